Context: an optimization exercise on an open-source flow, tuned for small area, a short achievable clock period and few clock cycles per item. The choices shown serve that exercise and are no tape-out recipe.
At most, simulation tests tie the RTL to the original design; equivalence was not proved.
Order is by start time. A run may have started before the one above it ended, and the first run may already hold edits.
Not every run is shown, and edits may drop behaviour that the tests do not exercise.
Function not checked in runs 3 to 5, 7, 10, 11, 13, 22 to 24, 27 and 31: the RTL went through the layout flow alone.
No activity file was given, so power comes from the tool's default toggle rates.

$ cat flow/constraint.sdc
create_clock -name core_clock -period 11.0 [get_ports {clk}]
set_input_delay 2.2000 -clock core_clock [delete_from_list [all_inputs] [get_ports {clk}]]
set_output_delay 2.2000 -clock core_clock [all_outputs]
set_load 0.01 [all_outputs]
$ cat flow/config.mk
export PLATFORM = sky130hd
export DESIGN_NAME = upb_freq_codec
export DESIGN_NICKNAME = upb_freq_codec
export VERILOG_FILES = /design/flow/design.v
export SDC_FILE = /design/flow/constraint.sdc
export NUM_CORES = 4
export LEC_CHECK = 0
export CAP_MARGIN = 20
export CORE_MARGIN = 2
export CORE_UTILIZATION = 40
export SLEW_MARGIN = 20
$ cat flow/design.v
module upb_freq_codec (
    input             clk,
    input             rst,           
    input             in_valid,
    output            in_ready,
    input      [3:0]  in_op,         
    input             in_layout,     
    input      [31:0] in_freq,
    input      [31:0] in_fcint,
    input      [31:0] in_fcfrac,
    input      [15:0] in_dreg0,
    input      [15:0] in_dreg1,
    output reg        out_valid,
    output reg [3:0]  out_fcause,    
    output reg [31:0] out_freq,
    output reg [7:0]  out_fcint,
    output reg [23:0] out_fcfrac,
    output reg [15:0] out_dreg0,
    output reg [15:0] out_dreg1
);
    localparam [3:0] OP_HZ2REG  = 4'hB;
    localparam [3:0] OP_REG2HZ  = 4'hC;
    localparam [3:0] OP_STORE   = 4'hD;
    localparam [3:0] OP_RESTORE = 4'hE;
    localparam [3:0] FC_OK         = 4'd0;
    localparam [3:0] FC_ILLEGAL_OP = 4'd2;
    localparam [3:0] FC_FREQ_RANGE = 4'd6;
    localparam [3:0] FC_REG_RANGE  = 4'd7;
    localparam [31:0] XO_HZ = 32'd27_600_000;
    localparam [31:0] F_MIN = 32'd775_000_000;
    localparam [31:0] F_MAX = 32'd1_100_000_000;
    localparam DIVIDEND_W = 50;
    localparam DIVISOR_W  = 25;
    localparam S_IDLE = 1'b0;
    localparam S_DIV  = 1'b1;
    reg                   state;
    reg [5:0]             div_cnt;
    reg [DIVISOR_W-1:0]   div_rem;
    reg [DIVIDEND_W-1:0]  div_q;    
    assign in_ready = (state == S_IDLE);
    wire accept = in_valid && in_ready;
    wire freq_bad   = (in_freq < F_MIN) || (in_freq > F_MAX);
    wire domain_a_bad = (in_fcint > 32'd63)  || (in_fcfrac > 32'h0007_FFFF);
    wire domain_b_bad = (in_fcint > 32'd255) || (in_fcfrac > 32'h00FF_FFFF);
    reg [3:0] launch_fcause;
    always @(*) begin
        case (in_op)
            OP_HZ2REG:  launch_fcause = freq_bad ? FC_FREQ_RANGE : FC_OK;
            OP_REG2HZ:  launch_fcause = domain_a_bad ? FC_REG_RANGE : FC_OK;
            OP_STORE:   launch_fcause = (in_layout ? domain_a_bad : domain_b_bad) ? FC_REG_RANGE : FC_OK;
            OP_RESTORE: launch_fcause = FC_OK;
            default:    launch_fcause = FC_ILLEGAL_OP;
        endcase
    end
    wire [18:0] r_ff = in_fcfrac[18:0];
    wire [5:0]  r_fi = in_fcint[5:0];
    wire [31:0] r_frac_hi = (32'd5266 * {13'd0, r_ff} + 32'd2048) >> 13;
    wire [31:0] r_freq    = r_frac_hi + 32'd52 * {13'd0, r_ff} + {26'd0, r_fi} * XO_HZ;
    wire [15:0] st_dreg0 = in_layout ? {6'd0, 1'b1, in_fcfrac[8:0]}
                                     : {in_fcint[7:0], in_fcfrac[23:16]};
    wire [15:0] st_dreg1 = in_layout ? {in_fcint[5:0], in_fcfrac[18:9]}
                                     : in_fcfrac[15:0];
    wire [7:0]  rs_fcint  = in_layout ? {2'd0, in_dreg1[15:10]} : in_dreg0[15:8];
    wire [23:0] rs_fcfrac = in_layout ? {5'd0, in_dreg1[9:0], in_dreg0[8:0]}
                                      : {in_dreg0[7:0], in_dreg1};
    wire [DIVISOR_W:0] div_trial = {div_rem, div_q[DIVIDEND_W-1]};
    wire               div_ge    = (div_trial >= {1'b0, XO_HZ[DIVISOR_W-1:0]});
    wire [DIVISOR_W:0] div_diff  = div_trial - {1'b0, XO_HZ[DIVISOR_W-1:0]};
    always @(posedge clk) begin
        if (rst) begin
            state     <= S_IDLE;
            out_valid <= 1'b0;
            div_cnt   <= 6'd0;
        end else begin
            out_valid <= 1'b0;
            case (state)
                S_IDLE: begin
                    if (accept) begin
                        if (launch_fcause != FC_OK) begin
                            out_valid  <= 1'b1;
                            out_fcause <= launch_fcause;
                        end else begin
                            case (in_op)
                                OP_HZ2REG: begin
                                    state   <= S_DIV;
                                    div_cnt <= 6'd0;
                                    div_rem <= {DIVISOR_W{1'b0}};
                                    div_q   <= {in_freq[30:0], 19'd0};
                                end
                                OP_REG2HZ: begin
                                    out_valid  <= 1'b1;
                                    out_fcause <= FC_OK;
                                    out_freq   <= r_freq;
                                end
                                OP_STORE: begin
                                    out_valid  <= 1'b1;
                                    out_fcause <= FC_OK;
                                    out_dreg0  <= st_dreg0;
                                    out_dreg1  <= st_dreg1;
                                end
                                default: begin  
                                    out_valid  <= 1'b1;
                                    out_fcause <= FC_OK;
                                    out_fcint  <= rs_fcint;
                                    out_fcfrac <= rs_fcfrac;
                                end
                            endcase
                        end
                    end
                end
                S_DIV: begin
                    if (div_ge) div_rem <= div_diff[DIVISOR_W-1:0];
                    else        div_rem <= div_trial[DIVISOR_W-1:0];
                    div_q   <= {div_q[DIVIDEND_W-2:0], div_ge};
                    div_cnt <= div_cnt + 6'd1;
                    if (div_cnt == DIVIDEND_W - 1) begin
                        state      <= S_IDLE;
                        out_valid  <= 1'b1;
                        out_fcause <= FC_OK;
                        out_fcint  <= div_q[25:18];       
                        out_fcfrac <= {5'd0, div_q[17:0], div_ge};
                    end
                end
            endcase
        end
    end
endmodule
$ cat flow/run.sh
#!/bin/bash
# synth_recipe.tcl (not shown) runs the flow's synth.tcl, then flattens the netlist and writes it again
# the make line also repeats each setting of config.mk as NAME=value (left out here)
make -C /OpenROAD-flow-scripts/flow DESIGN_CONFIG=/design/flow/config.mk WORK_HOME=/design/flow/orfs CLKGATE_MAP_FILE= SYNTH_SCRIPT=/design/flow/synth_recipe.tcl finish
==> out/metrics.csv, run 1 <==
stage,metric,value,unit
status,status,"complete, no violations",
synthesis,synthDistinctLibCells,83,
setup_path,r2r_start,div_rem[7],
synthesis,syn_area_per_cell,10.4,um2
clock_network,clock_path_buffers,2,
clock_network,numCtsBuffers,17,
synthesis,ys_seq_elements,182,
route,vias,11994,
clock_network,cts_max_level,4,
clock_network,clk_pin_slew,0.08,ns
setup_path,critPathKind,primary input to flip-flop,
route,dr.pass1.iters,5,
setup_path,startpoint_type,primary input,
sta,finalSetupViolations,0,
global_routing,grt_overflow,0,
pwr,total_power,4.86,mW
sta,finalHoldViolations,0,
clock_network,post_cts_buffers,0,
min_path,hold_depth,2,
min_path,min_to,div_cnt[2],
setup_path,crit_path_end_kind,flip-flop,
route,avgViaCountPerCell,5.20,
die,die_area,41100,um2
route,ant_nets,0,
synthesis,synth-main-ff-cell,edfxtp_1,
sta,fmax,94.0,MHz
die,core-area,38800,um2
die,die_h,203,um
global_routing,grt_pass1_wl,63500,um
sta,worst_clock_skew,0.0145,ns
min_path,min_path_type,flip-flop to flip-flop,
sta,worst_pin_slew,1.01,ns
sta,slew_headroom,32.4,%
synthesis,ys_warn_count,1,
setup_path,r2r-end,out_fcfrac[0],
global_routing,grtUsageTotal,19.8,%
clock_network,clock-sinks,182,
global_routing,first_global_vias,11919,
die,fp.dieW,203,um
setup_path,max_stage_delay,0.71,ns
place,io_buffers,236,
global_routing,grt_antenna_before_repair,1,
synthesis,ys_async_sr_fraction,0,%
synthesis,seq_area_frac_synth,34.1,%
synthesis,synth-edff-count,174,
sta,fin_hold_ws,0.517,ns
sta,finalSetupTns,0,ns
setup_path,slowest_stage,or4_1,
die,placementRows,72,
route,post_drt_wl_per_cell,17.8,um
setup_path,r2r_slack,7.80,ns
setup_path,critical_path_required,11.19,ns
synthesis,netlist_area,15800,um2
route,drc,0,
flow_run,maxCapViolCount,0,
sta,final-max-slew-violation-count,0,
layout,nFillCells,3540,
die,start_util,40.7,%
place,hpwl,32900,um
setup_path,crit_family,adder cells,
min_path,holdCritStartpoint,div_cnt[2],
clock_network,clkLatencyLatePin,0.44,ns
sta,finalCritPeriodShare,96.7,%
layout,drive_above_1_share,7.73,%
route,wirelength,41000,um
clock_network,cts_tree,done,
pwr,irDropWorstVdd,0.000235,V
pwr,leakagePower,8.23,nW
setup_path,arrival,10.83,ns
setup_path,r2r_cells,11,
sta,rsz0062_at_grt,no,
route,drtIter0Drc,672,
layout,final_common_cell,clkdlybuf4s50_1,
die,ioPinCount,238,
layout,layout-area-overhead-vs-synth,23.8,%
layout,finish.net_count,2197,
setup_path,cp.buffers_inverters,3,
sta,min_period,10.64,ns
pwr,p_per_area,248,nW/um2
clock_network,root_buffer,clkbuf_16,
synthesis,syn_inst,1518,
global_routing,grt_max_degree,102,
setup_path,crit_fanout,8,
layout,final_cell_mix,"clkdlybuf4s50_1 (235), ha_1 (215), inv_1 (197)",
place,gp_routability_congestion,0.902,
==> worst reg2reg max path: cells and delay by family, from the launching register on <==
kind,cells,cell delay (ns)
compound gates,7,1.68
simple gates,3,0.55
flops,1,0.44
buf+inv,1,0.24
==> synthesized netlist by cell type, types with 4 or more instances <==
cell       number  area share [%]
nand3b_1        5            0.24
o21a_1         10            0.48
xor2_1         33             1.8
a2111oi_0       4            0.22
a221oi_1        7            0.39
nor3_1         28            0.89
fa_1           72             9.1
a311oi_1        5            0.28
mux2_2         36             2.6
o211ai_1        5            0.24
o21ai_0        68             2.2
o311ai_0        5            0.28
and2_1         37             1.5
or4_1           6            0.29
nand3_1        24            0.76
nor4_1         18            0.71
clkbuf_1       31            0.74
nand2b_1       14            0.55
or3_1          11            0.44
edfxtp_1      174              33
a31oi_1         8            0.32
a21o_1         19            0.90
o31a_1          7            0.39
ha_1          215              17
or2_2           5            0.20
xnor2_1        63             3.5
nor2_1         85             2.0
a21boi_0        7            0.33
and3_1          7            0.28
dfxtp_1         8             1.0
nand4_1        12            0.48
nand2_1        69             1.6
a21oi_1        74             2.3
nor3b_1         6            0.29
nor2b_1        20            0.79
o21bai_1       29             1.4
mux2i_1        27             1.7
inv_1         197             4.7
==> state kept, by name, summed over array words and instances (netlist names) <==
signal      count
div_q          50
out_freq       32
div_rem        25
out_fcfrac     24
out_dreg0      16
out_dreg1      16
out_fcint       8
div_cnt         6
out_fcause      3
out_valid       1
state           1
==> worst max path at each step <==
stage,start,end,slack [ns],cells after the start
after floorplan,in_fcfrac[3],out_freq[31],1.06,31
after global placement,in_fcfrac[2],out_freq[31],0.13,30
after detailed placement,in_fcfrac[2],out_freq[31],-0.06,30
after CTS,in_fcfrac[2],out_freq[31],0.39,30
after global routing,in_fcfrac[2],out_freq[31],0.02,30
final,in_fcfrac[2],out_freq[31],0.36,30
==> final cells by class <==
type / instances / area (um2) / area share (%)
inverters: 198 / 743 / 3.80
flip-flops and latches: 182 / 5390 / 27.5
multi-input cells: 1102 / 9550 / 48.8
diodes: 3 / 7.51 / 0.0384
repair buffers: 273 / 2640 / 13.5
clock buffers: 19 / 433 / 2.21
well taps: 518 / 648 / 3.31
clock inverters: 12 / 163 / 0.831
==> per-layer routing <==
layer  wire length [um]  up-vias  GRT usage (%)
met4                713        0           5.66
li1                   -     5919              -
met5                  0        -              0
met2              19900      285           34.3
met3               1920       42           3.23
met1              18500     5748           25.7
==> logic make-up (layout without fill, tap and decap cells) <==
logic type	Yosys count	in the layout	synth area share (%)
adder cells (fa/ha/maj)	287	287	26.1
other	1	4	0.0237
buffers and inverters	234	502	5.69
AO/OA/AOI/OAI	288	288	12.2
multiplexers	63	63	4.28
AND/OR/NAND/NOR	367	367	12.3
flip-flops	182	182	34.1
XOR/XNOR	96	96	5.32
==> stage by stage <==
stage	cells	setup slack, ns	instance area, um2	utilization, %
floorplan	1518	1.06	15800	-
global placement	2273	0.129	19000	48.8
detailed placement	2273	-0.0565	19000	48.8
CTS	2304	0.393	19600	50.4
global route	2305	0.0165	19600	50.4
finish	2307	0.360	19600	50.4
==> power by group <==
group | internal (mW) | switching (mW) | leakage [nW] | total (mW)
Sequential | 0.925 | 0.00363 | 1.68 | 0.928
Combinational | 1.41 | 1.87 | 6.25 | 3.28
Clock | 0.344 | 0.301 | 0.290 | 0.645
==> timing repair <==
action | 4_1_cts | 5_1_grt
hold buffers | 0 | 0
resized for setup | 0 | 1
setup endpoints to repair | 0 | 6
Testbench counts, summed over its fixed seeds: cycles 50,958, items 2,400.
==> run 2, diff against run 1 <==
==> flow/design.v (replaced) <==
module upb_freq_codec (
    input             clk,
    input             rst,           
    input             in_valid,
    output            in_ready,
    input      [3:0]  in_op,         
    input             in_layout,     
    input      [31:0] in_freq,
    input      [31:0] in_fcint,
    input      [31:0] in_fcfrac,
    input      [15:0] in_dreg0,
    input      [15:0] in_dreg1,
    output            out_valid,
    output     [3:0]  out_fcause,    
    output     [31:0] out_freq,
    output     [7:0]  out_fcint,
    output     [23:0] out_fcfrac,
    output     [15:0] out_dreg0,
    output     [15:0] out_dreg1
);
    localparam [17:0] D     = 18'd215625;
    localparam [31:0] F_MIN = 32'd775_000_000;
    localparam [31:0] F_MAX = 32'd1_100_000_000;
    reg          busy;       
    reg          mode;       
    reg  [3:0]   cnt;
    reg  [17:0]  rem;        
    reg  [32:0]  S;          
    reg          ov;
    reg  [2:0]   fc;
    assign in_ready = ~busy;
    assign out_valid = ov;
    assign out_fcause = {1'b0, fc};
    wire hz = (in_op == 4'hB);
    wire rh = (in_op == 4'hC);
    wire st = (in_op == 4'hD);
    wire rs = (in_op == 4'hE);
    wire freq_bad = (in_freq < F_MIN) || (in_freq > F_MAX);
    wire a_bad = (|in_fcint[31:6]) || (|in_fcfrac[31:19]);
    wire b_bad = (|in_fcint[31:8]) || (|in_fcfrac[31:24]);
    wire f_flt = hz & freq_bad;
    wire r_flt = (rh & a_bad) | (st & (in_layout ? a_bad : b_bad));
    wire ill   = ~(hz | rh | st | rs);
    wire go    = (hz & ~freq_bad) | (rh & ~a_bad);
    wire [18:0] p0 = 1024 + D * in_fcfrac[0:0];
    reg  [32:0] S_ld;
    always @(*) begin
        case ({in_op[1:0], in_layout})
            3'b110, 3'b111: S_ld = {in_freq[12], in_freq[11], in_freq[10], in_freq[9], in_freq[8], in_freq[7], in_freq[6], in_freq[5], in_freq[4], in_freq[3], in_freq[2], in_freq[1], in_freq[0], 1'b0, 1'b0, 1'b0, 1'b0, 1'b0, 1'b0, 1'b0, 1'b0, 1'b0, 1'b0, 1'b0, 1'b0, 1'b0, 1'b0, 1'b0, 1'b0, 1'b0, 1'b0, 1'b0, 1'b0};
            3'b000, 3'b001: S_ld = {p0[0], 1'b0, 1'b0, 1'b0, 1'b0, 1'b0, 1'b0, 1'b0, 1'b0, in_fcint[5], in_fcint[4], in_fcint[3], in_fcint[2], in_fcint[1], in_fcint[0], in_fcfrac[18], in_fcfrac[17], in_fcfrac[16], in_fcfrac[15], in_fcfrac[14], in_fcfrac[13], in_fcfrac[12], in_fcfrac[11], in_fcfrac[10], in_fcfrac[9], in_fcfrac[8], in_fcfrac[7], in_fcfrac[6], in_fcfrac[5], in_fcfrac[4], in_fcfrac[3], in_fcfrac[2], in_fcfrac[1]};
            3'b010:         S_ld = {1'b0, in_fcint[7], in_fcint[6], in_fcfrac[23], in_fcfrac[22], in_fcfrac[21], in_fcfrac[20], in_fcfrac[19], in_fcfrac[0], in_fcint[5], in_fcint[4], in_fcint[3], in_fcint[2], in_fcint[1], in_fcint[0], in_fcfrac[18], in_fcfrac[17], in_fcfrac[16], in_fcfrac[15], in_fcfrac[14], in_fcfrac[13], in_fcfrac[12], in_fcfrac[11], in_fcfrac[10], in_fcfrac[9], in_fcfrac[8], in_fcfrac[7], in_fcfrac[6], in_fcfrac[5], in_fcfrac[4], in_fcfrac[3], in_fcfrac[2], in_fcfrac[1]};
            3'b011:         S_ld = {1'b0, 1'b0, 1'b0, in_fcfrac[7], in_fcfrac[6], in_fcfrac[5], in_fcfrac[4], in_fcfrac[3], in_fcfrac[9], 1'b0, 1'b0, 1'b0, 1'b0, 1'b1, in_fcfrac[8], in_fcfrac[2], in_fcfrac[1], in_fcfrac[0], in_fcint[5], in_fcint[4], in_fcint[3], in_fcint[2], in_fcint[1], in_fcint[0], in_fcfrac[18], in_fcfrac[17], in_fcfrac[16], in_fcfrac[15], in_fcfrac[14], in_fcfrac[13], in_fcfrac[12], in_fcfrac[11], in_fcfrac[10]};
            3'b100:         S_ld = {in_dreg0[15], in_dreg0[14], in_dreg0[7], in_dreg0[6], in_dreg0[5], in_dreg0[4], in_dreg0[3], in_dreg0[13], in_dreg0[12], in_dreg0[11], in_dreg0[10], in_dreg0[9], in_dreg0[8], in_dreg0[2], in_dreg0[1], in_dreg0[0], in_dreg1[15], in_dreg1[14], in_dreg1[13], in_dreg1[12], in_dreg1[11], in_dreg1[10], in_dreg1[9], in_dreg1[8], in_dreg1[7], in_dreg1[6], in_dreg1[5], in_dreg1[4], in_dreg1[3], in_dreg1[2], in_dreg1[1], in_dreg1[0], 1'b0};
            default:        S_ld = {1'b0, 1'b0, 1'b0, 1'b0, 1'b0, 1'b0, 1'b0, in_dreg1[15], in_dreg1[14], in_dreg1[13], in_dreg1[12], in_dreg1[11], in_dreg1[10], in_dreg1[9], in_dreg1[8], in_dreg1[7], in_dreg1[6], in_dreg1[5], in_dreg1[4], in_dreg1[3], in_dreg1[2], in_dreg1[1], in_dreg1[0], in_dreg0[8], in_dreg0[7], in_dreg0[6], in_dreg0[5], in_dreg0[4], in_dreg0[3], in_dreg0[2], in_dreg0[1], in_dreg0[0], 1'b0};
        endcase
    end
    wire [17:0] rem_ld = in_op[0] ? in_freq[30:13] : p0[18:1];
    wire [19:0] T = {rem, S[32:31]};
    wire [20:0] dv1 = {1'b0, T} - 21'd215625;
    wire [20:0] dv2 = {1'b0, T} - 21'd431250;
    wire [20:0] dv3 = {1'b0, T} - 21'd646875;
    reg  [1:0] dq;
    reg  [17:0] dr;
    always @(*) begin
        dq = 2'd0; dr = T[17:0];
        if (!dv1[20]) begin dq = 2'd1; dr = dv1[17:0]; end
        if (!dv2[20]) begin dq = 2'd2; dr = dv2[17:0]; end
        if (!dv3[20]) begin dq = 2'd3; dr = dv3[17:0]; end
    end
    reg  [20:0] md;
    always @(*) begin
        case (S[2:0])
            3'd0: md = 21'd0;
            3'd1: md = 21'd215625;
            3'd2: md = 21'd431250;
            3'd3: md = 21'd646875;
            3'd4: md = 21'd862500;
            3'd5: md = 21'd1078125;
            3'd6: md = 21'd1293750;
            3'd7: md = 21'd1509375;
            default: md = 21'd0;
        endcase
    end
    wire [20:0] ms = {3'd0, rem} + md;
    wire last = (cnt == 4'd15);
    always @(posedge clk) begin
        if (rst) begin
            busy <= 1'b0;
            ov   <= 1'b0;
        end else if (busy) begin
            ov <= last;
            if (last) busy <= 1'b0;
        end else begin
            ov   <= in_valid & ~go;
            busy <= in_valid & go;
        end
    end
    always @(posedge clk) begin
        if (busy) begin
            cnt <= cnt + 4'd1;
            if (mode) begin
                rem <= dr;
                S   <= {S[30:0], dq};
            end else begin
                rem <= ms[20:3];
                S   <= {ms[2:0], S[32:3]};
            end
        end else begin
            mode <= in_op[0];
            cnt  <= in_op[0] ? 4'd3 : 4'd8;
            fc   <= {f_flt | r_flt, ill | f_flt | r_flt, r_flt};
            rem  <= rem_ld;
            S    <= S_ld;
        end
    end
    assign {out_fcint, out_fcfrac} = {S[32], S[31], S[25], S[24], S[23], S[22], S[21], S[20], S[30], S[29], S[28], S[27], S[26], S[19], S[18], S[17], S[16], S[15], S[14], S[13], S[12], S[11], S[10], S[9], S[8], S[7], S[6], S[5], S[4], S[3], S[2], S[1]};
    assign {out_dreg0, out_dreg1}  = {S[31], S[30], S[23], S[22], S[21], S[20], S[19], S[18], S[29], S[28], S[27], S[26], S[25], S[17], S[16], S[15], S[14], S[13], S[12], S[11], S[10], S[9], S[8], S[7], S[6], S[5], S[4], S[3], S[2], S[1], S[0], S[24]};
    assign out_freq = {1'b0, rem[17:0], S[32:20]};
endmodule
==> out/metrics.csv, run 2 <==
stage,metric,value,unit,change
pwr,power_frac_comb,36.2,%,-31 points
synthesis,synth_top_area_cell,dfxtp_1,,
sta,finalCritPeriodShare,44.1,%,-53 points
sta,rsz0062_at_grt,no,,
clock_network,cts_max_level,3,,-1
route,avgViaCountPerCell,6.08,,+17%
synthesis,ys_seq_elements,71,,-61%
die,start_util,40.9,%,+0.22 points
route,vias,7287,,-39%
clock_network,numCtsBuffers,9,,-8
pwr,p_clk_share,31.9,%,+19 points
clock_network,root_buffer,clkbuf_16,,
status,status,"complete, no violations",,
place,gp_routability_congestion,1.02,,+13%
synthesis,synth_xor_area_share,5.41,%,+0.088 points
synthesis,seq_area_frac_synth,22.6,%,-12 points
sta,finalHoldViolations,0,,unchanged
sta,fin_hold_ws,0.487,ns,-0.0304 ns
setup_path,r2r_start,S[31],,
pwr,irDropWorstVdd,0.0000826,V,-65%
sta,finalSetupTns,0,ns,unchanged
sta,slew_headroom,27.0,%,-5.4 points
layout,top_register,S,,
synthesis,ys_warn_count,1,,unchanged
route,drc,0,,unchanged
global_routing,first_global_vias,6889,,-42%
global_routing,grt_antenna_before_repair,0,,-1
global_routing,grt_max_degree,36,,-65%
min_path,min_path_type,flip-flop to flip-flop,,
global_routing,grtUsageTotal,30.8,%,+11 points
clock_network,clk_pin_slew,0.06,ns,-0.02 ns
layout,final_common_cell,clkdlybuf4s50_1,,
layout,instances_no_fill,1199,,-48%
die,die_area,17200,um2,-58%
route,ant_nets,0,,unchanged
setup_path,crit_fanout,25,,+17
clock_network,holdBufCountCts,0,,unchanged
route,post_drt_wl_per_cell,22.9,um,+29%
die,placementRows,46,,-36%
place,hpwl,21500,um,-35%
min_path,hold_depth,1,,-1
clock_network,clkLatencyLatePin,0.35,ns,-0.09 ns
clock_network,post_cts_buffers,0,,unchanged
die,die_h,131,um,-35%
synthesis,synth.area.top_cells,"dfxtp_1 (21%), a21oi_1 (6.4%), buf_4 (5.8%)",,
setup_path,crit_path_end_kind,flip-flop,,
pwr,leakagePower,3.37,nW,-59%
layout,layout-area-overhead-vs-synth,37.3,%,
synthesis,ys_async_sr_fraction,0,%,unchanged
setup_path,r2r_slack,7.59,ns,-0.21 ns
synthesis,ys_top_cells_by_count,"a21oi_1 (83), dfxtp_1 (67), nand2_1 (56), buf_4 (50)",,
route,drtIter0Drc,820,,+22%
sta,worst_clock_skew,0.00612,ns,-0.00839 ns
min_path,min_to,cnt[0],,
layout,finish.net_count,1145,,-48%
min_path,holdCritStartpoint,cnt[0],,
clock_network,cts_resized,0,,unchanged
setup_path,arrival,5.09,ns,-5.74 ns
die,fp.dieW,131,um,-35%
pwr,switchingPower,0.353,mW,-84%
sta,min_period,4.85,ns,-5.79 ns
route,dr.pass1.iters,5,,unchanged
layout,largest_reg_flops,33,,-34%
synthesis,synth_compound_area_share,32.5,%,+20 points
place,io_buffers,235,,-0.42%
setup_path,r2r_cells,8,,-3
pwr,p_sw_share,34.2,%,-11 points
clock_network,clock_path_buffers,2,,unchanged
layout,drive_above_1_share,6.82,%,-0.91 points
die,ioPinCount,238,,unchanged
sta,fmax,206,MHz,+120%
synthesis,synth_top_area_share,20.7,%,-12 points
synthesis,synthDistinctLibCells,80,,-3.6%
global_routing,grt_pass1_wl,41300,um,-35%
synthesis,muxShareOfSynthArea,7.69,%,+3.4 points
pwr,internal-power,0.681,mW,-75%
pwr,total_power,1.03,mW,-79%
synthesis,syn_area_per_cell,7.87,um2,-24%
layout,fin_util,56.2,%,+5.8 points
synthesis,syn_inst,823,,-46%
sta,worst_pin_slew,1.09,ns,+0.0775 ns
sta,final-max-slew-violation-count,0,,unchanged
synthesis,netlist_area,6480,um2,-59%
synthesis,synth-main-ff-cell,dfxtp_1,,
place,dpl.cell_count,1183,,-48%
flow_run,maxCapViolCount,0,,unchanged
sta,finalSetupViolations,0,,unchanged
synthesis,synth_comb_area_leader,compound AO/OA/AOI/OAI gates,,
global_routing,grt_overflow,0,,unchanged
pwr,p_per_area,116,nW/um2,-53%
setup_path,critPathKind,primary input to flip-flop,,
layout,antenna_cells,0,,-3
route,wirelength,27500,um,-33%
pwr,seqPwrFrac,31.9,%,+13 points
synthesis,synth-simple-area-share,15.4,%,+3.1 points
synthesis,synthAdderAreaFrac,6.10,%,-20 points
die,core-area,15800,um2,-59%
clock_network,clock-sinks,71,,-61%
clock_network,cts_tree,done,,
layout,final_cell_mix,"clkdlybuf4s50_1 (235), a21oi_1 (83), dfxtp_1 (67)",,
setup_path,critical_path_required,11.24,ns,+0.05 ns
setup_path,startpoint_type,primary input,,
synthesis,synth_most_common_cell,a21oi_1,,
setup_path,r2r-end,rem[8],,
synthesis,synth-edff-count,4,,-98%
[run 2: cell count changes after synthesis, moves of 39 or more]
cell	before	now
buf_4	1	50
dfxtp_1	8	67
edfxtp_1	174	4
fa_1	72	1
ha_1	215	30
inv_1	197	15
xnor2_1	63	24
[run 2: worst max-delay path by stage]
stage / slack (ns) / cells after the start / from / end
finish: 6.15 / 8 / in_layout / md[18]
global route: 5.96 / 8 / in_op[0] / md[18]
CTS: 6.21 / 8 / in_layout / md[18]
detailed placement: 5.83 / 8 / in_layout / md[18]
global placement: 5.91 / 8 / in_op[0] / md[18]
floorplan: 7.02 / 7 / in_layout / md[18]
[run 2: power groups by stage]
stage / registers [mW] / clock network [mW] / logic [mW]
final: 0.330 / 0.330 / 0.374
after global placement: 0.335 / 0 / 0.365
after detailed placement: 0.335 / 0 / 0.367
after CTS: 0.330 / 0.333 / 0.370
after global routing: 0.334 / 0.342 / 0.401
after floorplan: 0.316 / 0 / 0.227
[run 2: cells by family after synthesis]
| group | after synthesis |
|---|---|
| compound gates | 314 |
| xor+xnor | 40 |
| fa+ha+maj | 31 |
| buf+inv | 118 |
| flops | 71 |
| mux | 47 |
| other cells | 1 |
| simple gates | 201 |
[run 2: worst max-delay path, stage by stage]
cell and delay [ns]:
clkdlybuf4s50_1 0.47, buf_4 0.31, nand2_1 0.09, nor2_1 0.79, a22oi_1 0.33, o22ai_4 0.32, ha_1 0.31, mux2_2 0.26
[run 2: per-layer routing]
layer  up-vias  GRT usage (%)  wire length (um)
met2       398           48.3             12400
met4         0           8.82               597
met3        39           7.68              2530
met5         -              0                 0
li1       3366              -                 -
met1      3484           42.0             12000
[run 2: final cells by class]
cell class	count	area, um2
clock buffers	9	225
repair buffers	244	2420
inverters	17	63.8
fillers	1482	6930
clock inverters	7	103
well taps	216	270
flip-flops and latches	71	1460
multi-input cells	635	4350
[run 2: stage by stage]
stage	area [um2]	setup WS, ns
3_5_place_dp	8570	5.83
4_1_cts	8890	6.21
3_3_place_gp	8570	5.91
6_report	8890	6.15
5_1_grt	8890	5.96
2_1_floorplan	6480	7.02
Testbench counts for the RTL of run 2, summed over its fixed seeds: cycles 20,663, items 2,400.
==> run 3, diff against run 2 <==
==> flow/design.v (replaced) <==
module upb_freq_codec (
    input             clk,
    input             rst,           
    input             in_valid,
    output            in_ready,
    input      [3:0]  in_op,         
    input             in_layout,     
    input      [31:0] in_freq,
    input      [31:0] in_fcint,
    input      [31:0] in_fcfrac,
    input      [15:0] in_dreg0,
    input      [15:0] in_dreg1,
    output            out_valid,
    output     [3:0]  out_fcause,    
    output     [31:0] out_freq,
    output     [7:0]  out_fcint,
    output     [23:0] out_fcfrac,
    output     [15:0] out_dreg0,
    output     [15:0] out_dreg1
);
    localparam [17:0] D     = 18'd215625;
    localparam [31:0] F_MIN = 32'd775_000_000;
    localparam [31:0] F_MAX = 32'd1_100_000_000;
    reg          busy;       
    reg          mode;       
    reg  [3:0]   cnt;
    reg  [17:0]  rem;        
    reg  [31:0]  S;          
    reg          ov;
    reg  [2:0]   fc;
    assign in_ready = ~busy;
    assign out_valid = ov;
    assign out_fcause = {1'b0, fc};
    wire hz = (in_op == 4'hB);
    wire rh = (in_op == 4'hC);
    wire st = (in_op == 4'hD);
    wire rs = (in_op == 4'hE);
    wire freq_bad = (in_freq < F_MIN) || (in_freq > F_MAX);
    wire a_bad = (|in_fcint[31:6]) || (|in_fcfrac[31:19]);
    wire b_bad = (|in_fcint[31:8]) || (|in_fcfrac[31:24]);
    wire f_flt = hz & freq_bad;
    wire r_flt = (rh & a_bad) | (st & (in_layout ? a_bad : b_bad));
    wire ill   = ~(hz | rh | st | rs);
    wire go    = (hz & ~freq_bad) | (rh & ~a_bad);
    wire [22:0] p0 = 1024 + D * in_fcfrac[4:0];
    reg  [31:0] S_ld;
    always @(*) begin
        case ({in_op[1:0], in_layout})
            3'b110, 3'b111: S_ld = {in_freq[12], in_freq[11], in_freq[10], in_freq[9], in_freq[8], in_freq[7], in_freq[6], in_freq[5], in_freq[4], in_freq[3], in_freq[2], in_freq[1], in_freq[0], 1'b0, 1'b0, 1'b0, 1'b0, 1'b0, 1'b0, 1'b0, 1'b0, 1'b0, 1'b0, 1'b0, 1'b0, 1'b0, 1'b0, 1'b0, 1'b0, 1'b0, 1'b0, 1'b0};
            3'b000, 3'b001: S_ld = {p0[4], p0[3], p0[2], p0[1], p0[0], 1'b0, 1'b0, 1'b0, 1'b0, 1'b0, 1'b0, 1'b0, in_fcint[5], in_fcint[4], in_fcint[3], in_fcint[2], in_fcint[1], in_fcint[0], in_fcfrac[18], in_fcfrac[17], in_fcfrac[16], in_fcfrac[15], in_fcfrac[14], in_fcfrac[13], in_fcfrac[12], in_fcfrac[11], in_fcfrac[10], in_fcfrac[9], in_fcfrac[8], in_fcfrac[7], in_fcfrac[6], in_fcfrac[5]};
            3'b010:         S_ld = {in_fcint[7], in_fcint[6], in_fcfrac[23], in_fcfrac[22], in_fcfrac[21], in_fcfrac[20], in_fcfrac[19], in_fcfrac[4], in_fcfrac[3], in_fcfrac[2], in_fcfrac[1], in_fcfrac[0], in_fcint[5], in_fcint[4], in_fcint[3], in_fcint[2], in_fcint[1], in_fcint[0], in_fcfrac[18], in_fcfrac[17], in_fcfrac[16], in_fcfrac[15], in_fcfrac[14], in_fcfrac[13], in_fcfrac[12], in_fcfrac[11], in_fcfrac[10], in_fcfrac[9], in_fcfrac[8], in_fcfrac[7], in_fcfrac[6], in_fcfrac[5]};
            3'b011:         S_ld = {1'b0, 1'b0, in_fcfrac[7], in_fcfrac[6], in_fcfrac[5], in_fcfrac[4], in_fcfrac[3], in_fcfrac[13], in_fcfrac[12], in_fcfrac[11], in_fcfrac[10], in_fcfrac[9], 1'b0, 1'b0, 1'b0, 1'b0, 1'b1, in_fcfrac[8], in_fcfrac[2], in_fcfrac[1], in_fcfrac[0], in_fcint[5], in_fcint[4], in_fcint[3], in_fcint[2], in_fcint[1], in_fcint[0], in_fcfrac[18], in_fcfrac[17], in_fcfrac[16], in_fcfrac[15], in_fcfrac[14]};
            3'b100:         S_ld = {in_dreg0[15], in_dreg0[14], in_dreg0[7], in_dreg0[6], in_dreg0[5], in_dreg0[4], in_dreg0[3], in_dreg0[13], in_dreg0[12], in_dreg0[11], in_dreg0[10], in_dreg0[9], in_dreg0[8], in_dreg0[2], in_dreg0[1], in_dreg0[0], in_dreg1[15], in_dreg1[14], in_dreg1[13], in_dreg1[12], in_dreg1[11], in_dreg1[10], in_dreg1[9], in_dreg1[8], in_dreg1[7], in_dreg1[6], in_dreg1[5], in_dreg1[4], in_dreg1[3], in_dreg1[2], in_dreg1[1], in_dreg1[0]};
            default:        S_ld = {1'b0, 1'b0, 1'b0, 1'b0, 1'b0, 1'b0, 1'b0, in_dreg1[15], in_dreg1[14], in_dreg1[13], in_dreg1[12], in_dreg1[11], in_dreg1[10], in_dreg1[9], in_dreg1[8], in_dreg1[7], in_dreg1[6], in_dreg1[5], in_dreg1[4], in_dreg1[3], in_dreg1[2], in_dreg1[1], in_dreg1[0], in_dreg0[8], in_dreg0[7], in_dreg0[6], in_dreg0[5], in_dreg0[4], in_dreg0[3], in_dreg0[2], in_dreg0[1], in_dreg0[0]};
        endcase
    end
    wire [17:0] rem_ld = in_op[0] ? in_freq[30:13] : p0[22:5];
    wire [22:0] T = {rem, S[31:27]};
    wire [5:0] tt = T[22:17];
    wire [16:0] tu = T[16:0];
    reg  [4:0] jlo;
    reg  [17:0] ra;
    reg  [18:0] rb;
    always @(*) begin
        case (tt)
            6'd0: begin jlo = 5'd0; ra = 18'd0; rb = 19'd308663; end
            6'd1: begin jlo = 5'd0; ra = 18'd131072; rb = 19'd439735; end
            6'd2: begin jlo = 5'd1; ra = 18'd46519; rb = 19'd355182; end
            6'd3: begin jlo = 5'd1; ra = 18'd177591; rb = 19'd486254; end
            6'd4: begin jlo = 5'd2; ra = 18'd93038; rb = 19'd401701; end
            6'd5: begin jlo = 5'd3; ra = 18'd8485; rb = 19'd317148; end
            6'd6: begin jlo = 5'd3; ra = 18'd139557; rb = 19'd448220; end
            6'd7: begin jlo = 5'd4; ra = 18'd55004; rb = 19'd363667; end
            6'd8: begin jlo = 5'd4; ra = 18'd186076; rb = 19'd494739; end
            6'd9: begin jlo = 5'd5; ra = 18'd101523; rb = 19'd410186; end
            6'd10: begin jlo = 5'd6; ra = 18'd16970; rb = 19'd325633; end
            6'd11: begin jlo = 5'd6; ra = 18'd148042; rb = 19'd456705; end
            6'd12: begin jlo = 5'd7; ra = 18'd63489; rb = 19'd372152; end
            6'd13: begin jlo = 5'd7; ra = 18'd194561; rb = 19'd503224; end
            6'd14: begin jlo = 5'd8; ra = 18'd110008; rb = 19'd418671; end
            6'd15: begin jlo = 5'd9; ra = 18'd25455; rb = 19'd334118; end
            6'd16: begin jlo = 5'd9; ra = 18'd156527; rb = 19'd465190; end
            6'd17: begin jlo = 5'd10; ra = 18'd71974; rb = 19'd380637; end
            6'd18: begin jlo = 5'd10; ra = 18'd203046; rb = 19'd511709; end
            6'd19: begin jlo = 5'd11; ra = 18'd118493; rb = 19'd427156; end
            6'd20: begin jlo = 5'd12; ra = 18'd33940; rb = 19'd342603; end
            6'd21: begin jlo = 5'd12; ra = 18'd165012; rb = 19'd473675; end
            6'd22: begin jlo = 5'd13; ra = 18'd80459; rb = 19'd389122; end
            6'd23: begin jlo = 5'd13; ra = 18'd211531; rb = 19'd520194; end
            6'd24: begin jlo = 5'd14; ra = 18'd126978; rb = 19'd435641; end
            6'd25: begin jlo = 5'd15; ra = 18'd42425; rb = 19'd351088; end
            6'd26: begin jlo = 5'd15; ra = 18'd173497; rb = 19'd482160; end
            6'd27: begin jlo = 5'd16; ra = 18'd88944; rb = 19'd397607; end
            6'd28: begin jlo = 5'd17; ra = 18'd4391; rb = 19'd313054; end
            6'd29: begin jlo = 5'd17; ra = 18'd135463; rb = 19'd444126; end
            6'd30: begin jlo = 5'd18; ra = 18'd50910; rb = 19'd359573; end
            6'd31: begin jlo = 5'd18; ra = 18'd181982; rb = 19'd490645; end
            6'd32: begin jlo = 5'd19; ra = 18'd97429; rb = 19'd406092; end
            6'd33: begin jlo = 5'd20; ra = 18'd12876; rb = 19'd321539; end
            6'd34: begin jlo = 5'd20; ra = 18'd143948; rb = 19'd452611; end
            6'd35: begin jlo = 5'd21; ra = 18'd59395; rb = 19'd368058; end
            6'd36: begin jlo = 5'd21; ra = 18'd190467; rb = 19'd499130; end
            6'd37: begin jlo = 5'd22; ra = 18'd105914; rb = 19'd414577; end
            6'd38: begin jlo = 5'd23; ra = 18'd21361; rb = 19'd330024; end
            6'd39: begin jlo = 5'd23; ra = 18'd152433; rb = 19'd461096; end
            6'd40: begin jlo = 5'd24; ra = 18'd67880; rb = 19'd376543; end
            6'd41: begin jlo = 5'd24; ra = 18'd198952; rb = 19'd507615; end
            6'd42: begin jlo = 5'd25; ra = 18'd114399; rb = 19'd423062; end
            6'd43: begin jlo = 5'd26; ra = 18'd29846; rb = 19'd338509; end
            6'd44: begin jlo = 5'd26; ra = 18'd160918; rb = 19'd469581; end
            6'd45: begin jlo = 5'd27; ra = 18'd76365; rb = 19'd385028; end
            6'd46: begin jlo = 5'd27; ra = 18'd207437; rb = 19'd516100; end
            6'd47: begin jlo = 5'd28; ra = 18'd122884; rb = 19'd431547; end
            6'd48: begin jlo = 5'd29; ra = 18'd38331; rb = 19'd346994; end
            6'd49: begin jlo = 5'd29; ra = 18'd169403; rb = 19'd478066; end
            6'd50: begin jlo = 5'd30; ra = 18'd84850; rb = 19'd393513; end
            6'd51: begin jlo = 5'd31; ra = 18'd297; rb = 19'd308960; end
            6'd52: begin jlo = 5'd31; ra = 18'd131369; rb = 19'd440032; end
            6'd53: begin jlo = 5'd31; ra = 18'd262441; rb = 19'd46816; end
            6'd54: begin jlo = 5'd31; ra = 18'd393513; rb = 19'd177888; end
            6'd55: begin jlo = 5'd31; ra = 18'd524585; rb = 19'd308960; end
            6'd56: begin jlo = 5'd31; ra = 18'd655657; rb = 19'd440032; end
            6'd57: begin jlo = 5'd31; ra = 18'd786729; rb = 19'd46816; end
            6'd58: begin jlo = 5'd31; ra = 18'd917801; rb = 19'd177888; end
            6'd59: begin jlo = 5'd31; ra = 18'd1048873; rb = 19'd308960; end
            6'd60: begin jlo = 5'd31; ra = 18'd1179945; rb = 19'd440032; end
            6'd61: begin jlo = 5'd31; ra = 18'd1311017; rb = 19'd46816; end
            6'd62: begin jlo = 5'd31; ra = 18'd1442089; rb = 19'd177888; end
            6'd63: begin jlo = 5'd31; ra = 18'd1573161; rb = 19'd308960; end
        endcase
    end
    wire [18:0] da = {1'b0, ra} + {2'b0, tu};
    wire [18:0] db = rb + {2'b0, tu};
    wire        bge = ~db[18];
    wire [4:0] dq = jlo + {{4{1'b0}}, bge};
    wire [17:0] dr = bge ? db[17:0] : da[17:0];
    reg  [22:0] md;
    always @(*) begin
        case (S[4:0])
            5'd0: md = 23'd0;
            5'd1: md = 23'd215625;
            5'd2: md = 23'd431250;
            5'd3: md = 23'd646875;
            5'd4: md = 23'd862500;
            5'd5: md = 23'd1078125;
            5'd6: md = 23'd1293750;
            5'd7: md = 23'd1509375;
            5'd8: md = 23'd1725000;
            5'd9: md = 23'd1940625;
            5'd10: md = 23'd2156250;
            5'd11: md = 23'd2371875;
            5'd12: md = 23'd2587500;
            5'd13: md = 23'd2803125;
            5'd14: md = 23'd3018750;
            5'd15: md = 23'd3234375;
            5'd16: md = 23'd3450000;
            5'd17: md = 23'd3665625;
            5'd18: md = 23'd3881250;
            5'd19: md = 23'd4096875;
            5'd20: md = 23'd4312500;
            5'd21: md = 23'd4528125;
            5'd22: md = 23'd4743750;
            5'd23: md = 23'd4959375;
            5'd24: md = 23'd5175000;
            5'd25: md = 23'd5390625;
            5'd26: md = 23'd5606250;
            5'd27: md = 23'd5821875;
            5'd28: md = 23'd6037500;
            5'd29: md = 23'd6253125;
            5'd30: md = 23'd6468750;
            5'd31: md = 23'd6684375;
            default: md = 23'd0;
        endcase
    end
    wire [22:0] ms = {5'd0, rem} + md;
    wire last = (cnt == 4'd15);
    always @(posedge clk) begin
        if (rst) begin
            busy <= 1'b0;
            ov   <= 1'b0;
        end else if (busy) begin
            ov <= last;
            if (last) busy <= 1'b0;
        end else begin
            ov   <= in_valid & ~go;
            busy <= in_valid & go;
        end
    end
    always @(posedge clk) begin
        if (busy) begin
            cnt <= cnt + 4'd1;
            if (mode) begin
                rem <= dr;
                S   <= {S[26:0], dq};
            end else begin
                rem <= ms[22:5];
                S   <= {ms[4:0], S[31:5]};
            end
        end else begin
            mode <= in_op[0];
            cnt  <= in_op[0] ? 4'd11 : 4'd12;
            fc   <= {f_flt | r_flt, ill | f_flt | r_flt, r_flt};
            rem  <= rem_ld;
            S    <= S_ld;
        end
    end
    assign {out_fcint, out_fcfrac} = {S[31], S[30], S[24], S[23], S[22], S[21], S[20], S[19], S[29], S[28], S[27], S[26], S[25], S[18], S[17], S[16], S[15], S[14], S[13], S[12], S[11], S[10], S[9], S[8], S[7], S[6], S[5], S[4], S[3], S[2], S[1], S[0]};
    assign {out_dreg0, out_dreg1}  = {S[31], S[30], S[19], S[18], S[17], S[16], S[15], S[14], S[29], S[28], S[27], S[26], S[25], S[13], S[12], S[11], S[10], S[9], S[8], S[7], S[6], S[5], S[4], S[3], S[2], S[1], S[0], S[24], S[23], S[22], S[21], S[20]};
    assign out_freq = {1'b0, rem[17:0], S[31:19]};
endmodule
==> flow/flow/run.sh (new file) <==
#!/bin/bash
# Standard ORFS layout (standard.sh), with the port buffers made of the smallest buffer
# and timing repair aiming below the clock period. Each step's output goes to its own log.
set -euo pipefail
export BUFFER_PORTS_ARGS="-buffer_cell sky130_fd_sc_hd__buf_1"
if [[ -f flow/margin.txt ]]; then export SETUP_SLACK_MARGIN=$(cat flow/margin.txt); fi
bash standard.sh synth > synth.log 2>&1
bash standard.sh floorplan > floorplan.log 2>&1
bash standard.sh place > place.log 2>&1
bash standard.sh cts > cts.log 2>&1
bash standard.sh route > route.log 2>&1
bash standard.sh finish > finish.log 2>&1
==> flow/standard.sh (new file) <==
#!/bin/bash
# synth_recipe.tcl (not shown) runs the flow's synth.tcl, then flattens the netlist and writes it again
# the make line also repeats each setting of config.mk as NAME=value (left out here)
make -C /OpenROAD-flow-scripts/flow DESIGN_CONFIG=/design/flow/config.mk WORK_HOME=/design/flow/orfs CLKGATE_MAP_FILE= SYNTH_SCRIPT=/design/flow/synth_recipe.tcl "${@:-finish}"
removed: flow/run.sh
==> out/metrics.csv, run 3 <==
stage,metric,value,unit,change
synthesis,seq_area_frac_synth,18.3,%,-4.3 points
clock_network,root_buffer,clkbuf_16,,
pwr,power_frac_comb,60.6,%,+24 points
clock_network,cts_resized,0,,unchanged
synthesis,synthDistinctLibCells,90,,+13%
die,die_area,32900,um2,+91%
pwr,seqPwrFrac,20.9,%,-11 points
layout,final_common_cell,buf_1,,
layout,top_register,S,,
route,drtIter0Drc,1822,,+120%
die,start_util,40.9,%,-0.052 points
sta,finalHoldViolations,0,,unchanged
setup_path,critPathKind,primary input to flip-flop,,
clock_network,clk_pin_slew,0.06,ns,about the same
min_path,holdCritStartpoint,cnt[0],,
route,vias,14260,,+96%
sta,worst_clock_skew,0.0151,ns,+0.00895 ns
setup_path,startpoint_type,primary input,,
clock_network,clock_path_buffers,2,,unchanged
place,place_area,13300,um2,+55%
clock_network,holdBufCountCts,0,,unchanged
setup_path,cp.buffers_inverters,5,,+3
synthesis,synth-main-ff-cell,dfxtp_1,,
synthesis,synth_top_area_share,17.3,%,-3.4 points
synthesis,synth_most_common_cell,a21oi_1,,
route,dr.pass1.iters,6,,+1
synthesis,ys_warn_count,12,,+11
synthesis,ys_async_sr_fraction,0,%,unchanged
flow_run,maxCapViolCount,0,,unchanged
layout,final_cell_mix,"buf_1 (232), a21oi_1 (188), nand2_1 (184)",,
global_routing,grt_max_degree,64,,+78%
synthesis,netlist_area,12600,um2,+95%
pwr,p_clk_share,18.4,%,-14 points
route,drc,0,,unchanged
sta,fmax,128,MHz,-38%
pwr,total_power,3.07,mW,+200%
die,die_h,181,um,+38%
pwr,p_sw_share,51.2,%,+17 points
layout,finish.net_count,2108,,+84%
sta,worst_pin_slew,1.12,ns,+0.0239 ns
pwr,leakagePower,5.54,nW,+64%
synthesis,ys_seq_elements,113,,+59%
clock_network,post_cts_buffers,0,,unchanged
sta,rsz0062_at_grt,no,,
layout,antenna_cells,0,,unchanged
route,post_drt_wl_per_cell,22.8,um,-0.37%
layout,drive_above_1_share,5.37,%,-1.4 points
synthesis,synth-edff-count,4,,unchanged
route,ant_nets,0,,unchanged
setup_path,crit_chain,buf_1 > ha_1 > inv_1 > ha_1 > ha_1 > inv_1 > fa_1 > nand4b_1 > a211oi_1 > o21ai_0 > nand2_1 > a31oi_1 > nand4_1 > nand3_1 > a211oi_4 > inv_1 > ha_1 > inv_1 > nand2_1 > nand3_1 > and3_1 > o21ai_0 > o211ai_1,,
global_routing,first_global_vias,13111,,+90%
min_path,min_path_type,flip-flop to flip-flop,,
layout,layout-area-overhead-vs-synth,10.2,%,
setup_path,max_stage_delay,0.73,ns,-0.06 ns
synthesis,ys_top_cells_by_count,"a21oi_1 (188), nand2_1 (184), nor2_1 (145), o21ai_0 (120), ha_1 (115)",,
sta,slew_headroom,25.6,%,-1.3 points
global_routing,grtUsageTotal,30.5,%,-0.28 points
clock_network,numCtsBuffers,17,,+8
place,io_buffers,235,,unchanged
clock_network,clock-sinks,113,,+59%
synthesis,synth_top_area_cell,dfxtp_1,,
clock_network,cts_tree,done,,
sta,min_period,7.81,ns,+2.96 ns
sta,finalSetupTns,0,ns,unchanged
layout,finalInstanceArea,13900,um2,+56%
route,avgViaCountPerCell,6.31,,+3.9%
die,placementRows,64,,+39%
global_routing,grt_pass1_wl,78000,um,+89%
setup_path,crit_family,adder cells,,
setup_path,r2r_slack,4.84,ns,-2.75 ns
pwr,irDropWorstVdd,0.000136,V,+65%
sta,finalCritPeriodShare,71.0,%,+27 points
setup_path,arrival,8.11,ns,+3.02 ns
setup_path,crit_path_end_kind,flip-flop,,
setup_path,crit_path_start,in_fcfrac[1],,
setup_path,critical_path_required,11.30,ns,+0.06 ns
synthesis,syn_inst,1730,,+110%
layout,nFillCells,3255,,+120%
pwr,switchingPower,1.57,mW,+340%
setup_path,crit_fanout,15,,-40%
route,wirelength,51600,um,+88%
status,status,"complete, no violations",,
sta,final-max-slew-violation-count,0,,unchanged
layout,largest_reg_flops,32,,-3.0%
clock_network,clkLatencyLatePin,0.44,ns,+0.09 ns
pwr,internal-power,1.50,mW,+120%
setup_path,slowest_stage,ha_1,,
die,fp.dieW,181,um,+38%
place,hpwl,39500,um,+84%
global_routing,grt_overflow,0,,unchanged
die,core-area,30800,um2,+95%
global_routing,grt_antenna_before_repair,3,,+3
die,ioPinCount,238,,unchanged
pwr,p_per_area,221,nW/um2,+90%
setup_path,r2r_start,rb[0],,
place,gp_routability_congestion,1.00,,-1.6%
synthesis,synth.area.top_cells,"dfxtp_1 (17%), ha_1 (11%), a21oi_1 (7.5%)",,
sta,finalSetupViolations,0,,unchanged
clock_network,cts_max_level,4,,+1
synthesis,syn_area_per_cell,7.28,um2,-7.5%
[run 3: cell types whose count changed after synthesis, moves of 40 or more]
cell / delta
nand2_1: +128
nand3_1: +45
inv_1: +40
nor2_1: +97
dfxtp_1: +42
ha_1: +85
o21ai_0: +72
a21oi_1: +105
[run 3: final cells by class]
class                           count  area, um2  area share (%)
Clock buffer                       17        425            3.06
Timing Repair Buffer              251       1010            7.24
Clock inverter                     15        150            1.08
Inverter                           63        236            1.70
Multi-Input combinational cell   1404       9270            66.8
Sequential cell                   113       2300            16.6
Tap cell                          396        495            3.57
[run 3: layer usage]
layer / share of wire (%) / GRT usage (%) / up-vias
met1: 43 / 41.1 / 6703
met2: 44 / 48.5 / 788
met3: 8.2 / 4.55 / 132
met4: 4.3 / 13.4 / 4
li1: - / - / 6633
met5: 0.048 / 0 / -
[run 3: path summary, 6_finish.rpt]
check,to,cells past startpoint
min reg2reg,cnt[0],1
max,ra[9],23
max reg2reg,md[16],22
min,cnt[0],1
[run 3: stage by stage]
stage	hold WS (ns)	setup WS [ns]	cells	utilization (%)
CTS	0.480	3.38	2259	45.0
finish	0.477	3.19	2259	45.0
detailed placement	0.470	2.95	2227	43.2
floorplan	0.442	4.74	1731	-
global placement	0.465	3.09	2227	43.2
global route	0.510	2.85	2259	45.0
[run 3: kinds of logic (layout without fill, tap and decap cells)]
family	after synthesis	count (layout)	share of synthesized area, %
AOI/OAI and AO/OA	613	613	31.6
and+or+nand+nor	538	538	19.5
buffers and inverters	214	346	8.33
adders and majority gates	123	123	12.6
DFF	113	113	18.3
xor gates and xnor gates	66	66	4.59
muxes	62	62	5.09
other	1	2	0.0298
[run 3: power by group through the flow]
| stage | clock (mW) | combinational [mW] | sequential (mW) |
|---|---|---|---|
| 3_5_place_dp | 0 | 1.81 | 0.646 |
| 6_report | 0.565 | 1.86 | 0.643 |
| 3_3_place_gp | 0 | 1.81 | 0.647 |
| 2_1_floorplan | 0 | 1.34 | 0.579 |
| 4_1_cts | 0.568 | 1.82 | 0.637 |
| 5_1_grt | 0.586 | 2.04 | 0.647 |
[run 3: worst reg2reg max path, cell delays in order, from the launching register on]
cell and delay (ns):
dfxtp_1 0.49, ha_1 0.26, inv_1 0.06, fa_1 0.38
nand2b_1 0.19, a21oi_1 0.26, o211ai_1 0.21, o211a_1 0.33
o221a_2 0.31, nand2_2 0.22, inv_2 0.22, ha_1 0.26
nand3_1 0.10, xor2_1 0.23, a211oi_1 0.13, a31oi_2 0.26
buf_4 0.31, clkinv_1 0.75, nor2_1 0.57, a21oi_1 0.08
nor2_1 0.14, nor3_1 0.07, a21oi_1 0.23
==> run 4, diff against run 3 <==
==> flow/flow/margin.txt (new file) <==
7.5
--- a/flow/config.mk
+++ b/flow/config.mk
@@ -7,5 +7,6 @@
 export LEC_CHECK = 0
+export ABC_CLOCK_PERIOD_IN_PS = 3500
 export CAP_MARGIN = 20
 export CORE_MARGIN = 2
-export CORE_UTILIZATION = 40
+export CORE_UTILIZATION = 60
 export SLEW_MARGIN = 20
==> out/metrics.csv, run 4 <==
stage,metric,value,unit,change
status,status,aborted with a tool error,,
status,lastStage,global routing,,
status,stop_error,[ERROR GRT-0232] Routing congestion too high. Check the congestion heatmap in the GUI.,,
clock_network,root_buffer,clkbuf_16,,
place,gp_routability_congestion,1.10,,+9.9%
clock_network,cts_max_level,4,,unchanged
clock_network,clock_path_buffers,2,,unchanged
synthesis,synth-main-ff-cell,dfxtp_1,,
synthesis,ys_async_sr_fraction,0,%,unchanged
synthesis,synth.area.top_cells,"dfxtp_1 (17%), ha_1 (11%), a21oi_1 (7.5%)",,
global_routing,grtUsageTotal,77.7,%,
synthesis,syn_inst,1730,,unchanged
synthesis,synthDistinctLibCells,90,,unchanged
sta,endpoint_type,sequential cell input,,
place,hpwl,38700,um,-1.9%
synthesis,ys_seq_elements,113,,unchanged
die,fp.dieW,149,um,-18%
global_routing,grt_max_degree,59,,
synthesis,synth_top_area_share,17.3,%,unchanged
place,place_area,13900,um2,+4.5%
synthesis,ys_top_cells_by_count,"a21oi_1 (188), nand2_1 (184), nor2_1 (145), o21ai_0 (120), ha_1 (115)",,
synthesis,synth_top_area_cell,dfxtp_1,,
die,placementRows,53,,-17%
synthesis,syn_area_per_cell,7.28,um2,unchanged
place,io_buffers,235,,unchanged
die,die_h,149,um,-18%
die,ioPinCount,238,,unchanged
clock_network,clock-sinks,113,,unchanged
synthesis,ys_warn_count,12,,unchanged
synthesis,synth_most_common_cell,a21oi_1,,
clock_network,numCtsBuffers,17,,unchanged
global_routing,grt_overflow,72,,
sta,worst_endpoint,rb[0]$_DFF_P_/D,,
synthesis,netlist_area,12600,um2,unchanged
synthesis,synth-edff-count,4,,unchanged
die,start_util,60.5,%,+20 points
synthesis,seq_area_frac_synth,18.3,%,unchanged
[run 4: cell counts after synthesis]
Identical to the previous run, type by type.
[run 4: worst max path at each step]
stage               slack, ns  cells after the start     end         start
global placement         3.48                     21  ra[15]  in_fcfrac[4]
detailed placement       3.50                     21  ra[15]  in_fcfrac[4]
CTS                      5.29                     18  rb[15]  in_fcfrac[4]
floorplan                5.13                     22   ra[0]  in_fcfrac[4]
[run 4: through the flow]
stage,power [mW],setup slack [ns],utilization [%],std cells,hold slack [ns]
floorplan,2.06,5.13,-,1731,0.442
detailed placement,2.53,3.50,66.8,2106,0.473
CTS,3.60,5.29,83.2,2287,0.482
global placement,2.51,3.48,66.8,2106,0.463
[run 4: cells by family after synthesis]
logic type	after synthesis	share of synthesized area (%)
AO/OA/AOI/OAI	613	31.6
AND/OR/NAND/NOR	538	19.5
buffers and inverters	214	8.33
adder cells (fa/ha/maj)	123	12.6
flip-flops	113	18.3
XOR/XNOR	66	4.59
multiplexers	62	5.09
other	1	0.0298
[run 4: per-layer routing]
| layer | GRT overflow | track usage (%) |
|---|---|---|
| met1 | 1 | 76.5 |
| met2 | 35 | 95.8 |
| met3 | 0 | 60.3 |
| met4 | 36 | 80.5 |
| met5 | 0 | 29.3 |
[run 4: power by group through the flow]
stage	logic [mW]	clock network [mW]	registers, mW
floorplan	1.48	0	0.580
global placement	1.88	0	0.634
detailed placement	1.90	0	0.635
CTS	2.31	0.655	0.634
[run 4: timing repair]
item	CTS
gates resized for setup	273
setup buffers	126
endpoints found under the setup margin	105
pin swaps	72
gates cloned	23
hold buffers	0
==> run 5, diff against run 4 <==
==> flow/design.v (replaced) <==
module upb_freq_codec (
    input             clk,
    input             rst,           
    input             in_valid,
    output            in_ready,
    input      [3:0]  in_op,         
    input             in_layout,     
    input      [31:0] in_freq,
    input      [31:0] in_fcint,
    input      [31:0] in_fcfrac,
    input      [15:0] in_dreg0,
    input      [15:0] in_dreg1,
    output            out_valid,
    output     [3:0]  out_fcause,    
    output     [31:0] out_freq,
    output     [7:0]  out_fcint,
    output     [23:0] out_fcfrac,
    output     [15:0] out_dreg0,
    output     [15:0] out_dreg1
);
    localparam [17:0] D     = 18'd215625;
    localparam [31:0] F_MIN = 32'd775_000_000;
    localparam [31:0] F_MAX = 32'd1_100_000_000;
    reg          busy;       
    reg          mode;       
    reg  [3:0]   cnt;
    reg  [17:0]  rem;        
    reg  [31:0]  S;          
    reg          ov;
    reg  [2:0]   fc;
    assign in_ready = ~busy;
    assign out_valid = ov;
    assign out_fcause = {1'b0, fc};
    wire hz = (in_op == 4'hB);
    wire rh = (in_op == 4'hC);
    wire st = (in_op == 4'hD);
    wire rs = (in_op == 4'hE);
    wire freq_bad = (in_freq < F_MIN) || (in_freq > F_MAX);
    wire a_bad = (|in_fcint[31:6]) || (|in_fcfrac[31:19]);
    wire b_bad = (|in_fcint[31:8]) || (|in_fcfrac[31:24]);
    wire f_flt = hz & freq_bad;
    wire r_flt = (rh & a_bad) | (st & (in_layout ? a_bad : b_bad));
    wire ill   = ~(hz | rh | st | rs);
    wire go    = (hz & ~freq_bad) | (rh & ~a_bad);
    wire [31:0] p0_dec = {{31{1'b0}}, 1'b1} << in_fcfrac[4:0];
    wire [22:0] p0;
    assign p0[0] = |(p0_dec & 32'haaaaaaaa);
    assign p0[1] = |(p0_dec & 32'hcccccccc);
    assign p0[2] = |(p0_dec & 32'hf0f0f0f0);
    assign p0[3] = |(p0_dec & 32'h55aa55aa);
    assign p0[4] = |(p0_dec & 32'h993366cc);
    assign p0[5] = |(p0_dec & 32'h1e3c78f0);
    assign p0[6] = |(p0_dec & 32'hb56ad5aa);
    assign p0[7] = |(p0_dec & 32'hd9b366cc);
    assign p0[8] = |(p0_dec & 32'h1e3c78f0);
    assign p0[9] = |(p0_dec & 32'hb56ad5aa);
    assign p0[10] = |(p0_dec & 32'h264c9933);
    assign p0[11] = |(p0_dec & 32'h6d25b496);
    assign p0[12] = |(p0_dec & 32'h49b6d924);
    assign p0[13] = |(p0_dec & 32'h71c71e38);
    assign p0[14] = |(p0_dec & 32'h2b52b56a);
    assign p0[15] = |(p0_dec & 32'h4d9b264c);
    assign p0[16] = |(p0_dec & 32'h24b692da);
    assign p0[17] = |(p0_dec & 32'he38e71c6);
    assign p0[18] = |(p0_dec & 32'hb52b5a94);
    assign p0[19] = |(p0_dec & 32'h39cc6318);
    assign p0[20] = |(p0_dec & 32'h3e0f83e0);
    assign p0[21] = |(p0_dec & 32'hc00ffc00);
    assign p0[22] = |(p0_dec & 32'hfff00000);
    reg  [31:0] S_ld;
    always @(*) begin
        case ({in_op[1:0], in_layout})
            3'b110, 3'b111: S_ld = {in_freq[12], in_freq[11], in_freq[10], in_freq[9], in_freq[8], in_freq[7], in_freq[6], in_freq[5], in_freq[4], in_freq[3], in_freq[2], in_freq[1], in_freq[0], 1'b0, 1'b0, 1'b0, 1'b0, 1'b0, 1'b0, 1'b0, 1'b0, 1'b0, 1'b0, 1'b0, 1'b0, 1'b0, 1'b0, 1'b0, 1'b0, 1'b0, 1'b0, 1'b0};
            3'b000, 3'b001: S_ld = {p0[4], p0[3], p0[2], p0[1], p0[0], 1'b0, 1'b0, 1'b0, 1'b0, 1'b0, 1'b0, 1'b0, in_fcint[5], in_fcint[4], in_fcint[3], in_fcint[2], in_fcint[1], in_fcint[0], in_fcfrac[18], in_fcfrac[17], in_fcfrac[16], in_fcfrac[15], in_fcfrac[14], in_fcfrac[13], in_fcfrac[12], in_fcfrac[11], in_fcfrac[10], in_fcfrac[9], in_fcfrac[8], in_fcfrac[7], in_fcfrac[6], in_fcfrac[5]};
            3'b010:         S_ld = {in_fcint[7], in_fcint[6], in_fcfrac[23], in_fcfrac[22], in_fcfrac[21], in_fcfrac[20], in_fcfrac[19], in_fcfrac[4], in_fcfrac[3], in_fcfrac[2], in_fcfrac[1], in_fcfrac[0], in_fcint[5], in_fcint[4], in_fcint[3], in_fcint[2], in_fcint[1], in_fcint[0], in_fcfrac[18], in_fcfrac[17], in_fcfrac[16], in_fcfrac[15], in_fcfrac[14], in_fcfrac[13], in_fcfrac[12], in_fcfrac[11], in_fcfrac[10], in_fcfrac[9], in_fcfrac[8], in_fcfrac[7], in_fcfrac[6], in_fcfrac[5]};
            3'b011:         S_ld = {1'b0, 1'b0, in_fcfrac[7], in_fcfrac[6], in_fcfrac[5], in_fcfrac[4], in_fcfrac[3], in_fcfrac[13], in_fcfrac[12], in_fcfrac[11], in_fcfrac[10], in_fcfrac[9], 1'b0, 1'b0, 1'b0, 1'b0, 1'b1, in_fcfrac[8], in_fcfrac[2], in_fcfrac[1], in_fcfrac[0], in_fcint[5], in_fcint[4], in_fcint[3], in_fcint[2], in_fcint[1], in_fcint[0], in_fcfrac[18], in_fcfrac[17], in_fcfrac[16], in_fcfrac[15], in_fcfrac[14]};
            3'b100:         S_ld = {in_dreg0[15], in_dreg0[14], in_dreg0[7], in_dreg0[6], in_dreg0[5], in_dreg0[4], in_dreg0[3], in_dreg0[13], in_dreg0[12], in_dreg0[11], in_dreg0[10], in_dreg0[9], in_dreg0[8], in_dreg0[2], in_dreg0[1], in_dreg0[0], in_dreg1[15], in_dreg1[14], in_dreg1[13], in_dreg1[12], in_dreg1[11], in_dreg1[10], in_dreg1[9], in_dreg1[8], in_dreg1[7], in_dreg1[6], in_dreg1[5], in_dreg1[4], in_dreg1[3], in_dreg1[2], in_dreg1[1], in_dreg1[0]};
            default:        S_ld = {1'b0, 1'b0, 1'b0, 1'b0, 1'b0, 1'b0, 1'b0, in_dreg1[15], in_dreg1[14], in_dreg1[13], in_dreg1[12], in_dreg1[11], in_dreg1[10], in_dreg1[9], in_dreg1[8], in_dreg1[7], in_dreg1[6], in_dreg1[5], in_dreg1[4], in_dreg1[3], in_dreg1[2], in_dreg1[1], in_dreg1[0], in_dreg0[8], in_dreg0[7], in_dreg0[6], in_dreg0[5], in_dreg0[4], in_dreg0[3], in_dreg0[2], in_dreg0[1], in_dreg0[0]};
        endcase
    end
    wire [17:0] rem_ld = in_op[0] ? in_freq[30:13] : p0[22:5];
    wire [22:0] T = {rem, S[31:27]};
    wire [5:0] tt = T[22:17];
    wire [16:0] tu = T[16:0];
    wire [63:0] jlo_dec = {{63{1'b0}}, 1'b1} << tt;
    wire [4:0] jlo;
    assign jlo[0] = |(jlo_dec & 64'hfffb64d936c9b26c);
    assign jlo[1] = |(jlo_dec & 64'hfffc78e1c70e3c70);
    assign jlo[2] = |(jlo_dec & 64'hffff80fe07f03f80);
    assign jlo[3] = |(jlo_dec & 64'hffffff0007ffc000);
    assign jlo[4] = |(jlo_dec & 64'hfffffffff8000000);
    wire [63:0] ra_dec = {{63{1'b0}}, 1'b1} << tt;
    wire [17:0] ra;
    assign ra[0] = |(ra_dec & 64'hfffb64d936c9b26c);
    assign ra[1] = |(ra_dec & 64'h71c38f1c78e1c);
    assign ra[2] = |(ra_dec & 64'hfc07f03f81fc);
    assign ra[3] = |(ra_dec & 64'hfffb6726c6c9cd90);
    assign ra[4] = |(ra_dec & 64'h71ce1ce38438c);
    assign ra[5] = |(ra_dec & 64'hffff03e03e07c07c);
    assign ra[6] = |(ra_dec & 64'h464c6c8c98d90);
    assign ra[7] = |(ra_dec & 64'h31c21c638438c);
    assign ra[8] = |(ra_dec & 64'hffff03e03e07c07c);
    assign ra[9] = |(ra_dec & 64'h464c6c8c98d90);
    assign ra[10] = |(ra_dec & 64'h31c21c638438c);
    assign ra[11] = |(ra_dec & 64'h4673908ce7210);
    assign ra[12] = |(ra_dec & 64'h31ce739c6318c);
    assign ra[13] = |(ra_dec & 64'hfc1f07c1f07c);
    assign ra[14] = |(ra_dec & 64'h498d9c909bd90);
    assign ra[15] = |(ra_dec & 64'h38438c738738c);
    assign ra[16] = |(ra_dec & 64'h4e72109ce4210);
    assign ra[17] = |(ra_dec & 64'h55525294a4a5294a);
    wire [63:0] rb_dec = {{63{1'b0}}, 1'b1} << tt;
    wire [18:0] rb;
    assign rb[0] = |(rb_dec & 64'h49b26c9364d93);
    assign rb[1] = |(rb_dec & 64'h3871e38f1c38f);
    assign rb[2] = |(rb_dec & 64'h7f01f80fc07f);
    assign rb[3] = |(rb_dec & 64'h49bd93136726c);
    assign rb[4] = |(rb_dec & 64'h38738f70e31e3);
    assign rb[5] = |(rb_dec & 64'hffff80f80f01f01f);
    assign rb[6] = |(rb_dec & 64'hfffb1b213636426c);
    assign rb[7] = |(rb_dec & 64'hfff88718f10e31e3);
    assign rb[8] = |(rb_dec & 64'h780f80f01f01f);
    assign rb[9] = |(rb_dec & 64'hfffb1b213636426c);
    assign rb[10] = |(rb_dec & 64'hfff88718f10e31e3);
    assign rb[11] = |(rb_dec & 64'h31bdec637bd8c);
    assign rb[12] = |(rb_dec & 64'hfff88739cef18c63);
    assign rb[13] = |(rb_dec & 64'hfff87f07c1f07c1f);
    assign rb[14] = |(rb_dec & 64'h36426f6c64e6c);
    assign rb[15] = |(rb_dec & 64'hfff8e31e31ce3de3);
    assign rb[16] = |(rb_dec & 64'h37bd8c6f7b18c);
    assign rb[17] = |(rb_dec & 64'h5556d6b5adad6b5a);
    assign rb[18] = |(rb_dec & 64'hffffffffffffffff);
    wire [18:0] da = {1'b0, ra} + {2'b0, tu};
    wire [18:0] db = rb + {2'b0, tu};
    wire        bge = ~db[18];
    wire [63:0] jhi_dec = {{63{1'b0}}, 1'b1} << tt;
    wire [4:0] jhi;
    assign jhi[0] = |(jhi_dec & 64'hfffc9b26c9364d93);
    assign jhi[1] = |(jhi_dec & 64'hffff1c38f1c78e1c);
    assign jhi[2] = |(jhi_dec & 64'hffffe03f01f80fe0);
    assign jhi[3] = |(jhi_dec & 64'hffffffc001fff000);
    assign jhi[4] = |(jhi_dec & 64'hfffffffffe000000);
    wire [4:0] dq = bge ? jhi : jlo;
    wire [17:0] dr = bge ? db[17:0] : da[17:0];
    wire [31:0] md_dec = {{31{1'b0}}, 1'b1} << S[4:0];
    wire [22:0] md;
    assign md[0] = |(md_dec & 32'haaaaaaaa);
    assign md[1] = |(md_dec & 32'hcccccccc);
    assign md[2] = |(md_dec & 32'hf0f0f0f0);
    assign md[3] = |(md_dec & 32'h55aa55aa);
    assign md[4] = |(md_dec & 32'h993366cc);
    assign md[5] = |(md_dec & 32'h1e3c78f0);
    assign md[6] = |(md_dec & 32'hb56ad5aa);
    assign md[7] = |(md_dec & 32'hd9b366cc);
    assign md[8] = |(md_dec & 32'h1e3c78f0);
    assign md[9] = |(md_dec & 32'hb56ad5aa);
    assign md[10] = |(md_dec & 32'hd9b366cc);
    assign md[11] = |(md_dec & 32'hb496d25a);
    assign md[12] = |(md_dec & 32'hd9249b6c);
    assign md[13] = |(md_dec & 32'he1c71c70);
    assign md[14] = |(md_dec & 32'hab52b52a);
    assign md[15] = |(md_dec & 32'hcd9b264c);
    assign md[16] = |(md_dec & 32'ha4b692da);
    assign md[17] = |(md_dec & 32'h638e71c6);
    assign md[18] = |(md_dec & 32'hb52b5a94);
    assign md[19] = |(md_dec & 32'h39cc6318);
    assign md[20] = |(md_dec & 32'h3e0f83e0);
    assign md[21] = |(md_dec & 32'hc00ffc00);
    assign md[22] = |(md_dec & 32'hfff00000);
    wire [22:0] ms = {5'd0, rem} + md;
    wire last = (cnt == 4'd15);
    always @(posedge clk) begin
        if (rst) begin
            busy <= 1'b0;
            ov   <= 1'b0;
        end else if (busy) begin
            ov <= last;
            if (last) busy <= 1'b0;
        end else begin
            ov   <= in_valid & ~go;
            busy <= in_valid & go;
        end
    end
    always @(posedge clk) begin
        if (busy) begin
            cnt <= cnt + 4'd1;
            if (mode) begin
                rem <= dr;
                S   <= {S[26:0], dq};
            end else begin
                rem <= ms[22:5];
                S   <= {ms[4:0], S[31:5]};
            end
        end else begin
            mode <= in_op[0];
            cnt  <= in_op[0] ? 4'd11 : 4'd12;
            fc   <= {f_flt | r_flt, ill | f_flt | r_flt, r_flt};
            rem  <= rem_ld;
            S    <= S_ld;
        end
    end
    assign {out_fcint, out_fcfrac} = {S[31], S[30], S[24], S[23], S[22], S[21], S[20], S[19], S[29], S[28], S[27], S[26], S[25], S[18], S[17], S[16], S[15], S[14], S[13], S[12], S[11], S[10], S[9], S[8], S[7], S[6], S[5], S[4], S[3], S[2], S[1], S[0]};
    assign {out_dreg0, out_dreg1}  = {S[31], S[30], S[19], S[18], S[17], S[16], S[15], S[14], S[29], S[28], S[27], S[26], S[25], S[13], S[12], S[11], S[10], S[9], S[8], S[7], S[6], S[5], S[4], S[3], S[2], S[1], S[0], S[24], S[23], S[22], S[21], S[20]};
    assign out_freq = {1'b0, rem[17:0], S[31:19]};
endmodule
--- a/flow/config.mk
+++ b/flow/config.mk
@@ -7,6 +7,5 @@
 export LEC_CHECK = 0
-export ABC_CLOCK_PERIOD_IN_PS = 3500
 export CAP_MARGIN = 20
 export CORE_MARGIN = 2
-export CORE_UTILIZATION = 60
+export CORE_UTILIZATION = 40
 export SLEW_MARGIN = 20
removed: flow/flow/margin.txt
==> out/metrics.csv, run 5 <==
stage,metric,value,unit,change
status,status,"complete, no violations",,
clock_network,cts_max_level,3,,-1
min_path,holdCritStartpoint,cnt[0],,
clock_network,root_buffer,clkbuf_16,,
synthesis,synth_comb_area_leader,compound AO/OA/AOI/OAI gates,,
synthesis,synth_top_area_cell,dfxtp_1,,
layout,multi_input_area,8500,um2,
setup_path,startpoint_type,flip-flop,,
setup_path,crit_fanout,79,,
pwr,p_per_area,143,nW/um2,
sta,finalSetupTns,0,ns,
route,vias,13418,,
synthesis,ys_async_sr_fraction,0,%,unchanged
sta,slew_headroom,37.3,%,
route,avgViaCountPerCell,6.50,,
route,post_drt_wl_per_cell,22.5,um,
layout,seq_area,1250,um2,
min_path,min_to,cnt[0],,
synthesis,synth_top_area_share,10.4,%,-6.9 points
global_routing,grtUsageTotal,31.5,%,
layout,final_common_cell,buf_1,,
clock_network,numCtsBuffers,9,,-8
setup_path,arrival,5.82,ns,
synthesis,synth_xor_area_share,4.47,%,-0.12 points
synthesis,netlist_area,10800,um2,-14%
clock_network,post_cts_buffers,0,,-100%
layout,final_cell_mix,"buf_1 (232), a21oi_1 (177), o21ai_0 (172)",,
setup_path,r2r-end,S[0],,
clock_network,holdBufCountCts,0,,unchanged
setup_path,critPathKind,flip-flop to flip-flop,,
die,ioPinCount,238,,unchanged
sta,rsz0062_at_grt,no,,
synthesis,synth-main-ff-cell,dfxtp_1,,
sta,finalCritPeriodShare,51.2,%,
setup_path,crit_family,compound AO/OA/AOI/OAI gates,,
setup_path,critical_path_required,11.19,ns,
synthesis,synth.area.top_cells,"dfxtp_1 (10%), a21oi_1 (8.2%), o21ai_0 (8.0%)",,
layout,finalInstanceArea,11700,um2,
clock_network,cts_resized,0,,-100%
sta,worst_clock_skew,0.00773,ns,
synthesis,synth_compound_area_share,39.6,%,+8.0 points
synthesis,ys_warn_count,1,,-11
global_routing,grt_antenna_before_repair,0,,
layout,drive_above_1_share,5.80,%,
synthesis,synthAdderAreaFrac,6.80,%,-5.8 points
synthesis,synthDistinctLibCells,89,,-1.1%
global_routing,grt_overflow,0,,
sta,finalSetupViolations,0,,
synthesis,syn_inst,1629,,-5.8%
synthesis,synth-edff-count,4,,unchanged
clock_network,cts_tree,done,,
setup_path,crit_path_end_kind,flip-flop,,
sta,worst_pin_slew,0.941,ns,
sta,fin_ws,5.37,ns,
setup_path,slowest_stage,o21ai_4,,
place,hpwl,34700,um,-10%
global_routing,grt_pass1_wl,70500,um,
setup_path,r2r_slack,5.37,ns,
die,placementRows,60,,+13%
synthesis,syn_area_per_cell,6.62,um2,-9.2%
die,die_h,168,um,+13%
die,die_area,28300,um2,
synthesis,muxShareOfSynthArea,6.70,%,+1.6 points
die,start_util,40.3,%,-20 points
die,core-area,26700,um2,
sta,finalHoldViolations,0,,
layout,top_register,S,,
die,fp.dieW,168,um,+13%
sta,fin_hold_ws,0.485,ns,
setup_path,max_stage_delay,0.70,ns,
layout,finish.net_count,1910,,
place,place_ws,5.58,ns,+2.08 ns
route,ant_nets,0,,
pwr,total_power,1.67,mW,
layout,nFillCells,2875,,
layout,antenna_cells,0,,
min_path,hold_depth,1,,
global_routing,first_global_vias,11973,,
pwr,leakagePower,4.41,nW,
synthesis,ys_top_cells_by_count,"a21oi_1 (177), o21ai_0 (172), nor2_1 (165), nand2_1 (152), clkbuf_1 (101)",,
synthesis,seq_area_frac_synth,11.5,%,-6.8 points
layout,largest_reg_flops,32,,
synthesis,synth_most_common_cell,a21oi_1,,
clock_network,clock_path_buffers,2,,unchanged
clock_network,clkLatencyLatePin,0.33,ns,
pwr,irDropWorstVdd,0.000109,V,
sta,min_period,5.63,ns,
sta,final-max-slew-violation-count,0,,
route,drc,0,,
min_path,min_path_type,flip-flop to flip-flop,,
place,place_area,11400,um2,-18%
flow_run,maxCapViolCount,0,,
setup_path,crit_chain,buf_4 > nor2_1 > a221oi_1 > a31oi_1 > nor3_1 > inv_1 > ha_1 > inv_1 > fa_1 > nor2b_4 > o31a_1 > o21ai_2 > a2111oi_2 > o41a_1 > o21ai_4 > nor3_1 > a211oi_1 > o22ai_1,,
setup_path,r2r_start,rem[14],,
setup_path,cp.buffers_inverters,3,,
synthesis,synth-simple-area-share,21.2,%,+1.7 points
layout,layout-area-overhead-vs-synth,8.63,%,
synthesis,ys_seq_elements,60,,-47%
route,wirelength,46400,um,
place,io_buffers,235,,unchanged
clock_network,clk_pin_slew,0.06,ns,
setup_path,r2r_cells,18,,
route,dr.pass1.iters,10,,
global_routing,grt_max_degree,94,,
place,gp_routability_congestion,0.980,,-11%
clock_network,clock-sinks,60,,-47%
sta,fmax,178,MHz,
route,drtIter0Drc,2117,,
[run 5: cell types whose count changed after synthesis, moves of 15 or more]
cell	previous run	this run
ha_1	115	53
dfxtp_1	109	56
o21ai_0	120	172
clkbuf_1	59	101
nand2_1	184	152
inv_1	55	28
nand3_1	63	40
o211ai_1	33	12
nor2_1	145	165
o22ai_1	17	36
a211oi_1	37	22
[run 5: cells by family (layout without fill, tap and decap cells)]
kind of cell	after synthesis	count (layout)
muxes	70	70
xor gates and xnor gates	55	55
AOI/OAI and AO/OA	664	664
adders and majority gates	57	57
other	1	2
and+or+nand+nor	500	500
buffers and inverters	222	315
DFF	60	60
[run 5: metal layers]
layer	share of wire (%)	global-route usage [%]	vias up
met5	0	0	-
met4	3.8	11.2	0
met3	9.7	4.16	118
met2	45	50.5	852
met1	41	43.3	6206
li1	-	-	6242
[run 5: worst reg2reg max path, cell delays in order, from the launching register on]
cell and delay (ns):
dfxtp_2 0.31, buf_4 0.58, nor2_1 0.43, a221oi_1 0.44, a31oi_1 0.07, nor3_1 0.57, inv_1 0.10, ha_1 0.23
inv_1 0.08, fa_1 0.25, nor2b_4 0.06, o31a_1 0.27, o21ai_2 0.19, a2111oi_2 0.12, o41a_1 0.45, o21ai_4 0.70
nor3_1 0.17, a211oi_1 0.33, o22ai_1 0.14
[run 5: how the worst max path moves through the flow]
stage	depth (start not counted)	end	slack [ns]	start
final	18	S[0]	5.37	rem[14]
after global routing	18	S[0]	5.11	rem[14]
after CTS	18	S[0]	5.53	rem[14]
after detailed placement	18	S[0]	5.58	rem[14]
after global placement	18	S[0]	5.75	rem[14]
after floorplan	21	S[1]	6.58	rem[12]
[run 5: where the power goes]
part | internal (mW) | switching, mW | leakage, nW
Sequential | 0.242 | 0.0336 | 0.515
Clock | 0.167 | 0.109 | 0.140
Combinational | 0.412 | 0.709 | 3.76
[run 5: cell type report]
class,count,share of cell area (%)
Multi-Input combinational cell,1348,72.6
Sequential cell,60,10.7
Timing Repair Buffer,264,9.43
Tap cell,341,3.64
Clock buffer,10,2.14
Inverter,35,1.12
Clock inverter,6,0.395
[run 5: metrics by stage]
step,util [%],cells
after CTS,43.8,2064
final,43.8,2064
after global routing,43.8,2064
after detailed placement,42.7,2048
after global placement,42.7,2048
after floorplan,-,1630
==> run 6, diff against run 5 <==
==> flow/design.v: back to that of run 2 <==
==> out/metrics.csv, run 6 <==
stage,metric,value,unit,change
layout,final_cell_mix,"buf_1 (235), a21oi_1 (83), dfxtp_1 (67)",,
global_routing,grtUsageTotal,27.8,%,-3.7 points
layout,layout-area-overhead-vs-synth,14.1,%,
synthesis,syn_inst,823,,-49%
layout,top_register,S,,
layout,finish.net_count,1144,,-40%
route,drtIter0Drc,755,,-64%
sta,final-max-slew-violation-count,0,,unchanged
setup_path,r2r_start,S[32],,
clock_network,cts_max_level,3,,unchanged
sta,finalHoldViolations,0,,unchanged
synthesis,synth_top_area_cell,dfxtp_1,,
global_routing,first_global_vias,6608,,-45%
setup_path,arrival,4.65,ns,-1.17 ns
route,dr.pass1.iters,6,,-4
synthesis,synth_most_common_cell,a21oi_1,,
setup_path,crit_path_start,in_op[1],,
synthesis,ys_warn_count,1,,unchanged
die,ioPinCount,238,,unchanged
synthesis,ys_top_cells_by_count,"a21oi_1 (83), dfxtp_1 (67), nand2_1 (56), buf_4 (50)",,
die,start_util,40.9,%,+0.60 points
synthesis,synthDistinctLibCells,80,,-10%
sta,fin_ws,6.59,ns,+1.23 ns
route,vias,7151,,-47%
clock_network,clock-sinks,71,,+18%
die,fp.dieW,131,um,-22%
sta,finalSetupViolations,0,,unchanged
min_path,holdCritStartpoint,cnt[0],,
clock_network,cts_tree,done,,
synthesis,synth_top_area_share,20.7,%,+10 points
sta,min_period,4.41,ns,-1.23 ns
place,place_ws,6.23,ns,+0.648 ns
place,place_area,7090,um2,-38%
route,wirelength,24800,um,-46%
setup_path,crit_path_end_kind,flip-flop,,
clock_network,clk_pin_slew,0.06,ns,about the same
pwr,p_clk_share,32.2,%,+16 points
clock_network,root_buffer,clkbuf_16,,
layout,drive_above_1_share,6.72,%,+0.92 points
layout,antenna_cells,0,,unchanged
die,die_h,131,um,-22%
pwr,switchingPower,0.350,mW,-59%
route,ant_nets,0,,unchanged
layout,final_common_cell,buf_1,,
flow_run,maxCapViolCount,0,,unchanged
synthesis,syn_area_per_cell,7.87,um2,+19%
layout,nFillCells,1677,,-42%
synthesis,synth-main-ff-cell,dfxtp_1,,
die,core-area,15800,um2,-41%
die,placementRows,46,,-23%
synthesis,netlist_area,6480,um2,-40%
clock_network,clkLatencyLatePin,0.35,ns,+0.02 ns
sta,finalCritPeriodShare,40.1,%,-11 points
route,drc,0,,unchanged
sta,rsz0062_at_grt,no,,
clock_network,post_cts_buffers,0,,unchanged
sta,slew_headroom,26.3,%,-11 points
clock_network,numCtsBuffers,9,,unchanged
place,io_buffers,235,,unchanged
global_routing,grt_max_degree,36,,-62%
pwr,internal-power,0.577,mW,-30%
sta,fmax,227,MHz,+28%
pwr,leakagePower,2.72,nW,-38%
synthesis,ys_async_sr_fraction,0,%,unchanged
clock_network,clock_path_buffers,2,,unchanged
synthesis,seq_area_frac_synth,22.6,%,+11 points
place,hpwl,19100,um,-45%
sta,worst_clock_skew,0.00798,ns,+0.000248 ns
setup_path,critPathKind,primary input to flip-flop,,
clock_network,cts_resized,0,,unchanged
pwr,seqPwrFrac,35.5,%,+19 points
global_routing,grt_pass1_wl,37900,um,-46%
setup_path,critical_path_required,11.24,ns,+0.05 ns
synthesis,ys_seq_elements,71,,+18%
min_path,min_path_type,flip-flop to flip-flop,,
layout,finalInstanceArea,7390,um2,-37%
route,post_drt_wl_per_cell,20.7,um,-7.7%
pwr,p_per_area,125,nW/um2,-12%
sta,finalSetupTns,0,ns,unchanged
setup_path,crit_fanout,34,,-57%
die,die_area,17200,um2,-39%
pwr,irDropWorstVdd,0.0000816,V,-25%
pwr,total_power,0.927,mW,-45%
synthesis,synth.area.top_cells,"dfxtp_1 (21%), a21oi_1 (6.4%), buf_4 (5.8%)",,
global_routing,grt_overflow,0,,unchanged
layout,largest_reg_flops,33,,+3.1%
synthesis,synth-edff-count,4,,unchanged
place,gp_routability_congestion,0.963,,-1.8%
status,status,"complete, no violations",,
global_routing,grt_antenna_before_repair,0,,unchanged
pwr,power_frac_comb,32.3,%,-35 points
sta,worst_pin_slew,1.10,ns,+0.161 ns
setup_path,startpoint_type,primary input,,
clock_network,holdBufCountCts,0,,unchanged
route,avgViaCountPerCell,5.97,,-8.2%
pwr,p_sw_share,37.8,%,-13 points
==> run 6: changes by cell type after synthesis, moves of 14 or more <==
cell,change
a21oi_1,-94
nor2_1,-117
nand3_1,-22
ha_1,-23
o21ai_0,-124
nor3_1,-22
a21o_1,-16
o221ai_1,-20
nand2_1,-96
a221oi_1,-14
clkbuf_1,-71
buf_1,-18
mux2i_1,-28
==> run 6: critical path, cell delays in order <==
cell and delay, ns:
buf_1 0.07, buf_4 0.30, nor2b_1 0.35, nand2_1 0.09
nand2_1 0.77, o22ai_4 0.24, ha_1 0.35, mux2_2 0.26
==> run 6: per-stage QoR <==
step	hold WS [ns]	std cells	utilization, %
5_1_grt	0.485	1198	46.7
4_1_cts	0.469	1198	46.7
6_report	0.465	1198	46.7
3_5_place_dp	0.457	1182	44.8
3_3_place_gp	0.451	1182	44.8
2_1_floorplan	0.432	824	-
==> run 6: cells by family (layout without fill, tap and decap cells) <==
logic type	Yosys count	in the layout	synth area share, %
and+or+nand+nor	201	201	15.4
xor gates and xnor gates	40	40	5.41
adders and majority gates	31	31	6.10
other	1	2	0.0579
buffers and inverters	118	276	10.3
DFF	71	71	22.6
muxes	47	47	7.69
AOI/OAI and AO/OA	314	314	32.5
==> run 6: path summary, 6_finish.rpt <==
kind	endpoint	slack, ns	cells past startpoint
min	cnt[0]	0.47	1
max	md[18]	6.59	8
max reg2reg	md[18]	7.83	10
min reg2reg	cnt[0]	0.47	1
==> run 6: cell type report <==
class / instances / area [um2] / area share (%)
Timing Repair Buffer: 243 / 942 / 12.7
Multi-Input combinational cell: 635 / 4350 / 58.9
Clock buffer: 10 / 250 / 3.39
Sequential cell: 71 / 1460 / 19.8
Inverter: 17 / 63.8 / 0.864
Clock inverter: 6 / 50.0 / 0.677
Tap cell: 216 / 270 / 3.66
==> run 6: routing by layer <==
layer  up-vias  global-route usage (%)  wire, um
met5         -                       0         0
met4         0                    8.15       580
met1      3354                    37.7     11100
met3        42                    5.90      2040
met2       390                    44.3     11100
li1       3365                       -         -
==> run 6: power by group through the flow <==
stage | clock network, mW | registers [mW] | logic [mW]
2_1_floorplan | 0 | 0.316 | 0.227
3_3_place_gp | 0 | 0.334 | 0.294
3_5_place_dp | 0 | 0.334 | 0.294
4_1_cts | 0.301 | 0.328 | 0.296
5_1_grt | 0.311 | 0.333 | 0.328
6_report | 0.298 | 0.329 | 0.299
Testbench counts for the RTL of run 6, summed over its fixed seeds: cycles 20,663, items 2,400.
==> run 7, diff against run 6 <==
==> flow/design.v (replaced) <==
module upb_freq_codec (
    input             clk,
    input             rst,           
    input             in_valid,
    output            in_ready,
    input      [3:0]  in_op,         
    input             in_layout,     
    input      [31:0] in_freq,
    input      [31:0] in_fcint,
    input      [31:0] in_fcfrac,
    input      [15:0] in_dreg0,
    input      [15:0] in_dreg1,
    output            out_valid,
    output     [3:0]  out_fcause,    
    output     [31:0] out_freq,
    output     [7:0]  out_fcint,
    output     [23:0] out_fcfrac,
    output     [15:0] out_dreg0,
    output     [15:0] out_dreg1
);
    localparam [17:0] D     = 18'd215625;
    localparam [31:0] F_MIN = 32'd775_000_000;
    localparam [31:0] F_MAX = 32'd1_100_000_000;
    reg          busy;       
    reg          mode;       
    reg  [3:0]   cnt;
    reg  [17:0]  rem;        
    reg  [31:0]  S;          
    reg          ov;
    reg  [2:0]   fc;
    assign in_ready = ~busy;
    assign out_valid = ov;
    assign out_fcause = {1'b0, fc};
    wire hz = (in_op == 4'hB);
    wire rh = (in_op == 4'hC);
    wire st = (in_op == 4'hD);
    wire rs = (in_op == 4'hE);
    wire freq_bad = (in_freq < F_MIN) || (in_freq > F_MAX);
    wire a_bad = (|in_fcint[31:6]) || (|in_fcfrac[31:19]);
    wire b_bad = (|in_fcint[31:8]) || (|in_fcfrac[31:24]);
    wire f_flt = hz & freq_bad;
    wire r_flt = (rh & a_bad) | (st & (in_layout ? a_bad : b_bad));
    wire ill   = ~(hz | rh | st | rs);
    wire go    = (hz & ~freq_bad) | (rh & ~a_bad);
    wire [31:0] p0_dec = {{31{1'b0}}, 1'b1} << in_fcfrac[4:0];
    wire [22:0] p0;
    assign p0[0] = |(p0_dec & 32'haaaaaaaa);
    assign p0[1] = |(p0_dec & 32'hcccccccc);
    assign p0[2] = |(p0_dec & 32'hf0f0f0f0);
    assign p0[3] = |(p0_dec & 32'h55aa55aa);
    assign p0[4] = |(p0_dec & 32'h993366cc);
    assign p0[5] = |(p0_dec & 32'h1e3c78f0);
    assign p0[6] = |(p0_dec & 32'hb56ad5aa);
    assign p0[7] = |(p0_dec & 32'hd9b366cc);
    assign p0[8] = |(p0_dec & 32'h1e3c78f0);
    assign p0[9] = |(p0_dec & 32'hb56ad5aa);
    assign p0[10] = |(p0_dec & 32'h264c9933);
    assign p0[11] = |(p0_dec & 32'h6d25b496);
    assign p0[12] = |(p0_dec & 32'h49b6d924);
    assign p0[13] = |(p0_dec & 32'h71c71e38);
    assign p0[14] = |(p0_dec & 32'h2b52b56a);
    assign p0[15] = |(p0_dec & 32'h4d9b264c);
    assign p0[16] = |(p0_dec & 32'h24b692da);
    assign p0[17] = |(p0_dec & 32'he38e71c6);
    assign p0[18] = |(p0_dec & 32'hb52b5a94);
    assign p0[19] = |(p0_dec & 32'h39cc6318);
    assign p0[20] = |(p0_dec & 32'h3e0f83e0);
    assign p0[21] = |(p0_dec & 32'hc00ffc00);
    assign p0[22] = |(p0_dec & 32'hfff00000);
    reg  [31:0] S_ld;
    always @(*) begin
        case ({in_op[1:0], in_layout})
            3'b110, 3'b111: S_ld = {in_freq[12], in_freq[11], in_freq[10], in_freq[9], in_freq[8], in_freq[7], in_freq[6], in_freq[5], in_freq[4], in_freq[3], in_freq[2], in_freq[1], in_freq[0], 1'b0, 1'b0, 1'b0, 1'b0, 1'b0, 1'b0, 1'b0, 1'b0, 1'b0, 1'b0, 1'b0, 1'b0, 1'b0, 1'b0, 1'b0, 1'b0, 1'b0, 1'b0, 1'b0};
            3'b000, 3'b001: S_ld = {p0[4], p0[3], p0[2], p0[1], p0[0], 1'b0, 1'b0, 1'b0, 1'b0, 1'b0, 1'b0, 1'b0, in_fcint[5], in_fcint[4], in_fcint[3], in_fcint[2], in_fcint[1], in_fcint[0], in_fcfrac[18], in_fcfrac[17], in_fcfrac[16], in_fcfrac[15], in_fcfrac[14], in_fcfrac[13], in_fcfrac[12], in_fcfrac[11], in_fcfrac[10], in_fcfrac[9], in_fcfrac[8], in_fcfrac[7], in_fcfrac[6], in_fcfrac[5]};
            3'b010:         S_ld = {in_fcint[7], in_fcint[6], in_fcfrac[23], in_fcfrac[22], in_fcfrac[21], in_fcfrac[20], in_fcfrac[19], in_fcfrac[4], in_fcfrac[3], in_fcfrac[2], in_fcfrac[1], in_fcfrac[0], in_fcint[5], in_fcint[4], in_fcint[3], in_fcint[2], in_fcint[1], in_fcint[0], in_fcfrac[18], in_fcfrac[17], in_fcfrac[16], in_fcfrac[15], in_fcfrac[14], in_fcfrac[13], in_fcfrac[12], in_fcfrac[11], in_fcfrac[10], in_fcfrac[9], in_fcfrac[8], in_fcfrac[7], in_fcfrac[6], in_fcfrac[5]};
            3'b011:         S_ld = {1'b0, 1'b0, in_fcfrac[7], in_fcfrac[6], in_fcfrac[5], in_fcfrac[4], in_fcfrac[3], in_fcfrac[13], in_fcfrac[12], in_fcfrac[11], in_fcfrac[10], in_fcfrac[9], 1'b0, 1'b0, 1'b0, 1'b0, 1'b1, in_fcfrac[8], in_fcfrac[2], in_fcfrac[1], in_fcfrac[0], in_fcint[5], in_fcint[4], in_fcint[3], in_fcint[2], in_fcint[1], in_fcint[0], in_fcfrac[18], in_fcfrac[17], in_fcfrac[16], in_fcfrac[15], in_fcfrac[14]};
            3'b100:         S_ld = {in_dreg0[15], in_dreg0[14], in_dreg0[7], in_dreg0[6], in_dreg0[5], in_dreg0[4], in_dreg0[3], in_dreg0[13], in_dreg0[12], in_dreg0[11], in_dreg0[10], in_dreg0[9], in_dreg0[8], in_dreg0[2], in_dreg0[1], in_dreg0[0], in_dreg1[15], in_dreg1[14], in_dreg1[13], in_dreg1[12], in_dreg1[11], in_dreg1[10], in_dreg1[9], in_dreg1[8], in_dreg1[7], in_dreg1[6], in_dreg1[5], in_dreg1[4], in_dreg1[3], in_dreg1[2], in_dreg1[1], in_dreg1[0]};
            default:        S_ld = {1'b0, 1'b0, 1'b0, 1'b0, 1'b0, 1'b0, 1'b0, in_dreg1[15], in_dreg1[14], in_dreg1[13], in_dreg1[12], in_dreg1[11], in_dreg1[10], in_dreg1[9], in_dreg1[8], in_dreg1[7], in_dreg1[6], in_dreg1[5], in_dreg1[4], in_dreg1[3], in_dreg1[2], in_dreg1[1], in_dreg1[0], in_dreg0[8], in_dreg0[7], in_dreg0[6], in_dreg0[5], in_dreg0[4], in_dreg0[3], in_dreg0[2], in_dreg0[1], in_dreg0[0]};
        endcase
    end
    wire [17:0] rem_ld = in_op[0] ? in_freq[30:13] : p0[22:5];
    wire [22:0] T = {rem, S[31:27]};
    wire [5:0] tt = T[22:17];
    wire [16:0] tu = T[16:0];
    wire [63:0] jlo_dec = {{63{1'b0}}, 1'b1} << tt;
    wire [4:0] jlo;
    assign jlo[0] = |(jlo_dec & 64'h1b64d936c9b26c);
    assign jlo[1] = |(jlo_dec & 64'h1c78e1c70e3c70);
    assign jlo[2] = |(jlo_dec & 64'h1f80fe07f03f80);
    assign jlo[3] = |(jlo_dec & 64'h1fff0007ffc000);
    assign jlo[4] = |(jlo_dec & 64'h1ffffff8000000);
    wire [63:0] ra_dec = {{63{1'b0}}, 1'b1} << tt;
    wire [17:0] ra;
    assign ra[0] = |(ra_dec & 64'h1b64d936c9b26c);
    assign ra[1] = |(ra_dec & 64'h71c38f1c78e1c);
    assign ra[2] = |(ra_dec & 64'hfc07f03f81fc);
    assign ra[3] = |(ra_dec & 64'h1b6726c6c9cd90);
    assign ra[4] = |(ra_dec & 64'h71ce1ce38438c);
    assign ra[5] = |(ra_dec & 64'h1f03e03e07c07c);
    assign ra[6] = |(ra_dec & 64'h464c6c8c98d90);
    assign ra[7] = |(ra_dec & 64'h31c21c638438c);
    assign ra[8] = |(ra_dec & 64'h1f03e03e07c07c);
    assign ra[9] = |(ra_dec & 64'h464c6c8c98d90);
    assign ra[10] = |(ra_dec & 64'h31c21c638438c);
    assign ra[11] = |(ra_dec & 64'h4673908ce7210);
    assign ra[12] = |(ra_dec & 64'h31ce739c6318c);
    assign ra[13] = |(ra_dec & 64'hfc1f07c1f07c);
    assign ra[14] = |(ra_dec & 64'h498d9c909bd90);
    assign ra[15] = |(ra_dec & 64'h38438c738738c);
    assign ra[16] = |(ra_dec & 64'h4e72109ce4210);
    assign ra[17] = |(ra_dec & 64'h125294a4a5294a);
    wire [63:0] rb_dec = {{63{1'b0}}, 1'b1} << tt;
    wire [18:0] rb;
    assign rb[0] = |(rb_dec & 64'hffe49b26c9364d93);
    assign rb[1] = |(rb_dec & 64'hffe3871e38f1c38f);
    assign rb[2] = |(rb_dec & 64'hffe07f01f80fc07f);
    assign rb[3] = |(rb_dec & 64'h49bd93136726c);
    assign rb[4] = |(rb_dec & 64'hffe38738f70e31e3);
    assign rb[5] = |(rb_dec & 64'hffff80f80f01f01f);
    assign rb[6] = |(rb_dec & 64'h1b1b213636426c);
    assign rb[7] = |(rb_dec & 64'hfff88718f10e31e3);
    assign rb[8] = |(rb_dec & 64'hffe780f80f01f01f);
    assign rb[9] = |(rb_dec & 64'h1b1b213636426c);
    assign rb[10] = |(rb_dec & 64'hfff88718f10e31e3);
    assign rb[11] = |(rb_dec & 64'h31bdec637bd8c);
    assign rb[12] = |(rb_dec & 64'hfff88739cef18c63);
    assign rb[13] = |(rb_dec & 64'hfff87f07c1f07c1f);
    assign rb[14] = |(rb_dec & 64'h36426f6c64e6c);
    assign rb[15] = |(rb_dec & 64'hfff8e31e31ce3de3);
    assign rb[16] = |(rb_dec & 64'h37bd8c6f7b18c);
    assign rb[17] = |(rb_dec & 64'h16d6b5adad6b5a);
    assign rb[18] = |(rb_dec & 64'hffffffffffffffff);
    wire [18:0] da = {1'b0, ra} + {2'b0, tu};
    wire [18:0] db = rb + {2'b0, tu};
    wire        bge = ~db[18];
    wire [63:0] jhi_dec = {{63{1'b0}}, 1'b1} << tt;
    wire [4:0] jhi;
    assign jhi[0] = |(jhi_dec & 64'hfffc9b26c9364d93);
    assign jhi[1] = |(jhi_dec & 64'h1f1c38f1c78e1c);
    assign jhi[2] = |(jhi_dec & 64'h1fe03f01f80fe0);
    assign jhi[3] = |(jhi_dec & 64'h1fffc001fff000);
    assign jhi[4] = |(jhi_dec & 64'h1ffffffe000000);
    wire [4:0] dq = bge ? jhi : jlo;
    wire [17:0] dr = bge ? db[17:0] : da[17:0];
    wire [31:0] md_dec = {{31{1'b0}}, 1'b1} << S[4:0];
    wire [22:0] md;
    assign md[0] = |(md_dec & 32'haaaaaaaa);
    assign md[1] = |(md_dec & 32'hcccccccc);
    assign md[2] = |(md_dec & 32'hf0f0f0f0);
    assign md[3] = |(md_dec & 32'h55aa55aa);
    assign md[4] = |(md_dec & 32'h993366cc);
    assign md[5] = |(md_dec & 32'h1e3c78f0);
    assign md[6] = |(md_dec & 32'hb56ad5aa);
    assign md[7] = |(md_dec & 32'hd9b366cc);
    assign md[8] = |(md_dec & 32'h1e3c78f0);
    assign md[9] = |(md_dec & 32'hb56ad5aa);
    assign md[10] = |(md_dec & 32'hd9b366cc);
    assign md[11] = |(md_dec & 32'hb496d25a);
    assign md[12] = |(md_dec & 32'hd9249b6c);
    assign md[13] = |(md_dec & 32'he1c71c70);
    assign md[14] = |(md_dec & 32'hab52b52a);
    assign md[15] = |(md_dec & 32'hcd9b264c);
    assign md[16] = |(md_dec & 32'ha4b692da);
    assign md[17] = |(md_dec & 32'h638e71c6);
    assign md[18] = |(md_dec & 32'hb52b5a94);
    assign md[19] = |(md_dec & 32'h39cc6318);
    assign md[20] = |(md_dec & 32'h3e0f83e0);
    assign md[21] = |(md_dec & 32'hc00ffc00);
    assign md[22] = |(md_dec & 32'hfff00000);
    wire [22:0] ms = {5'd0, rem} + md;
    wire last = (cnt == 4'd15);
    always @(posedge clk) begin
        if (rst) begin
            busy <= 1'b0;
            ov   <= 1'b0;
        end else if (busy) begin
            ov <= last;
            if (last) busy <= 1'b0;
        end else begin
            ov   <= in_valid & ~go;
            busy <= in_valid & go;
        end
    end
    always @(posedge clk) begin
        if (busy) begin
            cnt <= cnt + 4'd1;
            if (mode) begin
                rem <= dr;
                S   <= {S[26:0], dq};
            end else begin
                rem <= ms[22:5];
                S   <= {ms[4:0], S[31:5]};
            end
        end else begin
            mode <= in_op[0];
            cnt  <= in_op[0] ? 4'd11 : 4'd12;
            fc   <= {f_flt | r_flt, ill | f_flt | r_flt, r_flt};
            rem  <= rem_ld;
            S    <= S_ld;
        end
    end
    assign {out_fcint, out_fcfrac} = {S[31], S[30], S[24], S[23], S[22], S[21], S[20], S[19], S[29], S[28], S[27], S[26], S[25], S[18], S[17], S[16], S[15], S[14], S[13], S[12], S[11], S[10], S[9], S[8], S[7], S[6], S[5], S[4], S[3], S[2], S[1], S[0]};
    assign {out_dreg0, out_dreg1}  = {S[31], S[30], S[19], S[18], S[17], S[16], S[15], S[14], S[29], S[28], S[27], S[26], S[25], S[13], S[12], S[11], S[10], S[9], S[8], S[7], S[6], S[5], S[4], S[3], S[2], S[1], S[0], S[24], S[23], S[22], S[21], S[20]};
    assign out_freq = {1'b0, rem[17:0], S[31:19]};
endmodule
--- a/flow/config.mk
+++ b/flow/config.mk
@@ -9,3 +9,3 @@
 export CORE_MARGIN = 2
-export CORE_UTILIZATION = 40
+export CORE_UTILIZATION = 50
 export SLEW_MARGIN = 20
==> out/metrics.csv, run 7 <==
stage,metric,value,unit,change
synthesis,synth_top_area_cell,dfxtp_1,,
synthesis,synth.area.top_cells,"dfxtp_1 (10%), a21oi_1 (8.0%), o21ai_0 (8.0%)",,
die,die_area,22700,um2,+32%
synthesis,synth-edff-count,4,,unchanged
synthesis,ys_async_sr_fraction,0,%,unchanged
clock_network,root_buffer,clkbuf_16,,
setup_path,critical_path_required,11.23,ns,about the same
layout,largest_reg_flops,32,,-3.0%
layout,seq_area,1250,um2,-15%
synthesis,synthDistinctLibCells,90,,+13%
die,core-area,21100,um2,+33%
status,status,"complete, no violations",,
global_routing,grt_pass1_wl,67300,um,+78%
place,io_buffers,235,,unchanged
sta,finalSetupViolations,0,,unchanged
synthesis,ys_top_cells_by_count,"a21oi_1 (173), o21ai_0 (173), nand2_1 (163), nor2_1 (158), clkbuf_1 (76)",,
synthesis,synth-simple-area-share,20.8,%,+5.4 points
sta,min_period,5.39,ns,+0.980 ns
die,placementRows,53,,+15%
layout,finish.net_count,1899,,+66%
min_path,min_path_type,flip-flop to flip-flop,,
layout,nFillCells,2189,,+31%
clock_network,post_cts_buffers,0,,unchanged
clock_network,clk_pin_slew,0.06,ns,about the same
sta,worst_pin_slew,1.01,ns,-0.0929 ns
sta,fin_ws,5.61,ns,-0.980 ns
place,gp_routability_congestion,1.04,,+8.5%
sta,fmax,186,MHz,-18%
layout,top_register,S,,
setup_path,crit_path_end_kind,flip-flop,,
global_routing,grt_overflow,0,,unchanged
route,wirelength,44300,um,+78%
synthesis,synth_top_area_share,10.4,%,-10 points
route,ant_nets,0,,unchanged
synthesis,synth_compound_area_share,39.1,%,+6.7 points
layout,drive_above_1_share,5.02,%,-1.7 points
global_routing,first_global_vias,11644,,+76%
synthesis,synthAdderAreaFrac,7.10,%,+0.99 points
sta,worst_clock_skew,0.00776,ns,-0.000220 ns
pwr,irDropWorstVdd,0.0000896,V,+9.8%
layout,final_cell_mix,"buf_1 (232), a21oi_1 (173), o21ai_0 (173)",,
route,avgViaCountPerCell,6.69,,+12%
route,drtIter0Drc,1781,,+140%
synthesis,synth-main-ff-cell,dfxtp_1,,
setup_path,r2r_slack,5.61,ns,-2.22 ns
setup_path,crit_fanout,85,,+150%
setup_path,startpoint_type,flip-flop,,
synthesis,ys_seq_elements,60,,-15%
global_routing,grtUsageTotal,38.2,%,+10 points
global_routing,grt_max_degree,86,,+140%
synthesis,synth_comb_area_leader,compound AO/OA/AOI/OAI gates,,
synthesis,syn_area_per_cell,6.65,um2,-16%
clock_network,cts_resized,0,,unchanged
clock_network,cts_max_level,3,,unchanged
layout,antenna_cells,0,,unchanged
clock_network,cts_tree,done,,
route,drc,0,,unchanged
global_routing,grt_antenna_before_repair,0,,unchanged
sta,finalCritPeriodShare,49.0,%,+8.9 points
pwr,leakagePower,4.40,nW,+61%
clock_network,clock-sinks,60,,-15%
place,place_ws,5.78,ns,-0.453 ns
setup_path,critPathKind,flip-flop to flip-flop,,
setup_path,arrival,5.62,ns,+0.97 ns
layout,multi_input_area,8410,um2,+93%
clock_network,clock_path_buffers,2,,unchanged
clock_network,clkLatencyLatePin,0.35,ns,about the same
die,ioPinCount,238,,unchanged
synthesis,syn_inst,1618,,+97%
die,die_h,151,um,+15%
synthesis,synth_xor_area_share,4.89,%,-0.52 points
sta,finalHoldViolations,0,,unchanged
clock_network,holdBufCountCts,0,,unchanged
clock_network,numCtsBuffers,9,,unchanged
min_path,hold_depth,1,,unchanged
die,fp.dieW,151,um,+15%
layout,final_common_cell,buf_1,,
pwr,p_per_area,141,nW/um2,+13%
route,dr.pass1.iters,6,,unchanged
route,vias,13298,,+86%
synthesis,netlist_area,10800,um2,+66%
place,hpwl,32900,um,+72%
setup_path,r2r_cells,15,,+5
sta,final-max-slew-violation-count,0,,unchanged
flow_run,maxCapViolCount,0,,unchanged
synthesis,muxShareOfSynthArea,6.12,%,-1.6 points
sta,rsz0062_at_grt,no,,
synthesis,ys_warn_count,1,,unchanged
route,post_drt_wl_per_cell,22.3,um,+7.5%
layout,layout-area-overhead-vs-synth,7.49,%,
synthesis,seq_area_frac_synth,11.5,%,-11 points
sta,slew_headroom,31.9,%,+5.6 points
die,start_util,51.0,%,+10 points
sta,finalSetupTns,0,ns,unchanged
[run 7: path summary, 6_finish.rpt]
| kind | from | endpoint |
|---|---|---|
| max reg2reg | rem[15] | rem[0] |
| min | cnt[0] | cnt[0] |
| max | rem[15] | rem[0] |
| min reg2reg | cnt[0] | cnt[0] |
[run 7: stage by stage]
stage	cell area, um2	power, mW	cells	hold slack, ns	util, %
floorplan	10800	1.03	1619	0.441	-
finish	11600	1.63	1987	0.481	54.8
detailed placement	11200	1.29	1971	0.470	53.3
CTS	11600	1.60	1987	0.477	54.8
global route	11600	1.74	1987	0.503	54.8
global placement	11200	1.29	1971	0.466	53.3
[run 7: layout make-up]
cell class	count	area share, %
inverter	44	1.43
clock buffer	13	2.52
tap	275	2.98
sequential	60	10.8
timing repair buffer	259	9.22
clock inverter	3	0.346
multi-input combinational	1333	72.7
[run 7: power breakdown]
| group | total, mW | switching, mW | internal, mW |
|---|---|---|---|
| logic | 1.04 | 0.648 | 0.388 |
| registers | 0.281 | 0.0404 | 0.241 |
| clock network | 0.317 | 0.110 | 0.207 |
| total | 1.63 | 0.798 | 0.835 |
[run 7: kinds of logic (layout without fill, tap and decap cells)]
group,count (synthesis),in the layout
fa+ha+maj,60,60
flops,60,60
xor+xnor,60,60
simple gates,493,493
compound gates,654,654
buf+inv,226,319
other cells,1,2
mux,64,64
[run 7: routing by layer]
layer	wire length, um	share of wire, %	global-route usage (%)	vias up
li1	-	-	-	6155
met5	0	0	0	-
met1	18600	42	52.8	6148
met2	19600	44	59.2	849
met4	1840	4.2	14.3	0
met3	4250	9.6	6.76	146
[run 7: critical path, cell delays in order, from the launching register on]
cell      delay, ns
dfxtp_2        0.31
buf_4          0.65
inv_1          0.62
nor2_1         0.76
a32oi_1        0.09
o221a_2        0.34
ha_1           0.35
a211o_1        0.30
a21oi_1        0.15
nand2b_1       0.15
a31oi_2        0.13
o221ai_4       0.35
buf_4          0.41
mux2i_1        0.23
a21oi_1        0.09
a221o_1        0.29
==> run 8, diff against run 7 <==
==> flow/design.v: back to that of run 2 <==
==> flow/flow/margin.txt (new file) <==
7.5
--- a/flow/config.mk
+++ b/flow/config.mk
@@ -9,3 +9,3 @@
 export CORE_MARGIN = 2
-export CORE_UTILIZATION = 50
+export CORE_UTILIZATION = 40
 export SLEW_MARGIN = 20
==> out/metrics.csv, run 8 <==
stage,metric,value,unit,change
status,status,"complete, no violations",,
die,placementRows,46,,-13%
setup_path,critical_path_required,11.23,ns,about the same
place,io_buffers,235,,unchanged
sta,rsz0062_at_grt,yes,,
synthesis,syn_area_per_cell,7.87,um2,+18%
pwr,irDropWorstVdd,0.0000794,V,-11%
sta,final-max-slew-violation-count,0,,unchanged
setup_path,critPathKind,primary input to flip-flop,,
setup_path,startpoint_type,primary input,,
layout,nFillCells,1598,,-27%
layout,instances_no_fill,1234,,-38%
layout,final_cell_mix,"buf_1 (224), a21oi_1 (79), dfxtp_1 (62)",,
setup_path,crit_fanout,3,,-96%
synthesis,ys_top_cells_by_count,"a21oi_1 (83), dfxtp_1 (67), nand2_1 (56), buf_4 (50)",,
place,gp_routability_congestion,0.952,,-8.9%
synthesis,netlist_area,6480,um2,-40%
layout,fin_util,51.4,%,-3.4 points
pwr,leakagePower,3.08,nW,-30%
clock_network,clkLatencyLatePin,0.35,ns,about the same
layout,finalInstanceArea,8140,um2,-30%
route,drtIter0Drc,768,,-57%
synthesis,synth-main-ff-cell,dfxtp_1,,
synthesis,syn_inst,823,,-49%
sta,finalSetupTns,0,ns,unchanged
die,die_area,17200,um2,-24%
layout,largest_reg_flops,33,,+3.1%
place,place_area,7110,um2,-37%
clock_network,clock-sinks,71,,+18%
synthesis,synthDistinctLibCells,80,,-11%
clock_network,clock_path_buffers,2,,unchanged
clock_network,root_buffer,clkbuf_16,,
layout,seq_area,1470,um2,+18%
synthesis,synth.area.top_cells,"dfxtp_1 (21%), a21oi_1 (6.4%), buf_4 (5.8%)",,
layout,antenna_cells,0,,unchanged
route,wirelength,26600,um,-40%
synthesis,synth_most_common_cell,a21oi_1,,
sta,slew_headroom,30.3,%,-1.6 points
pwr,total_power,0.977,mW,-40%
sta,finalSetupViolations,0,,unchanged
sta,worst_pin_slew,1.04,ns,+0.0331 ns
global_routing,grt_overflow,0,,unchanged
synthesis,ys_warn_count,1,,unchanged
flow_run,maxCapViolCount,0,,unchanged
setup_path,arrival,3.92,ns,-1.70 ns
route,post_drt_wl_per_cell,21.5,um,-3.3%
clock_network,numCtsBuffers,9,,unchanged
sta,finalCritPeriodShare,33.6,%,-15 points
die,start_util,40.9,%,-10 points
layout,final_common_cell,buf_1,,
route,drc,0,,unchanged
setup_path,crit_path_end_kind,flip-flop,,
clock_network,cts_tree,done,,
place,dpl.cell_count,1181,,-40%
die,fp.dieW,131,um,-13%
place,hpwl,19100,um,-42%
global_routing,grtUsageTotal,29.1,%,-9.1 points
global_routing,grt_antenna_before_repair,0,,unchanged
layout,multi_input_area,4610,um2,-45%
synthesis,ys_async_sr_fraction,0,%,unchanged
layout,finish.net_count,1180,,-38%
sta,fmax,271,MHz,+46%
layout,drive_above_1_share,14.6,%,+9.6 points
route,dr.pass1.iters,6,,unchanged
pwr,p_per_area,120,nW/um2,-15%
die,die_h,131,um,-13%
global_routing,grt_max_degree,42,,-51%
route,avgViaCountPerCell,6.05,,-9.6%
clock_network,holdBufCountCts,0,,unchanged
sta,min_period,3.69,ns,-1.70 ns
clock_network,clk_pin_slew,0.06,ns,about the same
die,ioPinCount,238,,unchanged
synthesis,synth_top_area_cell,dfxtp_1,,
synthesis,synth-edff-count,4,,unchanged
synthesis,ys_seq_elements,71,,+18%
sta,worst_clock_skew,0.00856,ns,+0.000801 ns
route,ant_nets,0,,unchanged
route,vias,7463,,-44%
layout,layout-area-overhead-vs-synth,25.6,%,
layout,top_register,S,,
global_routing,first_global_vias,7002,,-40%
sta,finalHoldViolations,0,,unchanged
synthesis,seq_area_frac_synth,22.6,%,+11 points
clock_network,cts_max_level,3,,unchanged
global_routing,grt_pass1_wl,39500,um,-41%
synthesis,synth_top_area_share,20.7,%,+10 points
min_path,min_path_type,flip-flop to flip-flop,,
die,core-area,15800,um2,-25%
==> run 8: cell count changes after synthesis, moves of 18 or more <==
cell,change
nor3_1,-20
inv_1,-25
clkbuf_1,-46
mux2i_1,-25
a211oi_1,-26
ha_1,-23
nand2b_1,-19
nand3_1,-18
nand2_1,-107
nor2_1,-110
a21oi_1,-90
o21ai_0,-125
==> run 8: cells by family after synthesis <==
group	Yosys count	synth area share [%]
buf+inv	118	10.3
other cells	1	0.0579
flops	71	22.6
mux	47	7.69
fa+ha+maj	31	6.10
xor+xnor	40	5.41
simple gates	201	15.4
compound gates	314	32.5
==> run 8: what timing repair did <==
item	CTS	global route
pin swaps	6	11
endpoints found under the setup margin	58	46
setup buffers	9	21
endpoints found under the hold margin	0	0
gates cloned	5	2
gates resized for setup	47	34
==> run 8: report_power, final <==
group / total, mW / internal (mW) / switching, mW / leakage [nW]
registers: 0.328 / 0.284 / 0.0444 / 0.605
logic: 0.333 / 0.145 / 0.188 / 2.31
clock network: 0.316 / 0.195 / 0.121 / 0.160
total: 0.977 / 0.624 / 0.353 / 3.08
==> run 8: worst paths after layout <==
| path | from | to | slack [ns] | cells past startpoint |
|---|---|---|---|---|
| min reg2reg | cnt[0] | cnt[0] | 0.46 | 1 |
| min | cnt[0] | cnt[0] | 0.46 | 1 |
| max reg2reg | S[32] | md[18] | 7.87 | 11 |
| max | in_freq[27] | ov | 7.31 | 7 |
==> run 8: through the flow <==
stage | setup WS, ns | hold WS, ns
after floorplan | 7.34 | 0.432
after global placement | 6.55 | 0.447
after detailed placement | 6.45 | 0.458
after CTS | 7.38 | 0.466
after global routing | 7.26 | 0.486
final | 7.31 | 0.460
==> run 8: per-layer routing <==
layer | global-route usage, % | routed length, um | share of wire [%] | vias up
met2 | 45.9 | 12000 | 45 | 447
met3 | 6.75 | 2420 | 9.1 | 82
li1 | - | - | - | 3452
met5 | 0 | 0 | 0 | -
met1 | 38.4 | 11100 | 42 | 3482
met4 | 11.8 | 972 | 3.7 | 0
==> run 8: final cells by class <==
| class | instances | share of cell area, % |
|---|---|---|
| clock buffers | 11 | 3.25 |
| clock inverters | 5 | 0.661 |
| inverters | 17 | 0.861 |
| multi-input cells | 638 | 56.7 |
| flip-flops and latches | 71 | 18.0 |
| well taps | 216 | 3.32 |
| repair buffers | 276 | 17.1 |
==> run 8: critical path: stages <==
cell and delay, ns:
buf_6 0.09, or4b_4 0.53, nor3_4 0.20, nand4_1 0.28
o2111ai_2 0.28, a21oi_2 0.10, a2111oi_0 0.24
Testbench counts for the RTL of run 8, summed over its fixed seeds: cycles 20,663, items 2,400.
==> run 9, diff against run 8 <==
==> flow/design.v (replaced) <==
module upb_freq_codec (
    input             clk,
    input             rst,           
    input             in_valid,
    output            in_ready,
    input      [3:0]  in_op,         
    input             in_layout,     
    input      [31:0] in_freq,
    input      [31:0] in_fcint,
    input      [31:0] in_fcfrac,
    input      [15:0] in_dreg0,
    input      [15:0] in_dreg1,
    output            out_valid,
    output     [3:0]  out_fcause,    
    output     [31:0] out_freq,
    output     [7:0]  out_fcint,
    output     [23:0] out_fcfrac,
    output     [15:0] out_dreg0,
    output     [15:0] out_dreg1
);
    localparam [31:0] F_MIN = 32'd775_000_000;
    localparam [31:0] F_MAX = 32'd1_100_000_000;
    reg          busy;       
    reg          mode;       
    reg  [2:0]   cnt;
    reg  [17:0]  rem;        
    reg  [31:0]  S;          
    reg          ov;
    reg  [2:0]   fc;
    assign in_ready = ~busy;
    assign out_valid = ov;
    assign out_fcause = {1'b0, fc};
    wire hz = (in_op == 4'hB);
    wire rh = (in_op == 4'hC);
    wire st = (in_op == 4'hD);
    wire rs = (in_op == 4'hE);
    wire freq_bad = (in_freq < F_MIN) || (in_freq > F_MAX);
    wire a_bad = (|in_fcint[31:6]) || (|in_fcfrac[31:19]);
    wire b_bad = (|in_fcint[31:8]) || (|in_fcfrac[31:24]);
    wire f_flt = hz & freq_bad;
    wire r_flt = (rh & a_bad) | (st & (in_layout ? a_bad : b_bad));
    wire ill   = ~(hz | rh | st | rs);
    wire go    = (hz & ~freq_bad) | (rh & ~a_bad);
    wire [31:0] p0_dec = {{31{1'b0}}, 1'b1} << in_fcfrac[4:0];
    wire [22:0] p0;
    assign p0[0] = |(p0_dec & 32'haaaaaaaa);
    assign p0[1] = |(p0_dec & 32'hcccccccc);
    assign p0[2] = |(p0_dec & 32'hf0f0f0f0);
    assign p0[3] = |(p0_dec & 32'h55aa55aa);
    assign p0[4] = |(p0_dec & 32'h993366cc);
    assign p0[5] = |(p0_dec & 32'h1e3c78f0);
    assign p0[6] = |(p0_dec & 32'hb56ad5aa);
    assign p0[7] = |(p0_dec & 32'hd9b366cc);
    assign p0[8] = |(p0_dec & 32'h1e3c78f0);
    assign p0[9] = |(p0_dec & 32'hb56ad5aa);
    assign p0[10] = |(p0_dec & 32'h264c9933);
    assign p0[11] = |(p0_dec & 32'h6d25b496);
    assign p0[12] = |(p0_dec & 32'h49b6d924);
    assign p0[13] = |(p0_dec & 32'h71c71e38);
    assign p0[14] = |(p0_dec & 32'h2b52b56a);
    assign p0[15] = |(p0_dec & 32'h4d9b264c);
    assign p0[16] = |(p0_dec & 32'h24b692da);
    assign p0[17] = |(p0_dec & 32'he38e71c6);
    assign p0[18] = |(p0_dec & 32'hb52b5a94);
    assign p0[19] = |(p0_dec & 32'h39cc6318);
    assign p0[20] = |(p0_dec & 32'h3e0f83e0);
    assign p0[21] = |(p0_dec & 32'hc00ffc00);
    assign p0[22] = |(p0_dec & 32'hfff00000);
    reg  [31:0] S_ld;
    always @(*) begin
        case ({in_op[1:0], in_layout})
            3'b110, 3'b111: S_ld = {in_freq[12], in_freq[11], in_freq[10], in_freq[9], in_freq[8], in_freq[7], in_freq[6], in_freq[5], in_freq[4], in_freq[3], in_freq[2], in_freq[1], in_freq[0], 1'b0, 1'b0, 1'b0, 1'b0, 1'b0, 1'b0, 1'b0, 1'b0, 1'b0, 1'b0, 1'b0, 1'b0, 1'b0, 1'b0, 1'b0, 1'b0, 1'b0, 1'b0, 1'b0};
            3'b000, 3'b001: S_ld = {in_fcfrac[9], in_fcfrac[8], in_fcfrac[7], in_fcfrac[6], in_fcfrac[5], in_fcfrac[14], in_fcfrac[13], in_fcfrac[12], in_fcfrac[11], in_fcfrac[10], in_fcint[0], in_fcfrac[18], in_fcfrac[17], in_fcfrac[16], in_fcfrac[15], in_fcint[5], in_fcint[4], in_fcint[3], in_fcint[2], in_fcint[1], 1'b0, 1'b0, 1'b0, 1'b0, 1'b0, 1'b0, 1'b0, p0[4], p0[3], p0[2], p0[1], p0[0]};
            3'b010:         S_ld = {in_fcfrac[9], in_fcfrac[8], in_fcfrac[7], in_fcfrac[6], in_fcfrac[5], in_fcfrac[14], in_fcfrac[13], in_fcfrac[12], in_fcfrac[11], in_fcfrac[10], in_fcint[0], in_fcfrac[18], in_fcfrac[17], in_fcfrac[16], in_fcfrac[15], in_fcint[5], in_fcint[4], in_fcint[3], in_fcint[2], in_fcint[1], in_fcint[7], in_fcint[6], in_fcfrac[23], in_fcfrac[22], in_fcfrac[21], in_fcfrac[20], in_fcfrac[19], in_fcfrac[4], in_fcfrac[3], in_fcfrac[2], in_fcfrac[1], in_fcfrac[0]};
            3'b011:         S_ld = {in_fcfrac[18], in_fcfrac[17], in_fcfrac[16], in_fcfrac[15], in_fcfrac[14], in_fcint[4], in_fcint[3], in_fcint[2], in_fcint[1], in_fcint[0], in_fcfrac[8], in_fcfrac[2], in_fcfrac[1], in_fcfrac[0], in_fcint[5], 1'b0, 1'b0, 1'b0, 1'b0, 1'b1, 1'b0, 1'b0, in_fcfrac[7], in_fcfrac[6], in_fcfrac[5], in_fcfrac[4], in_fcfrac[3], in_fcfrac[13], in_fcfrac[12], in_fcfrac[11], in_fcfrac[10], in_fcfrac[9]};
            3'b100:         S_ld = {in_dreg0[15], in_dreg0[14], in_dreg0[7], in_dreg0[6], in_dreg0[5], in_dreg0[4], in_dreg0[3], in_dreg0[13], in_dreg0[12], in_dreg0[11], in_dreg0[10], in_dreg0[9], in_dreg0[8], in_dreg0[2], in_dreg0[1], in_dreg0[0], in_dreg1[15], in_dreg1[14], in_dreg1[13], in_dreg1[12], in_dreg1[11], in_dreg1[10], in_dreg1[9], in_dreg1[8], in_dreg1[7], in_dreg1[6], in_dreg1[5], in_dreg1[4], in_dreg1[3], in_dreg1[2], in_dreg1[1], in_dreg1[0]};
            default:        S_ld = {1'b0, 1'b0, 1'b0, 1'b0, 1'b0, 1'b0, 1'b0, in_dreg1[15], in_dreg1[14], in_dreg1[13], in_dreg1[12], in_dreg1[11], in_dreg1[10], in_dreg1[9], in_dreg1[8], in_dreg1[7], in_dreg1[6], in_dreg1[5], in_dreg1[4], in_dreg1[3], in_dreg1[2], in_dreg1[1], in_dreg1[0], in_dreg0[8], in_dreg0[7], in_dreg0[6], in_dreg0[5], in_dreg0[4], in_dreg0[3], in_dreg0[2], in_dreg0[1], in_dreg0[0]};
        endcase
    end
    wire [17:0] rem_ld = in_op[0] ? in_freq[30:13] : p0[22:5];
    wire [22:0] T  = {rem, S[31:27]};
    wire [5:0]  tt = T[22:17];
    wire [16:0] tu = T[16:0];
    wire [63:0] jlo_dec = {{63{1'b0}}, 1'b1} << tt;
    wire [4:0] jlo;
    assign jlo[0] = |(jlo_dec & 64'h1b64d936c9b26c);
    assign jlo[1] = |(jlo_dec & 64'h1c78e1c70e3c70);
    assign jlo[2] = |(jlo_dec & 64'h1f80fe07f03f80);
    assign jlo[3] = |(jlo_dec & 64'h1fff0007ffc000);
    assign jlo[4] = |(jlo_dec & 64'h1ffffff8000000);
    wire [63:0] jhi_dec = {{63{1'b0}}, 1'b1} << tt;
    wire [4:0] jhi;
    assign jhi[0] = |(jhi_dec & 64'hfffc9b26c9364d93);
    assign jhi[1] = |(jhi_dec & 64'h1f1c38f1c78e1c);
    assign jhi[2] = |(jhi_dec & 64'h1fe03f01f80fe0);
    assign jhi[3] = |(jhi_dec & 64'h1fffc001fff000);
    assign jhi[4] = |(jhi_dec & 64'h1ffffffe000000);
    wire [63:0] ra_dec = {{63{1'b0}}, 1'b1} << tt;
    wire [17:0] ra;
    assign ra[0] = |(ra_dec & 64'h1b64d936c9b26c);
    assign ra[1] = |(ra_dec & 64'h71c38f1c78e1c);
    assign ra[2] = |(ra_dec & 64'hfc07f03f81fc);
    assign ra[3] = |(ra_dec & 64'h1b6726c6c9cd90);
    assign ra[4] = |(ra_dec & 64'h71ce1ce38438c);
    assign ra[5] = |(ra_dec & 64'h1f03e03e07c07c);
    assign ra[6] = |(ra_dec & 64'h464c6c8c98d90);
    assign ra[7] = |(ra_dec & 64'h31c21c638438c);
    assign ra[8] = |(ra_dec & 64'h1f03e03e07c07c);
    assign ra[9] = |(ra_dec & 64'h464c6c8c98d90);
    assign ra[10] = |(ra_dec & 64'h31c21c638438c);
    assign ra[11] = |(ra_dec & 64'h4673908ce7210);
    assign ra[12] = |(ra_dec & 64'h31ce739c6318c);
    assign ra[13] = |(ra_dec & 64'hfc1f07c1f07c);
    assign ra[14] = |(ra_dec & 64'h498d9c909bd90);
    assign ra[15] = |(ra_dec & 64'h38438c738738c);
    assign ra[16] = |(ra_dec & 64'h4e72109ce4210);
    assign ra[17] = |(ra_dec & 64'h125294a4a5294a);
    wire [63:0] rb_dec = {{63{1'b0}}, 1'b1} << tt;
    wire [18:0] rb;
    assign rb[0] = |(rb_dec & 64'hffe49b26c9364d93);
    assign rb[1] = |(rb_dec & 64'hffe3871e38f1c38f);
    assign rb[2] = |(rb_dec & 64'hffe07f01f80fc07f);
    assign rb[3] = |(rb_dec & 64'h49bd93136726c);
    assign rb[4] = |(rb_dec & 64'hffe38738f70e31e3);
    assign rb[5] = |(rb_dec & 64'hffff80f80f01f01f);
    assign rb[6] = |(rb_dec & 64'h1b1b213636426c);
    assign rb[7] = |(rb_dec & 64'hfff88718f10e31e3);
    assign rb[8] = |(rb_dec & 64'hffe780f80f01f01f);
    assign rb[9] = |(rb_dec & 64'h1b1b213636426c);
    assign rb[10] = |(rb_dec & 64'hfff88718f10e31e3);
    assign rb[11] = |(rb_dec & 64'h31bdec637bd8c);
    assign rb[12] = |(rb_dec & 64'hfff88739cef18c63);
    assign rb[13] = |(rb_dec & 64'hfff87f07c1f07c1f);
    assign rb[14] = |(rb_dec & 64'h36426f6c64e6c);
    assign rb[15] = |(rb_dec & 64'hfff8e31e31ce3de3);
    assign rb[16] = |(rb_dec & 64'h37bd8c6f7b18c);
    assign rb[17] = |(rb_dec & 64'h16d6b5adad6b5a);
    assign rb[18] = |(rb_dec & 64'hffffffffffffffff);
    wire [18:0] da  = {1'b0, ra} + {2'b0, tu};
    wire [18:0] db  = rb + {2'b0, tu};
    wire        bge = ~db[18];
    wire [4:0]  dq  = bge ? jhi : jlo;
    wire [17:0] dr  = bge ? db[17:0] : da[17:0];
    wire [31:0] md_dec = {{31{1'b0}}, 1'b1} << S[31:27];
    wire [22:0] md;
    assign md[0] = |(md_dec & 32'haaaaaaaa);
    assign md[1] = |(md_dec & 32'hcccccccc);
    assign md[2] = |(md_dec & 32'hf0f0f0f0);
    assign md[3] = |(md_dec & 32'h55aa55aa);
    assign md[4] = |(md_dec & 32'h993366cc);
    assign md[5] = |(md_dec & 32'h1e3c78f0);
    assign md[6] = |(md_dec & 32'hb56ad5aa);
    assign md[7] = |(md_dec & 32'hd9b366cc);
    assign md[8] = |(md_dec & 32'h1e3c78f0);
    assign md[9] = |(md_dec & 32'hb56ad5aa);
    assign md[10] = |(md_dec & 32'hd9b366cc);
    assign md[11] = |(md_dec & 32'hb496d25a);
    assign md[12] = |(md_dec & 32'hd9249b6c);
    assign md[13] = |(md_dec & 32'he1c71c70);
    assign md[14] = |(md_dec & 32'hab52b52a);
    assign md[15] = |(md_dec & 32'hcd9b264c);
    assign md[16] = |(md_dec & 32'ha4b692da);
    assign md[17] = |(md_dec & 32'h638e71c6);
    assign md[18] = |(md_dec & 32'hb52b5a94);
    assign md[19] = |(md_dec & 32'h39cc6318);
    assign md[20] = |(md_dec & 32'h3e0f83e0);
    assign md[21] = |(md_dec & 32'hc00ffc00);
    assign md[22] = |(md_dec & 32'hfff00000);
    wire [22:0] ms = {5'd0, rem} + md;
    wire last = (cnt == 3'd7);
    always @(posedge clk) begin
        if (rst) begin
            busy <= 1'b0;
            ov   <= 1'b0;
        end else if (busy) begin
            ov <= last;
            if (last) busy <= 1'b0;
        end else begin
            ov   <= in_valid & ~go;
            busy <= in_valid & go;
        end
    end
    always @(posedge clk) begin
        if (busy) begin
            cnt <= cnt + 3'd1;
            rem <= mode ? dr : ms[22:5];
            S   <= {S[26:0], mode ? dq : ms[4:0]};
        end else begin
            mode <= in_op[0];
            cnt  <= in_op[0] ? 3'd3 : 3'd4;
            fc   <= {f_flt | r_flt, ill | f_flt | r_flt, r_flt};
            rem  <= rem_ld;
            S    <= S_ld;
        end
    end
    assign {out_fcint, out_fcfrac} = {S[31], S[30], S[24], S[23], S[22], S[21], S[20], S[19], S[29], S[28], S[27], S[26], S[25], S[18], S[17], S[16], S[15], S[14], S[13], S[12], S[11], S[10], S[9], S[8], S[7], S[6], S[5], S[4], S[3], S[2], S[1], S[0]};
    assign {out_dreg0, out_dreg1}  = {S[11], S[10], S[16], S[15], S[14], S[13], S[12], S[21], S[9], S[8], S[7], S[6], S[5], S[20], S[19], S[18], S[17], S[26], S[25], S[24], S[23], S[22], S[31], S[30], S[29], S[28], S[27], S[4], S[3], S[2], S[1], S[0]};
    assign out_freq = {1'b0, rem, S[4:0], S[9:5], S[14:12]};    
endmodule
==> flow/flow/margin.txt (replaced) <==
7
==> out/metrics.csv, run 9 <==
stage,metric,value,unit,change
clock_network,clock_path_buffers,2,,unchanged
die,die_area,26900,um2,+56%
global_routing,grt_pass1_wl,73900,um,+87%
route,vias,13849,,+86%
route,post_drt_wl_per_cell,24.7,um,+15%
route,dr.pass1.iters,14,,+8
place,hpwl,33400,um,+75%
synthesis,seq_area_frac_synth,11.9,%,-11 points
die,core-area,25200,um2,+59%
setup_path,crit_fanout,13,,+10
place,gp_routability_congestion,0.991,,+4.1%
min_path,min_path_type,flip-flop to flip-flop,,
global_routing,grt_overflow,0,,unchanged
global_routing,grt_max_degree,78,,+86%
setup_path,r2r-end,S[0],,
sta,rsz0062_at_grt,yes,,
layout,finish.net_count,1899,,+61%
synthesis,ys_warn_count,1,,unchanged
setup_path,r2r_cells,19,,+8
synthesis,netlist_area,10200,um2,+58%
synthesis,synth_top_area_share,10.7,%,-10 points
synthesis,synth-main-ff-cell,dfxtp_1,,
sta,min_period,4.14,ns,+0.453 ns
sta,worst_clock_skew,0.0109,ns,+0.00238 ns
layout,multi_input_area,8510,um2,+84%
setup_path,critical_path_required,11.19,ns,-0.04 ns
synthesis,synth_most_common_cell,o21ai_0,,
route,ant_nets,0,,unchanged
sta,finalHoldViolations,0,,unchanged
min_path,hold_depth,1,,unchanged
clock_network,clock-sinks,59,,-17%
synthesis,synth_top_area_cell,dfxtp_1,,
route,drc,0,,unchanged
layout,layout-area-overhead-vs-synth,24.4,%,
layout,top_register,S,,
layout,instances_no_fill,2041,,+65%
layout,nFillCells,2476,,+55%
layout,final_cell_mix,"buf_1 (232), o21ai_0 (155), a21oi_1 (146)",,
die,die_h,164,um,+25%
flow_run,maxCapViolCount,0,,unchanged
sta,finalCritPeriodShare,37.7,%,+4.1 points
place,dpl.cell_count,1951,,+65%
clock_network,root_buffer,clkbuf_16,,
setup_path,r2r_slack,6.86,ns,-1.01 ns
layout,final_common_cell,buf_1,,
clock_network,cts_max_level,3,,unchanged
sta,worst_pin_slew,1.00,ns,-0.0383 ns
setup_path,crit_path_end_kind,flip-flop,,
sta,slew_headroom,32.3,%,+2.0 points
route,drtIter0Drc,2195,,+190%
layout,drive_above_1_share,14.6,%,-0.084 points
synthesis,ys_top_cells_by_count,"o21ai_0 (165), nor2_1 (155), a21oi_1 (152), nand2_1 (146), clkbuf_1 (92)",,
min_path,min_to,cnt[0],,
pwr,irDropWorstVdd,0.0000793,V,-0.13%
synthesis,ys_async_sr_fraction,0,%,unchanged
layout,antenna_cells,0,,unchanged
layout,largest_reg_flops,32,,-3.0%
synthesis,ys_seq_elements,59,,-17%
status,status,"complete, no violations",,
die,fp.dieW,164,um,+25%
min_path,holdCritStartpoint,cnt[0],,
pwr,p_per_area,149,nW/um2,+24%
synthesis,synthDistinctLibCells,81,,+1.3%
sta,finalSetupViolations,0,,unchanged
synthesis,syn_inst,1537,,+87%
synthesis,synth.area.top_cells,"dfxtp_1 (11%), o21ai_0 (8.1%), a21oi_1 (7.4%)",,
sta,final-max-slew-violation-count,0,,unchanged
clock_network,clkLatencyLatePin,0.34,ns,about the same
die,ioPinCount,238,,unchanged
die,placementRows,58,,+26%
setup_path,arrival,4.33,ns,+0.41 ns
sta,fin_hold_ws,0.448,ns,-0.0116 ns
synthesis,synth-edff-count,4,,unchanged
pwr,leakagePower,4.82,nW,+57%
global_routing,first_global_vias,12373,,+77%
synthesis,syn_area_per_cell,6.67,um2,-15%
setup_path,critPathKind,flip-flop to flip-flop,,
global_routing,grt_antenna_before_repair,0,,unchanged
global_routing,grtUsageTotal,35.5,%,+6.4 points
setup_path,r2r_start,rem[14],,
clock_network,numCtsBuffers,9,,unchanged
sta,finalSetupTns,0,ns,unchanged
setup_path,startpoint_type,flip-flop,,
clock_network,cts_tree,done,,
sta,fmax,241,MHz,-11%
route,wirelength,50400,um,+90%
die,start_util,40.7,%,-0.22 points
place,io_buffers,235,,unchanged
clock_network,clk_pin_slew,0.06,ns,about the same
layout,seq_area,1250,um2,-15%
clock_network,holdBufCountCts,0,,unchanged
route,avgViaCountPerCell,6.79,,+12%
pwr,total_power,1.90,mW,+94%
run 9: changes by cell type after synthesis, sizes merged, moves of 19 or more:
cell	previous run	this run
o221ai	1	21
clkbuf	30	92
a221oi	11	30
a21oi	84	153
inv	16	35
nor2	48	155
a211oi	11	34
mux2	22	3
ha	30	54
nand2	56	146
o21ai	54	166
run 9: layer usage:
layer,vias to the layer above,share of wire [%],global-route usage (%),routed length [um]
li1,6112,-,-,-
met1,6336,38,46.6,19200
met2,1101,43,54.1,21700
met3,300,13,9.92,6450
met4,0,5.9,15.5,3000
met5,-,0,0,0
run 9: cells by family (layout without fill, tap and decap cells):
family / after synthesis / after routing / share of synthesized area, %
AOI/OAI and AO/OA: 657 / 657 / 42.4
xor gates and xnor gates: 50 / 50 / 4.27
adders and majority gates: 59 / 59 / 7.37
buffers and inverters: 216 / 389 / 9.88
DFF: 59 / 59 / 11.9
muxes: 39 / 39 / 3.85
other: 1 / 2 / 0.0366
and+or+nand+nor: 456 / 456 / 20.3
run 9: worst max path at each step:
stage,from,to,slack [ns],cells after the start
finish,rem[14],S[0],6.86,19
global placement,rem[14],rem[0],5.71,17
global route,rem[12],S[0],6.76,20
CTS,rem[13],S[0],6.87,20
detailed placement,rem[14],rem[0],5.57,16
floorplan,rem[16],rem[2],7.01,16
run 9: worst max-delay path, stage by stage (launching register included):
cell and delay [ns]:
dfxtp_4 0.39, buf_12 0.17, clkinvlp_4 0.08, buf_4 0.21, nor2_4 0.23, o21ai_0 0.10, a221oi_1 0.25, nor2_1 0.09
a221oi_2 0.34, ha_2 0.32, a211o_1 0.14, o211ai_1 0.12, a211o_1 0.31, a21oi_2 0.22, o41ai_4 0.10, buf_4 0.17
buf_12 0.12, or3b_4 0.37, a31oi_1 0.18, a21oi_1 0.09
run 9: per-stage QoR:
step           instance area [um2]  utilization, %  worst slack (ns)
2_1_floorplan                10300               -              7.01
3_3_place_gp                 10900            43.2              5.71
3_5_place_dp                 10900            43.2              5.57
4_1_cts                      12200            48.3              6.87
5_1_grt                      12700            50.6              6.76
6_report                     12700            50.6              6.86
run 9: timing repair:
| item | CTS | global route |
|---|---|---|
| gates cloned | 14 | 3 |
| endpoints found under the setup margin | 47 | 33 |
| resized for setup | 103 | 85 |
| pin swaps | 9 | 45 |
| setup buffers | 29 | 28 |
run 9: power by group:
| part | total [mW] | internal [mW] | switching (mW) |
|---|---|---|---|
| Sequential | 0.277 | 0.238 | 0.0391 |
| Combinational | 1.34 | 0.547 | 0.791 |
| Clock | 0.280 | 0.161 | 0.119 |
run 9: final cells by class:
| class | instances | share of cell area [%] |
|---|---|---|
| multi-input combinational | 1263 | 66.7 |
| timing repair buffer | 330 | 16.4 |
| sequential | 59 | 9.78 |
| tap | 330 | 3.24 |
| clock buffer | 10 | 1.87 |
| inverter | 41 | 1.56 |
| clock inverter | 6 | 0.363 |
| timing repair inverter | 2 | 0.0981 |
Testbench counts for the RTL of run 9, summed over its fixed seeds: cycles 10,079, items 2,400.
==> run 10, diff against run 9 <==
--- a/flow/design.v
+++ b/flow/design.v
@@ -29,2 +29,3 @@
     reg  [2:0]   fc;
+    reg          f31;        
     assign in_ready = ~busy;
@@ -36,34 +37,7 @@
     wire rs = (in_op == 4'hE);
-    wire freq_bad = (in_freq < F_MIN) || (in_freq > F_MAX);
     wire a_bad = (|in_fcint[31:6]) || (|in_fcfrac[31:19]);
     wire b_bad = (|in_fcint[31:8]) || (|in_fcfrac[31:24]);
-    wire f_flt = hz & freq_bad;
     wire r_flt = (rh & a_bad) | (st & (in_layout ? a_bad : b_bad));
     wire ill   = ~(hz | rh | st | rs);
-    wire go    = (hz & ~freq_bad) | (rh & ~a_bad);
-    wire [31:0] p0_dec = {{31{1'b0}}, 1'b1} << in_fcfrac[4:0];
-    wire [22:0] p0;
-    assign p0[0] = |(p0_dec & 32'haaaaaaaa);
-    assign p0[1] = |(p0_dec & 32'hcccccccc);
-    assign p0[2] = |(p0_dec & 32'hf0f0f0f0);
-    assign p0[3] = |(p0_dec & 32'h55aa55aa);
-    assign p0[4] = |(p0_dec & 32'h993366cc);
-    assign p0[5] = |(p0_dec & 32'h1e3c78f0);
-    assign p0[6] = |(p0_dec & 32'hb56ad5aa);
-    assign p0[7] = |(p0_dec & 32'hd9b366cc);
-    assign p0[8] = |(p0_dec & 32'h1e3c78f0);
-    assign p0[9] = |(p0_dec & 32'hb56ad5aa);
-    assign p0[10] = |(p0_dec & 32'h264c9933);
-    assign p0[11] = |(p0_dec & 32'h6d25b496);
-    assign p0[12] = |(p0_dec & 32'h49b6d924);
-    assign p0[13] = |(p0_dec & 32'h71c71e38);
-    assign p0[14] = |(p0_dec & 32'h2b52b56a);
-    assign p0[15] = |(p0_dec & 32'h4d9b264c);
-    assign p0[16] = |(p0_dec & 32'h24b692da);
-    assign p0[17] = |(p0_dec & 32'he38e71c6);
-    assign p0[18] = |(p0_dec & 32'hb52b5a94);
-    assign p0[19] = |(p0_dec & 32'h39cc6318);
-    assign p0[20] = |(p0_dec & 32'h3e0f83e0);
-    assign p0[21] = |(p0_dec & 32'hc00ffc00);
-    assign p0[22] = |(p0_dec & 32'hfff00000);
+    wire go    = hz | rh;
     reg  [31:0] S_ld;
@@ -72,5 +46,5 @@
             3'b110, 3'b111: S_ld = {in_freq[12], in_freq[11], in_freq[10], in_freq[9], in_freq[8], in_freq[7], in_freq[6], in_freq[5], in_freq[4], in_freq[3], in_freq[2], in_freq[1], in_freq[0], 1'b0, 1'b0, 1'b0, 1'b0, 1'b0, 1'b0, 1'b0, 1'b0, 1'b0, 1'b0, 1'b0, 1'b0, 1'b0, 1'b0, 1'b0, 1'b0, 1'b0, 1'b0, 1'b0};
-            3'b000, 3'b001: S_ld = {in_fcfrac[9], in_fcfrac[8], in_fcfrac[7], in_fcfrac[6], in_fcfrac[5], in_fcfrac[14], in_fcfrac[13], in_fcfrac[12], in_fcfrac[11], in_fcfrac[10], in_fcint[0], in_fcfrac[18], in_fcfrac[17], in_fcfrac[16], in_fcfrac[15], in_fcint[5], in_fcint[4], in_fcint[3], in_fcint[2], in_fcint[1], 1'b0, 1'b0, 1'b0, 1'b0, 1'b0, 1'b0, 1'b0, p0[4], p0[3], p0[2], p0[1], p0[0]};
-            3'b010:         S_ld = {in_fcfrac[9], in_fcfrac[8], in_fcfrac[7], in_fcfrac[6], in_fcfrac[5], in_fcfrac[14], in_fcfrac[13], in_fcfrac[12], in_fcfrac[11], in_fcfrac[10], in_fcint[0], in_fcfrac[18], in_fcfrac[17], in_fcfrac[16], in_fcfrac[15], in_fcint[5], in_fcint[4], in_fcint[3], in_fcint[2], in_fcint[1], in_fcint[7], in_fcint[6], in_fcfrac[23], in_fcfrac[22], in_fcfrac[21], in_fcfrac[20], in_fcfrac[19], in_fcfrac[4], in_fcfrac[3], in_fcfrac[2], in_fcfrac[1], in_fcfrac[0]};
-            3'b011:         S_ld = {in_fcfrac[18], in_fcfrac[17], in_fcfrac[16], in_fcfrac[15], in_fcfrac[14], in_fcint[4], in_fcint[3], in_fcint[2], in_fcint[1], in_fcint[0], in_fcfrac[8], in_fcfrac[2], in_fcfrac[1], in_fcfrac[0], in_fcint[5], 1'b0, 1'b0, 1'b0, 1'b0, 1'b1, 1'b0, 1'b0, in_fcfrac[7], in_fcfrac[6], in_fcfrac[5], in_fcfrac[4], in_fcfrac[3], in_fcfrac[13], in_fcfrac[12], in_fcfrac[11], in_fcfrac[10], in_fcfrac[9]};
+            3'b000, 3'b001: S_ld = {in_fcfrac[4], in_fcfrac[3], in_fcfrac[2], in_fcfrac[1], in_fcfrac[0], in_fcfrac[9], in_fcfrac[8], in_fcfrac[7], in_fcfrac[6], in_fcfrac[5], in_fcfrac[14], in_fcfrac[13], in_fcfrac[12], in_fcfrac[11], in_fcfrac[10], in_fcint[0], in_fcfrac[18], in_fcfrac[17], in_fcfrac[16], in_fcfrac[15], in_fcint[5], in_fcint[4], in_fcint[3], in_fcint[2], in_fcint[1], 1'b0, 1'b0, 1'b0, 1'b0, 1'b0, 1'b0, 1'b0};
+            3'b010:         S_ld = {in_fcfrac[4], in_fcfrac[3], in_fcfrac[2], in_fcfrac[1], in_fcfrac[0], in_fcfrac[9], in_fcfrac[8], in_fcfrac[7], in_fcfrac[6], in_fcfrac[5], in_fcfrac[14], in_fcfrac[13], in_fcfrac[12], in_fcfrac[11], in_fcfrac[10], in_fcint[0], in_fcfrac[18], in_fcfrac[17], in_fcfrac[16], in_fcfrac[15], in_fcint[5], in_fcint[4], in_fcint[3], in_fcint[2], in_fcint[1], in_fcint[7], in_fcint[6], in_fcfrac[23], in_fcfrac[22], in_fcfrac[21], in_fcfrac[20], in_fcfrac[19]};
+            3'b011:         S_ld = {in_fcfrac[13], in_fcfrac[12], in_fcfrac[11], in_fcfrac[10], in_fcfrac[9], in_fcfrac[18], in_fcfrac[17], in_fcfrac[16], in_fcfrac[15], in_fcfrac[14], in_fcint[4], in_fcint[3], in_fcint[2], in_fcint[1], in_fcint[0], in_fcfrac[8], in_fcfrac[2], in_fcfrac[1], in_fcfrac[0], in_fcint[5], 1'b0, 1'b0, 1'b0, 1'b0, 1'b1, 1'b0, 1'b0, in_fcfrac[7], in_fcfrac[6], in_fcfrac[5], in_fcfrac[4], in_fcfrac[3]};
             3'b100:         S_ld = {in_dreg0[15], in_dreg0[14], in_dreg0[7], in_dreg0[6], in_dreg0[5], in_dreg0[4], in_dreg0[3], in_dreg0[13], in_dreg0[12], in_dreg0[11], in_dreg0[10], in_dreg0[9], in_dreg0[8], in_dreg0[2], in_dreg0[1], in_dreg0[0], in_dreg1[15], in_dreg1[14], in_dreg1[13], in_dreg1[12], in_dreg1[11], in_dreg1[10], in_dreg1[9], in_dreg1[8], in_dreg1[7], in_dreg1[6], in_dreg1[5], in_dreg1[4], in_dreg1[3], in_dreg1[2], in_dreg1[1], in_dreg1[0]};
@@ -79,3 +53,3 @@
     end
-    wire [17:0] rem_ld = in_op[0] ? in_freq[30:13] : p0[22:5];
+    wire [17:0] rem_ld = in_op[0] ? in_freq[30:13] : 18'd1024;
     wire [22:0] T  = {rem, S[31:27]};
@@ -138,4 +112,4 @@
     assign rb[18] = |(rb_dec & 64'hffffffffffffffff);
-    wire [18:0] da  = {1'b0, ra} + {2'b0, tu};
-    wire [18:0] db  = rb + {2'b0, tu};
+    wire [18:0] da = {1'b0, ra} + {2'b0, tu};
+    wire [18:0] db = rb + {2'b0, tu};
     wire        bge = ~db[18];
@@ -169,3 +143,7 @@
     wire [22:0] ms = {5'd0, rem} + md;
-    wire last = (cnt == 3'd7);
+    wire last  = mode ? (cnt == 3'd4) : (cnt == 3'd4);
+    wire first = (cnt == 3'd0);
+    wire [31:0] fop = {f31, rem, S[31:19]};            
+    wire fbad  = (fop < F_MIN) || (fop > F_MAX);
+    wire abort = first & (fc[0] | (mode & fbad));
     always @(posedge clk) begin
@@ -175,4 +153,4 @@
         end else if (busy) begin
-            ov <= last;
-            if (last) busy <= 1'b0;
+            ov <= last | abort;
+            if (last | abort) busy <= 1'b0;
         end else begin
@@ -187,6 +165,8 @@
             S   <= {S[26:0], mode ? dq : ms[4:0]};
+            if (first & mode & fbad) fc <= 3'b110;
         end else begin
             mode <= in_op[0];
-            cnt  <= in_op[0] ? 3'd3 : 3'd4;
-            fc   <= {f_flt | r_flt, ill | f_flt | r_flt, r_flt};
+            cnt  <= 3'd0;
+            fc   <= {r_flt, ill | r_flt, r_flt};
+            f31  <= in_freq[31];
             rem  <= rem_ld;
@@ -196,4 +176,4 @@
     assign {out_fcint, out_fcfrac} = {S[31], S[30], S[24], S[23], S[22], S[21], S[20], S[19], S[29], S[28], S[27], S[26], S[25], S[18], S[17], S[16], S[15], S[14], S[13], S[12], S[11], S[10], S[9], S[8], S[7], S[6], S[5], S[4], S[3], S[2], S[1], S[0]};
-    assign {out_dreg0, out_dreg1}  = {S[11], S[10], S[16], S[15], S[14], S[13], S[12], S[21], S[9], S[8], S[7], S[6], S[5], S[20], S[19], S[18], S[17], S[26], S[25], S[24], S[23], S[22], S[31], S[30], S[29], S[28], S[27], S[4], S[3], S[2], S[1], S[0]};
-    assign out_freq = {1'b0, rem, S[4:0], S[9:5], S[14:12]};    
+    assign {out_dreg0, out_dreg1}  = {S[6], S[5], S[11], S[10], S[9], S[8], S[7], S[16], S[4], S[3], S[2], S[1], S[0], S[15], S[14], S[13], S[12], S[21], S[20], S[19], S[18], S[17], S[26], S[25], S[24], S[23], S[22], S[31], S[30], S[29], S[28], S[27]};
+    assign out_freq = {1'b0, rem, S[4], S[3], S[2], S[1], S[0], S[9], S[8], S[7], S[6], S[5], S[14], S[13], S[12]};    
 endmodule
==> flow/flow/margin.txt (replaced) <==
7.3
--- a/flow/config.mk
+++ b/flow/config.mk
@@ -9,3 +9,3 @@
 export CORE_MARGIN = 2
-export CORE_UTILIZATION = 40
+export CORE_UTILIZATION = 50
 export SLEW_MARGIN = 20
==> out/metrics.csv, run 10 <==
stage,metric,value,unit,change
sta,slew_headroom,21.0,%,-11 points
setup_path,critPathKind,flip-flop to flip-flop,,
place,place_ws,5.52,ns,-0.0432 ns
setup_path,crit_path_end_kind,flip-flop,,
synthesis,ys_top_cells_by_count,"a21oi_1 (161), o21ai_0 (144), nor2_1 (141), nand2_1 (137), clkbuf_1 (67)",,
die,die_area,20600,um2,-23%
sta,fin_hold_ws,0.440,ns,-0.00790 ns
layout,top_register,S,,
route,avgViaCountPerCell,6.84,,+0.82%
place,gp_routability_congestion,1.05,,+6.0%
die,ioPinCount,238,,unchanged
layout,largest_reg_flops,32,,unchanged
min_path,min_to,cnt[0],,
sta,fmax,242,MHz,+0.44%
clock_network,clk_pin_slew,0.05,ns,about the same
layout,finish.net_count,1835,,-3.4%
sta,finalSetupTns,0,ns,unchanged
clock_network,cts_max_level,3,,unchanged
synthesis,synth_top_area_cell,dfxtp_1,,
route,post_drt_wl_per_cell,25.3,um,+2.6%
die,fp.dieW,144,um,-12%
route,vias,13101,,-5.4%
layout,nFillCells,1789,,-28%
status,status,"complete, no violations",,
synthesis,ys_warn_count,1,,unchanged
pwr,p_per_area,151,nW/um2,+1.3%
die,placementRows,51,,-12%
synthesis,synth-edff-count,5,,+1
setup_path,critical_path_required,11.26,ns,+0.07 ns
flow_run,maxCapViolCount,0,,unchanged
sta,final-max-slew-violation-count,0,,unchanged
sta,worst_pin_slew,1.17,ns,+0.170 ns
layout,finalInstanceArea,12300,um2,-3.5%
setup_path,r2r_cells,15,,-4
layout,final_cell_mix,"buf_1 (233), a21oi_1 (153), o21ai_0 (134)",,
layout,final_common_cell,buf_1,,
synthesis,ys_async_sr_fraction,0,%,unchanged
synthesis,synth_most_common_cell,a21oi_1,,
die,start_util,50.6,%,+9.9 points
global_routing,grt_max_degree,74,,-5.1%
synthesis,ys_seq_elements,60,,+1.7%
synthesis,netlist_area,9750,um2,-4.8%
sta,finalSetupViolations,0,,unchanged
place,hpwl,31600,um,-5.4%
sta,fin_ws,6.87,ns,+0.0183 ns
route,dr.pass1.iters,11,,-3
pwr,leakagePower,4.57,nW,-5.2%
global_routing,grt_pass1_wl,69700,um,-5.7%
setup_path,r2r-end,rem[17],,
route,wirelength,48500,um,-3.7%
sta,finalHoldViolations,0,,unchanged
route,ant_nets,0,,unchanged
layout,multi_input_area,8100,um2,-4.8%
synthesis,seq_area_frac_synth,12.8,%,+0.91 points
synthesis,syn_inst,1462,,-4.9%
clock_network,numCtsBuffers,9,,unchanged
layout,drive_above_1_share,15.6,%,+1.1 points
min_path,min_path_type,flip-flop to flip-flop,,
synthesis,synth_top_area_share,11.3,%,+0.55 points
synthesis,synth.area.top_cells,"dfxtp_1 (11%), a21oi_1 (8.3%), o21ai_0 (7.4%)",,
sta,min_period,4.13,ns,-0.0183 ns
global_routing,grtUsageTotal,44.8,%,+9.3 points
sta,worst_clock_skew,0.00735,ns,-0.00359 ns
die,die_h,144,um,-12%
global_routing,first_global_vias,11577,,-6.4%
sta,rsz0062_at_grt,yes,,
setup_path,startpoint_type,flip-flop,,
clock_network,clkLatencyLatePin,0.34,ns,about the same
clock_network,clock-sinks,60,,+1.7%
layout,layout-area-overhead-vs-synth,26.1,%,
min_path,hold_depth,1,,unchanged
synthesis,synth-main-ff-cell,dfxtp_1,,
place,io_buffers,235,,unchanged
setup_path,crit_path_start,rem[17],,
min_path,holdCritStartpoint,cnt[0],,
layout,fin_util,63.8,%,+13 points
setup_path,r2r_start,rem[17],,
die,core-area,19300,um2,-23%
setup_path,crit_fanout,15,,+2
clock_network,root_buffer,clkbuf_16,,
setup_path,r2r_slack,6.87,ns,+0.02 ns
synthesis,syn_area_per_cell,6.67,um2,about the same
sta,finalCritPeriodShare,37.5,%,-0.17 points
route,drc,0,,unchanged
clock_network,clock_path_buffers,2,,unchanged
place,place_area,10300,um2,-5.3%
synthesis,synthDistinctLibCells,89,,+9.9%
route,drtIter0Drc,1904,,-13%
pwr,irDropWorstVdd,0.0000729,V,-8.1%
global_routing,grt_antenna_before_repair,4,,+4
global_routing,grt_overflow,0,,unchanged
clock_network,cts_tree,done,,
setup_path,arrival,4.39,ns,+0.06 ns
layout,seq_area,1280,um2,+2.8%
[run 10: repair_timing]
| item | 4_1_cts | 5_1_grt |
|---|---|---|
| setup buffers | 44 | 28 |
| gates cloned | 9 | 3 |
| resized for setup | 106 | 79 |
| hold buffers | 0 | 0 |
| pin swaps | 15 | 24 |
| endpoints found under the setup margin | 37 | 43 |
[run 10: cells by family after synthesis]
family	share of synthesized area, %
adders and majority gates	7.64
xor gates and xnor gates	4.40
DFF	12.8
buffers and inverters	10.5
muxes	3.48
AOI/OAI and AO/OA	40.3
and+or+nand+nor	20.8
other	0.0384
[run 10: how the worst max path moves through the flow]
stage / to / slack, ns / cells past startpoint
2_1_floorplan: rem[0] / 7.21 / 20
3_3_place_gp: rem[15] / 5.59 / 19
3_5_place_dp: rem[15] / 5.52 / 19
4_1_cts: rem[14] / 7.07 / 18
5_1_grt: rem[14] / 6.83 / 16
6_report: rem[17] / 6.87 / 15
[run 10: stage by stage]
step / instances / power, mW
after floorplan: 1463 / 1.06
after global placement: 1812 / 1.32
after detailed placement: 1812 / 1.31
after CTS: 1881 / 1.70
after global routing: 1912 / 1.94
final: 1915 / 1.85
[run 10: final cells by class]
cell class              count  area share (%)
diodes                      3          0.0610
clock buffers              11            2.06
clock inverters             5           0.275
inverters                  39            1.38
multi-input cells        1195            65.8
flip-flops and latches     60            10.4
well taps                 265            2.69
repair buffers            335            17.2
repair inverters            2          0.0814
[run 10: worst max-delay path: stages, from the launching register on]
cell and delay [ns]:
dfxtp_4 0.50, buf_4 0.21, clkinvlp_2 0.51, nand2_1 0.39
o22ai_1 0.13, a22oi_1 0.16, o21ai_0 0.25, ha_1 0.46
nand3_1 0.10, nor2_1 0.11, nor2_1 0.07, o21ai_0 0.29
nor3_2 0.10, o31a_1 0.31, o311a_4 0.36, nor3_2 0.09
[run 10: power by group]
| group | switching (mW) | internal, mW | leakage (nW) |
|---|---|---|---|
| registers | 0.0514 | 0.244 | 0.517 |
| logic | 0.764 | 0.516 | 3.91 |
| clock network | 0.112 | 0.166 | 0.137 |
[run 10: metal layers]
| layer | share of wire [%] | track usage (%) |
|---|---|---|
| met1 | 36 | 55.2 |
| met2 | 44 | 69.9 |
| met3 | 12 | 12.8 |
| met4 | 7.4 | 25.4 |
| met5 | 0.047 | 0 |
==> run 11, diff against run 10 <==
==> flow/design.v (replaced) <==
module upb_freq_codec (
    input             clk,
    input             rst,           
    input             in_valid,
    output            in_ready,
    input      [3:0]  in_op,         
    input             in_layout,     
    input      [31:0] in_freq,
    input      [31:0] in_fcint,
    input      [31:0] in_fcfrac,
    input      [15:0] in_dreg0,
    input      [15:0] in_dreg1,
    output            out_valid,
    output     [3:0]  out_fcause,    
    output     [31:0] out_freq,
    output     [7:0]  out_fcint,
    output     [23:0] out_fcfrac,
    output     [15:0] out_dreg0,
    output     [15:0] out_dreg1
);
    localparam [31:0] F_MIN = 32'd775_000_000;
    localparam [31:0] F_MAX = 32'd1_100_000_000;
    reg          busy;       
    reg          rdy;        
    reg          mode;       
    reg  [2:0]   cnt;
    reg  [17:0]  rem;        
    reg  [34:0]  S;          
    reg          ov;
    reg  [2:0]   fc;
    reg          f31;        
    assign in_ready = rdy;
    assign out_valid = ov;
    assign out_fcause = {1'b0, fc};
    wire hz = (in_op == 4'hB);
    wire rh = (in_op == 4'hC);
    wire st = (in_op == 4'hD);
    wire rs = (in_op == 4'hE);
    wire a_bad = (|in_fcint[31:6]) || (|in_fcfrac[31:19]);
    wire b_bad = (|in_fcint[31:8]) || (|in_fcfrac[31:24]);
    wire r_flt = (rh & a_bad) | (st & (in_layout ? a_bad : b_bad));
    wire ill   = ~(hz | rh | st | rs);
    wire go    = hz | rh;
    wire [1:0] p0_dec = {{1{1'b0}}, 1'b1} << in_fcfrac[0:0];
    wire [18:0] p0;
    assign p0[0] = |(p0_dec & 2'h2);
    assign p0[1] = 1'b0;
    assign p0[2] = 1'b0;
    assign p0[3] = |(p0_dec & 2'h2);
    assign p0[4] = 1'b0;
    assign p0[5] = 1'b0;
    assign p0[6] = |(p0_dec & 2'h2);
    assign p0[7] = 1'b0;
    assign p0[8] = 1'b0;
    assign p0[9] = |(p0_dec & 2'h2);
    assign p0[10] = |(p0_dec & 2'h3);
    assign p0[11] = |(p0_dec & 2'h2);
    assign p0[12] = 1'b0;
    assign p0[13] = 1'b0;
    assign p0[14] = |(p0_dec & 2'h2);
    assign p0[15] = 1'b0;
    assign p0[16] = |(p0_dec & 2'h2);
    assign p0[17] = |(p0_dec & 2'h2);
    assign p0[18] = 1'b0;
    reg  [34:0] S_ld;
    always @(*) begin
        case ({in_op[1:0], in_layout})
            3'b110, 3'b111: S_ld = {in_freq[12], in_freq[11], in_freq[10], in_freq[9], in_freq[8], in_freq[7], in_freq[6], in_freq[5], in_freq[4], in_freq[3], in_freq[2], in_freq[1], in_freq[0], 1'b0, 1'b0, 1'b0, 1'b0, 1'b0, 1'b0, 1'b0, 1'b0, 1'b0, 1'b0, 1'b0, 1'b0, 1'b0, 1'b0, 1'b0, 1'b0, 1'b0, 1'b0, 1'b0, 1'b0, 1'b0, 1'b0};
            3'b000, 3'b001: S_ld = {in_fcfrac[4], in_fcfrac[3], in_fcfrac[2], in_fcfrac[1], in_fcfrac[8], in_fcfrac[7], in_fcfrac[6], in_fcfrac[5], in_fcfrac[12], in_fcfrac[11], in_fcfrac[10], in_fcfrac[9], in_fcfrac[16], in_fcfrac[15], in_fcfrac[14], in_fcfrac[13], in_fcint[1], in_fcint[0], in_fcfrac[18], in_fcfrac[17], in_fcint[5], in_fcint[4], in_fcint[3], in_fcint[2], 1'b0, 1'b0, 1'b0, 1'b0, 1'b0, 1'b0, 1'b0, 1'b0, 1'b0, 1'b0, p0[0]};
            3'b010:         S_ld = {in_fcfrac[4], in_fcfrac[3], in_fcfrac[2], in_fcfrac[1], in_fcfrac[8], in_fcfrac[7], in_fcfrac[6], in_fcfrac[5], in_fcfrac[12], in_fcfrac[11], in_fcfrac[10], in_fcfrac[9], in_fcfrac[16], in_fcfrac[15], in_fcfrac[14], in_fcfrac[13], in_fcint[1], in_fcint[0], in_fcfrac[18], in_fcfrac[17], in_fcint[5], in_fcint[4], in_fcint[3], in_fcint[2], 1'b0, 1'b0, 1'b0, in_fcint[7], in_fcint[6], in_fcfrac[23], in_fcfrac[22], in_fcfrac[21], in_fcfrac[20], in_fcfrac[19], in_fcfrac[0]};
            3'b011:         S_ld = {in_fcfrac[13], in_fcfrac[12], in_fcfrac[11], in_fcfrac[10], in_fcfrac[17], in_fcfrac[16], in_fcfrac[15], in_fcfrac[14], in_fcint[2], in_fcint[1], in_fcint[0], in_fcfrac[18], in_fcfrac[0], in_fcint[5], in_fcint[4], in_fcint[3], 1'b1, in_fcfrac[8], in_fcfrac[2], in_fcfrac[1], 1'b0, 1'b0, 1'b0, 1'b0, 1'b0, 1'b0, 1'b0, 1'b0, 1'b0, in_fcfrac[7], in_fcfrac[6], in_fcfrac[5], in_fcfrac[4], in_fcfrac[3], in_fcfrac[9]};
            3'b100:         S_ld = {in_dreg0[15], in_dreg0[14], in_dreg0[7], in_dreg0[6], in_dreg0[5], in_dreg0[4], in_dreg0[3], in_dreg0[13], in_dreg0[12], in_dreg0[11], in_dreg0[10], in_dreg0[9], in_dreg0[8], in_dreg0[2], in_dreg0[1], in_dreg0[0], in_dreg1[15], in_dreg1[14], in_dreg1[13], in_dreg1[12], in_dreg1[11], in_dreg1[10], in_dreg1[9], in_dreg1[8], in_dreg1[7], in_dreg1[6], in_dreg1[5], in_dreg1[4], in_dreg1[3], in_dreg1[2], in_dreg1[1], in_dreg1[0], 1'b0, 1'b0, 1'b0};
            default:        S_ld = {1'b0, 1'b0, 1'b0, 1'b0, 1'b0, 1'b0, 1'b0, in_dreg1[15], in_dreg1[14], in_dreg1[13], in_dreg1[12], in_dreg1[11], in_dreg1[10], in_dreg1[9], in_dreg1[8], in_dreg1[7], in_dreg1[6], in_dreg1[5], in_dreg1[4], in_dreg1[3], in_dreg1[2], in_dreg1[1], in_dreg1[0], in_dreg0[8], in_dreg0[7], in_dreg0[6], in_dreg0[5], in_dreg0[4], in_dreg0[3], in_dreg0[2], in_dreg0[1], in_dreg0[0], 1'b0, 1'b0, 1'b0};
        endcase
    end
    wire [17:0] rem_ld = in_op[0] ? in_freq[30:13] : p0[18:1];
    wire [21:0] T  = {rem, S[34:31]};
    wire [4:0]  tt = T[21:17];
    wire [16:0] tu = T[16:0];
    wire [31:0] jlo_dec = {{31{1'b0}}, 1'b1} << tt;
    wire [3:0] jlo;
    assign jlo[0] = |(jlo_dec & 32'h6c9b26c);
    assign jlo[1] = |(jlo_dec & 32'h70e3c70);
    assign jlo[2] = |(jlo_dec & 32'h7f03f80);
    assign jlo[3] = |(jlo_dec & 32'h7ffc000);
    wire [31:0] jhi_dec = {{31{1'b0}}, 1'b1} << tt;
    wire [3:0] jhi;
    assign jhi[0] = |(jhi_dec & 32'hff364d93);
    assign jhi[1] = |(jhi_dec & 32'h7c78e1c);
    assign jhi[2] = |(jhi_dec & 32'h7f80fe0);
    assign jhi[3] = |(jhi_dec & 32'h7fff000);
    wire [31:0] ra_dec = {{31{1'b0}}, 1'b1} << tt;
    wire [17:0] ra;
    assign ra[0] = |(ra_dec & 32'h6c9b26c);
    assign ra[1] = |(ra_dec & 32'h1c78e1c);
    assign ra[2] = |(ra_dec & 32'h3f81fc);
    assign ra[3] = |(ra_dec & 32'h6c9cd90);
    assign ra[4] = |(ra_dec & 32'h638438c);
    assign ra[5] = |(ra_dec & 32'h607c07c);
    assign ra[6] = |(ra_dec & 32'hc98d90);
    assign ra[7] = |(ra_dec & 32'h638438c);
    assign ra[8] = |(ra_dec & 32'h607c07c);
    assign ra[9] = |(ra_dec & 32'hc98d90);
    assign ra[10] = |(ra_dec & 32'h638438c);
    assign ra[11] = |(ra_dec & 32'hce7210);
    assign ra[12] = |(ra_dec & 32'h1c6318c);
    assign ra[13] = |(ra_dec & 32'h7c1f07c);
    assign ra[14] = |(ra_dec & 32'h109bd90);
    assign ra[15] = |(ra_dec & 32'h738738c);
    assign ra[16] = |(ra_dec & 32'h1ce4210);
    assign ra[17] = |(ra_dec & 32'h4a5294a);
    wire [31:0] rb_dec = {{31{1'b0}}, 1'b1} << tt;
    wire [18:0] rb;
    assign rb[0] = |(rb_dec & 32'hf9364d93);
    assign rb[1] = |(rb_dec & 32'hf8f1c38f);
    assign rb[2] = |(rb_dec & 32'hf80fc07f);
    assign rb[3] = |(rb_dec & 32'h136726c);
    assign rb[4] = |(rb_dec & 32'hff0e31e3);
    assign rb[5] = |(rb_dec & 32'hff01f01f);
    assign rb[6] = |(rb_dec & 32'h636426c);
    assign rb[7] = |(rb_dec & 32'hf90e31e3);
    assign rb[8] = |(rb_dec & 32'hff01f01f);
    assign rb[9] = |(rb_dec & 32'h636426c);
    assign rb[10] = |(rb_dec & 32'hf90e31e3);
    assign rb[11] = |(rb_dec & 32'h637bd8c);
    assign rb[12] = |(rb_dec & 32'hfef18c63);
    assign rb[13] = |(rb_dec & 32'hf9f07c1f);
    assign rb[14] = |(rb_dec & 32'h6c64e6c);
    assign rb[15] = |(rb_dec & 32'hf9ce3de3);
    assign rb[16] = |(rb_dec & 32'h6f7b18c);
    assign rb[17] = |(rb_dec & 32'h5ad6b5a);
    assign rb[18] = |(rb_dec & 32'hffffffff);
    wire [18:0] da = {1'b0, ra} + {2'b0, tu};
    wire [18:0] db = rb + {2'b0, tu};
    wire        bge = ~db[18];
    wire [3:0]  dq  = bge ? jhi : jlo;
    wire [17:0] dr  = bge ? db[17:0] : da[17:0];
    wire [15:0] md_dec = {{15{1'b0}}, 1'b1} << S[34:31];
    wire [21:0] md;
    assign md[0] = |(md_dec & 16'haaaa);
    assign md[1] = |(md_dec & 16'hcccc);
    assign md[2] = |(md_dec & 16'hf0f0);
    assign md[3] = |(md_dec & 16'h55aa);
    assign md[4] = |(md_dec & 16'h66cc);
    assign md[5] = |(md_dec & 16'h78f0);
    assign md[6] = |(md_dec & 16'hd5aa);
    assign md[7] = |(md_dec & 16'h66cc);
    assign md[8] = |(md_dec & 16'h78f0);
    assign md[9] = |(md_dec & 16'hd5aa);
    assign md[10] = |(md_dec & 16'h66cc);
    assign md[11] = |(md_dec & 16'hd25a);
    assign md[12] = |(md_dec & 16'h9b6c);
    assign md[13] = |(md_dec & 16'h1c70);
    assign md[14] = |(md_dec & 16'hb52a);
    assign md[15] = |(md_dec & 16'h264c);
    assign md[16] = |(md_dec & 16'h92da);
    assign md[17] = |(md_dec & 16'h71c6);
    assign md[18] = |(md_dec & 16'h5a94);
    assign md[19] = |(md_dec & 16'h6318);
    assign md[20] = |(md_dec & 16'h83e0);
    assign md[21] = |(md_dec & 16'hfc00);
    wire [21:0] ms = {4'd0, rem} + md;
    wire last  = mode ? (cnt == 3'd6) : (cnt == 3'd5);
    wire first = (cnt == 3'd0);
    wire [31:0] fop = {f31, rem, S[34:22]};            
    wire fbad  = (fop < F_MIN) || (fop > F_MAX);
    wire abort = first & (fc[0] | (mode & fbad));
    always @(posedge clk) begin
        if (rst) begin
            busy <= 1'b0;
            ov   <= 1'b0;
        end else if (busy) begin
            ov <= last | abort;
            if (last | abort) busy <= 1'b0;
        end else begin
            ov   <= in_valid & ~go;
            busy <= in_valid & go;
        end
    end
    always @(posedge clk) begin
        if (rst)       rdy <= 1'b1;
        else if (busy) rdy <= last | abort;
        else           rdy <= ~(in_valid & go);
    end
    always @(posedge clk) begin
        if (busy) begin
            cnt <= cnt + 3'd1;
            rem <= mode ? dr : ms[21:4];
            S   <= {S[30:0], mode ? dq : ms[3:0]};
            if (first & mode & fbad) fc <= 3'b110;
        end else begin
            mode <= in_op[0];
            cnt  <= 3'd0;
            fc   <= {r_flt, ill | r_flt, r_flt};
            f31  <= in_freq[31];
            rem  <= rem_ld;
            S    <= S_ld;
        end
    end
    assign {out_fcint, out_fcfrac} = {S[34], S[33], S[27], S[26], S[25], S[24], S[23], S[22], S[32], S[31], S[30], S[29], S[28], S[21], S[20], S[19], S[18], S[17], S[16], S[15], S[14], S[13], S[12], S[11], S[10], S[9], S[8], S[7], S[6], S[5], S[4], S[3]};
    assign {out_dreg0, out_dreg1}  = {S[7], S[6], S[14], S[13], S[12], S[11], S[18], S[17], S[5], S[4], S[3], S[2], S[1], S[16], S[15], S[22], S[21], S[20], S[19], S[26], S[25], S[24], S[23], S[30], S[29], S[28], S[27], S[34], S[33], S[32], S[31], S[0]};
    assign out_freq = {1'b0, rem, S[3], S[2], S[1], S[0], S[7], S[6], S[5], S[4], S[11], S[10], S[9], S[8], S[15]};    
endmodule
==> flow/flow/margin.txt (replaced) <==
7.7
==> out/metrics.csv, run 11 <==
stage,metric,value,unit,change
status,status,"complete, no violations",,
die,fp.dieW,132,um,-8.4%
global_routing,top_usage_layer,met2,,
pwr,leakagePower,4.30,nW,-6.0%
sta,finalCritPeriodShare,33.1,%,-4.4 points
sta,worst_clock_skew,0.0102,ns,+0.00285 ns
synthesis,synth_top_area_share,14.5,%,+3.2 points
layout,layout-area-overhead-vs-synth,36.5,%,
setup_path,crit_fanout,31,,+16
synthesis,netlist_area,8140,um2,-17%
route,ant_nets,0,,unchanged
clock_network,clock_path_buffers,2,,unchanged
place,gp_routability_congestion,1.00,,-4.7%
clock_network,numCtsBuffers,9,,unchanged
setup_path,max_stage_delay,0.46,ns,-0.05 ns
clock_network,cts_max_level,3,,unchanged
sta,min_period,3.64,ns,-0.482 ns
synthesis,ys_async_sr_fraction,0,%,unchanged
synthesis,synth.area.top_cells,"dfxtp_1 (15%), ha_1 (8.3%), o21ai_0 (7.1%)",,
min_path,holdCritStartpoint,cnt[0],,
sta,finalHoldViolations,0,,unchanged
layout,finish.net_count,1584,,-14%
layout,instances_no_fill,1612,,-16%
layout,drive_above_1_share,21.8,%,+6.2 points
clock_network,clk_pin_slew,0.07,ns,+0.02 ns
synthesis,seq_area_frac_synth,16.3,%,+3.5 points
synthesis,synthDistinctLibCells,80,,-10%
setup_path,critical_path_required,11.24,ns,-0.02 ns
route,drc,0,,unchanged
setup_path,r2r_slack,7.36,ns,+0.48 ns
layout,finalInstanceArea,11100,um2,-9.7%
die,placementRows,46,,-9.8%
synthesis,ys_top_cells_by_count,"o21ai_0 (116), a21oi_1 (112), nand2_1 (109), nor2_1 (105)",,
clock_network,cts_tree,done,,
layout,largest_reg_flops,35,,+9.4%
route,wirelength,35900,um,-26%
die,ioPinCount,238,,unchanged
layout,multi_input_area,6880,um2,-15%
setup_path,crit_chain,buf_4 > buf_16 > nand2_1 > nand2_1 > a221oi_1 > ha_1 > o2bb2ai_1 > o211a_4 > a211oi_4 > buf_6 > buf_6 > a221o_1 > a21oi_1 > a21oi_1 > a221o_1,,
layout,nFillCells,1394,,-22%
die,die_h,132,um,-8.4%
global_routing,grt_pass1_wl,52100,um,-25%
synthesis,ys_warn_count,1,,unchanged
setup_path,r2r_start,rem[15],,
global_routing,grt_use_met2,64.1,%,-5.8 points
sta,slew_headroom,26.5,%,+5.5 points
pwr,p_per_area,152,nW/um2,+1.1%
clock_network,clkLatencyLatePin,0.35,ns,about the same
place,io_buffers,235,,unchanged
global_routing,use_met1,45.6,%,-9.5 points
clock_network,clock-sinks,64,,+6.7%
synthesis,synth-main-ff-cell,dfxtp_1,,
place,dpl.cell_count,1495,,-17%
route,drtIter0Drc,1098,,-42%
sta,finalSetupViolations,0,,unchanged
synthesis,synth_most_common_cell,o21ai_0,,
sta,fin_hold_ws,0.462,ns,+0.0216 ns
route,avgViaCountPerCell,6.45,,-5.7%
synthesis,syn_area_per_cell,7.06,um2,+5.9%
layout,final_common_cell,buf_1,,
layout,antenna_cells,0,,-3
global_routing,grt_util_met3,6.56,%,-6.2 points
place,hpwl,24000,um,-24%
sta,fmax,274,MHz,+13%
global_routing,grtUsageTotal,38.1,%,-6.7 points
synthesis,synth_top_area_cell,dfxtp_1,,
die,die_area,17300,um2,-16%
die,core-area,15900,um2,-18%
route,post_drt_wl_per_cell,22.3,um,-12%
die,start_util,51.3,%,+0.65 points
clock_network,root_buffer,clkbuf_16,,
setup_path,r2r_cells,15,,unchanged
setup_path,arrival,3.89,ns,-0.50 ns
setup_path,r2r-end,S[1],,
setup_path,slowest_stage,a221oi_1,,
global_routing,first_global_vias,9473,,-18%
layout,final_cell_mix,"buf_1 (229), nand2_1 (98), a21oi_1 (97), o21ai_0 (97), nor2_1 (90)",,
setup_path,crit_path_end_kind,flip-flop,,
global_routing,grt_antenna_before_repair,0,,-4
sta,rsz0062_at_grt,yes,,
setup_path,crit_family,compound AO/OA/AOI/OAI gates,,
global_routing,grt_max_degree,75,,+1.4%
min_path,min_path_type,flip-flop to flip-flop,,
synthesis,syn_inst,1153,,-21%
route,dr.pass1.iters,8,,-3
sta,final-max-slew-violation-count,0,,unchanged
setup_path,startpoint_type,flip-flop,,
setup_path,cp.buffers_inverters,4,,+2
global_routing,grt_overflow,0,,unchanged
synthesis,synth-edff-count,5,,unchanged
pwr,irDropWorstVdd,0.000109,V,+50%
sta,finalSetupTns,0,ns,unchanged
synthesis,ys_seq_elements,64,,+6.7%
place,place_area,8840,um2,-14%
layout,seq_area,1370,um2,+6.7%
sta,worst_pin_slew,1.10,ns,-0.0749 ns
setup_path,critPathKind,flip-flop to flip-flop,,
layout,top_register,S,,
min_path,hold_depth,1,,unchanged
min_path,min_to,cnt[0],,
clock_network,holdBufCountCts,0,,unchanged
route,vias,10404,,-21%
flow_run,maxCapViolCount,0,,unchanged
run 11: cell count changes after synthesis, moves of 17 or more:
cell / delta
o21ai_0: -28
buf_2: -26
a21oi_1: -49
nor2_1: -36
nand2_1: -28
nor3_1: -17
o22ai_1: -18
run 11: layer usage:
metal  part of all wire [%]  up-vias
li1                       -     4727
met1                     36     4726
met2                     47      741
met3                    9.8      210
met4                    7.1        0
met5                      0        -
run 11: cells by family after synthesis:
kind of cell / share of synthesized area [%]
adder cells (fa/ha/maj): 9.16
XOR/XNOR: 5.05
other: 0.0460
buffers and inverters: 9.76
multiplexers: 4.47
AO/OA/AOI/OAI: 35.5
AND/OR/NAND/NOR: 19.7
flip-flops: 16.3
run 11: report_power, final:
| part | leakage, nW | total (mW) | switching, mW | internal (mW) |
|---|---|---|---|---|
| registers | 0.551 | 0.301 | 0.0424 | 0.259 |
| clock network | 0.170 | 0.331 | 0.120 | 0.211 |
| logic | 3.57 | 1.06 | 0.596 | 0.464 |
run 11: through the flow:
stage / util (%) / setup WS (ns) / power (mW)
after global placement: 55.6 / 6.42 / 1.07
final: 70.0 / 7.36 / 1.69
after detailed placement: 55.6 / 6.41 / 1.07
after global routing: 70.0 / 7.31 / 1.77
after CTS: 65.8 / 7.48 / 1.57
after floorplan: - / 7.67 / 0.897
run 11: timing repair:
| action | 4_1_cts | 5_1_grt |
|---|---|---|
| pin swaps | 63 | 46 |
| gates cloned | 7 | 2 |
| endpoints found under the setup margin | 76 | 55 |
| setup buffers | 60 | 32 |
| resized for setup | 164 | 80 |
| hold endpoints to repair | 0 | 0 |
run 11: how the worst max path moves through the flow:
stage / end / depth (start not counted) / slack [ns] / start
2_1_floorplan: rem[0] / 17 / 7.67 / rem[15]
3_3_place_gp: S[15] / 6 / 6.42 / in_op[1]
3_5_place_dp: S[15] / 6 / 6.41 / in_op[1]
4_1_cts: out_freq[28] / 3 / 7.48 / rem[15]
5_1_grt: rem[16] / 16 / 7.31 / rem[14]
6_report: S[1] / 15 / 7.36 / rem[15]
run 11: final cells by class:
| cell class | count | share of cell area, % |
|---|---|---|
| well taps | 216 | 2.43 |
| repair inverters | 1 | 0.0788 |
| flip-flops and latches | 64 | 12.3 |
| multi-input cells | 933 | 61.9 |
| clock inverters | 4 | 0.484 |
| clock buffers | 12 | 2.60 |
| repair buffers | 347 | 18.8 |
| inverters | 35 | 1.46 |
==> run 12, diff against run 11 <==
--- a/flow/design.v
+++ b/flow/design.v
@@ -23,3 +23,2 @@
     reg          busy;       
-    reg          rdy;        
     reg          mode;       
@@ -31,3 +30,3 @@
     reg          f31;        
-    assign in_ready = rdy;
+    assign in_ready = ~busy;
     assign out_valid = ov;
@@ -180,7 +179,2 @@
     always @(posedge clk) begin
-        if (rst)       rdy <= 1'b1;
-        else if (busy) rdy <= last | abort;
-        else           rdy <= ~(in_valid & go);
-    end
-    always @(posedge clk) begin
         if (busy) begin
==> flow/flow/margin.txt (replaced) <==
7.3
--- a/flow/config.mk
+++ b/flow/config.mk
@@ -9,3 +9,3 @@
 export CORE_MARGIN = 2
-export CORE_UTILIZATION = 50
+export CORE_UTILIZATION = 40
 export SLEW_MARGIN = 20
==> out/metrics.csv, run 12 <==
stage,metric,value,unit,change
clock_network,holdBufCountCts,0,,unchanged
clock_network,clock_path_buffers,2,,unchanged
sta,worst_clock_skew,0.0147,ns,+0.00449 ns
pwr,power_frac_comb,60.2,%,-2.5 points
clock_network,cts_max_level,3,,unchanged
setup_path,r2r_slack,7.35,ns,about the same
setup_path,critPathKind,flip-flop to flip-flop,,
setup_path,r2r_cells,17,,+2
setup_path,startpoint_type,flip-flop,,
route,dr.pass1.iters,8,,unchanged
synthesis,ys_seq_elements,63,,-1.6%
setup_path,r2r-end,rem[10],,
die,start_util,40.7,%,-11 points
setup_path,crit_fanout,13,,-58%
sta,min_period,3.65,ns,+0.00825 ns
clock_network,numCtsBuffers,9,,unchanged
pwr,switchingPower,0.714,mW,-5.8%
sta,final-max-slew-violation-count,0,,unchanged
place,hpwl,26300,um,+9.3%
status,status,"complete, no violations",,
setup_path,arrival,3.89,ns,about the same
layout,final_cell_mix,"buf_1 (232), o21ai_0 (117), nor2_1 (115)",,
pwr,p_per_area,152,nW/um2,-0.27%
synthesis,syn_area_per_cell,6.95,um2,-1.7%
layout,finish.net_count,1574,,-0.63%
global_routing,grt_overflow,0,,unchanged
min_path,holdCritStartpoint,cnt[0],,
die,die_area,21700,um2,+25%
synthesis,syn_inst,1185,,+2.8%
synthesis,synth_top_area_share,14.1,%,-0.40 points
min_path,min_to,cnt[0],,
flow_run,maxCapViolCount,0,,unchanged
sta,slew_headroom,34.1,%,+7.5 points
layout,antenna_cells,0,,unchanged
die,placementRows,52,,+13%
global_routing,grt_antenna_before_repair,0,,unchanged
global_routing,grt_pass1_wl,54200,um,+4.2%
global_routing,grt_max_degree,67,,-11%
pwr,p_sw_share,45.4,%,+0.62 points
pwr,leakagePower,4.00,nW,-7.0%
sta,finalSetupTns,0,ns,unchanged
sta,rsz0062_at_grt,yes,,
min_path,hold_depth,1,,unchanged
place,io_buffers,235,,unchanged
synthesis,ys_warn_count,1,,unchanged
synthesis,synth-main-ff-cell,dfxtp_1,,
sta,worst_pin_slew,0.989,ns,-0.109 ns
route,avgViaCountPerCell,6.16,,-4.5%
route,wirelength,37100,um,+3.2%
layout,top_register,S,,
sta,finalSetupViolations,0,,unchanged
min_path,min_path_type,flip-flop to flip-flop,,
layout,layout-area-overhead-vs-synth,25.8,%,
clock_network,clk_pin_slew,0.07,ns,about the same
die,die_h,147,um,+12%
route,drtIter0Drc,1275,,+16%
clock_network,root_buffer,clkbuf_16,,
pwr,seqPwrFrac,18.6,%,+0.8 points
sta,fmax,274,MHz,-0.23%
sta,finalHoldViolations,0,,unchanged
layout,final_common_cell,buf_1,,
setup_path,cpMostUsedCell,o21ai_1,,
route,ant_nets,0,,unchanged
pwr,p_clk_share,21.2,%,+1.7 points
clock_network,cts_tree,done,,
layout,largest_reg_flops,35,,unchanged
setup_path,crit_path_end_kind,flip-flop,,
die,ioPinCount,238,,unchanged
setup_path,max_stage_delay,0.37,ns,-0.09 ns
synthesis,ys_top_cells_by_count,"o21ai_0 (126), nor2_1 (124), a21oi_1 (114), nand2_1 (109), dfxtp_1 (58)",,
die,fp.dieW,147,um,+12%
synthesis,synth-edff-count,5,,unchanged
synthesis,synth_top_area_cell,dfxtp_1,,
layout,drive_above_1_share,13.3,%,-8.6 points
sta,finalCritPeriodShare,33.2,%,+0.075 points
synthesis,netlist_area,8230,um2,+1.1%
global_routing,grtUsageTotal,32.2,%,-5.9 points
setup_path,slowest_stage,dfxtp_4,,
route,vias,10199,,-2.0%
setup_path,crit_chain,buf_12 > clkinvlp_4 > buf_4 > nor2_4 > buf_4 > o21ai_1 > a21oi_1 > a211o_1 > ha_1 > o21a_1 > o31ai_4 > a211oi_1 > o21ai_1 > mux2i_1 > o21ai_1 > o211a_1 > a221oi_1,,
synthesis,ys_async_sr_fraction,0,%,unchanged
synthesis,synthDistinctLibCells,79,,-1.3%
route,post_drt_wl_per_cell,22.4,um,+0.50%
clock_network,clock-sinks,63,,-1.6%
synthesis,seq_area_frac_synth,15.9,%,-0.41 points
synthesis,synth.area.top_cells,"dfxtp_1 (14%), ha_1 (8.2%), o21ai_0 (7.7%)",,
die,core-area,20200,um2,+27%
clock_network,clkLatencyLatePin,0.35,ns,about the same
setup_path,critical_path_required,11.24,ns,about the same
route,drc,0,,unchanged
synthesis,synth_most_common_cell,o21ai_0,,
pwr,irDropWorstVdd,0.0000853,V,-22%
pwr,total_power,1.57,mW,-7.1%
sta,fin_hold_ws,0.465,ns,+0.00244 ns
pwr,internal-power,0.858,mW,-8.1%
global_routing,first_global_vias,9175,,-3.1%
place,gp_routability_congestion,0.950,,-5.1%
setup_path,r2r_start,rem[13],,
run 12: cell types whose count changed after synthesis, moves of 6 or more:
cell and change:
a21o_1 -8, mux2_2 +7, o22ai_1 +6, nor3_1 +8
o31ai_1 +7, nor2_1 +19, o211ai_1 +6, o21ai_0 +10
run 12: how the worst max path moves through the flow:
stage	from	to	slack (ns)	cells after the start
finish	rem[13]	rem[10]	7.35	17
global route	rem[14]	rem[10]	7.21	16
CTS	rem[14]	S[1]	7.25	19
detailed placement	rem[13]	S[2]	6.17	19
global placement	rem[13]	S[2]	6.22	19
floorplan	rem[16]	rem[0]	7.30	16
run 12: worst max-delay path: cells and delay by family (launching register included):
family | cells | cell delay, ns
AND/OR/NAND/NOR | 1 | 0.05
multiplexers | 1 | 0.30
AO/OA/AOI/OAI | 10 | 1.87
adder cells (fa/ha/maj) | 1 | 0.37
buffers and inverters | 4 | 0.58
flip-flops | 1 | 0.37
run 12: area by class of cell:
type	instances	area, um2
multi-input combinational	968	6490
timing repair buffer	304	1710
inverter	35	148
sequential	63	1330
fill	2029	9880
clock buffer	11	264
tap	270	338
clock inverter	4	76.3
run 12: power by group through the flow:
| stage | registers, mW | clock network (mW) | logic (mW) |
|---|---|---|---|
| 3_3_place_gp | 0.292 | 0 | 0.802 |
| 3_5_place_dp | 0.292 | 0 | 0.796 |
| 5_1_grt | 0.294 | 0.346 | 1.01 |
| 4_1_cts | 0.289 | 0.334 | 0.867 |
| 6_report | 0.292 | 0.333 | 0.947 |
| 2_1_floorplan | 0.291 | 0 | 0.582 |
run 12: logic make-up after synthesis:
family	share of synthesized area, %
adder cells (fa/ha/maj)	9.08
buffers and inverters	9.35
AND/OR/NAND/NOR	19.9
other	0.0456
AO/OA/AOI/OAI	35.6
flip-flops	15.9
multiplexers	5.17
XOR/XNOR	4.90
run 12: timing repair:
item / 4_1_cts / 5_1_grt
resized for setup: 60 / 62
cloned: 6 / 3
setup buffers: 30 / 15
pin swaps: 12 / 23
setup endpoints to repair: 38 / 39
run 12: stage by stage:
step / util (%) / cell area (um2) / setup slack [ns] / instances
2_1_floorplan: - / 8240 / 7.30 / 1186
3_5_place_dp: 44.2 / 8950 / 6.17 / 1586
3_3_place_gp: 44.2 / 8950 / 6.22 / 1586
4_1_cts: 49.0 / 9920 / 7.25 / 1637
5_1_grt: 51.2 / 10400 / 7.21 / 1655
6_report: 51.2 / 10400 / 7.35 / 1655
run 12: routing by layer:
layer | vias to the layer above | share of wire [%] | GRT usage [%]
met5 | - | 0 | 0
met4 | 0 | 3.4 | 10.8
met3 | 98 | 10 | 5.31
met2 | 624 | 45 | 51.1
met1 | 4722 | 41 | 44.4
li1 | 4755 | - | -
Testbench counts for the RTL of run 12, summed over its fixed seeds: cycles 13,429, items 2,400.
==> run 13, diff against run 12 <==
--- a/flow/design.v
+++ b/flow/design.v
@@ -23,2 +23,3 @@
     reg          busy;       
+    reg          rdy;        
     reg          mode;       
@@ -26,3 +27,3 @@
     reg  [17:0]  rem;        
-    reg  [34:0]  S;          
+    reg  [31:0]  S;          
     reg          ov;
@@ -30,3 +31,3 @@
     reg          f31;        
-    assign in_ready = ~busy;
+    assign in_ready = rdy;
     assign out_valid = ov;
@@ -63,11 +64,11 @@
     assign p0[18] = 1'b0;
-    reg  [34:0] S_ld;
+    reg  [31:0] S_ld;
     always @(*) begin
         case ({in_op[1:0], in_layout})
-            3'b110, 3'b111: S_ld = {in_freq[12], in_freq[11], in_freq[10], in_freq[9], in_freq[8], in_freq[7], in_freq[6], in_freq[5], in_freq[4], in_freq[3], in_freq[2], in_freq[1], in_freq[0], 1'b0, 1'b0, 1'b0, 1'b0, 1'b0, 1'b0, 1'b0, 1'b0, 1'b0, 1'b0, 1'b0, 1'b0, 1'b0, 1'b0, 1'b0, 1'b0, 1'b0, 1'b0, 1'b0, 1'b0, 1'b0, 1'b0};
-            3'b000, 3'b001: S_ld = {in_fcfrac[4], in_fcfrac[3], in_fcfrac[2], in_fcfrac[1], in_fcfrac[8], in_fcfrac[7], in_fcfrac[6], in_fcfrac[5], in_fcfrac[12], in_fcfrac[11], in_fcfrac[10], in_fcfrac[9], in_fcfrac[16], in_fcfrac[15], in_fcfrac[14], in_fcfrac[13], in_fcint[1], in_fcint[0], in_fcfrac[18], in_fcfrac[17], in_fcint[5], in_fcint[4], in_fcint[3], in_fcint[2], 1'b0, 1'b0, 1'b0, 1'b0, 1'b0, 1'b0, 1'b0, 1'b0, 1'b0, 1'b0, p0[0]};
-            3'b010:         S_ld = {in_fcfrac[4], in_fcfrac[3], in_fcfrac[2], in_fcfrac[1], in_fcfrac[8], in_fcfrac[7], in_fcfrac[6], in_fcfrac[5], in_fcfrac[12], in_fcfrac[11], in_fcfrac[10], in_fcfrac[9], in_fcfrac[16], in_fcfrac[15], in_fcfrac[14], in_fcfrac[13], in_fcint[1], in_fcint[0], in_fcfrac[18], in_fcfrac[17], in_fcint[5], in_fcint[4], in_fcint[3], in_fcint[2], 1'b0, 1'b0, 1'b0, in_fcint[7], in_fcint[6], in_fcfrac[23], in_fcfrac[22], in_fcfrac[21], in_fcfrac[20], in_fcfrac[19], in_fcfrac[0]};
-            3'b011:         S_ld = {in_fcfrac[13], in_fcfrac[12], in_fcfrac[11], in_fcfrac[10], in_fcfrac[17], in_fcfrac[16], in_fcfrac[15], in_fcfrac[14], in_fcint[2], in_fcint[1], in_fcint[0], in_fcfrac[18], in_fcfrac[0], in_fcint[5], in_fcint[4], in_fcint[3], 1'b1, in_fcfrac[8], in_fcfrac[2], in_fcfrac[1], 1'b0, 1'b0, 1'b0, 1'b0, 1'b0, 1'b0, 1'b0, 1'b0, 1'b0, in_fcfrac[7], in_fcfrac[6], in_fcfrac[5], in_fcfrac[4], in_fcfrac[3], in_fcfrac[9]};
-            3'b100:         S_ld = {in_dreg0[15], in_dreg0[14], in_dreg0[7], in_dreg0[6], in_dreg0[5], in_dreg0[4], in_dreg0[3], in_dreg0[13], in_dreg0[12], in_dreg0[11], in_dreg0[10], in_dreg0[9], in_dreg0[8], in_dreg0[2], in_dreg0[1], in_dreg0[0], in_dreg1[15], in_dreg1[14], in_dreg1[13], in_dreg1[12], in_dreg1[11], in_dreg1[10], in_dreg1[9], in_dreg1[8], in_dreg1[7], in_dreg1[6], in_dreg1[5], in_dreg1[4], in_dreg1[3], in_dreg1[2], in_dreg1[1], in_dreg1[0], 1'b0, 1'b0, 1'b0};
-            default:        S_ld = {1'b0, 1'b0, 1'b0, 1'b0, 1'b0, 1'b0, 1'b0, in_dreg1[15], in_dreg1[14], in_dreg1[13], in_dreg1[12], in_dreg1[11], in_dreg1[10], in_dreg1[9], in_dreg1[8], in_dreg1[7], in_dreg1[6], in_dreg1[5], in_dreg1[4], in_dreg1[3], in_dreg1[2], in_dreg1[1], in_dreg1[0], in_dreg0[8], in_dreg0[7], in_dreg0[6], in_dreg0[5], in_dreg0[4], in_dreg0[3], in_dreg0[2], in_dreg0[1], in_dreg0[0], 1'b0, 1'b0, 1'b0};
+            3'b110, 3'b111: S_ld = {in_freq[12], in_freq[11], in_freq[10], in_freq[9], in_freq[8], in_freq[7], in_freq[6], in_freq[5], in_freq[4], in_freq[3], in_freq[2], in_freq[1], in_freq[0], 1'b0, 1'b0, 1'b0, 1'b0, 1'b0, 1'b0, 1'b0, 1'b0, 1'b0, 1'b0, 1'b0, 1'b0, 1'b0, 1'b0, 1'b0, 1'b0, 1'b0, 1'b0, 1'b0};
+            3'b000, 3'b001: S_ld = {in_fcfrac[4], in_fcfrac[3], in_fcfrac[2], in_fcfrac[1], in_fcfrac[8], in_fcfrac[7], in_fcfrac[6], in_fcfrac[5], in_fcfrac[12], in_fcfrac[11], in_fcfrac[10], in_fcfrac[9], in_fcfrac[16], in_fcfrac[15], in_fcfrac[14], in_fcfrac[13], in_fcint[1], in_fcint[0], in_fcfrac[18], in_fcfrac[17], in_fcint[5], in_fcint[4], in_fcint[3], in_fcint[2], 1'b0, 1'b0, 1'b0, 1'b0, 1'b0, 1'b0, 1'b0, p0[0]};
+            3'b010:         S_ld = {in_fcfrac[4], in_fcfrac[3], in_fcfrac[2], in_fcfrac[1], in_fcfrac[8], in_fcfrac[7], in_fcfrac[6], in_fcfrac[5], in_fcfrac[12], in_fcfrac[11], in_fcfrac[10], in_fcfrac[9], in_fcfrac[16], in_fcfrac[15], in_fcfrac[14], in_fcfrac[13], in_fcint[1], in_fcint[0], in_fcfrac[18], in_fcfrac[17], in_fcint[5], in_fcint[4], in_fcint[3], in_fcint[2], in_fcint[7], in_fcint[6], in_fcfrac[23], in_fcfrac[22], in_fcfrac[21], in_fcfrac[20], in_fcfrac[19], in_fcfrac[0]};
+            3'b011:         S_ld = {in_fcfrac[13], in_fcfrac[12], in_fcfrac[11], in_fcfrac[10], in_fcfrac[17], in_fcfrac[16], in_fcfrac[15], in_fcfrac[14], in_fcint[2], in_fcint[1], in_fcint[0], in_fcfrac[18], in_fcfrac[0], in_fcint[5], in_fcint[4], in_fcint[3], 1'b1, in_fcfrac[8], in_fcfrac[2], in_fcfrac[1], 1'b0, 1'b0, 1'b0, 1'b0, 1'b0, 1'b0, in_fcfrac[7], in_fcfrac[6], in_fcfrac[5], in_fcfrac[4], in_fcfrac[3], in_fcfrac[9]};
+            3'b100:         S_ld = {in_dreg1[0], in_dreg0[15], in_dreg0[14], in_dreg0[7], in_dreg0[6], in_dreg0[5], in_dreg0[4], in_dreg0[3], in_dreg0[13], in_dreg0[12], in_dreg0[11], in_dreg0[10], in_dreg0[9], in_dreg0[8], in_dreg0[2], in_dreg0[1], in_dreg0[0], in_dreg1[15], in_dreg1[14], in_dreg1[13], in_dreg1[12], in_dreg1[11], in_dreg1[10], in_dreg1[9], in_dreg1[8], in_dreg1[7], in_dreg1[6], in_dreg1[5], in_dreg1[4], in_dreg1[3], in_dreg1[2], in_dreg1[1]};
+            default:        S_ld = {in_dreg0[0], 1'b0, 1'b0, 1'b0, 1'b0, 1'b0, 1'b0, 1'b0, in_dreg1[15], in_dreg1[14], in_dreg1[13], in_dreg1[12], in_dreg1[11], in_dreg1[10], in_dreg1[9], in_dreg1[8], in_dreg1[7], in_dreg1[6], in_dreg1[5], in_dreg1[4], in_dreg1[3], in_dreg1[2], in_dreg1[1], in_dreg1[0], in_dreg0[8], in_dreg0[7], in_dreg0[6], in_dreg0[5], in_dreg0[4], in_dreg0[3], in_dreg0[2], in_dreg0[1]};
         endcase
@@ -75,3 +76,3 @@
     wire [17:0] rem_ld = in_op[0] ? in_freq[30:13] : p0[18:1];
-    wire [21:0] T  = {rem, S[34:31]};
+    wire [21:0] T  = {rem, S[31:28]};
     wire [4:0]  tt = T[21:17];
@@ -136,3 +137,3 @@
     wire [17:0] dr  = bge ? db[17:0] : da[17:0];
-    wire [15:0] md_dec = {{15{1'b0}}, 1'b1} << S[34:31];
+    wire [15:0] md_dec = {{15{1'b0}}, 1'b1} << S[31:28];
     wire [21:0] md;
@@ -161,5 +162,5 @@
     wire [21:0] ms = {4'd0, rem} + md;
-    wire last  = mode ? (cnt == 3'd6) : (cnt == 3'd5);
+    wire last  = mode ? (cnt == 3'd5) : (cnt == 3'd5);
     wire first = (cnt == 3'd0);
-    wire [31:0] fop = {f31, rem, S[34:22]};            
+    wire [31:0] fop = {f31, rem, S[31:19]};            
     wire fbad  = (fop < F_MIN) || (fop > F_MAX);
@@ -179,2 +180,7 @@
     always @(posedge clk) begin
+        if (rst)       rdy <= 1'b1;
+        else if (busy) rdy <= last | abort;
+        else           rdy <= ~(in_valid & go);
+    end
+    always @(posedge clk) begin
         if (busy) begin
@@ -182,3 +188,3 @@
             rem <= mode ? dr : ms[21:4];
-            S   <= {S[30:0], mode ? dq : ms[3:0]};
+            S   <= {S[27:0], mode ? dq : ms[3:0]};
             if (first & mode & fbad) fc <= 3'b110;
@@ -193,4 +199,4 @@
     end
-    assign {out_fcint, out_fcfrac} = {S[34], S[33], S[27], S[26], S[25], S[24], S[23], S[22], S[32], S[31], S[30], S[29], S[28], S[21], S[20], S[19], S[18], S[17], S[16], S[15], S[14], S[13], S[12], S[11], S[10], S[9], S[8], S[7], S[6], S[5], S[4], S[3]};
-    assign {out_dreg0, out_dreg1}  = {S[7], S[6], S[14], S[13], S[12], S[11], S[18], S[17], S[5], S[4], S[3], S[2], S[1], S[16], S[15], S[22], S[21], S[20], S[19], S[26], S[25], S[24], S[23], S[30], S[29], S[28], S[27], S[34], S[33], S[32], S[31], S[0]};
+    assign {out_fcint, out_fcfrac} = {S[30], S[29], S[23], S[22], S[21], S[20], S[19], S[18], S[28], S[27], S[26], S[25], S[24], S[17], S[16], S[15], S[14], S[13], S[12], S[11], S[10], S[9], S[8], S[7], S[6], S[5], S[4], S[3], S[2], S[1], S[0], S[31] | (mode & (rem >= 18'd107813))};
+    assign {out_dreg0, out_dreg1}  = {S[7], S[6], S[11], S[10], S[9], S[8], S[15], S[14], S[5], S[4], S[3], S[2], S[1], S[13], S[12], S[19], S[18], S[17], S[16], S[23], S[22], S[21], S[20], S[27], S[26], S[25], S[24], S[31], S[30], S[29], S[28], S[0]};
     assign out_freq = {1'b0, rem, S[3], S[2], S[1], S[0], S[7], S[6], S[5], S[4], S[11], S[10], S[9], S[8], S[15]};    
--- a/flow/config.mk
+++ b/flow/config.mk
@@ -9,3 +9,3 @@
 export CORE_MARGIN = 2
-export CORE_UTILIZATION = 40
+export CORE_UTILIZATION = 45
 export SLEW_MARGIN = 20
==> out/metrics.csv, run 13 <==
stage,metric,value,unit,change
status,status,finished with violations,,
status,so.violations,"capacitance limit, slew limit",,
clock_network,cts_max_level,3,,unchanged
global_routing,first_global_vias,8813,,-3.9%
layout,antenna_cells,0,,unchanged
setup_path,r2r_start,rem[13],,
pwr,p_per_area,150,nW/um2,-1.5%
place,gp_routability_congestion,1.02,,+7.2%
route,vias,10330,,+1.3%
min_path,hold_depth,1,,unchanged
die,die_h,138,um,-6.1%
synthesis,muxShareOfSynthArea,3.37,%,-1.8 points
synthesis,ys_warn_count,1,,unchanged
setup_path,r2r_slack,7.06,ns,-0.29 ns
pwr,irDropWorstVdd,0.000100,V,+18%
synthesis,synth_top_area_cell,dfxtp_1,,
sta,worst_clock_skew,0.0143,ns,-0.000413 ns
synthesis,synth-edff-count,5,,unchanged
global_routing,grtUsageTotal,32.8,%,+0.60 points
place,place_ws,5.88,ns,-0.285 ns
synthesis,seq_area_frac_synth,15.6,%,-0.31 points
synthesis,syn_area_per_cell,6.97,um2,+0.31%
sta,final-max-slew-violation-count,7,,+7
synthesis,synthDistinctLibCells,79,,unchanged
synthesis,synth-main-ff-cell,dfxtp_1,,
layout,final_common_cell,buf_1,,
setup_path,crit_path_start,rem[12],,
setup_path,critical_path_required,8.80,ns,-2.44 ns
route,avgViaCountPerCell,6.40,,+3.9%
clock_network,numCtsBuffers,9,,unchanged
clock_network,cts_tree,done,,
synthesis,synthAdderAreaFrac,9.33,%,+0.26 points
layout,top_register,S,,
clock_network,clock_path_buffers,2,,unchanged
global_routing,grt_max_degree,76,,+13%
route,post_drt_wl_per_cell,22.3,um,-0.24%
setup_path,crit_fanout,8,,-5
sta,fin_ws,7.01,ns,-0.339 ns
synthesis,synth_top_area_share,13.8,%,-0.33 points
place,hpwl,25200,um,-4.3%
die,placementRows,49,,-5.8%
setup_path,r2r_cells,22,,+5
setup_path,arrival,1.79,ns,-2.10 ns
setup_path,critPathKind,flip-flop to output pin,,
sta,slew_headroom,-21.7,%,-56 points
setup_path,startpoint_type,flip-flop,,
route,ant_nets,0,,unchanged
sta,rsz0062_at_grt,yes,,
setup_path,crit_path_end_kind,output pin,,
global_routing,grt_antenna_before_repair,0,,unchanged
layout,finish.net_count,1573,,-0.064%
sta,finalHoldViolations,0,,unchanged
global_routing,grt_pass1_wl,49900,um,-8.1%
synthesis,netlist_area,8140,um2,-1.1%
route,dr.pass1.iters,8,,unchanged
clock_network,holdBufCountCts,0,,unchanged
min_path,min_to,cnt[0],,
synthesis,synth_comb_area_leader,compound AO/OA/AOI/OAI gates,,
pwr,leakagePower,4.05,nW,+1.3%
layout,finalInstanceArea,10400,um2,+0.91%
place,place_area,8770,um2,-1.9%
sta,finalSetupViolations,0,,unchanged
route,wirelength,36000,um,-2.8%
clock_network,clkLatencyLatePin,0.35,ns,about the same
layout,layout-area-overhead-vs-synth,28.4,%,
synthesis,syn_inst,1168,,-1.4%
flow_run,maxCapViolCount,1,,+1
sta,finalSetupTns,0,ns,unchanged
synthesis,synth.area.top_cells,"dfxtp_1 (14%), ha_1 (8.5%), o21ai_0 (6.8%)",,
layout,final_cell_mix,"buf_1 (231), a21oi_1 (99), nor2_1 (99)",,
clock_network,clk_pin_slew,0.06,ns,about the same
route,drc,0,,unchanged
synthesis,ys_async_sr_fraction,0,%,unchanged
sta,worst_pin_slew,1.82,ns,+0.829 ns
sta,finalCritPeriodShare,36.3,%,+3.1 points
synthesis,synth_xor_area_share,5.27,%,+0.38 points
layout,drive_above_1_share,16.7,%,+3.4 points
sta,fin_hold_ws,0.475,ns,+0.0103 ns
global_routing,grt_overflow,0,,unchanged
setup_path,r2r-end,S[0],,
die,die_area,19200,um2,-12%
min_path,min_path_type,flip-flop to flip-flop,,
synthesis,synth_compound_area_share,36.1,%,+0.47 points
layout,largest_reg_flops,32,,-8.6%
synthesis,ys_seq_elements,61,,-3.2%
place,io_buffers,235,,unchanged
sta,fmax,251,MHz,-8.5%
die,core-area,17800,um2,-12%
sta,min_period,3.99,ns,+0.339 ns
clock_network,clock-sinks,61,,-3.2%
clock_network,root_buffer,clkbuf_16,,
pwr,total_power,1.56,mW,-0.56%
min_path,holdCritStartpoint,cnt[0],,
synthesis,synth-simple-area-share,20.4,%,+0.43 points
die,fp.dieW,138,um,-6.1%
route,drtIter0Drc,1229,,-3.6%
die,ioPinCount,238,,unchanged
die,start_util,45.6,%,+4.9 points
synthesis,ys_top_cells_by_count,"nor2_1 (111), o21ai_0 (111), a21oi_1 (109), nand2_1 (106), clkbuf_1 (62)",,
-- run 13: changes by cell type in the layout (fill, tap and decap cells not counted), sizes merged, moves of 7 or more --
| cell | change |
|---|---|
| a21o | +10 |
| a21oi | -7 |
| a221oi | +12 |
| buf | +19 |
| inv | +8 |
| mux2 | -7 |
| nor2 | -12 |
| o21ai | -9 |
-- run 13: repair_timing --
| action | CTS | global route |
|---|---|---|
| endpoints found under the setup margin | 48 | 31 |
| gates cloned | 1 | 9 |
| setup buffers | 15 | 49 |
| pin swaps | 4 | 45 |
| gates resized for setup | 61 | 114 |
-- run 13: worst max path at each step --
stage | depth (start not counted) | to | slack (ns)
after floorplan | 18 | S[1] | 7.26
after global placement | 16 | S[0] | 5.95
after detailed placement | 16 | S[0] | 5.88
after CTS | 8 | out_fcfrac[0] | 7.03
after global routing | 22 | S[0] | 6.94
final | 6 | out_fcfrac[0] | 7.01
-- run 13: cells by family after synthesis --
kind of cell	count (synthesis)
compound gates	450
simple gates	357
buf+inv	164
flops	61
fa+ha+maj	59
xor+xnor	49
mux	27
other cells	1
-- run 13: where the power goes --
| part | switching, mW | internal, mW | total [mW] |
|---|---|---|---|
| sequential | 0.0406 | 0.247 | 0.288 |
| combinational | 0.564 | 0.405 | 0.970 |
| clock | 0.128 | 0.178 | 0.306 |
| total | 0.733 | 0.831 | 1.56 |
-- run 13: worst max-delay path, stage by stage, from the launching register on --
cell and delay, ns:
dfxtp_1 0.48, nor4b_1 0.37, a31oi_1 0.13, a21oi_1 0.17
o21ai_1 0.09, nand2_1 0.08, buf_2 0.12
-- run 13: layout make-up --
type,count,area (um2)
Fill cell,1723,7390
Multi-Input combinational cell,948,6560
Timing Repair Buffer,321,1820
Sequential cell,61,1310
Tap cell,229,287
Clock buffer,9,225
Inverter,38,170
Clock inverter,7,77.6
-- run 13: per-layer routing --
layer / routed length [um] / up-vias / global-route usage (%)
met5: 0 / - / 0
li1: - / 4735 / -
met4: 1730 / 0 / 12.4
met2: 16700 / 704 / 54.7
met3: 3540 / 143 / 4.95
met1: 14100 / 4748 / 42.8
-- run 13: through the flow --
step,util (%),instances
after floorplan,-,1169
after global placement,49.2,1523
after detailed placement,49.2,1523
after CTS,52.8,1555
after global routing,58.6,1613
final,58.6,1613
==> run 14, diff against run 13 <==
==> flow/design.v: back to that of run 12 <==
--- a/flow/config.mk
+++ b/flow/config.mk
@@ -9,3 +9,3 @@
 export CORE_MARGIN = 2
-export CORE_UTILIZATION = 45
+export CORE_UTILIZATION = 55
 export SLEW_MARGIN = 20
==> out/metrics.csv, run 14 <==
stage,metric,value,unit,change
status,status,"complete, no violations",,
setup_path,crit_fanout,6,,-2
synthesis,netlist_area,8230,um2,+1.1%
place,gp_routability_congestion,0.967,,-5.1%
global_routing,grt_antenna_before_repair,0,,unchanged
synthesis,synth_top_area_share,14.1,%,+0.33 points
layout,largest_reg_flops,35,,+9.4%
sta,slew_headroom,48.9,%,+71 points
setup_path,arrival,3.98,ns,+2.19 ns
die,core-area,14600,um2,-18%
place,io_buffers,235,,unchanged
setup_path,slowest_stage,nor2b_1,,
setup_path,critPathKind,flip-flop to flip-flop,,
synthesis,synth-edff-count,5,,unchanged
place,place_area,8840,um2,+0.76%
synthesis,ys_top_cells_by_count,"o21ai_0 (126), nor2_1 (124), a21oi_1 (114), nand2_1 (109), dfxtp_1 (58)",,
sta,final-max-slew-violation-count,0,,-7
sta,finalCritPeriodShare,33.9,%,-2.4 points
pwr,power_frac_comb,62.0,%,about the same
clock_network,clock-sinks,63,,+3.3%
sta,finalSetupTns,0,ns,unchanged
synthesis,synth_most_common_cell,o21ai_0,,
sta,worst_pin_slew,0.766,ns,-1.05 ns
die,fp.dieW,126,um,-8.8%
sta,worst_clock_skew,0.00725,ns,-0.00703 ns
layout,finish.net_count,1579,,+0.38%
die,ioPinCount,238,,unchanged
clock_network,holdBufCountCts,0,,unchanged
layout,nFillCells,1312,,-24%
place,hpwl,23300,um,-7.3%
clock_network,root_buffer,clkbuf_16,,
global_routing,first_global_vias,8899,,+0.98%
global_routing,grt_pass1_wl,49500,um,-0.73%
layout,top_register,S,,
clock_network,clock_path_buffers,2,,unchanged
pwr,p_sw_share,46.4,%,-0.49 points
sta,finalHoldViolations,0,,unchanged
setup_path,startpoint_type,flip-flop,,
global_routing,grt_max_degree,77,,+1.3%
sta,rsz0062_at_grt,yes,,
layout,layout-area-overhead-vs-synth,23.1,%,
die,die_area,16000,um2,-17%
pwr,total_power,1.49,mW,-4.7%
route,drtIter0Drc,1467,,+19%
synthesis,synth_top_area_cell,dfxtp_1,,
die,start_util,56.4,%,+11 points
synthesis,synth.area.top_cells,"dfxtp_1 (14%), ha_1 (8.2%), o21ai_0 (7.7%)",,
pwr,leakagePower,3.99,nW,-1.5%
synthesis,ys_async_sr_fraction,0,%,unchanged
clock_network,numCtsBuffers,9,,unchanged
die,placementRows,44,,-10%
sta,min_period,3.73,ns,-0.263 ns
pwr,internal-power,0.799,mW,-3.8%
global_routing,grtUsageTotal,39.3,%,+6.6 points
flow_run,maxCapViolCount,0,,-1
die,die_h,126,um,-8.8%
synthesis,syn_area_per_cell,6.95,um2,-0.31%
synthesis,seq_area_frac_synth,15.9,%,+0.31 points
sta,fin_hold_ws,0.468,ns,-0.00650 ns
layout,drive_above_1_share,12.7,%,-4.0 points
clock_network,clkLatencyLatePin,0.35,ns,about the same
sta,fmax,268,MHz,+7.1%
pwr,seqPwrFrac,19.4,%,+1.0 points
global_routing,grt_overflow,0,,unchanged
min_path,min_path_type,flip-flop to flip-flop,,
route,vias,10316,,-0.14%
pwr,irDropWorstVdd,0.0000838,V,-16%
route,post_drt_wl_per_cell,21.8,um,-2.6%
clock_network,clk_pin_slew,0.06,ns,about the same
pwr,p_per_area,147,nW/um2,-1.7%
synthesis,synth-main-ff-cell,dfxtp_1,,
route,ant_nets,0,,unchanged
route,drc,0,,unchanged
route,avgViaCountPerCell,6.55,,+2.3%
route,dr.pass1.iters,6,,-2
clock_network,cts_tree,done,,
layout,final_cell_mix,"buf_1 (232), o21ai_0 (123), nor2_1 (116)",,
setup_path,r2r_slack,7.27,ns,+0.21 ns
synthesis,syn_inst,1185,,+1.5%
synthesis,ys_seq_elements,63,,+3.3%
setup_path,cpMostUsedCell,buf_12,,
layout,final_common_cell,buf_1,,
setup_path,crit_chain,buf_12 > buf_2 > nor2b_1 > a221oi_4 > ha_1 > a21oi_1 > o211ai_1 > o2111ai_1 > nand4_1 > buf_6 > a21oi_4 > buf_12 > buf_4 > mux2i_1 > a31oi_1 > o31ai_1,,
route,wirelength,34300,um,-4.9%
pwr,p_clk_share,18.6,%,-1.0 points
setup_path,max_stage_delay,0.57,ns,+0.09 ns
synthesis,synthDistinctLibCells,79,,unchanged
clock_network,cts_max_level,3,,unchanged
layout,finalInstanceArea,10100,um2,-3.0%
sta,finalSetupViolations,0,,unchanged
setup_path,critical_path_required,11.25,ns,+2.45 ns
synthesis,ys_warn_count,1,,unchanged
setup_path,crit_path_end_kind,flip-flop,,
layout,antenna_cells,0,,unchanged
pwr,switchingPower,0.691,mW,-5.7%
## run 14: changes by cell type after synthesis, moves of 7 or more
cell / before / now
a221oi_1: 26 / 14
nor2_1: 111 / 124
buf_1: 9 / 16
a21o_1: 19 / 9
clkbuf_1: 62 / 55
mux2_2: 3 / 10
o221ai_1: 12 / 5
o21ai_0: 111 / 126
## run 14: per-stage QoR
step	utilization, %	cells	setup slack [ns]
after floorplan	-	1186	7.30
after global placement	60.6	1500	6.00
after detailed placement	60.6	1500	5.80
after CTS	65.7	1537	7.22
after global routing	69.5	1575	7.16
final	69.5	1575	7.27
## run 14: layer usage
metal	vias to the layer above	global-route usage [%]	wire, um
met5	-	0	0
met4	0	19.5	2150
met3	169	6.07	3860
met2	750	64.0	15600
met1	4639	50.9	12600
li1	4758	-	-
## run 14: cell families (layout without fill, tap and decap cells)
kind of cell             Yosys count  after routing  share of synthesized area [%]
other                              1              2                         0.0456
flip-flops                        63             63                           15.9
multiplexers                      40             40                           5.17
AND/OR/NAND/NOR                  364            364                           19.9
XOR/XNOR                          46             46                           4.90
adder cells (fa/ha/maj)           58             58                           9.08
buffers and inverters            156            360                           9.35
AO/OA/AOI/OAI                    457            458                           35.6
## run 14: critical path, delay by kind of cell, from the launching register on
kind	cells	cell delay (ns)
AO/OA/AOI/OAI	7	1.18
adder cells (fa/ha/maj)	1	0.40
buffers and inverters	5	0.74
flip-flops	1	0.38
multiplexers	1	0.18
AND/OR/NAND/NOR	2	0.72
## run 14: path summary, 6_finish.rpt
check	from	end	cells past startpoint
worst max-delay path	rem[14]	S[1]	16
worst min-delay path	cnt[0]	cnt[0]	1
worst max register to register	rem[14]	S[1]	16
worst min register to register	cnt[0]	cnt[0]	1
## run 14: final cells by class
type | count | area [um2] | share of cell area [%]
sequential | 63 | 1330 | 13.1
inverter | 35 | 146 | 1.44
multi-input combinational | 968 | 6440 | 63.5
tap | 184 | 230 | 2.27
clock inverter | 6 | 43.8 | 0.432
timing repair buffer | 309 | 1710 | 16.9
clock buffer | 10 | 239 | 2.36
## run 14: power by group through the flow
stage	Sequential (mW)	Combinational (mW)	Clock, mW
after floorplan	0.291	0.582	0
after global placement	0.291	0.768	0
after detailed placement	0.291	0.768	0
after CTS	0.287	0.823	0.279
after global routing	0.290	0.995	0.289
final	0.289	0.923	0.278
## run 14: repair_timing
action / in CTS / in global routing
setup buffers: 16 / 35
pin swaps: 5 / 15
cloned: 5 / 3
endpoints found under the setup margin: 36 / 32
gates resized for setup: 48 / 45
Testbench counts for the RTL of run 14, summed over its fixed seeds: cycles 13,429, items 2,400.
==> run 15, diff against run 14 <==
--- a/flow/config.mk
+++ b/flow/config.mk
@@ -9,3 +9,4 @@
 export CORE_MARGIN = 2
-export CORE_UTILIZATION = 55
+export CORE_UTILIZATION = 40
+export CTS_BUF_LIST = sky130_fd_sc_hd__clkbuf_4 sky130_fd_sc_hd__clkbuf_8
 export SLEW_MARGIN = 20
==> out/metrics.csv, run 15 <==
stage,metric,value,unit,change
status,status,"complete, no violations",,
synthesis,netlist_area,8230,um2,unchanged
setup_path,crit_fanout,8,,+2
route,drc,0,,unchanged
global_routing,first_global_vias,9196,,+3.3%
layout,drive_above_1_share,15.5,%,+2.8 points
synthesis,synth_top_area_cell,dfxtp_1,,
layout,final_common_cell,buf_1,,
layout,top_register,S,,
setup_path,r2r_cells,22,,+6
sta,min_period,3.73,ns,+0.00169 ns
layout,antenna_cells,0,,unchanged
setup_path,critical_path_required,11.28,ns,+0.03 ns
clock_network,numCtsBuffers,9,,unchanged
route,vias,10501,,+1.8%
die,die_area,21700,um2,+36%
layout,finish.net_count,1599,,+1.3%
die,fp.dieW,147,um,+17%
layout,largest_reg_flops,35,,unchanged
setup_path,r2r_slack,7.27,ns,about the same
place,place_ws,6.17,ns,+0.364 ns
die,ioPinCount,238,,unchanged
clock_network,clkLatencyLatePin,0.38,ns,+0.03 ns
die,core-area,20200,um2,+39%
synthesis,seq_area_frac_synth,15.9,%,unchanged
global_routing,grtUsageTotal,32.4,%,-6.9 points
layout,finalInstanceArea,10600,um2,+4.2%
setup_path,r2r_start,rem[13],,
pwr,p_clk_share,17.0,%,-1.6 points
pwr,seqPwrFrac,18.9,%,-0.5 points
synthesis,synthDistinctLibCells,79,,unchanged
clock_network,cts_tree,done,,
place,io_buffers,235,,unchanged
route,post_drt_wl_per_cell,22.5,um,+3.6%
place,place_area,8950,um2,+1.2%
pwr,power_frac_comb,64.2,%,+2.2 points
setup_path,cpMostUsedCell,buf_12,,
global_routing,grt_pass1_wl,54600,um,+10%
sta,finalSetupTns,0,ns,unchanged
min_path,hold_depth,1,,unchanged
sta,fmax,268,MHz,about the same
pwr,total_power,1.54,mW,+3.4%
sta,fin_ws,7.27,ns,-0.00169 ns
pwr,leakagePower,4.11,nW,+3.2%
setup_path,cp.buffers_inverters,7,,+2
clock_network,clk_pin_slew,0.09,ns,+0.03 ns
synthesis,synth.area.top_cells,"dfxtp_1 (14%), ha_1 (8.2%), o21ai_0 (7.7%)",,
synthesis,ys_top_cells_by_count,"o21ai_0 (126), nor2_1 (124), a21oi_1 (114), nand2_1 (109), dfxtp_1 (58)",,
sta,final-max-slew-violation-count,0,,unchanged
layout,layout-area-overhead-vs-synth,28.3,%,
synthesis,ys_async_sr_fraction,0,%,unchanged
place,hpwl,26300,um,+13%
min_path,holdCritStartpoint,cnt[0],,
die,die_h,147,um,+17%
setup_path,critPathKind,flip-flop to flip-flop,,
min_path,min_path_type,flip-flop to flip-flop,,
synthesis,syn_inst,1185,,unchanged
place,gp_routability_congestion,0.950,,-1.7%
setup_path,arrival,4.01,ns,+0.03 ns
clock_network,clock_path_buffers,2,,unchanged
synthesis,ys_seq_elements,63,,unchanged
sta,finalHoldViolations,0,,unchanged
pwr,internal-power,0.823,mW,+3.0%
setup_path,crit_chain,buf_12 > clkinvlp_4 > nand2_4 > nand2_1 > nand2_1 > a22oi_2 > o21ai_2 > inv_2 > ha_4 > inv_2 > fa_2 > nor2b_4 > o31a_1 > o211ai_2 > nand4_1 > buf_6 > a21oi_4 > buf_12 > buf_12 > mux2i_1 > a21oi_1 > a22o_1,,
sta,finalCritPeriodShare,33.9,%,about the same
clock_network,cts_max_level,3,,unchanged
synthesis,synth_top_area_share,14.1,%,unchanged
sta,worst_pin_slew,0.974,ns,+0.208 ns
setup_path,r2r-end,rem[6],,
sta,finalSetupViolations,0,,unchanged
setup_path,max_stage_delay,0.41,ns,-0.16 ns
global_routing,grt_antenna_before_repair,0,,unchanged
route,ant_nets,0,,unchanged
global_routing,grt_overflow,0,,unchanged
synthesis,synth_most_common_cell,o21ai_0,,
global_routing,grt_max_degree,67,,-13%
route,drtIter0Drc,1348,,-8.1%
route,avgViaCountPerCell,6.25,,-4.6%
flow_run,maxCapViolCount,0,,unchanged
synthesis,synth-edff-count,5,,unchanged
setup_path,crit_path_end_kind,flip-flop,,
clock_network,clock-sinks,63,,unchanged
route,wirelength,37800,um,+10%
setup_path,slowest_stage,dfxtp_4,,
clock_network,root_buffer,clkbuf_8,,
synthesis,syn_area_per_cell,6.95,um2,unchanged
setup_path,crit_family,compound AO/OA/AOI/OAI gates,,
die,placementRows,52,,+18%
sta,worst_clock_skew,0.0220,ns,+0.0148 ns
pwr,p_per_area,146,nW/um2,-0.75%
pwr,p_sw_share,46.6,%,+0.23 points
die,start_util,40.7,%,-16 points
route,dr.pass1.iters,8,,+2
layout,fin_util,52.2,%,-17 points
pwr,irDropWorstVdd,0.0000761,V,-9.2%
synthesis,synth-main-ff-cell,dfxtp_1,,
synthesis,ys_warn_count,1,,unchanged
layout,final_cell_mix,"buf_1 (232), o21ai_0 (113), nor2_1 (111)",,
sta,slew_headroom,35.1,%,-14 points
sta,rsz0062_at_grt,yes,,
min_path,min_to,cnt[0],,
pwr,switchingPower,0.718,mW,+3.9%
setup_path,startpoint_type,flip-flop,,
==> run 15: how the worst max path moves through the flow <==
stage / startpoint / end / cells past startpoint
floorplan: rem[16] / rem[0] / 16
global placement: rem[13] / S[2] / 19
detailed placement: rem[13] / S[2] / 19
CTS: rem[15] / S[1] / 15
global route: rem[15] / rem[6] / 17
finish: rem[13] / rem[6] / 22
==> run 15: stage by stage <==
stage	std cells	hold WS, ns
2_1_floorplan	1186	0.430
3_3_place_gp	1586	0.447
3_5_place_dp	1586	0.452
4_1_cts	1636	0.473
5_1_grt	1680	0.518
6_report	1680	0.470
==> run 15: area by class of cell <==
cell class                      instances  area, um2
Timing Repair Buffer                  328       1980
Timing Repair inverter                  1       5.00
Multi-Input combinational cell        968       6510
Tap cell                              270        338
Clock buffer                           10        138
Sequential cell                        63       1330
Clock inverter                          5        106
Fill cell                            1999       9670
Inverter                               35        151
==> run 15: what timing repair did <==
| action | 4_1_cts | 5_1_grt |
|---|---|---|
| gates resized for setup | 69 | 73 |
| hold buffers | 0 | 0 |
| cloned | 8 | 4 |
| setup buffers | 27 | 40 |
| setup endpoints to repair | 37 | 39 |
| pin swaps | 16 | 38 |
==> run 15: cell families after synthesis <==
| logic type | share of synthesized area, % |
|---|---|
| compound gates | 35.6 |
| simple gates | 19.9 |
| flops | 15.9 |
| mux | 5.17 |
| xor+xnor | 4.90 |
| fa+ha+maj | 9.08 |
| buf+inv | 9.35 |
| other cells | 0.0456 |
==> run 15: power by group through the flow <==
| stage | sequential, mW | clock (mW) | combinational (mW) |
|---|---|---|---|
| 6_report | 0.291 | 0.261 | 0.989 |
| 5_1_grt | 0.293 | 0.274 | 1.05 |
| 4_1_cts | 0.289 | 0.262 | 0.876 |
| 3_5_place_dp | 0.292 | 0 | 0.796 |
| 3_3_place_gp | 0.292 | 0 | 0.802 |
| 2_1_floorplan | 0.291 | 0 | 0.582 |
==> run 15: worst reg2reg max path, delay by kind of cell, from the launching register on <==
kind	cells	cell delay [ns]
adders and majority gates	2	0.39
and+or+nand+nor	5	0.56
muxes	1	0.16
buffers and inverters	7	0.86
DFF	1	0.41
AOI/OAI and AO/OA	7	1.29
==> run 15: per-layer routing <==
| metal | vias to the layer above | global-route usage, % | part of all wire (%) |
|---|---|---|---|
| li1 | 4789 | - | - |
| met1 | 4881 | 44.0 | 41 |
| met2 | 691 | 52.0 | 45 |
| met3 | 140 | 6.20 | 9.8 |
| met4 | 0 | 10.5 | 3.9 |
| met5 | - | 0 | 0 |
==> run 16, diff against run 15 <==
==> flow/design.v (replaced) <==
module upb_freq_codec (
    input             clk,
    input             rst,           
    input             in_valid,
    output            in_ready,
    input      [3:0]  in_op,         
    input             in_layout,     
    input      [31:0] in_freq,
    input      [31:0] in_fcint,
    input      [31:0] in_fcfrac,
    input      [15:0] in_dreg0,
    input      [15:0] in_dreg1,
    output            out_valid,
    output     [3:0]  out_fcause,    
    output     [31:0] out_freq,
    output     [7:0]  out_fcint,
    output     [23:0] out_fcfrac,
    output     [15:0] out_dreg0,
    output     [15:0] out_dreg1
);
    localparam [31:0] F_MIN = 32'd775_000_000;
    localparam [31:0] F_MAX = 32'd1_100_000_000;
    reg          busy;       
    reg          rdy;        
    reg          mode;       
    reg  [2:0]   cnt;
    reg  [18:0]  rem;        
    reg  [31:0]  S;          
    reg          ov;
    reg  [2:0]   fc;
    reg          f31;        
    assign in_ready = rdy;
    assign out_valid = ov;
    assign out_fcause = {1'b0, fc};
    wire hz = (in_op == 4'hB);
    wire rh = (in_op == 4'hC);
    wire st = (in_op == 4'hD);
    wire rs = (in_op == 4'hE);
    wire a_bad = (|in_fcint[31:6]) || (|in_fcfrac[31:19]);
    wire b_bad = (|in_fcint[31:8]) || (|in_fcfrac[31:24]);
    wire r_flt = (rh & a_bad) | (st & (in_layout ? a_bad : b_bad));
    wire ill   = ~(hz | rh | st | rs);
    wire go    = hz | rh;
    wire [1:0] p0_dec = {{1{1'b0}}, 1'b1} << in_fcfrac[0:0];
    wire [18:0] p0;
    assign p0[0] = |(p0_dec & 2'h2);
    assign p0[1] = 1'b0;
    assign p0[2] = 1'b0;
    assign p0[3] = |(p0_dec & 2'h2);
    assign p0[4] = 1'b0;
    assign p0[5] = 1'b0;
    assign p0[6] = |(p0_dec & 2'h2);
    assign p0[7] = 1'b0;
    assign p0[8] = 1'b0;
    assign p0[9] = |(p0_dec & 2'h2);
    assign p0[10] = |(p0_dec & 2'h3);
    assign p0[11] = |(p0_dec & 2'h2);
    assign p0[12] = 1'b0;
    assign p0[13] = 1'b0;
    assign p0[14] = |(p0_dec & 2'h2);
    assign p0[15] = 1'b0;
    assign p0[16] = |(p0_dec & 2'h2);
    assign p0[17] = |(p0_dec & 2'h2);
    assign p0[18] = 1'b0;
    reg  [31:0] S_ld;
    always @(*) begin
        case ({in_op[1:0], in_layout})
            3'b110, 3'b111: S_ld = {in_freq[11], in_freq[10], in_freq[9], in_freq[8], in_freq[7], in_freq[6], in_freq[5], in_freq[4], in_freq[3], in_freq[2], in_freq[1], in_freq[0], 1'b0, 1'b0, 1'b0, 1'b0, 1'b0, 1'b0, 1'b0, 1'b0, 1'b0, 1'b0, 1'b0, 1'b0, 1'b0, 1'b0, 1'b0, 1'b0, 1'b0, 1'b0, 1'b0, 1'b0};
            3'b000, 3'b001: S_ld = {in_fcfrac[4], in_fcfrac[3], in_fcfrac[2], in_fcfrac[1], in_fcfrac[8], in_fcfrac[7], in_fcfrac[6], in_fcfrac[5], in_fcfrac[12], in_fcfrac[11], in_fcfrac[10], in_fcfrac[9], in_fcfrac[16], in_fcfrac[15], in_fcfrac[14], in_fcfrac[13], in_fcint[1], in_fcint[0], in_fcfrac[18], in_fcfrac[17], in_fcint[5], in_fcint[4], in_fcint[3], in_fcint[2], 1'b0, 1'b0, 1'b0, 1'b0, 1'b0, 1'b0, 1'b0, p0[0]};
            3'b010:         S_ld = {in_fcfrac[4], in_fcfrac[3], in_fcfrac[2], in_fcfrac[1], in_fcfrac[8], in_fcfrac[7], in_fcfrac[6], in_fcfrac[5], in_fcfrac[12], in_fcfrac[11], in_fcfrac[10], in_fcfrac[9], in_fcfrac[16], in_fcfrac[15], in_fcfrac[14], in_fcfrac[13], in_fcint[1], in_fcint[0], in_fcfrac[18], in_fcfrac[17], in_fcint[5], in_fcint[4], in_fcint[3], in_fcint[2], in_fcint[7], in_fcint[6], in_fcfrac[23], in_fcfrac[22], in_fcfrac[21], in_fcfrac[20], in_fcfrac[19], in_fcfrac[0]};
            3'b011:         S_ld = {in_fcfrac[13], in_fcfrac[12], in_fcfrac[11], in_fcfrac[10], in_fcfrac[17], in_fcfrac[16], in_fcfrac[15], in_fcfrac[14], in_fcint[2], in_fcint[1], in_fcint[0], in_fcfrac[18], in_fcfrac[0], in_fcint[5], in_fcint[4], in_fcint[3], 1'b1, in_fcfrac[8], in_fcfrac[2], in_fcfrac[1], 1'b0, 1'b0, 1'b0, 1'b0, 1'b0, 1'b0, in_fcfrac[7], in_fcfrac[6], in_fcfrac[5], in_fcfrac[4], in_fcfrac[3], in_fcfrac[9]};
            3'b100:         S_ld = {in_dreg0[15], in_dreg0[14], in_dreg0[7], in_dreg0[6], in_dreg0[5], in_dreg0[4], in_dreg0[3], in_dreg0[13], in_dreg0[12], in_dreg0[11], in_dreg0[10], in_dreg0[9], in_dreg0[8], in_dreg0[2], in_dreg0[1], in_dreg0[0], in_dreg1[15], in_dreg1[14], in_dreg1[13], in_dreg1[12], in_dreg1[11], in_dreg1[10], in_dreg1[9], in_dreg1[8], in_dreg1[7], in_dreg1[6], in_dreg1[5], in_dreg1[4], in_dreg1[3], in_dreg1[2], in_dreg1[1], in_dreg1[0]};
            default:        S_ld = {1'b0, 1'b0, 1'b0, 1'b0, 1'b0, 1'b0, 1'b0, in_dreg1[15], in_dreg1[14], in_dreg1[13], in_dreg1[12], in_dreg1[11], in_dreg1[10], in_dreg1[9], in_dreg1[8], in_dreg1[7], in_dreg1[6], in_dreg1[5], in_dreg1[4], in_dreg1[3], in_dreg1[2], in_dreg1[1], in_dreg1[0], in_dreg0[8], in_dreg0[7], in_dreg0[6], in_dreg0[5], in_dreg0[4], in_dreg0[3], in_dreg0[2], in_dreg0[1], in_dreg0[0]};
        endcase
    end
    wire [18:0] rem_ld = in_op[0] ? in_freq[30:12] : {1'b0, p0[18:1]};
    wire [22:0] T  = {rem, S[31:28]};
    wire [5:0]  tt = T[22:17];
    wire [16:0] tu = T[16:0];
    wire [63:0] jlo_dec = {{63{1'b0}}, 1'b1} << tt;
    wire [4:0] jlo;
    assign jlo[0] = |(jlo_dec & 64'h136c9b26c);
    assign jlo[1] = |(jlo_dec & 64'h1c70e3c70);
    assign jlo[2] = |(jlo_dec & 64'h7f03f80);
    assign jlo[3] = |(jlo_dec & 64'h7ffc000);
    assign jlo[4] = |(jlo_dec & 64'h1f8000000);
    wire [63:0] jhi_dec = {{63{1'b0}}, 1'b1} << tt;
    wire [4:0] jhi;
    assign jhi[0] = |(jhi_dec & 64'hfffffffec9364d93);
    assign jhi[1] = |(jhi_dec & 64'hf1c78e1c);
    assign jhi[2] = |(jhi_dec & 64'h101f80fe0);
    assign jhi[3] = |(jhi_dec & 64'h1fff000);
    assign jhi[4] = |(jhi_dec & 64'h1fe000000);
    wire [63:0] ra_dec = {{63{1'b0}}, 1'b1} << tt;
    wire [17:0] ra;
    assign ra[0] = |(ra_dec & 64'h136c9b26c);
    assign ra[1] = |(ra_dec & 64'hf1c78e1c);
    assign ra[2] = |(ra_dec & 64'h1f03f81fc);
    assign ra[3] = |(ra_dec & 64'hc6c9cd90);
    assign ra[4] = |(ra_dec & 64'h1ce38438c);
    assign ra[5] = |(ra_dec & 64'h3e07c07c);
    assign ra[6] = |(ra_dec & 64'hc8c98d90);
    assign ra[7] = |(ra_dec & 64'h1c638438c);
    assign ra[8] = |(ra_dec & 64'h3e07c07c);
    assign ra[9] = |(ra_dec & 64'hc8c98d90);
    assign ra[10] = |(ra_dec & 64'h1c638438c);
    assign ra[11] = |(ra_dec & 64'h108ce7210);
    assign ra[12] = |(ra_dec & 64'h139c6318c);
    assign ra[13] = |(ra_dec & 64'h107c1f07c);
    assign ra[14] = |(ra_dec & 64'h1c909bd90);
    assign ra[15] = |(ra_dec & 64'hc738738c);
    assign ra[16] = |(ra_dec & 64'h109ce4210);
    assign ra[17] = |(ra_dec & 64'ha4a5294a);
    wire [63:0] rb_dec = {{63{1'b0}}, 1'b1} << tt;
    wire [18:0] rb;
    assign rb[0] = |(rb_dec & 64'hfffffffec9364d93);
    assign rb[1] = |(rb_dec & 64'hfffffffe38f1c38f);
    assign rb[2] = |(rb_dec & 64'hfffffffff80fc07f);
    assign rb[3] = |(rb_dec & 64'h13136726c);
    assign rb[4] = |(rb_dec & 64'hfffffffef70e31e3);
    assign rb[5] = |(rb_dec & 64'hfffffffe0f01f01f);
    assign rb[6] = |(rb_dec & 64'h13636426c);
    assign rb[7] = |(rb_dec & 64'hfffffffef10e31e3);
    assign rb[8] = |(rb_dec & 64'hfffffffe0f01f01f);
    assign rb[9] = |(rb_dec & 64'h13636426c);
    assign rb[10] = |(rb_dec & 64'hfffffffef10e31e3);
    assign rb[11] = |(rb_dec & 64'hc637bd8c);
    assign rb[12] = |(rb_dec & 64'hffffffffcef18c63);
    assign rb[13] = |(rb_dec & 64'hffffffffc1f07c1f);
    assign rb[14] = |(rb_dec & 64'hf6c64e6c);
    assign rb[15] = |(rb_dec & 64'hfffffffe31ce3de3);
    assign rb[16] = |(rb_dec & 64'hc6f7b18c);
    assign rb[17] = |(rb_dec & 64'h1adad6b5a);
    assign rb[18] = |(rb_dec & 64'hffffffffffffffff);
    wire [18:0] da = {1'b0, ra} + {2'b0, tu};
    wire [18:0] db = rb + {2'b0, tu};
    wire        bge = ~db[18];
    wire [4:0]  dq  = bge ? jhi : jlo;
    wire [17:0] dr  = bge ? db[17:0] : da[17:0];
    wire [15:0] md_dec = {{15{1'b0}}, 1'b1} << S[31:28];
    wire [21:0] md;
    assign md[0] = |(md_dec & 16'haaaa);
    assign md[1] = |(md_dec & 16'hcccc);
    assign md[2] = |(md_dec & 16'hf0f0);
    assign md[3] = |(md_dec & 16'h55aa);
    assign md[4] = |(md_dec & 16'h66cc);
    assign md[5] = |(md_dec & 16'h78f0);
    assign md[6] = |(md_dec & 16'hd5aa);
    assign md[7] = |(md_dec & 16'h66cc);
    assign md[8] = |(md_dec & 16'h78f0);
    assign md[9] = |(md_dec & 16'hd5aa);
    assign md[10] = |(md_dec & 16'h66cc);
    assign md[11] = |(md_dec & 16'hd25a);
    assign md[12] = |(md_dec & 16'h9b6c);
    assign md[13] = |(md_dec & 16'h1c70);
    assign md[14] = |(md_dec & 16'hb52a);
    assign md[15] = |(md_dec & 16'h264c);
    assign md[16] = |(md_dec & 16'h92da);
    assign md[17] = |(md_dec & 16'h71c6);
    assign md[18] = |(md_dec & 16'h5a94);
    assign md[19] = |(md_dec & 16'h6318);
    assign md[20] = |(md_dec & 16'h83e0);
    assign md[21] = |(md_dec & 16'hfc00);
    wire [21:0] ms = {4'd0, rem[17:0]} + md;
    wire last  = mode ? (cnt == 3'd5) : (cnt == 3'd5);
    wire first = (cnt == 3'd0);
    wire [31:0] fop = {f31, rem, S[31:20]};            
    wire fbad  = (fop < F_MIN) || (fop > F_MAX);
    wire abort = first & (fc[0] | (mode & fbad));
    always @(posedge clk) begin
        if (rst) begin
            busy <= 1'b0;
            ov   <= 1'b0;
        end else if (busy) begin
            ov <= last | abort;
            if (last | abort) busy <= 1'b0;
        end else begin
            ov   <= in_valid & ~go;
            busy <= in_valid & go;
        end
    end
    always @(posedge clk) begin
        if (rst)       rdy <= 1'b1;
        else if (busy) rdy <= last | abort;
        else           rdy <= ~(in_valid & go);
    end
    always @(posedge clk) begin
        if (busy) begin
            cnt <= cnt + 3'd1;
            rem <= mode ? {1'b0, dr} : {1'b0, ms[21:4]};
            S   <= {S[27:1], (first & mode) ? dq[4] : S[0], mode ? dq[3:0] : ms[3:0]};
            if (first & mode & fbad) fc <= 3'b110;
        end else begin
            mode <= in_op[0];
            cnt  <= 3'd0;
            fc   <= {r_flt, ill | r_flt, r_flt};
            f31  <= in_freq[31];
            rem  <= rem_ld;
            S    <= S_ld;
        end
    end
    assign {out_fcint, out_fcfrac} = {S[31], S[30], S[24], S[23], S[22], S[21], S[20], S[19], S[29], S[28], S[27], S[26], S[25], S[18], S[17], S[16], S[15], S[14], S[13], S[12], S[11], S[10], S[9], S[8], S[7], S[6], S[5], S[4], S[3], S[2], S[1], S[0]};
    assign {out_dreg0, out_dreg1}  = {S[7], S[6], S[11], S[10], S[9], S[8], S[15], S[14], S[5], S[4], S[3], S[2], S[1], S[13], S[12], S[19], S[18], S[17], S[16], S[23], S[22], S[21], S[20], S[27], S[26], S[25], S[24], S[31], S[30], S[29], S[28], S[0]};
    assign out_freq = {1'b0, rem[17:0], S[3], S[2], S[1], S[0], S[7], S[6], S[5], S[4], S[11], S[10], S[9], S[8], S[15]};    
endmodule
==> flow/flow/margin.txt (replaced) <==
7.1
--- a/flow/config.mk
+++ b/flow/config.mk
@@ -9,4 +9,3 @@
 export CORE_MARGIN = 2
-export CORE_UTILIZATION = 40
-export CTS_BUF_LIST = sky130_fd_sc_hd__clkbuf_4 sky130_fd_sc_hd__clkbuf_8
+export CORE_UTILIZATION = 45
 export SLEW_MARGIN = 20
==> out/metrics.csv, run 16 <==
stage,metric,value,unit,change
synthesis,syn_area_per_cell,7.07,um2,+1.9%
route,avgViaCountPerCell,6.36,,+1.8%
clock_network,cts_max_level,3,,unchanged
synthesis,synth.area.top_cells,"dfxtp_1 (13%), ha_1 (8.3%), o21ai_0 (6.9%)",,
layout,final_common_cell,buf_1,,
min_path,min_path_type,flip-flop to flip-flop,,
route,vias,10176,,-3.1%
setup_path,r2r_cells,16,,-27%
route,drtIter0Drc,1173,,-13%
sta,worst_clock_skew,0.0145,ns,-0.00759 ns
setup_path,r2r_start,rem[14],,
setup_path,crit_path_end,rem[17],,
setup_path,slowest_stage,fa_2,,
sta,rsz0062_at_grt,yes,,
sta,finalSetupTns,0,ns,unchanged
layout,antenna_cells,0,,unchanged
setup_path,startpoint_type,flip-flop,,
layout,top_register,S,,
layout,nFillCells,1876,,-6.2%
layout,final_cell_mix,"buf_1 (232), o21ai_0 (113), a21oi_1 (107)",,
global_routing,grtUsageTotal,33.3,%,+0.93 points
layout,largest_reg_flops,32,,-8.6%
setup_path,critPathKind,flip-flop to flip-flop,,
global_routing,grt_overflow,0,,unchanged
global_routing,first_global_vias,9029,,-1.8%
die,die_area,20200,um2,-7.2%
setup_path,path_depth,16,,-27%
clock_network,clkLatencyLatePin,0.36,ns,-0.02 ns
synthesis,synth-edff-count,5,,unchanged
clock_network,holdBufCountCts,0,,unchanged
setup_path,crit_path_start,rem[14],,
clock_network,cts_tree,done,,
place,gp_routability_congestion,0.968,,+1.9%
clock_network,root_buffer,clkbuf_16,,
synthesis,synth-main-ff-cell,dfxtp_1,,
synthesis,ys_top_cells_by_count,"o21ai_0 (118), a21oi_1 (110), nand2_1 (98), nor2_1 (98), buf_4 (70)",,
setup_path,crit_fanout,10,,+2
global_routing,grt_pass1_wl,51900,um,-4.9%
global_routing,grt_antenna_before_repair,0,,unchanged
clock_network,clock-sinks,62,,-1.6%
setup_path,crit_family,compound AO/OA/AOI/OAI gates,,
synthesis,seq_area_frac_synth,15.1,%,-0.87 points
clock_network,clk_pin_slew,0.06,ns,-0.03 ns
synthesis,ys_seq_elements,62,,-1.6%
pwr,irDropWorstVdd,0.0000811,V,+6.5%
sta,final-max-slew-violation-count,0,,unchanged
layout,finish.net_count,1556,,-2.7%
sta,fmax,264,MHz,-1.7%
synthesis,netlist_area,8570,um2,+4.2%
place,place_area,9000,um2,+0.59%
die,start_util,45.8,%,+5.2 points
setup_path,arrival,4.02,ns,about the same
flow_run,maxCapViolCount,0,,unchanged
setup_path,max_stage_delay,0.37,ns,-0.04 ns
die,core-area,18700,um2,-7.6%
sta,slew_headroom,33.8,%,-1.3 points
sta,finalCritPeriodShare,34.5,%,+0.59 points
sta,min_period,3.80,ns,+0.0654 ns
sta,finalHoldViolations,0,,unchanged
die,die_h,142,um,-3.7%
die,fp.dieW,142,um,-3.7%
die,placementRows,50,,-3.8%
sta,fin_hold_ws,0.486,ns,+0.0163 ns
pwr,leakagePower,3.93,nW,-4.6%
route,wirelength,36200,um,-4.3%
layout,drive_above_1_share,11.0,%,-4.5 points
setup_path,r2r_slack,7.20,ns,-0.07 ns
status,status,"complete, no violations",,
synthesis,synth_most_common_cell,o21ai_0,,
sta,worst_pin_slew,0.990,ns,+0.0157 ns
synthesis,ys_warn_count,1,,unchanged
route,dr.pass1.iters,8,,unchanged
place,hpwl,26100,um,-0.52%
setup_path,crit_path_end_kind,flip-flop,,
route,drc,0,,unchanged
die,ioPinCount,238,,unchanged
clock_network,clock_path_buffers,2,,unchanged
pwr,p_per_area,147,nW/um2,+0.97%
synthesis,syn_inst,1212,,+2.3%
synthesis,ys_async_sr_fraction,0,%,unchanged
synthesis,synthDistinctLibCells,79,,unchanged
place,io_buffers,235,,unchanged
route,post_drt_wl_per_cell,22.7,um,+0.59%
clock_network,numCtsBuffers,9,,unchanged
layout,layout-area-overhead-vs-synth,17.3,%,
route,ant_nets,0,,unchanged
synthesis,synth_top_area_share,13.3,%,-0.80 points
setup_path,crit_chain,buf_12 > nor2b_4 > xor2_1 > a2bb2oi_2 > a21oi_2 > nor2_1 > ha_2 > inv_1 > fa_2 > nor2b_4 > o31a_1 > o31a_1 > a221o_2 > a21oi_2 > and4_1 > or3_1,,
synthesis,synth_top_area_cell,dfxtp_1,,
sta,finalSetupViolations,0,,unchanged
setup_path,critical_path_required,11.23,ns,-0.05 ns
setup_path,cp.buffers_inverters,2,,-5
global_routing,grt_max_degree,71,,+6.0%
layout,finalInstanceArea,10100,um2,-4.8%
setup_path,r2r-end,rem[17],,
## run 16: cell types whose count changed after synthesis, sizes merged, moves of 10 or more
cell    before  now
nor2       124   98
buf         66   91
a21o         9   23
a221oi      14   27
o21ai      134  121
nand2      109   99
## run 16: metrics by stage
step                      utilization (%)  std cells  power (mW)  setup WS [ns]
final                                53.8       1599        1.48           7.20
after global routing                 53.8       1599        1.57           7.00
after CTS                            51.0       1569        1.40           7.10
after detailed placement             48.1       1541        1.08           5.94
after global placement               48.1       1541        1.08           6.07
after floorplan                         -       1213       0.890           7.12
## run 16: area by class of cell
class / count / area [um2] / area share, %
multi-input combinational: 963 / 6550 / 65.1
sequential: 62 / 1320 / 13.1
tap: 234 / 293 / 2.91
inverter: 35 / 150 / 1.49
timing repair inverter: 1 / 5.00 / 0.0498
timing repair buffer: 288 / 1480 / 14.7
clock inverter: 4 / 25.0 / 0.249
clock buffer: 12 / 246 / 2.45
## run 16: timing repair
item / 4_1_cts / 5_1_grt
setup buffers: 10 / 23
endpoints found under the setup margin: 29 / 34
pin swaps: 5 / 17
gates cloned: 2 / 7
gates resized for setup: 44 / 49
## run 16: layer usage
metal / global-route usage (%) / part of all wire [%] / vias to the layer above
met4: 17.5 / 5.2 / 0
li1: - / - / 4745
met2: 55.7 / 47 / 658
met5: 0 / 0 / -
met3: 6.36 / 9.5 / 117
met1: 40.7 / 38 / 4656
## run 16: worst min-delay path by stage
stage | slack (ns) | cells past startpoint | from | to
after floorplan | 0.42 | 1 | cnt[0] | cnt[0]
after global placement | 0.44 | 1 | cnt[0] | cnt[0]
after detailed placement | 0.46 | 1 | cnt[0] | cnt[0]
after CTS | 0.51 | 2 | S[12] | S[16]
after global routing | 0.52 | 2 | S[12] | S[16]
final | 0.49 | 1 | cnt[0] | cnt[0]
## run 16: report_power, final
| part | internal [mW] | switching (mW) | total, mW | leakage, nW |
|---|---|---|---|---|
| Clock | 0.158 | 0.125 | 0.283 | 0.129 |
| Combinational | 0.366 | 0.535 | 0.900 | 3.26 |
| Sequential | 0.251 | 0.0479 | 0.299 | 0.533 |
| Total | 0.775 | 0.707 | 1.48 | 3.93 |
## run 16: cells by family (layout without fill, tap and decap cells)
family	count (synthesis)	after routing	share of synthesized area [%]
compound gates	468	468	35.6
simple gates	343	344	19.0
buf+inv	189	340	11.5
flops	62	62	15.1
fa+ha+maj	61	61	9.13
xor+xnor	51	51	5.21
mux	37	37	4.39
other cells	1	2	0.0437
Testbench counts for the RTL of run 16, summed over its fixed seeds: cycles 12,458, items 2,400.
==> run 17, diff against run 16 <==
==> flow/flow/margin.txt (replaced) <==
7.3
--- a/flow/config.mk
+++ b/flow/config.mk
@@ -9,3 +9,3 @@
 export CORE_MARGIN = 2
-export CORE_UTILIZATION = 45
+export CORE_UTILIZATION = 40
 export SLEW_MARGIN = 20
==> out/metrics.csv, run 17 <==
stage,metric,value,unit,change
status,status,"complete, no violations",,
sta,finalSetupViolations,0,,unchanged
sta,finalHoldViolations,0,,unchanged
layout,layout-area-overhead-vs-synth,24.0,%,
layout,nFillCells,2114,,+13%
die,die_area,22600,um2,+12%
synthesis,netlist_area,8570,um2,unchanged
global_routing,grt_max_degree,72,,+1.4%
layout,drive_above_1_share,15.5,%,+4.5 points
die,start_util,40.8,%,-5.1 points
global_routing,first_global_vias,9294,,+2.9%
flow_run,maxCapViolCount,0,,unchanged
sta,final-max-slew-violation-count,0,,unchanged
synthesis,synthDistinctLibCells,79,,unchanged
sta,min_period,3.73,ns,-0.0673 ns
synthesis,syn_inst,1212,,unchanged
clock_network,clk_pin_slew,0.07,ns,about the same
layout,largest_reg_flops,32,,unchanged
route,drtIter0Drc,973,,-17%
place,dpl.cell_count,1584,,+2.8%
setup_path,arrival,3.95,ns,-0.07 ns
route,ant_nets,0,,unchanged
setup_path,r2r_start,rem[17],,
route,avgViaCountPerCell,6.24,,-2.0%
setup_path,max_stage_delay,0.50,ns,+0.13 ns
min_path,hold_depth,1,,unchanged
synthesis,synth.area.top_cells,"dfxtp_1 (13%), ha_1 (8.3%), o21ai_0 (6.9%)",,
route,vias,10447,,+2.7%
pwr,irDropWorstVdd,0.0000724,V,-11%
min_path,min_path_type,flip-flop to flip-flop,,
layout,top_register,S,,
setup_path,crit_path_start,rem[17],,
synthesis,synth_most_common_cell,o21ai_0,,
global_routing,grt_antenna_before_repair,0,,unchanged
setup_path,critical_path_required,11.22,ns,about the same
synthesis,synth-main-ff-cell,dfxtp_1,,
route,dr.pass1.iters,7,,-1
synthesis,ys_async_sr_fraction,0,%,unchanged
die,placementRows,53,,+6.0%
synthesis,ys_seq_elements,62,,unchanged
pwr,power_frac_comb,61.7,%,+1.0 points
synthesis,synth-edff-count,5,,unchanged
route,post_drt_wl_per_cell,22.1,um,-2.7%
pwr,internal-power,0.826,mW,+6.6%
setup_path,crit_chain,buf_12 > nand2_1 > and2_4 > a211oi_2 > or2_2 > ha_1 > nand2_1 > nor2_1 > and3_2 > a221o_4 > a211o_1 > a31oi_2 > o21ai_1,,
pwr,p_clk_share,19.0,%,about the same
sta,finalSetupTns,0,ns,unchanged
place,gp_routability_congestion,0.966,,-0.22%
place,io_buffers,235,,unchanged
layout,finish.net_count,1591,,+2.2%
sta,slew_headroom,35.0,%,+1.2 points
die,ioPinCount,238,,unchanged
pwr,seqPwrFrac,19.3,%,-0.9 points
place,hpwl,25800,um,-1.4%
synthesis,synth_top_area_cell,dfxtp_1,,
synthesis,synth_top_area_share,13.3,%,unchanged
setup_path,crit_fanout,35,,+25
sta,finalCritPeriodShare,33.9,%,-0.61 points
synthesis,syn_area_per_cell,7.07,um2,unchanged
clock_network,numCtsBuffers,9,,unchanged
pwr,leakagePower,4.17,nW,+6.1%
layout,antenna_cells,0,,unchanged
sta,fmax,268,MHz,+1.8%
setup_path,crit_path_end_kind,flip-flop,,
sta,rsz0062_at_grt,yes,,
die,core-area,21000,um2,+12%
clock_network,clkLatencyLatePin,0.35,ns,about the same
route,drc,0,,unchanged
layout,final_common_cell,buf_1,,
die,fp.dieW,150,um,+5.9%
synthesis,seq_area_frac_synth,15.1,%,unchanged
route,wirelength,36900,um,+1.9%
min_path,holdCritStartpoint,cnt[0],,
synthesis,ys_top_cells_by_count,"o21ai_0 (118), a21oi_1 (110), nand2_1 (98), nor2_1 (98), buf_4 (70)",,
layout,instances_no_fill,1675,,+4.8%
setup_path,r2r_cells,13,,-3
clock_network,cts_max_level,3,,unchanged
pwr,switchingPower,0.727,mW,+2.8%
setup_path,cpMostUsedCell,nand2_1,,
die,die_h,150,um,+5.9%
sta,worst_clock_skew,0.0114,ns,-0.00305 ns
clock_network,root_buffer,clkbuf_16,,
global_routing,grt_overflow,0,,unchanged
layout,final_cell_mix,"buf_1 (232), o21ai_0 (107), a21oi_1 (103)",,
pwr,p_per_area,146,nW/um2,-0.91%
clock_network,cts_tree,done,,
setup_path,startpoint_type,flip-flop,,
global_routing,grt_pass1_wl,53100,um,+2.4%
clock_network,clock-sinks,62,,unchanged
sta,worst_pin_slew,0.971,ns,-0.0185 ns
setup_path,slowest_stage,a221o_4,,
setup_path,critPathKind,flip-flop to flip-flop,,
global_routing,grtUsageTotal,30.5,%,-2.8 points
pwr,p_sw_share,46.8,%,-0.91 points
synthesis,ys_warn_count,1,,unchanged
clock_network,clock_path_buffers,2,,unchanged
==> run 17: cell counts after synthesis <==
Identical to the previous run, type by type.
==> run 17: final timing paths <==
check / end / slack, ns
worst max-delay path: S[0] / 7.27
worst max register to register: S[0] / 7.27
worst min-delay path: cnt[0] / 0.46
worst min register to register: cnt[0] / 0.46
==> run 17: critical path: cells and delay by family (launching register included) <==
kind	cells	cell delay [ns]
AO/OA/AOI/OAI	5	1.45
AND/OR/NAND/NOR	6	1.17
flip-flops	1	0.43
adder cells (fa/ha/maj)	1	0.30
buffers and inverters	1	0.23
==> run 17: area by class of cell <==
| class | count | area [um2] | area share [%] |
|---|---|---|---|
| clock buffer | 10 | 229 | 2.15 |
| clock inverter | 6 | 62.6 | 0.588 |
| inverter | 35 | 146 | 1.38 |
| multi-input combinational | 964 | 6750 | 63.5 |
| sequential | 62 | 1320 | 12.4 |
| tap | 275 | 344 | 3.24 |
| timing repair buffer | 323 | 1790 | 16.8 |
==> run 17: stage by stage <==
step	hold slack, ns	setup slack (ns)	power (mW)	cell area [um2]	utilization (%)
floorplan	0.418	7.32	0.890	8590	-
global placement	0.435	6.03	1.08	9070	43.1
detailed placement	0.443	5.94	1.08	9070	43.1
CTS	0.457	7.24	1.44	9980	47.5
global route	0.504	7.18	1.64	10600	50.6
finish	0.457	7.27	1.55	10600	50.6
==> run 17: logic make-up after synthesis <==
| group | share of synthesized area [%] |
|---|---|
| AND/OR/NAND/NOR | 19.0 |
| adder cells (fa/ha/maj) | 9.13 |
| AO/OA/AOI/OAI | 35.6 |
| XOR/XNOR | 5.21 |
| multiplexers | 4.39 |
| flip-flops | 15.1 |
| buffers and inverters | 11.5 |
| other | 0.0437 |
==> run 17: what timing repair did <==
| action | in CTS | in global routing |
|---|---|---|
| setup buffers | 33 | 34 |
| endpoints found under the setup margin | 41 | 44 |
| pin swaps | 12 | 29 |
| gates cloned | 4 | 4 |
| hold buffers | 0 | 0 |
| gates resized for setup | 74 | 80 |
==> run 17: per-layer routing <==
layer	routed length, um	global-route usage [%]	part of all wire, %
met1	14600	39.9	40
met2	17000	49.5	46
met3	3360	4.64	9.1
met4	1990	14.0	5.4
met5	0	0	0
==> run 17: power groups by stage <==
| stage | Clock [mW] | Combinational [mW] | Sequential [mW] |
|---|---|---|---|
| after global placement | 0 | 0.781 | 0.300 |
| after CTS | 0.295 | 0.851 | 0.297 |
| final | 0.295 | 0.958 | 0.299 |
| after detailed placement | 0 | 0.779 | 0.300 |
| after floorplan | 0 | 0.607 | 0.283 |
| after global routing | 0.305 | 1.03 | 0.301 |
==> run 18, diff against run 17 <==
==> flow/flow/margin.txt (replaced) <==
6.9
--- a/flow/config.mk
+++ b/flow/config.mk
@@ -9,3 +9,3 @@
 export CORE_MARGIN = 2
-export CORE_UTILIZATION = 40
+export CORE_UTILIZATION = 50
 export SLEW_MARGIN = 20
==> out/metrics.csv, run 18 <==
stage,metric,value,unit,change
synthesis,synthDistinctLibCells,79,,unchanged
die,ioPinCount,238,,unchanged
die,core-area,16700,um2,-21%
synthesis,ys_warn_count,1,,unchanged
setup_path,arrival,4.08,ns,+0.13 ns
clock_network,numCtsBuffers,9,,unchanged
clock_network,cts_tree,done,,
place,gp_routability_congestion,0.976,,+1.0%
pwr,irDropWorstVdd,0.0000850,V,+17%
setup_path,crit_chain,clkbuf_2 > buf_4 > inv_1 > a2bb2oi_1 > o311ai_0 > nand4_1,,
sta,finalSetupViolations,0,,unchanged
synthesis,ys_top_cells_by_count,"o21ai_0 (118), a21oi_1 (110), nand2_1 (98), nor2_1 (98), buf_4 (70)",,
setup_path,critPathKind,primary input to flip-flop,,
place,place_area,8970,um2,-1.0%
setup_path,startpoint_type,primary input,,
synthesis,syn_area_per_cell,7.07,um2,unchanged
layout,layout-area-overhead-vs-synth,12.5,%,
pwr,internal-power,0.761,mW,-7.8%
layout,top_register,S,,
synthesis,synth_top_area_share,13.3,%,unchanged
sta,min_period,4.01,ns,+0.284 ns
sta,fmax,249,MHz,-7.1%
sta,fin_hold_ws,0.471,ns,+0.0137 ns
setup_path,crit_path_end_kind,flip-flop,,
route,post_drt_wl_per_cell,22.0,um,-0.22%
setup_path,crit_family,buffers and inverters,,
layout,final_cell_mix,"buf_1 (232), o21ai_0 (114), a21oi_1 (109)",,
layout,finalInstanceArea,9650,um2,-9.2%
clock_network,clock_path_buffers,2,,unchanged
route,drc,0,,unchanged
synthesis,ys_async_sr_fraction,0,%,unchanged
layout,finish.net_count,1529,,-3.9%
route,dr.pass1.iters,5,,-2
clock_network,root_buffer,clkbuf_16,,
layout,final_common_cell,buf_1,,
pwr,power_frac_comb,58.1,%,-3.6 points
setup_path,max_stage_delay,0.56,ns,+0.06 ns
global_routing,first_global_vias,8897,,-4.3%
sta,slew_headroom,37.9,%,+2.9 points
sta,fin_ws,6.99,ns,-0.284 ns
synthesis,ys_seq_elements,62,,unchanged
sta,finalCritPeriodShare,36.5,%,+2.6 points
synthesis,synth.area.top_cells,"dfxtp_1 (13%), ha_1 (8.3%), o21ai_0 (6.9%)",,
setup_path,critical_path_required,11.06,ns,-0.16 ns
pwr,p_per_area,149,nW/um2,+2.2%
setup_path,cp.buffers_inverters,3,,+2
setup_path,crit_fanout,51,,+46%
sta,finalHoldViolations,0,,unchanged
setup_path,r2r_slack,7.06,ns,-0.21 ns
global_routing,grt_overflow,0,,unchanged
clock_network,clk_pin_slew,0.06,ns,about the same
die,die_h,135,um,-10%
synthesis,synth_top_area_cell,dfxtp_1,,
route,avgViaCountPerCell,6.39,,+2.5%
pwr,switchingPower,0.679,mW,-6.6%
status,status,"complete, no violations",,
layout,largest_reg_flops,32,,unchanged
pwr,seqPwrFrac,20.9,%,+1.6 points
route,ant_nets,0,,unchanged
die,fp.dieW,135,um,-10%
pwr,p_clk_share,21.0,%,+2.0 points
clock_network,clock-sinks,62,,unchanged
synthesis,synth-edff-count,5,,unchanged
layout,drive_above_1_share,7.92,%,-7.6 points
layout,instances_no_fill,1558,,-7.0%
route,vias,9962,,-4.6%
global_routing,grtUsageTotal,36.0,%,+5.5 points
die,placementRows,47,,-11%
flow_run,maxCapViolCount,0,,unchanged
synthesis,synth_most_common_cell,o21ai_0,,
clock_network,clkLatencyLatePin,0.35,ns,about the same
synthesis,netlist_area,8570,um2,unchanged
clock_network,holdBufCountCts,0,,unchanged
min_path,min_path_type,flip-flop to flip-flop,,
die,die_area,18200,um2,-19%
place,hpwl,25900,um,+0.55%
sta,worst_pin_slew,0.928,ns,-0.0434 ns
sta,final-max-slew-violation-count,0,,unchanged
place,place_ws,6.00,ns,+0.0524 ns
global_routing,grt_antenna_before_repair,1,,+1
sta,rsz0062_at_grt,no,,
place,io_buffers,235,,unchanged
clock_network,cts_max_level,3,,unchanged
synthesis,syn_inst,1212,,unchanged
layout,antenna_cells,0,,unchanged
pwr,p_sw_share,47.1,%,+0.34 points
setup_path,slowest_stage,o311ai_0,,
synthesis,seq_area_frac_synth,15.1,%,unchanged
route,drtIter0Drc,990,,+1.7%
sta,worst_clock_skew,0.0142,ns,+0.00281 ns
sta,finalSetupTns,0,ns,unchanged
die,start_util,51.3,%,+11 points
synthesis,synth-main-ff-cell,dfxtp_1,,
place,dpl.cell_count,1526,,-3.7%
global_routing,grt_max_degree,71,,-1.4%
global_routing,grt_pass1_wl,50500,um,-5.0%
pwr,leakagePower,3.78,nW,-9.3%
route,wirelength,34300,um,-7.2%
run 18: cell counts after synthesis:
Identical to the previous run, type by type.
run 18: timing repair:
| action | 4_1_cts | 5_1_grt |
|---|---|---|
| gates resized for setup | 24 | 42 |
| gates cloned | 0 | 1 |
| pin swaps | 3 | 7 |
| endpoints found under the setup margin | 36 | 28 |
| setup buffers | 4 | 11 |
run 18: final timing paths:
kind | from | to | depth (start not counted)
setup / recovery | in_op[0] | fc[1] | 6
hold / removal | cnt[0] | cnt[0] | 1
setup reg to reg | rem[15] | S[0] | 17
hold reg to reg | cnt[0] | cnt[0] | 1
run 18: cell type report:
cell class	count	area, um2
fill	1697	7050
clock inverter	7	78.8
inverter	35	139
timing repair buffer	263	1180
tap	220	275
clock buffer	9	225
sequential	62	1310
multi-input combinational	962	6440
run 18: kinds of logic (layout without fill, tap and decap cells):
logic type	after synthesis	after routing	share of synthesized area [%]
other cells	1	2	0.0437
compound gates	468	468	35.6
fa+ha+maj	61	61	9.13
xor+xnor	51	51	5.21
flops	62	62	15.1
buf+inv	189	314	11.5
mux	37	37	4.39
simple gates	343	343	19.0
run 18: layer usage:
layer | up-vias | global-route usage [%] | routed length (um)
met5 | - | 0 | 13
met4 | 2 | 15.6 | 1470
met3 | 88 | 5.71 | 2710
met2 | 530 | 60.5 | 16200
met1 | 4642 | 45.7 | 13900
li1 | 4700 | - | -
run 18: per-stage QoR:
stage,util [%],power [mW]
2_1_floorplan,-,0.890
3_3_place_gp,53.7,1.08
3_5_place_dp,53.7,1.08
4_1_cts,56.2,1.40
5_1_grt,57.8,1.53
6_report,57.8,1.44
run 18: worst reg2reg max path, cell delays in order (launching register included):
cell	delay [ns]
dfxtp_2	0.36
buf_12	0.17
or2_4	0.32
nor3_2	0.19
o21ai_1	0.11
a21oi_2	0.22
nor2_1	0.09
ha_2	0.20
inv_1	0.08
fa_2	0.24
nor2b_4	0.05
o31a_1	0.28
o31a_1	0.38
a221o_2	0.48
buf_12	0.18
a211o_1	0.25
a31oi_1	0.17
o21ai_1	0.07
run 18: power groups by stage:
stage,Clock [mW],Sequential (mW),Combinational (mW)
3_5_place_dp,0,0.303,0.774
6_report,0.303,0.302,0.836
2_1_floorplan,0,0.283,0.607
4_1_cts,0.304,0.299,0.792
3_3_place_gp,0,0.303,0.780
5_1_grt,0.313,0.303,0.910
==> run 19, diff against run 18 <==
==> flow/flow/margin.txt (replaced) <==
6.7
--- a/flow/config.mk
+++ b/flow/config.mk
@@ -9,3 +9,3 @@
 export CORE_MARGIN = 2
-export CORE_UTILIZATION = 50
+export CORE_UTILIZATION = 45
 export SLEW_MARGIN = 20
==> out/metrics.csv, run 19 <==
stage,metric,value,unit,change
die,fp.dieW,142,um,+5.2%
route,avgViaCountPerCell,6.30,,-1.5%
sta,finalHoldViolations,0,,unchanged
sta,finalSetupViolations,0,,unchanged
synthesis,synth-edff-count,5,,unchanged
setup_path,crit_path_end_kind,flip-flop,,
route,ant_nets,0,,unchanged
route,dr.pass1.iters,5,,unchanged
clock_network,clock-sinks,62,,unchanged
setup_path,startpoint_type,flip-flop,,
clock_network,cts_max_level,3,,unchanged
flow_run,maxCapViolCount,0,,unchanged
setup_path,crit_fanout,47,,-7.8%
die,placementRows,50,,+6.4%
synthesis,syn_inst,1212,,unchanged
route,vias,9848,,-1.1%
die,die_area,20200,um2,+11%
synthesis,seq_area_frac_synth,15.1,%,unchanged
pwr,irDropWorstVdd,0.0000830,V,-2.4%
layout,top_register,S,,
global_routing,grt_max_degree,73,,+2.8%
synthesis,syn_area_per_cell,7.07,um2,unchanged
setup_path,critPathKind,flip-flop to flip-flop,,
setup_path,crit_chain,buf_6 > or2_4 > nor3_1 > o21ai_0 > a21oi_2 > nor2_1 > ha_1 > inv_1 > fa_1 > nor2b_4 > o31a_1 > o31a_1 > a221o_2 > buf_4 > a211o_1 > a31oi_1 > o21ai_1,,
route,post_drt_wl_per_cell,22.0,um,about the same
synthesis,synth.area.top_cells,"dfxtp_1 (13%), ha_1 (8.3%), o21ai_0 (6.9%)",,
route,wirelength,34400,um,+0.47%
clock_network,clock_path_buffers,2,,unchanged
sta,finalSetupTns,0,ns,unchanged
setup_path,cp.buffers_inverters,3,,unchanged
clock_network,numCtsBuffers,9,,unchanged
global_routing,grt_pass1_wl,51400,um,+1.9%
synthesis,ys_warn_count,1,,unchanged
place,io_buffers,235,,unchanged
synthesis,synth_top_area_cell,dfxtp_1,,
synthesis,synth_top_area_share,13.3,%,unchanged
layout,drive_above_1_share,5.94,%,-2.0 points
pwr,leakagePower,3.70,nW,-2.0%
die,start_util,45.8,%,-5.5 points
setup_path,crit_family,compound AO/OA/AOI/OAI gates,,
place,hpwl,26400,um,+1.8%
sta,rsz0062_at_grt,no,,
synthesis,synth-main-ff-cell,dfxtp_1,,
layout,finish.net_count,1521,,-0.52%
route,drc,0,,unchanged
sta,worst_clock_skew,0.00800,ns,-0.00621 ns
layout,final_cell_mix,"buf_1 (232), o21ai_0 (118), a21oi_1 (109)",,
min_path,min_path_type,flip-flop to flip-flop,,
setup_path,max_stage_delay,0.45,ns,-0.11 ns
synthesis,ys_async_sr_fraction,0,%,unchanged
die,core-area,18700,um2,+12%
synthesis,synthDistinctLibCells,79,,unchanged
layout,antenna_cells,0,,unchanged
clock_network,cts_tree,done,,
min_path,hold_depth,1,,unchanged
sta,min_period,4.09,ns,+0.0807 ns
setup_path,r2r_cells,17,,unchanged
die,die_h,142,um,+5.2%
sta,slew_headroom,38.2,%,+0.31 points
setup_path,path_depth,17,,+11
layout,final_common_cell,buf_1,,
setup_path,critical_path_required,11.23,ns,+0.17 ns
layout,largest_reg_flops,32,,unchanged
global_routing,grtUsageTotal,33.2,%,-2.8 points
sta,fmax,244,MHz,-2.0%
pwr,total_power,1.42,mW,-1.7%
setup_path,slowest_stage,a221o_2,,
route,drtIter0Drc,833,,-16%
clock_network,clkLatencyLatePin,0.35,ns,about the same
clock_network,root_buffer,clkbuf_16,,
clock_network,clk_pin_slew,0.06,ns,about the same
status,status,"complete, no violations",,
pwr,p_per_area,150,nW/um2,+0.44%
synthesis,synth_most_common_cell,o21ai_0,,
sta,worst_pin_slew,0.925,ns,-0.00317 ns
place,place_ws,5.90,ns,-0.100 ns
clock_network,holdBufCountCts,0,,unchanged
global_routing,grt_overflow,0,,unchanged
synthesis,ys_top_cells_by_count,"o21ai_0 (118), a21oi_1 (110), nand2_1 (98), nor2_1 (98), buf_4 (70)",,
die,ioPinCount,238,,unchanged
place,gp_routability_congestion,0.980,,+0.43%
synthesis,netlist_area,8570,um2,unchanged
sta,fin_ws,6.91,ns,-0.0807 ns
layout,layout-area-overhead-vs-synth,10.2,%,
setup_path,cpMostUsedCell,o31a_1,,
sta,finalCritPeriodShare,37.2,%,+0.73 points
setup_path,r2r_slack,6.91,ns,-0.15 ns
global_routing,grt_antenna_before_repair,0,,-1
sta,final-max-slew-violation-count,0,,unchanged
setup_path,arrival,4.32,ns,+0.24 ns
global_routing,first_global_vias,9095,,+2.2%
synthesis,ys_seq_elements,62,,unchanged
run 19: cell count changes in the layout (fill, tap and decap cells not counted), sizes merged:
| cell | delta |
|---|---|
| buf | -7 |
| clkinv | +2 |
| inv | -2 |
| clkbuf | -1 |
run 19: power by group:
group / switching (mW) / internal, mW
clock network: 0.122 / 0.176
registers: 0.0454 / 0.251
logic: 0.506 / 0.316
total: 0.674 / 0.742
run 19: final cells by class:
type,instances,area (um2)
Fill cell,1963,9260
Multi-Input combinational cell,962,6360
Sequential cell,62,1300
Timing Repair Buffer,255,1050
Tap cell,234,293
Clock buffer,9,225
Inverter,35,135
Clock inverter,7,72.6
run 19: what timing repair did:
item | CTS | global route
setup buffers | 0 | 6
resized for setup | 8 | 19
pin swaps | 0 | 4
setup endpoints to repair | 23 | 23
run 19: metrics by stage:
stage	hold slack, ns	instances	instance area (um2)	utilization [%]
after detailed placement	0.442	1542	9010	48.2
after floorplan	0.418	1213	8580	-
final	0.457	1564	9450	50.5
after global placement	0.437	1542	9010	48.2
after CTS	0.455	1558	9330	49.9
after global routing	0.479	1564	9450	50.5
run 19: per-layer routing:
layer	track usage [%]	up-vias	wire length, um
li1	-	4688	-
met1	40.8	4489	13900
met2	53.5	549	15700
met3	6.90	122	2780
met4	19.6	0	2090
met5	0	-	0
run 19: kinds of logic (layout without fill, tap and decap cells):
family / count (synthesis) / count (layout) / synth area share [%]
AOI/OAI and AO/OA: 468 / 468 / 35.6
and+or+nand+nor: 343 / 343 / 19.0
buffers and inverters: 189 / 306 / 11.5
DFF: 62 / 62 / 15.1
adders and majority gates: 61 / 61 / 9.13
xor gates and xnor gates: 51 / 51 / 5.21
muxes: 37 / 37 / 4.39
other: 1 / 2 / 0.0437
run 19: worst register-to-register path, stage by stage, from the launching register on:
cell	delay, ns
dfxtp_1	0.32
buf_6	0.22
or2_4	0.35
nor3_1	0.17
o21ai_0	0.13
a21oi_2	0.25
nor2_1	0.10
ha_1	0.23
inv_1	0.08
fa_1	0.25
nor2b_4	0.06
o31a_1	0.29
o31a_1	0.37
a221o_2	0.45
buf_4	0.20
a211o_1	0.26
a31oi_1	0.17
o21ai_1	0.08
run 19: path summary, 6_finish.rpt:
path | startpoint | end
max | rem[15] | S[0]
min reg2reg | cnt[0] | cnt[0]
max reg2reg | rem[15] | S[0]
min | cnt[0] | cnt[0]
==> run 20, diff against run 19 <==
==> flow/flow/margin.txt (replaced) <==
7.4
--- a/flow/config.mk
+++ b/flow/config.mk
@@ -7,2 +7,3 @@
 export LEC_CHECK = 0
+export ABC_AREA = 1
 export CAP_MARGIN = 20
==> out/metrics.csv, run 20 <==
stage,metric,value,unit,change
status,status,"complete, no violations",,
global_routing,grt_use_met2,62.6,%,+9.1 points
layout,instances_no_fill,2032,,+30%
setup_path,r2r_start,rem[18],,
layout,antenna_cells,0,,unchanged
clock_network,clock-sinks,62,,unchanged
pwr,switchingPower,0.801,mW,+19%
setup_path,crit_path_end_kind,flip-flop,,
route,avgViaCountPerCell,5.93,,-5.8%
global_routing,grt_antenna_before_repair,1,,+1
die,core-area,19600,um2,+4.7%
layout,top_register,S,,
setup_path,r2r-end,rem[13],,
sta,worst_clock_skew,0.00895,ns,+0.000950 ns
synthesis,synthDistinctLibCells,52,,-34%
layout,finalInstanceArea,11300,um2,+19%
synthesis,syn_area_per_cell,5.78,um2,-18%
pwr,total_power,1.57,mW,+11%
sta,min_period,3.62,ns,-0.477 ns
setup_path,crit_fanout,14,,-70%
clock_network,cts_max_level,3,,unchanged
die,die_area,21200,um2,+5.0%
route,ant_nets,0,,unchanged
global_routing,grt_overflow,0,,unchanged
setup_path,arrival,3.89,ns,-0.43 ns
pwr,power_frac_comb,63.9,%,+5.9 points
global_routing,grt_util_met3,5.89,%,-1.0 points
sta,finalHoldViolations,0,,unchanged
layout,final_cell_mix,"nand2_1 (431), buf_1 (232), inv_1 (137)",,
sta,finalCritPeriodShare,32.9,%,-4.3 points
route,dr.pass1.iters,9,,+4
synthesis,synth_top_area_share,19.7,%,+6.4 points
clock_network,clk_pin_slew,0.05,ns,about the same
sta,fmax,277,MHz,+13%
layout,final_common_cell,nand2_1,,
synthesis,ys_warn_count,1,,unchanged
pwr,seqPwrFrac,19.2,%,-1.7 points
sta,finalSetupViolations,0,,unchanged
synthesis,synth-main-ff-cell,dfxtp_1,,
route,drtIter0Drc,1332,,+60%
sta,worst_pin_slew,1.04,ns,+0.120 ns
layout,finish.net_count,1958,,+29%
place,place_ws,5.96,ns,+0.0670 ns
sta,fin_hold_ws,0.470,ns,+0.0125 ns
synthesis,ys_top_cells_by_count,"nand2_1 (473), inv_1 (144), nand3_1 (141), nor2_1 (133), a21oi_1 (100)",,
synthesis,netlist_area,9020,um2,+5.2%
sta,rsz0062_at_grt,yes,,
synthesis,ys_seq_elements,62,,unchanged
clock_network,holdBufCountCts,0,,unchanged
global_routing,first_global_vias,10827,,+19%
die,ioPinCount,238,,unchanged
pwr,p_sw_share,51.0,%,+3.4 points
route,vias,12050,,+22%
place,hpwl,31700,um,+20%
synthesis,synth_top_area_cell,nand2_1,,
setup_path,crit_path_end,rem[13],,
place,dpl.cell_count,1957,,+27%
sta,finalSetupTns,0,ns,unchanged
synthesis,syn_inst,1561,,+29%
clock_network,clkLatencyLatePin,0.34,ns,about the same
global_routing,top_usage_layer,met2,,
sta,fin_ws,7.38,ns,+0.477 ns
pwr,p_per_area,140,nW/um2,-6.8%
flow_run,maxCapViolCount,0,,unchanged
setup_path,startpoint_type,flip-flop,,
clock_network,cts_tree,done,,
layout,drive_above_1_share,15.9,%,+10 points
synthesis,ys_async_sr_fraction,0,%,unchanged
place,place_area,9550,um2,+6.0%
die,die_h,146,um,+2.5%
pwr,p_clk_share,16.9,%,-4.1 points
setup_path,crit_path_start,rem[18],,
global_routing,use_met1,44.3,%,+3.5 points
pwr,leakagePower,5.47,nW,+48%
die,start_util,46.0,%,+0.19 points
die,placementRows,51,,+2.0%
route,post_drt_wl_per_cell,20.6,um,-6.3%
clock_network,clock_path_buffers,2,,unchanged
synthesis,seq_area_frac_synth,14.3,%,-0.74 points
sta,slew_headroom,30.3,%,-8.0 points
pwr,internal-power,0.770,mW,+3.8%
pwr,irDropWorstVdd,0.0000712,V,-14%
global_routing,grtUsageTotal,36.8,%,+3.6 points
clock_network,root_buffer,clkbuf_16,,
setup_path,r2r_slack,7.38,ns,+0.48 ns
die,fp.dieW,146,um,+2.5%
global_routing,grt_pass1_wl,61000,um,+19%
route,wirelength,41900,um,+22%
place,io_buffers,235,,unchanged
setup_path,r2r_cells,21,,+4
route,drc,0,,unchanged
clock_network,numCtsBuffers,9,,unchanged
layout,layout-area-overhead-vs-synth,24.8,%,
sta,final-max-slew-violation-count,0,,unchanged
layout,largest_reg_flops,32,,unchanged
place,gp_routability_congestion,1.06,,+7.7%
setup_path,critPathKind,flip-flop to flip-flop,,
setup_path,critical_path_required,11.27,ns,+0.04 ns
synthesis,synth.area.top_cells,"nand2_1 (20%), dfxtp_1 (13%), ha_1 (7.9%)",,
global_routing,grt_max_degree,66,,-9.6%
synthesis,synth_most_common_cell,nand2_1,,
layout,fin_util,57.4,%,+6.9 points
synthesis,synth-edff-count,5,,unchanged
min_path,min_path_type,flip-flop to flip-flop,,
-- run 20: worst min path at each step --
stage / depth (start not counted) / startpoint / slack, ns / endpoint
finish: 1 / cnt[0] / 0.47 / cnt[0]
floorplan: 1 / cnt[0] / 0.43 / cnt[0]
detailed placement: 1 / cnt[0] / 0.47 / cnt[0]
global placement: 1 / cnt[0] / 0.45 / cnt[0]
CTS: 1 / cnt[0] / 0.47 / cnt[0]
global route: 2 / S[14] / 0.52 / S[18]
-- run 20: routing by layer --
metal | up-vias | wire length (um)
li1 | 5580 | -
met1 | 5370 | 15000
met2 | 890 | 19100
met3 | 208 | 4590
met4 | 2 | 3150
met5 | - | 10
-- run 20: power groups by stage --
stage / combinational (mW) / sequential, mW / clock (mW)
floorplan: 0.596 / 0.282 / 0
global placement: 0.805 / 0.302 / 0
detailed placement: 0.798 / 0.302 / 0
CTS: 0.854 / 0.298 / 0.270
global route: 1.09 / 0.302 / 0.281
finish: 1.00 / 0.301 / 0.266
-- run 20: layout make-up --
cell class                 instances  area [um2]
timing repair buffer             295        1450
timing repair inverter             2        15.0
tap                              265         332
clock buffer                      12         246
clock inverter                     4        21.3
sequential                        62        1320
inverter                         159         626
multi-input combinational       1233        7250
fill                            2004        8340
-- run 20: cell families after synthesis --
| group | after synthesis | share of synthesized area [%] |
|---|---|---|
| and+or+nand+nor | 918 | 45.8 |
| AOI/OAI and AO/OA | 223 | 13.8 |
| buffers and inverters | 273 | 15.0 |
| DFF | 62 | 14.3 |
| adders and majority gates | 60 | 8.57 |
| other | 1 | 0.0416 |
| xor gates and xnor gates | 24 | 2.33 |
-- run 20: repair_timing --
| item | CTS | global route |
|---|---|---|
| endpoints found under the setup margin | 51 | 44 |
| pin swaps | 13 | 60 |
| cloned | 5 | 5 |
| setup buffers | 11 | 38 |
| resized for setup | 62 | 163 |
-- run 20: critical path, cell delays in order, from the launching register on --
cell and delay [ns]:
dfxtp_4 0.37, buf_4 0.27, nor2_4 0.10, buf_4 0.16, nand2_1 0.16, nand2_1 0.10
nor4_1 0.37, nand4_1 0.29, ha_4 0.39, nand2_4 0.06, nor2_4 0.13, and3_4 0.21
nand2_4 0.05, nand2_4 0.09, nand2_8 0.08, nand2_8 0.17, nand2_4 0.12, nand2_1 0.12
nand3_1 0.08, nand2_1 0.07, nand2_1 0.05, nand2_1 0.08
==> run 21, diff against run 20 <==
==> flow/flow/margin.txt (replaced) <==
7.0
--- a/flow/config.mk
+++ b/flow/config.mk
@@ -7,6 +7,5 @@
 export LEC_CHECK = 0
-export ABC_AREA = 1
 export CAP_MARGIN = 20
 export CORE_MARGIN = 2
-export CORE_UTILIZATION = 45
+export CORE_UTILIZATION = 55
 export SLEW_MARGIN = 20
==> out/metrics.csv, run 21 <==
stage,metric,value,unit,change
sta,rsz0062_at_grt,no,,
setup_path,critical_path_required,11.22,ns,-0.05 ns
clock_network,numCtsBuffers,9,,unchanged
sta,min_period,3.86,ns,+0.246 ns
setup_path,crit_family,compound AO/OA/AOI/OAI gates,,
global_routing,grt_antenna_before_repair,0,,-1
route,drtIter0Drc,1123,,-16%
min_path,holdCritStartpoint,cnt[0],,
pwr,p_per_area,150,nW/um2,+7.6%
route,drc,0,,unchanged
sta,fmax,259,MHz,-6.4%
synthesis,syn_inst,1212,,-22%
status,status,"complete, no violations",,
setup_path,max_stage_delay,0.37,ns,-0.02 ns
layout,final_cell_mix,"buf_1 (232), o21ai_0 (115), a21oi_1 (109)",,
clock_network,clock_path_buffers,2,,unchanged
pwr,total_power,1.47,mW,-6.4%
layout,fin_util,64.4,%,+7.0 points
route,avgViaCountPerCell,6.63,,+12%
layout,top_register,S,,
clock_network,root_buffer,clkbuf_16,,
setup_path,r2r_slack,7.14,ns,-0.25 ns
setup_path,slowest_stage,dfxtp_4,,
setup_path,r2r_cells,17,,-19%
min_path,min_path_type,flip-flop to flip-flop,,
layout,antenna_cells,0,,unchanged
synthesis,netlist_area,8570,um2,-4.9%
clock_network,cts_tree,done,,
synthesis,ys_async_sr_fraction,0,%,unchanged
setup_path,crit_chain,buf_12 > or2_4 > nor3_2 > o21ai_1 > a21oi_2 > nor2_1 > ha_2 > inv_1 > fa_2 > nor2b_4 > o31a_1 > o31a_1 > buf_4 > a221oi_4 > a2111o_1 > o211ai_1 > or3_1,,
sta,fin_ws,7.14,ns,-0.246 ns
setup_path,cpMostUsedCell,o31a_1,,
setup_path,cp.buffers_inverters,3,,+1
layout,final_common_cell,buf_1,,
pwr,irDropWorstVdd,0.000114,V,+60%
layout,drive_above_1_share,8.85,%,-7.1 points
setup_path,crit_path_end_kind,flip-flop,,
synthesis,ys_warn_count,1,,unchanged
sta,final-max-slew-violation-count,0,,unchanged
place,io_buffers,235,,unchanged
place,hpwl,24600,um,-22%
route,post_drt_wl_per_cell,22.0,um,+6.6%
layout,largest_reg_flops,32,,unchanged
sta,finalCritPeriodShare,35.1,%,+2.2 points
die,placementRows,45,,-12%
global_routing,grt_pass1_wl,49200,um,-19%
route,dr.pass1.iters,7,,-2
setup_path,r2r-end,rem[17],,
layout,layout-area-overhead-vs-synth,14.2,%,
global_routing,first_global_vias,9016,,-17%
synthesis,syn_area_per_cell,7.07,um2,+22%
global_routing,grtUsageTotal,38.1,%,+1.3 points
global_routing,grt_overflow,0,,unchanged
synthesis,ys_top_cells_by_count,"o21ai_0 (118), a21oi_1 (110), nand2_1 (98), nor2_1 (98), buf_4 (70)",,
setup_path,path_depth,17,,-19%
route,wirelength,33700,um,-20%
min_path,hold_depth,1,,unchanged
sta,slew_headroom,36.9,%,+6.6 points
route,ant_nets,0,,unchanged
sta,finalHoldViolations,0,,unchanged
synthesis,synth-edff-count,5,,unchanged
synthesis,synth_top_area_share,13.3,%,-6.4 points
sta,worst_pin_slew,0.944,ns,-0.101 ns
setup_path,arrival,4.08,ns,+0.19 ns
clock_network,cts_max_level,3,,unchanged
flow_run,maxCapViolCount,0,,unchanged
die,start_util,56.4,%,+10 points
setup_path,r2r_start,rem[15],,
setup_path,critPathKind,flip-flop to flip-flop,,
synthesis,synth.area.top_cells,"dfxtp_1 (13%), ha_1 (8.3%), o21ai_0 (6.9%)",,
global_routing,grt_max_degree,72,,+9.1%
die,die_h,129,um,-11%
clock_network,clkLatencyLatePin,0.35,ns,about the same
route,vias,10159,,-16%
synthesis,synth_most_common_cell,o21ai_0,,
clock_network,clk_pin_slew,0.06,ns,about the same
die,die_area,16600,um2,-22%
clock_network,clock-sinks,62,,unchanged
layout,nFillCells,1467,,-27%
place,gp_routability_congestion,1.00,,-4.8%
layout,seq_area,1320,um2,-0.19%
synthesis,ys_seq_elements,62,,unchanged
synthesis,synthDistinctLibCells,79,,+52%
die,ioPinCount,238,,unchanged
min_path,min_to,cnt[0],,
setup_path,crit_fanout,24,,+10
sta,finalSetupTns,0,ns,unchanged
die,fp.dieW,129,um,-11%
die,core-area,15200,um2,-22%
layout,finish.net_count,1536,,-22%
synthesis,seq_area_frac_synth,15.1,%,+0.74 points
sta,worst_clock_skew,0.0121,ns,+0.00319 ns
synthesis,synth-main-ff-cell,dfxtp_1,,
setup_path,startpoint_type,flip-flop,,
layout,multi_input_area,6480,um2,-11%
pwr,leakagePower,3.84,nW,-30%
synthesis,synth_top_area_cell,dfxtp_1,,
sta,finalSetupViolations,0,,unchanged
place,place_ws,5.96,ns,-0.00470 ns
clock_network,holdBufCountCts,0,,unchanged
-- run 21: cell count changes after synthesis, moves of 35 or more --
cell,previous run,this run
clkbuf_1,20,63
inv_1,144,34
nand2_1,473,98
nand3_1,141,23
nand4_1,47,7
nor2_1,133,98
o21ai_0,77,118
-- run 21: stage by stage --
step,std cells,cell area [um2],hold WS (ns)
global placement,1492,8920,0.435
detailed placement,1492,8920,0.451
floorplan,1213,8580,0.418
finish,1533,9790,0.464
global route,1533,9790,0.490
CTS,1516,9380,0.465
-- run 21: per-layer routing --
| metal | global-route usage [%] | routed length (um) | vias to the layer above | part of all wire (%) |
|---|---|---|---|---|
| met1 | 46.9 | 12800 | 4604 | 38 |
| met3 | 5.49 | 3130 | 132 | 9.3 |
| li1 | - | - | 4717 | - |
| met5 | 0 | 0 | - | 0 |
| met2 | 64.2 | 15800 | 706 | 47 |
| met4 | 20.7 | 1940 | 0 | 5.8 |
-- run 21: worst max-delay path by stage --
stage,slack (ns),startpoint,end
finish,7.14,rem[15],rem[17]
global route,6.97,rem[14],rem[14]
CTS,6.91,in_op[0],rem[17]
detailed placement,5.96,rem[13],rem[17]
global placement,5.97,rem[13],rem[17]
floorplan,7.04,rem[17],S[0]
-- run 21: area by class of cell --
class                   instances  share of cell area, %
clock inverters                 6                  0.779
clock buffers                  10                   2.44
repair buffers                270                   13.3
multi-input cells             962                   66.2
inverters                      35                   1.46
flip-flops and latches         62                   13.4
well taps                     188                   2.40
-- run 21: worst reg2reg max path, stage by stage (launching register included) --
cell      delay, ns
dfxtp_4        0.37
buf_12         0.16
or2_4          0.28
nor3_2         0.19
o21ai_1        0.10
a21oi_2        0.21
nor2_1         0.09
ha_2           0.20
inv_1          0.08
fa_2           0.24
nor2b_4        0.05
o31a_1         0.31
o31a_1         0.37
buf_4          0.17
a221oi_4       0.31
a2111o_1       0.17
o211ai_1       0.08
or3_1          0.37
-- run 21: cell families (layout without fill, tap and decap cells) --
logic type	after synthesis	after routing	share of synthesized area, %
AO/OA/AOI/OAI	468	468	35.6
XOR/XNOR	51	51	5.21
adder cells (fa/ha/maj)	61	61	9.13
buffers and inverters	189	321	11.5
flip-flops	62	62	15.1
multiplexers	37	37	4.39
other	1	2	0.0437
AND/OR/NAND/NOR	343	343	19.0
-- run 21: power by group --
part / switching, mW / internal (mW) / total [mW]
clock: 0.125 / 0.186 / 0.311
sequential: 0.0482 / 0.251 / 0.299
combinational: 0.515 / 0.346 / 0.861
total: 0.688 / 0.783 / 1.47
-- run 21: what timing repair did --
action	CTS	global route
endpoints found under the setup margin	39	34
gates resized for setup	26	53
cloned	0	5
pin swaps	2	12
setup buffers	8	12
==> run 22, diff against run 21 <==
--- a/flow/design.v
+++ b/flow/design.v
@@ -68,5 +68,5 @@
             3'b110, 3'b111: S_ld = {in_freq[11], in_freq[10], in_freq[9], in_freq[8], in_freq[7], in_freq[6], in_freq[5], in_freq[4], in_freq[3], in_freq[2], in_freq[1], in_freq[0], 1'b0, 1'b0, 1'b0, 1'b0, 1'b0, 1'b0, 1'b0, 1'b0, 1'b0, 1'b0, 1'b0, 1'b0, 1'b0, 1'b0, 1'b0, 1'b0, 1'b0, 1'b0, 1'b0, 1'b0};
-            3'b000, 3'b001: S_ld = {in_fcfrac[4], in_fcfrac[3], in_fcfrac[2], in_fcfrac[1], in_fcfrac[8], in_fcfrac[7], in_fcfrac[6], in_fcfrac[5], in_fcfrac[12], in_fcfrac[11], in_fcfrac[10], in_fcfrac[9], in_fcfrac[16], in_fcfrac[15], in_fcfrac[14], in_fcfrac[13], in_fcint[1], in_fcint[0], in_fcfrac[18], in_fcfrac[17], in_fcint[5], in_fcint[4], in_fcint[3], in_fcint[2], 1'b0, 1'b0, 1'b0, 1'b0, 1'b0, 1'b0, 1'b0, p0[0]};
-            3'b010:         S_ld = {in_fcfrac[4], in_fcfrac[3], in_fcfrac[2], in_fcfrac[1], in_fcfrac[8], in_fcfrac[7], in_fcfrac[6], in_fcfrac[5], in_fcfrac[12], in_fcfrac[11], in_fcfrac[10], in_fcfrac[9], in_fcfrac[16], in_fcfrac[15], in_fcfrac[14], in_fcfrac[13], in_fcint[1], in_fcint[0], in_fcfrac[18], in_fcfrac[17], in_fcint[5], in_fcint[4], in_fcint[3], in_fcint[2], in_fcint[7], in_fcint[6], in_fcfrac[23], in_fcfrac[22], in_fcfrac[21], in_fcfrac[20], in_fcfrac[19], in_fcfrac[0]};
-            3'b011:         S_ld = {in_fcfrac[13], in_fcfrac[12], in_fcfrac[11], in_fcfrac[10], in_fcfrac[17], in_fcfrac[16], in_fcfrac[15], in_fcfrac[14], in_fcint[2], in_fcint[1], in_fcint[0], in_fcfrac[18], in_fcfrac[0], in_fcint[5], in_fcint[4], in_fcint[3], 1'b1, in_fcfrac[8], in_fcfrac[2], in_fcfrac[1], 1'b0, 1'b0, 1'b0, 1'b0, 1'b0, 1'b0, in_fcfrac[7], in_fcfrac[6], in_fcfrac[5], in_fcfrac[4], in_fcfrac[3], in_fcfrac[9]};
+            3'b000, 3'b001: S_ld = {in_fcfrac[8], in_fcfrac[7], in_fcfrac[6], in_fcfrac[5], in_fcfrac[4], in_fcfrac[3], in_fcfrac[2], in_fcfrac[1], in_fcfrac[16], in_fcfrac[15], in_fcfrac[14], in_fcfrac[13], in_fcfrac[12], in_fcfrac[11], in_fcfrac[10], in_fcfrac[9], in_fcint[5], in_fcint[4], in_fcint[3], in_fcint[2], in_fcint[1], in_fcint[0], in_fcfrac[18], in_fcfrac[17], 1'b0, 1'b0, 1'b0, 1'b0, 1'b0, 1'b0, 1'b0, p0[0]};
+            3'b010:         S_ld = {in_fcfrac[8], in_fcfrac[7], in_fcfrac[6], in_fcfrac[5], in_fcfrac[4], in_fcfrac[3], in_fcfrac[2], in_fcfrac[1], in_fcfrac[16], in_fcfrac[15], in_fcfrac[14], in_fcfrac[13], in_fcfrac[12], in_fcfrac[11], in_fcfrac[10], in_fcfrac[9], in_fcint[5], in_fcint[4], in_fcint[3], in_fcint[2], in_fcint[1], in_fcint[0], in_fcfrac[18], in_fcfrac[17], in_fcint[7], in_fcint[6], in_fcfrac[23], in_fcfrac[22], in_fcfrac[21], in_fcfrac[20], in_fcfrac[19], in_fcfrac[0]};
+            3'b011:         S_ld = {in_fcfrac[17], in_fcfrac[16], in_fcfrac[15], in_fcfrac[14], in_fcfrac[13], in_fcfrac[12], in_fcfrac[11], in_fcfrac[10], in_fcfrac[0], in_fcint[5], in_fcint[4], in_fcint[3], in_fcint[2], in_fcint[1], in_fcint[0], in_fcfrac[18], 1'b0, 1'b0, 1'b0, 1'b0, 1'b1, in_fcfrac[8], in_fcfrac[2], in_fcfrac[1], 1'b0, 1'b0, in_fcfrac[7], in_fcfrac[6], in_fcfrac[5], in_fcfrac[4], in_fcfrac[3], in_fcfrac[9]};
             3'b100:         S_ld = {in_dreg0[15], in_dreg0[14], in_dreg0[7], in_dreg0[6], in_dreg0[5], in_dreg0[4], in_dreg0[3], in_dreg0[13], in_dreg0[12], in_dreg0[11], in_dreg0[10], in_dreg0[9], in_dreg0[8], in_dreg0[2], in_dreg0[1], in_dreg0[0], in_dreg1[15], in_dreg1[14], in_dreg1[13], in_dreg1[12], in_dreg1[11], in_dreg1[10], in_dreg1[9], in_dreg1[8], in_dreg1[7], in_dreg1[6], in_dreg1[5], in_dreg1[4], in_dreg1[3], in_dreg1[2], in_dreg1[1], in_dreg1[0]};
@@ -139,29 +139,54 @@
     wire [17:0] dr  = bge ? db[17:0] : da[17:0];
-    wire [15:0] md_dec = {{15{1'b0}}, 1'b1} << S[31:28];
-    wire [21:0] md;
-    assign md[0] = |(md_dec & 16'haaaa);
-    assign md[1] = |(md_dec & 16'hcccc);
-    assign md[2] = |(md_dec & 16'hf0f0);
-    assign md[3] = |(md_dec & 16'h55aa);
-    assign md[4] = |(md_dec & 16'h66cc);
-    assign md[5] = |(md_dec & 16'h78f0);
-    assign md[6] = |(md_dec & 16'hd5aa);
-    assign md[7] = |(md_dec & 16'h66cc);
-    assign md[8] = |(md_dec & 16'h78f0);
-    assign md[9] = |(md_dec & 16'hd5aa);
-    assign md[10] = |(md_dec & 16'h66cc);
-    assign md[11] = |(md_dec & 16'hd25a);
-    assign md[12] = |(md_dec & 16'h9b6c);
-    assign md[13] = |(md_dec & 16'h1c70);
-    assign md[14] = |(md_dec & 16'hb52a);
-    assign md[15] = |(md_dec & 16'h264c);
-    assign md[16] = |(md_dec & 16'h92da);
-    assign md[17] = |(md_dec & 16'h71c6);
-    assign md[18] = |(md_dec & 16'h5a94);
-    assign md[19] = |(md_dec & 16'h6318);
-    assign md[20] = |(md_dec & 16'h83e0);
-    assign md[21] = |(md_dec & 16'hfc00);
-    wire [21:0] ms = {4'd0, rem[17:0]} + md;
-    wire last  = mode ? (cnt == 3'd5) : (cnt == 3'd5);
+    wire [15:0] mdl_dec = {{15{1'b0}}, 1'b1} << S[27:24];
+    wire [21:0] mdl;
+    assign mdl[0] = |(mdl_dec & 16'haaaa);
+    assign mdl[1] = |(mdl_dec & 16'hcccc);
+    assign mdl[2] = |(mdl_dec & 16'hf0f0);
+    assign mdl[3] = |(mdl_dec & 16'h55aa);
+    assign mdl[4] = |(mdl_dec & 16'h66cc);
+    assign mdl[5] = |(mdl_dec & 16'h78f0);
+    assign mdl[6] = |(mdl_dec & 16'hd5aa);
+    assign mdl[7] = |(mdl_dec & 16'h66cc);
+    assign mdl[8] = |(mdl_dec & 16'h78f0);
+    assign mdl[9] = |(mdl_dec & 16'hd5aa);
+    assign mdl[10] = |(mdl_dec & 16'h66cc);
+    assign mdl[11] = |(mdl_dec & 16'hd25a);
+    assign mdl[12] = |(mdl_dec & 16'h9b6c);
+    assign mdl[13] = |(mdl_dec & 16'h1c70);
+    assign mdl[14] = |(mdl_dec & 16'hb52a);
+    assign mdl[15] = |(mdl_dec & 16'h264c);
+    assign mdl[16] = |(mdl_dec & 16'h92da);
+    assign mdl[17] = |(mdl_dec & 16'h71c6);
+    assign mdl[18] = |(mdl_dec & 16'h5a94);
+    assign mdl[19] = |(mdl_dec & 16'h6318);
+    assign mdl[20] = |(mdl_dec & 16'h83e0);
+    assign mdl[21] = |(mdl_dec & 16'hfc00);
+    wire [15:0] mdh_dec = {{15{1'b0}}, 1'b1} << S[31:28];
+    wire [21:0] mdh;
+    assign mdh[0] = |(mdh_dec & 16'haaaa);
+    assign mdh[1] = |(mdh_dec & 16'hcccc);
+    assign mdh[2] = |(mdh_dec & 16'hf0f0);
+    assign mdh[3] = |(mdh_dec & 16'h55aa);
+    assign mdh[4] = |(mdh_dec & 16'h66cc);
+    assign mdh[5] = |(mdh_dec & 16'h78f0);
+    assign mdh[6] = |(mdh_dec & 16'hd5aa);
+    assign mdh[7] = |(mdh_dec & 16'h66cc);
+    assign mdh[8] = |(mdh_dec & 16'h78f0);
+    assign mdh[9] = |(mdh_dec & 16'hd5aa);
+    assign mdh[10] = |(mdh_dec & 16'h66cc);
+    assign mdh[11] = |(mdh_dec & 16'hd25a);
+    assign mdh[12] = |(mdh_dec & 16'h9b6c);
+    assign mdh[13] = |(mdh_dec & 16'h1c70);
+    assign mdh[14] = |(mdh_dec & 16'hb52a);
+    assign mdh[15] = |(mdh_dec & 16'h264c);
+    assign mdh[16] = |(mdh_dec & 16'h92da);
+    assign mdh[17] = |(mdh_dec & 16'h71c6);
+    assign mdh[18] = |(mdh_dec & 16'h5a94);
+    assign mdh[19] = |(mdh_dec & 16'h6318);
+    assign mdh[20] = |(mdh_dec & 16'h83e0);
+    assign mdh[21] = |(mdh_dec & 16'hfc00);
+    wire [25:0] ms = {8'd0, rem[17:0]} + {4'd0, mdl} + {mdh, 4'd0};
+    wire last  = mode ? (cnt == 3'd5) : (cnt == 3'd2);
     wire first = (cnt == 3'd0);
+    wire [18:0] rem_st = mode ? {1'b0, dr} : {1'b0, ms[25:8]};
     wire [31:0] fop = {f31, rem, S[31:20]};            
@@ -189,4 +214,4 @@
             cnt <= cnt + 3'd1;
-            rem <= mode ? {1'b0, dr} : {1'b0, ms[21:4]};
-            S   <= {S[27:1], (first & mode) ? dq[4] : S[0], mode ? dq[3:0] : ms[3:0]};
+            rem <= rem_st;
+            S   <= mode ? {S[27:1], first ? dq[4] : S[0], dq[3:0]} : {S[23:0], ms[7:0]};
             if (first & mode & fbad) fc <= 3'b110;
@@ -202,4 +227,4 @@
     assign {out_fcint, out_fcfrac} = {S[31], S[30], S[24], S[23], S[22], S[21], S[20], S[19], S[29], S[28], S[27], S[26], S[25], S[18], S[17], S[16], S[15], S[14], S[13], S[12], S[11], S[10], S[9], S[8], S[7], S[6], S[5], S[4], S[3], S[2], S[1], S[0]};
-    assign {out_dreg0, out_dreg1}  = {S[7], S[6], S[11], S[10], S[9], S[8], S[15], S[14], S[5], S[4], S[3], S[2], S[1], S[13], S[12], S[19], S[18], S[17], S[16], S[23], S[22], S[21], S[20], S[27], S[26], S[25], S[24], S[31], S[30], S[29], S[28], S[0]};
-    assign out_freq = {1'b0, rem[17:0], S[3], S[2], S[1], S[0], S[7], S[6], S[5], S[4], S[11], S[10], S[9], S[8], S[15]};    
+    assign {out_dreg0, out_dreg1}  = {S[7], S[6], S[15], S[14], S[13], S[12], S[11], S[10], S[5], S[4], S[3], S[2], S[1], S[9], S[8], S[23], S[22], S[21], S[20], S[19], S[18], S[17], S[16], S[31], S[30], S[29], S[28], S[27], S[26], S[25], S[24], S[0]};
+    assign out_freq = {1'b0, rem[17:0], S[7], S[6], S[5], S[4], S[3], S[2], S[1], S[0], S[15], S[14], S[13], S[12], S[11]};    
 endmodule
==> out/metrics.csv, run 22 <==
stage,metric,value,unit,change
global_routing,grt_max_degree,71,,-1.4%
layout,drive_above_1_share,13.5,%,+4.6 points
route,drc,0,,unchanged
die,start_util,56.1,%,-0.26 points
clock_network,numCtsBuffers,9,,unchanged
clock_network,clkLatencyLatePin,0.35,ns,about the same
synthesis,synth_top_area_cell,dfxtp_1,,
setup_path,crit_path_end_kind,flip-flop,,
place,hpwl,27800,um,+13%
die,core-area,17200,um2,+13%
sta,final-max-slew-violation-count,0,,unchanged
setup_path,arrival,4.37,ns,+0.29 ns
layout,fin_util,67.3,%,+2.9 points
pwr,switchingPower,1.04,mW,+50%
layout,final_common_cell,buf_1,,
layout,nFillCells,1534,,+4.6%
clock_network,cts_max_level,3,,unchanged
synthesis,netlist_area,9680,um2,+13%
route,post_drt_wl_per_cell,22.4,um,+2.0%
synthesis,seq_area_frac_synth,13.3,%,-1.7 points
synthesis,synth_most_common_cell,nand2_1,,
pwr,internal-power,0.984,mW,+26%
clock_network,clock-sinks,62,,unchanged
clock_network,root_buffer,clkbuf_16,,
status,status,"complete, no violations",,
die,placementRows,48,,+6.7%
route,wirelength,39800,um,+18%
clock_network,clk_pin_slew,0.06,ns,about the same
setup_path,startpoint_type,flip-flop,,
route,dr.pass1.iters,7,,unchanged
sta,finalCritPeriodShare,37.1,%,+2.0 points
synthesis,synth.area.top_cells,"dfxtp_1 (12%), ha_1 (8.8%), a21oi_1 (6.2%)",,
synthesis,ys_warn_count,1,,unchanged
pwr,p_per_area,174,nW/um2,+16%
sta,finalSetupViolations,0,,unchanged
sta,finalSetupTns,0,ns,unchanged
pwr,leakagePower,4.77,nW,+24%
synthesis,ys_seq_elements,62,,unchanged
synthesis,synth_top_area_share,11.8,%,-1.5 points
global_routing,grt_antenna_before_repair,1,,+1
sta,finalHoldViolations,0,,unchanged
setup_path,crit_fanout,26,,+8.3%
synthesis,ys_top_cells_by_count,"nand2_1 (140), a21oi_1 (119), o21ai_0 (111), nor2_1 (101)",,
place,gp_routability_congestion,1.02,,+1.6%
clock_network,clock_path_buffers,2,,unchanged
setup_path,critPathKind,flip-flop to flip-flop,,
die,ioPinCount,238,,unchanged
sta,fmax,245,MHz,-5.5%
sta,slew_headroom,49.8,%,+13 points
synthesis,synth-main-ff-cell,dfxtp_1,,
layout,antenna_cells,0,,unchanged
clock_network,cts_tree,done,,
pwr,seqPwrFrac,15.1,%,-5.2 points
layout,finish.net_count,1767,,+15%
synthesis,ys_async_sr_fraction,0,%,unchanged
pwr,p_clk_share,13.8,%,-7.4 points
global_routing,grt_pass1_wl,56400,um,+15%
route,drtIter0Drc,1587,,+41%
flow_run,maxCapViolCount,0,,unchanged
sta,min_period,4.09,ns,+0.224 ns
route,vias,11737,,+16%
place,dpl.cell_count,1693,,+13%
route,avgViaCountPerCell,6.61,,-0.27%
pwr,power_frac_comb,71.1,%,+13 points
global_routing,grtUsageTotal,39.1,%,+0.97 points
setup_path,critical_path_required,11.28,ns,+0.06 ns
layout,layout-area-overhead-vs-synth,19.9,%,
sta,rsz0062_at_grt,yes,,
sta,worst_clock_skew,0.00606,ns,-0.00608 ns
synthesis,synth-edff-count,5,,unchanged
synthesis,syn_inst,1376,,+14%
global_routing,grt_overflow,0,,unchanged
min_path,min_path_type,flip-flop to flip-flop,,
synthesis,syn_area_per_cell,7.03,um2,-0.60%
place,io_buffers,235,,unchanged
route,ant_nets,0,,unchanged
pwr,irDropWorstVdd,0.000128,V,+12%
die,die_area,18700,um2,+12%
layout,top_register,S,,
layout,instances_no_fill,1776,,+16%
sta,worst_pin_slew,0.746,ns,-0.198 ns
pwr,p_sw_share,51.3,%,+4.5 points
global_routing,first_global_vias,10010,,+11%
die,die_h,137,um,+6.0%
layout,largest_reg_flops,32,,unchanged
layout,final_cell_mix,"buf_1 (233), nand2_1 (137), a21oi_1 (110)",,
die,fp.dieW,137,um,+6.0%
synthesis,synthDistinctLibCells,78,,-1.3%
[run 22: cell types whose count changed after synthesis, sizes merged, moves of 7 or more]
cell	delta
inv	+41
nand2	+41
mux2i	+16
fa	+14
clkbuf	+12
nor3	+12
ha	+11
a21oi	+10
o211ai	-10
o21ai	-10
nor2b	-7
[run 22: critical path, stage by stage (launching register included)]
cell,delay (ns)
dfxtp_2,0.41
buf_12,0.21
clkinvlp_4,0.17
buf_4,0.17
nand2_1,0.06
a21oi_1,0.08
nor3_1,0.21
a31oi_1,0.11
nor3_2,0.43
ha_4,0.30
a21o_1,0.21
or2_2,0.31
o21a_1,0.19
o21a_1,0.19
o21a_1,0.18
or3_1,0.35
a32o_2,0.28
nor3_2,0.15
[run 22: repair_timing]
action,CTS,global route
setup endpoints to repair,29,26
setup buffers,21,38
pin swaps,1,19
hold buffers,0,0
gates resized for setup,60,85
gates cloned,1,7
[run 22: routing by layer]
layer	vias up	routed length, um	GRT usage [%]
met3	181	4570	7.15
met2	845	17000	58.7
li1	5331	-	-
met4	2	2180	17.3
met1	5378	16100	54.4
met5	-	13	0
[run 22: cells by family (layout without fill, tap and decap cells)]
kind of cell	count (synthesis)	after routing	share of synthesized area, %
compound gates	469	469	31.7
xor+xnor	56	56	5.07
fa+ha+maj	86	86	12.4
buf+inv	241	415	12.1
flops	62	62	13.3
mux	56	56	5.90
other cells	1	2	0.0388
simple gates	405	405	19.5
[run 22: cell type report]
type                    instances  area, um2  share of cell area, %
inverters                      79        325                   2.80
multi-input cells            1074       7610                   65.6
repair buffers                320       1780                   15.3
flip-flops and latches         62       1330                   11.4
clock inverters                 7       56.3                  0.485
well taps                     225        282                   2.43
clock buffers                   9        225                   1.94
[run 22: path summary, 6_finish.rpt]
| check | from | endpoint | slack, ns | depth (start not counted) |
|---|---|---|---|---|
| max | rem[13] | rem[10] | 6.91 | 17 |
| min | cnt[0] | cnt[0] | 0.48 | 1 |
| max reg2reg | rem[13] | rem[10] | 6.91 | 17 |
| min reg2reg | cnt[0] | cnt[0] | 0.48 | 1 |
[run 22: power by group through the flow]
| stage | sequential [mW] | combinational [mW] | clock, mW |
|---|---|---|---|
| after floorplan | 0.287 | 0.928 | 0 |
| after detailed placement | 0.305 | 1.22 | 0 |
| after global routing | 0.306 | 1.54 | 0.289 |
| after CTS | 0.302 | 1.27 | 0.278 |
| final | 0.304 | 1.44 | 0.279 |
| after global placement | 0.305 | 1.22 | 0 |
[run 22: stage by stage]
step / hold WS [ns] / power [mW] / instance area [um2] / setup slack (ns)
global placement: 0.449 / 1.52 / 10100 / 6.26
global route: 0.501 / 2.14 / 11600 / 6.51
floorplan: 0.430 / 1.21 / 9690 / 7.02
CTS: 0.491 / 1.85 / 10800 / 6.86
finish: 0.479 / 2.02 / 11600 / 6.91
detailed placement: 0.477 / 1.52 / 10100 / 6.15
==> run 23, diff against run 22 <==
--- a/flow/design.v
+++ b/flow/design.v
@@ -27,2 +27,3 @@
     reg  [18:0]  rem;        
+    reg  [5:0]   ttn;        
     reg  [31:0]  S;          
@@ -79,3 +80,68 @@
     wire [16:0] tu = T[16:0];
-    wire [63:0] jlo_dec = {{63{1'b0}}, 1'b1} << tt;
+    wire [63:0] tdec;
+    assign tdec[0] = &{ttn[0], ttn[1], ttn[2], ttn[3], ttn[4], ttn[5]};
+    assign tdec[1] = &{tt[0], ttn[1], ttn[2], ttn[3], ttn[4], ttn[5]};
+    assign tdec[2] = &{ttn[0], tt[1], ttn[2], ttn[3], ttn[4], ttn[5]};
+    assign tdec[3] = &{tt[0], tt[1], ttn[2], ttn[3], ttn[4], ttn[5]};
+    assign tdec[4] = &{ttn[0], ttn[1], tt[2], ttn[3], ttn[4], ttn[5]};
+    assign tdec[5] = &{tt[0], ttn[1], tt[2], ttn[3], ttn[4], ttn[5]};
+    assign tdec[6] = &{ttn[0], tt[1], tt[2], ttn[3], ttn[4], ttn[5]};
+    assign tdec[7] = &{tt[0], tt[1], tt[2], ttn[3], ttn[4], ttn[5]};
+    assign tdec[8] = &{ttn[0], ttn[1], ttn[2], tt[3], ttn[4], ttn[5]};
+    assign tdec[9] = &{tt[0], ttn[1], ttn[2], tt[3], ttn[4], ttn[5]};
+    assign tdec[10] = &{ttn[0], tt[1], ttn[2], tt[3], ttn[4], ttn[5]};
+    assign tdec[11] = &{tt[0], tt[1], ttn[2], tt[3], ttn[4], ttn[5]};
+    assign tdec[12] = &{ttn[0], ttn[1], tt[2], tt[3], ttn[4], ttn[5]};
+    assign tdec[13] = &{tt[0], ttn[1], tt[2], tt[3], ttn[4], ttn[5]};
+    assign tdec[14] = &{ttn[0], tt[1], tt[2], tt[3], ttn[4], ttn[5]};
+    assign tdec[15] = &{tt[0], tt[1], tt[2], tt[3], ttn[4], ttn[5]};
+    assign tdec[16] = &{ttn[0], ttn[1], ttn[2], ttn[3], tt[4], ttn[5]};
+    assign tdec[17] = &{tt[0], ttn[1], ttn[2], ttn[3], tt[4], ttn[5]};
+    assign tdec[18] = &{ttn[0], tt[1], ttn[2], ttn[3], tt[4], ttn[5]};
+    assign tdec[19] = &{tt[0], tt[1], ttn[2], ttn[3], tt[4], ttn[5]};
+    assign tdec[20] = &{ttn[0], ttn[1], tt[2], ttn[3], tt[4], ttn[5]};
+    assign tdec[21] = &{tt[0], ttn[1], tt[2], ttn[3], tt[4], ttn[5]};
+    assign tdec[22] = &{ttn[0], tt[1], tt[2], ttn[3], tt[4], ttn[5]};
+    assign tdec[23] = &{tt[0], tt[1], tt[2], ttn[3], tt[4], ttn[5]};
+    assign tdec[24] = &{ttn[0], ttn[1], ttn[2], tt[3], tt[4], ttn[5]};
+    assign tdec[25] = &{tt[0], ttn[1], ttn[2], tt[3], tt[4], ttn[5]};
+    assign tdec[26] = &{ttn[0], tt[1], ttn[2], tt[3], tt[4], ttn[5]};
+    assign tdec[27] = &{tt[0], tt[1], ttn[2], tt[3], tt[4], ttn[5]};
+    assign tdec[28] = &{ttn[0], ttn[1], tt[2], tt[3], tt[4], ttn[5]};
+    assign tdec[29] = &{tt[0], ttn[1], tt[2], tt[3], tt[4], ttn[5]};
+    assign tdec[30] = &{ttn[0], tt[1], tt[2], tt[3], tt[4], ttn[5]};
+    assign tdec[31] = &{tt[0], tt[1], tt[2], tt[3], tt[4], ttn[5]};
+    assign tdec[32] = &{ttn[0], ttn[1], ttn[2], ttn[3], ttn[4], tt[5]};
+    assign tdec[33] = &{tt[0], ttn[1], ttn[2], ttn[3], ttn[4], tt[5]};
+    assign tdec[34] = &{ttn[0], tt[1], ttn[2], ttn[3], ttn[4], tt[5]};
+    assign tdec[35] = &{tt[0], tt[1], ttn[2], ttn[3], ttn[4], tt[5]};
+    assign tdec[36] = &{ttn[0], ttn[1], tt[2], ttn[3], ttn[4], tt[5]};
+    assign tdec[37] = &{tt[0], ttn[1], tt[2], ttn[3], ttn[4], tt[5]};
+    assign tdec[38] = &{ttn[0], tt[1], tt[2], ttn[3], ttn[4], tt[5]};
+    assign tdec[39] = &{tt[0], tt[1], tt[2], ttn[3], ttn[4], tt[5]};
+    assign tdec[40] = &{ttn[0], ttn[1], ttn[2], tt[3], ttn[4], tt[5]};
+    assign tdec[41] = &{tt[0], ttn[1], ttn[2], tt[3], ttn[4], tt[5]};
+    assign tdec[42] = &{ttn[0], tt[1], ttn[2], tt[3], ttn[4], tt[5]};
+    assign tdec[43] = &{tt[0], tt[1], ttn[2], tt[3], ttn[4], tt[5]};
+    assign tdec[44] = &{ttn[0], ttn[1], tt[2], tt[3], ttn[4], tt[5]};
+    assign tdec[45] = &{tt[0], ttn[1], tt[2], tt[3], ttn[4], tt[5]};
+    assign tdec[46] = &{ttn[0], tt[1], tt[2], tt[3], ttn[4], tt[5]};
+    assign tdec[47] = &{tt[0], tt[1], tt[2], tt[3], ttn[4], tt[5]};
+    assign tdec[48] = &{ttn[0], ttn[1], ttn[2], ttn[3], tt[4], tt[5]};
+    assign tdec[49] = &{tt[0], ttn[1], ttn[2], ttn[3], tt[4], tt[5]};
+    assign tdec[50] = &{ttn[0], tt[1], ttn[2], ttn[3], tt[4], tt[5]};
+    assign tdec[51] = &{tt[0], tt[1], ttn[2], ttn[3], tt[4], tt[5]};
+    assign tdec[52] = &{ttn[0], ttn[1], tt[2], ttn[3], tt[4], tt[5]};
+    assign tdec[53] = &{tt[0], ttn[1], tt[2], ttn[3], tt[4], tt[5]};
+    assign tdec[54] = &{ttn[0], tt[1], tt[2], ttn[3], tt[4], tt[5]};
+    assign tdec[55] = &{tt[0], tt[1], tt[2], ttn[3], tt[4], tt[5]};
+    assign tdec[56] = &{ttn[0], ttn[1], ttn[2], tt[3], tt[4], tt[5]};
+    assign tdec[57] = &{tt[0], ttn[1], ttn[2], tt[3], tt[4], tt[5]};
+    assign tdec[58] = &{ttn[0], tt[1], ttn[2], tt[3], tt[4], tt[5]};
+    assign tdec[59] = &{tt[0], tt[1], ttn[2], tt[3], tt[4], tt[5]};
+    assign tdec[60] = &{ttn[0], ttn[1], tt[2], tt[3], tt[4], tt[5]};
+    assign tdec[61] = &{tt[0], ttn[1], tt[2], tt[3], tt[4], tt[5]};
+    assign tdec[62] = &{ttn[0], tt[1], tt[2], tt[3], tt[4], tt[5]};
+    assign tdec[63] = &{tt[0], tt[1], tt[2], tt[3], tt[4], tt[5]};
+    wire [63:0] jlo_dec = tdec;
     wire [4:0] jlo;
@@ -86,3 +152,3 @@
     assign jlo[4] = |(jlo_dec & 64'h1f8000000);
-    wire [63:0] jhi_dec = {{63{1'b0}}, 1'b1} << tt;
+    wire [63:0] jhi_dec = tdec;
     wire [4:0] jhi;
@@ -93,3 +159,3 @@
     assign jhi[4] = |(jhi_dec & 64'h1fe000000);
-    wire [63:0] ra_dec = {{63{1'b0}}, 1'b1} << tt;
+    wire [63:0] ra_dec = tdec;
     wire [17:0] ra;
@@ -113,3 +179,3 @@
     assign ra[17] = |(ra_dec & 64'ha4a5294a);
-    wire [63:0] rb_dec = {{63{1'b0}}, 1'b1} << tt;
+    wire [63:0] rb_dec = tdec;
     wire [18:0] rb;
@@ -215,2 +281,3 @@
             rem <= rem_st;
+            ttn <= ~rem_st[18:13];
             S   <= mode ? {S[27:1], first ? dq[4] : S[0], dq[3:0]} : {S[23:0], ms[7:0]};
@@ -223,2 +290,3 @@
             rem  <= rem_ld;
+            ttn  <= ~rem_ld[18:13];
             S    <= S_ld;
==> out/metrics.csv, run 23 <==
stage,metric,value,unit,change
synthesis,netlist_area,9490,um2,-2.0%
synthesis,ys_async_sr_fraction,0,%,unchanged
sta,rsz0062_at_grt,yes,,
synthesis,ys_top_cells_by_count,"nor2_1 (122), nand2_1 (119), a21oi_1 (92), o21ai_0 (79), inv_1 (71)",,
die,placementRows,48,,unchanged
clock_network,clkLatencyLatePin,0.35,ns,about the same
global_routing,first_global_vias,10206,,+2.0%
clock_network,cts_max_level,3,,unchanged
synthesis,synth.area.top_cells,"dfxtp_1 (13%), ha_1 (8.8%), buf_4 (5.5%)",,
place,hpwl,29200,um,+5.2%
die,core-area,17100,um2,-1.0%
sta,worst_pin_slew,0.872,ns,+0.127 ns
sta,final-max-slew-violation-count,0,,unchanged
die,die_h,135,um,-0.96%
pwr,seqPwrFrac,13.9,%,-1.2 points
place,io_buffers,235,,unchanged
route,avgViaCountPerCell,6.66,,+0.82%
pwr,leakagePower,4.92,nW,+3.1%
layout,drive_above_1_share,17.9,%,+4.5 points
setup_path,critPathKind,flip-flop to flip-flop,,
synthesis,synthDistinctLibCells,81,,+3.8%
pwr,p_clk_share,13.3,%,-0.5 points
clock_network,clock-sinks,68,,+9.7%
synthesis,synth_xor_area_share,4.89,%,-0.17 points
sta,slew_headroom,41.8,%,-8.1 points
synthesis,ys_warn_count,1,,unchanged
layout,finish.net_count,1736,,-1.8%
sta,fmax,236,MHz,-3.4%
layout,largest_reg_flops,32,,unchanged
synthesis,ys_seq_elements,68,,+9.7%
synthesis,synth_comb_area_leader,compound AO/OA/AOI/OAI gates,,
synthesis,synth-main-ff-cell,dfxtp_1,,
pwr,internal-power,1.29,mW,+31%
clock_network,clk_pin_slew,0.06,ns,about the same
synthesis,synth_top_area_cell,dfxtp_1,,
sta,min_period,4.23,ns,+0.145 ns
pwr,p_per_area,217,nW/um2,+25%
layout,layout-area-overhead-vs-synth,24.4,%,
route,drc,0,,unchanged
place,dpl.cell_count,1654,,-2.3%
clock_network,cts_tree,done,,
synthesis,synthAdderAreaFrac,12.5,%,+0.12 points
global_routing,grtUsageTotal,41.4,%,+2.3 points
pwr,irDropWorstVdd,0.000152,V,+19%
sta,finalCritPeriodShare,38.5,%,+1.3 points
layout,antenna_cells,0,,unchanged
synthesis,synth-edff-count,5,,unchanged
synthesis,muxShareOfSynthArea,5.16,%,-0.74 points
min_path,min_path_type,flip-flop to flip-flop,,
sta,finalSetupViolations,0,,unchanged
synthesis,syn_inst,1322,,-3.9%
global_routing,grt_pass1_wl,58400,um,+3.6%
sta,fin_hold_ws,0.472,ns,-0.00688 ns
global_routing,grt_antenna_before_repair,1,,unchanged
global_routing,grt_overflow,0,,unchanged
pwr,p_sw_share,49.7,%,-1.6 points
sta,finalHoldViolations,0,,unchanged
die,die_area,18300,um2,-1.9%
layout,final_common_cell,buf_1,,
synthesis,seq_area_frac_synth,14.9,%,+1.5 points
setup_path,arrival,4.46,ns,+0.09 ns
clock_network,numCtsBuffers,9,,unchanged
route,dr.pass1.iters,6,,-1
setup_path,critical_path_required,11.23,ns,-0.05 ns
clock_network,clock_path_buffers,2,,unchanged
synthesis,synth_top_area_share,13.3,%,+1.5 points
clock_network,root_buffer,clkbuf_16,,
sta,worst_clock_skew,0.00697,ns,+0.000914 ns
clock_network,holdBufCountCts,0,,unchanged
synthesis,syn_area_per_cell,7.17,um2,+2.0%
sta,finalSetupTns,0,ns,unchanged
layout,top_register,S,,
setup_path,crit_fanout,15,,-42%
flow_run,maxCapViolCount,0,,unchanged
route,ant_nets,0,,unchanged
route,drtIter0Drc,1377,,-13%
global_routing,grt_max_degree,60,,-15%
layout,final_cell_mix,"buf_1 (234), nand2_1 (109), nor2_1 (105)",,
pwr,switchingPower,1.27,mW,+23%
synthesis,synth-simple-area-share,23.3,%,+3.8 points
setup_path,crit_path_end_kind,flip-flop,,
setup_path,r2r_slack,6.77,ns,-0.15 ns
place,gp_routability_congestion,1.03,,+0.91%
synthesis,synth_most_common_cell,nor2_1,,
route,post_drt_wl_per_cell,22.8,um,+1.7%
die,start_util,55.6,%,-0.53 points
route,vias,11633,,-0.89%
die,ioPinCount,238,,unchanged
layout,instances_no_fill,1746,,-1.7%
status,status,"complete, no violations",,
synthesis,synth_compound_area_share,27.5,%,-4.2 points
route,wirelength,39800,um,about the same
pwr,power_frac_comb,72.8,%,+1.7 points
setup_path,startpoint_type,flip-flop,,
die,fp.dieW,135,um,-0.96%
==> run 23: changes by cell type in the layout (fill, tap and decap cells not counted), sizes merged, moves of 9 or more <==
| cell | before | now |
|---|---|---|
| nand3 | 28 | 38 |
| nor2 | 101 | 122 |
| o21ai | 111 | 89 |
| or2 | 4 | 13 |
| nor3 | 34 | 44 |
| nand2b | 11 | 20 |
| nand2 | 140 | 120 |
| nor4 | 16 | 26 |
| a31oi | 21 | 12 |
| nand4 | 8 | 27 |
| a21oi | 121 | 92 |
==> run 23: metal layers <==
layer | vias up | share of wire (%) | wire length, um | GRT usage [%]
li1 | 5174 | - | - | -
met1 | 5427 | 38 | 15200 | 53.3
met2 | 852 | 46 | 18200 | 67.2
met3 | 178 | 10 | 4110 | 6.43
met4 | 2 | 5.7 | 2270 | 21.2
met5 | - | 0.040 | 16 | 0
==> run 23: through the flow <==
step | setup WS [ns] | cell area, um2 | power [mW] | util [%]
final | 6.77 | 11800 | 2.56 | 69.2
after global routing | 6.67 | 11800 | 2.70 | 69.2
after CTS | 6.76 | 11000 | 2.30 | 64.3
after detailed placement | 5.74 | 9900 | 1.80 | 58.1
after global placement | 5.87 | 9900 | 1.79 | 58.1
after floorplan | 7.05 | 9490 | 1.45 | -
==> run 23: area by class of cell <==
class,count,area [um2]
clock buffers,9,225
clock inverters,7,115
fillers,1481,5260
inverters,75,295
multi-input cells,1041,7800
flip-flops and latches,68,1470
well taps,225,282
repair buffers,321,1610
==> run 23: worst paths after layout <==
path,start,cells past startpoint,end
worst min register to register,cnt[0],1,cnt[0]
worst max register to register,rem[14],18,ttn[2]
worst max-delay path,rem[14],18,ttn[2]
worst min-delay path,cnt[0],1,cnt[0]
==> run 23: worst max-delay path, stage by stage, from the launching register on <==
cell	delay, ns
dfxtp_4	0.42
nor2_1	0.36
nor4_4	0.09
a31oi_4	0.19
o221ai_4	0.17
buf_4	0.19
nor4_4	0.20
nand2_2	0.12
buf_4	0.16
ha_1	0.37
or2_2	0.32
a211o_1	0.29
o41a_1	0.13
a31oi_2	0.18
o22a_4	0.23
buf_6	0.14
o311a_1	0.18
nor3_2	0.06
a221o_1	0.31
==> run 23: kinds of logic (layout without fill, tap and decap cells) <==
family / count (synthesis) / count (layout)
flip-flops: 68 / 68
AO/OA/AOI/OAI: 393 / 393
AND/OR/NAND/NOR: 460 / 460
multiplexers: 48 / 48
adder cells (fa/ha/maj): 85 / 85
buffers and inverters: 214 / 412
other: 1 / 2
XOR/XNOR: 53 / 53
==> run 23: power groups by stage <==
stage          Combinational [mW]  Sequential, mW  Clock, mW
2_1_floorplan                1.13           0.319          0
3_5_place_dp                 1.44           0.358          0
4_1_cts                      1.61           0.355      0.339
3_3_place_gp                 1.44           0.359          0
6_report                     1.86           0.356      0.341
5_1_grt                      1.99           0.359      0.349
==> run 23: timing repair <==
action / CTS / global route
pin swaps: 26 / 48
gates cloned: 1 / 2
setup buffers: 35 / 38
endpoints found under the setup margin: 41 / 38
resized for setup: 119 / 108
==> run 24, diff against run 23 <==
==> flow/design.v (replaced) <==
module upb_freq_codec (
    input             clk,
    input             rst,           
    input             in_valid,
    output            in_ready,
    input      [3:0]  in_op,         
    input             in_layout,     
    input      [31:0] in_freq,
    input      [31:0] in_fcint,
    input      [31:0] in_fcfrac,
    input      [15:0] in_dreg0,
    input      [15:0] in_dreg1,
    output            out_valid,
    output     [3:0]  out_fcause,    
    output     [31:0] out_freq,
    output     [7:0]  out_fcint,
    output     [23:0] out_fcfrac,
    output     [15:0] out_dreg0,
    output     [15:0] out_dreg1
);
    localparam [31:0] F_MIN = 32'd775_000_000;
    localparam [31:0] F_MAX = 32'd1_100_000_000;
    reg          busy;       
    reg          rdy;        
    reg          mode;       
    reg  [2:0]   cnt;
    reg  [18:0]  rem;        
    reg  [31:0]  S;          
    reg          ov;
    reg  [2:0]   fc;
    reg          f31;        
    assign in_ready = rdy;
    assign out_valid = ov;
    assign out_fcause = {1'b0, fc};
    wire hz = (in_op == 4'hB);
    wire rh = (in_op == 4'hC);
    wire st = (in_op == 4'hD);
    wire rs = (in_op == 4'hE);
    wire a_bad = (|in_fcint[31:6]) || (|in_fcfrac[31:19]);
    wire b_bad = (|in_fcint[31:8]) || (|in_fcfrac[31:24]);
    wire r_flt = (rh & a_bad) | (st & (in_layout ? a_bad : b_bad));
    wire ill   = ~(hz | rh | st | rs);
    wire go    = hz | rh;
    wire [31:0] p0_dec = {{31{1'b0}}, 1'b1} << in_fcfrac[4:0];
    wire [22:0] p0;
    assign p0[0] = |(p0_dec & 32'haaaaaaaa);
    assign p0[1] = |(p0_dec & 32'hcccccccc);
    assign p0[2] = |(p0_dec & 32'hf0f0f0f0);
    assign p0[3] = |(p0_dec & 32'h55aa55aa);
    assign p0[4] = |(p0_dec & 32'h993366cc);
    assign p0[5] = |(p0_dec & 32'h1e3c78f0);
    assign p0[6] = |(p0_dec & 32'hb56ad5aa);
    assign p0[7] = |(p0_dec & 32'hd9b366cc);
    assign p0[8] = |(p0_dec & 32'h1e3c78f0);
    assign p0[9] = |(p0_dec & 32'hb56ad5aa);
    assign p0[10] = |(p0_dec & 32'h264c9933);
    assign p0[11] = |(p0_dec & 32'h6d25b496);
    assign p0[12] = |(p0_dec & 32'h49b6d924);
    assign p0[13] = |(p0_dec & 32'h71c71e38);
    assign p0[14] = |(p0_dec & 32'h2b52b56a);
    assign p0[15] = |(p0_dec & 32'h4d9b264c);
    assign p0[16] = |(p0_dec & 32'h24b692da);
    assign p0[17] = |(p0_dec & 32'he38e71c6);
    assign p0[18] = |(p0_dec & 32'hb52b5a94);
    assign p0[19] = |(p0_dec & 32'h39cc6318);
    assign p0[20] = |(p0_dec & 32'h3e0f83e0);
    assign p0[21] = |(p0_dec & 32'hc00ffc00);
    assign p0[22] = |(p0_dec & 32'hfff00000);
    reg  [31:0] S_ld;
    always @(*) begin
        case ({in_op[1:0], in_layout})
            3'b110, 3'b111: S_ld = {in_freq[11], in_freq[10], in_freq[9], in_freq[8], in_freq[7], in_freq[6], in_freq[5], in_freq[4], in_freq[3], in_freq[2], in_freq[1], in_freq[0], 1'b0, 1'b0, 1'b0, 1'b0, 1'b0, 1'b0, 1'b0, 1'b0, 1'b0, 1'b0, 1'b0, 1'b0, 1'b0, 1'b0, 1'b0, 1'b0, 1'b0, 1'b0, 1'b0, 1'b0};
            3'b000, 3'b001: S_ld = {in_fcfrac[8], in_fcfrac[7], in_fcfrac[6], in_fcfrac[5], in_fcfrac[12], in_fcfrac[11], in_fcfrac[10], in_fcfrac[9], in_fcfrac[16], in_fcfrac[15], in_fcfrac[14], in_fcfrac[13], in_fcint[1], in_fcint[0], in_fcfrac[18], in_fcfrac[17], in_fcint[5], in_fcint[4], in_fcint[3], in_fcint[2], 1'b0, 1'b0, 1'b0, 1'b0, 1'b0, 1'b0, 1'b0, p0[4], p0[3], p0[2], p0[1], p0[0]};
            3'b010:         S_ld = {in_fcfrac[8], in_fcfrac[7], in_fcfrac[6], in_fcfrac[5], in_fcfrac[12], in_fcfrac[11], in_fcfrac[10], in_fcfrac[9], in_fcfrac[16], in_fcfrac[15], in_fcfrac[14], in_fcfrac[13], in_fcint[1], in_fcint[0], in_fcfrac[18], in_fcfrac[17], in_fcint[5], in_fcint[4], in_fcint[3], in_fcint[2], in_fcint[7], in_fcint[6], in_fcfrac[23], in_fcfrac[22], in_fcfrac[21], in_fcfrac[20], in_fcfrac[19], in_fcfrac[4], in_fcfrac[3], in_fcfrac[2], in_fcfrac[1], in_fcfrac[0]};
            3'b011:         S_ld = {in_fcfrac[17], in_fcfrac[16], in_fcfrac[15], in_fcfrac[14], in_fcint[2], in_fcint[1], in_fcint[0], in_fcfrac[18], in_fcfrac[0], in_fcint[5], in_fcint[4], in_fcint[3], 1'b1, in_fcfrac[8], in_fcfrac[2], in_fcfrac[1], 1'b0, 1'b0, 1'b0, 1'b0, 1'b0, 1'b0, in_fcfrac[7], in_fcfrac[6], in_fcfrac[5], in_fcfrac[4], in_fcfrac[3], in_fcfrac[13], in_fcfrac[12], in_fcfrac[11], in_fcfrac[10], in_fcfrac[9]};
            3'b100:         S_ld = {in_dreg0[15], in_dreg0[14], in_dreg0[7], in_dreg0[6], in_dreg0[5], in_dreg0[4], in_dreg0[3], in_dreg0[13], in_dreg0[12], in_dreg0[11], in_dreg0[10], in_dreg0[9], in_dreg0[8], in_dreg0[2], in_dreg0[1], in_dreg0[0], in_dreg1[15], in_dreg1[14], in_dreg1[13], in_dreg1[12], in_dreg1[11], in_dreg1[10], in_dreg1[9], in_dreg1[8], in_dreg1[7], in_dreg1[6], in_dreg1[5], in_dreg1[4], in_dreg1[3], in_dreg1[2], in_dreg1[1], in_dreg1[0]};
            default:        S_ld = {1'b0, 1'b0, 1'b0, 1'b0, 1'b0, 1'b0, 1'b0, in_dreg1[15], in_dreg1[14], in_dreg1[13], in_dreg1[12], in_dreg1[11], in_dreg1[10], in_dreg1[9], in_dreg1[8], in_dreg1[7], in_dreg1[6], in_dreg1[5], in_dreg1[4], in_dreg1[3], in_dreg1[2], in_dreg1[1], in_dreg1[0], in_dreg0[8], in_dreg0[7], in_dreg0[6], in_dreg0[5], in_dreg0[4], in_dreg0[3], in_dreg0[2], in_dreg0[1], in_dreg0[0]};
        endcase
    end
    wire [18:0] rem_ld = in_op[0] ? in_freq[30:12] : {1'b0, p0[22:5]};
    wire [22:0] T  = {rem, S[31:28]};
    wire [5:0]  tt = T[22:17];
    wire [16:0] tu = T[16:0];
    wire [63:0] jlo_dec = {{63{1'b0}}, 1'b1} << tt;
    wire [4:0] jlo;
    assign jlo[0] = |(jlo_dec & 64'h136c9b26c);
    assign jlo[1] = |(jlo_dec & 64'h1c70e3c70);
    assign jlo[2] = |(jlo_dec & 64'h7f03f80);
    assign jlo[3] = |(jlo_dec & 64'h7ffc000);
    assign jlo[4] = |(jlo_dec & 64'h1f8000000);
    wire [63:0] jhi_dec = {{63{1'b0}}, 1'b1} << tt;
    wire [4:0] jhi;
    assign jhi[0] = |(jhi_dec & 64'hfffffffec9364d93);
    assign jhi[1] = |(jhi_dec & 64'hf1c78e1c);
    assign jhi[2] = |(jhi_dec & 64'h101f80fe0);
    assign jhi[3] = |(jhi_dec & 64'h1fff000);
    assign jhi[4] = |(jhi_dec & 64'h1fe000000);
    wire [63:0] ra_dec = {{63{1'b0}}, 1'b1} << tt;
    wire [17:0] ra;
    assign ra[0] = |(ra_dec & 64'h136c9b26c);
    assign ra[1] = |(ra_dec & 64'hf1c78e1c);
    assign ra[2] = |(ra_dec & 64'h1f03f81fc);
    assign ra[3] = |(ra_dec & 64'hc6c9cd90);
    assign ra[4] = |(ra_dec & 64'h1ce38438c);
    assign ra[5] = |(ra_dec & 64'h3e07c07c);
    assign ra[6] = |(ra_dec & 64'hc8c98d90);
    assign ra[7] = |(ra_dec & 64'h1c638438c);
    assign ra[8] = |(ra_dec & 64'h3e07c07c);
    assign ra[9] = |(ra_dec & 64'hc8c98d90);
    assign ra[10] = |(ra_dec & 64'h1c638438c);
    assign ra[11] = |(ra_dec & 64'h108ce7210);
    assign ra[12] = |(ra_dec & 64'h139c6318c);
    assign ra[13] = |(ra_dec & 64'h107c1f07c);
    assign ra[14] = |(ra_dec & 64'h1c909bd90);
    assign ra[15] = |(ra_dec & 64'hc738738c);
    assign ra[16] = |(ra_dec & 64'h109ce4210);
    assign ra[17] = |(ra_dec & 64'ha4a5294a);
    wire [63:0] rb_dec = {{63{1'b0}}, 1'b1} << tt;
    wire [18:0] rb;
    assign rb[0] = |(rb_dec & 64'hfffffffec9364d93);
    assign rb[1] = |(rb_dec & 64'hfffffffe38f1c38f);
    assign rb[2] = |(rb_dec & 64'hfffffffff80fc07f);
    assign rb[3] = |(rb_dec & 64'h13136726c);
    assign rb[4] = |(rb_dec & 64'hfffffffef70e31e3);
    assign rb[5] = |(rb_dec & 64'hfffffffe0f01f01f);
    assign rb[6] = |(rb_dec & 64'h13636426c);
    assign rb[7] = |(rb_dec & 64'hfffffffef10e31e3);
    assign rb[8] = |(rb_dec & 64'hfffffffe0f01f01f);
    assign rb[9] = |(rb_dec & 64'h13636426c);
    assign rb[10] = |(rb_dec & 64'hfffffffef10e31e3);
    assign rb[11] = |(rb_dec & 64'hc637bd8c);
    assign rb[12] = |(rb_dec & 64'hffffffffcef18c63);
    assign rb[13] = |(rb_dec & 64'hffffffffc1f07c1f);
    assign rb[14] = |(rb_dec & 64'hf6c64e6c);
    assign rb[15] = |(rb_dec & 64'hfffffffe31ce3de3);
    assign rb[16] = |(rb_dec & 64'hc6f7b18c);
    assign rb[17] = |(rb_dec & 64'h1adad6b5a);
    assign rb[18] = |(rb_dec & 64'hffffffffffffffff);
    wire [18:0] da = {1'b0, ra} + {2'b0, tu};
    wire [18:0] db = rb + {2'b0, tu};
    wire        bge = ~db[18];
    wire [4:0]  dq  = bge ? jhi : jlo;
    wire [17:0] dr  = bge ? db[17:0] : da[17:0];
    wire [15:0] md_dec = {{15{1'b0}}, 1'b1} << S[31:28];
    wire [21:0] md;
    assign md[0] = |(md_dec & 16'haaaa);
    assign md[1] = |(md_dec & 16'hcccc);
    assign md[2] = |(md_dec & 16'hf0f0);
    assign md[3] = |(md_dec & 16'h55aa);
    assign md[4] = |(md_dec & 16'h66cc);
    assign md[5] = |(md_dec & 16'h78f0);
    assign md[6] = |(md_dec & 16'hd5aa);
    assign md[7] = |(md_dec & 16'h66cc);
    assign md[8] = |(md_dec & 16'h78f0);
    assign md[9] = |(md_dec & 16'hd5aa);
    assign md[10] = |(md_dec & 16'h66cc);
    assign md[11] = |(md_dec & 16'hd25a);
    assign md[12] = |(md_dec & 16'h9b6c);
    assign md[13] = |(md_dec & 16'h1c70);
    assign md[14] = |(md_dec & 16'hb52a);
    assign md[15] = |(md_dec & 16'h264c);
    assign md[16] = |(md_dec & 16'h92da);
    assign md[17] = |(md_dec & 16'h71c6);
    assign md[18] = |(md_dec & 16'h5a94);
    assign md[19] = |(md_dec & 16'h6318);
    assign md[20] = |(md_dec & 16'h83e0);
    assign md[21] = |(md_dec & 16'hfc00);
    wire [21:0] ms = {4'd0, rem[17:0]} + md;
    wire last  = mode ? (cnt == 3'd5) : (cnt == 3'd4);
    wire first = (cnt == 3'd0);
    wire [18:0] rem_st = mode ? {1'b0, dr} : {1'b0, ms[21:4]};
    wire [31:0] fop = {f31, rem, S[31:20]};            
    wire fbad  = (fop < F_MIN) || (fop > F_MAX);
    wire abort = first & (fc[0] | (mode & fbad));
    always @(posedge clk) begin
        if (rst) begin
            busy <= 1'b0;
            ov   <= 1'b0;
        end else if (busy) begin
            ov <= last | abort;
            if (last | abort) busy <= 1'b0;
        end else begin
            ov   <= in_valid & ~go;
            busy <= in_valid & go;
        end
    end
    always @(posedge clk) begin
        if (rst)       rdy <= 1'b1;
        else if (busy) rdy <= last | abort;
        else           rdy <= ~(in_valid & go);
    end
    always @(posedge clk) begin
        if (busy) begin
            cnt <= cnt + 3'd1;
            rem <= rem_st;
            S   <= {S[27:1], (first & mode) ? dq[4] : S[0], mode ? dq[3:0] : ms[3:0]};
            if (first & mode & fbad) fc <= 3'b110;
        end else begin
            mode <= in_op[0];
            cnt  <= 3'd0;
            fc   <= {r_flt, ill | r_flt, r_flt};
            f31  <= in_freq[31];
            rem  <= rem_ld;
            S    <= S_ld;
        end
    end
    assign {out_fcint, out_fcfrac} = {S[31], S[30], S[24], S[23], S[22], S[21], S[20], S[19], S[29], S[28], S[27], S[26], S[25], S[18], S[17], S[16], S[15], S[14], S[13], S[12], S[11], S[10], S[9], S[8], S[7], S[6], S[5], S[4], S[3], S[2], S[1], S[0]};
    assign {out_dreg0, out_dreg1}  = {S[11], S[10], S[15], S[14], S[13], S[12], S[19], S[18], S[9], S[8], S[7], S[6], S[5], S[17], S[16], S[23], S[22], S[21], S[20], S[27], S[26], S[25], S[24], S[31], S[30], S[29], S[28], S[4], S[3], S[2], S[1], S[0]};
    assign out_freq = {1'b0, rem[17:0], S[3], S[2], S[1], S[0], S[7], S[6], S[5], S[4], S[11], S[10], S[9], S[8], S[15]};    
endmodule
==> out/metrics.csv, run 24 <==
stage,metric,value,unit,change
sta,slew_headroom,39.7,%,-2.0 points
sta,fin_hold_ws,0.475,ns,+0.00293 ns
synthesis,ys_seq_elements,62,,-8.8%
place,place_area,9520,um2,-3.8%
place,io_buffers,235,,unchanged
synthesis,ys_top_cells_by_count,"a21oi_1 (132), o21ai_0 (124), nor2_1 (112), nand2_1 (97), clkbuf_1 (75)",,
place,place_ws,5.96,ns,+0.219 ns
global_routing,grt_max_degree,79,,+32%
die,die_h,133,um,-1.6%
layout,antenna_cells,0,,unchanged
synthesis,synthDistinctLibCells,72,,-11%
layout,finalInstanceArea,10300,um2,-12%
sta,fin_ws,7.07,ns,+0.298 ns
die,die_area,17700,um2,-3.2%
synthesis,synth_top_area_share,12.4,%,-0.85 points
clock_network,cts_tree,done,,
synthesis,syn_inst,1331,,+0.68%
route,drtIter0Drc,1106,,-20%
synthesis,synth_top_area_cell,dfxtp_1,,
sta,rsz0062_at_grt,yes,,
pwr,leakagePower,3.96,nW,-20%
synthesis,seq_area_frac_synth,14.1,%,-0.80 points
global_routing,grt_pass1_wl,52700,um,-9.8%
setup_path,cp.buffers_inverters,1,,-2
clock_network,cts_max_level,3,,unchanged
route,dr.pass1.iters,5,,-1
setup_path,crit_chain,buf_2 > nor2b_2 > a22o_1 > a22oi_1 > o21ai_0 > o21ai_0 > o21ai_0,,
global_routing,grt_overflow,0,,unchanged
layout,finish.net_count,1636,,-5.8%
setup_path,crit_path_end_kind,flip-flop,,
synthesis,ys_warn_count,1,,unchanged
layout,final_common_cell,buf_1,,
layout,nFillCells,1652,,+12%
die,placementRows,47,,-2.1%
place,gp_routability_congestion,0.958,,-7.0%
route,vias,10687,,-8.1%
setup_path,r2r_start,rem[15],,
setup_path,cpMostUsedCell,o21ai_0,,
global_routing,first_global_vias,9341,,-8.5%
route,post_drt_wl_per_cell,21.3,um,-6.8%
min_path,min_path_type,flip-flop to flip-flop,,
sta,fmax,254,MHz,+7.6%
global_routing,grt_antenna_before_repair,0,,-1
synthesis,synth-main-ff-cell,dfxtp_1,,
die,ioPinCount,238,,unchanged
layout,layout-area-overhead-vs-synth,12.6,%,
setup_path,slowest_stage,buf_2,,
setup_path,startpoint_type,primary input,,
layout,multi_input_area,6960,um2,-11%
clock_network,clkLatencyLatePin,0.34,ns,about the same
die,fp.dieW,133,um,-1.6%
sta,min_period,3.93,ns,-0.298 ns
sta,finalSetupTns,0,ns,unchanged
setup_path,max_stage_delay,0.61,ns,+0.19 ns
route,avgViaCountPerCell,6.41,,-3.8%
route,drc,0,,unchanged
die,start_util,55.7,%,+0.072 points
clock_network,clk_pin_slew,0.06,ns,about the same
layout,top_register,S,,
setup_path,critical_path_required,11.25,ns,+0.02 ns
synthesis,synth.area.top_cells,"dfxtp_1 (12%), ha_1 (7.4%), a21oi_1 (7.2%)",,
setup_path,crit_family,compound AO/OA/AOI/OAI gates,,
layout,fin_util,62.7,%,-6.4 points
die,core-area,16500,um2,-3.5%
pwr,irDropWorstVdd,0.0000912,V,-40%
sta,final-max-slew-violation-count,0,,unchanged
min_path,holdCritStartpoint,cnt[0],,
place,hpwl,26200,um,-10%
setup_path,crit_path_start,in_layout,,
layout,largest_reg_flops,32,,unchanged
sta,worst_pin_slew,0.903,ns,+0.0303 ns
layout,instances_no_fill,1668,,-4.5%
clock_network,numCtsBuffers,9,,unchanged
layout,drive_above_1_share,8.01,%,-9.9 points
synthesis,ys_async_sr_fraction,0,%,unchanged
clock_network,clock_path_buffers,2,,unchanged
sta,finalSetupViolations,0,,unchanged
flow_run,maxCapViolCount,0,,unchanged
place,dpl.cell_count,1630,,-1.5%
pwr,p_per_area,166,nW/um2,-23%
pwr,total_power,1.72,mW,-33%
synthesis,syn_area_per_cell,6.89,um2,-4.0%
global_routing,grtUsageTotal,37.7,%,-3.7 points
status,status,"complete, no violations",,
synthesis,synth_most_common_cell,a21oi_1,,
layout,seq_area,1310,um2,-11%
sta,worst_clock_skew,0.0103,ns,+0.00329 ns
setup_path,crit_fanout,38,,+23
clock_network,clock-sinks,62,,-8.8%
layout,final_cell_mix,"buf_1 (232), a21oi_1 (131), o21ai_0 (120)",,
clock_network,root_buffer,clkbuf_16,,
clock_network,holdBufCountCts,0,,unchanged
synthesis,synth-edff-count,5,,unchanged
route,wirelength,35500,um,-11%
sta,finalHoldViolations,0,,unchanged
synthesis,netlist_area,9170,um2,-3.3%
setup_path,critPathKind,primary input to flip-flop,,
route,ant_nets,0,,unchanged
sta,finalCritPeriodShare,35.8,%,-2.7 points
setup_path,arrival,4.18,ns,-0.28 ns
-- run 24: metal layers --
layer	up-vias	global-route usage, %	wire length (um)
li1	5109	-	-
met1	4922	51.3	14900
met2	566	62.0	16500
met3	90	4.11	2690
met4	0	13.5	1370
met5	-	0	0
-- run 24: cell type report --
class                           instances  area share [%]
Tap cell                              220            2.67
Inverter                               40            1.50
Multi-Input combinational cell       1057            67.4
Timing Repair Buffer                  273            13.1
Clock inverter                          7           0.485
Sequential cell                        62            12.7
Clock buffer                            9            2.18
-- run 24: worst paths after layout --
| check | to | slack [ns] | cells after the start |
|---|---|---|---|
| hold / removal | cnt[0] | 0.48 | 1 |
| hold reg to reg | cnt[0] | 0.48 | 1 |
| setup reg to reg | rem[7] | 7.10 | 18 |
| setup / recovery | S[20] | 7.07 | 7 |
-- run 24: report_power, final --
group          switching [mW]  internal, mW  total, mW
sequential             0.0497         0.254      0.304
combinational           0.688         0.461       1.15
clock                   0.113         0.153      0.265
-- run 24: kinds of logic (layout without fill, tap and decap cells) --
group	count (synthesis)	in the layout	synth area share (%)
AO/OA/AOI/OAI	529	531	36.8
AND/OR/NAND/NOR	367	367	18.9
buffers and inverters	215	329	12.0
XOR/XNOR	62	62	5.92
flip-flops	62	62	14.1
adder cells (fa/ha/maj)	61	61	8.46
multiplexers	34	34	3.82
other	1	2	0.0409
-- run 24: worst register-to-register path, cell delays in order (launching register included) --
cell	delay, ns
dfxtp_4	0.40
buf_12	0.19
clkinvlp_4	0.18
nand2_1	0.17
o21ai_0	0.11
a221oi_1	0.31
nor2_1	0.08
nor2_1	0.20
ha_2	0.37
a21o_1	0.20
a21o_1	0.19
a21oi_2	0.21
a31oi_4	0.13
buf_4	0.17
buf_12	0.12
o21ai_4	0.29
nor2_1	0.09
a21oi_1	0.19
a221oi_1	0.11
-- run 24: repair_timing --
item / in CTS / in global routing
pin swaps: 2 / 7
hold endpoints to repair: 0 / 0
cloned: 3 / 2
resized for setup: 37 / 35
setup endpoints to repair: 40 / 27
setup buffers: 8 / 9
==> run 25, diff against run 24 <==
==> flow/design.v: back to that of run 16 <==
--- a/flow/config.mk
+++ b/flow/config.mk
@@ -9,3 +9,3 @@
 export CORE_MARGIN = 2
-export CORE_UTILIZATION = 55
+export CORE_UTILIZATION = 62
 export SLEW_MARGIN = 20
==> out/metrics.csv, run 25 <==
stage,metric,value,unit,change
route,drtIter0Drc,1620,,+46%
place,place_area,8910,um2,-6.4%
route,vias,10568,,-1.1%
setup_path,critPathKind,flip-flop to flip-flop,,
sta,fmax,252,MHz,-0.78%
synthesis,netlist_area,8570,um2,-6.5%
route,drc,0,,unchanged
die,die_h,122,um,-8.7%
synthesis,synth_top_area_share,13.3,%,+0.86 points
layout,nFillCells,1182,,-28%
synthesis,synthDistinctLibCells,79,,+9.7%
layout,antenna_cells,0,,unchanged
global_routing,first_global_vias,9129,,-2.3%
synthesis,synth_top_area_cell,dfxtp_1,,
layout,fin_util,73.2,%,+11 points
clock_network,clock-sinks,62,,unchanged
global_routing,grt_antenna_before_repair,0,,unchanged
clock_network,clkLatencyLatePin,0.36,ns,+0.02 ns
setup_path,critical_path_required,11.22,ns,-0.03 ns
synthesis,ys_async_sr_fraction,0,%,unchanged
synthesis,synth.area.top_cells,"dfxtp_1 (13%), ha_1 (8.3%), o21ai_0 (6.9%)",,
synthesis,ys_seq_elements,62,,unchanged
setup_path,crit_fanout,21,,-45%
synthesis,seq_area_frac_synth,15.1,%,+0.98 points
global_routing,grt_pass1_wl,51000,um,-3.1%
clock_network,numCtsBuffers,9,,unchanged
pwr,total_power,1.51,mW,-12%
die,ioPinCount,238,,unchanged
place,gp_routability_congestion,1.04,,+8.7%
global_routing,grt_overflow,0,,unchanged
layout,finish.net_count,1542,,-5.7%
sta,finalCritPeriodShare,36.0,%,+0.28 points
die,placementRows,42,,-11%
synthesis,synth-main-ff-cell,dfxtp_1,,
layout,largest_reg_flops,32,,unchanged
layout,final_common_cell,buf_1,,
die,start_util,64.0,%,+8.3 points
route,dr.pass1.iters,8,,+3
global_routing,grtUsageTotal,45.3,%,+7.7 points
min_path,min_path_type,flip-flop to flip-flop,,
clock_network,cts_max_level,3,,unchanged
clock_network,clk_pin_slew,0.07,ns,about the same
synthesis,synth-edff-count,5,,unchanged
sta,final-max-slew-violation-count,0,,unchanged
synthesis,syn_inst,1212,,-8.9%
sta,worst_pin_slew,1.01,ns,+0.104 ns
synthesis,synth_most_common_cell,o21ai_0,,
synthesis,ys_warn_count,1,,unchanged
setup_path,crit_chain,buf_12 > nor2b_4 > xor2_1 > a2bb2oi_2 > a21oi_2 > nor2_2 > ha_2 > inv_1 > fa_2 > nor2b_4 > o31a_1 > o31a_1 > a221oi_4 > or3_1 > a31oi_1 > a21oi_1,,
flow_run,maxCapViolCount,0,,unchanged
die,core-area,13400,um2,-19%
sta,rsz0062_at_grt,no,,
route,avgViaCountPerCell,6.92,,+8.0%
synthesis,syn_area_per_cell,7.07,um2,+2.7%
die,fp.dieW,122,um,-8.7%
layout,drive_above_1_share,8.96,%,+0.95 points
clock_network,root_buffer,clkbuf_16,,
place,io_buffers,235,,unchanged
setup_path,crit_path_end_kind,flip-flop,,
sta,worst_clock_skew,0.0145,ns,+0.00422 ns
sta,fin_hold_ws,0.472,ns,-0.00300 ns
synthesis,ys_top_cells_by_count,"o21ai_0 (118), a21oi_1 (110), nand2_1 (98), nor2_1 (98), buf_4 (70)",,
sta,min_period,3.96,ns,+0.0311 ns
setup_path,max_stage_delay,0.44,ns,-0.17 ns
die,die_area,14800,um2,-17%
layout,top_register,S,,
setup_path,slowest_stage,or3_1,,
layout,final_cell_mix,"buf_1 (232), o21ai_0 (115), a21oi_1 (109)",,
pwr,leakagePower,3.87,nW,-2.1%
layout,finalInstanceArea,9820,um2,-5.0%
setup_path,arrival,4.19,ns,about the same
place,hpwl,25300,um,-3.7%
sta,finalSetupTns,0,ns,unchanged
sta,finalSetupViolations,0,,unchanged
route,wirelength,35900,um,+1.4%
layout,layout-area-overhead-vs-synth,14.5,%,
setup_path,startpoint_type,flip-flop,,
clock_network,cts_tree,done,,
clock_network,clock_path_buffers,2,,unchanged
clock_network,holdBufCountCts,0,,unchanged
pwr,p_per_area,154,nW/um2,-7.3%
route,ant_nets,0,,unchanged
global_routing,grt_max_degree,72,,-8.9%
status,status,"complete, no violations",,
route,post_drt_wl_per_cell,23.5,um,+11%
sta,slew_headroom,32.7,%,-7.1 points
sta,finalHoldViolations,0,,unchanged
pwr,irDropWorstVdd,0.0000935,V,+2.6%
==> run 25: changes by cell type in the layout (fill, tap and decap cells not counted), moves of 8 or more <==
cell,change
a21oi_1,-22
a211oi_1,-21
nor2_1,-16
o22ai_1,-13
a22oi_1,-11
xnor2_1,-10
nand2b_1,-9
a31oi_1,-8
==> run 25: critical path, delay by kind of cell, from the launching register on <==
family          cells  cell delay (ns)
compound gates      7             1.43
buf+inv             2             0.24
xor+xnor            1             0.21
simple gates        4             0.93
flops               1             0.39
fa+ha+maj           2             0.62
==> run 25: cells by family after synthesis <==
kind of cell | after synthesis | share of synthesized area (%)
AND/OR/NAND/NOR | 343 | 19.0
XOR/XNOR | 51 | 5.21
flip-flops | 62 | 15.1
buffers and inverters | 189 | 11.5
other | 1 | 0.0437
adder cells (fa/ha/maj) | 61 | 9.13
AO/OA/AOI/OAI | 468 | 35.6
multiplexers | 37 | 4.39
==> run 25: path summary, 6_finish.rpt <==
path / startpoint / endpoint / slack (ns) / cells past startpoint
worst min-delay path: cnt[0] / cnt[0] / 0.47 / 1
worst max-delay path: rem[14] / rem[5] / 7.04 / 16
worst max register to register: rem[14] / rem[5] / 7.04 / 16
worst min register to register: cnt[0] / cnt[0] / 0.47 / 1
==> run 25: metal layers <==
| layer | share of wire (%) | routed length [um] | track usage (%) | vias to the layer above |
|---|---|---|---|---|
| li1 | - | - | - | 4716 |
| met1 | 37 | 13400 | 57.9 | 4751 |
| met2 | 43 | 15500 | 70.8 | 897 |
| met3 | 13 | 4710 | 11.8 | 204 |
| met4 | 6.4 | 2310 | 22.8 | 0 |
| met5 | 0 | 0 | 0 | - |
==> run 25: cell type report <==
class / count / area (um2) / area share (%)
Clock buffer: 11 / 243 / 2.47
Tap cell: 176 / 220 / 2.24
Clock inverter: 5 / 81.3 / 0.829
Multi-Input combinational cell: 962 / 6480 / 66.0
Timing Repair Buffer: 275 / 1330 / 13.6
Sequential cell: 62 / 1310 / 13.3
Timing Repair inverter: 1 / 5.00 / 0.0510
Inverter: 35 / 146 / 1.49
==> run 25: power breakdown <==
group          switching [mW]  internal, mW  total [mW]
registers              0.0510         0.251       0.302
logic                   0.538         0.345       0.883
clock network           0.123         0.205       0.328
total                   0.711         0.802        1.51
==> run 25: through the flow <==
stage / setup slack [ns] / std cells
floorplan: 7.04 / 1213
global placement: 6.29 / 1481
detailed placement: 6.26 / 1481
CTS: 7.00 / 1499
global route: 6.94 / 1527
finish: 7.04 / 1527
==> run 25: repair_timing <==
action                                  4_1_cts  5_1_grt
endpoints found under the setup margin       40       29
hold endpoints to repair                      0        0
gates resized for setup                      29       50
cloned                                        0        5
setup buffers                                 2       23
pin swaps                                     1       10
Testbench counts for the RTL of run 25, summed over its fixed seeds: cycles 12,458, items 2,400.
==> run 26, diff against run 25 <==
--- a/flow/config.mk
+++ b/flow/config.mk
@@ -9,3 +9,5 @@
 export CORE_MARGIN = 2
-export CORE_UTILIZATION = 62
+export CORE_UTILIZATION = 55
+export CTS_CLUSTER_DIAMETER = 150
+export CTS_CLUSTER_SIZE = 32
 export SLEW_MARGIN = 20
==> out/metrics.csv, run 26 <==
stage,metric,value,unit,change
synthesis,ys_async_sr_fraction,0,%,unchanged
clock_network,cts_tree,done,,
layout,drive_above_1_share,8.85,%,-0.11 points
setup_path,critical_path_required,11.22,ns,about the same
pwr,leakagePower,3.84,nW,-0.76%
setup_path,crit_fanout,24,,+14%
sta,final-max-slew-violation-count,0,,unchanged
setup_path,crit_path_end_kind,flip-flop,,
setup_path,crit_family,compound AO/OA/AOI/OAI gates,,
clock_network,root_buffer,clkbuf_16,,
synthesis,synth.area.top_cells,"dfxtp_1 (13%), ha_1 (8.3%), o21ai_0 (6.9%)",,
setup_path,cp.buffers_inverters,3,,+1
setup_path,crit_chain,buf_12 > or2_4 > nor3_2 > o21ai_1 > a21oi_2 > nor2_1 > ha_2 > inv_1 > fa_2 > nor2b_4 > o31a_1 > o31a_1 > buf_4 > a221oi_4 > a2111o_1 > o211ai_1 > or3_1,,
layout,finish.net_count,1536,,-0.39%
clock_network,clock-sinks,62,,unchanged
global_routing,grt_antenna_before_repair,0,,unchanged
place,place_ws,5.96,ns,-0.298 ns
min_path,holdCritStartpoint,cnt[0],,
die,core-area,15200,um2,+13%
route,post_drt_wl_per_cell,22.0,um,-6.6%
die,start_util,56.4,%,-7.6 points
route,wirelength,33700,um,-6.2%
setup_path,r2r_slack,7.14,ns,+0.10 ns
setup_path,r2r_start,rem[15],,
route,avgViaCountPerCell,6.63,,-4.2%
synthesis,seq_area_frac_synth,15.1,%,unchanged
pwr,power_frac_comb,58.5,%,about the same
place,io_buffers,235,,unchanged
clock_network,cts_max_level,3,,unchanged
route,vias,10159,,-3.9%
pwr,p_clk_share,21.2,%,-0.5 points
sta,worst_clock_skew,0.0121,ns,-0.00235 ns
place,hpwl,24600,um,-2.6%
route,ant_nets,0,,unchanged
min_path,hold_depth,1,,unchanged
setup_path,r2r-end,rem[17],,
synthesis,synth_top_area_cell,dfxtp_1,,
pwr,irDropWorstVdd,0.000114,V,+22%
layout,antenna_cells,0,,unchanged
global_routing,grt_max_degree,72,,unchanged
layout,final_cell_mix,"buf_1 (232), o21ai_0 (115), a21oi_1 (109)",,
synthesis,syn_area_per_cell,7.07,um2,unchanged
status,status,"complete, no violations",,
layout,final_common_cell,buf_1,,
clock_network,clkLatencyLatePin,0.35,ns,about the same
pwr,switchingPower,0.688,mW,-3.2%
die,die_area,16600,um2,+12%
setup_path,cpMostUsedCell,o31a_1,,
setup_path,arrival,4.08,ns,-0.11 ns
setup_path,critPathKind,flip-flop to flip-flop,,
synthesis,netlist_area,8570,um2,unchanged
sta,min_period,3.86,ns,-0.102 ns
global_routing,grt_pass1_wl,49200,um,-3.6%
synthesis,ys_warn_count,1,,unchanged
min_path,min_to,cnt[0],,
min_path,min_path_type,flip-flop to flip-flop,,
place,place_area,8920,um2,about the same
layout,largest_reg_flops,32,,unchanged
die,placementRows,45,,+7.1%
synthesis,ys_top_cells_by_count,"o21ai_0 (118), a21oi_1 (110), nand2_1 (98), nor2_1 (98), buf_4 (70)",,
sta,slew_headroom,36.9,%,+4.2 points
route,dr.pass1.iters,7,,-1
synthesis,synth-edff-count,5,,unchanged
layout,layout-area-overhead-vs-synth,14.2,%,
die,fp.dieW,129,um,+6.0%
global_routing,grt_use_met2,64.2,%,-6.5 points
synthesis,synth_top_area_share,13.3,%,unchanged
synthesis,syn_inst,1212,,unchanged
synthesis,synth-main-ff-cell,dfxtp_1,,
setup_path,slowest_stage,dfxtp_4,,
setup_path,max_stage_delay,0.37,ns,-0.07 ns
global_routing,first_global_vias,9016,,-1.2%
route,drc,0,,unchanged
global_routing,grtUsageTotal,38.1,%,-7.2 points
layout,top_register,S,,
pwr,internal-power,0.783,mW,-2.3%
pwr,p_sw_share,46.8,%,-0.23 points
layout,finalInstanceArea,9790,um2,-0.22%
route,drtIter0Drc,1123,,-31%
synthesis,synthDistinctLibCells,79,,unchanged
die,die_h,129,um,+6.0%
place,gp_routability_congestion,1.00,,-3.5%
clock_network,clock_path_buffers,2,,unchanged
synthesis,ys_seq_elements,62,,unchanged
global_routing,grt_overflow,0,,unchanged
flow_run,maxCapViolCount,0,,unchanged
global_routing,grt_util_met3,5.49,%,-6.4 points
sta,fin_ws,7.14,ns,+0.102 ns
global_routing,top_usage_layer,met2,,
sta,finalSetupTns,0,ns,unchanged
clock_network,holdBufCountCts,0,,unchanged
sta,finalSetupViolations,0,,unchanged
pwr,seqPwrFrac,20.3,%,+0.4 points
sta,finalCritPeriodShare,35.1,%,-0.93 points
global_routing,use_met1,46.9,%,-11 points
sta,finalHoldViolations,0,,unchanged
die,ioPinCount,238,,unchanged
clock_network,numCtsBuffers,9,,unchanged
pwr,p_per_area,150,nW/um2,-2.5%
clock_network,clk_pin_slew,0.06,ns,about the same
synthesis,synth_most_common_cell,o21ai_0,,
setup_path,r2r_cells,17,,+1
sta,rsz0062_at_grt,no,,
sta,worst_pin_slew,0.944,ns,-0.0629 ns
sta,fmax,259,MHz,+2.7%
setup_path,startpoint_type,flip-flop,,
-- run 26: cell counts after synthesis --
Identical to the previous run, type by type.
-- run 26: final cells by class --
type,instances,area (um2)
Clock buffer,10,239
Clock inverter,6,76.3
Fill cell,1467,5410
Inverter,35,143
Multi-Input combinational cell,962,6480
Sequential cell,62,1320
Tap cell,188,235
Timing Repair Buffer,270,1300
-- run 26: how the worst max path moves through the flow --
stage | cells after the start | endpoint | startpoint | slack, ns
floorplan | 17 | S[0] | rem[17] | 7.04
global placement | 13 | rem[17] | rem[13] | 5.97
detailed placement | 13 | rem[17] | rem[13] | 5.96
CTS | 7 | rem[17] | in_op[0] | 6.91
global route | 16 | rem[14] | rem[14] | 6.97
finish | 17 | rem[17] | rem[15] | 7.14
-- run 26: logic make-up after synthesis --
kind of cell | Yosys count | synth area share, %
AOI/OAI and AO/OA | 468 | 35.6
and+or+nand+nor | 343 | 19.0
buffers and inverters | 189 | 11.5
DFF | 62 | 15.1
adders and majority gates | 61 | 9.13
xor gates and xnor gates | 51 | 5.21
muxes | 37 | 4.39
other | 1 | 0.0437
-- run 26: power groups by stage --
stage / logic [mW] / clock network (mW) / registers (mW)
after global routing: 0.935 / 0.322 / 0.300
after floorplan: 0.607 / 0 / 0.283
after CTS: 0.790 / 0.313 / 0.296
after detailed placement: 0.768 / 0 / 0.300
after global placement: 0.771 / 0 / 0.300
final: 0.861 / 0.311 / 0.299
-- run 26: metal layers --
metal / wire length, um / up-vias / part of all wire, %
met1: 12800 / 4604 / 38
met2: 15800 / 706 / 47
li1: - / 4717 / -
met3: 3130 / 132 / 9.3
met5: 0 / - / 0
met4: 1940 / 0 / 5.8
-- run 26: timing repair --
action	4_1_cts	5_1_grt
resized for setup	26	53
pin swaps	2	12
gates cloned	0	5
setup endpoints to repair	39	34
setup buffers	8	12
endpoints found under the hold margin	0	0
-- run 26: stage by stage --
step           cells  hold slack (ns)  power (mW)  utilization (%)
3_3_place_gp    1492            0.435        1.07             58.7
2_1_floorplan   1213            0.418       0.890                -
4_1_cts         1516            0.465        1.40             61.7
3_5_place_dp    1492            0.451        1.07             58.7
6_report        1533            0.464        1.47             64.4
5_1_grt         1533            0.490        1.56             64.4
==> run 27, diff against run 26 <==
--- a/flow/design.v
+++ b/flow/design.v
@@ -30,2 +30,5 @@
     reg  [2:0]   fc;
+    reg  [31:0]  O;          
+    reg  [2:0]   fco;        
+    reg          qpend;      
     reg          f31;        
@@ -33,3 +36,3 @@
     assign out_valid = ov;
-    assign out_fcause = {1'b0, fc};
+    assign out_fcause = {1'b0, fco};
     wire hz = (in_op == 4'hB);
@@ -43,23 +46,27 @@
     wire go    = hz | rh;
-    wire [1:0] p0_dec = {{1{1'b0}}, 1'b1} << in_fcfrac[0:0];
-    wire [18:0] p0;
-    assign p0[0] = |(p0_dec & 2'h2);
-    assign p0[1] = 1'b0;
-    assign p0[2] = 1'b0;
-    assign p0[3] = |(p0_dec & 2'h2);
-    assign p0[4] = 1'b0;
-    assign p0[5] = 1'b0;
-    assign p0[6] = |(p0_dec & 2'h2);
-    assign p0[7] = 1'b0;
-    assign p0[8] = 1'b0;
-    assign p0[9] = |(p0_dec & 2'h2);
-    assign p0[10] = |(p0_dec & 2'h3);
-    assign p0[11] = |(p0_dec & 2'h2);
-    assign p0[12] = 1'b0;
-    assign p0[13] = 1'b0;
-    assign p0[14] = |(p0_dec & 2'h2);
-    assign p0[15] = 1'b0;
-    assign p0[16] = |(p0_dec & 2'h2);
-    assign p0[17] = |(p0_dec & 2'h2);
-    assign p0[18] = 1'b0;
+    wire [31:0] p0_dec = {{31{1'b0}}, 1'b1} << in_fcfrac[4:0];
+    wire [22:0] p0;
+    assign p0[0] = |(p0_dec & 32'haaaaaaaa);
+    assign p0[1] = |(p0_dec & 32'hcccccccc);
+    assign p0[2] = |(p0_dec & 32'hf0f0f0f0);
+    assign p0[3] = |(p0_dec & 32'h55aa55aa);
+    assign p0[4] = |(p0_dec & 32'h993366cc);
+    assign p0[5] = |(p0_dec & 32'h1e3c78f0);
+    assign p0[6] = |(p0_dec & 32'hb56ad5aa);
+    assign p0[7] = |(p0_dec & 32'hd9b366cc);
+    assign p0[8] = |(p0_dec & 32'h1e3c78f0);
+    assign p0[9] = |(p0_dec & 32'hb56ad5aa);
+    assign p0[10] = |(p0_dec & 32'h264c9933);
+    assign p0[11] = |(p0_dec & 32'h6d25b496);
+    assign p0[12] = |(p0_dec & 32'h49b6d924);
+    assign p0[13] = |(p0_dec & 32'h71c71e38);
+    assign p0[14] = |(p0_dec & 32'h2b52b56a);
+    assign p0[15] = |(p0_dec & 32'h4d9b264c);
+    assign p0[16] = |(p0_dec & 32'h24b692da);
+    assign p0[17] = |(p0_dec & 32'he38e71c6);
+    assign p0[18] = |(p0_dec & 32'hb52b5a94);
+    assign p0[19] = |(p0_dec & 32'h39cc6318);
+    assign p0[20] = |(p0_dec & 32'h3e0f83e0);
+    assign p0[21] = |(p0_dec & 32'hc00ffc00);
+    assign p0[22] = |(p0_dec & 32'hfff00000);
     reg  [31:0] S_ld;
@@ -68,5 +75,5 @@
             3'b110, 3'b111: S_ld = {in_freq[11], in_freq[10], in_freq[9], in_freq[8], in_freq[7], in_freq[6], in_freq[5], in_freq[4], in_freq[3], in_freq[2], in_freq[1], in_freq[0], 1'b0, 1'b0, 1'b0, 1'b0, 1'b0, 1'b0, 1'b0, 1'b0, 1'b0, 1'b0, 1'b0, 1'b0, 1'b0, 1'b0, 1'b0, 1'b0, 1'b0, 1'b0, 1'b0, 1'b0};
-            3'b000, 3'b001: S_ld = {in_fcfrac[4], in_fcfrac[3], in_fcfrac[2], in_fcfrac[1], in_fcfrac[8], in_fcfrac[7], in_fcfrac[6], in_fcfrac[5], in_fcfrac[12], in_fcfrac[11], in_fcfrac[10], in_fcfrac[9], in_fcfrac[16], in_fcfrac[15], in_fcfrac[14], in_fcfrac[13], in_fcint[1], in_fcint[0], in_fcfrac[18], in_fcfrac[17], in_fcint[5], in_fcint[4], in_fcint[3], in_fcint[2], 1'b0, 1'b0, 1'b0, 1'b0, 1'b0, 1'b0, 1'b0, p0[0]};
-            3'b010:         S_ld = {in_fcfrac[4], in_fcfrac[3], in_fcfrac[2], in_fcfrac[1], in_fcfrac[8], in_fcfrac[7], in_fcfrac[6], in_fcfrac[5], in_fcfrac[12], in_fcfrac[11], in_fcfrac[10], in_fcfrac[9], in_fcfrac[16], in_fcfrac[15], in_fcfrac[14], in_fcfrac[13], in_fcint[1], in_fcint[0], in_fcfrac[18], in_fcfrac[17], in_fcint[5], in_fcint[4], in_fcint[3], in_fcint[2], in_fcint[7], in_fcint[6], in_fcfrac[23], in_fcfrac[22], in_fcfrac[21], in_fcfrac[20], in_fcfrac[19], in_fcfrac[0]};
-            3'b011:         S_ld = {in_fcfrac[13], in_fcfrac[12], in_fcfrac[11], in_fcfrac[10], in_fcfrac[17], in_fcfrac[16], in_fcfrac[15], in_fcfrac[14], in_fcint[2], in_fcint[1], in_fcint[0], in_fcfrac[18], in_fcfrac[0], in_fcint[5], in_fcint[4], in_fcint[3], 1'b1, in_fcfrac[8], in_fcfrac[2], in_fcfrac[1], 1'b0, 1'b0, 1'b0, 1'b0, 1'b0, 1'b0, in_fcfrac[7], in_fcfrac[6], in_fcfrac[5], in_fcfrac[4], in_fcfrac[3], in_fcfrac[9]};
+            3'b000, 3'b001: S_ld = {in_fcfrac[8], in_fcfrac[7], in_fcfrac[6], in_fcfrac[5], in_fcfrac[12], in_fcfrac[11], in_fcfrac[10], in_fcfrac[9], in_fcfrac[16], in_fcfrac[15], in_fcfrac[14], in_fcfrac[13], in_fcint[1], in_fcint[0], in_fcfrac[18], in_fcfrac[17], in_fcint[5], in_fcint[4], in_fcint[3], in_fcint[2], 1'b0, 1'b0, 1'b0, 1'b0, 1'b0, 1'b0, 1'b0, p0[4], p0[3], p0[2], p0[1], p0[0]};
+            3'b010:         S_ld = {in_fcfrac[8], in_fcfrac[7], in_fcfrac[6], in_fcfrac[5], in_fcfrac[12], in_fcfrac[11], in_fcfrac[10], in_fcfrac[9], in_fcfrac[16], in_fcfrac[15], in_fcfrac[14], in_fcfrac[13], in_fcint[1], in_fcint[0], in_fcfrac[18], in_fcfrac[17], in_fcint[5], in_fcint[4], in_fcint[3], in_fcint[2], in_fcint[7], in_fcint[6], in_fcfrac[23], in_fcfrac[22], in_fcfrac[21], in_fcfrac[20], in_fcfrac[19], in_fcfrac[4], in_fcfrac[3], in_fcfrac[2], in_fcfrac[1], in_fcfrac[0]};
+            3'b011:         S_ld = {in_fcfrac[17], in_fcfrac[16], in_fcfrac[15], in_fcfrac[14], in_fcint[2], in_fcint[1], in_fcint[0], in_fcfrac[18], in_fcfrac[0], in_fcint[5], in_fcint[4], in_fcint[3], 1'b1, in_fcfrac[8], in_fcfrac[2], in_fcfrac[1], 1'b0, 1'b0, 1'b0, 1'b0, 1'b0, 1'b0, in_fcfrac[7], in_fcfrac[6], in_fcfrac[5], in_fcfrac[4], in_fcfrac[3], in_fcfrac[13], in_fcfrac[12], in_fcfrac[11], in_fcfrac[10], in_fcfrac[9]};
             3'b100:         S_ld = {in_dreg0[15], in_dreg0[14], in_dreg0[7], in_dreg0[6], in_dreg0[5], in_dreg0[4], in_dreg0[3], in_dreg0[13], in_dreg0[12], in_dreg0[11], in_dreg0[10], in_dreg0[9], in_dreg0[8], in_dreg0[2], in_dreg0[1], in_dreg0[0], in_dreg1[15], in_dreg1[14], in_dreg1[13], in_dreg1[12], in_dreg1[11], in_dreg1[10], in_dreg1[9], in_dreg1[8], in_dreg1[7], in_dreg1[6], in_dreg1[5], in_dreg1[4], in_dreg1[3], in_dreg1[2], in_dreg1[1], in_dreg1[0]};
@@ -75,3 +82,3 @@
     end
-    wire [18:0] rem_ld = in_op[0] ? in_freq[30:12] : {1'b0, p0[18:1]};
+    wire [18:0] rem_ld = in_op[0] ? in_freq[30:12] : {1'b0, p0[22:5]};
     wire [22:0] T  = {rem, S[31:28]};
@@ -164,4 +171,5 @@
     wire [21:0] ms = {4'd0, rem[17:0]} + md;
-    wire last  = mode ? (cnt == 3'd5) : (cnt == 3'd5);
+    wire last  = mode ? (cnt == 3'd5) : (cnt == 3'd4);
     wire first = (cnt == 3'd0);
+    wire [18:0] rem_st = mode ? {1'b0, dr} : {1'b0, ms[21:4]};
     wire [31:0] fop = {f31, rem, S[31:20]};            
@@ -169,12 +177,23 @@
     wire abort = first & (fc[0] | (mode & fbad));
+    wire [31:0] S_step = {S[27:1], (first & mode) ? dq[4] : S[0], mode ? dq[3:0] : ms[3:0]};
+    wire upd = ~busy | last;               
+    wire acc = in_valid & rdy;
     always @(posedge clk) begin
         if (rst) begin
-            busy <= 1'b0;
-            ov   <= 1'b0;
-        end else if (busy) begin
-            ov <= last | abort;
-            if (last | abort) busy <= 1'b0;
+            busy  <= 1'b0;
+            rdy   <= 1'b1;
+            ov    <= 1'b0;
+            qpend <= 1'b0;
         end else begin
-            ov   <= in_valid & ~go;
-            busy <= in_valid & go;
+            ov    <= (busy & (last | abort)) | qpend;
+            qpend <= upd & acc & ~go;
+            if (upd) begin
+                busy <= acc & go;
+                rdy  <= ~(acc & go);
+            end else if (abort) begin
+                busy <= 1'b0;
+                rdy  <= 1'b1;
+            end else begin
+                rdy  <= mode ? (cnt == 3'd4) : (cnt == 3'd3);
+            end
         end
@@ -182,13 +201,5 @@
     always @(posedge clk) begin
-        if (rst)       rdy <= 1'b1;
-        else if (busy) rdy <= last | abort;
-        else           rdy <= ~(in_valid & go);
-    end
-    always @(posedge clk) begin
-        if (busy) begin
-            cnt <= cnt + 3'd1;
-            rem <= mode ? {1'b0, dr} : {1'b0, ms[21:4]};
-            S   <= {S[27:1], (first & mode) ? dq[4] : S[0], mode ? dq[3:0] : ms[3:0]};
-            if (first & mode & fbad) fc <= 3'b110;
-        end else begin
+        O   <= {(qpend ? S[31] : S_step[31]), (qpend ? S[30] : mode ? S_step[30] : rem_st[17]), (qpend ? S[29] : mode ? S_step[29] : rem_st[16]), (qpend ? S[28] : mode ? S_step[28] : rem_st[15]), (qpend ? S[27] : mode ? S_step[27] : rem_st[14]), (qpend ? S[26] : mode ? S_step[26] : rem_st[13]), (qpend ? S[25] : mode ? S_step[25] : rem_st[12]), (qpend ? S[24] : mode ? S_step[24] : rem_st[11]), (qpend ? S[23] : mode ? S_step[23] : rem_st[10]), (qpend ? S[22] : mode ? S_step[22] : rem_st[9]), (qpend ? S[21] : mode ? S_step[21] : rem_st[8]), (qpend ? S[20] : mode ? S_step[20] : rem_st[7]), (qpend ? S[19] : mode ? S_step[19] : rem_st[6]), (qpend ? S[18] : mode ? S_step[18] : rem_st[5]), (qpend ? S[17] : mode ? S_step[17] : rem_st[4]), (qpend ? S[16] : mode ? S_step[16] : rem_st[3]), (qpend ? S[15] : S_step[15]), (qpend ? S[14] : mode ? S_step[14] : rem_st[2]), (qpend ? S[13] : mode ? S_step[13] : rem_st[1]), (qpend ? S[12] : mode ? S_step[12] : rem_st[0]), (qpend ? S[11] : S_step[11]), (qpend ? S[10] : S_step[10]), (qpend ? S[9] : S_step[9]), (qpend ? S[8] : S_step[8]), (qpend ? S[7] : S_step[7]), (qpend ? S[6] : S_step[6]), (qpend ? S[5] : S_step[5]), (qpend ? S[4] : S_step[4]), (qpend ? S[3] : S_step[3]), (qpend ? S[2] : S_step[2]), (qpend ? S[1] : S_step[1]), (qpend ? S[0] : S_step[0])};
+        fco <= qpend ? fc : (busy & first & mode & fbad) ? 3'b110 : fc;
+        if (upd) begin
             mode <= in_op[0];
@@ -199,7 +210,11 @@
             S    <= S_ld;
+        end else begin
+            cnt <= cnt + 3'd1;
+            rem <= rem_st;
+            S   <= S_step;
         end
     end
-    assign {out_fcint, out_fcfrac} = {S[31], S[30], S[24], S[23], S[22], S[21], S[20], S[19], S[29], S[28], S[27], S[26], S[25], S[18], S[17], S[16], S[15], S[14], S[13], S[12], S[11], S[10], S[9], S[8], S[7], S[6], S[5], S[4], S[3], S[2], S[1], S[0]};
-    assign {out_dreg0, out_dreg1}  = {S[7], S[6], S[11], S[10], S[9], S[8], S[15], S[14], S[5], S[4], S[3], S[2], S[1], S[13], S[12], S[19], S[18], S[17], S[16], S[23], S[22], S[21], S[20], S[27], S[26], S[25], S[24], S[31], S[30], S[29], S[28], S[0]};
-    assign out_freq = {1'b0, rem[17:0], S[3], S[2], S[1], S[0], S[7], S[6], S[5], S[4], S[11], S[10], S[9], S[8], S[15]};    
+    assign {out_fcint, out_fcfrac} = {O[31], O[30], O[24], O[23], O[22], O[21], O[20], O[19], O[29], O[28], O[27], O[26], O[25], O[18], O[17], O[16], O[15], O[14], O[13], O[12], O[11], O[10], O[9], O[8], O[7], O[6], O[5], O[4], O[3], O[2], O[1], O[0]};
+    assign {out_dreg0, out_dreg1}  = {O[11], O[10], O[15], O[14], O[13], O[12], O[19], O[18], O[9], O[8], O[7], O[6], O[5], O[17], O[16], O[23], O[22], O[21], O[20], O[27], O[26], O[25], O[24], O[31], O[30], O[29], O[28], O[4], O[3], O[2], O[1], O[0]};
+    assign out_freq = {1'b0, O[30], O[29], O[28], O[27], O[26], O[25], O[24], O[23], O[22], O[21], O[20], O[19], O[18], O[17], O[16], O[14], O[13], O[12], O[3], O[2], O[1], O[0], O[7], O[6], O[5], O[4], O[11], O[10], O[9], O[8], O[15]};
 endmodule
--- a/flow/config.mk
+++ b/flow/config.mk
@@ -10,4 +10,2 @@
 export CORE_UTILIZATION = 55
-export CTS_CLUSTER_DIAMETER = 150
-export CTS_CLUSTER_SIZE = 32
 export SLEW_MARGIN = 20
==> out/metrics.csv, run 27 <==
stage,metric,value,unit,change
place,io_buffers,235,,unchanged
pwr,internal-power,1.09,mW,+39%
die,fp.dieW,142,um,+9.8%
route,drc,0,,unchanged
route,avgViaCountPerCell,6.48,,-2.2%
clock_network,clock_path_buffers,2,,unchanged
sta,finalCritPeriodShare,35.5,%,+0.42 points
sta,fmax,256,MHz,-1.2%
route,post_drt_wl_per_cell,21.6,um,-1.8%
setup_path,r2r_slack,7.09,ns,-0.05 ns
layout,layout-area-overhead-vs-synth,11.6,%,
global_routing,grt_pass1_wl,57400,um,+17%
pwr,seqPwrFrac,22.6,%,+2.3 points
synthesis,syn_inst,1471,,+21%
clock_network,root_buffer,clkbuf_16,,
synthesis,netlist_area,10400,um2,+21%
sta,worst_clock_skew,0.0161,ns,+0.00398 ns
setup_path,startpoint_type,flip-flop,,
sta,final-max-slew-violation-count,0,,unchanged
place,dpl.cell_count,1784,,+20%
sta,finalHoldViolations,0,,unchanged
synthesis,syn_area_per_cell,7.07,um2,about the same
sta,fin_hold_ws,0.426,ns,-0.0387 ns
synthesis,synth_top_area_share,17.9,%,+4.6 points
pwr,power_frac_comb,62.3,%,+3.8 points
sta,worst_pin_slew,0.789,ns,-0.155 ns
synthesis,synth.area.top_cells,"dfxtp_1 (18%), a21oi_1 (7.6%), ha_1 (6.7%)",,
layout,fin_util,62.3,%,-2.1 points
die,ioPinCount,238,,unchanged
clock_network,holdBufCountCts,0,,unchanged
synthesis,ys_top_cells_by_count,"a21oi_1 (158), nor2_1 (134), o21ai_0 (134), nand2_1 (123), dfxtp_1 (93)",,
layout,antenna_cells,0,,unchanged
sta,finalSetupTns,0,ns,unchanged
route,ant_nets,0,,unchanged
synthesis,seq_area_frac_synth,19.1,%,+4.0 points
sta,slew_headroom,47.4,%,+11 points
clock_network,cts_max_level,3,,unchanged
pwr,leakagePower,4.49,nW,+17%
clock_network,cts_tree,done,,
layout,final_cell_mix,"buf_1 (232), a21oi_1 (157), nor2_1 (130)",,
pwr,p_per_area,182,nW/um2,+21%
layout,final_common_cell,buf_1,,
global_routing,grt_antenna_before_repair,0,,unchanged
synthesis,synth-main-ff-cell,dfxtp_1,,
synthesis,ys_async_sr_fraction,0,%,unchanged
synthesis,synth_most_common_cell,a21oi_1,,
die,core-area,18600,um2,+23%
global_routing,grt_overflow,0,,unchanged
die,placementRows,50,,+11%
setup_path,crit_path_end_kind,flip-flop,,
pwr,p_clk_share,15.1,%,-6.1 points
setup_path,crit_fanout,29,,+21%
die,die_area,20000,um2,+21%
sta,finalSetupViolations,0,,unchanged
synthesis,synth_top_area_cell,dfxtp_1,,
clock_network,clock-sinks,97,,+56%
die,die_h,142,um,+9.8%
setup_path,critical_path_required,11.24,ns,+0.02 ns
sta,rsz0062_at_grt,yes,,
layout,drive_above_1_share,8.54,%,-0.30 points
place,place_area,10800,um2,+21%
clock_network,clkLatencyLatePin,0.36,ns,about the same
flow_run,maxCapViolCount,0,,unchanged
global_routing,first_global_vias,10061,,+12%
route,vias,11830,,+16%
layout,instances_no_fill,1826,,+19%
synthesis,synthDistinctLibCells,75,,-5.1%
global_routing,grtUsageTotal,37.2,%,-0.92 points
place,gp_routability_congestion,0.988,,-1.6%
pwr,irDropWorstVdd,0.0000730,V,-36%
die,start_util,55.8,%,-0.60 points
route,wirelength,39400,um,+17%
synthesis,synth-edff-count,4,,-1
clock_network,clk_pin_slew,0.08,ns,+0.02 ns
place,hpwl,29400,um,+20%
layout,finish.net_count,1782,,+16%
layout,finalInstanceArea,11600,um2,+19%
synthesis,ys_seq_elements,97,,+56%
setup_path,arrival,4.15,ns,+0.07 ns
clock_network,numCtsBuffers,9,,unchanged
pwr,p_sw_share,48.7,%,+1.9 points
route,dr.pass1.iters,9,,+2
setup_path,critPathKind,flip-flop to flip-flop,,
global_routing,grt_max_degree,78,,+8.3%
sta,min_period,3.91,ns,+0.0457 ns
min_path,min_path_type,flip-flop to flip-flop,,
pwr,switchingPower,1.03,mW,+50%
status,status,"complete, no violations",,
synthesis,ys_warn_count,1,,unchanged
route,drtIter0Drc,1330,,+18%
## run 27: layer usage
metal	vias up	global-route usage [%]	part of all wire [%]
met5	-	0	0
met1	5372	50.9	41
met4	0	18.7	5.9
met2	760	55.9	43
met3	127	7.22	9.9
li1	5571	-	-
## run 27: worst max-delay path, stage by stage (launching register included)
cell,delay (ns)
dfxtp_1,0.31
buf_4,0.35
inv_1,0.21
o21ai_2,0.41
ha_1,0.35
o21a_1,0.14
a21o_1,0.24
o21a_1,0.23
o21a_1,0.30
a311oi_2,0.34
xor2_1,0.55
a211oi_1,0.16
a21o_1,0.18
## run 27: timing repair
action	in CTS	in global routing
endpoints found under the setup margin	42	35
resized for setup	34	43
pin swaps	7	12
setup buffers	5	16
gates cloned	2	3
## run 27: layout make-up
class                           instances  area, um2
Tap cell                              234        293
Fill cell                            1814       7030
Clock buffer                           10        239
Clock inverter                          6       55.1
Timing Repair Buffer                  281       1340
Inverter                               32        120
Sequential cell                        97       1990
Multi-Input combinational cell       1166       7570
## run 27: final timing paths
check,start,to,cells after the start
worst max-delay path,S[28],O[27],12
worst min-delay path,fc[1],fco[1],1
worst max register to register,S[28],O[27],12
worst min register to register,fc[1],fco[1],1
## run 27: cells by family (layout without fill, tap and decap cells)
group | count (synthesis) | count (layout) | share of synthesized area (%)
DFF | 97 | 97 | 19.1
xor gates and xnor gates | 60 | 60 | 5.05
and+or+nand+nor | 432 | 434 | 19.5
AOI/OAI and AO/OA | 559 | 559 | 33.5
other | 1 | 2 | 0.0360
muxes | 50 | 50 | 4.96
adders and majority gates | 61 | 61 | 7.51
buffers and inverters | 211 | 329 | 10.3
## run 27: power by group through the flow
stage | Clock [mW] | Sequential [mW] | Combinational, mW
after global routing | 0.334 | 0.487 | 1.42
after global placement | 0 | 0.482 | 1.18
after CTS | 0.322 | 0.477 | 1.22
after floorplan | 0 | 0.480 | 0.915
after detailed placement | 0 | 0.483 | 1.18
final | 0.320 | 0.479 | 1.32
## run 27: through the flow
step | setup slack, ns | power, mW
after CTS | 7.02 | 2.02
after detailed placement | 5.88 | 1.67
after global placement | 6.02 | 1.66
after floorplan | 7.10 | 1.40
final | 7.09 | 2.12
after global routing | 6.98 | 2.24
==> run 28, diff against run 27 <==
--- a/flow/design.v
+++ b/flow/design.v
@@ -46,27 +46,23 @@
     wire go    = hz | rh;
-    wire [31:0] p0_dec = {{31{1'b0}}, 1'b1} << in_fcfrac[4:0];
-    wire [22:0] p0;
-    assign p0[0] = |(p0_dec & 32'haaaaaaaa);
-    assign p0[1] = |(p0_dec & 32'hcccccccc);
-    assign p0[2] = |(p0_dec & 32'hf0f0f0f0);
-    assign p0[3] = |(p0_dec & 32'h55aa55aa);
-    assign p0[4] = |(p0_dec & 32'h993366cc);
-    assign p0[5] = |(p0_dec & 32'h1e3c78f0);
-    assign p0[6] = |(p0_dec & 32'hb56ad5aa);
-    assign p0[7] = |(p0_dec & 32'hd9b366cc);
-    assign p0[8] = |(p0_dec & 32'h1e3c78f0);
-    assign p0[9] = |(p0_dec & 32'hb56ad5aa);
-    assign p0[10] = |(p0_dec & 32'h264c9933);
-    assign p0[11] = |(p0_dec & 32'h6d25b496);
-    assign p0[12] = |(p0_dec & 32'h49b6d924);
-    assign p0[13] = |(p0_dec & 32'h71c71e38);
-    assign p0[14] = |(p0_dec & 32'h2b52b56a);
-    assign p0[15] = |(p0_dec & 32'h4d9b264c);
-    assign p0[16] = |(p0_dec & 32'h24b692da);
-    assign p0[17] = |(p0_dec & 32'he38e71c6);
-    assign p0[18] = |(p0_dec & 32'hb52b5a94);
-    assign p0[19] = |(p0_dec & 32'h39cc6318);
-    assign p0[20] = |(p0_dec & 32'h3e0f83e0);
-    assign p0[21] = |(p0_dec & 32'hc00ffc00);
-    assign p0[22] = |(p0_dec & 32'hfff00000);
+    wire [1:0] p0_dec = {{1{1'b0}}, 1'b1} << in_fcfrac[0:0];
+    wire [18:0] p0;
+    assign p0[0] = |(p0_dec & 2'h2);
+    assign p0[1] = 1'b0;
+    assign p0[2] = 1'b0;
+    assign p0[3] = |(p0_dec & 2'h2);
+    assign p0[4] = 1'b0;
+    assign p0[5] = 1'b0;
+    assign p0[6] = |(p0_dec & 2'h2);
+    assign p0[7] = 1'b0;
+    assign p0[8] = 1'b0;
+    assign p0[9] = |(p0_dec & 2'h2);
+    assign p0[10] = |(p0_dec & 2'h3);
+    assign p0[11] = |(p0_dec & 2'h2);
+    assign p0[12] = 1'b0;
+    assign p0[13] = 1'b0;
+    assign p0[14] = |(p0_dec & 2'h2);
+    assign p0[15] = 1'b0;
+    assign p0[16] = |(p0_dec & 2'h2);
+    assign p0[17] = |(p0_dec & 2'h2);
+    assign p0[18] = 1'b0;
     reg  [31:0] S_ld;
@@ -75,5 +71,5 @@
             3'b110, 3'b111: S_ld = {in_freq[11], in_freq[10], in_freq[9], in_freq[8], in_freq[7], in_freq[6], in_freq[5], in_freq[4], in_freq[3], in_freq[2], in_freq[1], in_freq[0], 1'b0, 1'b0, 1'b0, 1'b0, 1'b0, 1'b0, 1'b0, 1'b0, 1'b0, 1'b0, 1'b0, 1'b0, 1'b0, 1'b0, 1'b0, 1'b0, 1'b0, 1'b0, 1'b0, 1'b0};
-            3'b000, 3'b001: S_ld = {in_fcfrac[8], in_fcfrac[7], in_fcfrac[6], in_fcfrac[5], in_fcfrac[12], in_fcfrac[11], in_fcfrac[10], in_fcfrac[9], in_fcfrac[16], in_fcfrac[15], in_fcfrac[14], in_fcfrac[13], in_fcint[1], in_fcint[0], in_fcfrac[18], in_fcfrac[17], in_fcint[5], in_fcint[4], in_fcint[3], in_fcint[2], 1'b0, 1'b0, 1'b0, 1'b0, 1'b0, 1'b0, 1'b0, p0[4], p0[3], p0[2], p0[1], p0[0]};
-            3'b010:         S_ld = {in_fcfrac[8], in_fcfrac[7], in_fcfrac[6], in_fcfrac[5], in_fcfrac[12], in_fcfrac[11], in_fcfrac[10], in_fcfrac[9], in_fcfrac[16], in_fcfrac[15], in_fcfrac[14], in_fcfrac[13], in_fcint[1], in_fcint[0], in_fcfrac[18], in_fcfrac[17], in_fcint[5], in_fcint[4], in_fcint[3], in_fcint[2], in_fcint[7], in_fcint[6], in_fcfrac[23], in_fcfrac[22], in_fcfrac[21], in_fcfrac[20], in_fcfrac[19], in_fcfrac[4], in_fcfrac[3], in_fcfrac[2], in_fcfrac[1], in_fcfrac[0]};
-            3'b011:         S_ld = {in_fcfrac[17], in_fcfrac[16], in_fcfrac[15], in_fcfrac[14], in_fcint[2], in_fcint[1], in_fcint[0], in_fcfrac[18], in_fcfrac[0], in_fcint[5], in_fcint[4], in_fcint[3], 1'b1, in_fcfrac[8], in_fcfrac[2], in_fcfrac[1], 1'b0, 1'b0, 1'b0, 1'b0, 1'b0, 1'b0, in_fcfrac[7], in_fcfrac[6], in_fcfrac[5], in_fcfrac[4], in_fcfrac[3], in_fcfrac[13], in_fcfrac[12], in_fcfrac[11], in_fcfrac[10], in_fcfrac[9]};
+            3'b000, 3'b001: S_ld = {in_fcfrac[4], in_fcfrac[3], in_fcfrac[2], in_fcfrac[1], in_fcfrac[8], in_fcfrac[7], in_fcfrac[6], in_fcfrac[5], in_fcfrac[12], in_fcfrac[11], in_fcfrac[10], in_fcfrac[9], in_fcfrac[16], in_fcfrac[15], in_fcfrac[14], in_fcfrac[13], in_fcint[1], in_fcint[0], in_fcfrac[18], in_fcfrac[17], in_fcint[5], in_fcint[4], in_fcint[3], in_fcint[2], 1'b0, 1'b0, 1'b0, 1'b0, 1'b0, 1'b0, 1'b0, p0[0]};
+            3'b010:         S_ld = {in_fcfrac[4], in_fcfrac[3], in_fcfrac[2], in_fcfrac[1], in_fcfrac[8], in_fcfrac[7], in_fcfrac[6], in_fcfrac[5], in_fcfrac[12], in_fcfrac[11], in_fcfrac[10], in_fcfrac[9], in_fcfrac[16], in_fcfrac[15], in_fcfrac[14], in_fcfrac[13], in_fcint[1], in_fcint[0], in_fcfrac[18], in_fcfrac[17], in_fcint[5], in_fcint[4], in_fcint[3], in_fcint[2], in_fcint[7], in_fcint[6], in_fcfrac[23], in_fcfrac[22], in_fcfrac[21], in_fcfrac[20], in_fcfrac[19], in_fcfrac[0]};
+            3'b011:         S_ld = {in_fcfrac[13], in_fcfrac[12], in_fcfrac[11], in_fcfrac[10], in_fcfrac[17], in_fcfrac[16], in_fcfrac[15], in_fcfrac[14], in_fcint[2], in_fcint[1], in_fcint[0], in_fcfrac[18], in_fcfrac[0], in_fcint[5], in_fcint[4], in_fcint[3], 1'b1, in_fcfrac[8], in_fcfrac[2], in_fcfrac[1], 1'b0, 1'b0, 1'b0, 1'b0, 1'b0, 1'b0, in_fcfrac[7], in_fcfrac[6], in_fcfrac[5], in_fcfrac[4], in_fcfrac[3], in_fcfrac[9]};
             3'b100:         S_ld = {in_dreg0[15], in_dreg0[14], in_dreg0[7], in_dreg0[6], in_dreg0[5], in_dreg0[4], in_dreg0[3], in_dreg0[13], in_dreg0[12], in_dreg0[11], in_dreg0[10], in_dreg0[9], in_dreg0[8], in_dreg0[2], in_dreg0[1], in_dreg0[0], in_dreg1[15], in_dreg1[14], in_dreg1[13], in_dreg1[12], in_dreg1[11], in_dreg1[10], in_dreg1[9], in_dreg1[8], in_dreg1[7], in_dreg1[6], in_dreg1[5], in_dreg1[4], in_dreg1[3], in_dreg1[2], in_dreg1[1], in_dreg1[0]};
@@ -82,3 +78,3 @@
     end
-    wire [18:0] rem_ld = in_op[0] ? in_freq[30:12] : {1'b0, p0[22:5]};
+    wire [18:0] rem_ld = in_op[0] ? in_freq[30:12] : {1'b0, p0[18:1]};
     wire [22:0] T  = {rem, S[31:28]};
@@ -171,3 +167,3 @@
     wire [21:0] ms = {4'd0, rem[17:0]} + md;
-    wire last  = mode ? (cnt == 3'd5) : (cnt == 3'd4);
+    wire last  = mode ? (cnt == 3'd5) : (cnt == 3'd5);
     wire first = (cnt == 3'd0);
@@ -196,3 +192,3 @@
             end else begin
-                rdy  <= mode ? (cnt == 3'd4) : (cnt == 3'd3);
+                rdy  <= mode ? (cnt == 3'd4) : (cnt == 3'd4);
             end
@@ -217,3 +213,3 @@
     assign {out_fcint, out_fcfrac} = {O[31], O[30], O[24], O[23], O[22], O[21], O[20], O[19], O[29], O[28], O[27], O[26], O[25], O[18], O[17], O[16], O[15], O[14], O[13], O[12], O[11], O[10], O[9], O[8], O[7], O[6], O[5], O[4], O[3], O[2], O[1], O[0]};
-    assign {out_dreg0, out_dreg1}  = {O[11], O[10], O[15], O[14], O[13], O[12], O[19], O[18], O[9], O[8], O[7], O[6], O[5], O[17], O[16], O[23], O[22], O[21], O[20], O[27], O[26], O[25], O[24], O[31], O[30], O[29], O[28], O[4], O[3], O[2], O[1], O[0]};
+    assign {out_dreg0, out_dreg1}  = {O[7], O[6], O[11], O[10], O[9], O[8], O[15], O[14], O[5], O[4], O[3], O[2], O[1], O[13], O[12], O[19], O[18], O[17], O[16], O[23], O[22], O[21], O[20], O[27], O[26], O[25], O[24], O[31], O[30], O[29], O[28], O[0]};
     assign out_freq = {1'b0, O[30], O[29], O[28], O[27], O[26], O[25], O[24], O[23], O[22], O[21], O[20], O[19], O[18], O[17], O[16], O[14], O[13], O[12], O[3], O[2], O[1], O[0], O[7], O[6], O[5], O[4], O[11], O[10], O[9], O[8], O[15]};
==> out/metrics.csv, run 28 <==
stage,metric,value,unit,change
setup_path,startpoint_type,flip-flop,,
synthesis,seq_area_frac_synth,20.6,%,+1.5 points
clock_network,clk_pin_slew,0.08,ns,about the same
setup_path,max_stage_delay,0.40,ns,-0.15 ns
synthesis,ys_warn_count,1,,unchanged
route,wirelength,34800,um,-12%
layout,drive_above_1_share,9.35,%,+0.81 points
clock_network,root_buffer,clkbuf_16,,
place,hpwl,25700,um,-13%
global_routing,grt_antenna_before_repair,0,,unchanged
status,status,"complete, no violations",,
pwr,irDropWorstVdd,0.000105,V,+44%
global_routing,grt_overflow,0,,unchanged
pwr,p_clk_share,18.6,%,+3.5 points
sta,slew_headroom,45.8,%,-1.6 points
synthesis,synth_compound_area_share,33.7,%,+0.13 points
synthesis,synth-main-ff-cell,dfxtp_1,,
global_routing,use_met1,52.8,%,+1.9 points
place,io_buffers,235,,unchanged
global_routing,grt_util_met3,9.96,%,+2.7 points
clock_network,clock_path_buffers,2,,unchanged
synthesis,synth-edff-count,4,,unchanged
synthesis,netlist_area,9630,um2,-7.4%
sta,finalHoldViolations,0,,unchanged
setup_path,crit_chain,buf_12 > or2b_4 > nand3_1 > o21ai_0 > a21oi_1 > nor2_1 > nor2_2 > inv_1 > ha_2 > fa_2 > a21o_1 > a21oi_4 > o21ai_1 > nand4_1 > nand3_1 > o22ai_2 > xnor2_1 > o21ai_2 > o211ai_1,,
setup_path,critPathKind,flip-flop to flip-flop,,
setup_path,crit_path_end_kind,flip-flop,,
layout,final_common_cell,buf_1,,
clock_network,cts_tree,done,,
setup_path,cp.buffers_inverters,2,,unchanged
synthesis,ys_top_cells_by_count,"a21oi_1 (170), o21ai_0 (122), nand2_1 (119), nor2_1 (118), dfxtp_1 (93)",,
route,drtIter0Drc,1501,,+13%
pwr,leakagePower,4.27,nW,-4.9%
sta,worst_pin_slew,0.800,ns,+0.0107 ns
pwr,switchingPower,0.804,mW,-22%
die,die_area,18600,um2,-7.2%
die,ioPinCount,238,,unchanged
die,core-area,17200,um2,-7.5%
layout,nFillCells,1615,,-11%
global_routing,grt_use_met2,51.0,%,-4.9 points
sta,fin_hold_ws,0.433,ns,+0.00686 ns
global_routing,grtUsageTotal,35.7,%,-1.4 points
sta,rsz0062_at_grt,yes,,
clock_network,clkLatencyLatePin,0.36,ns,about the same
sta,worst_clock_skew,0.0149,ns,-0.00119 ns
synthesis,synth_top_area_share,19.3,%,+1.4 points
synthesis,syn_inst,1336,,-9.2%
pwr,p_sw_share,46.3,%,-2.4 points
sta,finalSetupTns,0,ns,unchanged
place,gp_routability_congestion,0.980,,-0.83%
setup_path,crit_family,compound AO/OA/AOI/OAI gates,,
global_routing,first_global_vias,9037,,-10%
synthesis,synthAdderAreaFrac,7.87,%,+0.37 points
route,drc,0,,unchanged
clock_network,clock-sinks,97,,unchanged
synthesis,muxShareOfSynthArea,4.27,%,-0.68 points
setup_path,arrival,4.04,ns,-0.11 ns
route,ant_nets,0,,unchanged
synthesis,synth_most_common_cell,a21oi_1,,
synthesis,synth.area.top_cells,"dfxtp_1 (19%), a21oi_1 (8.8%), ha_1 (7.1%)",,
route,vias,10694,,-9.6%
setup_path,slowest_stage,dfxtp_4,,
global_routing,grt_pass1_wl,50900,um,-11%
sta,finalSetupViolations,0,,unchanged
layout,antenna_cells,0,,unchanged
setup_path,critical_path_required,11.18,ns,-0.06 ns
global_routing,grt_max_degree,74,,-5.1%
synthesis,ys_async_sr_fraction,0,%,unchanged
synthesis,synth-simple-area-share,18.0,%,-1.6 points
clock_network,holdBufCountCts,0,,unchanged
flow_run,maxCapViolCount,0,,unchanged
synthesis,synth_comb_area_leader,compound AO/OA/AOI/OAI gates,,
clock_network,cts_max_level,3,,unchanged
pwr,power_frac_comb,55.1,%,-7.2 points
route,dr.pass1.iters,8,,-1
die,start_util,55.9,%,+0.088 points
sta,final-max-slew-violation-count,0,,unchanged
synthesis,synthDistinctLibCells,81,,+8.0%
route,post_drt_wl_per_cell,20.6,um,-4.7%
layout,finish.net_count,1654,,-7.2%
die,die_h,136,um,-3.7%
die,fp.dieW,136,um,-3.7%
sta,fmax,259,MHz,+1.2%
setup_path,crit_fanout,13,,-55%
synthesis,syn_area_per_cell,7.21,um2,+2.0%
global_routing,top_usage_layer,met1,,
synthesis,ys_seq_elements,97,,unchanged
sta,finalCritPeriodShare,35.1,%,-0.43 points
pwr,p_per_area,159,nW/um2,-13%
pwr,internal-power,0.931,mW,-14%
layout,layout-area-overhead-vs-synth,13.0,%,
min_path,min_path_type,flip-flop to flip-flop,,
layout,final_cell_mix,"buf_1 (232), a21oi_1 (163), nand2_1 (119)",,
synthesis,synth_xor_area_share,5.35,%,+0.30 points
synthesis,synth_top_area_cell,dfxtp_1,,
die,placementRows,48,,-4.0%
clock_network,numCtsBuffers,9,,unchanged
setup_path,cpMostUsedCell,nand3_1,,
pwr,seqPwrFrac,26.3,%,+3.7 points
sta,min_period,3.86,ns,-0.0476 ns
route,avgViaCountPerCell,6.33,,-2.3%
## run 28: worst paths after layout
path	end	slack, ns	cells after the start	from
worst min register to register	fco[1]	0.43	1	fc[1]
worst max register to register	rem[16]	7.14	19	rem[16]
worst max-delay path	rem[16]	7.14	19	rem[16]
worst min-delay path	fco[1]	0.43	1	fc[1]
## run 28: power by group through the flow
stage	Clock, mW	Combinational [mW]	Sequential [mW]
2_1_floorplan	0	0.671	0.463
3_3_place_gp	0	0.866	0.461
3_5_place_dp	0	0.863	0.462
4_1_cts	0.325	0.885	0.454
5_1_grt	0.339	1.04	0.463
6_report	0.323	0.955	0.457
## run 28: cell families after synthesis
logic type,after synthesis
compound gates,517
simple gates,376
buf+inv,188
flops,97
fa+ha+maj,59
xor+xnor,58
mux,40
other cells,1
## run 28: stage by stage
stage | area (um2) | utilization, % | instances | setup slack [ns] | power, mW
3_3_place_gp | 10100 | 58.3 | 1655 | 6.15 | 1.33
6_report | 10900 | 63.2 | 1690 | 7.14 | 1.73
4_1_cts | 10500 | 60.9 | 1674 | 6.98 | 1.66
3_5_place_dp | 10100 | 58.3 | 1655 | 5.87 | 1.33
5_1_grt | 10900 | 63.2 | 1690 | 6.93 | 1.84
2_1_floorplan | 9640 | - | 1337 | 7.11 | 1.13
## run 28: what timing repair did
action	4_1_cts	5_1_grt
setup endpoints to repair	40	37
cloned	1	3
resized for setup	29	54
setup buffers	2	13
pin swaps	3	9
hold endpoints to repair	0	0
## run 28: per-layer routing
metal	part of all wire, %	up-vias	routed length, um
li1	-	5071	-
met1	43	4868	15000
met2	42	701	14600
met3	13	54	4430
met4	2.1	0	736
met5	0	-	0
## run 28: area by class of cell
cell class / count / area [um2] / area share (%)
clock buffers: 9 / 225 / 2.07
flip-flops and latches: 97 / 1990 / 18.3
repair buffers: 270 / 1290 / 11.8
well taps: 225 / 282 / 2.59
multi-input cells: 1053 / 6910 / 63.4
clock inverters: 7 / 81.3 / 0.747
inverters: 29 / 114 / 1.05
Testbench counts for the RTL of run 28, summed over its fixed seeds: cycles 10,791, items 2,400.
==> run 29, diff against run 28 <==
==> flow/flow/margin.txt (replaced) <==
7.2
--- a/flow/config.mk
+++ b/flow/config.mk
@@ -9,3 +9,3 @@
 export CORE_MARGIN = 2
-export CORE_UTILIZATION = 55
+export CORE_UTILIZATION = 50
 export SLEW_MARGIN = 20
==> out/metrics.csv, run 29 <==
stage,metric,value,unit,change
sta,worst_clock_skew,0.0204,ns,+0.00543 ns
global_routing,grt_pass1_wl,52100,um,+2.3%
route,post_drt_wl_per_cell,21.0,um,+1.8%
die,placementRows,50,,+4.2%
setup_path,r2r_start,rem[16],,
sta,finalSetupTns,0,ns,unchanged
setup_path,critical_path_required,11.26,ns,+0.08 ns
min_path,min_path_type,flip-flop to flip-flop,,
global_routing,grt_max_degree,81,,+9.5%
layout,layout-area-overhead-vs-synth,20.2,%,
pwr,p_per_area,158,nW/um2,-1.0%
global_routing,first_global_vias,9174,,+1.5%
global_routing,grtUsageTotal,33.3,%,-2.5 points
setup_path,r2r_cells,19,,unchanged
route,avgViaCountPerCell,6.22,,-1.7%
clock_network,clk_pin_slew,0.09,ns,about the same
min_path,hold_depth,1,,unchanged
global_routing,grt_antenna_before_repair,2,,+2
sta,fmax,262,MHz,+1.3%
route,wirelength,36900,um,+6.0%
synthesis,ys_seq_elements,97,,unchanged
setup_path,r2r_slack,7.19,ns,+0.05 ns
clock_network,holdBufCountCts,0,,unchanged
die,fp.dieW,143,um,+4.7%
min_path,holdCritStartpoint,fc[1],,
layout,final_common_cell,buf_1,,
sta,slew_headroom,37.4,%,-8.5 points
global_routing,grt_overflow,0,,unchanged
route,topRoutingLayerUsed,met4,,
synthesis,syn_inst,1336,,unchanged
synthesis,synth-edff-count,4,,unchanged
layout,instances_no_fill,1760,,+4.1%
sta,finalCritPeriodShare,34.6,%,-0.45 points
synthesis,ys_async_sr_fraction,0,%,unchanged
layout,drive_above_1_share,13.3,%,+3.9 points
setup_path,startpoint_type,flip-flop,,
synthesis,seq_area_frac_synth,20.6,%,unchanged
synthesis,syn_area_per_cell,7.21,um2,unchanged
sta,rsz0062_at_grt,yes,,
layout,finish.net_count,1688,,+2.1%
place,hpwl,26000,um,+1.1%
synthesis,synth-main-ff-cell,dfxtp_1,,
synthesis,ys_top_cells_by_count,"a21oi_1 (170), o21ai_0 (122), nand2_1 (119), nor2_1 (118), dfxtp_1 (93)",,
die,die_h,143,um,+4.7%
synthesis,synthDistinctLibCells,81,,unchanged
synthesis,synth_top_area_cell,dfxtp_1,,
die,core-area,18800,um2,+9.2%
clock_network,root_buffer,clkbuf_16,,
place,gp_routability_congestion,0.980,,about the same
layout,final_cell_mix,"buf_1 (232), a21oi_1 (161), nand2_1 (117)",,
setup_path,r2r-end,rem[17],,
setup_path,arrival,4.07,ns,+0.03 ns
route,drtIter0Drc,1292,,-14%
die,start_util,51.2,%,-4.7 points
die,ioPinCount,238,,unchanged
min_path,min_to,fco[1],,
route,dr.pass1.iters,6,,-2
route,met1_length,15900,um,+6.2%
place,io_buffers,235,,unchanged
status,status,"complete, no violations",,
setup_path,crit_fanout,9,,-4
pwr,leakagePower,4.52,nW,+5.6%
sta,min_period,3.81,ns,-0.0492 ns
setup_path,critPathKind,flip-flop to flip-flop,,
clock_network,clkLatencyLatePin,0.36,ns,about the same
pwr,irDropWorstVdd,0.0000760,V,-28%
sta,finalSetupViolations,0,,unchanged
sta,final-max-slew-violation-count,0,,unchanged
clock_network,numCtsBuffers,9,,unchanged
synthesis,netlist_area,9630,um2,unchanged
clock_network,clock-sinks,97,,unchanged
synthesis,synth_top_area_share,19.3,%,unchanged
clock_network,clock_path_buffers,2,,unchanged
clock_network,cts_tree,done,,
place,dpl.cell_count,1692,,+2.2%
sta,worst_pin_slew,0.925,ns,+0.125 ns
clock_network,cts_max_level,3,,unchanged
synthesis,synth_most_common_cell,a21oi_1,,
sta,finalHoldViolations,0,,unchanged
route,ant_nets,0,,unchanged
route,drc,0,,unchanged
route,wl_met2,15500,um,+6.1%
flow_run,maxCapViolCount,0,,unchanged
synthesis,synth.area.top_cells,"dfxtp_1 (19%), a21oi_1 (8.8%), ha_1 (7.1%)",,
route,vias,10949,,+2.4%
setup_path,crit_path_end_kind,flip-flop,,
route,wl_met3,4390,um,-1.0%
synthesis,ys_warn_count,1,,unchanged
die,die_area,20400,um2,+9.7%
## run 29: cells by family after synthesis
kind of cell	count (synthesis)	share of synthesized area (%)
AOI/OAI and AO/OA	517	33.7
and+or+nand+nor	376	18.0
buffers and inverters	188	10.3
DFF	97	20.6
adders and majority gates	59	7.87
xor gates and xnor gates	58	5.35
muxes	40	4.27
other	1	0.0389
## run 29: worst max-delay path by stage
stage,start,slack (ns),end
final,rem[16],7.19,rem[17]
after global routing,rem[13],7.08,rem[5]
after CTS,rem[15],7.18,rem[17]
after detailed placement,rem[14],5.98,S[3]
after global placement,rem[14],6.06,S[3]
after floorplan,rem[15],7.24,rem[17]
## run 29: power by group
| part | switching [mW] | leakage [nW] | total (mW) | internal, mW |
|---|---|---|---|---|
| clock | 0.153 | 0.152 | 0.334 | 0.181 |
| sequential | 0.0527 | 0.822 | 0.458 | 0.405 |
| combinational | 0.623 | 3.54 | 1.03 | 0.410 |
## run 29: layout make-up
class                      count  area [um2]
fill                        1752        7250
timing repair inverter         1        5.00
clock inverter                 7        82.6
timing repair buffer         302        1640
sequential                    97        1990
inverter                      29         121
multi-input combinational   1054        7180
antenna                        1        2.50
tap                          260         325
clock buffer                   9         225
## run 29: timing repair
item	CTS	global route
setup endpoints to repair	40	45
pin swaps	11	37
gates cloned	4	6
setup buffers	10	31
resized for setup	63	78
## run 29: worst max-delay path, stage by stage, from the launching register on
cell	delay, ns
dfxtp_4	0.35
buf_12	0.14
nand2b_2	0.23
xnor2_1	0.20
o22ai_1	0.12
a21oi_1	0.13
nor2_1	0.08
nor2_2	0.19
buf_4	0.14
inv_1	0.03
ha_2	0.20
a211o_1	0.35
a31oi_4	0.23
o2111ai_2	0.17
a31oi_2	0.25
o31ai_2	0.12
a21oi_2	0.20
xor2_1	0.20
o311ai_2	0.13
a31o_2	0.24
## run 29: metrics by stage
stage	instance area (um2)	worst slack, ns	power, mW	hold WS [ns]	util (%)
floorplan	9640	7.24	1.13	0.407	-
global placement	10100	6.06	1.33	0.438	53.7
detailed placement	10100	5.98	1.33	0.437	53.7
CTS	10900	7.18	1.71	0.456	57.7
global route	11600	7.08	1.93	0.461	61.5
finish	11600	7.19	1.83	0.456	61.5
## run 29: metal layers
metal	vias up	global-route usage [%]
met4	0	8.23
met3	95	8.42
met5	-	0
li1	5159	-
met1	5010	49.2
met2	685	48.0
==> run 30, diff against run 29 <==
==> flow/flow/margin.txt (replaced) <==
6.8
--- a/flow/config.mk
+++ b/flow/config.mk
@@ -9,3 +9,3 @@
 export CORE_MARGIN = 2
-export CORE_UTILIZATION = 50
+export CORE_UTILIZATION = 60
 export SLEW_MARGIN = 20
==> out/metrics.csv, run 30 <==
stage,metric,value,unit,change
clock_network,cts_max_level,3,,unchanged
pwr,leakagePower,4.16,nW,-7.8%
synthesis,synth_comb_area_leader,compound AO/OA/AOI/OAI gates,,
sta,rsz0062_at_grt,yes,,
global_routing,grt_pass1_wl,49800,um,-4.4%
die,die_h,131,um,-8.5%
sta,slew_headroom,42.9,%,+5.6 points
setup_path,crit_path_end_kind,flip-flop,,
synthesis,synth_xor_area_share,5.35,%,unchanged
place,hpwl,25400,um,-2.1%
sta,final-max-slew-violation-count,0,,unchanged
route,wirelength,33900,um,-8.0%
synthesis,synth_most_common_cell,a21oi_1,,
sta,finalCritPeriodShare,37.3,%,+2.7 points
die,die_area,17100,um2,-16%
sta,finalSetupViolations,0,,unchanged
place,dpl.cell_count,1645,,-2.8%
setup_path,arrival,4.34,ns,+0.27 ns
global_routing,grt_antenna_before_repair,0,,-2
pwr,p_per_area,161,nW/um2,+1.9%
synthesis,netlist_area,9630,um2,unchanged
die,placementRows,46,,-8.0%
global_routing,grt_overflow,0,,unchanged
route,avgViaCountPerCell,6.39,,+2.7%
sta,fmax,244,MHz,-7.2%
clock_network,cts_tree,done,,
die,ioPinCount,238,,unchanged
layout,finish.net_count,1645,,-2.5%
synthesis,ys_warn_count,1,,unchanged
setup_path,slowest_stage,fa_1,,
setup_path,startpoint_type,flip-flop,,
global_routing,first_global_vias,9066,,-1.2%
layout,final_cell_mix,"buf_1 (232), a21oi_1 (166), nand2_1 (119), o21ai_0 (119), nor2_1 (112)",,
setup_path,cp.buffers_inverters,2,,-1
synthesis,synth.area.top_cells,"dfxtp_1 (19%), a21oi_1 (8.8%), ha_1 (7.1%)",,
route,post_drt_wl_per_cell,20.3,um,-3.2%
setup_path,cpMostUsedCell,o21ai_0,,
clock_network,clk_pin_slew,0.08,ns,about the same
flow_run,maxCapViolCount,0,,unchanged
place,gp_routability_congestion,1.00,,+2.4%
synthesis,syn_inst,1336,,unchanged
min_path,min_path_type,flip-flop to flip-flop,,
global_routing,grtUsageTotal,38.2,%,+5.0 points
synthesis,synth_top_area_share,19.3,%,unchanged
layout,nFillCells,1458,,-17%
synthesis,ys_seq_elements,97,,unchanged
synthesis,synth-edff-count,4,,unchanged
synthesis,seq_area_frac_synth,20.6,%,unchanged
synthesis,syn_area_per_cell,7.21,um2,unchanged
setup_path,critical_path_required,11.24,ns,-0.02 ns
die,fp.dieW,131,um,-8.5%
route,drc,0,,unchanged
clock_network,clock_path_buffers,2,,unchanged
layout,layout-area-overhead-vs-synth,10.2,%,
sta,worst_pin_slew,0.856,ns,-0.0688 ns
synthesis,ys_top_cells_by_count,"a21oi_1 (170), o21ai_0 (122), nand2_1 (119), nor2_1 (118), dfxtp_1 (93)",,
sta,finalSetupTns,0,ns,unchanged
sta,worst_clock_skew,0.00928,ns,-0.0111 ns
layout,final_common_cell,buf_1,,
place,io_buffers,235,,unchanged
route,vias,10685,,-2.4%
synthesis,synth-simple-area-share,18.0,%,unchanged
route,drtIter0Drc,1243,,-3.8%
synthesis,ys_async_sr_fraction,0,%,unchanged
global_routing,grt_max_degree,70,,-14%
synthesis,synthDistinctLibCells,81,,unchanged
sta,finalHoldViolations,0,,unchanged
die,core-area,15800,um2,-16%
die,start_util,61.1,%,+9.9 points
layout,instances_no_fill,1673,,-4.9%
synthesis,synthAdderAreaFrac,7.87,%,unchanged
pwr,irDropWorstVdd,0.0000989,V,+30%
clock_network,holdBufCountCts,0,,unchanged
synthesis,muxShareOfSynthArea,4.27,%,unchanged
route,dr.pass1.iters,5,,-1
layout,drive_above_1_share,7.28,%,-6.0 points
setup_path,critPathKind,flip-flop to flip-flop,,
status,status,"complete, no violations",,
synthesis,synth_compound_area_share,33.7,%,unchanged
setup_path,crit_family,compound AO/OA/AOI/OAI gates,,
setup_path,crit_fanout,25,,+16
route,ant_nets,0,,unchanged
clock_network,clock-sinks,97,,unchanged
synthesis,synth-main-ff-cell,dfxtp_1,,
setup_path,max_stage_delay,0.42,ns,+0.07 ns
clock_network,numCtsBuffers,9,,unchanged
setup_path,crit_chain,buf_12 > or2b_4 > nand3_1 > o21ai_0 > a21oi_1 > nor2_1 > nor2_2 > inv_1 > ha_1 > fa_1 > a21o_1 > a21oi_2 > o21ai_0 > a31oi_2 > nor3_1 > o31ai_1 > a2bb2oi_1 > o221ai_1,,
clock_network,root_buffer,clkbuf_16,,
sta,min_period,4.11,ns,+0.296 ns
synthesis,synth_top_area_cell,dfxtp_1,,
clock_network,clkLatencyLatePin,0.36,ns,about the same
-- run 30: stage by stage --
| stage | worst slack, ns | hold slack [ns] | area (um2) | utilization [%] | total power [mW] |
|---|---|---|---|---|---|
| floorplan | 7.11 | 0.407 | 9640 | - | 1.13 |
| global placement | 6.22 | 0.438 | 10000 | 63.6 | 1.31 |
| detailed placement | 6.05 | 0.451 | 10000 | 63.6 | 1.32 |
| CTS | 6.81 | 0.465 | 10400 | 66.1 | 1.66 |
| global route | 6.77 | 0.476 | 10600 | 67.3 | 1.82 |
| finish | 6.89 | 0.461 | 10600 | 67.3 | 1.71 |
-- run 30: what timing repair did --
item,4_1_cts,5_1_grt
gates cloned,1,3
resized for setup,17,34
setup buffers,3,4
setup endpoints to repair,30,40
endpoints found under the hold margin,0,0
pin swaps,1,5
-- run 30: worst paths after layout --
check,from,endpoint,slack [ns],cells past startpoint
setup reg to reg,rem[16],rem[12],6.89,18
hold / removal,rdy,qpend,0.46,2
setup / recovery,rem[16],rem[12],6.89,18
hold reg to reg,rdy,qpend,0.46,2
-- run 30: cell families after synthesis --
family	after synthesis
AOI/OAI and AO/OA	517
buffers and inverters	188
DFF	97
xor gates and xnor gates	58
adders and majority gates	59
muxes	40
and+or+nand+nor	376
other	1
-- run 30: area by class of cell --
class / count / area [um2] / area share, %
Multi-Input combinational cell: 1054 / 6800 / 64.1
Inverter: 29 / 118 / 1.11
Timing Repair Buffer: 259 / 1120 / 10.6
Antenna cell: 1 / 2.50 / 0.0236
Clock inverter: 7 / 82.6 / 0.778
Timing Repair inverter: 1 / 5.00 / 0.0471
Sequential cell: 97 / 1990 / 18.7
Clock buffer: 9 / 225 / 2.12
Tap cell: 216 / 270 / 2.54
-- run 30: routing by layer --
metal	wire length, um	global-route usage, %	up-vias	part of all wire, %
li1	-	-	5057	-
met1	14200	54.2	4858	42
met2	14400	55.6	680	42
met3	4080	10.6	90	12
met4	1260	13.5	0	3.7
met5	0	0	-	0
-- run 30: where the power goes --
group	internal [mW]	switching (mW)	leakage, nW
clock network	0.181	0.150	0.152
logic	0.344	0.573	3.19
registers	0.405	0.0535	0.821
-- run 30: worst register-to-register path: cells and delay by family, from the launching register on --
family,cells,cell delay (ns)
AND/OR/NAND/NOR,5,0.77
buffers and inverters,2,0.26
adder cells (fa/ha/maj),2,0.66
AO/OA/AOI/OAI,9,1.88
flip-flops,1,0.41
==> run 31, diff against run 30 <==
--- a/flow/design.v
+++ b/flow/design.v
@@ -27,2 +27,3 @@
     reg  [18:0]  rem;        
+    reg  [5:0]   ttn;        
     reg  [31:0]  S;          
@@ -82,3 +83,68 @@
     wire [16:0] tu = T[16:0];
-    wire [63:0] jlo_dec = {{63{1'b0}}, 1'b1} << tt;
+    wire [63:0] tdec;
+    assign tdec[0] = &{ttn[0], ttn[1], ttn[2], ttn[3], ttn[4], ttn[5]};
+    assign tdec[1] = &{tt[0], ttn[1], ttn[2], ttn[3], ttn[4], ttn[5]};
+    assign tdec[2] = &{ttn[0], tt[1], ttn[2], ttn[3], ttn[4], ttn[5]};
+    assign tdec[3] = &{tt[0], tt[1], ttn[2], ttn[3], ttn[4], ttn[5]};
+    assign tdec[4] = &{ttn[0], ttn[1], tt[2], ttn[3], ttn[4], ttn[5]};
+    assign tdec[5] = &{tt[0], ttn[1], tt[2], ttn[3], ttn[4], ttn[5]};
+    assign tdec[6] = &{ttn[0], tt[1], tt[2], ttn[3], ttn[4], ttn[5]};
+    assign tdec[7] = &{tt[0], tt[1], tt[2], ttn[3], ttn[4], ttn[5]};
+    assign tdec[8] = &{ttn[0], ttn[1], ttn[2], tt[3], ttn[4], ttn[5]};
+    assign tdec[9] = &{tt[0], ttn[1], ttn[2], tt[3], ttn[4], ttn[5]};
+    assign tdec[10] = &{ttn[0], tt[1], ttn[2], tt[3], ttn[4], ttn[5]};
+    assign tdec[11] = &{tt[0], tt[1], ttn[2], tt[3], ttn[4], ttn[5]};
+    assign tdec[12] = &{ttn[0], ttn[1], tt[2], tt[3], ttn[4], ttn[5]};
+    assign tdec[13] = &{tt[0], ttn[1], tt[2], tt[3], ttn[4], ttn[5]};
+    assign tdec[14] = &{ttn[0], tt[1], tt[2], tt[3], ttn[4], ttn[5]};
+    assign tdec[15] = &{tt[0], tt[1], tt[2], tt[3], ttn[4], ttn[5]};
+    assign tdec[16] = &{ttn[0], ttn[1], ttn[2], ttn[3], tt[4], ttn[5]};
+    assign tdec[17] = &{tt[0], ttn[1], ttn[2], ttn[3], tt[4], ttn[5]};
+    assign tdec[18] = &{ttn[0], tt[1], ttn[2], ttn[3], tt[4], ttn[5]};
+    assign tdec[19] = &{tt[0], tt[1], ttn[2], ttn[3], tt[4], ttn[5]};
+    assign tdec[20] = &{ttn[0], ttn[1], tt[2], ttn[3], tt[4], ttn[5]};
+    assign tdec[21] = &{tt[0], ttn[1], tt[2], ttn[3], tt[4], ttn[5]};
+    assign tdec[22] = &{ttn[0], tt[1], tt[2], ttn[3], tt[4], ttn[5]};
+    assign tdec[23] = &{tt[0], tt[1], tt[2], ttn[3], tt[4], ttn[5]};
+    assign tdec[24] = &{ttn[0], ttn[1], ttn[2], tt[3], tt[4], ttn[5]};
+    assign tdec[25] = &{tt[0], ttn[1], ttn[2], tt[3], tt[4], ttn[5]};
+    assign tdec[26] = &{ttn[0], tt[1], ttn[2], tt[3], tt[4], ttn[5]};
+    assign tdec[27] = &{tt[0], tt[1], ttn[2], tt[3], tt[4], ttn[5]};
+    assign tdec[28] = &{ttn[0], ttn[1], tt[2], tt[3], tt[4], ttn[5]};
+    assign tdec[29] = &{tt[0], ttn[1], tt[2], tt[3], tt[4], ttn[5]};
+    assign tdec[30] = &{ttn[0], tt[1], tt[2], tt[3], tt[4], ttn[5]};
+    assign tdec[31] = &{tt[0], tt[1], tt[2], tt[3], tt[4], ttn[5]};
+    assign tdec[32] = &{ttn[0], ttn[1], ttn[2], ttn[3], ttn[4], tt[5]};
+    assign tdec[33] = &{tt[0], ttn[1], ttn[2], ttn[3], ttn[4], tt[5]};
+    assign tdec[34] = &{ttn[0], tt[1], ttn[2], ttn[3], ttn[4], tt[5]};
+    assign tdec[35] = &{tt[0], tt[1], ttn[2], ttn[3], ttn[4], tt[5]};
+    assign tdec[36] = &{ttn[0], ttn[1], tt[2], ttn[3], ttn[4], tt[5]};
+    assign tdec[37] = &{tt[0], ttn[1], tt[2], ttn[3], ttn[4], tt[5]};
+    assign tdec[38] = &{ttn[0], tt[1], tt[2], ttn[3], ttn[4], tt[5]};
+    assign tdec[39] = &{tt[0], tt[1], tt[2], ttn[3], ttn[4], tt[5]};
+    assign tdec[40] = &{ttn[0], ttn[1], ttn[2], tt[3], ttn[4], tt[5]};
+    assign tdec[41] = &{tt[0], ttn[1], ttn[2], tt[3], ttn[4], tt[5]};
+    assign tdec[42] = &{ttn[0], tt[1], ttn[2], tt[3], ttn[4], tt[5]};
+    assign tdec[43] = &{tt[0], tt[1], ttn[2], tt[3], ttn[4], tt[5]};
+    assign tdec[44] = &{ttn[0], ttn[1], tt[2], tt[3], ttn[4], tt[5]};
+    assign tdec[45] = &{tt[0], ttn[1], tt[2], tt[3], ttn[4], tt[5]};
+    assign tdec[46] = &{ttn[0], tt[1], tt[2], tt[3], ttn[4], tt[5]};
+    assign tdec[47] = &{tt[0], tt[1], tt[2], tt[3], ttn[4], tt[5]};
+    assign tdec[48] = &{ttn[0], ttn[1], ttn[2], ttn[3], tt[4], tt[5]};
+    assign tdec[49] = &{tt[0], ttn[1], ttn[2], ttn[3], tt[4], tt[5]};
+    assign tdec[50] = &{ttn[0], tt[1], ttn[2], ttn[3], tt[4], tt[5]};
+    assign tdec[51] = &{tt[0], tt[1], ttn[2], ttn[3], tt[4], tt[5]};
+    assign tdec[52] = &{ttn[0], ttn[1], tt[2], ttn[3], tt[4], tt[5]};
+    assign tdec[53] = &{tt[0], ttn[1], tt[2], ttn[3], tt[4], tt[5]};
+    assign tdec[54] = &{ttn[0], tt[1], tt[2], ttn[3], tt[4], tt[5]};
+    assign tdec[55] = &{tt[0], tt[1], tt[2], ttn[3], tt[4], tt[5]};
+    assign tdec[56] = &{ttn[0], ttn[1], ttn[2], tt[3], tt[4], tt[5]};
+    assign tdec[57] = &{tt[0], ttn[1], ttn[2], tt[3], tt[4], tt[5]};
+    assign tdec[58] = &{ttn[0], tt[1], ttn[2], tt[3], tt[4], tt[5]};
+    assign tdec[59] = &{tt[0], tt[1], ttn[2], tt[3], tt[4], tt[5]};
+    assign tdec[60] = &{ttn[0], ttn[1], tt[2], tt[3], tt[4], tt[5]};
+    assign tdec[61] = &{tt[0], ttn[1], tt[2], tt[3], tt[4], tt[5]};
+    assign tdec[62] = &{ttn[0], tt[1], tt[2], tt[3], tt[4], tt[5]};
+    assign tdec[63] = &{tt[0], tt[1], tt[2], tt[3], tt[4], tt[5]};
+    wire [63:0] jlo_dec = tdec;
     wire [4:0] jlo;
@@ -89,3 +155,3 @@
     assign jlo[4] = |(jlo_dec & 64'h1f8000000);
-    wire [63:0] jhi_dec = {{63{1'b0}}, 1'b1} << tt;
+    wire [63:0] jhi_dec = tdec;
     wire [4:0] jhi;
@@ -96,3 +162,3 @@
     assign jhi[4] = |(jhi_dec & 64'h1fe000000);
-    wire [63:0] ra_dec = {{63{1'b0}}, 1'b1} << tt;
+    wire [63:0] ra_dec = tdec;
     wire [17:0] ra;
@@ -116,3 +182,3 @@
     assign ra[17] = |(ra_dec & 64'ha4a5294a);
-    wire [63:0] rb_dec = {{63{1'b0}}, 1'b1} << tt;
+    wire [63:0] rb_dec = tdec;
     wire [18:0] rb;
@@ -205,2 +271,3 @@
             rem  <= rem_ld;
+            ttn  <= ~rem_ld[18:13];
             S    <= S_ld;
@@ -209,2 +276,3 @@
             rem <= rem_st;
+            ttn <= ~rem_st[18:13];
             S   <= S_step;
==> flow/flow/margin.txt (replaced) <==
7.0
--- a/flow/config.mk
+++ b/flow/config.mk
@@ -9,3 +9,3 @@
 export CORE_MARGIN = 2
-export CORE_UTILIZATION = 60
+export CORE_UTILIZATION = 55
 export SLEW_MARGIN = 20
==> out/metrics.csv, run 31 <==
stage,metric,value,unit,change
setup_path,arrival,4.82,ns,+0.48 ns
sta,finalHoldViolations,0,,unchanged
setup_path,r2r_cells,17,,-1
route,wirelength,40300,um,+19%
synthesis,synth_top_area_cell,dfxtp_1,,
min_path,hold_depth,1,,-1
clock_network,cts_max_level,3,,unchanged
clock_network,clk_pin_slew,0.09,ns,about the same
clock_network,clock-sinks,103,,+6.2%
synthesis,synth_top_area_share,20.3,%,+0.99 points
clock_network,clkLatencyLatePin,0.37,ns,about the same
place,hpwl,30000,um,+18%
pwr,p_per_area,176,nW/um2,+9.7%
synthesis,ys_async_sr_fraction,0,%,unchanged
min_path,min_path_type,flip-flop to flip-flop,,
pwr,p_sw_share,47.4,%,+1.9 points
route,drc,0,,unchanged
pwr,internal-power,1.07,mW,+15%
synthesis,syn_area_per_cell,7.43,um2,+3.1%
synthesis,ys_top_cells_by_count,"nor2_1 (131), a21oi_1 (116), nand2_1 (103), dfxtp_1 (99), o21ai_0 (95)",,
sta,fmax,219,MHz,-10%
setup_path,critPathKind,flip-flop to flip-flop,,
setup_path,critical_path_required,11.24,ns,about the same
die,die_h,137,um,+4.9%
synthesis,synth-edff-count,4,,unchanged
place,io_buffers,235,,unchanged
route,dr.pass1.iters,6,,+1
global_routing,grt_antenna_before_repair,1,,+1
setup_path,path_depth,17,,-1
clock_network,cts_tree,done,,
synthesis,synthAdderAreaFrac,8.00,%,+0.13 points
die,core-area,17300,um2,+9.7%
synthesis,seq_area_frac_synth,21.5,%,+0.98 points
sta,finalSetupViolations,0,,unchanged
synthesis,synth_comb_area_leader,compound AO/OA/AOI/OAI gates,,
flow_run,maxCapViolCount,0,,unchanged
synthesis,synth_xor_area_share,4.40,%,-0.95 points
route,avgViaCountPerCell,6.75,,+5.7%
layout,final_common_cell,buf_1,,
synthesis,ys_warn_count,1,,unchanged
setup_path,max_stage_delay,0.54,ns,+0.12 ns
sta,worst_clock_skew,0.0152,ns,+0.00595 ns
place,dpl.cell_count,1645,,unchanged
route,ant_nets,0,,unchanged
sta,finalCritPeriodShare,41.6,%,+4.3 points
clock_network,clock_path_buffers,2,,unchanged
global_routing,grt_overflow,0,,unchanged
die,ioPinCount,238,,unchanged
die,die_area,18800,um2,+10%
sta,final-max-slew-violation-count,0,,unchanged
setup_path,crit_fanout,8,,-68%
sta,finalSetupTns,0,ns,unchanged
place,gp_routability_congestion,1.03,,+2.7%
sta,slew_headroom,48.7,%,+5.7 points
global_routing,first_global_vias,9681,,+6.8%
layout,finish.net_count,1687,,+2.6%
pwr,seqPwrFrac,24.7,%,-2.2 points
setup_path,cp.buffers_inverters,4,,+2
synthesis,synth-main-ff-cell,dfxtp_1,,
setup_path,startpoint_type,flip-flop,,
layout,layout-area-overhead-vs-synth,18.6,%,
pwr,p_clk_share,16.9,%,-2.5 points
die,fp.dieW,137,um,+4.9%
route,post_drt_wl_per_cell,23.4,um,+15%
pwr,total_power,2.04,mW,+19%
synthesis,synth_compound_area_share,30.1,%,-3.6 points
pwr,leakagePower,4.65,nW,+12%
die,placementRows,48,,+4.3%
clock_network,numCtsBuffers,9,,unchanged
setup_path,crit_chain,buf_6 > buf_4 > nand3_1 > nor2_1 > nor3_1 > nand3_1 > ha_1 > o211ai_1 > o211ai_2 > a32oi_4 > o311ai_4 > a2bb2oi_4 > buf_12 > buf_12 > nand4_1 > a21oi_2 > or3_1,,
synthesis,ys_seq_elements,103,,+6.2%
synthesis,synth.area.top_cells,"dfxtp_1 (20%), ha_1 (7.2%), a21oi_1 (6.0%)",,
synthesis,synth-simple-area-share,21.3,%,+3.4 points
synthesis,synth_most_common_cell,nor2_1,,
route,vias,11628,,+8.8%
layout,final_cell_mix,"buf_1 (232), nor2_1 (126), a21oi_1 (109)",,
layout,instances_no_fill,1723,,+3.0%
clock_network,holdBufCountCts,0,,unchanged
pwr,power_frac_comb,58.4,%,+4.7 points
global_routing,grtUsageTotal,40.5,%,+2.2 points
route,drtIter0Drc,1655,,+33%
synthesis,netlist_area,9750,um2,+1.3%
die,start_util,56.4,%,-4.7 points
setup_path,crit_path_end_kind,flip-flop,,
pwr,switchingPower,0.966,mW,+24%
sta,worst_pin_slew,0.765,ns,-0.0906 ns
setup_path,slowest_stage,nor3_1,,
global_routing,grt_pass1_wl,57300,um,+15%
synthesis,synthDistinctLibCells,89,,+9.9%
layout,drive_above_1_share,13.8,%,+6.5 points
global_routing,grt_max_degree,79,,+13%
pwr,irDropWorstVdd,0.000115,V,+17%
synthesis,muxShareOfSynthArea,5.31,%,+1.0 points
sta,rsz0062_at_grt,yes,,
clock_network,root_buffer,clkbuf_16,,
synthesis,syn_inst,1312,,-1.8%
status,status,"complete, no violations",,
setup_path,crit_family,simple AND/OR/NAND/NOR gates,,
sta,min_period,4.57,ns,+0.468 ns
-- run 31: cell count changes after synthesis, moves of 11 or more --
cell      change
nor2_1       +13
buf_1        -11
o21ai_0      -27
nor3_1       +20
nand2_1      -16
a21oi_1      -54
clkbuf_1     -17
nand3_1      +23
-- run 31: worst paths after layout --
| check | startpoint | endpoint | slack, ns |
|---|---|---|---|
| min | fc[1] | fco[1] | 0.45 |
| max reg2reg | ttn[0] | ttn[2] | 6.43 |
| max | ttn[0] | ttn[2] | 6.43 |
| min reg2reg | fc[1] | fco[1] | 0.45 |
-- run 31: routing by layer --
| layer | routed length [um] | vias up | part of all wire (%) | global-route usage (%) |
|---|---|---|---|---|
| met5 | 0 | - | 0 | 0 |
| met4 | 1820 | 0 | 4.5 | 14.8 |
| met3 | 5260 | 144 | 13 | 7.69 |
| met2 | 17500 | 967 | 43 | 61.6 |
| met1 | 15800 | 5340 | 39 | 56.9 |
| li1 | - | 5177 | - | - |
-- run 31: per-stage QoR --
stage | hold WS (ns) | area [um2] | worst slack, ns | util, %
after CTS | 0.445 | 11100 | 6.59 | 64.4
after global placement | 0.420 | 10300 | 5.18 | 59.4
after floorplan | 0.412 | 9880 | 6.74 | -
after detailed placement | 0.431 | 10300 | 5.12 | 59.4
after global routing | 0.462 | 11600 | 6.38 | 66.9
final | 0.447 | 11600 | 6.43 | 66.9
-- run 31: cell families (layout without fill, tap and decap cells) --
group                      count (synthesis)  in the layout
AOI/OAI and AO/OA                        446            447
xor gates and xnor gates                  49             49
adders and majority gates                 61             61
buffers and inverters                    164            347
DFF                                      103            103
muxes                                     50             50
other                                      1              3
and+or+nand+nor                          438            438
-- run 31: area by class of cell --
cell class / instances / area, um2
inverters: 24 / 90.1
multi-input cells: 1047 / 7250
well taps: 225 / 282
clock buffers: 9 / 225
diodes: 1 / 2.50
fillers: 1509 / 5720
flip-flops and latches: 103 / 2130
repair buffers: 307 / 1510
clock inverters: 7 / 86.3
-- run 31: repair_timing --
action | in CTS | in global routing
pin swaps | 32 | 29
setup buffers | 35 | 24
gates resized for setup | 63 | 59
endpoints found under the hold margin | 0 | 0
endpoints found under the setup margin | 49 | 39
gates cloned | 2 | 0
-- run 31: power groups by stage --
stage	logic (mW)	registers (mW)	clock network [mW]
after floorplan	0.745	0.493	0
after global placement	0.950	0.508	0
after detailed placement	0.956	0.510	0
after CTS	1.06	0.500	0.341
after global routing	1.26	0.510	0.356
final	1.19	0.504	0.345
==> run 32, diff against run 31 <==
==> flow/design.v: back to that of run 28 <==
--- a/flow/config.mk
+++ b/flow/config.mk
@@ -10,2 +10,3 @@
 export CORE_UTILIZATION = 55
+export GPL_ROUTABILITY_DRIVEN = 0
 export SLEW_MARGIN = 20
==> out/metrics.csv, run 32 <==
stage,metric,value,unit,change
global_routing,grt_util_met3,6.79,%,-0.90 points
route,avgViaCountPerCell,6.39,,-5.2%
setup_path,crit_chain,buf_12 > or2_2 > o21ai_0 > a221oi_1 > o21ai_0 > ha_1 > o21a_1 > a31oi_2 > o2111ai_2 > a31oi_2 > nor2_1 > xnor2_1 > mux2i_1 > o21ai_0 > a21oi_1,,
clock_network,clock_path_buffers,2,,unchanged
layout,antenna_cells,0,,-1
sta,finalSetupTns,0,ns,unchanged
layout,final_cell_mix,"buf_1 (232), a21oi_1 (165), nand2_1 (119)",,
die,die_h,136,um,-0.61%
synthesis,muxShareOfSynthArea,4.27,%,-1.0 points
setup_path,startpoint_type,flip-flop,,
setup_path,r2r_slack,6.93,ns,+0.50 ns
synthesis,synthAdderAreaFrac,7.87,%,-0.13 points
die,start_util,55.9,%,-0.51 points
clock_network,numCtsBuffers,9,,unchanged
synthesis,ys_warn_count,1,,unchanged
global_routing,grtUsageTotal,35.5,%,-5.0 points
sta,fmax,246,MHz,+12%
setup_path,critPathKind,flip-flop to flip-flop,,
global_routing,use_met1,54.3,%,-2.6 points
sta,fin_hold_ws,0.430,ns,-0.0168 ns
global_routing,grt_antenna_before_repair,0,,-1
route,post_drt_wl_per_cell,20.9,um,-11%
layout,layout-area-overhead-vs-synth,13.4,%,
setup_path,crit_family,compound AO/OA/AOI/OAI gates,,
setup_path,critical_path_required,11.25,ns,about the same
pwr,leakagePower,4.28,nW,-8.1%
synthesis,synth_compound_area_share,33.7,%,+3.6 points
sta,slew_headroom,39.5,%,-9.2 points
layout,finish.net_count,1656,,-1.8%
global_routing,grt_use_met2,50.1,%,-11 points
die,fp.dieW,136,um,-0.61%
setup_path,r2r_cells,15,,-2
synthesis,synth_xor_area_share,5.35,%,+0.95 points
clock_network,cts_tree,done,,
layout,seq_area,1990,um2,-6.6%
synthesis,synth_most_common_cell,a21oi_1,,
setup_path,crit_fanout,38,,+30
synthesis,synth_comb_area_leader,compound AO/OA/AOI/OAI gates,,
setup_path,r2r-end,rem[15],,
route,drc,0,,unchanged
route,drtIter0Drc,1445,,-13%
route,vias,10820,,-6.9%
setup_path,max_stage_delay,0.42,ns,-0.12 ns
sta,worst_clock_skew,0.0244,ns,+0.00918 ns
clock_network,clkLatencyLatePin,0.38,ns,about the same
synthesis,synth-main-ff-cell,dfxtp_1,,
status,status,"complete, no violations",,
clock_network,cts_max_level,3,,unchanged
pwr,irDropWorstVdd,0.0000867,V,-25%
global_routing,grt_overflow,0,,unchanged
die,core-area,17200,um2,-0.35%
clock_network,holdBufCountCts,0,,unchanged
sta,finalHoldViolations,0,,unchanged
clock_network,root_buffer,clkbuf_16,,
synthesis,ys_seq_elements,97,,-5.8%
synthesis,seq_area_frac_synth,20.6,%,-0.98 points
setup_path,cp.buffers_inverters,1,,-3
global_routing,grt_max_degree,75,,-5.1%
min_path,holdCritStartpoint,fc[1],,
global_routing,first_global_vias,8917,,-7.9%
flow_run,maxCapViolCount,0,,unchanged
setup_path,cpMostUsedCell,o21ai_0,,
synthesis,synth_top_area_cell,dfxtp_1,,
synthesis,synthDistinctLibCells,81,,-9.0%
global_routing,top_usage_layer,met1,,
place,io_buffers,235,,unchanged
layout,fin_util,63.4,%,-3.5 points
setup_path,slowest_stage,o21ai_0,,
synthesis,ys_async_sr_fraction,0,%,unchanged
setup_path,r2r_start,rem[14],,
layout,drive_above_1_share,9.68,%,-4.1 points
synthesis,synth-simple-area-share,18.0,%,-3.4 points
sta,finalSetupViolations,0,,unchanged
clock_network,clk_pin_slew,0.09,ns,about the same
setup_path,crit_path_end_kind,flip-flop,,
layout,final_common_cell,buf_1,,
layout,nFillCells,1585,,+5.0%
synthesis,syn_inst,1336,,+1.8%
min_path,min_path_type,flip-flop to flip-flop,,
pwr,total_power,1.75,mW,-14%
sta,worst_pin_slew,0.894,ns,+0.128 ns
place,hpwl,25200,um,-16%
synthesis,syn_area_per_cell,7.21,um2,-3.0%
sta,finalCritPeriodShare,37.0,%,-4.6 points
sta,min_period,4.07,ns,-0.505 ns
route,dr.pass1.iters,8,,+2
sta,final-max-slew-violation-count,0,,unchanged
route,ant_nets,0,,unchanged
synthesis,netlist_area,9630,um2,-1.2%
setup_path,arrival,4.32,ns,-0.50 ns
die,placementRows,48,,unchanged
synthesis,synth_top_area_share,19.3,%,-0.99 points
die,die_area,18600,um2,-1.2%
global_routing,grt_pass1_wl,50500,um,-12%
layout,multi_input_area,6940,um2,-4.3%
route,wirelength,35300,um,-13%
clock_network,clock-sinks,97,,-5.8%
synthesis,ys_top_cells_by_count,"a21oi_1 (170), o21ai_0 (122), nand2_1 (119), nor2_1 (118), dfxtp_1 (93)",,
pwr,p_per_area,160,nW/um2,-9.2%
sta,rsz0062_at_grt,no,,
min_path,min_to,fco[1],,
synthesis,synth.area.top_cells,"dfxtp_1 (19%), a21oi_1 (8.8%), ha_1 (7.1%)",,
min_path,hold_depth,1,,unchanged
die,ioPinCount,238,,unchanged
synthesis,synth-edff-count,4,,unchanged
run 32: cell types whose count changed after synthesis, moves of 9 or more:
cell | previous run | this run
nor2b_1 | 13 | 23
nor3_1 | 41 | 21
buf_2 | 15 | 6
buf_1 | 10 | 21
clkbuf_1 | 44 | 61
nor2_1 | 131 | 118
nand2_1 | 103 | 119
nand4_1 | 21 | 11
xnor2_1 | 30 | 39
o22ai_1 | 29 | 20
nand3_1 | 45 | 22
nor4_1 | 24 | 14
a21oi_1 | 116 | 170
o21ai_0 | 95 | 122
run 32: stage by stage:
| stage | worst slack (ns) | std cells | cell area (um2) |
|---|---|---|---|
| floorplan | 7.11 | 1337 | 9640 |
| finish | 6.93 | 1692 | 10900 |
| detailed placement | 5.73 | 1655 | 10100 |
| global route | 6.86 | 1692 | 10900 |
| global placement | 5.90 | 1655 | 10100 |
| CTS | 6.94 | 1680 | 10600 |
run 32: per-layer routing:
layer	share of wire (%)	vias up
met2	42	709
met4	3.1	0
met1	44	4948
li1	-	5076
met3	11	87
met5	0	-
run 32: cell families after synthesis:
group,Yosys count
multiplexers,40
other,1
buffers and inverters,188
flip-flops,97
adder cells (fa/ha/maj),59
AO/OA/AOI/OAI,517
AND/OR/NAND/NOR,376
XOR/XNOR,58
run 32: timing repair:
action                                  in CTS  in global routing
setup buffers                                7                  8
gates cloned                                 2                  4
pin swaps                                    4                 11
resized for setup                           36                 49
endpoints found under the setup margin      38                 34
run 32: report_power, final:
group | switching, mW | leakage, nW | internal (mW)
logic | 0.594 | 3.31 | 0.365
clock network | 0.167 | 0.148 | 0.162
registers | 0.0542 | 0.822 | 0.405
total | 0.816 | 4.28 | 0.933
run 32: worst max path at each step:
stage / end / from / cells after the start
after floorplan: rem[5] / rem[17] / 19
after global placement: S[3] / rem[13] / 12
after detailed placement: S[3] / rem[13] / 12
after CTS: O[1] / rem[16] / 18
after global routing: O[4] / rem[15] / 17
final: rem[15] / rem[14] / 15
run 32: final cells by class:
class | count | area share (%)
inverters | 29 | 1.08
flip-flops and latches | 97 | 18.2
well taps | 225 | 2.58
multi-input cells | 1053 | 63.5
repair buffers | 271 | 11.8
repair inverters | 1 | 0.0458
clock buffers | 9 | 2.06
clock inverters | 7 | 0.721
Testbench counts for the RTL of run 32, summed over its fixed seeds: cycles 10,791, items 2,400.
==> run 33, diff against run 32 <==
==> flow/flow/margin.txt (replaced) <==
7.2
--- a/flow/config.mk
+++ b/flow/config.mk
@@ -10,3 +10,3 @@
 export CORE_UTILIZATION = 55
-export GPL_ROUTABILITY_DRIVEN = 0
 export SLEW_MARGIN = 20
+export TNS_END_PERCENT = 20
==> out/metrics.csv, run 33 <==
stage,metric,value,unit,change
setup_path,crit_path_end_kind,flip-flop,,
pwr,power_frac_comb,55.8,%,+0.9 points
global_routing,grtUsageTotal,35.9,%,+0.40 points
layout,drive_above_1_share,11.9,%,+2.2 points
synthesis,ys_top_cells_by_count,"a21oi_1 (170), o21ai_0 (122), nand2_1 (119), nor2_1 (118), dfxtp_1 (93)",,
layout,layout-area-overhead-vs-synth,16.5,%,
setup_path,critPathKind,flip-flop to flip-flop,,
pwr,leakagePower,4.39,nW,+2.6%
route,drtIter0Drc,1497,,+3.6%
sta,finalCritPeriodShare,35.0,%,-2.0 points
sta,final-max-slew-violation-count,0,,unchanged
route,post_drt_wl_per_cell,21.0,um,+0.80%
place,io_buffers,235,,unchanged
place,dpl.cell_count,1654,,-0.060%
pwr,irDropWorstVdd,0.000105,V,+21%
clock_network,holdBufCountCts,0,,unchanged
synthesis,synth_top_area_cell,dfxtp_1,,
sta,slew_headroom,38.2,%,-1.3 points
sta,min_period,3.85,ns,-0.222 ns
global_routing,first_global_vias,9046,,+1.4%
layout,seq_area,1990,um2,about the same
setup_path,startpoint_type,flip-flop,,
sta,worst_pin_slew,0.913,ns,+0.0195 ns
route,wirelength,35900,um,+1.8%
clock_network,numCtsBuffers,9,,unchanged
flow_run,maxCapViolCount,0,,unchanged
layout,antenna_cells,0,,unchanged
setup_path,r2r_start,rem[15],,
route,ant_nets,0,,unchanged
synthesis,synth-edff-count,4,,unchanged
layout,final_common_cell,buf_1,,
sta,finalSetupTns,0,ns,unchanged
die,core-area,17200,um2,unchanged
place,place_area,10000,um2,about the same
die,start_util,55.9,%,unchanged
sta,rsz0062_at_grt,yes,,
setup_path,crit_path_end,rem[17],,
layout,nFillCells,1608,,+1.5%
global_routing,grt_overflow,0,,unchanged
die,fp.dieW,136,um,unchanged
clock_network,clock-sinks,97,,unchanged
sta,fin_ws,7.15,ns,+0.222 ns
clock_network,cts_max_level,3,,unchanged
layout,finish.net_count,1673,,+1.0%
synthesis,netlist_area,9630,um2,unchanged
pwr,switchingPower,0.825,mW,+1.0%
setup_path,crit_fanout,12,,-68%
global_routing,grt_pass1_wl,51300,um,+1.5%
synthesis,ys_warn_count,1,,unchanged
sta,fin_hold_ws,0.431,ns,+0.000703 ns
place,hpwl,25400,um,+0.69%
clock_network,clk_pin_slew,0.09,ns,about the same
pwr,p_sw_share,46.4,%,-0.32 points
clock_network,root_buffer,clkbuf_16,,
setup_path,crit_path_start,rem[15],,
synthesis,ys_async_sr_fraction,0,%,unchanged
synthesis,ys_seq_elements,97,,unchanged
die,ioPinCount,238,,unchanged
pwr,total_power,1.78,mW,+1.7%
global_routing,grt_max_degree,81,,+8.0%
synthesis,syn_area_per_cell,7.21,um2,unchanged
route,avgViaCountPerCell,6.41,,+0.19%
min_path,min_path_type,flip-flop to flip-flop,,
synthesis,synthDistinctLibCells,81,,unchanged
setup_path,r2r_cells,19,,+4
clock_network,clkLatencyLatePin,0.37,ns,about the same
synthesis,synth_top_area_share,19.3,%,unchanged
place,gp_routability_congestion,0.994,,
layout,final_cell_mix,"buf_1 (232), a21oi_1 (162), nand2_1 (118)",,
sta,finalHoldViolations,0,,unchanged
setup_path,r2r_slack,7.15,ns,+0.22 ns
sta,fmax,260,MHz,+5.8%
clock_network,cts_tree,done,,
global_routing,grt_antenna_before_repair,0,,unchanged
status,status,"complete, no violations",,
die,die_h,136,um,unchanged
layout,fin_util,65.1,%,+1.7 points
synthesis,seq_area_frac_synth,20.6,%,unchanged
synthesis,syn_inst,1336,,unchanged
synthesis,synth_most_common_cell,a21oi_1,,
clock_network,clock_path_buffers,2,,unchanged
setup_path,r2r-end,rem[17],,
layout,finalInstanceArea,11200,um2,+2.7%
sta,worst_clock_skew,0.0201,ns,-0.00428 ns
layout,instances_no_fill,1709,,+1.0%
pwr,p_per_area,159,nW/um2,-0.93%
layout,multi_input_area,7040,um2,+1.6%
pwr,p_clk_share,18.4,%,-0.4 points
setup_path,critical_path_required,11.27,ns,+0.02 ns
pwr,internal-power,0.954,mW,+2.3%
pwr,seqPwrFrac,25.8,%,-0.5 points
synthesis,synth.area.top_cells,"dfxtp_1 (19%), a21oi_1 (8.8%), ha_1 (7.1%)",,
sta,finalSetupViolations,0,,unchanged
setup_path,arrival,4.11,ns,-0.21 ns
die,placementRows,48,,unchanged
die,die_area,18600,um2,unchanged
route,dr.pass1.iters,8,,unchanged
route,drc,0,,unchanged
synthesis,synth-main-ff-cell,dfxtp_1,,
route,vias,10950,,+1.2%
place,place_ws,6.04,ns,+0.318 ns
[run 33: cell count changes in the layout (fill, tap and decap cells not counted), sizes merged]
cell / delta
a21o: +1
clkinvlp: +1
inv: -1
buf: +14
clkbuf: +1
bufbuf: +1
[run 33: how the worst min path moves through the flow]
stage	end	depth (start not counted)	start	slack, ns
floorplan	fco[1]	1	fc[1]	0.41
global placement	fco[1]	1	fc[1]	0.41
detailed placement	fco[1]	1	fc[1]	0.41
CTS	fco[1]	1	fc[1]	0.43
global route	fco[1]	1	fc[1]	0.46
finish	fco[1]	1	fc[1]	0.43
[run 33: cell families after synthesis]
| logic type | count (synthesis) | share of synthesized area (%) |
|---|---|---|
| AO/OA/AOI/OAI | 517 | 33.7 |
| AND/OR/NAND/NOR | 376 | 18.0 |
| buffers and inverters | 188 | 10.3 |
| flip-flops | 97 | 20.6 |
| adder cells (fa/ha/maj) | 59 | 7.87 |
| XOR/XNOR | 58 | 5.35 |
| multiplexers | 40 | 4.27 |
| other | 1 | 0.0389 |
[run 33: per-layer routing]
metal / vias up / global-route usage (%) / routed length (um) / share of wire, %
li1: 5117 / - / - / -
met1: 5007 / 53.6 / 15600 / 43
met2: 719 / 51.7 / 15200 / 42
met3: 107 / 7.46 / 3950 / 11
met4: 0 / 9.72 / 1160 / 3.2
met5: - / 0 / 0 / 0
[run 33: layout make-up]
cell class / count / share of cell area, %
timing repair buffer: 287 / 13.1
clock buffer: 9 / 2.01
tap: 225 / 2.51
timing repair inverter: 1 / 0.0446
sequential: 97 / 17.8
multi-input combinational: 1054 / 62.8
inverter: 29 / 1.08
clock inverter: 7 / 0.725
[run 33: power groups by stage]
stage	Combinational, mW	Clock [mW]	Sequential [mW]
2_1_floorplan	0.671	0	0.463
3_3_place_gp	0.859	0	0.462
3_5_place_dp	0.859	0	0.463
4_1_cts	0.894	0.330	0.456
5_1_grt	1.07	0.343	0.465
6_report	0.993	0.327	0.458
[run 33: critical path: stages (launching register included)]
cell        delay [ns]
dfxtp_4           0.39
buf_12            0.15
clkinvlp_4        0.16
buf_4             0.18
buf_4             0.15
o21ai_0           0.07
nand2_1           0.10
a21oi_1           0.18
a211oi_2          0.08
o21ai_1           0.19
ha_1              0.30
nand2_1           0.10
a211oi_1          0.36
nor3_2            0.13
o41ai_2           0.40
a21o_1            0.20
nand3_1           0.10
nand4_1           0.13
o311ai_2          0.12
a31o_2            0.23
[run 33: what timing repair did]
action | 4_1_cts | 5_1_grt
gates resized for setup | 49 | 70
gates cloned | 3 | 6
setup buffers | 9 | 21
pin swaps | 7 | 28
setup endpoints to repair | 44 | 41
==> run 34, diff against run 33 <==
==> flow/flow/margin.txt (replaced) <==
7.0
--- a/flow/config.mk
+++ b/flow/config.mk
@@ -11,2 +11,2 @@
 export SLEW_MARGIN = 20
-export TNS_END_PERCENT = 20
+export TNS_END_PERCENT = 10
==> out/metrics.csv, run 34 <==
stage,metric,value,unit,change
synthesis,synthDistinctLibCells,81,,unchanged
layout,drive_above_1_share,8.20,%,-3.7 points
clock_network,clock-sinks,97,,unchanged
synthesis,muxShareOfSynthArea,4.27,%,unchanged
layout,finish.net_count,1652,,-1.3%
layout,final_cell_mix,"buf_1 (232), a21oi_1 (165), nand2_1 (119)",,
route,post_drt_wl_per_cell,20.6,um,-2.0%
place,hpwl,25700,um,+1.1%
clock_network,cts_tree,done,,
synthesis,syn_inst,1336,,unchanged
layout,final_common_cell,buf_1,,
sta,finalSetupViolations,0,,unchanged
sta,fmax,252,MHz,-3.1%
setup_path,startpoint_type,flip-flop,,
pwr,leakagePower,4.25,nW,-3.1%
status,status,"complete, no violations",,
setup_path,crit_fanout,13,,+1
place,gp_routability_congestion,0.980,,-1.4%
setup_path,r2r_start,rem[16],,
clock_network,clk_pin_slew,0.08,ns,about the same
clock_network,root_buffer,clkbuf_16,,
synthesis,synth.area.top_cells,"dfxtp_1 (19%), a21oi_1 (8.8%), ha_1 (7.1%)",,
synthesis,ys_async_sr_fraction,0,%,unchanged
sta,worst_pin_slew,0.792,ns,-0.121 ns
sta,slew_headroom,46.4,%,+8.2 points
synthesis,syn_area_per_cell,7.21,um2,unchanged
synthesis,ys_top_cells_by_count,"a21oi_1 (170), o21ai_0 (122), nand2_1 (119), nor2_1 (118), dfxtp_1 (93)",,
setup_path,critPathKind,flip-flop to flip-flop,,
setup_path,crit_path_end_kind,flip-flop,,
die,die_area,18600,um2,unchanged
sta,finalHoldViolations,0,,unchanged
die,core-area,17200,um2,unchanged
synthesis,synthAdderAreaFrac,7.87,%,unchanged
setup_path,critical_path_required,11.21,ns,-0.06 ns
synthesis,synth-main-ff-cell,dfxtp_1,,
sta,finalCritPeriodShare,36.1,%,+1.1 points
route,dr.pass1.iters,6,,-2
sta,min_period,3.97,ns,+0.123 ns
synthesis,seq_area_frac_synth,20.6,%,unchanged
synthesis,synth_top_area_share,19.3,%,unchanged
setup_path,crit_path_start,rem[16],,
die,start_util,55.9,%,unchanged
sta,worst_clock_skew,0.0146,ns,-0.00551 ns
min_path,holdCritStartpoint,fc[1],,
clock_network,numCtsBuffers,9,,unchanged
min_path,min_path_type,flip-flop to flip-flop,,
synthesis,ys_warn_count,1,,unchanged
clock_network,cts_max_level,3,,unchanged
setup_path,r2r_slack,7.03,ns,-0.12 ns
global_routing,grt_overflow,0,,unchanged
global_routing,grt_pass1_wl,50900,um,-0.82%
die,placementRows,48,,unchanged
flow_run,maxCapViolCount,0,,unchanged
sta,rsz0062_at_grt,yes,,
global_routing,first_global_vias,9031,,-0.17%
global_routing,grt_antenna_before_repair,0,,unchanged
global_routing,grt_max_degree,74,,-8.6%
pwr,p_per_area,160,nW/um2,+0.70%
route,vias,10663,,-2.6%
setup_path,arrival,4.18,ns,+0.07 ns
synthesis,synth-simple-area-share,18.0,%,unchanged
sta,final-max-slew-violation-count,0,,unchanged
synthesis,synth-edff-count,4,,unchanged
layout,antenna_cells,0,,unchanged
clock_network,holdBufCountCts,0,,unchanged
sta,finalSetupTns,0,ns,unchanged
die,ioPinCount,238,,unchanged
route,drtIter0Drc,1543,,+3.1%
sta,fin_hold_ws,0.432,ns,+0.00133 ns
route,wirelength,34800,um,-3.3%
synthesis,synth_comb_area_leader,compound AO/OA/AOI/OAI gates,,
die,fp.dieW,136,um,unchanged
synthesis,ys_seq_elements,97,,unchanged
global_routing,grtUsageTotal,35.7,%,-0.17 points
die,die_h,136,um,unchanged
place,io_buffers,235,,unchanged
synthesis,synth_top_area_cell,dfxtp_1,,
route,drc,0,,unchanged
layout,layout-area-overhead-vs-synth,12.0,%,
route,ant_nets,0,,unchanged
clock_network,clkLatencyLatePin,0.36,ns,about the same
synthesis,synth_xor_area_share,5.35,%,unchanged
route,avgViaCountPerCell,6.32,,-1.4%
synthesis,synth_compound_area_share,33.7,%,unchanged
synthesis,synth_most_common_cell,a21oi_1,,
pwr,irDropWorstVdd,0.000105,V,+0.47%
synthesis,netlist_area,9630,um2,unchanged
clock_network,clock_path_buffers,2,,unchanged
==> run 34: cell count changes in the layout (fill, tap and decap cells not counted), moves of 4 or more <==
cell	before	now
a211oi_1	14	18
a211oi_2	6	2
a31oi_1	15	19
buf_4	38	25
ha_1	51	55
nor2_1	109	113
nor2_2	7	3
o21ai_0	108	118
o21ai_1	14	6
==> run 34: area by class of cell <==
class / instances / area [um2]
timing repair buffer: 268 / 1250
tap: 225 / 282
clock inverter: 7 / 81.3
clock buffer: 9 / 225
multi-input combinational: 1053 / 6840
fill: 1638 / 6450
sequential: 97 / 1990
inverter: 29 / 114
==> run 34: kinds of logic after synthesis <==
group                    Yosys count
flip-flops                        97
buffers and inverters            188
multiplexers                      40
other                              1
adder cells (fa/ha/maj)           59
AND/OR/NAND/NOR                  376
AO/OA/AOI/OAI                    517
XOR/XNOR                          58
==> run 34: power breakdown <==
group,internal (mW),leakage [nW],switching [mW],total [mW]
Combinational,0.357,3.28,0.587,0.944
Clock,0.162,0.150,0.160,0.322
Sequential,0.405,0.821,0.0512,0.456
Total,0.925,4.25,0.798,1.72
==> run 34: metrics by stage <==
step	setup slack (ns)	power (mW)	utilization, %	std cells	area, um2
2_1_floorplan	7.11	1.13	-	1337	9640
3_3_place_gp	6.15	1.33	58.3	1655	10100
3_5_place_dp	5.87	1.33	58.3	1655	10100
4_1_cts	6.93	1.66	60.7	1673	10500
5_1_grt	6.80	1.83	62.6	1688	10800
6_report	7.03	1.72	62.6	1688	10800
==> run 34: critical path, cell delays in order, from the launching register on <==
cell and delay (ns):
dfxtp_4 0.40, buf_12 0.16, or2b_4 0.32, nand3_1 0.09, o21ai_0 0.08, a21oi_1 0.18
nor2_1 0.08, nor2_2 0.20, inv_1 0.07, ha_1 0.24, fa_1 0.43, a21o_1 0.21
a21oi_4 0.20, o21ai_1 0.12, a31oi_2 0.26, nor3_1 0.10, o31ai_1 0.29, a2bb2oi_1 0.25
o221ai_1 0.15
==> run 34: path summary, 6_finish.rpt <==
check | endpoint | depth (start not counted)
max | rem[12] | 18
min | fco[1] | 1
min reg2reg | fco[1] | 1
max reg2reg | rem[12] | 18
==> run 34: layer usage <==
layer	share of wire [%]	track usage [%]	vias to the layer above
met5	0	0	-
met1	44	52.9	4890
met3	12	9.96	61
li1	-	-	5057
met2	42	50.7	655
met4	2.0	8.74	0
==> run 34: what timing repair did <==
action,4_1_cts,5_1_grt
endpoints found under the setup margin,40,43
gates resized for setup,23,43
gates cloned,1,3
pin swaps,2,8
setup buffers,1,12
==> run 35, diff against run 34 <==
==> flow/flow/margin.txt (replaced) <==
7.1
--- a/flow/config.mk
+++ b/flow/config.mk
@@ -7,6 +7,5 @@
 export LEC_CHECK = 0
-export CAP_MARGIN = 20
+export CAP_MARGIN = 10
 export CORE_MARGIN = 2
 export CORE_UTILIZATION = 55
-export SLEW_MARGIN = 20
-export TNS_END_PERCENT = 10
+export SLEW_MARGIN = 10
==> out/metrics.csv, run 35 <==
stage,metric,value,unit,change
status,status,"complete, no violations",,
place,place_area,10100,um2,unchanged
synthesis,syn_area_per_cell,7.21,um2,unchanged
place,dpl.cell_count,1655,,unchanged
layout,drive_above_1_share,11.0,%,+2.8 points
sta,finalCritPeriodShare,35.3,%,-0.82 points
clock_network,cts_max_level,3,,unchanged
global_routing,grt_overflow,0,,unchanged
synthesis,ys_seq_elements,97,,unchanged
synthesis,synth_top_area_cell,dfxtp_1,,
synthesis,synth_comb_area_leader,compound AO/OA/AOI/OAI gates,,
die,fp.dieW,136,um,unchanged
synthesis,seq_area_frac_synth,20.6,%,unchanged
clock_network,root_buffer,clkbuf_16,,
sta,finalSetupTns,0,ns,unchanged
synthesis,synth_compound_area_share,33.7,%,unchanged
clock_network,holdBufCountCts,0,,unchanged
die,start_util,55.9,%,unchanged
layout,antenna_cells,0,,unchanged
layout,final_common_cell,buf_1,,
route,avgViaCountPerCell,6.37,,+0.91%
global_routing,grt_antenna_before_repair,0,,unchanged
synthesis,muxShareOfSynthArea,4.27,%,unchanged
setup_path,critical_path_required,11.23,ns,+0.02 ns
synthesis,synth.area.top_cells,"dfxtp_1 (19%), a21oi_1 (8.8%), ha_1 (7.1%)",,
min_path,min_path_type,flip-flop to flip-flop,,
setup_path,critPathKind,flip-flop to flip-flop,,
sta,fmax,258,MHz,+2.3%
layout,nFillCells,1577,,-3.7%
place,hpwl,25700,um,unchanged
synthesis,synth_xor_area_share,5.35,%,unchanged
layout,layout-area-overhead-vs-synth,15.8,%,
setup_path,crit_chain,buf_12 > inv_1 > nor2_2 > mux2i_1 > o22ai_1 > a21oi_1 > o21a_1 > ha_1 > a211oi_2 > nor4_2 > nor3_2 > o41ai_2 > a21o_1 > xnor2_1 > mux2i_1 > o21ai_0 > a21oi_1,,
sta,finalSetupViolations,0,,unchanged
setup_path,slowest_stage,dfxtp_2,,
sta,rsz0062_at_grt,yes,,
synthesis,netlist_area,9630,um2,unchanged
pwr,leakagePower,4.36,nW,+2.5%
clock_network,clkLatencyLatePin,0.36,ns,about the same
clock_network,clock-sinks,97,,unchanged
synthesis,synth_top_area_share,19.3,%,unchanged
synthesis,synthDistinctLibCells,81,,unchanged
synthesis,synth_most_common_cell,a21oi_1,,
pwr,p_per_area,158,nW/um2,-0.80%
synthesis,synth-main-ff-cell,dfxtp_1,,
die,core-area,17200,um2,unchanged
clock_network,clk_pin_slew,0.08,ns,about the same
synthesis,synth-simple-area-share,18.0,%,unchanged
flow_run,maxCapViolCount,0,,unchanged
die,die_h,136,um,unchanged
global_routing,grtUsageTotal,36.1,%,+0.39 points
route,wirelength,35600,um,+2.3%
layout,finish.net_count,1665,,+0.79%
place,io_buffers,235,,unchanged
route,post_drt_wl_per_cell,20.9,um,+1.5%
global_routing,first_global_vias,9086,,+0.61%
die,placementRows,48,,unchanged
setup_path,max_stage_delay,0.41,ns,-0.02 ns
synthesis,synth-edff-count,4,,unchanged
global_routing,grt_pass1_wl,51400,um,+1.0%
sta,worst_clock_skew,0.0140,ns,-0.000661 ns
setup_path,crit_path_end_kind,flip-flop,,
sta,slew_headroom,46.0,%,-0.31 points
synthesis,synthAdderAreaFrac,7.87,%,unchanged
die,die_area,18600,um2,unchanged
global_routing,grt_max_degree,74,,unchanged
clock_network,cts_tree,done,,
setup_path,crit_family,compound AO/OA/AOI/OAI gates,,
pwr,irDropWorstVdd,0.000105,V,about the same
sta,finalHoldViolations,0,,unchanged
sta,fin_hold_ws,0.432,ns,-0.0000190 ns
route,dr.pass1.iters,7,,+1
layout,final_cell_mix,"buf_1 (232), a21oi_1 (160), nand2_1 (117)",,
sta,worst_pin_slew,0.797,ns,+0.00451 ns
place,gp_routability_congestion,0.980,,unchanged
setup_path,cp.buffers_inverters,2,,unchanged
clock_network,numCtsBuffers,9,,unchanged
clock_network,clock_path_buffers,2,,unchanged
setup_path,crit_fanout,19,,+6
layout,instances_no_fill,1701,,+0.77%
sta,final-max-slew-violation-count,0,,unchanged
route,drc,0,,unchanged
route,ant_nets,0,,unchanged
route,vias,10843,,+1.7%
route,drtIter0Drc,1596,,+3.4%
synthesis,ys_warn_count,1,,unchanged
synthesis,ys_async_sr_fraction,0,%,unchanged
synthesis,ys_top_cells_by_count,"a21oi_1 (170), o21ai_0 (122), nand2_1 (119), nor2_1 (118), dfxtp_1 (93)",,
setup_path,startpoint_type,flip-flop,,
layout,finalInstanceArea,11200,um2,+3.4%
synthesis,syn_inst,1336,,unchanged
setup_path,arrival,4.11,ns,-0.07 ns
die,ioPinCount,238,,unchanged
sta,min_period,3.88,ns,-0.0900 ns
## run 35: repair_timing
| item | in CTS | in global routing |
|---|---|---|
| resized for setup | 39 | 74 |
| endpoints found under the setup margin | 41 | 40 |
| setup buffers | 7 | 16 |
| gates cloned | 2 | 5 |
| pin swaps | 5 | 21 |
## run 35: power breakdown
| group | switching (mW) | internal, mW | leakage (nW) |
|---|---|---|---|
| sequential | 0.0520 | 0.405 | 0.822 |
| combinational | 0.605 | 0.382 | 3.39 |
| clock | 0.159 | 0.162 | 0.150 |
## run 35: path summary, 6_finish.rpt
path,start,to,slack (ns),depth (start not counted)
max,rem[14],rem[15],7.12,17
min,fc[1],fco[1],0.43,1
max reg2reg,rem[14],rem[15],7.12,17
min reg2reg,fc[1],fco[1],0.43,1
## run 35: per-stage QoR
stage	total power [mW]	worst slack [ns]	utilization, %
final	1.77	7.12	64.7
after global routing	1.87	6.97	64.7
after CTS	1.68	7.11	61.6
after detailed placement	1.33	5.87	58.3
after global placement	1.33	6.15	58.3
after floorplan	1.13	7.11	-
## run 35: kinds of logic after synthesis
kind of cell	Yosys count
buf+inv	188
mux	40
simple gates	376
xor+xnor	58
flops	97
other cells	1
compound gates	517
fa+ha+maj	59
## run 35: layer usage
layer,part of all wire [%],track usage (%)
met1,43,53.5
met2,42,51.5
met4,2.8,8.33
met5,0,0
met3,13,10.0
## run 35: area by class of cell
type                       count  area [um2]  share of cell area [%]
multi-input combinational   1053        7040                    63.2
sequential                    97        1990                    17.9
clock buffer                   9         225                    2.02
inverter                      29         118                    1.05
clock inverter                 7        81.3                   0.729
timing repair buffer         280        1400                    12.6
timing repair inverter         1        5.00                  0.0449
tap                          225         282                    2.52
==> run 36, diff against run 35 <==
==> flow/flow/margin.txt (replaced) <==
7.0
--- a/flow/config.mk
+++ b/flow/config.mk
@@ -7,5 +7,5 @@
 export LEC_CHECK = 0
-export CAP_MARGIN = 10
+export CAP_MARGIN = 0
 export CORE_MARGIN = 2
 export CORE_UTILIZATION = 55
-export SLEW_MARGIN = 10
+export SLEW_MARGIN = 0
==> out/metrics.csv, run 36 <==
stage,metric,value,unit,change
route,drtIter0Drc,1501,,-6.0%
pwr,irDropWorstVdd,0.000105,V,+0.10%
setup_path,crit_fanout,13,,-6
synthesis,syn_area_per_cell,7.21,um2,unchanged
place,gp_routability_congestion,0.980,,unchanged
synthesis,synth_compound_area_share,33.7,%,unchanged
route,wl_met3,4430,um,-3.2%
sta,final-max-slew-violation-count,0,,unchanged
route,met1_length,15000,um,-1.5%
synthesis,ys_seq_elements,97,,unchanged
global_routing,first_global_vias,9037,,-0.54%
die,die_h,136,um,unchanged
setup_path,cp.buffers_inverters,2,,unchanged
route,drc,0,,unchanged
synthesis,synth_comb_area_leader,compound AO/OA/AOI/OAI gates,,
pwr,leakagePower,4.27,nW,-1.9%
synthesis,synth_top_area_share,19.3,%,unchanged
setup_path,r2r_start,rem[16],,
sta,slew_headroom,45.8,%,-0.21 points
layout,final_common_cell,buf_1,,
synthesis,synth_most_common_cell,a21oi_1,,
setup_path,critical_path_required,11.18,ns,-0.05 ns
setup_path,cpMostUsedCell,nand3_1,,
setup_path,startpoint_type,flip-flop,,
layout,drive_above_1_share,9.35,%,-1.7 points
route,wl_met2,14600,um,-0.89%
layout,layout-area-overhead-vs-synth,13.0,%,
global_routing,grt_max_degree,74,,unchanged
setup_path,crit_family,compound AO/OA/AOI/OAI gates,,
global_routing,grt_pass1_wl,50900,um,-0.97%
sta,min_period,3.86,ns,-0.0208 ns
die,ioPinCount,238,,unchanged
global_routing,grt_antenna_before_repair,0,,unchanged
synthesis,ys_async_sr_fraction,0,%,unchanged
synthesis,syn_inst,1336,,unchanged
clock_network,numCtsBuffers,9,,unchanged
clock_network,clock_path_buffers,2,,unchanged
status,status,"complete, no violations",,
setup_path,critPathKind,flip-flop to flip-flop,,
clock_network,clk_pin_slew,0.08,ns,about the same
route,topRoutingLayerUsed,met4,,
synthesis,seq_area_frac_synth,20.6,%,unchanged
sta,fmax,259,MHz,+0.54%
die,core-area,17200,um2,unchanged
route,ant_nets,0,,unchanged
setup_path,crit_chain,buf_12 > or2b_4 > nand3_1 > o21ai_0 > a21oi_1 > nor2_1 > nor2_2 > inv_1 > ha_2 > fa_2 > a21o_1 > a21oi_4 > o21ai_1 > nand4_1 > nand3_1 > o22ai_2 > xnor2_1 > o21ai_2 > o211ai_1,,
synthesis,synth-simple-area-share,18.0,%,unchanged
synthesis,synthAdderAreaFrac,7.87,%,unchanged
synthesis,synth-main-ff-cell,dfxtp_1,,
route,post_drt_wl_per_cell,20.6,um,-1.5%
route,dr.pass1.iters,8,,+1
die,fp.dieW,136,um,unchanged
place,hpwl,25700,um,unchanged
min_path,min_path_type,flip-flop to flip-flop,,
sta,finalCritPeriodShare,35.1,%,-0.19 points
pwr,p_per_area,159,nW/um2,+0.60%
setup_path,max_stage_delay,0.40,ns,about the same
setup_path,crit_path_start,rem[16],,
synthesis,synth.area.top_cells,"dfxtp_1 (19%), a21oi_1 (8.8%), ha_1 (7.1%)",,
layout,final_cell_mix,"buf_1 (232), a21oi_1 (163), nand2_1 (119)",,
sta,rsz0062_at_grt,yes,,
die,start_util,55.9,%,unchanged
synthesis,ys_top_cells_by_count,"a21oi_1 (170), o21ai_0 (122), nand2_1 (119), nor2_1 (118), dfxtp_1 (93)",,
synthesis,synth_top_area_cell,dfxtp_1,,
global_routing,grt_overflow,0,,unchanged
place,io_buffers,235,,unchanged
sta,finalSetupTns,0,ns,unchanged
flow_run,maxCapViolCount,0,,unchanged
synthesis,synth-edff-count,4,,unchanged
setup_path,crit_path_end_kind,flip-flop,,
synthesis,netlist_area,9630,um2,unchanged
route,wirelength,34800,um,-2.1%
clock_network,root_buffer,clkbuf_16,,
clock_network,clock-sinks,97,,unchanged
layout,fin_util,63.2,%,-1.5 points
clock_network,cts_max_level,3,,unchanged
global_routing,grtUsageTotal,35.7,%,-0.37 points
clock_network,holdBufCountCts,0,,unchanged
setup_path,slowest_stage,dfxtp_4,,
sta,finalSetupViolations,0,,unchanged
min_path,holdCritStartpoint,fc[1],,
synthesis,synthDistinctLibCells,81,,unchanged
setup_path,arrival,4.04,ns,-0.07 ns
sta,worst_clock_skew,0.0149,ns,+0.000966 ns
synthesis,muxShareOfSynthArea,4.27,%,unchanged
synthesis,ys_warn_count,1,,unchanged
synthesis,synth_xor_area_share,5.35,%,unchanged
layout,nFillCells,1615,,+2.4%
clock_network,cts_tree,done,,
route,vias,10694,,-1.4%
route,avgViaCountPerCell,6.33,,-0.73%
clock_network,clkLatencyLatePin,0.36,ns,about the same
layout,finish.net_count,1654,,-0.66%
layout,antenna_cells,0,,unchanged
sta,finalHoldViolations,0,,unchanged
sta,worst_pin_slew,0.800,ns,+0.00303 ns
die,placementRows,48,,unchanged
die,die_area,18600,um2,unchanged
## run 36: cells by family (layout without fill, tap and decap cells)
kind of cell | after synthesis | after routing
AOI/OAI and AO/OA | 517 | 518
xor gates and xnor gates | 58 | 58
adders and majority gates | 59 | 59
buffers and inverters | 188 | 315
DFF | 97 | 97
muxes | 40 | 40
other | 1 | 2
and+or+nand+nor | 376 | 376
## run 36: metal layers
layer	vias to the layer above	GRT usage, %
met5	-	0
met4	0	8.33
met3	54	9.96
met2	701	51.0
met1	4868	52.8
li1	5071	-
## run 36: path summary, 6_finish.rpt
check	endpoint	slack, ns	depth (start not counted)
max reg2reg	rem[16]	7.14	19
min reg2reg	fco[1]	0.43	1
max	rem[16]	7.14	19
min	fco[1]	0.43	1
## run 36: final cells by class
cell class	count	area [um2]	share of cell area, %
Clock inverter	7	81.3	0.747
Multi-Input combinational cell	1053	6910	63.4
Timing Repair Buffer	270	1290	11.8
Clock buffer	9	225	2.07
Inverter	29	114	1.05
Sequential cell	97	1990	18.3
Tap cell	225	282	2.59
## run 36: through the flow
| step | std cells | hold slack (ns) | setup WS (ns) | instance area, um2 | total power [mW] |
|---|---|---|---|---|---|
| after CTS | 1674 | 0.435 | 6.98 | 10500 | 1.66 |
| final | 1690 | 0.433 | 7.14 | 10900 | 1.73 |
| after detailed placement | 1655 | 0.416 | 5.87 | 10100 | 1.33 |
| after floorplan | 1337 | 0.407 | 7.11 | 9640 | 1.13 |
| after global placement | 1655 | 0.412 | 6.15 | 10100 | 1.33 |
| after global routing | 1690 | 0.442 | 6.93 | 10900 | 1.84 |
## run 36: repair_timing
action | CTS | global route
gates resized for setup | 29 | 54
setup buffers | 2 | 13
endpoints found under the setup margin | 40 | 37
gates cloned | 1 | 3
pin swaps | 3 | 9
## run 36: where the power goes
group          switching, mW  internal, mW  total [mW]
Sequential            0.0514         0.405       0.457
Clock                  0.160         0.162       0.323
Combinational          0.592         0.363       0.955
Total                  0.804         0.931        1.73

-- static timing again, ports no longer ideal --
How much do the figures lean on ideal ports? The routed layouts below were timed once more, with nothing changed but the port constraints.
Step 1 sets driving cells, clkbuf_16 on the clock port and buf_2 on the other inputs (assumed; they add their load-dependent delay and slew).
Step 2 also shifts input and output timing later by t, the mid clock arrival at the registers, as if the neighbouring blocks saw the same clock.
Three values: ideal, step 1, step 2; two values: the first two.
| run | shift t [ns] | setup WS [ns] | worst setup path after step 2 | worst data-port slew with drivers (ns) |
|---|---|---|---|---|
| run 1 | 0.482 | 0.360 / 0.379 / -0.104 | input to register | 0.08 |
| run 2 | 0.386 | 6.150 / 6.169 / 5.783 | input to register | 0.07 |
| run 3 | 0.483 | 3.190 / 3.208 / 2.724 | input to register | 0.07 |
| run 5 | 0.373 | 5.367 / 5.367 / 5.367 | register to register | 0.05 |
| run 6 | 0.393 | 6.593 / 6.604 / 6.211 | input to register | 0.06 |
| run 7 | 0.400 | 5.613 / 5.613 / 5.613 | register to register | 0.05 |
| run 8 | 0.389 | 7.309 / 7.315 / 6.926 | input to register | 0.07 |
| run 9 | 0.382 | 6.856 / 6.856 / 6.688 | input to register | 0.07 |
| run 10 | 0.386 | 6.874 / 6.874 / 6.874 | register to register | 0.07 |
| run 11 | 0.394 | 7.357 / 7.357 / 7.242 | input to register | 0.14 |
| run 12 | 0.390 | 7.348 / 7.301 / 7.066 | input to register | 0.05 |
| run 13 | 0.391 | 7.009 / 6.965 / 6.984 | input to register | 0.06 |
| run 14 | 0.386 | 7.272 / 7.272 / 6.991 | input to register | 0.05 |
| run 15 | 0.406 | 7.270 / 7.270 / 7.048 | input to register | 0.05 |
| run 16 | 0.403 | 7.205 / 7.205 / 6.855 | input to register | 0.06 |
| run 17 | 0.389 | 7.272 / 7.272 / 7.070 | input to register | 0.05 |
| run 18 | 0.387 | 6.989 / 7.011 / 6.624 | input to register | 0.06 |
| run 19 | 0.395 | 6.908 / 6.908 / 6.577 | input to register | 0.05 |
| run 20 | 0.384 | 7.385 / 7.385 / 7.110 | input to register | 0.06 |
| run 21 | 0.389 | 7.138 / 7.138 / 6.817 | input to register | 0.04 |
| run 22 | 0.391 | 6.914 / 6.914 / 6.730 | input to register | 0.05 |
| run 23 | 0.393 | 6.769 / 6.769 / 6.698 | input to register | 0.07 |
| run 24 | 0.377 | 7.067 / 7.088 / 6.711 | input to register | 0.09 |
| run 25 | 0.391 | 7.036 / 7.036 / 6.772 | input to register | 0.06 |
| run 26 | 0.389 | 7.138 / 7.138 / 6.817 | input to register | 0.04 |
| run 27 | 0.392 | 7.093 / 7.093 / 6.768 | input to register | 0.05 |
| run 28 | 0.396 | 7.140 / 7.140 / 6.784 | input to register | 0.04 |
| run 29 | 0.396 | 7.190 / 7.190 / 6.922 | input to register | 0.05 |
| run 30 | 0.399 | 6.893 / 6.893 / 6.587 | input to register | 0.04 |
| run 31 | 0.408 | 6.426 / 6.426 / 6.426 | register to register | 0.11 |
| run 32 | 0.402 | 6.930 / 6.930 / 6.753 | input to register | 0.04 |
| run 33 | 0.404 | 7.153 / 7.153 / 6.910 | input to register | 0.04 |
| run 34 | 0.395 | 7.030 / 7.030 / 6.684 | input to register | 0.04 |
| run 35 | 0.392 | 7.120 / 7.120 / 6.801 | input to register | 0.04 |
| run 36 | 0.396 | 7.140 / 7.140 / 6.784 | input to register | 0.04 |
With both steps, setup timing fails in run 1, where it was met with ideal ports. The setup slack of run 3, which loses most, moves by +0.018 ns with the drivers and by -0.466 ns with both steps.
